From an optimization exercise on the open Yosys and OpenROAD flow, aimed at small area, a short achievable clock period and few clock cycles; shortcuts taken in it are not production practice.
Where RTL was checked, it was by simulation tests only, not by an equivalence proof against the original.
The runs stand in the order in which they began. Some may have run side by side, so a run need not build on the results above it, and the first need not be the original design.
Not every run is shown, and edits may drop behaviour that the tests do not exercise.
Only the layout flow was run in runs 5 to 7 and 9; the RTL was not checked for function there.
Power is estimated from default activity; no workload was simulated.

**design/flow/run.sh**
```bash
#!/bin/bash
# synth_recipe.tcl (not shown) runs the flow's synth.tcl, then flattens the netlist and writes it again
# the make line also repeats each setting of config.mk as NAME=value (left out here)
make -C /OpenROAD-flow-scripts/flow DESIGN_CONFIG=/design/flow/config.mk WORK_HOME=/design/flow/orfs CLKGATE_MAP_FILE= SYNTH_SCRIPT=/design/flow/synth_recipe.tcl finish
```
**design/flow/config.mk**
```make
export PLATFORM = sky130hd
export DESIGN_NAME = zmc_profile
export DESIGN_NICKNAME = zmc_profile
export VERILOG_FILES = /design/flow/design.v
export SDC_FILE = /design/flow/constraint.sdc
export NUM_CORES = 4
export LEC_CHECK = 0
export CAP_MARGIN = 20
export CORE_MARGIN = 2
export CORE_UTILIZATION = 40
export PLACE_DENSITY = 0.6
export SLEW_MARGIN = 20
```
**design/flow/constraint.sdc**
```tcl
create_clock -name core_clock -period 22.0 [get_ports {clk}]
set_input_delay 4.4000 -clock core_clock [delete_from_list [all_inputs] [get_ports {clk}]]
set_output_delay 4.4000 -clock core_clock [all_outputs]
set_load 0.01 [all_outputs]
```
**design/flow/design.v**
```verilog
module zmc_pdiv #(
    parameter NW = 48,    
    parameter DW = 34     
) (
    input               clk,
    input               rst,
    input               start,
    input  [NW-1:0]     dividend,
    input  [DW-1:0]     divisor,
    output reg          busy,
    output reg          done,
    output reg [NW-1:0] quot,
    output reg [DW-1:0] rem
);
    reg [$clog2(NW+1)-1:0] count;
    reg [DW-1:0]           dvs;
    wire [DW:0]   shifted = {rem, quot[NW-1]};
    wire [DW+1:0] trial   = {1'b0, shifted} - {2'b00, dvs};
    always @(posedge clk) begin
        if (rst) begin
            busy  <= 1'b0;
            done  <= 1'b0;
            count <= 0;
            quot  <= 0;
            rem   <= 0;
            dvs   <= 0;
        end else begin
            done <= 1'b0;
            if (start) begin
                busy  <= 1'b1;
                count <= NW;
                quot  <= dividend;
                rem   <= 0;
                dvs   <= divisor;
            end else if (busy) begin
                if (trial[DW+1]) begin
                    rem  <= shifted[DW-1:0];
                    quot <= {quot[NW-2:0], 1'b0};
                end else begin
                    rem  <= trial[DW-1:0];
                    quot <= {quot[NW-2:0], 1'b1};
                end
                count <= count - 1'b1;
                if (count == 1) begin
                    busy <= 1'b0;
                    done <= 1'b1;
                end
            end
        end
    end
endmodule
module zmc_profile #(
    parameter PPR = 2000    
) (
    input             clk,
    input             rst,
    input             in_valid,
    output            in_ready,
    input             in_op,
    input      [31:0] in_now,
    input      [15:0] in_start,
    input      [15:0] in_target,
    input      [15:0] in_time,
    input      [15:0] in_tad,
    output reg        out_valid,
    output     [15:0] pos_sp,
    output     [1:0]  status
);
    localparam NW = 48;    
    localparam DW = 34;    
    localparam ST_IDLE   = 3'd0;
    localparam ST_DERIVE = 3'd1;
    localparam ST_CALC   = 3'd2;
    localparam ST_DIV    = 3'd3;
    localparam ST_DONE   = 3'd4;
    localparam S_MOVING   = 2'd0;
    localparam S_COMPLETE = 2'd1;
    localparam S_REJECTED = 2'd2;
    localparam S_NOPROF   = 2'd3;
    reg [2:0] state;
    reg        op_q;
    reg [31:0] now_q;
    reg [15:0] start_q, target_q, time_q, tad_q;
    reg        active;
    reg [15:0] p_start;
    reg [31:0] p_time0;
    reg [15:0] p_dist;
    reg [15:0] p_dur;
    reg [15:0] p_tad;
    reg [15:0] pos_sp_q;
    reg [1:0]  status_q;
    assign in_ready = (state == ST_IDLE);
    assign pos_sp   = pos_sp_q;
    assign status   = status_q;
    wire [15:0]        tgt    = target_q % PPR;
    wire signed [17:0] dd     = $signed({2'b00, tgt}) - $signed({2'b00, start_q});
    wire signed [17:0] dd_mod = (dd < 0) ? dd + PPR : dd;
    wire               reject = ({1'b0, time_q} <= {tad_q, 1'b0});
    wire [31:0]   t       = now_q - p_time0;
    wire          finished = (t >= {16'd0, p_dur});
    wire [15:0]   t16     = t[15:0];
    wire [15:0]   tma     = p_dur - p_tad;                  
    wire [DW-1:0] den_acc = {p_tad, 1'b0} * tma;            
    wire [DW-1:0] den_cru = {tma, 1'b0};                    
    wire [15:0]   u       = p_dur - t16;                    
    wire [NW-1:0] num_acc = p_dist * t16 * t16;
    wire [NW-1:0] num_cru = p_dist * ({t16, 1'b0} - p_tad);
    wire [NW-1:0] num_dec = p_dist * (den_acc - u * u);
    wire          in_acc  = (t16 < p_tad);
    wire          in_cru  = !in_acc && (t16 <= tma);
    wire [NW-1:0] num     = in_acc ? num_acc : in_cru ? num_cru : num_dec;
    wire [DW-1:0] den     = in_cru ? den_cru : den_acc;
    wire          div_busy, div_done;
    wire [NW-1:0] div_q;
    wire [DW-1:0] div_r;
    wire [16:0]   sp_sum  = p_start + div_q[15:0];
    wire [16:0]   sp_mod  = (sp_sum >= PPR) ? sp_sum - PPR : sp_sum;
    wire [16:0]   fin_sum = p_start + p_dist;
    wire [16:0]   fin_mod = (fin_sum >= PPR) ? fin_sum - PPR : fin_sum;
    wire div_start = (state == ST_CALC) && active && !finished;
    zmc_pdiv #(.NW(NW), .DW(DW)) u_div (
        .clk(clk), .rst(rst), .start(div_start),
        .dividend(num), .divisor(den),
        .busy(div_busy), .done(div_done), .quot(div_q), .rem(div_r)
    );
    always @(posedge clk) begin
        if (rst) begin
            state     <= ST_IDLE;
            out_valid <= 1'b0;
            op_q      <= 1'b0;
            now_q     <= 32'd0;
            start_q   <= 16'd0;
            target_q  <= 16'd0;
            time_q    <= 16'd0;
            tad_q     <= 16'd0;
            active    <= 1'b0;
            p_start   <= 16'd0;
            p_time0   <= 32'd0;
            p_dist    <= 16'd0;
            p_dur     <= 16'd0;
            p_tad     <= 16'd0;
            pos_sp_q  <= 16'd0;
            status_q  <= 2'd0;
        end else begin
            out_valid <= 1'b0;
            case (state)
                ST_IDLE: begin
                    if (in_valid) begin
                        op_q     <= in_op;
                        now_q    <= in_now;
                        start_q  <= in_start;
                        target_q <= in_target;
                        time_q   <= in_time;
                        tad_q    <= in_tad;
                        state    <= in_op ? ST_DERIVE : ST_CALC;
                    end
                end
                ST_DERIVE: begin
                    if (reject) begin
                        active   <= 1'b0;
                        status_q <= S_REJECTED;
                        state    <= ST_DONE;
                    end else begin
                        active   <= 1'b1;
                        p_start  <= start_q;
                        p_time0  <= now_q;
                        p_dist   <= dd_mod[15:0];
                        p_dur    <= time_q;
                        p_tad    <= tad_q;
                        state    <= ST_CALC;
                    end
                end
                ST_CALC: begin
                    if (!active) begin
                        status_q <= S_NOPROF;
                        state    <= ST_DONE;
                    end else if (finished) begin
                        active   <= 1'b0;
                        pos_sp_q <= fin_mod[15:0];
                        status_q <= S_COMPLETE;
                        state    <= ST_DONE;
                    end else begin
                        state    <= ST_DIV;
                    end
                end
                ST_DIV: begin
                    if (div_done) begin
                        pos_sp_q <= sp_mod[15:0];
                        status_q <= S_MOVING;
                        state    <= ST_DONE;
                    end
                end
                default: begin   
                    out_valid <= 1'b1;
                    state     <= ST_IDLE;
                end
            endcase
        end
    end
endmodule
```
==> impl_results.md, run 1 <==
- Seq/Total Area, Yosys: 0.0732
- Crit path largest cell delay: 810 ps
- Grt total ovfl: 0
- Unrepaired setup endpoints after global routing: false
- CTS H-tree lvls: 2
- CTS tree: built
- Worst Max-Slew Pin Slew: 1150 ps
- Post-CTS setup buffers: 0
- Via Count: 74400
- EDFF count, synth: 0
- Die Y: a little under 500 µm
- Final-layout fill cell count: between 20000 and 25000
- Synth top area share: 0.396
- Port Buffers: 119
- Post-DP HPWL: 229000 µm
- Via-to-Cell Ratio: 5.35
- Fin. max-slew vios: 0
- ANT cells: 0
- CTS Hold Buffers Added: 0
- Largest net degree at the start of global routing: 100
- Final instance area: about 100000 µm²
- Gate Count Post-Synth: 11000
- CTS root buf: clkbuf_16
- Top post-synthesis cells by area: fa_1 (40%), ha_1 (11%), inv_1 (8.9%)
- Initial antenna violation count: 8
- CP arrival: 20540 ps
- Starting Density: 0.401
- Reg area: 6770 µm²
- CP most frequent cell: fa_1
- Die footprint: 234000 µm²
- P&R area growth vs syn: 7.03%
- I/O pins: 120
- Syn avg cell area: 8.39 µm²
- Drt wl/cell: 20.9 µm
- Max-Cap Viols: 0
- Fin. Hold Viols: 0
- Area of the multi-input gates: about 76000 µm²
- DRT Pass-1 Iters: 5
- Slowest stage cell, crit path: o41ai_1
- Clock skew: 79.5 ps
- Routability Congestion: 0.955
- Core box area: 230000 µm²
- Slew Limit Headroom: 0.228
- CP Max Fanout: 16
- Commonest cells after routing, fill and taps aside: inv_1 (2196), nand2_1 (1856), fa_1 (1822)
- Clock Path Buffers: 3
- Commonest non-fill, non-tap cell in the layout: inv_1
- Cell variety after synth: slightly below 100
- Async S/R FF share, synth: 0
- Crit share post-route: 0.911
- Placed inst area: 97200 µm²
- Vias in the first global route: 80100
- Final ANT Viol Nets: 0
- DRC Markers: 0
- Final net count: 13600
- Worst Setup Start Kind: register
- Final Setup Violations: 0
- Ys flop type: dfxtp_1
- Worst Path Class, Setup: register to register
- Synth Warn #: 2
- Aggregate routed wire length: 290000 µm
- Num CTS Buffers: 43
- Die W: 484 µm
- Post-Syn Area: 92200 µm²
- Status: complete, no violations
- HP Class: register to register
- Synth area leader: fa_1
- CTS sink count: 337
- First-pass GRT wire length: between 400000 and 500000 µm
- Yosys reg bits: 337
- Worst-Skew Late Latency: 690 ps
- Reg clk slew, reported paths: ~60 ps
- Share of layout cells above drive strength 1: 0.0378
- Min cycle time layout: 20040 ps
- Drt initial violations: 4777
- Req. time, crit path: 22510 ps
- Setup TNS: 0 ps
- FP Rows: 176
- Crit. End Element: register
- Max Freq: 49.9 MHz
- GRT Util Overall: 0.252
- CTS resizes: 0
## worst paths after layout
path                            slack [ps]                     start  cells past startpoint                     endpoint
worst max-delay path                  1960     p_tad[1]$_SDFFE_PP0P_                     71  u_div.quot[43]$_SDFFE_PP0P_
worst min-delay path                   450  p_time0[27]$_SDFFE_PP0P_                      2     p_time0[27]$_SDFFE_PP0P_
worst max register to register        1960     p_tad[1]$_SDFFE_PP0P_                     71  u_div.quot[43]$_SDFFE_PP0P_
worst min register to register         450  p_time0[27]$_SDFFE_PP0P_                      2     p_time0[27]$_SDFFE_PP0P_
## Yosys cell counts (22+ instances only)
| master | count |
|---|---|
| inv_1 | 2196 |
| nand2_1 | 1857 |
| fa_1 | 1823 |
| ha_1 | 811 |
| nor2_1 | 528 |
| a21oi_1 | 518 |
| clkbuf_1 | 469 |
| and2_1 | 420 |
| dfxtp_1 | 337 |
| o21ai_0 | 244 |
| xnor2_1 | 230 |
| a211oi_1 | 144 |
| xor2_1 | 120 |
| a21o_1 | 117 |
| nand2b_1 | 110 |
| nor3_1 | 95 |
| mux2i_1 | 94 |
| nand3_1 | 92 |
| nor2b_1 | 88 |
| o21a_1 | 76 |
| a31oi_1 | 45 |
| or3_1 | 40 |
| a21boi_0 | 39 |
| o21bai_1 | 38 |
| and3_1 | 35 |
| or2_2 | 30 |
| o31ai_1 | 28 |
| o211ai_1 | 26 |
| nor4_1 | 22 |
## flip-flops by register name, indices dropped and copies added (netlist names)
register,cells
out_valid,1
p_time0,32
p_tad,16
u_div.dvs,32
p_dist,16
active,1
u_div.count,6
u_div.rem,34
target_q,16
u_div.quot,48
p_dur,16
tad_q,16
p_start,16
status_q,2
u_div.busy,1
state,3
pos_sp_q,16
now_q,32
u_div.done,1
start_q,16
time_q,16
## critical path: cells and delay by family, from the launching register on
family	cells	cell delay, ps
adders and majority gates	19	8800
AOI/OAI and AO/OA	22	5150
and+or+nand+nor	13	2160
buffers and inverters	13	1740
xor gates and xnor gates	4	1440
DFF	1	570
## metal layers
| layer | global-route usage | up-vias | part of all wire |
|---|---|---|---|
| met3 | 0.0411 | 643 | 0.069 |
| met2 | 0.422 | 2488 | 0.47 |
| met1 | 0.323 | 37800 | 0.41 |
| li1 | - | 33500 | - |
| met5 | 0 | - | 0.000048 |
| met4 | 0.106 | 2 | 0.051 |
## area by class of cell
class,count,share of cell area
multi-input combinational,7940,0.766
inverter,2213,0.0842
sequential,337,0.0686
tap,3026,0.0384
clock inverter,26,0.00339
timing repair buffer,319,0.0276
clock buffer,52,0.0118
## metrics by stage
stage	instances	hold slack [ps]	util	setup WS, ps
after floorplan	11000	435	-	4570
after global placement	13800	441	0.423	2140
after detailed placement	13800	445	0.423	2020
after CTS	13900	455	0.430	2000
after global routing	13900	475	0.430	501
final	13900	453	0.430	1960
## cells by family (layout without fill, tap and decap cells)
kind of cell,after synthesis,in the layout,synth area share
muxes,107,107,0.0119
DFF,337,337,0.0732
buffers and inverters,2712,2610,0.111
xor gates and xnor gates,351,351,0.0334
other,1,2,0.0000407
AOI/OAI and AO/OA,1462,1462,0.101
and+or+nand+nor,3382,3382,0.163
adders and majority gates,2636,2636,0.506
Testbench counts, summed over its fixed seeds: cycles 622,697.
Power of run 1 is left out: the tool's default activity adds up to more than one toggle a clock period on the data nets, which glitch-free logic cannot reach.
==> inputs of run 2 (changes only) <==
==> design/flow/design.v (replaced) <==
module zmc_pdiv #(
    parameter J = 0               
) (
    input  [J+31:0] rem_in,
    input  [30:0]   den,
    input           hold,
    output [J+30:0] rem_out,
    output          qbit
);
    wire [31:0] top  = rem_in[J+31:J];
    wire [32:0] diff = {1'b0, top} - {2'b00, den};
    assign qbit = !diff[32] && !hold;
    wire [30:0] ntop = qbit ? diff[30:0] : top[30:0];
    generate
        if (J > 0) begin : g_lo
            assign rem_out = {ntop, rem_in[J-1:0]};
        end else begin : g_nolo
            assign rem_out = ntop;
        end
    endgenerate
endmodule
module zmc_profile #(
    parameter PPR = 2000    
) (
    input             clk,
    input             rst,
    input             in_valid,
    output            in_ready,
    input             in_op,
    input      [31:0] in_now,
    input      [15:0] in_start,
    input      [15:0] in_target,
    input      [15:0] in_time,
    input      [15:0] in_tad,
    output reg        out_valid,
    output     [15:0] pos_sp,
    output reg [1:0]  status
);
    localparam S_MOVING   = 2'd0;
    localparam S_COMPLETE = 2'd1;
    localparam S_REJECTED = 2'd2;
    localparam S_NOPROF   = 2'd3;
    localparam [10:0] DREG = 11'b001_0010_0100;
    function integer popc;
        input [10:0] m;
        integer k;
        begin
            popc = 0;
            for (k = 0; k < 11; k = k + 1) popc = popc + m[k];
        end
    endfunction
    localparam integer NDR = popc(DREG);
    localparam integer F = 3 + NDR;      
    reg         rdy_q;
    assign in_ready = rdy_q;
    wire        acc = in_valid && rdy_q;
    reg         active;
    reg  [31:0] t0;
    reg  [15:0] pT, pA;
    reg  [10:0] pStartN, pEN;         
    reg  [10:0] pStart, pE, pD;
    reg  [30:0] pDen;
    reg         v0, op0;
    reg  [31:0] now0;                 
    reg  [F:1]  vv, drv;              
    reg  [1:0]  stt [1:F];            
    reg  [F:1]  dcc, zq;              
    wire        rej   = ({1'b0, pT} <= {pA, 1'b0});
    wire [15:0] kk    = (pA == 16'd0) ? 16'd1 : pA;
    wire [31:0] t     = now0 - t0;
    wire [15:0] t16   = t[15:0];
    wire        fin   = (t[31:16] != 16'd0) || (t16 >= pT);
    wire [15:0] u     = pT - t16;
    wire        ph_a  = (t16 < pA);
    wire        ph_d  = (u < pA);
    wire [16:0] tw    = {t16, 1'b0} - {1'b0, pA};
    wire [16:0] tma2  = {pT, 1'b0} - {pA, 1'b0};
    wire        dflight = |(drv[F-1:1] & vv[F-1:1]);
    wire        hold0   = v0 && op0 && !rej && dflight;
    wire        adv0    = v0 && !hold0;
    wire        dnr0    = v0 && op0 && !rej;      
    reg  [14:0] a1;
    reg  [16:0] b1;
    reg  [1:0]  st_s1;
    reg         dec_s1, zq_s1;
    always @* begin
        a1     = kk[14:0];
        b1     = tma2;
        st_s1  = S_MOVING;
        dec_s1 = 1'b0;
        zq_s1  = 1'b0;
        if (op0) begin
            zq_s1 = 1'b1;
            if (rej) st_s1 = S_REJECTED;
        end else if (!active) begin
            st_s1 = S_NOPROF;
        end else if (fin) begin
            st_s1  = S_COMPLETE;
            dec_s1 = 1'b1;
            zq_s1  = 1'b1;
        end else if (ph_a) begin
            a1 = t16[14:0];
            b1 = {2'b00, t16[14:0]};
        end else if (ph_d) begin
            a1 = u[14:0];
            b1 = {2'b00, u[14:0]};
            dec_s1 = 1'b1;
        end else begin
            b1 = tw;
        end
    end
    wire [15:0] tgt = now0[31:16];
    wire [11:0] e_s = {1'b0, tgt[10:0]} + {2'b00, tgt[15:11], 5'd0} + {3'b000, tgt[15:11], 4'd0};
    wire [10:0] e_m = (e_s >= 12'd2000) ? e_s - 12'd2000 : e_s[10:0];
    reg  [14:0] a_q;
    reg  [16:0] b_q;
    wire [31:0] prod = a_q * b_q;
    wire [11:0] dsub = {1'b0, pEN} - {1'b0, pStartN};
    wire [10:0] d_n  = dsub[11] ? dsub[10:0] + 11'd2000 : dsub[10:0];
    reg  [30:0] p_q;
    wire [10:0] deff = drv[2] ? 11'd1 : pD;
    wire [41:0] nn   = deff * p_q;
    wire [41:0] rs [0:11];
    wire [10:0] qs [0:11];
    wire [11:0] fv, fdrv, fdec, fzq;      
    wire [1:0]  fst [0:11];
    reg  [41:0] n_q;
    assign rs[0]  = n_q;
    assign qs[0]  = 11'd0;
    assign fv[0]  = vv[3];
    assign fdrv[0] = drv[3];
    assign fdec[0] = dcc[3];
    assign fzq[0]  = zq[3];
    assign fst[0]  = stt[3];
    genvar s;
    generate
        for (s = 0; s < 11; s = s + 1) begin : g_div
            localparam J = 10 - s;
            wire [J+30:0] ro;
            wire          qb;
            zmc_pdiv #(.J(J)) u_step (
                .rem_in(rs[s][J+31:0]), .den(pDen), .hold(fdrv[s]),
                .rem_out(ro), .qbit(qb)
            );
            wire [41:0] rnext = {{(11-J){1'b0}}, ro};
            wire [10:0] qnext = qs[s] | ({10'd0, qb} << J);
            if (DREG[s]) begin : g_r
                reg [41:0] r_q;
                reg [10:0] q_q;
                always @(posedge clk) begin
                    r_q <= rnext;
                    q_q <= qnext;
                end
                assign rs[s+1]   = r_q;
                assign qs[s+1]   = q_q;
            end else begin : g_w
                assign rs[s+1]   = rnext;
                assign qs[s+1]   = qnext;
            end
        end
    endgenerate
    function integer regidx;       
        input integer sx;
        integer k;
        begin
            regidx = 3;
            for (k = 0; k <= sx; k = k + 1)
                if (DREG[k]) regidx = regidx + 1;
        end
    endfunction
    generate
        for (s = 0; s < 11; s = s + 1) begin : g_fl
            localparam integer RI = regidx(s);
            assign fv[s+1]   = vv[RI];
            assign fdrv[s+1] = drv[RI];
            assign fdec[s+1] = dcc[RI];
            assign fzq[s+1]  = zq[RI];
            assign fst[s+1]  = stt[RI];
        end
    endgenerate
    wire [30:0] rfin = rs[11][30:0];
    wire [10:0] qe   = fzq[11] ? 11'd0 : qs[11];
    wire        nze  = !fzq[11] && (rfin != 31'd0);
    wire [10:0] base = fdec[11] ? pE : (fdrv[11] ? pStartN : pStart);
    wire [12:0] sdn  = {2'b00, base} - {2'b00, qe} - {12'd0, nze};
    wire [12:0] sup  = {2'b00, base} + {2'b00, qe};
    wire [12:0] sdm  = sdn[12] ? sdn + 13'd2000 : sdn;
    wire [12:0] sum  = (sup >= 13'd2000) ? sup - 13'd2000 : sup;
    wire [10:0] posn = fdec[11] ? sdm[10:0] : sum[10:0];
    reg  [10:0] pos_q;
    assign pos_sp = {5'd0, pos_q};
    integer k;
    always @(posedge clk) begin
        if (acc) begin
            op0  <= in_op;
            now0 <= in_op ? {in_target, 5'd0, in_start[10:0]} : in_now;
            if (in_op) begin
                t0 <= in_now;
                pT <= in_time;
                pA <= in_tad;
            end
        end
        a_q <= a1;
        b_q <= b1;
        p_q <= prod[30:0];
        n_q <= nn;
        pos_q  <= posn;
        status <= fst[11];
        for (k = F; k >= 2; k = k - 1) begin
            stt[k] <= stt[k-1];
            dcc[k] <= dcc[k-1];
            zq[k]  <= zq[k-1];
            drv[k] <= drv[k-1];
        end
        stt[1] <= st_s1;
        dcc[1] <= dec_s1;
        zq[1]  <= zq_s1;
        drv[1] <= dnr0;
        if (adv0 && dnr0) begin
            pStartN <= now0[10:0];
            pEN     <= e_m;
        end
        if (vv[1] && drv[1]) pD <= d_n;
        if (fv[11] && fdrv[11]) begin
            pDen   <= rfin;
            pStart <= pStartN;
            pE     <= pEN;
        end
        if (rst) begin
            rdy_q     <= 1'b1;
            v0        <= 1'b0;
            vv        <= {F{1'b0}};
            out_valid <= 1'b0;
            active    <= 1'b0;
        end else begin
            v0 <= acc || hold0;
            vv <= {vv[F-1:1], adv0};
            out_valid <= fv[11];
            if (adv0) begin
                if (op0) active <= !rej;
                else if (active && fin) active <= 1'b0;
            end
            rdy_q <= !(acc && in_op) && !hold0 && !(adv0 && dnr0)
                     && !(|(vv[F-5:1] & drv[F-5:1]));
        end
    end
endmodule
==> run 2 against run 1 <==
Wire length decreased by 49%. Non-clock buffer count decreased by 164. Register-to-register slack improved by 8100 ps. Hold slack got worse by 170 ps. Synthesized area decreased by 37%. Via count decreased by 38%. Utilization increased by 0.88 points. Worst setup slack improved by 8100 ps. Sequential cell count increased by 130. Final area decreased by 35%. Clock-buffer cell count increased by 20. Critical endpoint is now g_div[8].g_r.r_q[11]$_DFF_P_.
==> impl_results.md, run 2 <==
- Post-Place Setup Slack: 10160 ps (+8140 ps)
- Starting Density: 0.403 (+0.00114)
- Min cycle time layout: 11920 ps (-8120 ps)
- Setup TNS: 0 ps (unchanged)
- Fin. Hold Viols: 0 (unchanged)
- Most frequent cells after synthesis: inv_1 (686), ha_1 (684), nand2_1 (645)
- Synth area leader: fa_1
- Worst Max-Slew Pin Slew: 1010 ps (-145 ps)
- Synth top area share: 0.162 (-0.233)
- Core box area: 145000 µm² (-37%)
- Yosys reg bits: 467 (+39%)
- Slew Limit Headroom: 0.328 (+0.101)
- CP arrival: 12470 ps (-8070 ps)
- Post-DP HPWL: 119000 µm (-48%)
- Flip-flop count of the largest register after layout: 108 (+130%)
- Post-CTS setup buffers: 0 (unchanged)
- Crit share post-route: 0.542 (-0.369)
- GR peak layer: met2
- Final setup margin: 10080 ps (+8120 ps)
- P&R area growth vs syn: 8.91%
- CTS Hold Buffers Added: 0 (unchanged)
- EDFF count, synth: 183 (+183)
- Final-layout fill cell count: 14300 (-37%)
- Via Count: 46400 (-38%)
- R2r endpoint: g_div[8].g_r.r_q[11]$_DFF_P_
- Die Y: 387 µm (-20%)
- Met1 usage: 0.257 (-0.0658)
- CTS resizes: 0 (unchanged)
- Final Setup Violations: 0 (unchanged)
- CTS H-tree lvls: 2 (unchanged)
- Top post-synthesis cells by area: fa_1 (16%), ha_1 (15%), dfxtp_1 (9.7%)
- M3 GR Usage: 0.0285 (-0.0126)
- CTS sink count: 467 (+39%)
- Die footprint: 149000 µm² (-36%)
- Setup crit start: pDen[1]$_DFFE_PP_
- GRT Util Overall: 0.194 (-0.0583)
- Aggregate routed wire length: 147000 µm (-49%)
- Num CTS Buffers: 57 (+33%)
- Max-Cap Viols: 0 (unchanged)
- Post-Syn Area: 58500 µm² (-37%)
- Max Freq: 83.9 MHz (+68%)
- Worst Setup Start Kind: register
- Initial antenna violation count: 3 (-5)
- CTS root buf: clkbuf_16
- Slowest stage cell, crit path: edfxtp_1
- FP Rows: 140 (-20%)
- Commonest non-fill, non-tap cell in the layout: inv_1
- Largest net degree at the start of global routing: 66 (-34%)
- Drt wl/cell: 17.2 µm (-18%)
- Gate Count Post-Synth: 6604 (-40%)
- Grt total ovfl: 0 (unchanged)
- Final net count: 7883 (-42%)
- Req. time, crit path: 22560 ps (+50 ps)
- Share of layout cells above drive strength 1: 0.0678 (+0.0299)
- DRC Markers: 0 (unchanged)
- Via-to-Cell Ratio: 5.40 (+0.93%)
- CTS tree: built
- Cell variety after synth: 106 (+9.3%)
- Most frequent cell after synthesis: inv_1
- Top reg by flops: g_div.g_r.r_q
- Reg clk slew, reported paths: 60 ps (about the same)
- I/O pins: 120 (unchanged)
- Critical Path Sink: g_div[8].g_r.r_q[11]$_DFF_P_
- DRT Pass-1 Iters: 6 (+1)
- Fin. max-slew vios: 0 (unchanged)
- Vias in the first global route: 46300 (-42%)
- Crit path largest cell delay: 680 ps (-130 ps)
- HP Start: g_div[2].g_r.q_q[10]$_DFF_P_
- Commonest cells after routing, fill and taps aside: inv_1 (686), ha_1 (684), nand2_1 (645)
- First-pass GRT wire length: 240000 µm (-48%)
- Ys flop type: dfxtp_1
- HP Class: register to register
- ANT cells: 0 (unchanged)
- Synth Warn #: 3 (+1)
- Final core occ: 0.438 (+0.00878)
- Final ANT Viol Nets: 0 (unchanged)
- Status: complete, no violations
- Worst-Skew Late Latency: 710 ps (+20 ps)
- Met2 usage in global routing: 0.329 (-0.0933)
- Syn avg cell area: 8.86 µm² (+5.6%)
- R2R cell count: 40 (-44%)
- Async S/R FF share, synth: 0 (unchanged)
- Unrepaired setup endpoints after global routing: false
- CP Max Fanout: 49 (+33)
- Port Buffers: 109 (-8.4%)
- Worst Path Class, Setup: register to register
- Die W: 387 µm (-20%)
- Clock Path Buffers: 3 (unchanged)
- Largest regs: g_div.g_r.r_q (108), n_q (42)
- Clock skew: 97.7 ps (+18.3 ps)
- Routability Congestion: 0.923 (-3.4%)
- Flop2flop setup slack: 10080 ps (+8120 ps)
- Crit. End Element: register
- Seq/Total Area, Yosys: 0.191 (+0.118)
- Drt initial violations: 2559 (-46%)
- Worst reg2reg startpoint: pDen[1]$_DFFE_PP_
## run 2: kinds of logic after synthesis
| group | synth area share |
|---|---|
| adders and majority gates | 0.309 |
| other | 0.0000641 |
| AOI/OAI and AO/OA | 0.168 |
| muxes | 0.0536 |
| DFF | 0.191 |
| buffers and inverters | 0.0585 |
| xor gates and xnor gates | 0.0656 |
| and+or+nand+nor | 0.155 |
## run 2: worst min path at each step
stage | endpoint | slack [ps] | depth (start not counted)
global route | g_div[8].g_r.q_q[7]$_DFF_P_ | 310 | 0
CTS | g_div[5].g_r.q_q[10]$_DFF_P_ | 300 | 0
global placement | dcc[4]$_DFF_P_ | 310 | 0
detailed placement | g_div[2].g_r.r_q[7]$_DFF_P_ | 310 | 0
finish | g_div[5].g_r.q_q[10]$_DFF_P_ | 290 | 0
floorplan | dcc[2]$_DFF_P_ | 310 | 0
## run 2: per-stage QoR
stage	area, µm²	cells	hold WS (ps)
floorplan	58500	6608	310
global placement	61600	8479	310
detailed placement	61700	8480	312
global route	63700	8587	305
finish	63700	8587	287
CTS	63700	8585	305
## run 2: routing by layer
| layer | share of wire | vias up |
|---|---|---|
| li1 | - | 22900 |
| met1 | 0.46 | 22200 |
| met2 | 0.47 | 1035 |
| met3 | 0.049 | 210 |
| met4 | 0.023 | 0 |
| met5 | 0 | - |
## run 2: worst max-delay path: cells and delay by family, from the launching register on
kind                     cells  cell delay, ps
AO/OA/AOI/OAI               23            6090
multiplexers                 3             910
AND/OR/NAND/NOR              5             960
flip-flops                   1             680
adder cells (fa/ha/maj)      3            1160
buffers and inverters        6            1840
## run 2: area by class of cell
type | count | area, µm² | area share
Sequential cell | 467 | 11200 | 0.175
Multi-Input combinational cell | 5253 | 44000 | 0.691
Timing Repair Buffer | 155 | 1500 | 0.0235
Clock inverter | 33 | 422 | 0.00662
Inverter | 690 | 2590 | 0.0407
Clock buffer | 72 | 1610 | 0.0252
Tap cell | 1917 | 2400 | 0.0376
Testbench counts for the RTL of run 2, summed over its fixed seeds: cycles 12,555.
Power of run 2 is left out for the same reason.
==> inputs of run 3 (changes only) <==
==> design/flow/design.v (replaced) <==
module zmc_pdiv #(
    parameter J = 0               
) (
    input  [J+31:0] rem_in,
    input  [30:0]   den,
    output [J+30:0] rem_out,      
    output          qbit
);
    wire [31:0] top  = rem_in[J+31:J];
    wire [32:0] diff = {1'b0, top} - {2'b00, den};
    assign qbit = !diff[32];
    wire [30:0] ntop = qbit ? diff[30:0] : top[30:0];
    generate
        if (J > 0) begin : g_lo
            assign rem_out = {ntop, rem_in[J-1:0]};
        end else begin : g_nolo
            assign rem_out = ntop;
        end
    endgenerate
endmodule
module zmc_profile #(
    parameter PPR = 2000    
) (
    input             clk,
    input             rst,
    input             in_valid,
    output            in_ready,
    input             in_op,
    input      [31:0] in_now,
    input      [15:0] in_start,
    input      [15:0] in_target,
    input      [15:0] in_time,
    input      [15:0] in_tad,
    output reg        out_valid,
    output     [15:0] pos_sp,
    output reg [1:0]  status
);
    localparam S_MOVING   = 2'd0;
    localparam S_COMPLETE = 2'd1;
    localparam S_REJECTED = 2'd2;
    localparam S_NOPROF   = 2'd3;
    localparam [10:0] DREG = 11'b010_1010_1010;
    function integer popc;
        input [10:0] m;
        integer k;
        begin
            popc = 0;
            for (k = 0; k < 11; k = k + 1) popc = popc + m[k];
        end
    endfunction
    localparam integer F = 3 + popc(DREG);
    reg         rdy_q;
    assign in_ready = rdy_q;
    wire        acc = in_valid && rdy_q;
    reg         v0, op0;
    reg  [31:0] now0;
    reg  [15:0] tgt0, tim0, tad0;
    reg  [10:0] st0;
    reg         active, cb;
    reg  [31:0] t0;
    reg  [15:0] pT, pTmA;
    reg  [14:0] pA;
    reg  [10:0] pStartN, pEN;         
    reg  [10:0] pStart, pE, pD;
    reg  [30:0] den0, den1;
    reg  [F:1]  vv, drv, bk, dcc, zq;
    reg  [1:0]  stt [1:F];
    wire [16:0] tdiff = {1'b0, tim0} - {1'b0, tad0};           
    wire        rej   = ({1'b0, tim0} <= {tad0, 1'b0});
    wire [14:0] kd    = (tad0[14:0] == 15'd0) ? 15'd1 : tad0[14:0];
    wire [14:0] ks    = (pA == 15'd0) ? 15'd1 : pA;
    wire [31:0] t     = now0 - t0;
    wire [15:0] t16   = t[15:0];
    wire        fin   = (t[31:16] != 16'd0) || (t16 >= pT);
    wire [15:0] u     = pT - t16;
    wire        ph_a  = (t16 < {1'b0, pA});
    wire        ph_d  = (t16 > pTmA);
    wire [16:0] tw    = {t16, 1'b0} - {2'b00, pA};
    wire        dflight = |(vv[F-1:1] & drv[F-1:1]);
    wire        dnr0    = v0 && op0 && !rej;
    wire        hold0   = dnr0 && dflight;
    wire        adv0    = v0 && !hold0;
    reg  [14:0] a1;
    reg  [16:0] b1;
    reg  [1:0]  st_s1;
    reg         dec_s1, zq_s1, bk_s1;
    always @* begin
        a1     = ks;
        b1     = tw;
        bk_s1  = cb;
        st_s1  = S_MOVING;
        dec_s1 = 1'b0;
        zq_s1  = 1'b0;
        if (op0) begin
            a1    = kd;
            b1    = {tdiff[15:0], 1'b0};
            bk_s1 = !cb;
            zq_s1 = 1'b1;
            if (rej) st_s1 = S_REJECTED;
        end else if (!active) begin
            st_s1 = S_NOPROF;
        end else if (fin) begin
            st_s1  = S_COMPLETE;
            dec_s1 = 1'b1;
            zq_s1  = 1'b1;
        end else if (ph_a) begin
            a1 = t16[14:0];
            b1 = {2'b00, t16[14:0]};
        end else if (ph_d) begin
            a1 = u[14:0];
            b1 = {2'b00, u[14:0]};
            dec_s1 = 1'b1;
        end
    end
    wire [11:0] e_s = {1'b0, tgt0[10:0]} + {2'b00, tgt0[15:11], 5'd0}
                    + {3'b000, tgt0[15:11], 4'd0};
    wire [10:0] e_m = (e_s >= 12'd2000) ? e_s - 12'd2000 : e_s[10:0];
    reg  [14:0] a_q;
    reg  [16:0] b_q;
    wire [31:0] prod = a_q * b_q;
    wire [11:0] dsub = {1'b0, pEN} - {1'b0, pStartN};
    wire [10:0] d_n  = dsub[11] ? dsub[10:0] + 11'd2000 : dsub[10:0];
    reg  [30:0] p_q;
    wire [10:0] deff = drv[2] ? 11'd0 : pD;
    wire [41:0] nn   = deff * p_q;
    wire [41:0] rs [0:11];
    wire [10:0] qs [0:11];
    wire [11:0] fv, fdrv, fdec, fzq, fbk;     
    wire [1:0]  fst [0:11];
    reg  [41:0] n_q;
    assign rs[0]   = n_q;
    assign qs[0]   = 11'd0;
    assign fv[0]   = vv[3];
    assign fdrv[0] = drv[3];
    assign fdec[0] = dcc[3];
    assign fzq[0]  = zq[3];
    assign fbk[0]  = bk[3];
    assign fst[0]  = stt[3];
    genvar s;
    generate
        for (s = 0; s < 11; s = s + 1) begin : g_div
            localparam J = 10 - s;
            wire [J+30:0] ro;
            wire          qb;
            wire [30:0]   dn = fbk[s] ? den1 : den0;
            zmc_pdiv #(.J(J)) u_step (
                .rem_in(rs[s][J+31:0]), .den(dn), .rem_out(ro), .qbit(qb)
            );
            wire [41:0] rnext = {{(11-J){1'b0}}, ro};
            wire [10:0] qnext = qs[s] | ({10'd0, qb} << J);
            if (DREG[s]) begin : g_r
                reg [41:0] r_q;
                reg [10:0] q_q;
                always @(posedge clk) begin
                    r_q <= rnext;
                    q_q <= qnext;
                end
                assign rs[s+1] = r_q;
                assign qs[s+1] = q_q;
            end else begin : g_w
                assign rs[s+1] = rnext;
                assign qs[s+1] = qnext;
            end
        end
    endgenerate
    function integer regidx;
        input integer sx;
        integer k;
        begin
            regidx = 3;
            for (k = 0; k <= sx; k = k + 1)
                if (DREG[k]) regidx = regidx + 1;
        end
    endfunction
    generate
        for (s = 0; s < 11; s = s + 1) begin : g_fl
            localparam integer RI = regidx(s);
            assign fv[s+1]   = vv[RI];
            assign fdrv[s+1] = drv[RI];
            assign fdec[s+1] = dcc[RI];
            assign fzq[s+1]  = zq[RI];
            assign fbk[s+1]  = bk[RI];
            assign fst[s+1]  = stt[RI];
        end
    endgenerate
    wire [30:0] rfin = rs[11][30:0];
    wire [10:0] qe   = fzq[11] ? 11'd0 : qs[11];
    wire        nze  = !fzq[11] && (rfin != 31'd0);
    wire [10:0] base = fdec[11] ? pE : (fdrv[11] ? pStartN : pStart);
    wire [12:0] sdn  = {2'b00, base} - {2'b00, qe} - {12'd0, nze};
    wire [12:0] sup  = {2'b00, base} + {2'b00, qe};
    wire [12:0] sdm  = sdn[12] ? sdn + 13'd2000 : sdn;
    wire [12:0] sum  = (sup >= 13'd2000) ? sup - 13'd2000 : sup;
    wire [10:0] posn = fdec[11] ? sdm[10:0] : sum[10:0];
    reg  [10:0] pos_q;
    assign pos_sp = {5'd0, pos_q};
    wire dfl_next = (adv0 && dnr0) || |(vv[F-2:1] & drv[F-2:1]);
    integer k;
    always @(posedge clk) begin
        if (rdy_q) begin
            op0  <= in_op;
            now0 <= in_now;
            tgt0 <= in_target;
            st0  <= in_start[10:0];
            tim0 <= in_time;
            tad0 <= in_tad;
        end
        if (adv0 && op0) begin
            t0   <= now0;
            pT   <= tim0;
            pA   <= tad0[14:0];
            pTmA <= tdiff[15:0];
            if (!rej) begin
                pStartN <= st0;
                pEN     <= e_m;
            end
        end
        a_q <= a1;
        b_q <= b1;
        p_q <= prod[30:0];
        n_q <= nn;
        if (vv[1] && drv[1]) begin
            if (bk[1]) den1 <= prod[30:0];
            else       den0 <= prod[30:0];
            pD <= d_n;
        end
        if (fv[11] && fdrv[11]) begin
            pStart <= pStartN;
            pE     <= pEN;
        end
        pos_q  <= posn;
        status <= fst[11];
        for (k = F; k >= 2; k = k - 1) begin
            stt[k] <= stt[k-1];
            dcc[k] <= dcc[k-1];
            zq[k]  <= zq[k-1];
            drv[k] <= drv[k-1];
            bk[k]  <= bk[k-1];
        end
        stt[1] <= st_s1;
        dcc[1] <= dec_s1;
        zq[1]  <= zq_s1;
        drv[1] <= dnr0;
        bk[1]  <= bk_s1;
        if (adv0 && dnr0) cb <= !cb;
        if (rst) begin
            rdy_q     <= 1'b1;
            v0        <= 1'b0;
            vv        <= {F{1'b0}};
            out_valid <= 1'b0;
            active    <= 1'b0;
        end else begin
            v0 <= acc || hold0;
            vv <= {vv[F-1:1], adv0};
            out_valid <= fv[11];
            if (adv0) begin
                if (op0) active <= !rej;
                else if (active && fin) active <= 1'b0;
            end
            rdy_q <= !(((acc && in_op) || hold0) && dfl_next);
        end
    end
endmodule
==> run 3 against run 2 <==
Wire length increased by 15%. Critical path depth decreased by 9. Hold slack improved by 35 ps. Sequential cell count increased by 210. Die area increased by 11%. First-iteration DRC count increased by 7.7%. Global-route usage increased by 0.86 points. Clock-buffer cell count increased by 33. Register-to-register slack improved by 2700 ps. Sequential share of layout area increased by 5.7 points. Worst setup slack improved by 2700 ps. Synthesized cell count increased by 5.7%. Critical endpoint is now g_div[5].g_r.r_q[20]$_DFF_P_. Largest cell class unchanged.
==> impl_results.md, run 3 <==
- Max Freq: 109 MHz (+29%)
- Starting Density: 0.401 (-0.00145)
- Unrepaired setup endpoints after global routing: false
- CP Buf/Inv Count: 5 (-1)
- Clock Path Buffers: 3 (unchanged)
- Largest family of logic cells by synthesized area: adder cells
- Commonest cells after routing, fill and taps aside: nand2_1 (734), ha_1 (698), inv_1 (655)
- Slowest stage cell, crit path: a2111oi_0
- Core box area: 162000 µm² (+12%)
- Final net count: 8264 (+4.8%)
- Post-synthesis adder-cell area fraction: 0.280 (-0.0283)
- Req. time, crit path: 22570 ps (about the same)
- CTS root buf: clkbuf_16
- Vias in the first global route: 51300 (+11%)
- Flip-flop count of the largest register after layout: 180 (+67%)
- Top reg by flops: g_div.g_r.r_q
- Die footprint: 166000 µm² (+11%)
- Fin. Hold Viols: 0 (unchanged)
- WHS Endpoint: bk[3]$_DFF_P_
- CP Max Fanout: 44 (-10%)
- CTS tree: built
- Die Y: 407 µm (+5.4%)
- Worst-Skew Late Latency: 690 ps (-20 ps)
- Final ANT Viol Nets: 0 (unchanged)
- DRT Pass-1 Iters: 6 (unchanged)
- Fin. max-slew vios: 0 (unchanged)
- Syn avg cell area: 9.32 µm² (+5.2%)
- Largest regs: g_div.g_r.r_q (180), n_q (42)
- HP Start: bk[2]$_DFF_P_
- Worst reg2reg startpoint: bk[5]$_DFF_P_
- Crit. End Element: register
- Drt initial violations: 2755 (+7.7%)
- Status: complete, no violations
- Hold_ws: 322 ps (+34.5 ps)
- Async S/R FF share, synth: 0 (unchanged)
- Die W: 407 µm (+5.4%)
- Post-CTS setup buffers: 0 (unchanged)
- Post-Syn Area: 65100 µm² (+11%)
- DRC Markers: 0 (unchanged)
- Min cycle time layout: 9210 ps (-2710 ps)
- Worst Path Class, Setup: register to register
- Via Count: 50100 (+7.9%)
- Crit path largest cell delay: 580 ps (-100 ps)
- Ys flop type: dfxtp_1
- P&R area growth vs syn: 8.87% (about the same)
- Routability Congestion: 0.936 (+1.4%)
- R2R cell count: 31 (-23%)
- Drt wl/cell: 18.3 µm (+6.8%)
- Xor and xnor area share after synthesis: 0.0594 (-0.00627)
- Synth area leader: fa_1
- CTS H-tree lvls: 3 (+1)
- Gate Count Post-Synth: 6978 (+5.7%)
- Synth top area share: 0.146 (-0.0163)
- Synth Warn #: 3 (unchanged)
- First-pass GRT wire length: 273000 µm (+14%)
- Port Buffers: 109 (unchanged)
- Cell variety after synth: 100 (-5.7%)
- CTS Hold Buffers Added: 0 (unchanged)
- Post-synthesis mux area share: 0.0663 (+0.0127)
- Most frequent cells after synthesis: nand2_1 (734), ha_1 (698), inv_1 (655)
- Top post-synthesis cells by area: fa_1 (15%), ha_1 (13%), edfxtp_1 (13%)
- R2r endpoint: g_div[5].g_r.r_q[20]$_DFF_P_
- CTS sink count: 677 (+45%)
- FP Rows: 148 (+5.7%)
- Post-synthesis simple-gate area fraction: 0.140 (-0.0151)
- Via-to-Cell Ratio: 5.42 (+0.44%)
- Flop2flop setup slack: 12790 ps (+2710 ps)
- Initial antenna violation count: 1 (-2)
- Num CTS Buffers: 76 (+33%)
- Compound-Gate Fraction of Synth Area: 0.150 (-0.0182)
- Setup TNS: 0 ps (unchanged)
- Hold depth: 0 (unchanged)
- Max-Cap Viols: 0 (unchanged)
- Final-layout fill cell count: 15800 (+10%)
- Largest net degree at the start of global routing: 66 (unchanged)
- GR peak layer: met2
- Grt total ovfl: 0 (unchanged)
- Commonest non-fill, non-tap cell in the layout: nand2_1
- HP Class: register to register
- Post-DP HPWL: 135000 µm (+14%)
- CTS resizes: 0 (unchanged)
- Reg clk slew, reported paths: 70 ps (about the same)
- Most frequent cell after synthesis: nand2_1
- Share of layout cells above drive strength 1: 0.0624 (-0.00535)
- Met1 usage: 0.262 (+0.00476)
- Final Setup Violations: 0 (unchanged)
- Worst Setup Start Kind: register
- Worst Max-Slew Pin Slew: 1050 ps (+40.7 ps)
- EDFF count, synth: 289 (+58%)
- Seq/Total Area, Yosys: 0.253 (+0.0617)
- CP most frequent cell: a21oi_1
- Yosys reg bits: 677 (+45%)
- M3 GR Usage: 0.0247 (-0.00380)
- Clock skew: 17.6 ps (-80.2 ps)
- Met2 usage in global routing: 0.344 (+0.0147)
- Crit share post-route: 0.419 (-0.123)
- CP arrival: 9780 ps (-2690 ps)
- Aggregate routed wire length: 169000 µm (+15%)
- GRT Util Overall: 0.203 (+0.00861)
- Slew Limit Headroom: 0.302 (-0.0264)
- I/O pins: 120 (unchanged)
- Top Family by Delay on Critical Path: compound AO/OA/AOI/OAI gates
==> run 3: changes by cell type in the layout (fill, tap and decap cells not counted), sizes merged, moves of 26 or more <==
cell    change
edfxtp    +106
inv        -32
mux2i     +138
dfxtp     +104
a22oi      +26
nand2      +88
clkbuf     +33
==> run 3: kinds of logic (layout without fill, tap and decap cells) <==
group	Yosys count	after routing
buf+inv	881	949
other cells	1	9
xor+xnor	441	441
fa+ha+maj	1173	1173
flops	677	677
compound gates	1495	1495
mux	406	406
simple gates	1904	1904
==> run 3: worst reg2reg max path, delay by kind of cell (launching register included) <==
family | cells | cell delay (ps)
buffers and inverters | 5 | 1410
DFF | 1 | 320
AOI/OAI and AO/OA | 18 | 5070
and+or+nand+nor | 3 | 470
muxes | 2 | 700
adders and majority gates | 3 | 1110
==> run 3: cell type report <==
cell class	instances	area, µm²	share of cell area
repair buffers	154	1460	0.0206
well taps	2175	2720	0.0384
clock buffers	105	2170	0.0306
multi-input cells	5424	45300	0.640
flip-flops and latches	677	16500	0.232
diodes	4	10.0	0.000141
inverters	658	2470	0.0349
clock inverters	32	233	0.00329
==> run 3: metrics by stage <==
step | setup slack, ps | utilization | cells | cell area (µm²)
2_1_floorplan | 14900 | - | 6982 | 65100
3_3_place_gp | 12710 | 0.422 | 9086 | 68400
3_5_place_dp | 12530 | 0.422 | 9086 | 68400
4_1_cts | 12450 | 0.436 | 9223 | 70800
5_1_grt | 12050 | 0.437 | 9226 | 70800
6_report | 12790 | 0.437 | 9229 | 70800
==> run 3: worst max-delay path by stage <==
stage,startpoint,to,slack [ps],depth (start not counted)
after global placement,bk[5]$_DFF_P_,g_div[5].g_r.r_q[23]$_DFF_P_,12710,30
after floorplan,bk[3]$_DFF_P_,g_div[1].g_r.r_q[18]$_DFF_P_,14900,29
after detailed placement,bk[5]$_DFF_P_,g_div[5].g_r.r_q[20]$_DFF_P_,12530,30
final,bk[5]$_DFF_P_,g_div[5].g_r.r_q[20]$_DFF_P_,12790,31
after CTS,bk[5]$_DFF_P_,g_div[5].g_r.r_q[20]$_DFF_P_,12450,30
after global routing,bk[5]$_DFF_P_,g_div[5].g_r.r_q[20]$_DFF_P_,12050,31
==> run 3: layer usage <==
metal	up-vias	wire, µm
met1	24400	75800
met3	312	7280
li1	24200	-
met4	0	7270
met5	-	0
met2	1128	78900
Testbench counts for the RTL of run 3, summed over its fixed seeds: cycles 12,124.
Power of run 3 is left out for the same reason.
## Run 4: large edit since run 3, in outline
design/flow/design.v: 263 -> 3363 lines; modules unchanged: 1
  zmc_mul1: new, 1351 lines, not shown
  zmc_mul2: new, 1771 lines, shown in part
  zmc_profile: edited, 243 -> 221 lines
==> module zmc_mul2 as of run 4, first 101 of 1771 lines <==
module zmc_mul2 (
    input  [10:0] a,
    input  [30:0] b,
    output [41:0] s,       
    output [41:0] c
);
    wire pp_0_0;
    wire pp_0_1;
    wire pp_0_2;
    wire pp_0_3;
    wire pp_0_4;
    wire pp_0_5;
    wire pp_0_6;
    wire pp_0_7;
    wire pp_0_8;
    wire pp_0_9;
    wire pp_0_10;
    wire pp_0_11;
    wire pp_0_12;
    wire pp_0_13;
    wire pp_0_14;
    wire pp_0_15;
    wire pp_0_16;
    wire pp_0_17;
    wire pp_0_18;
    wire pp_0_19;
    wire pp_0_20;
    wire pp_0_21;
    wire pp_0_22;
    wire pp_0_23;
    wire pp_0_24;
    wire pp_0_25;
    wire pp_0_26;
    wire pp_0_27;
    wire pp_0_28;
    wire pp_0_29;
    wire pp_0_30;
    wire pp_1_0;
    wire pp_1_1;
    wire pp_1_2;
    wire pp_1_3;
    wire pp_1_4;
    wire pp_1_5;
    wire pp_1_6;
    wire pp_1_7;
    wire pp_1_8;
    wire pp_1_9;
    wire pp_1_10;
    wire pp_1_11;
    wire pp_1_12;
    wire pp_1_13;
    wire pp_1_14;
    wire pp_1_15;
    wire pp_1_16;
    wire pp_1_17;
    wire pp_1_18;
    wire pp_1_19;
    wire pp_1_20;
    wire pp_1_21;
    wire pp_1_22;
    wire pp_1_23;
    wire pp_1_24;
    wire pp_1_25;
    wire pp_1_26;
    wire pp_1_27;
    wire pp_1_28;
    wire pp_1_29;
    wire pp_1_30;
    wire pp_2_0;
    wire pp_2_1;
    wire pp_2_2;
    wire pp_2_3;
    wire pp_2_4;
    wire pp_2_5;
    wire pp_2_6;
    wire pp_2_7;
    wire pp_2_8;
    wire pp_2_9;
    wire pp_2_10;
    wire pp_2_11;
    wire pp_2_12;
    wire pp_2_13;
    wire pp_2_14;
    wire pp_2_15;
    wire pp_2_16;
    wire pp_2_17;
    wire pp_2_18;
    wire pp_2_19;
    wire pp_2_20;
    wire pp_2_21;
    wire pp_2_22;
    wire pp_2_23;
    wire pp_2_24;
    wire pp_2_25;
    wire pp_2_26;
    wire pp_2_27;
    wire pp_2_28;
    wire pp_2_29;
    wire pp_2_30;
    wire pp_3_0;
    wire pp_3_1;
==> module zmc_profile as of run 4 <==
module zmc_profile #(
    parameter PPR = 2000    
) (
    input             clk,
    input             rst,
    input             in_valid,
    output            in_ready,
    input             in_op,
    input      [31:0] in_now,
    input      [15:0] in_start,
    input      [15:0] in_target,
    input      [15:0] in_time,
    input      [15:0] in_tad,
    output reg        out_valid,
    output     [15:0] pos_sp,
    output reg [1:0]  status
);
    localparam S_MOVING   = 2'd0;
    localparam S_COMPLETE = 2'd1;
    localparam S_REJECTED = 2'd2;
    localparam S_NOPROF   = 2'd3;
    localparam SEL_CRU = 2'd0, SEL_ACC = 2'd1, SEL_DEC = 2'd2, SEL_DRV = 2'd3;
    localparam integer F = 17;
    reg         rdy_q;
    assign in_ready = rdy_q;
    wire        acc = in_valid && rdy_q;
    reg         v0, op0;
    reg  [31:0] now0;
    reg  [15:0] tgt0, tim0, tad0;
    reg  [10:0] st0;
    reg         active, cb;
    reg  [31:0] t0;
    reg  [15:0] pT, pTmA;
    reg  [14:0] pA;
    reg  [10:0] pStartN, pEN;         
    reg  [10:0] pStart, pE, pD;
    reg  [30:0] den0, den1;
    reg  [F:1]  vv, drv, bk, dcc, zq;
    reg  [1:0]  stt [1:F];
    wire [16:0] tdiff = {1'b0, tim0} - {1'b0, tad0};           
    wire        rej   = ({1'b0, tim0} <= {tad0, 1'b0});
    wire [31:0] t     = now0 - t0;
    wire [15:0] t16   = t[15:0];
    wire        fin   = (t[31:16] != 16'd0) || (t16 >= pT);
    wire        ph_a  = (t16 < {1'b0, pA});
    wire        ph_d  = (t16 > pTmA);
    wire        dflight = |(vv[F-1:1] & drv[F-1:1]);
    wire        dnr0    = v0 && op0 && !rej;
    wire        hold0   = dnr0 && dflight;
    wire        adv0    = v0 && !hold0;
    reg  [1:0]  sel_s1, st_s1;
    reg         dec_s1, zq_s1, bk_s1;
    always @* begin
        sel_s1 = SEL_CRU;
        bk_s1  = cb;
        st_s1  = S_MOVING;
        dec_s1 = 1'b0;
        zq_s1  = 1'b0;
        if (op0) begin
            sel_s1 = SEL_DRV;
            bk_s1  = !cb;
            zq_s1  = 1'b1;
            if (rej) st_s1 = S_REJECTED;
        end else if (!active) begin
            st_s1 = S_NOPROF;
        end else if (fin) begin
            st_s1  = S_COMPLETE;
            dec_s1 = 1'b1;
            zq_s1  = 1'b1;
        end else if (ph_a) begin
            sel_s1 = SEL_ACC;
        end else if (ph_d) begin
            sel_s1 = SEL_DEC;
            dec_s1 = 1'b1;
        end
    end
    wire [11:0] e_s = {1'b0, tgt0[10:0]} + {2'b00, tgt0[15:11], 5'd0}
                    + {3'b000, tgt0[15:11], 4'd0};
    wire [10:0] e_m = (e_s >= 12'd2000) ? e_s - 12'd2000 : e_s[10:0];
    reg  [15:0] t16_1;
    reg  [1:0]  sel_1;
    wire [15:0] u  = pT - t16_1;
    wire [16:0] tw = {t16_1, 1'b0} - {2'b00, pA};
    wire [14:0] ks = (pA == 15'd0) ? 15'd1 : pA;
    reg  [14:0] a1;
    reg  [16:0] b1;
    always @* begin
        case (sel_1)
            SEL_ACC: begin a1 = t16_1[14:0]; b1 = {2'b00, t16_1[14:0]}; end
            SEL_DEC: begin a1 = u[14:0];     b1 = {2'b00, u[14:0]};     end
            SEL_DRV: begin a1 = ks;          b1 = {pTmA, 1'b0};         end
            default: begin a1 = ks;          b1 = tw;                   end
        endcase
    end
    reg  [14:0] a_2;
    reg  [16:0] b_2;
    wire [30:0] m1s, m1c;
    zmc_mul1 u_mul1 (.a(a_2), .b(b_2), .s(m1s), .c(m1c));
    reg  [30:0] m1s_3, m1c_3;
    wire [30:0] prod = m1s_3 + m1c_3;
    wire [11:0] dsub = {1'b0, pEN} - {1'b0, pStartN};
    wire [10:0] d_n  = dsub[11] ? dsub[10:0] + 11'd2000 : dsub[10:0];
    reg  [30:0] p_4;
    wire [10:0] deff = drv[4] ? 11'd0 : pD;
    wire [41:0] m2s, m2c;
    zmc_mul2 u_mul2 (.a(deff), .b(p_4), .s(m2s), .c(m2c));
    reg  [41:0] m2s_5, m2c_5;
    wire [41:0] nn = m2s_5 + m2c_5;
    wire [41:0] rs [0:11];
    wire [10:0] qs [0:11];
    reg  [41:0] n_6;
    assign rs[0] = n_6;
    assign qs[0] = 11'd0;
    genvar s;
    generate
        for (s = 0; s < 11; s = s + 1) begin : g_div
            localparam J = 10 - s;
            wire [J+30:0] ro;
            wire          qb;
            wire [30:0]   dn = bk[6+s] ? den1 : den0;
            zmc_pdiv #(.J(J)) u_step (
                .rem_in(rs[s][J+31:0]), .den(dn), .rem_out(ro), .qbit(qb)
            );
            reg [J+30:0] r_q;
            reg [10-J:0] q_q;
            always @(posedge clk) begin
                r_q <= ro;
                q_q <= {qs[s][10:J+1], qb};
            end
            assign rs[s+1] = {{(11-J){1'b0}}, r_q};
            if (J > 0) begin : g_q
                assign qs[s+1] = {q_q, {J{1'b0}}};
            end else begin : g_q0
                assign qs[s+1] = q_q;
            end
        end
    endgenerate
    wire [30:0] rfin = rs[11][30:0];
    wire [10:0] qe   = zq[F] ? 11'd0 : qs[11];
    wire        nze  = !zq[F] && (rfin != 31'd0);
    wire [10:0] base = dcc[F] ? pE : (drv[F] ? pStartN : pStart);
    wire [12:0] sdn  = {2'b00, base} - {2'b00, qe} - {12'd0, nze};
    wire [12:0] sup  = {2'b00, base} + {2'b00, qe};
    wire [12:0] sdm  = sdn[12] ? sdn + 13'd2000 : sdn;
    wire [12:0] sum  = (sup >= 13'd2000) ? sup - 13'd2000 : sup;
    wire [10:0] posn = dcc[F] ? sdm[10:0] : sum[10:0];
    reg  [10:0] pos_q;
    assign pos_sp = {5'd0, pos_q};
    wire dfl_next = (adv0 && dnr0) || |(vv[F-2:1] & drv[F-2:1]);
    integer k;
    always @(posedge clk) begin
        if (rdy_q) begin
            op0  <= in_op;
            now0 <= in_now;
            tgt0 <= in_target;
            st0  <= in_start[10:0];
            tim0 <= in_time;
            tad0 <= in_tad;
        end
        if (v0 && op0) begin
            t0   <= now0;
            pT   <= tim0;
            pA   <= tad0[14:0];
            pTmA <= tdiff[15:0];
        end
        if (adv0 && dnr0) begin
            pStartN <= st0;
            pEN     <= e_m;
        end
        t16_1 <= t16;
        sel_1 <= sel_s1;
        a_2   <= a1;
        b_2   <= b1;
        m1s_3 <= m1s;
        m1c_3 <= m1c;
        p_4   <= prod;
        m2s_5 <= m2s;
        m2c_5 <= m2c;
        n_6   <= nn;
        if (vv[3] && drv[3]) begin
            if (bk[3]) den1 <= prod;
            else       den0 <= prod;
            pD <= d_n;
        end
        if (vv[F] && drv[F]) begin
            pStart <= pStartN;
            pE     <= pEN;
        end
        pos_q  <= posn;
        status <= stt[F];
        for (k = F; k >= 2; k = k - 1) begin
            stt[k] <= stt[k-1];
            dcc[k] <= dcc[k-1];
            zq[k]  <= zq[k-1];
            drv[k] <= drv[k-1];
            bk[k]  <= bk[k-1];
        end
        stt[1] <= st_s1;
        dcc[1] <= dec_s1;
        zq[1]  <= zq_s1;
        drv[1] <= dnr0;
        bk[1]  <= bk_s1;
        if (adv0 && dnr0) cb <= !cb;
        if (rst) begin
            rdy_q     <= 1'b1;
            v0        <= 1'b0;
            vv        <= {F{1'b0}};
            out_valid <= 1'b0;
            active    <= 1'b0;
        end else begin
            v0 <= acc || hold0;
            vv <= {vv[F-1:1], adv0};
            out_valid <= vv[F];
            if (adv0) begin
                if (op0) active <= !rej;
                else if (active && fin) active <= 1'b0;
            end
            rdy_q <= !(((acc && in_op) || hold0) && dfl_next);
        end
    end
endmodule
==> run 4 against run 3 <==
Still clean on timing, DRC and antenna. First-iteration DRC count fell by 5.8%. Die area up 17%. Synthesized area increased by 17%. Hold slack got worse by 1.8 ps. Global-route usage shrank 2.7 points. Utilization up 0.65 points. Worst setup slack improved by 2700 ps. Sequential share of layout area increased by 7.7 points. Via count grew 7.9%. Wire length increased by 0.30%. Sequential cell count rose by 474. Register-to-register slack gained 3300 ps. Critical path type is now register to output pin. Highest routed layer unchanged.
==> impl_results.md, run 4 <==
- Status: complete, no violations
- Leakage power: 37.7 nW
- CTS root buf: clkbuf_16
- Clock skew: 27.6 ps (+10.0 ps)
- Met2 usage in global routing: 0.318 (-0.0263)
- FP Rows: 160 (+8.1%)
- Worst reg2reg startpoint: bk[8]$_DFF_P_
- Cell variety after synth: 84 (-16%)
- Core box area: 190000 µm² (+17%)
- Met1 usage: 0.212 (-0.0504)
- Die footprint: 194000 µm² (+17%)
- Share of layout cells above drive strength 1: 0.0525 (-0.00991)
- Post-synthesis mux area share: 0.0608 (-0.00552)
- Async S/R FF share, synth: 0 (unchanged)
- CTS H-tree lvls: 4 (+1)
- Via-to-Cell Ratio: 5.15 (-5.1%)
- First-pass GRT wire length: 280000 µm (+2.5%)
- Yosys reg bits: 1151 (+70%)
- Max Freq: 154 MHz (+42%)
- Routability Congestion: 0.903 (-3.6%)
- Xor and xnor area share after synthesis: 0.0516 (-0.00773)
- CP Max Fanout: 30 (-32%)
- WHS Endpoint: g_div[5].q_q[4]$_DFF_P_
- Syn avg cell area: 9.63 µm² (+3.3%)
- Fin. Hold Viols: 0 (unchanged)
- Largest family of logic cells by synthesized area: adder cells
- Hold depth: 0 (unchanged)
- CTS Hold Buffers Added: 0 (unchanged)
- Final instance area: 84000 µm² (+19%)
- Post-DP HPWL: 133000 µm (-1.5%)
- Placed inst area: 79500 µm² (+16%)
- Drt initial violations: 2596 (-5.8%)
- Req. time, crit path: 17600 ps (-4970 ps)
- Crit. End Element: output pin
- Fin. max-slew vios: 0 (unchanged)
- Final net count: 9071 (+9.8%)
- Final core occ: 0.443 (+0.00647)
- Ys flop type: dfxtp_1
- Num CTS Buffers: 135 (+78%)
- Via Count: 54000 (+7.9%)
- Setup crit start: rdy_q$_SDFF_PP1_
- Die Y: 440 µm (+8.1%)
- Grt total ovfl: 0 (unchanged)
- Reg clk slew, reported paths: 60 ps (about the same)
- Most frequent cell after synthesis: dfxtp_1
- Crit share post-route: 0.295 (-0.123)
- Compound-Gate Fraction of Synth Area: 0.131 (-0.0189)
- Seq/Total Area, Yosys: 0.341 (+0.0877)
- Post-synthesis simple-gate area fraction: 0.130 (-0.00922)
- Setup TNS: 0 ps (unchanged)
- Final Setup Violations: 0 (unchanged)
- Largest regs: g_div.r_q (396), g_div.q_q (66), n_6 (42)
- Largest net degree at the start of global routing: 62 (-6.1%)
- Synth top area share: 0.227 (+0.0804)
- Drt wl/cell: 16.2 µm (-12%)
- Slew Limit Headroom: 0.257 (-0.0455)
- Peak VDD IR: 0.101 mV
- Worst Setup Start Kind: register
- P&R area growth vs syn: 10.3%
- Min cycle time layout: 6490 ps (-2710 ps)
- Commonest non-fill, non-tap cell in the layout: dfxtp_1
- Flip-flop count of the largest register after layout: 396 (+120%)
- I/O pins: 120 (unchanged)
- Unrepaired setup endpoints after global routing: false
- Starting Density: 0.402 (+0.000661)
- GR peak layer: met2
- Commonest cells after routing, fill and taps aside: dfxtp_1 (850), inv_1 (838), nand2_1 (660)
- Final ANT Viol Nets: 0 (unchanged)
- DRC Markers: 0 (unchanged)
- Worst path cell trace: clkdlybuf4s50_1
- CTS resizes: 0 (unchanged)
- Final setup margin: 15510 ps (+2710 ps)
- Gate Count Post-Synth: 7911 (+13%)
- Crit path largest cell delay: 650 ps (+70 ps)
- Post-CTS setup buffers: 0 (unchanged)
- CTS sink count: 1151 (+70%)
- R2R cell count: 15 (-52%)
- Die W: 440 µm (+8.1%)
- Aggregate routed wire length: 170000 µm (+0.30%)
- Worst-Skew Late Latency: 790 ps (+100 ps)
- CP Buf/Inv Count: 1 (-4)
- Hold_ws: 320 ps (-1.85 ps)
- R2r endpoint: g_div[3].r_q[11]$_DFF_P_
- Slowest stage cell, crit path: dfxtp_4
- Max-Cap Viols: 0 (unchanged)
- CP arrival: 2100 ps (-7680 ps)
- Top reg by flops: g_div.r_q
- DRT Pass-1 Iters: 5 (-1)
- HP Start: g_div[4].q_q[3]$_DFF_P_
- Placed cell count: 10200 (+13%)
- PD cells: around 150 nW/µm²
- Initial antenna violation count: 2 (+1)
- Top post-synthesis cells by area: dfxtp_1 (23%), fa_1 (13%), edfxtp_1 (11%)
- Synth area leader: dfxtp_1
- Tot Pwr: 12.4 mW
- HP Class: register to register
- Post-Syn Area: 76200 µm² (+17%)
- CTS tree: built
- Top Family by Delay on Critical Path: flip-flops
- Final-layout fill cell count: 17800 (+13%)
- Most frequent cells after synthesis: dfxtp_1 (862), inv_1 (839), nand2_1 (660)
- Worst Max-Slew Pin Slew: 1120 ps (+68.2 ps)
- Clock Path Buffers: 3 (unchanged)
- Flop2flop setup slack: 16120 ps (+3330 ps)
- Port Buffers: 109 (unchanged)
- Post-synthesis adder-cell area fraction: 0.228 (-0.0523)
- Final std cells w/o fill: 10500 (+14%)
- GRT Util Overall: 0.176 (-0.0271)
- Vias in the first global route: 56300 (+9.8%)
- Post-Place Setup Slack: 16080 ps (+3550 ps)
- Worst Path Class, Setup: register to output pin
- Synth Warn #: 5 (+2)
- EDFF count, synth: 289 (unchanged)
- M3 GR Usage: 0.0253 (+0.000593)
==> run 4: cell count changes after synthesis, sizes merged, moves of 115 or more <==
cell,before,now
mux2i,207,369
inv,656,840
dfxtp,388,862
clkbuf,166,281
mux2,199,83
o21ai,306,423
and2,242,427
==> run 4: kinds of logic (layout without fill, tap and decap cells) <==
logic type / count (synthesis) / count (layout)
muxes: 452 / 452
adders and majority gates: 1101 / 1101
buffers and inverters: 1167 / 1232
AOI/OAI and AO/OA: 1584 / 1584
and+or+nand+nor: 2006 / 2006
other: 1 / 7
xor gates and xnor gates: 449 / 449
DFF: 1151 / 1151
==> run 4: layer usage <==
layer	vias up	wire length, µm
met5	-	0
met4	0	4980
met3	330	6260
met2	994	84100
met1	26000	74400
li1	26700	-
==> run 4: worst max-delay path by stage <==
stage	slack, ps	to	cells past startpoint
after floorplan	15240	in_ready	0
after global placement	16080	rdy_q$_SDFF_PP1_	3
after detailed placement	16080	rdy_q$_SDFF_PP1_	3
after CTS	15370	in_ready	1
after global routing	15370	in_ready	1
final	15510	in_ready	1
==> run 4: power by group <==
group          internal, mW  leakage (nW)  switching (mW)
Combinational          2.91          25.5            3.77
Clock                  1.33          2.19           0.933
Sequential             3.02          9.99           0.472
==> run 4: worst register-to-register path, stage by stage, from the launching register on <==
cell      delay, ps
dfxtp_2        1000
mux2_2          430
ha_1            220
fa_1            440
nor2b_1         180
o31a_1          200
o211a_1         230
o21ai_0         210
o31ai_1         560
a41oi_1         350
a311oi_1        540
o21a_1          210
nor3_2           40
buf_4           210
inv_2           510
mux2_2          450
==> run 4: area by class of cell <==
cell class / count / area [µm²] / share of cell area
Antenna cell: 2 / 5.00 / 0.0000596
Sequential cell: 1151 / 26000 / 0.309
Timing Repair Buffer: 144 / 1350 / 0.0161
Inverter: 841 / 3160 / 0.0376
Tap cell: 2511 / 3140 / 0.0374
Clock buffer: 177 / 3700 / 0.0441
Clock inverter: 70 / 818 / 0.00974
Multi-Input combinational cell: 5597 / 45900 / 0.546
Testbench counts for the RTL of run 4, summed over its fixed seeds: cycles 12,327.
==> inputs of run 5 (changes only) <==
--- a/design/flow/design.v
+++ b/design/flow/design.v
@@ -3157,83 +3157,67 @@
     output     [15:0] pos_sp,
     output reg [1:0]  status
 );
-    localparam S_MOVING   = 2'd0;
-    localparam S_COMPLETE = 2'd1;
-    localparam S_REJECTED = 2'd2;
-    localparam S_NOPROF   = 2'd3;
-    localparam SEL_CRU = 2'd0, SEL_ACC = 2'd1, SEL_DEC = 2'd2, SEL_DRV = 2'd3;
+    localparam K_MOV = 3'b000, K_DEC = 3'b010, K_DRV = 3'b100;
+    localparam K_CMP = 3'b011, K_REJ = 3'b001, K_IDL = 3'b101;
     localparam integer F = 17;
-    reg         rdy_q;
+    reg         rdy_q, nrdy;
     assign in_ready = rdy_q;
-    wire        acc = in_valid && rdy_q;
+    wire        acc = in_valid && !nrdy;
     reg         v0, op0;
     reg  [31:0] now0;
     reg  [15:0] tgt0, tim0, tad0;
     reg  [10:0] st0;
     reg         active, cb;
     reg  [31:0] t0;
-    reg  [15:0] pT, pTmA;
+    reg  [15:0] pT;
     reg  [14:0] pA;
     reg  [10:0] pStartN, pEN;         
     reg  [10:0] pStart, pE, pD;
     reg  [30:0] den0, den1;
-    reg  [F:1]  vv, drv, bk, dcc, zq;
-    reg  [1:0]  stt [1:F];
-    wire [16:0] tdiff = {1'b0, tim0} - {1'b0, tad0};           
+    reg  [F:1]  vv, bk, bkn;
+    reg  [2:0]  kd [1:F];
+    wire [F:1]  drv;
+    genvar g;
+    generate
+        for (g = 1; g <= F; g = g + 1) begin : g_drv
+            assign drv[g] = kd[g][2] && !kd[g][0];
+        end
+    endgenerate
     wire        rej   = ({1'b0, tim0} <= {tad0, 1'b0});
     wire [31:0] t     = now0 - t0;
     wire [15:0] t16   = t[15:0];
     wire        fin   = (t[31:16] != 16'd0) || (t16 >= pT);
-    wire        ph_a  = (t16 < {1'b0, pA});
-    wire        ph_d  = (t16 > pTmA);
     wire        dflight = |(vv[F-1:1] & drv[F-1:1]);
     wire        dnr0    = v0 && op0 && !rej;
     wire        hold0   = dnr0 && dflight;
     wire        adv0    = v0 && !hold0;
-    reg  [1:0]  sel_s1, st_s1;
-    reg         dec_s1, zq_s1, bk_s1;
+    reg  [2:0]  k_s1;
     always @* begin
-        sel_s1 = SEL_CRU;
-        bk_s1  = cb;
-        st_s1  = S_MOVING;
-        dec_s1 = 1'b0;
-        zq_s1  = 1'b0;
-        if (op0) begin
-            sel_s1 = SEL_DRV;
-            bk_s1  = !cb;
-            zq_s1  = 1'b1;
-            if (rej) st_s1 = S_REJECTED;
-        end else if (!active) begin
-            st_s1 = S_NOPROF;
-        end else if (fin) begin
-            st_s1  = S_COMPLETE;
-            dec_s1 = 1'b1;
-            zq_s1  = 1'b1;
-        end else if (ph_a) begin
-            sel_s1 = SEL_ACC;
-        end else if (ph_d) begin
-            sel_s1 = SEL_DEC;
-            dec_s1 = 1'b1;
-        end
+        if (op0)          k_s1 = rej ? K_REJ : K_DRV;
+        else if (!active) k_s1 = K_IDL;
+        else if (fin)     k_s1 = K_CMP;
+        else              k_s1 = K_MOV;
     end
+    wire        bk_s1 = op0 ? !cb : cb;
     wire [11:0] e_s = {1'b0, tgt0[10:0]} + {2'b00, tgt0[15:11], 5'd0}
                     + {3'b000, tgt0[15:11], 4'd0};
     wire [10:0] e_m = (e_s >= 12'd2000) ? e_s - 12'd2000 : e_s[10:0];
     reg  [15:0] t16_1;
-    reg  [1:0]  sel_1;
-    wire [15:0] u  = pT - t16_1;
-    wire [16:0] tw = {t16_1, 1'b0} - {2'b00, pA};
-    wire [14:0] ks = (pA == 15'd0) ? 15'd1 : pA;
+    wire [15:0] u    = pT - t16_1;
+    wire        ph_a = (t16_1 < {1'b0, pA});
+    wire        ph_d = (u < {1'b0, pA});
+    wire [16:0] tw   = {t16_1, 1'b0} - {2'b00, pA};
+    wire [15:0] tma  = pT - {1'b0, pA};
+    wire [14:0] ks   = (pA == 15'd0) ? 15'd1 : pA;
     reg  [14:0] a1;
     reg  [16:0] b1;
     always @* begin
-        case (sel_1)
-            SEL_ACC: begin a1 = t16_1[14:0]; b1 = {2'b00, t16_1[14:0]}; end
-            SEL_DEC: begin a1 = u[14:0];     b1 = {2'b00, u[14:0]};     end
-            SEL_DRV: begin a1 = ks;          b1 = {pTmA, 1'b0};         end
-            default: begin a1 = ks;          b1 = tw;                   end
-        endcase
+        if (kd[1][2])  begin a1 = ks;          b1 = {tma, 1'b0};          end
+        else if (ph_a) begin a1 = t16_1[14:0]; b1 = {2'b00, t16_1[14:0]}; end
+        else if (ph_d) begin a1 = u[14:0];     b1 = {2'b00, u[14:0]};     end
+        else           begin a1 = ks;          b1 = tw;                   end
     end
+    wire [2:0]  k_s2 = (kd[1] == K_MOV && !ph_a && ph_d) ? K_DEC : kd[1];
     reg  [14:0] a_2;
     reg  [16:0] b_2;
     wire [30:0] m1s, m1c;
@@ -3259,15 +3243,22 @@
             localparam J = 10 - s;
             wire [J+30:0] ro;
             wire          qb;
-            wire [30:0]   dn = bk[6+s] ? den1 : den0;
+            wire [30:0]   dn = {bkn[6+s] ? den0[30:16] : den1[30:16],
+                                bk[6+s]  ? den1[15:0]  : den0[15:0]};
             zmc_pdiv #(.J(J)) u_step (
                 .rem_in(rs[s][J+31:0]), .den(dn), .rem_out(ro), .qbit(qb)
             );
             reg [J+30:0] r_q;
             reg [10-J:0] q_q;
+            wire [10-J:0] qn;
+            if (J < 10) begin : g_qn
+                assign qn = {qs[s][10:J+1], qb};
+            end else begin : g_qn0
+                assign qn = qb;
+            end
             always @(posedge clk) begin
                 r_q <= ro;
-                q_q <= {qs[s][10:J+1], qb};
+                q_q <= qn;
             end
             assign rs[s+1] = {{(11-J){1'b0}}, r_q};
             if (J > 0) begin : g_q
@@ -3278,20 +3269,22 @@
         end
     endgenerate
     wire [30:0] rfin = rs[11][30:0];
-    wire [10:0] qe   = zq[F] ? 11'd0 : qs[11];
-    wire        nze  = !zq[F] && (rfin != 31'd0);
-    wire [10:0] base = dcc[F] ? pE : (drv[F] ? pStartN : pStart);
+    wire        zqF  = kd[F][2] || kd[F][0];
+    wire        decF = kd[F][1];
+    wire [10:0] qe   = zqF ? 11'd0 : qs[11];
+    wire        nze  = !zqF && (rfin != 31'd0);
+    wire [10:0] base = decF ? pE : (drv[F] ? pStartN : pStart);
     wire [12:0] sdn  = {2'b00, base} - {2'b00, qe} - {12'd0, nze};
     wire [12:0] sup  = {2'b00, base} + {2'b00, qe};
     wire [12:0] sdm  = sdn[12] ? sdn + 13'd2000 : sdn;
     wire [12:0] sum  = (sup >= 13'd2000) ? sup - 13'd2000 : sup;
-    wire [10:0] posn = dcc[F] ? sdm[10:0] : sum[10:0];
+    wire [10:0] posn = decF ? sdm[10:0] : sum[10:0];
     reg  [10:0] pos_q;
     assign pos_sp = {5'd0, pos_q};
     wire dfl_next = (adv0 && dnr0) || |(vv[F-2:1] & drv[F-2:1]);
     integer k;
     always @(posedge clk) begin
-        if (rdy_q) begin
+        if (!nrdy) begin
             op0  <= in_op;
             now0 <= in_now;
             tgt0 <= in_target;
@@ -3303,14 +3296,12 @@
             t0   <= now0;
             pT   <= tim0;
             pA   <= tad0[14:0];
-            pTmA <= tdiff[15:0];
         end
         if (adv0 && dnr0) begin
             pStartN <= st0;
             pEN     <= e_m;
         end
         t16_1 <= t16;
-        sel_1 <= sel_s1;
         a_2   <= a1;
         b_2   <= b1;
         m1s_3 <= m1s;
@@ -3329,22 +3320,22 @@
             pE     <= pEN;
         end
         pos_q  <= posn;
-        status <= stt[F];
-        for (k = F; k >= 2; k = k - 1) begin
-            stt[k] <= stt[k-1];
-            dcc[k] <= dcc[k-1];
-            zq[k]  <= zq[k-1];
-            drv[k] <= drv[k-1];
+        status <= {kd[F][0] && !kd[F][1], kd[F][0] && (kd[F][1] || kd[F][2])};
+        for (k = F; k >= 3; k = k - 1) begin
+            kd[k]  <= kd[k-1];
             bk[k]  <= bk[k-1];
+            bkn[k] <= bkn[k-1];
         end
-        stt[1] <= st_s1;
-        dcc[1] <= dec_s1;
-        zq[1]  <= zq_s1;
-        drv[1] <= dnr0;
+        kd[2]  <= k_s2;
+        bk[2]  <= bk[1];
+        bkn[2] <= bkn[1];
+        kd[1]  <= k_s1;
         bk[1]  <= bk_s1;
+        bkn[1] <= !bk_s1;
         if (adv0 && dnr0) cb <= !cb;
         if (rst) begin
             rdy_q     <= 1'b1;
+            nrdy      <= 1'b0;
             v0        <= 1'b0;
             vv        <= {F{1'b0}};
             out_valid <= 1'b0;
@@ -3358,6 +3349,7 @@
                 else if (active && fin) active <= 1'b0;
             end
             rdy_q <= !(((acc && in_op) || hold0) && dfl_next);
+            nrdy  <= ((acc && in_op) || hold0) && dfl_next;
         end
     end
 endmodule
==> run 5 against run 4 <==
Register-to-register slack improved by 350 ps. Utilization is essentially flat. Sequential cell count shrank 35. Clock skew is 2.0 ps lower. Synthesized cell count rose by 0.25%. Clock-buffer cell count is 8 higher. Final area up 0.21%.
==> impl_results.md, run 5 <==
- CP Buf/Inv Count: 1 (unchanged)
- Ys flop type: dfxtp_1
- Reg clk slew, reported paths: 60 ps (about the same)
- Crit path largest cell delay: 590 ps (-60 ps)
- Post-Place Setup Slack: 16170 ps (+89.7 ps)
- Die Y: 441 µm (about the same)
- Commonest non-fill, non-tap cell in the layout: dfxtp_1
- Final Setup Violations: 0 (unchanged)
- Most frequent cells after synthesis: dfxtp_1 (843), inv_1 (818), nand2_1 (621)
- Crit share post-route: 0.277 (-0.0184)
- Worst Path Class, Setup: register to output pin
- Drt initial violations: 2724 (+4.9%)
- Unrepaired setup endpoints after global routing: false
- CTS sink count: 1116 (-3.0%)
- Syn avg cell area: 9.62 µm² (-0.10%)
- Worst Setup Start Kind: register
- Status: complete, no violations
- Post-DP HPWL: 139000 µm (+4.0%)
- Worst-Skew Late Latency: 780 ps (about the same)
- P&R area growth vs syn: 10.4% (about the same)
- Port Buffers: 109 (unchanged)
- DRT Pass-1 Iters: 6 (+1)
- Max-Cap Viols: 0 (unchanged)
- Top Family by Delay on Critical Path: buffers and inverters
- EDFF count, synth: 273 (-5.5%)
- Cell variety after synth: 103 (+23%)
- Synth Warn #: 3 (-2)
- Clock Path Buffers: 3 (unchanged)
- First-pass GRT wire length: 288000 µm (+3.0%)
- I/O pins: 120 (unchanged)
- Fin. Hold Viols: 0 (unchanged)
- Drt wl/cell: 16.7 µm (+3.0%)
- Top post-synthesis cells by area: dfxtp_1 (22%), fa_1 (13%), edfxtp_1 (11%)
- Aggregate routed wire length: 175000 µm (+3.2%)
- CTS root buf: clkbuf_16
- Most frequent cell after synthesis: dfxtp_1
- CTS Hold Buffers Added: 0 (unchanged)
- Vias in the first global route: 58100 (+3.2%)
- Gate Count Post-Synth: 7931 (+0.25%)
- Flip-flop count of the largest register after layout: 396 (unchanged)
- GR peak layer: met2
- Yosys reg bits: 1116 (-3.0%)
- Met1 usage: 0.215 (+0.00324)
- Worst path cell trace: clkdlybuf4s50_1
- HP Class: register to register
- Met2 usage in global routing: 0.324 (+0.00618)
- Slew Limit Headroom: 0.191 (-0.0652)
- Synth area leader: dfxtp_1
- Die W: 441 µm (about the same)
- Min cycle time layout: 6090 ps (-405 ps)
- FP Rows: 160 (unchanged)
- Post-CTS setup buffers: 0 (unchanged)
- Largest net degree at the start of global routing: 141 (+130%)
- GRT Util Overall: 0.181 (+0.00490)
- Synth top area share: 0.221 (-0.00533)
- Final-layout fill cell count: 17900 (+0.45%)
- Worst Max-Slew Pin Slew: 1200 ps (+82.1 ps)
- DRC Markers: 0 (unchanged)
- Final instance area: 84200 µm² (+0.21%)
- Num CTS Buffers: 131 (-3.0%)
- Routability Congestion: 0.931 (+3.1%)
- Placed inst area: 79700 µm² (+0.21%)
- CTS H-tree lvls: 4 (unchanged)
- Max Freq: 164 MHz (+6.6%)
- CP Max Fanout: 1 (-97%)
- Clock skew: 25.6 ps (-2.04 ps)
- Starting Density: 0.402 (about the same)
- Setup TNS: 0 ps (unchanged)
- CTS tree: built
- Post-Syn Area: 76300 µm² (+0.15%)
- CP arrival: 1690 ps (-410 ps)
- Slowest stage cell, crit path: clkdlybuf4s50_1
- Final net count: 9082 (+0.12%)
- Via Count: 55300 (+2.4%)
- Async S/R FF share, synth: 0 (unchanged)
- Share of layout cells above drive strength 1: 0.0582 (+0.00567)
- Final setup margin: 15910 ps (+405 ps)
- Top reg by flops: g_div.r_q
- Core box area: 190000 µm² (+0.11%)
- Largest regs: g_div.r_q (396), g_div.q_q (66), kd (51)
- Grt total ovfl: 0 (unchanged)
- Final ANT Viol Nets: 0 (unchanged)
- Req. time, crit path: 17600 ps (about the same)
- Commonest cells after routing, fill and taps aside: dfxtp_1 (843), inv_1 (817), nand2_1 (621)
- Die footprint: 194000 µm² (+0.15%)
- Initial antenna violation count: 3 (+1)
- Via-to-Cell Ratio: 5.27 (+2.3%)
- M3 GR Usage: 0.0273 (+0.00205)
- Seq/Total Area, Yosys: 0.329 (-0.0118)
- Crit. End Element: output pin
- Fin. max-slew vios: 0 (unchanged)
- CTS resizes: 0 (unchanged)
==> run 5: changes by cell type after synthesis, moves of 37 or more <==
cell and change:
xor2_1 -38, o21ai_0 -50, nand2_1 -39, and2_1 -209
a21oi_1 -37, and3_1 +220, mux2_2 +56
==> run 5: cell families (layout without fill, tap and decap cells) <==
logic type | after synthesis | after routing | share of synthesized area
multiplexers | 517 | 517 | 0.0702
other | 1 | 6 | 0.0000492
AND/OR/NAND/NOR | 2002 | 2002 | 0.131
adder cells (fa/ha/maj) | 1096 | 1096 | 0.227
flip-flops | 1116 | 1116 | 0.329
buffers and inverters | 1154 | 1212 | 0.0576
XOR/XNOR | 427 | 427 | 0.0490
AO/OA/AOI/OAI | 1618 | 1618 | 0.136
==> run 5: final cells by class <==
type                            instances  area (µm²)  share of cell area
Clock inverter                         55         825             0.00979
Multi-Input combinational cell       5665       47000               0.558
Clock buffer                          185        3710              0.0440
Antenna cell                            1        2.50           0.0000297
Tap cell                             2511        3140              0.0373
Inverter                              821        3080              0.0366
Timing Repair Buffer                  151        1410              0.0167
Sequential cell                      1116       25100               0.298
==> run 5: worst reg2reg max path, stage by stage, from the launching register on <==
cell      delay (ps)
edfxtp_1         400
inv_1            110
ha_1             170
inv_1             50
fa_1             400
a21o_1           200
a21o_1           200
a21oi_1          200
o21ai_0          180
nand4_1          190
nand2_1           70
nor2_1           110
xnor2_1          210
ha_1             300
inv_1             70
o21ai_0          130
o31ai_1          420
nand2_1           90
or4_1            530
nand2_1           80
buf_4            360
nand2_1          430
o22a_1           310
o22a_1           190
==> run 5: final timing paths <==
kind	start	endpoint	slack (ps)	depth (start not counted)
setup / recovery	rdy_q$_SDFF_PP1_	in_ready	15910	1
setup reg to reg	pT[0]$_DFFE_PP_	a_2[8]$_DFF_P_	16470	23
hold reg to reg	g_div[9].q_q[8]$_DFF_P_	g_div[10].q_q[9]$_DFF_P_	320	0
hold / removal	g_div[9].q_q[8]$_DFF_P_	g_div[10].q_q[9]$_DFF_P_	320	0
==> run 5: per-stage QoR <==
step                      hold slack [ps]  instances   util
after floorplan                       310       7935      -
after global placement                312      10300  0.420
after detailed placement              312      10300  0.420
after CTS                             315      10500  0.444
after global routing                  322      10500  0.444
final                                 317      10500  0.444
==> run 5: per-layer routing <==
metal  wire length [µm]  share of wire  vias up
met1              75600           0.43    26700
met5                 13       0.000074        -
met3               6750          0.039      383
met4               6570          0.038        2
li1                   -              -    27200
met2              86100           0.49     1056
Power of run 5 is not shown: the default activity estimate is doubtful for this run.
==> inputs of run 6 (changes only) <==
==> design/flow/config.mk (replaced) <==
export PLATFORM = sky130hd
export DESIGN_NAME = zmc_profile
export DESIGN_NICKNAME = zmc_profile
export VERILOG_FILES = /design/flow/design.v
export SDC_FILE = /design/flow/constraint.sdc
export NUM_CORES = 4
export LEC_CHECK = 0
export CAP_MARGIN = 60
export CORE_MARGIN = 2
export CORE_UTILIZATION = 55
export PLACE_DENSITY = 0.7
export SLEW_MARGIN = 60
==> run 6 against run 5 <==
Still clean. Sequential share of layout area up 0.26 points. Global-route usage increased by 6.8 points. Clock skew rose by 8.1 ps. Register-to-register slack improved by 340 ps. Critical path depth did not move. Sequential cell count is the same. Cell count is 6.6% lower. Synthesized cell count stayed put.
==> impl_results.md, run 6 <==
- Flip-flop count of the largest register after layout: 396 (unchanged)
- Most frequent cells after synthesis: dfxtp_1 (843), inv_1 (818), nand2_1 (621)
- Reg clk slew, reported paths: 70 ps (about the same)
- Synth area leader: dfxtp_1
- I/O pins: 120 (unchanged)
- Die W: 376 µm (-15%)
- Async S/R FF share, synth: 0 (unchanged)
- Final net count: 9104 (+0.24%)
- Clock Path Buffers: 3 (unchanged)
- Worst path cell trace: clkdlybuf4s50_1
- Vias in the first global route: 58600 (+0.76%)
- Worst Max-Slew Pin Slew: 626 ps (-571 ps)
- Synth Warn #: 3 (unchanged)
- DR WL met3: 6890 µm (+2.0%)
- Drt wl/cell: 17.9 µm (+7.5%)
- Synth top area share: 0.221 (unchanged)
- Fin. Hold Viols: 0 (unchanged)
- Slew Limit Headroom: 0.578 (+0.387)
- Crit. End Element: output pin
- Top sig layer: met4
- Share of layout cells above drive strength 1: 0.0703 (+0.0121)
- CTS Hold Buffers Added: 0 (unchanged)
- Worst-Skew Late Latency: 770 ps (about the same)
- Max-Cap Viols: 0 (unchanged)
- Aggregate routed wire length: 176000 µm (+0.40%)
- Final Setup Violations: 0 (unchanged)
- Min cycle time layout: 6060 ps (-30.8 ps)
- CTS H-tree lvls: 4 (unchanged)
- Starting Density: 0.555 (+0.153)
- Num CTS Buffers: 130 (-0.76%)
- Req. time, crit path: 17600 ps (about the same)
- Gate Count Post-Synth: 7931 (unchanged)
- Slowest stage cell, crit path: clkdlybuf4s50_1
- Largest regs: g_div.r_q (396), g_div.q_q (66), kd (51)
- Final ANT Viol Nets: 0 (unchanged)
- Top Family by Delay on Critical Path: buffers and inverters
- Met2 wire len: 90500 µm (+5.0%)
- Clock skew: 33.7 ps (+8.11 ps)
- DRC Markers: 0 (unchanged)
- CTS root buf: clkbuf_16
- CTS tree: built
- Crit share post-route: 0.275 (-0.00140)
- Crit path largest cell delay: 580 ps (about the same)
- Via Count: 56300 (+1.7%)
- Yosys reg bits: 1116 (unchanged)
- GRT Util Overall: 0.248 (+0.0677)
- Via-to-Cell Ratio: 5.74 (+9.0%)
- Fin. max-slew vios: 0 (unchanged)
- Cell variety after synth: 103 (unchanged)
- Drt initial violations: 2960 (+8.7%)
- P&R area growth vs syn: 9.66%
- Seq/Total Area, Yosys: 0.329 (unchanged)
- DRT Pass-1 Iters: 7 (+1)
- Top post-synthesis cells by area: dfxtp_1 (22%), fa_1 (13%), edfxtp_1 (11%)
- Setup TNS: 0 ps (unchanged)
- Status: complete, no violations
- Grt total ovfl: 0 (unchanged)
- Commonest non-fill, non-tap cell in the layout: inv_1
- DRT met1 WL: 70800 µm (-6.4%)
- CP arrival: 1660 ps (-30 ps)
- Unrepaired setup endpoints after global routing: false
- CP Buf/Inv Count: 1 (unchanged)
- EDFF count, synth: 273 (unchanged)
- Top reg by flops: g_div.r_q
- Die Y: 376 µm (-15%)
- Final-layout fill cell count: 11300 (-37%)
- Syn avg cell area: 9.62 µm² (unchanged)
- Worst Setup Start Kind: register
- Commonest cells after routing, fill and taps aside: inv_1 (817), dfxtp_1 (804), nand2_1 (621)
- CTS sink count: 1116 (unchanged)
- FP Rows: 136 (-15%)
- Core box area: 137000 µm² (-28%)
- ANT cells: 0 (-1)
- Die footprint: 142000 µm² (-27%)
- HP Class: register to register
- Initial antenna violation count: 1 (-2)
- Post-DP HPWL: 139000 µm (+0.24%)
- First-pass GRT wire length: 287000 µm (-0.41%)
- CP Max Fanout: 1 (unchanged)
- CTS resizes: 0 (unchanged)
- Post-CTS setup buffers: 0 (unchanged)
- Routability Congestion: 0.914 (-1.8%)
- Port Buffers: 109 (unchanged)
- Worst Path Class, Setup: register to output pin
- Max Freq: 165 MHz (+0.51%)
- Post-Syn Area: 76300 µm² (unchanged)
- Ys flop type: dfxtp_1
- Largest net degree at the start of global routing: 88 (-38%)
- Most frequent cell after synthesis: dfxtp_1
==> run 6: cell counts after synthesis <==
No cell type changed its count.
==> run 6: logic make-up (layout without fill, tap and decap cells) <==
| logic type | count (synthesis) | count (layout) | share of synthesized area |
|---|---|---|---|
| muxes | 517 | 517 | 0.0702 |
| DFF | 1116 | 1116 | 0.329 |
| adders and majority gates | 1096 | 1096 | 0.227 |
| xor gates and xnor gates | 427 | 427 | 0.0490 |
| and+or+nand+nor | 2002 | 2002 | 0.131 |
| other | 1 | 5 | 0.0000492 |
| AOI/OAI and AO/OA | 1618 | 1618 | 0.136 |
| buffers and inverters | 1154 | 1233 | 0.0576 |
==> run 6: area by class of cell <==
type	count	area, µm²	area share
Timing Repair Buffer	174	1620	0.0194
Clock inverter	71	832	0.00995
Clock buffer	167	3630	0.0434
Multi-Input combinational cell	5665	47100	0.563
Tap cell	1794	2240	0.0268
Inverter	821	3080	0.0369
Sequential cell	1116	25100	0.300
==> run 6: metal layers <==
layer | track usage | vias up
li1 | - | 27200
met1 | 0.279 | 27400
met2 | 0.461 | 1244
met3 | 0.0338 | 458
met4 | 0.116 | 0
met5 | 0 | -
==> run 6: per-stage QoR <==
| step | utilization | hold WS [ps] | worst slack (ps) | std cells | cell area (µm²) |
|---|---|---|---|---|---|
| global route | 0.608 | 320 | 15870 | 9808 | 83600 |
| detailed placement | 0.575 | 312 | 16660 | 9569 | 79100 |
| CTS | 0.608 | 318 | 15880 | 9807 | 83600 |
| floorplan | - | 310 | 17070 | 7935 | 76300 |
| finish | 0.608 | 314 | 15940 | 9808 | 83600 |
| global placement | 0.573 | 310 | 16260 | 9552 | 78800 |
==> run 6: worst paths after layout <==
check / start / endpoint / slack [ps] / depth (start not counted)
setup reg to reg: pT[0]$_DFFE_PP_ / b_2[14]$_DFF_P_ / 16810 / 22
setup / recovery: out_valid$_SDFF_PP0_ / out_valid / 15940 / 1
hold reg to reg: g_div[8].q_q[8]$_DFF_P_ / g_div[9].q_q[9]$_DFF_P_ / 310 / 0
hold / removal: g_div[8].q_q[8]$_DFF_P_ / g_div[9].q_q[9]$_DFF_P_ / 310 / 0
==> run 6: worst register-to-register path, stage by stage (launching register included) <==
cell and delay (ps):
edfxtp_1 390, inv_1 100, ha_1 170, inv_1 50
fa_1 400, a21o_1 200, a21o_1 200, a21oi_1 220
o21ai_0 180, nand4_1 210, nand2_1 70, nor2_1 110
xnor2_1 210, ha_1 290, inv_1 60, o21ai_0 140
o31ai_1 490, nand2_1 80, or4_1 540, nand2_1 110
buf_4 360, mux2i_1 130, a221oi_1 370
Power of run 6 is not shown: the default activity estimate is doubtful for this run.
==> inputs of run 7 (changes only) <==
==> design/flow/flow/run.sh (new file) <==
#!/bin/bash
# The standard layout, with the port buffers made from buf_2 cells instead of
# the default choice (a delay buffer).
set -o pipefail
export BUFFER_PORTS_ARGS="-buffer_cell sky130_fd_sc_hd__buf_2"
bash standard.sh > standard.log 2>&1
==> design/flow/standard.sh (new file) <==
#!/bin/bash
# synth_recipe.tcl (not shown) runs the flow's synth.tcl, then flattens the netlist and writes it again
# the make line also repeats each setting of config.mk as NAME=value (left out here)
make -C /OpenROAD-flow-scripts/flow DESIGN_CONFIG=/design/flow/config.mk WORK_HOME=/design/flow/orfs CLKGATE_MAP_FILE= SYNTH_SCRIPT=/design/flow/synth_recipe.tcl "${@:-finish}"
removed: design/flow/run.sh
==> run 7 against run 6 <==
Still clean. Die area unchanged. Via count decreased by 0.41%. Cell count about the same. Non-clock buffer count decreased by 1. Global-route usage decreased by 0.057 points. Worst setup slack improved by 380 ps. Fmax increased by 6.7%. Sequential share of layout area increased by 0.29 points. Register-to-register slack got worse by 490 ps. Sequential cell count unchanged. Clock-buffer cell count increased by 2. Critical path depth increased by 24. Critical endpoint is now a_2[12]$_DFF_P_.
==> impl_results.md, run 7 <==
- EDFF count, synth: 273 (unchanged)
- Final ANT Viol Nets: 0 (unchanged)
- Min cycle time layout: 5680 ps (-380 ps)
- Seq/Total Area, Yosys: 0.329 (unchanged)
- Syn avg cell area: 9.62 µm² (unchanged)
- Max Freq: 176 MHz (+6.7%)
- CP Max Fanout: 32 (+31)
- CTS root buf: clkbuf_16
- Starting Density: 0.555 (unchanged)
- Area of the multi-input gates: 47100 µm² (about the same)
- CP arrival: 6330 ps (+4670 ps)
- Synth area leader: dfxtp_1
- CTS H-tree lvls: 3 (-1)
- FP Rows: 136 (unchanged)
- Unrepaired setup endpoints after global routing: false
- Reg clk slew, reported paths: 60 ps (about the same)
- I/O pins: 120 (unchanged)
- Die Y: 376 µm (unchanged)
- HP Class: register to register
- Worst Path Class, Setup: register to register
- Largest regs: g_div.r_q (396), g_div.q_q (66), kd (51)
- Worst Setup Start Kind: register
- Die W: 376 µm (unchanged)
- Top reg by flops: g_div.r_q
- Setup TNS: 0 ps (unchanged)
- Aggregate routed wire length: 176000 µm (about the same)
- Via Count: 56000 (-0.41%)
- Num CTS Buffers: 119 (-8.5%)
- DRC Markers: 0 (unchanged)
- Initial antenna violation count: 2 (+1)
- DRT Pass-1 Iters: 6 (-1)
- Largest net degree at the start of global routing: 125 (+42%)
- Post-CTS setup buffers: 0 (unchanged)
- Die footprint: 142000 µm² (unchanged)
- Most frequent cells after synthesis: dfxtp_1 (843), inv_1 (818), nand2_1 (621)
- CTS Hold Buffers Added: 0 (unchanged)
- Synth Warn #: 3 (unchanged)
- CTS resizes: 0 (unchanged)
- CP most frequent cell: nand2_1
- Post-Syn Area: 76300 µm² (unchanged)
- Final Setup Violations: 0 (unchanged)
- Clock skew: 41.6 ps (+7.96 ps)
- Commonest cells after routing, fill and taps aside: inv_1 (817), dfxtp_1 (800), nand2_1 (621)
- Req. time, crit path: 22650 ps (+5050 ps)
- Routability Congestion: 0.902 (-1.3%)
- Slew Limit Headroom: 0.580 (+0.00199)
- Clock Path Buffers: 3 (unchanged)
- Grt total ovfl: 0 (unchanged)
- Core box area: 137000 µm² (unchanged)
- Via-to-Cell Ratio: 5.72 (-0.34%)
- Slowest stage cell, crit path: or4_1
- WHS Endpoint: g_div[2].r_q[1]$_DFF_P_
- Worst Max-Slew Pin Slew: 624 ps (-2.95 ps)
- Fin. max-slew vios: 0 (unchanged)
- Cell variety after synth: 103 (unchanged)
- P&R area growth vs syn: 8.61%
- Final net count: 9092 (-0.13%)
- CTS sink count: 1116 (unchanged)
- Post-Place Setup Slack: 16410 ps (-255 ps)
- Fin. Hold Viols: 0 (unchanged)
- GRT Util Overall: 0.248 (-0.000567)
- Drt initial violations: 3082 (+4.1%)
- Hold depth: 0 (unchanged)
- Crit path largest cell delay: 540 ps (-40 ps)
- First-pass GRT wire length: 287000 µm (about the same)
- R2r endpoint: a_2[12]$_DFF_P_
- R2R cell count: 25 (+14%)
- HP Start: g_div[1].r_q[1]$_DFF_P_
- Final-layout fill cell count: 11400 (+1.1%)
- Drt wl/cell: 17.9 µm (about the same)
- Synth top area share: 0.221 (unchanged)
- Flop2flop setup slack: 16320 ps (-490 ps)
- Commonest non-fill, non-tap cell in the layout: inv_1
- Most frequent cell after synthesis: dfxtp_1
- Crit. End Element: register
- Max-Cap Viols: 0 (unchanged)
- Vias in the first global route: 58500 (-0.16%)
- Port Buffers: 109 (unchanged)
- Async S/R FF share, synth: 0 (unchanged)
- Gate Count Post-Synth: 7931 (unchanged)
- Final setup margin: 16320 ps (+380 ps)
- Yosys reg bits: 1116 (unchanged)
- Post-DP HPWL: 139000 µm (about the same)
- Final core occ: 0.603 (-0.00579)
- Top post-synthesis cells by area: dfxtp_1 (22%), fa_1 (13%), edfxtp_1 (11%)
- Status: complete, no violations
- CTS tree: built
- Ys flop type: dfxtp_1
- Flip-flop count of the largest register after layout: 396 (unchanged)
- Worst reg2reg startpoint: pT[0]$_DFFE_PP_
- Crit share post-route: 0.258 (-0.0173)
- Reg area: 25100 µm² (about the same)
- Worst-Skew Late Latency: 760 ps (about the same)
- Share of layout cells above drive strength 1: 0.0816 (+0.0114)
-- run 7: cell count changes in the layout (fill, tap and decap cells not counted), moves of 5 or more --
cell,previous run,this run
diode_2,0,6
clkinv_1,14,3
clkbuf_16,133,120
buf_2,2,110
clkbuf_1,16,32
inv_6,7,2
clkinv_2,22,17
dfxtp_2,37,42
clkdlybuf4s50_1,108,0
-- run 7: worst max-delay path, delay by kind of cell (launching register included) --
kind	cells	cell delay, ps
adders and majority gates	3	880
buffers and inverters	4	580
and+or+nand+nor	7	1500
AOI/OAI and AO/OA	10	1960
DFF	1	390
xor gates and xnor gates	1	210
-- run 7: cells by family after synthesis --
kind of cell / after synthesis / share of synthesized area
other cells: 1 / 0.0000492
simple gates: 2002 / 0.131
flops: 1116 / 0.329
xor+xnor: 427 / 0.0490
buf+inv: 1154 / 0.0576
fa+ha+maj: 1096 / 0.227
compound gates: 1618 / 0.136
mux: 517 / 0.0702
-- run 7: worst max-delay path by stage --
stage	depth (start not counted)	end	start	slack (ps)
2_1_floorplan	2	nrdy$_SDFF_PP0_	rst	17070
3_3_place_gp	25	a_2[8]$_DFF_P_	pT[0]$_DFFE_PP_	16480
3_5_place_dp	25	a_2[8]$_DFF_P_	pT[0]$_DFFE_PP_	16410
4_1_cts	1	out_valid	out_valid$_SDFF_PP0_	16330
5_1_grt	25	a_2[12]$_DFF_P_	pT[0]$_DFFE_PP_	15940
6_report	25	a_2[12]$_DFF_P_	pT[0]$_DFFE_PP_	16320
-- run 7: area by class of cell --
| class | count | area share |
|---|---|---|
| Tap cell | 1794 | 0.0271 |
| Antenna cell | 6 | 0.000181 |
| Clock buffer | 169 | 0.0404 |
| Multi-Input combinational cell | 5665 | 0.568 |
| Clock inverter | 57 | 0.0103 |
| Inverter | 821 | 0.0372 |
| Sequential cell | 1116 | 0.303 |
| Timing Repair Buffer | 173 | 0.0130 |
-- run 7: per-layer routing --
metal / wire (µm) / track usage / part of all wire
met3: 6140 / 0.0279 / 0.035
met1: 71200 / 0.280 / 0.41
met5: 0 / 0 / 0
met4: 8140 / 0.118 / 0.046
met2: 90200 / 0.462 / 0.51
-- run 7: per-stage QoR --
stage,hold slack [ps],cell area (µm²),cells
4_1_cts,309,82700,9791
6_report,310,82900,9801
2_1_floorplan,310,76300,7935
3_5_place_dp,312,78500,9565
5_1_grt,315,82900,9801
3_3_place_gp,310,78200,9546
Power of run 7 is not shown: the default activity estimate is doubtful for this run.
==> inputs of run 8 (changes only) <==
--- a/design/flow/design.v
+++ b/design/flow/design.v
@@ -1,22 +1,23 @@
-module zmc_pdiv #(
-    parameter J = 0               
-) (
-    input  [J+31:0] rem_in,
-    input  [30:0]   den,
-    output [J+30:0] rem_out,      
-    output          qbit
+module zmc_pdiv (
+    input  [32:0] ws,
+    input  [32:0] wc,
+    input         bi,           
+    input  [30:0] dn,
+    output [32:0] ws_o,
+    output [32:0] wc_o,
+    output        qp,           
+    output        qn            
 );
-    wire [31:0] top  = rem_in[J+31:J];
-    wire [32:0] diff = {1'b0, top} - {2'b00, den};
-    assign qbit = !diff[32];
-    wire [30:0] ntop = qbit ? diff[30:0] : top[30:0];
-    generate
-        if (J > 0) begin : g_lo
-            assign rem_out = {ntop, rem_in[J-1:0]};
-        end else begin : g_nolo
-            assign rem_out = ntop;
-        end
-    endgenerate
+    wire [3:0]  e  = ws[32:29] + wc[32:29];    
+    assign qp = !e[3];
+    assign qn = e[3] && (e != 4'b1111);
+    wire [32:0] ys = {ws[31:0], bi};
+    wire [32:0] yc = {wc[31:0], 1'b0};
+    wire [32:0] d  = {2'b00, dn};
+    wire [32:0] op = ({33{qp}} & ~d) | ({33{qn}} & d);
+    wire [32:0] mj = (ys & yc) | (ys & op) | (yc & op);
+    assign ws_o = ys ^ yc ^ op;
+    assign wc_o = {mj[31:0], qp};               
 endmodule
 module zmc_mul1 (
     input  [14:0] a,
@@ -3159,21 +3160,23 @@
 );
     localparam K_MOV = 3'b000, K_DEC = 3'b010, K_DRV = 3'b100;
     localparam K_CMP = 3'b011, K_REJ = 3'b001, K_IDL = 3'b101;
-    localparam integer F = 17;
+    localparam integer F = 13;
     reg         rdy_q, nrdy;
     assign in_ready = rdy_q;
     wire        acc = in_valid && !nrdy;
     reg         v0, op0;
-    reg  [31:0] now0;
-    reg  [15:0] tgt0, tim0, tad0;
-    reg  [10:0] st0;
+    reg  [31:0] now0;                 
+    reg  [15:0] tim0, tad0;
+    wire [15:0] tgt0 = now0[31:16];
+    wire [10:0] st0  = now0[10:0];
     reg         active, cb;
     reg  [31:0] t0;
-    reg  [15:0] pT;
+    reg  [15:0] pT, pTmA;
     reg  [14:0] pA;
     reg  [10:0] pStartN, pEN;         
     reg  [10:0] pStart, pE, pD;
-    reg  [30:0] den0, den1;
+    reg  [29:0] dn0, dn1;             
+    reg  [4:0]  lz0, lz1;
     reg  [F:1]  vv, bk, bkn;
     reg  [2:0]  kd [1:F];
     wire [F:1]  drv;
@@ -3187,6 +3190,9 @@
     wire [31:0] t     = now0 - t0;
     wire [15:0] t16   = t[15:0];
     wire        fin   = (t[31:16] != 16'd0) || (t16 >= pT);
+    wire        ph_a  = (t16 < {1'b0, pA});
+    wire        ph_d  = (t16 > pTmA);
+    wire [15:0] tdiff = tim0 - tad0;                           
     wire        dflight = |(vv[F-1:1] & drv[F-1:1]);
     wire        dnr0    = v0 && op0 && !rej;
     wire        hold0   = dnr0 && dflight;
@@ -3203,82 +3209,127 @@
                     + {3'b000, tgt0[15:11], 4'd0};
     wire [10:0] e_m = (e_s >= 12'd2000) ? e_s - 12'd2000 : e_s[10:0];
     reg  [15:0] t16_1;
+    reg         pha_1, phd_1;
     wire [15:0] u    = pT - t16_1;
-    wire        ph_a = (t16_1 < {1'b0, pA});
-    wire        ph_d = (u < {1'b0, pA});
     wire [16:0] tw   = {t16_1, 1'b0} - {2'b00, pA};
-    wire [15:0] tma  = pT - {1'b0, pA};
     wire [14:0] ks   = (pA == 15'd0) ? 15'd1 : pA;
     reg  [14:0] a1;
     reg  [16:0] b1;
     always @* begin
-        if (kd[1][2])  begin a1 = ks;          b1 = {tma, 1'b0};          end
-        else if (ph_a) begin a1 = t16_1[14:0]; b1 = {2'b00, t16_1[14:0]}; end
-        else if (ph_d) begin a1 = u[14:0];     b1 = {2'b00, u[14:0]};     end
-        else           begin a1 = ks;          b1 = tw;                   end
+        if (kd[1][2])   begin a1 = ks;          b1 = {pTmA, 1'b0};         end
+        else if (pha_1) begin a1 = t16_1[14:0]; b1 = {2'b00, t16_1[14:0]}; end
+        else if (phd_1) begin a1 = u[14:0];     b1 = {2'b00, u[14:0]};     end
+        else            begin a1 = ks;          b1 = tw;                   end
     end
-    wire [2:0]  k_s2 = (kd[1] == K_MOV && !ph_a && ph_d) ? K_DEC : kd[1];
+    wire [2:0]  k_s2 = (kd[1] == K_MOV && !pha_1 && phd_1) ? K_DEC : kd[1];
     reg  [14:0] a_2;
     reg  [16:0] b_2;
     wire [30:0] m1s, m1c;
     zmc_mul1 u_mul1 (.a(a_2), .b(b_2), .s(m1s), .c(m1c));
     reg  [30:0] m1s_3, m1c_3;
     wire [30:0] prod = m1s_3 + m1c_3;
+    reg  [30:0] p_4;
+    wire [31:0] lx = {p_4, 1'b1};
+    wire [7:0]  lg;                           
+    wire [1:0]  ll [0:7];                     
+    genvar g4;
+    generate
+        for (g4 = 0; g4 < 8; g4 = g4 + 1) begin : g_lz
+            wire [3:0] nb = lx[4*g4+3:4*g4];
+            assign lg[g4] = |nb;
+            assign ll[g4] = nb[3] ? 2'd0 : nb[2] ? 2'd1 : nb[1] ? 2'd2 : 2'd3;
+        end
+    endgenerate
+    wire        li2 = |lg[7:4];
+    wire        li1 = li2 ? |lg[7:6] : |lg[3:2];
+    wire        li0 = li2 ? (li1 ? lg[7] : lg[5]) : (li1 ? lg[3] : lg[1]);
+    wire [1:0]  lsel = ll[{li2, li1, li0}];
+    wire [4:0]  lzp  = {~li2, ~li1, ~li0, lsel};
+    wire [4:0]  amt  = drv[4] ? lzp : (bk[4] ? lz1 : lz0);
+    wire [30:0] pn   = p_4 << amt;
     wire [11:0] dsub = {1'b0, pEN} - {1'b0, pStartN};
     wire [10:0] d_n  = dsub[11] ? dsub[10:0] + 11'd2000 : dsub[10:0];
-    reg  [30:0] p_4;
-    wire [10:0] deff = drv[4] ? 11'd0 : pD;
+    reg  [30:0] pn_5;
+    wire [10:0] deff = drv[5] ? 11'd0 : pD;
     wire [41:0] m2s, m2c;
-    zmc_mul2 u_mul2 (.a(deff), .b(p_4), .s(m2s), .c(m2c));
-    reg  [41:0] m2s_5, m2c_5;
-    wire [41:0] nn = m2s_5 + m2c_5;
-    wire [41:0] rs [0:11];
-    wire [10:0] qs [0:11];
-    reg  [41:0] n_6;
-    assign rs[0] = n_6;
-    assign qs[0] = 11'd0;
+    zmc_mul2 u_mul2 (.a(deff), .b(pn_5), .s(m2s), .c(m2c));
+    reg  [41:0] m2s_6, m2c_6;
+    wire [41:0] nn = m2s_6 + m2c_6;
+    wire [32:0] ws_a [0:11];
+    wire [32:0] wc_a [0:11];
+    wire [10:0] nb_a [0:11];
+    wire [10:0] qp_a [0:11];
+    wire [10:0] qn_a [0:11];
+    assign ws_a[0] = {2'b00, nn[41:11]};
+    assign wc_a[0] = 33'd0;
+    assign nb_a[0] = nn[10:0];
+    assign qp_a[0] = 11'd0;
+    assign qn_a[0] = 11'd0;
     genvar s;
     generate
-        for (s = 0; s < 11; s = s + 1) begin : g_div
-            localparam J = 10 - s;
-            wire [J+30:0] ro;
-            wire          qb;
-            wire [30:0]   dn = {bkn[6+s] ? den0[30:16] : den1[30:16],
-                                bk[6+s]  ? den1[15:0]  : den0[15:0]};
-            zmc_pdiv #(.J(J)) u_step (
-                .rem_in(rs[s][J+31:0]), .den(dn), .rem_out(ro), .qbit(qb)
+        for (s = 0; s < 11; s = s + 1) begin : g_srt
+            localparam J  = 10 - s;           
+            localparam RI = (s == 0) ? 6 : 7 + (s - 1) / 2;    
+            wire [30:0] dn = {1'b1, bkn[RI] ? dn0[29:15] : dn1[29:15],
+                                    bk[RI]  ? dn1[14:0]  : dn0[14:0]};
+            wire [32:0] wso, wco;
+            wire        qpb, qnb;
+            zmc_pdiv u_step (
+                .ws(ws_a[s]), .wc(wc_a[s]), .bi(nb_a[s][J]), .dn(dn),
+                .ws_o(wso), .wc_o(wco), .qp(qpb), .qn(qnb)
             );
-            reg [J+30:0] r_q;
-            reg [10-J:0] q_q;
-            wire [10-J:0] qn;
-            if (J < 10) begin : g_qn
-                assign qn = {qs[s][10:J+1], qb};
-            end else begin : g_qn0
-                assign qn = qb;
-            end
-            always @(posedge clk) begin
-                r_q <= ro;
-                q_q <= qn;
-            end
-            assign rs[s+1] = {{(11-J){1'b0}}, r_q};
-            if (J > 0) begin : g_q
-                assign qs[s+1] = {q_q, {J{1'b0}}};
-            end else begin : g_q0
-                assign qs[s+1] = q_q;
+            wire [10:0] qpn = qp_a[s] | ({10'd0, qpb} << J);
+            wire [10:0] qnn = qn_a[s] | ({10'd0, qnb} << J);
+            if ((s % 2) == 0) begin : g_r
+                reg [32:0] ws_q, wc_q;
+                reg [10:0] nb_q, qp_q, qn_q;
+                always @(posedge clk) begin
+                    ws_q <= wso;
+                    wc_q <= wco;
+                    nb_q <= nb_a[s];
+                    qp_q <= qpn;
+                    qn_q <= qnn;
+                end
+                assign ws_a[s+1] = ws_q;
+                assign wc_a[s+1] = wc_q;
+                assign nb_a[s+1] = nb_q;
+                assign qp_a[s+1] = qp_q;
+                assign qn_a[s+1] = qn_q;
+            end else begin : g_w
+                assign ws_a[s+1] = wso;
+                assign wc_a[s+1] = wco;
+                assign nb_a[s+1] = nb_a[s];
+                assign qp_a[s+1] = qpn;
+                assign qn_a[s+1] = qnn;
             end
         end
     endgenerate
-    wire [30:0] rfin = rs[11][30:0];
+    wire [32:0] rws  = ws_a[11], rwc = wc_a[11];      
+    wire [32:0] rsum = rws + rwc;
+    wire [30:0] dnf  = {1'b1, bkn[12] ? dn0[29:15] : dn1[29:15],
+                              bk[12]  ? dn1[14:0]  : dn0[14:0]};
+    wire [32:0] dz   = {2'b00, dnf};
+    wire [32:0] ts   = rws ^ rwc ^ dz;
+    wire [32:0] tc   = {((rws & rwc) | (rws & dz) | (rwc & dz)), 1'b0} ;
+    wire        z0   = ((rws ^ rwc) == {(rws[31:0] | rwc[31:0]), 1'b0});
+    wire        zd   = ((ts ^ tc) == {(ts[31:0] | tc[31:0]), 1'b0});
+    wire        rneg = rsum[32];
+    wire [10:0] qs   = qp_a[11] - qn_a[11];
+    reg         neg_13, nz_13;
+    reg  [10:0] qs_13;
     wire        zqF  = kd[F][2] || kd[F][0];
     wire        decF = kd[F][1];
-    wire [10:0] qe   = zqF ? 11'd0 : qs[11];
-    wire        nze  = !zqF && (rfin != 31'd0);
+    wire [10:0] qe   = zqF ? 11'd0 : qs_13;
+    wire        ng   = !zqF && neg_13;
+    wire        nze  = !zqF && nz_13;
     wire [10:0] base = decF ? pE : (drv[F] ? pStartN : pStart);
-    wire [12:0] sdn  = {2'b00, base} - {2'b00, qe} - {12'd0, nze};
-    wire [12:0] sup  = {2'b00, base} + {2'b00, qe};
-    wire [12:0] sdm  = sdn[12] ? sdn + 13'd2000 : sdn;
-    wire [12:0] sum  = (sup >= 13'd2000) ? sup - 13'd2000 : sup;
-    wire [10:0] posn = decF ? sdm[10:0] : sum[10:0];
+    wire [12:0] qx   = decF ? ~{2'b00, qe} : {2'b00, qe};
+    wire [12:0] cx   = decF ? {11'd0, ng, !ng && !nze} - {12'd0, ng && nze}
+                            : {13{ng}};
+    wire [12:0] sv   = {2'b00, base} + qx + cx;       
+    wire [12:0] svp  = sv + 13'd2000;
+    wire [12:0] svm  = sv - 13'd2000;
+    wire [10:0] posn = sv[12] ? svp[10:0] : (!svm[12] ? svm[10:0] : sv[10:0]);
     reg  [10:0] pos_q;
     assign pos_sp = {5'd0, pos_q};
     wire dfl_next = (adv0 && dnr0) || |(vv[F-2:1] & drv[F-2:1]);
@@ -3286,33 +3337,37 @@
     always @(posedge clk) begin
         if (!nrdy) begin
             op0  <= in_op;
-            now0 <= in_now;
-            tgt0 <= in_target;
-            st0  <= in_start[10:0];
+            now0 <= in_op ? {in_target, 5'd0, in_start[10:0]} : in_now;
             tim0 <= in_time;
             tad0 <= in_tad;
         end
+        if (acc && in_op) t0 <= in_now;
         if (v0 && op0) begin
-            t0   <= now0;
             pT   <= tim0;
             pA   <= tad0[14:0];
+            pTmA <= tdiff;
         end
         if (adv0 && dnr0) begin
             pStartN <= st0;
             pEN     <= e_m;
         end
         t16_1 <= t16;
+        pha_1 <= ph_a;
+        phd_1 <= ph_d;
         a_2   <= a1;
         b_2   <= b1;
         m1s_3 <= m1s;
         m1c_3 <= m1c;
         p_4   <= prod;
-        m2s_5 <= m2s;
-        m2c_5 <= m2c;
-        n_6   <= nn;
-        if (vv[3] && drv[3]) begin
-            if (bk[3]) den1 <= prod;
-            else       den0 <= prod;
+        pn_5  <= pn;
+        m2s_6 <= m2s;
+        m2c_6 <= m2c;
+        neg_13 <= rneg;
+        nz_13  <= rneg ? !zd : !z0;
+        qs_13  <= qs;
+        if (vv[4] && drv[4]) begin
+            if (bk[4]) begin dn1 <= pn[29:0]; lz1 <= amt; end
+            else       begin dn0 <= pn[29:0]; lz0 <= amt; end
             pD <= d_n;
         end
         if (vv[F] && drv[F]) begin
==> run 8 against run 7 <==
Critical endpoint is now in_ready. Hold slack got worse by 21 ps. Fmax increased by 0.32%. Highest routed layer unchanged. Critical path depth decreased by 24.
==> impl_results.md, run 8 <==
- Seq/Total Area, Yosys: 0.348 (+0.0198)
- CTS Hold Buffers Added: 0 (unchanged)
- Final net count: 7839 (-14%)
- Gate Count Post-Synth: 6454 (-19%)
- Fin. Hold Viols: 0 (unchanged)
- Final Setup Violations: 0 (unchanged)
- CP Buf/Inv Count: 1 (-3)
- Setup TNS: 0 ps (unchanged)
- I/O pins: 120 (unchanged)
- Final instance area: 78200 µm² (-5.6%)
- Largest net degree at the start of global routing: 134 (+7.2%)
- CP Max Fanout: 1 (-97%)
- Worst Max-Slew Pin Slew: 617 ps (-6.33 ps)
- DRT Pass-1 Iters: 5 (-1)
- Final setup margin: 16340 ps (+18.1 ps)
- Via-to-Cell Ratio: 5.35 (-6.4%)
- Worst Path Class, Setup: register to output pin
- Max Freq: 177 MHz (+0.32%)
- CTS tree: built
- Port Buffers: 109 (unchanged)
- Cell variety after synth: 86 (-17%)
- Drt wl/cell: 18.8 µm (+4.6%)
- ANT cells: 0 (-6)
- CTS resizes: 0 (unchanged)
- Hold_ws: 288 ps (-21.2 ps)
- Top post-synthesis cells by area: dfxtp_1 (24%), fa_1 (23%), edfxtp_1 (11%)
- Share of layout cells above drive strength 1: 0.0883 (+0.00665)
- Clock Path Buffers: 3 (unchanged)
- Most frequent cell after synthesis: inv_1
- Worst Setup Start Kind: register
- CP arrival: 1260 ps (-5070 ps)
- Num CTS Buffers: 116 (-2.5%)
- Via Count: 44500 (-21%)
- CTS root buf: clkbuf_16
- Die footprint: 133000 µm² (-6.2%)
- Commonest cells after routing, fill and taps aside: inv_1 (972), fa_1 (828), dfxtp_1 (794)
- Synth Warn #: 3 (unchanged)
- Placed inst area: 74000 µm² (-5.8%)
- Flip-flop count of the largest register after layout: 197 (-50%)
- Post-Syn Area: 71500 µm² (-6.3%)
- GRT Util Overall: 0.241 (-0.00625)
- Slowest stage cell, crit path: dfxtp_1
- FP Rows: 132 (-2.9%)
- First-pass GRT wire length: 254000 µm (-12%)
- Most frequent cells after synthesis: inv_1 (974), dfxtp_1 (839), fa_1 (828)
- Ys flop type: dfxtp_1
- Die W: 364 µm (-3.2%)
- P&R area growth vs syn: 9.42%
- Crit share post-route: 0.257 (-0.000823)
- Slew Limit Headroom: 0.589 (+0.00861)
- Reg clk slew, reported paths: 60 ps (about the same)
- Synth top area share: 0.235 (+0.0138)
- Async S/R FF share, synth: 0 (unchanged)
- Req. time, crit path: 17600 ps (-5050 ps)
- Crit path largest cell delay: 380 ps (-160 ps)
- Synth area leader: dfxtp_1
- Status: complete, no violations
- DRC Markers: 0 (unchanged)
- Top reg by flops: g_srt.g_r.ws_q
- Max-Cap Viols: 0 (unchanged)
- Post-Place Setup Slack: 15940 ps (-471 ps)
- Yosys reg bits: 1109 (-0.63%)
- Unrepaired setup endpoints after global routing: false
- Worst-Skew Late Latency: 740 ps (-20 ps)
- Routability Congestion: 0.887 (-1.6%)
- Core box area: 129000 µm² (-6.1%)
- Commonest non-fill, non-tap cell in the layout: inv_1
- Initial antenna violation count: 1 (-1)
- HP Class: register to register
- Worst path cell trace: buf_2
- Post-CTS setup buffers: 0 (unchanged)
- CTS sink count: 1109 (-0.63%)
- Aggregate routed wire length: 156000 µm (-11%)
- Die Y: 364 µm (-3.2%)
- Crit. End Element: output pin
- Starting Density: 0.553 (-0.00148)
- Grt total ovfl: 0 (unchanged)
- Final ANT Viol Nets: 0 (unchanged)
- Clock skew: 68.3 ps (+26.7 ps)
- Syn avg cell area: 11.1 µm² (+15%)
- Vias in the first global route: 47600 (-19%)
- Drt initial violations: 2633 (-15%)
- Largest regs: g_srt.g_r.ws_q (197), g_srt.g_r.wc_q (196), m2s_6 (41)
- Post-DP HPWL: 124000 µm (-11%)
- Top Family by Delay on Critical Path: flip-flops
- EDFF count, synth: 270 (-1.1%)
- CTS H-tree lvls: 3 (unchanged)
- Min cycle time layout: 5660 ps (-18.1 ps)
- Fin. max-slew vios: 0 (unchanged)
-- run 8: changes by cell type after synthesis, moves of 177 or more --
cell | before | now
fa_1 | 479 | 828
a21oi_1 | 419 | 169
mux2i_1 | 376 | 568
nor2_1 | 335 | 157
ha_1 | 617 | 440
nand2_1 | 621 | 378
o21ai_0 | 373 | 135
-- run 8: cell families after synthesis --
| logic type | after synthesis | share of synthesized area |
|---|---|---|
| other | 1 | 0.0000525 |
| muxes | 645 | 0.0918 |
| and+or+nand+nor | 1260 | 0.0918 |
| AOI/OAI and AO/OA | 649 | 0.0587 |
| buffers and inverters | 1244 | 0.0662 |
| DFF | 1109 | 0.348 |
| xor gates and xnor gates | 278 | 0.0341 |
| adders and majority gates | 1268 | 0.309 |
-- run 8: final timing paths --
kind	start	depth (start not counted)	to	slack, ps
setup / recovery	rdy_q$_SDFF_PP1_	1	in_ready	16340
hold / removal	g_srt[0].g_r.nb_q[3]$_DFF_P_	0	g_srt[2].g_r.nb_q[3]$_DFF_P_	290
setup reg to reg	now0[0]$_DFFE_PN_	22	kd[1][0]$_DFF_P_	16470
hold reg to reg	g_srt[0].g_r.nb_q[3]$_DFF_P_	0	g_srt[2].g_r.nb_q[3]$_DFF_P_	290
-- run 8: layout make-up --
cell class,count,area [µm²]
fillers,10500,51000
multi-input cells,4105,42300
flip-flops and latches,1109,25000
inverters,976,3660
clock buffers,153,3230
well taps,1742,2180
repair buffers,163,1040
clock inverters,65,860
-- run 8: metal layers --
layer,track usage,vias to the layer above,share of wire
met5,0,-,0
met4,0.0953,0,0.040
met3,0.0310,286,0.038
met2,0.424,957,0.50
met1,0.303,22200,0.43
li1,-,21100,-
-- run 8: per-stage QoR --
step / std cells / utilization
CTS: 8309 / 0.605
detailed placement: 8091 / 0.573
floorplan: 6458 / -
global route: 8313 / 0.605
global placement: 8066 / 0.569
finish: 8313 / 0.605
Testbench counts for the RTL of run 8, summed over its fixed seeds: cycles 12,218.
Power of run 8 is left out: the tool's default activity adds up to more than one toggle a clock period on the data nets, which glitch-free logic cannot reach.
==> run 9: too many edits to list; what changed since run 8 <==
design/flow/design.v: 3410 -> 2707 lines; modules unchanged: 2
  zmc_mul2: edited, 1771 -> 1047 lines, shown in part
  zmc_profile: edited, 267 -> 288 lines
==> module zmc_mul2, changes in run 9, first 94 of 2182 lines <==
@@ -1,548 +1,209 @@
 module zmc_mul2 (
-    input  [10:0] a,
-    input  [30:0] b,
-    output [41:0] s,       
+    input  [30:0] x,
+    input  [5:0] neg,      
+    input  [5:0] one,
+    input  [5:0] two,
+    output [41:0] s,        
     output [41:0] c
 );
-    wire pp_0_0;
-    wire pp_0_1;
-    wire pp_0_2;
-    wire pp_0_3;
-    wire pp_0_4;
-    wire pp_0_5;
-    wire pp_0_6;
-    wire pp_0_7;
-    wire pp_0_8;
-    wire pp_0_9;
-    wire pp_0_10;
-    wire pp_0_11;
-    wire pp_0_12;
-    wire pp_0_13;
-    wire pp_0_14;
-    wire pp_0_15;
-    wire pp_0_16;
-    wire pp_0_17;
-    wire pp_0_18;
-    wire pp_0_19;
-    wire pp_0_20;
-    wire pp_0_21;
-    wire pp_0_22;
-    wire pp_0_23;
-    wire pp_0_24;
-    wire pp_0_25;
-    wire pp_0_26;
-    wire pp_0_27;
-    wire pp_0_28;
-    wire pp_0_29;
-    wire pp_0_30;
-    wire pp_1_0;
-    wire pp_1_1;
-    wire pp_1_2;
-    wire pp_1_3;
-    wire pp_1_4;
-    wire pp_1_5;
-    wire pp_1_6;
-    wire pp_1_7;
-    wire pp_1_8;
-    wire pp_1_9;
-    wire pp_1_10;
-    wire pp_1_11;
-    wire pp_1_12;
-    wire pp_1_13;
-    wire pp_1_14;
-    wire pp_1_15;
-    wire pp_1_16;
-    wire pp_1_17;
-    wire pp_1_18;
-    wire pp_1_19;
-    wire pp_1_20;
-    wire pp_1_21;
-    wire pp_1_22;
-    wire pp_1_23;
-    wire pp_1_24;
-    wire pp_1_25;
-    wire pp_1_26;
-    wire pp_1_27;
-    wire pp_1_28;
-    wire pp_1_29;
-    wire pp_1_30;
-    wire pp_2_0;
-    wire pp_2_1;
-    wire pp_2_2;
-    wire pp_2_3;
-    wire pp_2_4;
-    wire pp_2_5;
-    wire pp_2_6;
-    wire pp_2_7;
-    wire pp_2_8;
-    wire pp_2_9;
-    wire pp_2_10;
-    wire pp_2_11;
-    wire pp_2_12;
-    wire pp_2_13;
-    wire pp_2_14;
-    wire pp_2_15;
-    wire pp_2_16;
-    wire pp_2_17;
-    wire pp_2_18;
-    wire pp_2_19;
==> module zmc_profile, changes in run 9 <==
@@ -31,7 +31,8 @@
     reg  [15:0] pT, pTmA;
     reg  [14:0] pA;
     reg  [10:0] pStartN, pEN;         
-    reg  [10:0] pStart, pE, pD;
+    reg  [10:0] pStart, pE;
+    reg  [5:0]  pBn, pBo, pBt;        
     reg  [29:0] dn0, dn1;             
     reg  [4:0]  lz0, lz1;
     reg  [F:1]  vv, bk, bkn;
@@ -106,10 +107,28 @@
     wire [30:0] pn   = p_4 << amt;
     wire [11:0] dsub = {1'b0, pEN} - {1'b0, pStartN};
     wire [10:0] d_n  = dsub[11] ? dsub[10:0] + 11'd2000 : dsub[10:0];
+    wire [5:0]  dbn, dbo, dbt;
+    genvar gb;
+    generate
+        for (gb = 0; gb < 6; gb = gb + 1) begin : g_bd
+            wire [2:0] tb;
+            if (gb == 0) begin : g0
+                assign tb = {d_n[1:0], 1'b0};
+            end else if (gb == 5) begin : g5
+                assign tb = {1'b0, d_n[10:9]};
+            end else begin : gm
+                assign tb = d_n[2*gb+1:2*gb-1];
+            end
+            assign dbn[gb] = tb[2] && !(tb[1] && tb[0]);
+            assign dbo[gb] = tb[1] ^ tb[0];
+            assign dbt[gb] = (tb[2] && !tb[1] && !tb[0]) || (!tb[2] && tb[1] && tb[0]);
+        end
+    endgenerate
     reg  [30:0] pn_5;
-    wire [10:0] deff = drv[5] ? 11'd0 : pD;
+    wire        dz5  = drv[5];            
     wire [41:0] m2s, m2c;
-    zmc_mul2 u_mul2 (.a(deff), .b(pn_5), .s(m2s), .c(m2c));
+    zmc_mul2 u_mul2 (.x(pn_5), .neg(pBn & {6{!dz5}}), .one(pBo & {6{!dz5}}),
+                     .two(pBt & {6{!dz5}}), .s(m2s), .c(m2c));
     reg  [41:0] m2s_6, m2c_6;
     wire [41:0] nn = m2s_6 + m2c_6;
     wire [32:0] ws_a [0:11];
@@ -225,7 +244,9 @@
         if (vv[4] && drv[4]) begin
             if (bk[4]) begin dn1 <= pn[29:0]; lz1 <= amt; end
             else       begin dn0 <= pn[29:0]; lz0 <= amt; end
-            pD <= d_n;
+            pBn <= dbn;
+            pBo <= dbo;
+            pBt <= dbt;
         end
         if (vv[F] && drv[F]) begin
             pStart <= pStartN;
==> run 9 against run 8 <==
Clock-buffer cell count up 3. Global-route usage down 0.073 points. Critical path depth up 22. Non-clock buffer count down 4. Utilization down 0.14 points. Wire length down 0.24%. Largest cell class unchanged. Still clean. Fmax down 3.4%. Register-to-register slack worse by 330 ps. Cell count down 2.3%.
==> impl_results.md, run 9 <==
- Die footprint: 131000 µm² (-1.6%)
- Routability Congestion: 0.909 (+2.4%)
- Aggregate routed wire length: 156000 µm (-0.24%)
- R2r endpoint: kd[1][0]$_DFF_P_
- CTS root buf: clkbuf_16
- Setup TNS: 0 ps (unchanged)
- CP Max Fanout: 4 (+3)
- Final-layout fill cell count: 10300 (-2.6%)
- Fin. Hold Viols: 0 (unchanged)
- ANT cells: 0 (unchanged)
- CTS tree: built
- Largest family of logic cells by synthesized area: adder cells
- Hold depth: 0 (unchanged)
- Via Count: 44900 (+0.89%)
- Most frequent cell after synthesis: dfxtp_1
- Commonest cells after routing, fill and taps aside: inv_1 (809), dfxtp_1 (797), fa_1 (683)
- Crit. End Element: register
- Clock Path Buffers: 3 (unchanged)
- WHS Endpoint: g_srt[8].g_r.qp_q[7]$_DFF_P_
- Worst Setup Start Kind: register
- Vias in the first global route: 47400 (-0.47%)
- Top post-synthesis cells by area: dfxtp_1 (24%), fa_1 (19%), edfxtp_1 (12%)
- Post-Syn Area: 70300 µm² (-1.6%)
- Flop2flop setup slack: 16140 ps (-330 ps)
- CTS sink count: 1117 (+0.72%)
- Final Setup Violations: 0 (unchanged)
- Worst Path Class, Setup: register to register
- Reg clk slew, reported paths: 70 ps (about the same)
- GRT Util Overall: 0.241 (-0.000728)
- CTS resizes: 0 (unchanged)
- Worst Max-Slew Pin Slew: 645 ps (+27.7 ps)
- Post-synthesis mux area share: 0.0916 (-0.000220)
- Starting Density: 0.553 (about the same)
- CTS Hold Buffers Added: 0 (unchanged)
- Die W: 362 µm (-0.79%)
- Commonest non-fill, non-tap cell in the layout: inv_1
- Async S/R FF share, synth: 0 (unchanged)
- Grt total ovfl: 0 (unchanged)
- Largest net degree at the start of global routing: 67 (-50%)
- First-pass GRT wire length: 252000 µm (-0.92%)
- Seq/Total Area, Yosys: 0.357 (+0.00878)
- Clock skew: 31.4 ps (-36.9 ps)
- P&R area growth vs syn: 9.25%
- Compound-Gate Fraction of Synth Area: 0.0844 (+0.0258)
- HP Class: register to register
- Fin. max-slew vios: 0 (unchanged)
- Drt initial violations: 2641 (+0.30%)
- Crit share post-route: 0.266 (+0.00900)
- Max Freq: 171 MHz (-3.4%)
- Worst reg2reg startpoint: now0[0]$_DFFE_PN_
- R2R cell count: 23 (+4.5%)
- Slew Limit Headroom: 0.569 (-0.0193)
- Worst-Skew Late Latency: 730 ps (about the same)
- DRC Markers: 0 (unchanged)
- EDFF count, synth: 276 (+2.2%)
- Final net count: 7625 (-2.7%)
- Synth Warn #: 3 (unchanged)
- CTS H-tree lvls: 3 (unchanged)
- Ys flop type: dfxtp_1
- Initial antenna violation count: 5 (+4)
- Unrepaired setup endpoints after global routing: false
- FP Rows: 131 (-0.76%)
- Cell variety after synth: 89 (+3.5%)
- Post-synthesis simple-gate area fraction: 0.0755 (-0.0163)
- CP arrival: 6450 ps (+5190 ps)
- Post-synthesis adder-cell area fraction: 0.279 (-0.0301)
- Core box area: 127000 µm² (-1.5%)
- Gate Count Post-Synth: 6358 (-1.5%)
- HP Start: g_srt[6].g_r.qp_q[7]$_DFF_P_
- I/O pins: 120 (unchanged)
- Xor and xnor area share after synthesis: 0.0534 (+0.0194)
- Port Buffers: 109 (unchanged)
- Synth top area share: 0.239 (+0.00438)
- Drt wl/cell: 19.1 µm (+2.1%)
- Via-to-Cell Ratio: 5.52 (+3.3%)
- Final ANT Viol Nets: 0 (unchanged)
- DRT Pass-1 Iters: 6 (+1)
- Max-Cap Viols: 0 (unchanged)
- Synth area leader: dfxtp_1
- Die Y: 362 µm (-0.79%)
- Status: complete, no violations
- Syn avg cell area: 11.1 µm² (-0.11%)
- Yosys reg bits: 1117 (+0.72%)
- Largest regs: g_srt.g_r.ws_q (197), g_srt.g_r.wc_q (196), m2s_6 (42)
- Post-CTS setup buffers: 0 (unchanged)
- Share of layout cells above drive strength 1: 0.0892 (+0.000897)
- Top reg by flops: g_srt.g_r.ws_q
- Flip-flop count of the largest register after layout: 197 (unchanged)
- Most frequent cells after synthesis: dfxtp_1 (841), inv_1 (812), fa_1 (683)
- Req. time, crit path: 22590 ps (+4990 ps)
- Num CTS Buffers: 113 (-2.6%)
- Min cycle time layout: 5860 ps (+198 ps)
- Post-DP HPWL: 123000 µm (-0.66%)
run 9: cell types whose count changed after synthesis, moves of 31 or more:
cell / before / now
xnor2_1: 190 / 338
a22oi_1: 16 / 194
ha_1: 440 / 474
nand2_1: 378 / 283
nor2_1: 157 / 194
and3_1: 240 / 24
nand3_1: 31 / 62
fa_1: 828 / 683
inv_1: 974 / 812
run 9: logic make-up (layout without fill, tap and decap cells):
group | after synthesis | count (layout)
xor+xnor | 429 | 429
mux | 634 | 634
other cells | 1 | 5
fa+ha+maj | 1158 | 1158
simple gates | 1051 | 1051
buf+inv | 1087 | 1185
flops | 1117 | 1117
compound gates | 881 | 881
run 9: per-layer routing:
layer  up-vias  wire (µm)  share of wire  track usage
met5         -          0              0            0
met4         0       5770          0.037       0.0882
met3       281       6950          0.045       0.0314
met2      1099      78400           0.50        0.430
met1     22200      64400           0.41        0.298
li1      21300          -              -            -
run 9: worst max-delay path: stages (launching register included):
cell	delay, ps
edfxtp_1	430
inv_1	90
ha_1	170
inv_1	60
fa_1	430
a21oi_1	200
o22a_1	270
a21oi_1	130
o21ai_0	170
nand2_1	120
a21o_1	190
a21o_1	200
a21o_1	180
a21oi_1	230
xnor2_2	240
ha_1	330
nor2b_1	130
o21ai_0	370
o311ai_0	240
a2111oi_0	370
o2111ai_1	200
nor4b_1	410
o2111ai_2	330
o21ba_1	270
run 9: final cells by class:
cell class	count	area [µm²]	area share
multi-input cells	4158	41600	0.542
well taps	1662	2080	0.0271
clock inverters	51	634	0.00826
repair buffers	159	970	0.0126
inverters	819	3080	0.0401
clock buffers	156	3280	0.0427
flip-flops and latches	1117	25200	0.328
run 9: how the worst max path moves through the flow:
| stage | from | to | slack, ps | depth (start not counted) |
|---|---|---|---|---|
| floorplan | in_op | rdy_q$_SDFF_PP1_ | 15990 | 5 |
| global placement | g_srt[0].g_r.ws_q[30]$_DFF_P_ | g_srt[2].g_r.ws_q[1]$_DFF_P_ | 15590 | 17 |
| detailed placement | in_op | rdy_q$_SDFF_PP1_ | 16000 | 6 |
| CTS | now0[0]$_DFFE_PN_ | kd[1][0]$_DFF_P_ | 16090 | 23 |
| global route | now0[0]$_DFFE_PN_ | kd[1][0]$_DFF_P_ | 15800 | 23 |
| finish | now0[0]$_DFFE_PN_ | kd[1][0]$_DFF_P_ | 16140 | 23 |
run 9: through the flow:
stage | utilization | setup WS [ps] | instance area [µm²] | hold WS (ps) | instances
after floorplan | - | 15990 | 70300 | 310 | 6362
after global placement | 0.568 | 15590 | 72300 | 310 | 7907
after detailed placement | 0.572 | 16000 | 72800 | 312 | 7913
after CTS | 0.603 | 16090 | 76700 | 322 | 8120
after global routing | 0.604 | 15800 | 76800 | 326 | 8122
final | 0.604 | 16140 | 76800 | 321 | 8122
Power of run 9 is left out for the same reason.
==> inputs of run 10 (changes only) <==
--- a/design/flow/design.v
+++ b/design/flow/design.v
@@ -20,419 +20,166 @@
     assign wc_o = {mj[31:0], qp};               
 endmodule
 module zmc_mul1 (
-    input  [14:0] a,
-    input  [16:0] b,
-    output [30:0] s,       
+    input  [14:0] x,
+    input  [8:0] neg,      
+    input  [8:0] one,
+    input  [8:0] two,
+    output [30:0] s,        
     output [30:0] c
 );
-    wire pp_0_0;
-    wire pp_0_1;
-    wire pp_0_2;
-    wire pp_0_3;
-    wire pp_0_4;
-    wire pp_0_5;
-    wire pp_0_6;
-    wire pp_0_7;
-    wire pp_0_8;
-    wire pp_0_9;
-    wire pp_0_10;
-    wire pp_0_11;
-    wire pp_0_12;
-    wire pp_0_13;
-    wire pp_0_14;
-    wire pp_0_15;
-    wire pp_0_16;
-    wire pp_1_0;
-    wire pp_1_1;
-    wire pp_1_2;
-    wire pp_1_3;
-    wire pp_1_4;
-    wire pp_1_5;
-    wire pp_1_6;
-    wire pp_1_7;
-    wire pp_1_8;
-    wire pp_1_9;
-    wire pp_1_10;
-    wire pp_1_11;
-    wire pp_1_12;
-    wire pp_1_13;
-    wire pp_1_14;
-    wire pp_1_15;
-    wire pp_1_16;
-    wire pp_2_0;
-    wire pp_2_1;
-    wire pp_2_2;
-    wire pp_2_3;
-    wire pp_2_4;
-    wire pp_2_5;
-    wire pp_2_6;
-    wire pp_2_7;
-    wire pp_2_8;
-    wire pp_2_9;
-    wire pp_2_10;
-    wire pp_2_11;
-    wire pp_2_12;
-    wire pp_2_13;
-    wire pp_2_14;
-    wire pp_2_15;
-    wire pp_2_16;
-    wire pp_3_0;
-    wire pp_3_1;
-    wire pp_3_2;
-    wire pp_3_3;
-    wire pp_3_4;
-    wire pp_3_5;
-    wire pp_3_6;
-    wire pp_3_7;
-    wire pp_3_8;
-    wire pp_3_9;
-    wire pp_3_10;
-    wire pp_3_11;
-    wire pp_3_12;
-    wire pp_3_13;
-    wire pp_3_14;
-    wire pp_3_15;
-    wire pp_3_16;
-    wire pp_4_0;
-    wire pp_4_1;
-    wire pp_4_2;
-    wire pp_4_3;
-    wire pp_4_4;
-    wire pp_4_5;
-    wire pp_4_6;
-    wire pp_4_7;
-    wire pp_4_8;
-    wire pp_4_9;
-    wire pp_4_10;
-    wire pp_4_11;
-    wire pp_4_12;
-    wire pp_4_13;
-    wire pp_4_14;
-    wire pp_4_15;
-    wire pp_4_16;
-    wire pp_5_0;
-    wire pp_5_1;
-    wire pp_5_2;
-    wire pp_5_3;
-    wire pp_5_4;
-    wire pp_5_5;
-    wire pp_5_6;
-    wire pp_5_7;
-    wire pp_5_8;
-    wire pp_5_9;
-    wire pp_5_10;
-    wire pp_5_11;
-    wire pp_5_12;
-    wire pp_5_13;
-    wire pp_5_14;
-    wire pp_5_15;
-    wire pp_5_16;
-    wire pp_6_0;
-    wire pp_6_1;
-    wire pp_6_2;
-    wire pp_6_3;
-    wire pp_6_4;
-    wire pp_6_5;
-    wire pp_6_6;
-    wire pp_6_7;
-    wire pp_6_8;
-    wire pp_6_9;
-    wire pp_6_10;
-    wire pp_6_11;
-    wire pp_6_12;
-    wire pp_6_13;
-    wire pp_6_14;
-    wire pp_6_15;
-    wire pp_6_16;
-    wire pp_7_0;
-    wire pp_7_1;
-    wire pp_7_2;
-    wire pp_7_3;
-    wire pp_7_4;
-    wire pp_7_5;
-    wire pp_7_6;
-    wire pp_7_7;
-    wire pp_7_8;
-    wire pp_7_9;
-    wire pp_7_10;
-    wire pp_7_11;
-    wire pp_7_12;
-    wire pp_7_13;
-    wire pp_7_14;
-    wire pp_7_15;
-    wire pp_7_16;
-    wire pp_8_0;
-    wire pp_8_1;
-    wire pp_8_2;
-    wire pp_8_3;
-    wire pp_8_4;
-    wire pp_8_5;
-    wire pp_8_6;
-    wire pp_8_7;
-    wire pp_8_8;
-    wire pp_8_9;
-    wire pp_8_10;
-    wire pp_8_11;
-    wire pp_8_12;
-    wire pp_8_13;
-    wire pp_8_14;
-    wire pp_8_15;
-    wire pp_8_16;
-    wire pp_9_0;
-    wire pp_9_1;
-    wire pp_9_2;
-    wire pp_9_3;
-    wire pp_9_4;
-    wire pp_9_5;
-    wire pp_9_6;
-    wire pp_9_7;
-    wire pp_9_8;
-    wire pp_9_9;
-    wire pp_9_10;
-    wire pp_9_11;
-    wire pp_9_12;
-    wire pp_9_13;
-    wire pp_9_14;
-    wire pp_9_15;
-    wire pp_9_16;
-    wire pp_10_0;
-    wire pp_10_1;
-    wire pp_10_2;
-    wire pp_10_3;
-    wire pp_10_4;
-    wire pp_10_5;
-    wire pp_10_6;
-    wire pp_10_7;
-    wire pp_10_8;
-    wire pp_10_9;
-    wire pp_10_10;
-    wire pp_10_11;
-    wire pp_10_12;
-    wire pp_10_13;
-    wire pp_10_14;
-    wire pp_10_15;
-    wire pp_10_16;
-    wire pp_11_0;
-    wire pp_11_1;
-    wire pp_11_2;
-    wire pp_11_3;
-    wire pp_11_4;
-    wire pp_11_5;
-    wire pp_11_6;
-    wire pp_11_7;
-    wire pp_11_8;
-    wire pp_11_9;
-    wire pp_11_10;
-    wire pp_11_11;
-    wire pp_11_12;
-    wire pp_11_13;
-    wire pp_11_14;
-    wire pp_11_15;
-    wire pp_11_16;
-    wire pp_12_0;
-    wire pp_12_1;
-    wire pp_12_2;
-    wire pp_12_3;
-    wire pp_12_4;
-    wire pp_12_5;
-    wire pp_12_6;
-    wire pp_12_7;
-    wire pp_12_8;
-    wire pp_12_9;
-    wire pp_12_10;
-    wire pp_12_11;
-    wire pp_12_12;
-    wire pp_12_13;
-    wire pp_12_14;
-    wire pp_12_15;
-    wire pp_12_16;
-    wire pp_13_0;
-    wire pp_13_1;
-    wire pp_13_2;
-    wire pp_13_3;
-    wire pp_13_4;
-    wire pp_13_5;
-    wire pp_13_6;
-    wire pp_13_7;
-    wire pp_13_8;
-    wire pp_13_9;
-    wire pp_13_10;
-    wire pp_13_11;
-    wire pp_13_12;
-    wire pp_13_13;
-    wire pp_13_14;
-    wire pp_13_15;
-    wire pp_13_16;
-    wire pp_14_0;
-    wire pp_14_1;
-    wire pp_14_2;
-    wire pp_14_3;
-    wire pp_14_4;
-    wire pp_14_5;
-    wire pp_14_6;
-    wire pp_14_7;
-    wire pp_14_8;
-    wire pp_14_9;
-    wire pp_14_10;
-    wire pp_14_11;
-    wire pp_14_12;
-    wire pp_14_13;
-    wire pp_14_14;
-    wire pp_14_15;
-    wire pp_14_16;
-    wire w1;
-    wire w2;
-    wire w3;
-    wire w4;
-    wire w5;
-    wire w6;
-    wire w7;
-    wire w8;
-    wire w9;
-    wire w10;
-    wire w11;
-    wire w12;
-    wire w13;
-    wire w14;
-    wire w15;
-    wire w16;
-    wire w17;
-    wire w18;
-    wire w19;
-    wire w20;
-    wire w21;
-    wire w22;
-    wire w23;
-    wire w24;
-    wire w25;
-    wire w26;
-    wire w27;
-    wire w28;
-    wire w29;
-    wire w30;
-    wire w31;
-    wire w32;
-    wire w33;
-    wire w34;
-    wire w35;
-    wire w36;
-    wire w37;
-    wire w38;
-    wire w39;
-    wire w40;
-    wire w41;
-    wire w42;
-    wire w43;
-    wire w44;
-    wire w45;
-    wire w46;
-    wire w47;
-    wire w48;
-    wire w49;
-    wire w50;
-    wire w51;
-    wire w52;
-    wire w53;
-    wire w54;
-    wire w55;
-    wire w56;
-    wire w57;
-    wire w58;
-    wire w59;
-    wire w60;
-    wire w61;
-    wire w62;
-    wire w63;
-    wire w64;
-    wire w65;
-    wire w66;
-    wire w67;
-    wire w68;
-    wire w69;
-    wire w70;
-    wire w71;
-    wire w72;
-    wire w73;
-    wire w74;
-    wire w75;
-    wire w76;
-    wire w77;
-    wire w78;
-    wire w79;
-    wire w80;
-    wire w81;
-    wire w82;
-    wire w83;
-    wire w84;
-    wire w85;
-    wire w86;
-    wire w87;
-    wire w88;
-    wire w89;
-    wire w90;
-    wire w91;
-    wire w92;
-    wire w93;
-    wire w94;
-    wire w95;
-    wire w96;
-    wire w97;
-    wire w98;
-    wire w99;
-    wire w100;
-    wire w101;
-    wire w102;
-    wire w103;
-    wire w104;
-    wire w105;
-    wire w106;
-    wire w107;
-    wire w108;
-    wire w109;
-    wire w110;
-    wire w111;
-    wire w112;
-    wire w113;
-    wire w114;
-    wire w115;
-    wire w116;
-    wire w117;
-    wire w118;
-    wire w119;
-    wire w120;
-    wire w121;
-    wire w122;
-    wire w123;
-    wire w124;
-    wire w125;
-    wire w126;
-    wire w127;
-    wire w128;
-    wire w129;
-    wire w130;
-    wire w131;
-    wire w132;
-    wire w133;
-    wire w134;
-    wire w135;
-    wire w136;
-    wire w137;
-    wire w138;
-    wire w139;
-    wire w140;
-    wire w141;
-    wire w142;
-    wire w143;
-    wire w144;
-    wire w145;
-    wire w146;
-    wire w147;
-    wire w148;
-    wire w149;
-    wire w150;
-    wire w151;
-    wire w152;
-    wire w153;
+    wire bp1;
+    wire bp2;
+    wire bp3;
+    wire bp4;
+    wire bp5;
+    wire bp6;
+    wire bp7;
+    wire bp8;
+    wire bp9;
+    wire bp10;
+    wire bp11;
+    wire bp12;
+    wire bp13;
+    wire bp14;
+    wire bp15;
+    wire bp16;
+    wire bs17;
+    wire bp18;
+    wire bp19;
+    wire bp20;
+    wire bp21;
+    wire bp22;
+    wire bp23;
+    wire bp24;
+    wire bp25;
+    wire bp26;
+    wire bp27;
+    wire bp28;
+    wire bp29;
+    wire bp30;
+    wire bp31;
+    wire bp32;
+    wire bp33;
+    wire bs34;
+    wire bp35;
+    wire bp36;
+    wire bp37;
+    wire bp38;
+    wire bp39;
+    wire bp40;
+    wire bp41;
+    wire bp42;
+    wire bp43;
+    wire bp44;
+    wire bp45;
+    wire bp46;
+    wire bp47;
+    wire bp48;
+    wire bp49;
+    wire bp50;
+    wire bs51;
+    wire bp52;
+    wire bp53;
+    wire bp54;
+    wire bp55;
+    wire bp56;
+    wire bp57;
+    wire bp58;
+    wire bp59;
+    wire bp60;
+    wire bp61;
+    wire bp62;
+    wire bp63;
+    wire bp64;
+    wire bp65;
+    wire bp66;
+    wire bp67;
+    wire bs68;
+    wire bp69;
+    wire bp70;
+    wire bp71;
+    wire bp72;
+    wire bp73;
+    wire bp74;
+    wire bp75;
+    wire bp76;
+    wire bp77;
+    wire bp78;
+    wire bp79;
+    wire bp80;
+    wire bp81;
+    wire bp82;
+    wire bp83;
+    wire bp84;
+    wire bs85;
+    wire bp86;
+    wire bp87;
+    wire bp88;
+    wire bp89;
+    wire bp90;
+    wire bp91;
+    wire bp92;
+    wire bp93;
+    wire bp94;
+    wire bp95;
+    wire bp96;
+    wire bp97;
+    wire bp98;
+    wire bp99;
+    wire bp100;
+    wire bp101;
+    wire bs102;
+    wire bp103;
+    wire bp104;
+    wire bp105;
+    wire bp106;
+    wire bp107;
+    wire bp108;
+    wire bp109;
+    wire bp110;
+    wire bp111;
+    wire bp112;
+    wire bp113;
+    wire bp114;
+    wire bp115;
+    wire bp116;
+    wire bp117;
+    wire bp118;
+    wire bs119;
+    wire bp120;
+    wire bp121;
+    wire bp122;
+    wire bp123;
+    wire bp124;
+    wire bp125;
+    wire bp126;
+    wire bp127;
+    wire bp128;
+    wire bp129;
+    wire bp130;
+    wire bp131;
+    wire bp132;
+    wire bp133;
+    wire bp134;
+    wire bp135;
+    wire bs136;
+    wire bp137;
+    wire bp138;
+    wire bp139;
+    wire bp140;
+    wire bp141;
+    wire bp142;
+    wire bp143;
+    wire bp144;
+    wire bp145;
+    wire bp146;
+    wire bp147;
+    wire bp148;
+    wire bp149;
+    wire bp150;
+    wire bp151;
+    wire bp152;
+    wire bs153;
     wire w154;
     wire w155;
     wire w156;
@@ -687,688 +434,415 @@
     wire w405;
     wire w406;
     wire w407;
-    wire w408;
-    wire w409;
-    wire w410;
-    wire w411;
-    wire w412;
-    wire w413;
-    wire w414;
-    wire w415;
-    wire w416;
-    assign pp_0_0 = a[0] & b[0];
-    assign pp_0_1 = a[0] & b[1];
-    assign pp_0_2 = a[0] & b[2];
-    assign pp_0_3 = a[0] & b[3];
-    assign pp_0_4 = a[0] & b[4];
-    assign pp_0_5 = a[0] & b[5];
-    assign pp_0_6 = a[0] & b[6];
-    assign pp_0_7 = a[0] & b[7];
-    assign pp_0_8 = a[0] & b[8];
-    assign pp_0_9 = a[0] & b[9];
-    assign pp_0_10 = a[0] & b[10];
-    assign pp_0_11 = a[0] & b[11];
-    assign pp_0_12 = a[0] & b[12];
-    assign pp_0_13 = a[0] & b[13];
-    assign pp_0_14 = a[0] & b[14];
-    assign pp_0_15 = a[0] & b[15];
-    assign pp_0_16 = a[0] & b[16];
-    assign pp_1_0 = a[1] & b[0];
-    assign pp_1_1 = a[1] & b[1];
-    assign pp_1_2 = a[1] & b[2];
-    assign pp_1_3 = a[1] & b[3];
-    assign pp_1_4 = a[1] & b[4];
-    assign pp_1_5 = a[1] & b[5];
-    assign pp_1_6 = a[1] & b[6];
-    assign pp_1_7 = a[1] & b[7];
-    assign pp_1_8 = a[1] & b[8];
-    assign pp_1_9 = a[1] & b[9];
-    assign pp_1_10 = a[1] & b[10];
-    assign pp_1_11 = a[1] & b[11];
-    assign pp_1_12 = a[1] & b[12];
-    assign pp_1_13 = a[1] & b[13];
-    assign pp_1_14 = a[1] & b[14];
-    assign pp_1_15 = a[1] & b[15];
-    assign pp_1_16 = a[1] & b[16];
-    assign pp_2_0 = a[2] & b[0];
-    assign pp_2_1 = a[2] & b[1];
-    assign pp_2_2 = a[2] & b[2];
-    assign pp_2_3 = a[2] & b[3];
-    assign pp_2_4 = a[2] & b[4];
-    assign pp_2_5 = a[2] & b[5];
-    assign pp_2_6 = a[2] & b[6];
-    assign pp_2_7 = a[2] & b[7];
-    assign pp_2_8 = a[2] & b[8];
-    assign pp_2_9 = a[2] & b[9];
-    assign pp_2_10 = a[2] & b[10];
-    assign pp_2_11 = a[2] & b[11];
-    assign pp_2_12 = a[2] & b[12];
-    assign pp_2_13 = a[2] & b[13];
-    assign pp_2_14 = a[2] & b[14];
-    assign pp_2_15 = a[2] & b[15];
-    assign pp_2_16 = a[2] & b[16];
-    assign pp_3_0 = a[3] & b[0];
-    assign pp_3_1 = a[3] & b[1];
-    assign pp_3_2 = a[3] & b[2];
-    assign pp_3_3 = a[3] & b[3];
-    assign pp_3_4 = a[3] & b[4];
-    assign pp_3_5 = a[3] & b[5];
-    assign pp_3_6 = a[3] & b[6];
-    assign pp_3_7 = a[3] & b[7];
-    assign pp_3_8 = a[3] & b[8];
-    assign pp_3_9 = a[3] & b[9];
-    assign pp_3_10 = a[3] & b[10];
-    assign pp_3_11 = a[3] & b[11];
-    assign pp_3_12 = a[3] & b[12];
-    assign pp_3_13 = a[3] & b[13];
-    assign pp_3_14 = a[3] & b[14];
-    assign pp_3_15 = a[3] & b[15];
-    assign pp_3_16 = a[3] & b[16];
-    assign pp_4_0 = a[4] & b[0];
-    assign pp_4_1 = a[4] & b[1];
-    assign pp_4_2 = a[4] & b[2];
-    assign pp_4_3 = a[4] & b[3];
-    assign pp_4_4 = a[4] & b[4];
-    assign pp_4_5 = a[4] & b[5];
-    assign pp_4_6 = a[4] & b[6];
-    assign pp_4_7 = a[4] & b[7];
-    assign pp_4_8 = a[4] & b[8];
-    assign pp_4_9 = a[4] & b[9];
-    assign pp_4_10 = a[4] & b[10];
-    assign pp_4_11 = a[4] & b[11];
-    assign pp_4_12 = a[4] & b[12];
-    assign pp_4_13 = a[4] & b[13];
-    assign pp_4_14 = a[4] & b[14];
-    assign pp_4_15 = a[4] & b[15];
-    assign pp_4_16 = a[4] & b[16];
-    assign pp_5_0 = a[5] & b[0];
-    assign pp_5_1 = a[5] & b[1];
-    assign pp_5_2 = a[5] & b[2];
-    assign pp_5_3 = a[5] & b[3];
-    assign pp_5_4 = a[5] & b[4];
-    assign pp_5_5 = a[5] & b[5];
-    assign pp_5_6 = a[5] & b[6];
-    assign pp_5_7 = a[5] & b[7];
-    assign pp_5_8 = a[5] & b[8];
-    assign pp_5_9 = a[5] & b[9];
-    assign pp_5_10 = a[5] & b[10];
-    assign pp_5_11 = a[5] & b[11];
-    assign pp_5_12 = a[5] & b[12];
-    assign pp_5_13 = a[5] & b[13];
-    assign pp_5_14 = a[5] & b[14];
-    assign pp_5_15 = a[5] & b[15];
-    assign pp_5_16 = a[5] & b[16];
-    assign pp_6_0 = a[6] & b[0];
-    assign pp_6_1 = a[6] & b[1];
-    assign pp_6_2 = a[6] & b[2];
-    assign pp_6_3 = a[6] & b[3];
-    assign pp_6_4 = a[6] & b[4];
-    assign pp_6_5 = a[6] & b[5];
-    assign pp_6_6 = a[6] & b[6];
-    assign pp_6_7 = a[6] & b[7];
-    assign pp_6_8 = a[6] & b[8];
-    assign pp_6_9 = a[6] & b[9];
-    assign pp_6_10 = a[6] & b[10];
-    assign pp_6_11 = a[6] & b[11];
-    assign pp_6_12 = a[6] & b[12];
-    assign pp_6_13 = a[6] & b[13];
-    assign pp_6_14 = a[6] & b[14];
-    assign pp_6_15 = a[6] & b[15];
-    assign pp_6_16 = a[6] & b[16];
-    assign pp_7_0 = a[7] & b[0];
-    assign pp_7_1 = a[7] & b[1];
-    assign pp_7_2 = a[7] & b[2];
-    assign pp_7_3 = a[7] & b[3];
-    assign pp_7_4 = a[7] & b[4];
-    assign pp_7_5 = a[7] & b[5];
-    assign pp_7_6 = a[7] & b[6];
-    assign pp_7_7 = a[7] & b[7];
-    assign pp_7_8 = a[7] & b[8];
-    assign pp_7_9 = a[7] & b[9];
-    assign pp_7_10 = a[7] & b[10];
-    assign pp_7_11 = a[7] & b[11];
-    assign pp_7_12 = a[7] & b[12];
-    assign pp_7_13 = a[7] & b[13];
-    assign pp_7_14 = a[7] & b[14];
-    assign pp_7_15 = a[7] & b[15];
-    assign pp_7_16 = a[7] & b[16];
-    assign pp_8_0 = a[8] & b[0];
-    assign pp_8_1 = a[8] & b[1];
-    assign pp_8_2 = a[8] & b[2];
-    assign pp_8_3 = a[8] & b[3];
-    assign pp_8_4 = a[8] & b[4];
-    assign pp_8_5 = a[8] & b[5];
-    assign pp_8_6 = a[8] & b[6];
-    assign pp_8_7 = a[8] & b[7];
-    assign pp_8_8 = a[8] & b[8];
-    assign pp_8_9 = a[8] & b[9];
-    assign pp_8_10 = a[8] & b[10];
-    assign pp_8_11 = a[8] & b[11];
-    assign pp_8_12 = a[8] & b[12];
-    assign pp_8_13 = a[8] & b[13];
-    assign pp_8_14 = a[8] & b[14];
-    assign pp_8_15 = a[8] & b[15];
-    assign pp_8_16 = a[8] & b[16];
-    assign pp_9_0 = a[9] & b[0];
-    assign pp_9_1 = a[9] & b[1];
-    assign pp_9_2 = a[9] & b[2];
-    assign pp_9_3 = a[9] & b[3];
-    assign pp_9_4 = a[9] & b[4];
-    assign pp_9_5 = a[9] & b[5];
-    assign pp_9_6 = a[9] & b[6];
-    assign pp_9_7 = a[9] & b[7];
-    assign pp_9_8 = a[9] & b[8];
-    assign pp_9_9 = a[9] & b[9];
-    assign pp_9_10 = a[9] & b[10];
-    assign pp_9_11 = a[9] & b[11];
-    assign pp_9_12 = a[9] & b[12];
-    assign pp_9_13 = a[9] & b[13];
-    assign pp_9_14 = a[9] & b[14];
-    assign pp_9_15 = a[9] & b[15];
-    assign pp_9_16 = a[9] & b[16];
-    assign pp_10_0 = a[10] & b[0];
-    assign pp_10_1 = a[10] & b[1];
-    assign pp_10_2 = a[10] & b[2];
-    assign pp_10_3 = a[10] & b[3];
-    assign pp_10_4 = a[10] & b[4];
-    assign pp_10_5 = a[10] & b[5];
-    assign pp_10_6 = a[10] & b[6];
-    assign pp_10_7 = a[10] & b[7];
-    assign pp_10_8 = a[10] & b[8];
-    assign pp_10_9 = a[10] & b[9];
-    assign pp_10_10 = a[10] & b[10];
-    assign pp_10_11 = a[10] & b[11];
-    assign pp_10_12 = a[10] & b[12];
-    assign pp_10_13 = a[10] & b[13];
-    assign pp_10_14 = a[10] & b[14];
-    assign pp_10_15 = a[10] & b[15];
-    assign pp_10_16 = a[10] & b[16];
-    assign pp_11_0 = a[11] & b[0];
-    assign pp_11_1 = a[11] & b[1];
-    assign pp_11_2 = a[11] & b[2];
-    assign pp_11_3 = a[11] & b[3];
-    assign pp_11_4 = a[11] & b[4];
-    assign pp_11_5 = a[11] & b[5];
-    assign pp_11_6 = a[11] & b[6];
-    assign pp_11_7 = a[11] & b[7];
-    assign pp_11_8 = a[11] & b[8];
-    assign pp_11_9 = a[11] & b[9];
-    assign pp_11_10 = a[11] & b[10];
-    assign pp_11_11 = a[11] & b[11];
-    assign pp_11_12 = a[11] & b[12];
-    assign pp_11_13 = a[11] & b[13];
-    assign pp_11_14 = a[11] & b[14];
-    assign pp_11_15 = a[11] & b[15];
-    assign pp_11_16 = a[11] & b[16];
-    assign pp_12_0 = a[12] & b[0];
-    assign pp_12_1 = a[12] & b[1];
-    assign pp_12_2 = a[12] & b[2];
-    assign pp_12_3 = a[12] & b[3];
-    assign pp_12_4 = a[12] & b[4];
-    assign pp_12_5 = a[12] & b[5];
-    assign pp_12_6 = a[12] & b[6];
-    assign pp_12_7 = a[12] & b[7];
-    assign pp_12_8 = a[12] & b[8];
-    assign pp_12_9 = a[12] & b[9];
-    assign pp_12_10 = a[12] & b[10];
-    assign pp_12_11 = a[12] & b[11];
-    assign pp_12_12 = a[12] & b[12];
-    assign pp_12_13 = a[12] & b[13];
-    assign pp_12_14 = a[12] & b[14];
-    assign pp_12_15 = a[12] & b[15];
-    assign pp_12_16 = a[12] & b[16];
-    assign pp_13_0 = a[13] & b[0];
-    assign pp_13_1 = a[13] & b[1];
-    assign pp_13_2 = a[13] & b[2];
-    assign pp_13_3 = a[13] & b[3];
-    assign pp_13_4 = a[13] & b[4];
-    assign pp_13_5 = a[13] & b[5];
-    assign pp_13_6 = a[13] & b[6];
-    assign pp_13_7 = a[13] & b[7];
-    assign pp_13_8 = a[13] & b[8];
-    assign pp_13_9 = a[13] & b[9];
-    assign pp_13_10 = a[13] & b[10];
-    assign pp_13_11 = a[13] & b[11];
-    assign pp_13_12 = a[13] & b[12];
-    assign pp_13_13 = a[13] & b[13];
-    assign pp_13_14 = a[13] & b[14];
-    assign pp_13_15 = a[13] & b[15];
-    assign pp_13_16 = a[13] & b[16];
-    assign pp_14_0 = a[14] & b[0];
-    assign pp_14_1 = a[14] & b[1];
-    assign pp_14_2 = a[14] & b[2];
-    assign pp_14_3 = a[14] & b[3];
-    assign pp_14_4 = a[14] & b[4];
-    assign pp_14_5 = a[14] & b[5];
-    assign pp_14_6 = a[14] & b[6];
-    assign pp_14_7 = a[14] & b[7];
-    assign pp_14_8 = a[14] & b[8];
-    assign pp_14_9 = a[14] & b[9];
-    assign pp_14_10 = a[14] & b[10];
-    assign pp_14_11 = a[14] & b[11];
-    assign pp_14_12 = a[14] & b[12];
-    assign pp_14_13 = a[14] & b[13];
-    assign pp_14_14 = a[14] & b[14];
-    assign pp_14_15 = a[14] & b[15];
-    assign pp_14_16 = a[14] & b[16];
-    assign w1 = pp_0_13 ^ pp_1_12;
-    assign w2 = pp_0_13 & pp_1_12;
-    assign w3 = pp_0_14 ^ pp_1_13 ^ pp_2_12;
-    assign w4 = (pp_0_14 & pp_1_13) | (pp_0_14 & pp_2_12) | (pp_1_13 & pp_2_12);
-    assign w5 = pp_3_11 ^ pp_4_10;
-    assign w6 = pp_3_11 & pp_4_10;
-    assign w7 = pp_0_15 ^ pp_1_14 ^ pp_2_13;
-    assign w8 = (pp_0_15 & pp_1_14) | (pp_0_15 & pp_2_13) | (pp_1_14 & pp_2_13);
-    assign w9 = pp_3_12 ^ pp_4_11 ^ pp_5_10;
-    assign w10 = (pp_3_12 & pp_4_11) | (pp_3_12 & pp_5_10) | (pp_4_11 & pp_5_10);
-    assign w11 = pp_0_16 ^ pp_1_15 ^ pp_2_14;
-    assign w12 = (pp_0_16 & pp_1_15) | (pp_0_16 & pp_2_14) | (pp_1_15 & pp_2_14);
-    assign w13 = pp_3_13 ^ pp_4_12 ^ pp_5_11;
-    assign w14 = (pp_3_13 & pp_4_12) | (pp_3_13 & pp_5_11) | (pp_4_12 & pp_5_11);
-    assign w15 = pp_1_16 ^ pp_2_15 ^ pp_3_14;
-    assign w16 = (pp_1_16 & pp_2_15) | (pp_1_16 & pp_3_14) | (pp_2_15 & pp_3_14);
-    assign w17 = pp_4_13 ^ pp_5_12;
-    assign w18 = pp_4_13 & pp_5_12;
-    assign w19 = pp_2_16 ^ pp_3_15 ^ pp_4_14;
-    assign w20 = (pp_2_16 & pp_3_15) | (pp_2_16 & pp_4_14) | (pp_3_15 & pp_4_14);
-    assign w21 = pp_0_9 ^ pp_1_8;
-    assign w22 = pp_0_9 & pp_1_8;
-    assign w23 = pp_0_10 ^ pp_1_9 ^ pp_2_8;
-    assign w24 = (pp_0_10 & pp_1_9) | (pp_0_10 & pp_2_8) | (pp_1_9 & pp_2_8);
-    assign w25 = pp_3_7 ^ pp_4_6;
-    assign w26 = pp_3_7 & pp_4_6;
-    assign w27 = pp_0_11 ^ pp_1_10 ^ pp_2_9;
-    assign w28 = (pp_0_11 & pp_1_10) | (pp_0_11 & pp_2_9) | (pp_1_10 & pp_2_9);
-    assign w29 = pp_3_8 ^ pp_4_7 ^ pp_5_6;
-    assign w30 = (pp_3_8 & pp_4_7) | (pp_3_8 & pp_5_6) | (pp_4_7 & pp_5_6);
-    assign w31 = pp_6_5 ^ pp_7_4;
-    assign w32 = pp_6_5 & pp_7_4;
-    assign w33 = pp_0_12 ^ pp_1_11 ^ pp_2_10;
-    assign w34 = (pp_0_12 & pp_1_11) | (pp_0_12 & pp_2_10) | (pp_1_11 & pp_2_10);
-    assign w35 = pp_3_9 ^ pp_4_8 ^ pp_5_7;
-    assign w36 = (pp_3_9 & pp_4_8) | (pp_3_9 & pp_5_7) | (pp_4_8 & pp_5_7);
-    assign w37 = pp_6_6 ^ pp_7_5 ^ pp_8_4;
-    assign w38 = (pp_6_6 & pp_7_5) | (pp_6_6 & pp_8_4) | (pp_7_5 & pp_8_4);
-    assign w39 = pp_9_3 ^ pp_10_2;
-    assign w40 = pp_9_3 & pp_10_2;
-    assign w41 = w1 ^ pp_2_11 ^ pp_3_10;
-    assign w42 = (w1 & pp_2_11) | (w1 & pp_3_10) | (pp_2_11 & pp_3_10);
-    assign w43 = pp_4_9 ^ pp_5_8 ^ pp_6_7;
-    assign w44 = (pp_4_9 & pp_5_8) | (pp_4_9 & pp_6_7) | (pp_5_8 & pp_6_7);
-    assign w45 = pp_7_6 ^ pp_8_5 ^ pp_9_4;
-    assign w46 = (pp_7_6 & pp_8_5) | (pp_7_6 & pp_9_4) | (pp_8_5 & pp_9_4);
-    assign w47 = pp_10_3 ^ pp_11_2 ^ pp_12_1;
-    assign w48 = (pp_10_3 & pp_11_2) | (pp_10_3 & pp_12_1) | (pp_11_2 & pp_12_1);
-    assign w49 = w2 ^ w3 ^ w5;
-    assign w50 = (w2 & w3) | (w2 & w5) | (w3 & w5);
-    assign w51 = pp_5_9 ^ pp_6_8 ^ pp_7_7;
-    assign w52 = (pp_5_9 & pp_6_8) | (pp_5_9 & pp_7_7) | (pp_6_8 & pp_7_7);
-    assign w53 = pp_8_6 ^ pp_9_5 ^ pp_10_4;
-    assign w54 = (pp_8_6 & pp_9_5) | (pp_8_6 & pp_10_4) | (pp_9_5 & pp_10_4);
-    assign w55 = pp_11_3 ^ pp_12_2 ^ pp_13_1;
-    assign w56 = (pp_11_3 & pp_12_2) | (pp_11_3 & pp_13_1) | (pp_12_2 & pp_13_1);
-    assign w57 = w4 ^ w6 ^ w7;
-    assign w58 = (w4 & w6) | (w4 & w7) | (w6 & w7);
-    assign w59 = w9 ^ pp_6_9 ^ pp_7_8;
-    assign w60 = (w9 & pp_6_9) | (w9 & pp_7_8) | (pp_6_9 & pp_7_8);
-    assign w61 = pp_8_7 ^ pp_9_6 ^ pp_10_5;
-    assign w62 = (pp_8_7 & pp_9_6) | (pp_8_7 & pp_10_5) | (pp_9_6 & pp_10_5);
-    assign w63 = pp_11_4 ^ pp_12_3 ^ pp_13_2;
-    assign w64 = (pp_11_4 & pp_12_3) | (pp_11_4 & pp_13_2) | (pp_12_3 & pp_13_2);
-    assign w65 = w8 ^ w10 ^ w11;
-    assign w66 = (w8 & w10) | (w8 & w11) | (w10 & w11);
-    assign w67 = w13 ^ pp_6_10 ^ pp_7_9;
-    assign w68 = (w13 & pp_6_10) | (w13 & pp_7_9) | (pp_6_10 & pp_7_9);
-    assign w69 = pp_8_8 ^ pp_9_7 ^ pp_10_6;
-    assign w70 = (pp_8_8 & pp_9_7) | (pp_8_8 & pp_10_6) | (pp_9_7 & pp_10_6);
-    assign w71 = pp_11_5 ^ pp_12_4 ^ pp_13_3;
-    assign w72 = (pp_11_5 & pp_12_4) | (pp_11_5 & pp_13_3) | (pp_12_4 & pp_13_3);
-    assign w73 = w12 ^ w14 ^ w15;
-    assign w74 = (w12 & w14) | (w12 & w15) | (w14 & w15);
-    assign w75 = w17 ^ pp_6_11 ^ pp_7_10;
-    assign w76 = (w17 & pp_6_11) | (w17 & pp_7_10) | (pp_6_11 & pp_7_10);
-    assign w77 = pp_8_9 ^ pp_9_8 ^ pp_10_7;
-    assign w78 = (pp_8_9 & pp_9_8) | (pp_8_9 & pp_10_7) | (pp_9_8 & pp_10_7);
-    assign w79 = pp_11_6 ^ pp_12_5 ^ pp_13_4;
-    assign w80 = (pp_11_6 & pp_12_5) | (pp_11_6 & pp_13_4) | (pp_12_5 & pp_13_4);
-    assign w81 = w16 ^ w18 ^ w19;
-    assign w82 = (w16 & w18) | (w16 & w19) | (w18 & w19);
-    assign w83 = pp_5_13 ^ pp_6_12 ^ pp_7_11;
-    assign w84 = (pp_5_13 & pp_6_12) | (pp_5_13 & pp_7_11) | (pp_6_12 & pp_7_11);
-    assign w85 = pp_8_10 ^ pp_9_9 ^ pp_10_8;
-    assign w86 = (pp_8_10 & pp_9_9) | (pp_8_10 & pp_10_8) | (pp_9_9 & pp_10_8);
-    assign w87 = pp_11_7 ^ pp_12_6 ^ pp_13_5;
-    assign w88 = (pp_11_7 & pp_12_6) | (pp_11_7 & pp_13_5) | (pp_12_6 & pp_13_5);
-    assign w89 = w20 ^ pp_3_16 ^ pp_4_15;
-    assign w90 = (w20 & pp_3_16) | (w20 & pp_4_15) | (pp_3_16 & pp_4_15);
-    assign w91 = pp_5_14 ^ pp_6_13 ^ pp_7_12;
-    assign w92 = (pp_5_14 & pp_6_13) | (pp_5_14 & pp_7_12) | (pp_6_13 & pp_7_12);
-    assign w93 = pp_8_11 ^ pp_9_10 ^ pp_10_9;
-    assign w94 = (pp_8_11 & pp_9_10) | (pp_8_11 & pp_10_9) | (pp_9_10 & pp_10_9);
-    assign w95 = pp_11_8 ^ pp_12_7 ^ pp_13_6;
-    assign w96 = (pp_11_8 & pp_12_7) | (pp_11_8 & pp_13_6) | (pp_12_7 & pp_13_6);
-    assign w97 = pp_4_16 ^ pp_5_15 ^ pp_6_14;
-    assign w98 = (pp_4_16 & pp_5_15) | (pp_4_16 & pp_6_14) | (pp_5_15 & pp_6_14);
-    assign w99 = pp_7_13 ^ pp_8_12 ^ pp_9_11;
-    assign w100 = (pp_7_13 & pp_8_12) | (pp_7_13 & pp_9_11) | (pp_8_12 & pp_9_11);
-    assign w101 = pp_10_10 ^ pp_11_9 ^ pp_12_8;
-    assign w102 = (pp_10_10 & pp_11_9) | (pp_10_10 & pp_12_8) | (pp_11_9 & pp_12_8);
-    assign w103 = pp_5_16 ^ pp_6_15 ^ pp_7_14;
-    assign w104 = (pp_5_16 & pp_6_15) | (pp_5_16 & pp_7_14) | (pp_6_15 & pp_7_14);
-    assign w105 = pp_8_13 ^ pp_9_12 ^ pp_10_11;
-    assign w106 = (pp_8_13 & pp_9_12) | (pp_8_13 & pp_10_11) | (pp_9_12 & pp_10_11);
-    assign w107 = pp_6_16 ^ pp_7_15 ^ pp_8_14;
-    assign w108 = (pp_6_16 & pp_7_15) | (pp_6_16 & pp_8_14) | (pp_7_15 & pp_8_14);
-    assign w109 = pp_0_6 ^ pp_1_5;
-    assign w110 = pp_0_6 & pp_1_5;
-    assign w111 = pp_0_7 ^ pp_1_6 ^ pp_2_5;
-    assign w112 = (pp_0_7 & pp_1_6) | (pp_0_7 & pp_2_5) | (pp_1_6 & pp_2_5);
-    assign w113 = pp_3_4 ^ pp_4_3;
-    assign w114 = pp_3_4 & pp_4_3;
-    assign w115 = pp_0_8 ^ pp_1_7 ^ pp_2_6;
-    assign w116 = (pp_0_8 & pp_1_7) | (pp_0_8 & pp_2_6) | (pp_1_7 & pp_2_6);
-    assign w117 = pp_3_5 ^ pp_4_4 ^ pp_5_3;
-    assign w118 = (pp_3_5 & pp_4_4) | (pp_3_5 & pp_5_3) | (pp_4_4 & pp_5_3);
-    assign w119 = pp_6_2 ^ pp_7_1;
-    assign w120 = pp_6_2 & pp_7_1;
-    assign w121 = w21 ^ pp_2_7 ^ pp_3_6;
-    assign w122 = (w21 & pp_2_7) | (w21 & pp_3_6) | (pp_2_7 & pp_3_6);
-    assign w123 = pp_4_5 ^ pp_5_4 ^ pp_6_3;
-    assign w124 = (pp_4_5 & pp_5_4) | (pp_4_5 & pp_6_3) | (pp_5_4 & pp_6_3);
-    assign w125 = pp_7_2 ^ pp_8_1 ^ pp_9_0;
-    assign w126 = (pp_7_2 & pp_8_1) | (pp_7_2 & pp_9_0) | (pp_8_1 & pp_9_0);
-    assign w127 = w22 ^ w23 ^ w25;
-    assign w128 = (w22 & w23) | (w22 & w25) | (w23 & w25);
-    assign w129 = pp_5_5 ^ pp_6_4 ^ pp_7_3;
-    assign w130 = (pp_5_5 & pp_6_4) | (pp_5_5 & pp_7_3) | (pp_6_4 & pp_7_3);
-    assign w131 = pp_8_2 ^ pp_9_1 ^ pp_10_0;
-    assign w132 = (pp_8_2 & pp_9_1) | (pp_8_2 & pp_10_0) | (pp_9_1 & pp_10_0);
-    assign w133 = w24 ^ w26 ^ w27;
-    assign w134 = (w24 & w26) | (w24 & w27) | (w26 & w27);
-    assign w135 = w29 ^ w31 ^ pp_8_3;
-    assign w136 = (w29 & w31) | (w29 & pp_8_3) | (w31 & pp_8_3);
-    assign w137 = pp_9_2 ^ pp_10_1 ^ pp_11_0;
-    assign w138 = (pp_9_2 & pp_10_1) | (pp_9_2 & pp_11_0) | (pp_10_1 & pp_11_0);
-    assign w139 = w28 ^ w30 ^ w32;
-    assign w140 = (w28 & w30) | (w28 & w32) | (w30 & w32);
-    assign w141 = w33 ^ w35 ^ w37;
-    assign w142 = (w33 & w35) | (w33 & w37) | (w35 & w37);
-    assign w143 = w39 ^ pp_11_1 ^ pp_12_0;
-    assign w144 = (w39 & pp_11_1) | (w39 & pp_12_0) | (pp_11_1 & pp_12_0);
-    assign w145 = w34 ^ w36 ^ w38;
-    assign w146 = (w34 & w36) | (w34 & w38) | (w36 & w38);
-    assign w147 = w40 ^ w41 ^ w43;
-    assign w148 = (w40 & w41) | (w40 & w43) | (w41 & w43);
-    assign w149 = w45 ^ w47 ^ pp_13_0;
-    assign w150 = (w45 & w47) | (w45 & pp_13_0) | (w47 & pp_13_0);
-    assign w151 = w42 ^ w44 ^ w46;
-    assign w152 = (w42 & w44) | (w42 & w46) | (w44 & w46);
-    assign w153 = w48 ^ w49 ^ w51;
-    assign w154 = (w48 & w49) | (w48 & w51) | (w49 & w51);
-    assign w155 = w53 ^ w55 ^ pp_14_0;
-    assign w156 = (w53 & w55) | (w53 & pp_14_0) | (w55 & pp_14_0);
-    assign w157 = w50 ^ w52 ^ w54;
-    assign w158 = (w50 & w52) | (w50 & w54) | (w52 & w54);
-    assign w159 = w56 ^ w57 ^ w59;
-    assign w160 = (w56 & w57) | (w56 & w59) | (w57 & w59);
-    assign w161 = w61 ^ w63 ^ pp_14_1;
-    assign w162 = (w61 & w63) | (w61 & pp_14_1) | (w63 & pp_14_1);
-    assign w163 = w58 ^ w60 ^ w62;
-    assign w164 = (w58 & w60) | (w58 & w62) | (w60 & w62);
-    assign w165 = w64 ^ w65 ^ w67;
-    assign w166 = (w64 & w65) | (w64 & w67) | (w65 & w67);
-    assign w167 = w69 ^ w71 ^ pp_14_2;
-    assign w168 = (w69 & w71) | (w69 & pp_14_2) | (w71 & pp_14_2);
-    assign w169 = w66 ^ w68 ^ w70;
-    assign w170 = (w66 & w68) | (w66 & w70) | (w68 & w70);
-    assign w171 = w72 ^ w73 ^ w75;
-    assign w172 = (w72 & w73) | (w72 & w75) | (w73 & w75);
-    assign w173 = w77 ^ w79 ^ pp_14_3;
-    assign w174 = (w77 & w79) | (w77 & pp_14_3) | (w79 & pp_14_3);
-    assign w175 = w74 ^ w76 ^ w78;
-    assign w176 = (w74 & w76) | (w74 & w78) | (w76 & w78);
-    assign w177 = w80 ^ w81 ^ w83;
-    assign w178 = (w80 & w81) | (w80 & w83) | (w81 & w83);
-    assign w179 = w85 ^ w87 ^ pp_14_4;
-    assign w180 = (w85 & w87) | (w85 & pp_14_4) | (w87 & pp_14_4);
-    assign w181 = w82 ^ w84 ^ w86;
-    assign w182 = (w82 & w84) | (w82 & w86) | (w84 & w86);
-    assign w183 = w88 ^ w89 ^ w91;
-    assign w184 = (w88 & w89) | (w88 & w91) | (w89 & w91);
-    assign w185 = w93 ^ w95 ^ pp_14_5;
-    assign w186 = (w93 & w95) | (w93 & pp_14_5) | (w95 & pp_14_5);
-    assign w187 = w90 ^ w92 ^ w94;
-    assign w188 = (w90 & w92) | (w90 & w94) | (w92 & w94);
-    assign w189 = w96 ^ w97 ^ w99;
-    assign w190 = (w96 & w97) | (w96 & w99) | (w97 & w99);
-    assign w191 = w101 ^ pp_13_7 ^ pp_14_6;
-    assign w192 = (w101 & pp_13_7) | (w101 & pp_14_6) | (pp_13_7 & pp_14_6);
-    assign w193 = w98 ^ w100 ^ w102;
-    assign w194 = (w98 & w100) | (w98 & w102) | (w100 & w102);
-    assign w195 = w103 ^ w105 ^ pp_11_10;
-    assign w196 = (w103 & w105) | (w103 & pp_11_10) | (w105 & pp_11_10);
-    assign w197 = pp_12_9 ^ pp_13_8 ^ pp_14_7;
-    assign w198 = (pp_12_9 & pp_13_8) | (pp_12_9 & pp_14_7) | (pp_13_8 & pp_14_7);
-    assign w199 = w104 ^ w106 ^ w107;
-    assign w200 = (w104 & w106) | (w104 & w107) | (w106 & w107);
-    assign w201 = pp_9_13 ^ pp_10_12 ^ pp_11_11;
-    assign w202 = (pp_9_13 & pp_10_12) | (pp_9_13 & pp_11_11) | (pp_10_12 & pp_11_11);
-    assign w203 = pp_12_10 ^ pp_13_9 ^ pp_14_8;
-    assign w204 = (pp_12_10 & pp_13_9) | (pp_12_10 & pp_14_8) | (pp_13_9 & pp_14_8);
-    assign w205 = w108 ^ pp_7_16 ^ pp_8_15;
-    assign w206 = (w108 & pp_7_16) | (w108 & pp_8_15) | (pp_7_16 & pp_8_15);
-    assign w207 = pp_9_14 ^ pp_10_13 ^ pp_11_12;
-    assign w208 = (pp_9_14 & pp_10_13) | (pp_9_14 & pp_11_12) | (pp_10_13 & pp_11_12);
-    assign w209 = pp_12_11 ^ pp_13_10 ^ pp_14_9;
-    assign w210 = (pp_12_11 & pp_13_10) | (pp_12_11 & pp_14_9) | (pp_13_10 & pp_14_9);
-    assign w211 = pp_8_16 ^ pp_9_15 ^ pp_10_14;
-    assign w212 = (pp_8_16 & pp_9_15) | (pp_8_16 & pp_10_14) | (pp_9_15 & pp_10_14);
-    assign w213 = pp_11_13 ^ pp_12_12 ^ pp_13_11;
-    assign w214 = (pp_11_13 & pp_12_12) | (pp_11_13 & pp_13_11) | (pp_12_12 & pp_13_11);
-    assign w215 = pp_9_16 ^ pp_10_15 ^ pp_11_14;
-    assign w216 = (pp_9_16 & pp_10_15) | (pp_9_16 & pp_11_14) | (pp_10_15 & pp_11_14);
-    assign w217 = pp_0_4 ^ pp_1_3;
-    assign w218 = pp_0_4 & pp_1_3;
-    assign w219 = pp_0_5 ^ pp_1_4 ^ pp_2_3;
-    assign w220 = (pp_0_5 & pp_1_4) | (pp_0_5 & pp_2_3) | (pp_1_4 & pp_2_3);
-    assign w221 = pp_3_2 ^ pp_4_1;
-    assign w222 = pp_3_2 & pp_4_1;
-    assign w223 = w109 ^ pp_2_4 ^ pp_3_3;
-    assign w224 = (w109 & pp_2_4) | (w109 & pp_3_3) | (pp_2_4 & pp_3_3);
-    assign w225 = pp_4_2 ^ pp_5_1 ^ pp_6_0;
-    assign w226 = (pp_4_2 & pp_5_1) | (pp_4_2 & pp_6_0) | (pp_5_1 & pp_6_0);
-    assign w227 = w110 ^ w111 ^ w113;
-    assign w228 = (w110 & w111) | (w110 & w113) | (w111 & w113);
-    assign w229 = pp_5_2 ^ pp_6_1 ^ pp_7_0;
-    assign w230 = (pp_5_2 & pp_6_1) | (pp_5_2 & pp_7_0) | (pp_6_1 & pp_7_0);
-    assign w231 = w112 ^ w114 ^ w115;
-    assign w232 = (w112 & w114) | (w112 & w115) | (w114 & w115);
-    assign w233 = w117 ^ w119 ^ pp_8_0;
-    assign w234 = (w117 & w119) | (w117 & pp_8_0) | (w119 & pp_8_0);
-    assign w235 = w116 ^ w118 ^ w120;
-    assign w236 = (w116 & w118) | (w116 & w120) | (w118 & w120);
-    assign w237 = w121 ^ w123 ^ w125;
-    assign w238 = (w121 & w123) | (w121 & w125) | (w123 & w125);
-    assign w239 = w122 ^ w124 ^ w126;
-    assign w240 = (w122 & w124) | (w122 & w126) | (w124 & w126);
-    assign w241 = w127 ^ w129 ^ w131;
-    assign w242 = (w127 & w129) | (w127 & w131) | (w129 & w131);
-    assign w243 = w128 ^ w130 ^ w132;
-    assign w244 = (w128 & w130) | (w128 & w132) | (w130 & w132);
-    assign w245 = w133 ^ w135 ^ w137;
-    assign w246 = (w133 & w135) | (w133 & w137) | (w135 & w137);
-    assign w247 = w134 ^ w136 ^ w138;
-    assign w248 = (w134 & w136) | (w134 & w138) | (w136 & w138);
-    assign w249 = w139 ^ w141 ^ w143;
-    assign w250 = (w139 & w141) | (w139 & w143) | (w141 & w143);
-    assign w251 = w140 ^ w142 ^ w144;
-    assign w252 = (w140 & w142) | (w140 & w144) | (w142 & w144);
-    assign w253 = w145 ^ w147 ^ w149;
-    assign w254 = (w145 & w147) | (w145 & w149) | (w147 & w149);
-    assign w255 = w146 ^ w148 ^ w150;
-    assign w256 = (w146 & w148) | (w146 & w150) | (w148 & w150);
-    assign w257 = w151 ^ w153 ^ w155;
-    assign w258 = (w151 & w153) | (w151 & w155) | (w153 & w155);
-    assign w259 = w152 ^ w154 ^ w156;
-    assign w260 = (w152 & w154) | (w152 & w156) | (w154 & w156);
-    assign w261 = w157 ^ w159 ^ w161;
-    assign w262 = (w157 & w159) | (w157 & w161) | (w159 & w161);
-    assign w263 = w158 ^ w160 ^ w162;
-    assign w264 = (w158 & w160) | (w158 & w162) | (w160 & w162);
-    assign w265 = w163 ^ w165 ^ w167;
-    assign w266 = (w163 & w165) | (w163 & w167) | (w165 & w167);
-    assign w267 = w164 ^ w166 ^ w168;
-    assign w268 = (w164 & w166) | (w164 & w168) | (w166 & w168);
-    assign w269 = w169 ^ w171 ^ w173;
-    assign w270 = (w169 & w171) | (w169 & w173) | (w171 & w173);
-    assign w271 = w170 ^ w172 ^ w174;
-    assign w272 = (w170 & w172) | (w170 & w174) | (w172 & w174);
-    assign w273 = w175 ^ w177 ^ w179;
-    assign w274 = (w175 & w177) | (w175 & w179) | (w177 & w179);
-    assign w275 = w176 ^ w178 ^ w180;
-    assign w276 = (w176 & w178) | (w176 & w180) | (w178 & w180);
-    assign w277 = w181 ^ w183 ^ w185;
-    assign w278 = (w181 & w183) | (w181 & w185) | (w183 & w185);
-    assign w279 = w182 ^ w184 ^ w186;
-    assign w280 = (w182 & w184) | (w182 & w186) | (w184 & w186);
-    assign w281 = w187 ^ w189 ^ w191;
-    assign w282 = (w187 & w189) | (w187 & w191) | (w189 & w191);
-    assign w283 = w188 ^ w190 ^ w192;
-    assign w284 = (w188 & w190) | (w188 & w192) | (w190 & w192);
-    assign w285 = w193 ^ w195 ^ w197;
-    assign w286 = (w193 & w195) | (w193 & w197) | (w195 & w197);
-    assign w287 = w194 ^ w196 ^ w198;
-    assign w288 = (w194 & w196) | (w194 & w198) | (w196 & w198);
-    assign w289 = w199 ^ w201 ^ w203;
-    assign w290 = (w199 & w201) | (w199 & w203) | (w201 & w203);
-    assign w291 = w200 ^ w202 ^ w204;
-    assign w292 = (w200 & w202) | (w200 & w204) | (w202 & w204);
-    assign w293 = w205 ^ w207 ^ w209;
-    assign w294 = (w205 & w207) | (w205 & w209) | (w207 & w209);
-    assign w295 = w206 ^ w208 ^ w210;
-    assign w296 = (w206 & w208) | (w206 & w210) | (w208 & w210);
-    assign w297 = w211 ^ w213 ^ pp_14_10;
-    assign w298 = (w211 & w213) | (w211 & pp_14_10) | (w213 & pp_14_10);
-    assign w299 = w212 ^ w214 ^ w215;
-    assign w300 = (w212 & w214) | (w212 & w215) | (w214 & w215);
-    assign w301 = pp_12_13 ^ pp_13_12 ^ pp_14_11;
-    assign w302 = (pp_12_13 & pp_13_12) | (pp_12_13 & pp_14_11) | (pp_13_12 & pp_14_11);
-    assign w303 = w216 ^ pp_10_16 ^ pp_11_15;
-    assign w304 = (w216 & pp_10_16) | (w216 & pp_11_15) | (pp_10_16 & pp_11_15);
-    assign w305 = pp_12_14 ^ pp_13_13 ^ pp_14_12;
-    assign w306 = (pp_12_14 & pp_13_13) | (pp_12_14 & pp_14_12) | (pp_13_13 & pp_14_12);
-    assign w307 = pp_11_16 ^ pp_12_15 ^ pp_13_14;
-    assign w308 = (pp_11_16 & pp_12_15) | (pp_11_16 & pp_13_14) | (pp_12_15 & pp_13_14);
-    assign w309 = pp_0_3 ^ pp_1_2;
-    assign w310 = pp_0_3 & pp_1_2;
-    assign w311 = w217 ^ pp_2_2 ^ pp_3_1;
-    assign w312 = (w217 & pp_2_2) | (w217 & pp_3_1) | (pp_2_2 & pp_3_1);
-    assign w313 = w218 ^ w219 ^ w221;
-    assign w314 = (w218 & w219) | (w218 & w221) | (w219 & w221);
-    assign w315 = w220 ^ w222 ^ w223;
-    assign w316 = (w220 & w222) | (w220 & w223) | (w222 & w223);
-    assign w317 = w224 ^ w226 ^ w227;
-    assign w318 = (w224 & w226) | (w224 & w227) | (w226 & w227);
-    assign w319 = w228 ^ w230 ^ w231;
-    assign w320 = (w228 & w230) | (w228 & w231) | (w230 & w231);
-    assign w321 = w232 ^ w234 ^ w235;
-    assign w322 = (w232 & w234) | (w232 & w235) | (w234 & w235);
-    assign w323 = w236 ^ w238 ^ w239;
-    assign w324 = (w236 & w238) | (w236 & w239) | (w238 & w239);
-    assign w325 = w240 ^ w242 ^ w243;
-    assign w326 = (w240 & w242) | (w240 & w243) | (w242 & w243);
-    assign w327 = w244 ^ w246 ^ w247;
-    assign w328 = (w244 & w246) | (w244 & w247) | (w246 & w247);
-    assign w329 = w248 ^ w250 ^ w251;
-    assign w330 = (w248 & w250) | (w248 & w251) | (w250 & w251);
-    assign w331 = w252 ^ w254 ^ w255;
-    assign w332 = (w252 & w254) | (w252 & w255) | (w254 & w255);
-    assign w333 = w256 ^ w258 ^ w259;
-    assign w334 = (w256 & w258) | (w256 & w259) | (w258 & w259);
-    assign w335 = w260 ^ w262 ^ w263;
-    assign w336 = (w260 & w262) | (w260 & w263) | (w262 & w263);
-    assign w337 = w264 ^ w266 ^ w267;
-    assign w338 = (w264 & w266) | (w264 & w267) | (w266 & w267);
-    assign w339 = w268 ^ w270 ^ w271;
-    assign w340 = (w268 & w270) | (w268 & w271) | (w270 & w271);
-    assign w341 = w272 ^ w274 ^ w275;
-    assign w342 = (w272 & w274) | (w272 & w275) | (w274 & w275);
-    assign w343 = w276 ^ w278 ^ w279;
-    assign w344 = (w276 & w278) | (w276 & w279) | (w278 & w279);
-    assign w345 = w280 ^ w282 ^ w283;
-    assign w346 = (w280 & w282) | (w280 & w283) | (w282 & w283);
-    assign w347 = w284 ^ w286 ^ w287;
-    assign w348 = (w284 & w286) | (w284 & w287) | (w286 & w287);
-    assign w349 = w288 ^ w290 ^ w291;
-    assign w350 = (w288 & w290) | (w288 & w291) | (w290 & w291);
-    assign w351 = w292 ^ w294 ^ w295;
-    assign w352 = (w292 & w294) | (w292 & w295) | (w294 & w295);
-    assign w353 = w296 ^ w298 ^ w299;
-    assign w354 = (w296 & w298) | (w296 & w299) | (w298 & w299);
-    assign w355 = w300 ^ w302 ^ w303;
-    assign w356 = (w300 & w302) | (w300 & w303) | (w302 & w303);
-    assign w357 = w304 ^ w306 ^ w307;
-    assign w358 = (w304 & w306) | (w304 & w307) | (w306 & w307);
-    assign w359 = w308 ^ pp_12_16 ^ pp_13_15;
-    assign w360 = (w308 & pp_12_16) | (w308 & pp_13_15) | (pp_12_16 & pp_13_15);
-    assign w361 = pp_0_2 ^ pp_1_1;
-    assign w362 = pp_0_2 & pp_1_1;
-    assign w363 = w309 ^ pp_2_1 ^ pp_3_0;
-    assign w364 = (w309 & pp_2_1) | (w309 & pp_3_0) | (pp_2_1 & pp_3_0);
-    assign w365 = w310 ^ w311 ^ pp_4_0;
-    assign w366 = (w310 & w311) | (w310 & pp_4_0) | (w311 & pp_4_0);
-    assign w367 = w312 ^ w313 ^ pp_5_0;
-    assign w368 = (w312 & w313) | (w312 & pp_5_0) | (w313 & pp_5_0);
-    assign w369 = w314 ^ w315 ^ w225;
-    assign w370 = (w314 & w315) | (w314 & w225) | (w315 & w225);
-    assign w371 = w316 ^ w317 ^ w229;
-    assign w372 = (w316 & w317) | (w316 & w229) | (w317 & w229);
-    assign w373 = w318 ^ w319 ^ w233;
-    assign w374 = (w318 & w319) | (w318 & w233) | (w319 & w233);
-    assign w375 = w320 ^ w321 ^ w237;
-    assign w376 = (w320 & w321) | (w320 & w237) | (w321 & w237);
-    assign w377 = w322 ^ w323 ^ w241;
-    assign w378 = (w322 & w323) | (w322 & w241) | (w323 & w241);
-    assign w379 = w324 ^ w325 ^ w245;
-    assign w380 = (w324 & w325) | (w324 & w245) | (w325 & w245);
-    assign w381 = w326 ^ w327 ^ w249;
-    assign w382 = (w326 & w327) | (w326 & w249) | (w327 & w249);
-    assign w383 = w328 ^ w329 ^ w253;
-    assign w384 = (w328 & w329) | (w328 & w253) | (w329 & w253);
-    assign w385 = w330 ^ w331 ^ w257;
-    assign w386 = (w330 & w331) | (w330 & w257) | (w331 & w257);
-    assign w387 = w332 ^ w333 ^ w261;
-    assign w388 = (w332 & w333) | (w332 & w261) | (w333 & w261);
-    assign w389 = w334 ^ w335 ^ w265;
-    assign w390 = (w334 & w335) | (w334 & w265) | (w335 & w265);
-    assign w391 = w336 ^ w337 ^ w269;
-    assign w392 = (w336 & w337) | (w336 & w269) | (w337 & w269);
-    assign w393 = w338 ^ w339 ^ w273;
-    assign w394 = (w338 & w339) | (w338 & w273) | (w339 & w273);
-    assign w395 = w340 ^ w341 ^ w277;
-    assign w396 = (w340 & w341) | (w340 & w277) | (w341 & w277);
-    assign w397 = w342 ^ w343 ^ w281;
-    assign w398 = (w342 & w343) | (w342 & w281) | (w343 & w281);
-    assign w399 = w344 ^ w345 ^ w285;
-    assign w400 = (w344 & w345) | (w344 & w285) | (w345 & w285);
-    assign w401 = w346 ^ w347 ^ w289;
-    assign w402 = (w346 & w347) | (w346 & w289) | (w347 & w289);
-    assign w403 = w348 ^ w349 ^ w293;
-    assign w404 = (w348 & w349) | (w348 & w293) | (w349 & w293);
-    assign w405 = w350 ^ w351 ^ w297;
-    assign w406 = (w350 & w351) | (w350 & w297) | (w351 & w297);
-    assign w407 = w352 ^ w353 ^ w301;
-    assign w408 = (w352 & w353) | (w352 & w301) | (w353 & w301);
-    assign w409 = w354 ^ w355 ^ w305;
-    assign w410 = (w354 & w355) | (w354 & w305) | (w355 & w305);
-    assign w411 = w356 ^ w357 ^ pp_14_13;
-    assign w412 = (w356 & w357) | (w356 & pp_14_13) | (w357 & pp_14_13);
-    assign w413 = w358 ^ w359 ^ pp_14_14;
-    assign w414 = (w358 & w359) | (w358 & pp_14_14) | (w359 & pp_14_14);
-    assign w415 = w360 ^ pp_13_16 ^ pp_14_15;
-    assign w416 = (w360 & pp_13_16) | (w360 & pp_14_15) | (pp_13_16 & pp_14_15);
-    assign s = {w416, w414, w412, w410, w408, w406, w404, w402, w400, w398, w396, w394, w392, w390, w388, w386, w384, w382, w380, w378, w376, w374, w372, w370, w368, w366, w364, w362, w361, pp_0_1, pp_0_0};
-    assign c = {pp_14_16, w415, w413, w411, w409, w407, w405, w403, w401, w399, w397, w395, w393, w391, w389, w387, w385, w383, w381, w379, w377, w375, w373, w371, w369, w367, w365, w363, pp_2_0, pp_1_0, 1'b0};
+    assign bp1 = ((one[0] & x[0])) ^ neg[0];
+    assign bp2 = ((one[0] & x[1]) | (two[0] & x[0])) ^ neg[0];
+    assign bp3 = ((one[0] & x[2]) | (two[0] & x[1])) ^ neg[0];
+    assign bp4 = ((one[0] & x[3]) | (two[0] & x[2])) ^ neg[0];
+    assign bp5 = ((one[0] & x[4]) | (two[0] & x[3])) ^ neg[0];
+    assign bp6 = ((one[0] & x[5]) | (two[0] & x[4])) ^ neg[0];
+    assign bp7 = ((one[0] & x[6]) | (two[0] & x[5])) ^ neg[0];
+    assign bp8 = ((one[0] & x[7]) | (two[0] & x[6])) ^ neg[0];
+    assign bp9 = ((one[0] & x[8]) | (two[0] & x[7])) ^ neg[0];
+    assign bp10 = ((one[0] & x[9]) | (two[0] & x[8])) ^ neg[0];
+    assign bp11 = ((one[0] & x[10]) | (two[0] & x[9])) ^ neg[0];
+    assign bp12 = ((one[0] & x[11]) | (two[0] & x[10])) ^ neg[0];
+    assign bp13 = ((one[0] & x[12]) | (two[0] & x[11])) ^ neg[0];
+    assign bp14 = ((one[0] & x[13]) | (two[0] & x[12])) ^ neg[0];
+    assign bp15 = ((one[0] & x[14]) | (two[0] & x[13])) ^ neg[0];
+    assign bp16 = ((two[0] & x[14])) ^ neg[0];
+    assign bs17 = ~neg[0];
+    assign bp18 = ((one[1] & x[0])) ^ neg[1];
+    assign bp19 = ((one[1] & x[1]) | (two[1] & x[0])) ^ neg[1];
+    assign bp20 = ((one[1] & x[2]) | (two[1] & x[1])) ^ neg[1];
+    assign bp21 = ((one[1] & x[3]) | (two[1] & x[2])) ^ neg[1];
+    assign bp22 = ((one[1] & x[4]) | (two[1] & x[3])) ^ neg[1];
+    assign bp23 = ((one[1] & x[5]) | (two[1] & x[4])) ^ neg[1];
+    assign bp24 = ((one[1] & x[6]) | (two[1] & x[5])) ^ neg[1];
+    assign bp25 = ((one[1] & x[7]) | (two[1] & x[6])) ^ neg[1];
+    assign bp26 = ((one[1] & x[8]) | (two[1] & x[7])) ^ neg[1];
+    assign bp27 = ((one[1] & x[9]) | (two[1] & x[8])) ^ neg[1];
+    assign bp28 = ((one[1] & x[10]) | (two[1] & x[9])) ^ neg[1];
+    assign bp29 = ((one[1] & x[11]) | (two[1] & x[10])) ^ neg[1];
+    assign bp30 = ((one[1] & x[12]) | (two[1] & x[11])) ^ neg[1];
+    assign bp31 = ((one[1] & x[13]) | (two[1] & x[12])) ^ neg[1];
+    assign bp32 = ((one[1] & x[14]) | (two[1] & x[13])) ^ neg[1];
+    assign bp33 = ((two[1] & x[14])) ^ neg[1];
+    assign bs34 = ~neg[1];
+    assign bp35 = ((one[2] & x[0])) ^ neg[2];
+    assign bp36 = ((one[2] & x[1]) | (two[2] & x[0])) ^ neg[2];
+    assign bp37 = ((one[2] & x[2]) | (two[2] & x[1])) ^ neg[2];
+    assign bp38 = ((one[2] & x[3]) | (two[2] & x[2])) ^ neg[2];
+    assign bp39 = ((one[2] & x[4]) | (two[2] & x[3])) ^ neg[2];
+    assign bp40 = ((one[2] & x[5]) | (two[2] & x[4])) ^ neg[2];
+    assign bp41 = ((one[2] & x[6]) | (two[2] & x[5])) ^ neg[2];
+    assign bp42 = ((one[2] & x[7]) | (two[2] & x[6])) ^ neg[2];
+    assign bp43 = ((one[2] & x[8]) | (two[2] & x[7])) ^ neg[2];
+    assign bp44 = ((one[2] & x[9]) | (two[2] & x[8])) ^ neg[2];
+    assign bp45 = ((one[2] & x[10]) | (two[2] & x[9])) ^ neg[2];
+    assign bp46 = ((one[2] & x[11]) | (two[2] & x[10])) ^ neg[2];
+    assign bp47 = ((one[2] & x[12]) | (two[2] & x[11])) ^ neg[2];
+    assign bp48 = ((one[2] & x[13]) | (two[2] & x[12])) ^ neg[2];
+    assign bp49 = ((one[2] & x[14]) | (two[2] & x[13])) ^ neg[2];
+    assign bp50 = ((two[2] & x[14])) ^ neg[2];
+    assign bs51 = ~neg[2];
+    assign bp52 = ((one[3] & x[0])) ^ neg[3];
+    assign bp53 = ((one[3] & x[1]) | (two[3] & x[0])) ^ neg[3];
+    assign bp54 = ((one[3] & x[2]) | (two[3] & x[1])) ^ neg[3];
+    assign bp55 = ((one[3] & x[3]) | (two[3] & x[2])) ^ neg[3];
+    assign bp56 = ((one[3] & x[4]) | (two[3] & x[3])) ^ neg[3];
+    assign bp57 = ((one[3] & x[5]) | (two[3] & x[4])) ^ neg[3];
+    assign bp58 = ((one[3] & x[6]) | (two[3] & x[5])) ^ neg[3];
+    assign bp59 = ((one[3] & x[7]) | (two[3] & x[6])) ^ neg[3];
+    assign bp60 = ((one[3] & x[8]) | (two[3] & x[7])) ^ neg[3];
+    assign bp61 = ((one[3] & x[9]) | (two[3] & x[8])) ^ neg[3];
+    assign bp62 = ((one[3] & x[10]) | (two[3] & x[9])) ^ neg[3];
+    assign bp63 = ((one[3] & x[11]) | (two[3] & x[10])) ^ neg[3];
+    assign bp64 = ((one[3] & x[12]) | (two[3] & x[11])) ^ neg[3];
+    assign bp65 = ((one[3] & x[13]) | (two[3] & x[12])) ^ neg[3];
+    assign bp66 = ((one[3] & x[14]) | (two[3] & x[13])) ^ neg[3];
+    assign bp67 = ((two[3] & x[14])) ^ neg[3];
+    assign bs68 = ~neg[3];
+    assign bp69 = ((one[4] & x[0])) ^ neg[4];
+    assign bp70 = ((one[4] & x[1]) | (two[4] & x[0])) ^ neg[4];
+    assign bp71 = ((one[4] & x[2]) | (two[4] & x[1])) ^ neg[4];
+    assign bp72 = ((one[4] & x[3]) | (two[4] & x[2])) ^ neg[4];
+    assign bp73 = ((one[4] & x[4]) | (two[4] & x[3])) ^ neg[4];
+    assign bp74 = ((one[4] & x[5]) | (two[4] & x[4])) ^ neg[4];
+    assign bp75 = ((one[4] & x[6]) | (two[4] & x[5])) ^ neg[4];
+    assign bp76 = ((one[4] & x[7]) | (two[4] & x[6])) ^ neg[4];
+    assign bp77 = ((one[4] & x[8]) | (two[4] & x[7])) ^ neg[4];
+    assign bp78 = ((one[4] & x[9]) | (two[4] & x[8])) ^ neg[4];
+    assign bp79 = ((one[4] & x[10]) | (two[4] & x[9])) ^ neg[4];
+    assign bp80 = ((one[4] & x[11]) | (two[4] & x[10])) ^ neg[4];
+    assign bp81 = ((one[4] & x[12]) | (two[4] & x[11])) ^ neg[4];
+    assign bp82 = ((one[4] & x[13]) | (two[4] & x[12])) ^ neg[4];
+    assign bp83 = ((one[4] & x[14]) | (two[4] & x[13])) ^ neg[4];
+    assign bp84 = ((two[4] & x[14])) ^ neg[4];
+    assign bs85 = ~neg[4];
+    assign bp86 = ((one[5] & x[0])) ^ neg[5];
+    assign bp87 = ((one[5] & x[1]) | (two[5] & x[0])) ^ neg[5];
+    assign bp88 = ((one[5] & x[2]) | (two[5] & x[1])) ^ neg[5];
+    assign bp89 = ((one[5] & x[3]) | (two[5] & x[2])) ^ neg[5];
+    assign bp90 = ((one[5] & x[4]) | (two[5] & x[3])) ^ neg[5];
+    assign bp91 = ((one[5] & x[5]) | (two[5] & x[4])) ^ neg[5];
+    assign bp92 = ((one[5] & x[6]) | (two[5] & x[5])) ^ neg[5];
+    assign bp93 = ((one[5] & x[7]) | (two[5] & x[6])) ^ neg[5];
+    assign bp94 = ((one[5] & x[8]) | (two[5] & x[7])) ^ neg[5];
+    assign bp95 = ((one[5] & x[9]) | (two[5] & x[8])) ^ neg[5];
+    assign bp96 = ((one[5] & x[10]) | (two[5] & x[9])) ^ neg[5];
+    assign bp97 = ((one[5] & x[11]) | (two[5] & x[10])) ^ neg[5];
+    assign bp98 = ((one[5] & x[12]) | (two[5] & x[11])) ^ neg[5];
+    assign bp99 = ((one[5] & x[13]) | (two[5] & x[12])) ^ neg[5];
+    assign bp100 = ((one[5] & x[14]) | (two[5] & x[13])) ^ neg[5];
+    assign bp101 = ((two[5] & x[14])) ^ neg[5];
+    assign bs102 = ~neg[5];
+    assign bp103 = ((one[6] & x[0])) ^ neg[6];
+    assign bp104 = ((one[6] & x[1]) | (two[6] & x[0])) ^ neg[6];
+    assign bp105 = ((one[6] & x[2]) | (two[6] & x[1])) ^ neg[6];
+    assign bp106 = ((one[6] & x[3]) | (two[6] & x[2])) ^ neg[6];
+    assign bp107 = ((one[6] & x[4]) | (two[6] & x[3])) ^ neg[6];
+    assign bp108 = ((one[6] & x[5]) | (two[6] & x[4])) ^ neg[6];
+    assign bp109 = ((one[6] & x[6]) | (two[6] & x[5])) ^ neg[6];
+    assign bp110 = ((one[6] & x[7]) | (two[6] & x[6])) ^ neg[6];
+    assign bp111 = ((one[6] & x[8]) | (two[6] & x[7])) ^ neg[6];
+    assign bp112 = ((one[6] & x[9]) | (two[6] & x[8])) ^ neg[6];
+    assign bp113 = ((one[6] & x[10]) | (two[6] & x[9])) ^ neg[6];
+    assign bp114 = ((one[6] & x[11]) | (two[6] & x[10])) ^ neg[6];
+    assign bp115 = ((one[6] & x[12]) | (two[6] & x[11])) ^ neg[6];
+    assign bp116 = ((one[6] & x[13]) | (two[6] & x[12])) ^ neg[6];
+    assign bp117 = ((one[6] & x[14]) | (two[6] & x[13])) ^ neg[6];
+    assign bp118 = ((two[6] & x[14])) ^ neg[6];
+    assign bs119 = ~neg[6];
+    assign bp120 = ((one[7] & x[0])) ^ neg[7];
+    assign bp121 = ((one[7] & x[1]) | (two[7] & x[0])) ^ neg[7];
+    assign bp122 = ((one[7] & x[2]) | (two[7] & x[1])) ^ neg[7];
+    assign bp123 = ((one[7] & x[3]) | (two[7] & x[2])) ^ neg[7];
+    assign bp124 = ((one[7] & x[4]) | (two[7] & x[3])) ^ neg[7];
+    assign bp125 = ((one[7] & x[5]) | (two[7] & x[4])) ^ neg[7];
+    assign bp126 = ((one[7] & x[6]) | (two[7] & x[5])) ^ neg[7];
+    assign bp127 = ((one[7] & x[7]) | (two[7] & x[6])) ^ neg[7];
+    assign bp128 = ((one[7] & x[8]) | (two[7] & x[7])) ^ neg[7];
+    assign bp129 = ((one[7] & x[9]) | (two[7] & x[8])) ^ neg[7];
+    assign bp130 = ((one[7] & x[10]) | (two[7] & x[9])) ^ neg[7];
+    assign bp131 = ((one[7] & x[11]) | (two[7] & x[10])) ^ neg[7];
+    assign bp132 = ((one[7] & x[12]) | (two[7] & x[11])) ^ neg[7];
+    assign bp133 = ((one[7] & x[13]) | (two[7] & x[12])) ^ neg[7];
+    assign bp134 = ((one[7] & x[14]) | (two[7] & x[13])) ^ neg[7];
+    assign bp135 = ((two[7] & x[14])) ^ neg[7];
+    assign bs136 = ~neg[7];
+    assign bp137 = ((one[8] & x[0])) ^ neg[8];
+    assign bp138 = ((one[8] & x[1]) | (two[8] & x[0])) ^ neg[8];
+    assign bp139 = ((one[8] & x[2]) | (two[8] & x[1])) ^ neg[8];
+    assign bp140 = ((one[8] & x[3]) | (two[8] & x[2])) ^ neg[8];
+    assign bp141 = ((one[8] & x[4]) | (two[8] & x[3])) ^ neg[8];
+    assign bp142 = ((one[8] & x[5]) | (two[8] & x[4])) ^ neg[8];
+    assign bp143 = ((one[8] & x[6]) | (two[8] & x[5])) ^ neg[8];
+    assign bp144 = ((one[8] & x[7]) | (two[8] & x[6])) ^ neg[8];
+    assign bp145 = ((one[8] & x[8]) | (two[8] & x[7])) ^ neg[8];
+    assign bp146 = ((one[8] & x[9]) | (two[8] & x[8])) ^ neg[8];
+    assign bp147 = ((one[8] & x[10]) | (two[8] & x[9])) ^ neg[8];
+    assign bp148 = ((one[8] & x[11]) | (two[8] & x[10])) ^ neg[8];
+    assign bp149 = ((one[8] & x[12]) | (two[8] & x[11])) ^ neg[8];
+    assign bp150 = ((one[8] & x[13]) | (two[8] & x[12])) ^ neg[8];
+    assign bp151 = ((one[8] & x[14]) | (two[8] & x[13])) ^ neg[8];
+    assign bp152 = ((two[8] & x[14])) ^ neg[8];
+    assign bs153 = ~neg[8];
+    assign w154 = bs17 ^ bp32 ^ bp47;
+    assign w155 = (bs17 & bp32) | (bs17 & bp47) | (bp32 & bp47);
+    assign w156 = bp33 ^ bp48;
+    assign w157 = bp33 & bp48;
+    assign w158 = bp11 ^ bp26;
+    assign w159 = bp11 & bp26;
+    assign w160 = bp12 ^ bp27;
+    assign w161 = bp12 & bp27;
+    assign w162 = bp13 ^ bp28 ^ bp43;
+    assign w163 = (bp13 & bp28) | (bp13 & bp43) | (bp28 & bp43);
+    assign w164 = bp58 ^ bp73;
+    assign w165 = bp58 & bp73;
+    assign w166 = bp14 ^ bp29 ^ bp44;
+    assign w167 = (bp14 & bp29) | (bp14 & bp44) | (bp29 & bp44);
+    assign w168 = bp59 ^ bp74;
+    assign w169 = bp59 & bp74;
+    assign w170 = bp15 ^ bp30 ^ bp45;
+    assign w171 = (bp15 & bp30) | (bp15 & bp45) | (bp30 & bp45);
+    assign w172 = bp60 ^ bp75 ^ bp90;
+    assign w173 = (bp60 & bp75) | (bp60 & bp90) | (bp75 & bp90);
+    assign w174 = bp105 ^ bp120;
+    assign w175 = bp105 & bp120;
+    assign w176 = bp16 ^ bp31 ^ bp46;
+    assign w177 = (bp16 & bp31) | (bp16 & bp46) | (bp31 & bp46);
+    assign w178 = bp61 ^ bp76 ^ bp91;
+    assign w179 = (bp61 & bp76) | (bp61 & bp91) | (bp76 & bp91);
+    assign w180 = bp106 ^ bp121;
+    assign w181 = bp106 & bp121;
+    assign w182 = w154 ^ bp62 ^ bp77;
+    assign w183 = (w154 & bp62) | (w154 & bp77) | (bp62 & bp77);
+    assign w184 = bp92 ^ bp107 ^ bp122;
+    assign w185 = (bp92 & bp107) | (bp92 & bp122) | (bp107 & bp122);
+    assign w186 = bp137 ^ neg[8] ^ 1'b1;
+    assign w187 = (bp137 & neg[8]) | (bp137 & 1'b1) | (neg[8] & 1'b1);
+    assign w188 = w155 ^ w156 ^ bp63;
+    assign w189 = (w155 & w156) | (w155 & bp63) | (w156 & bp63);
+    assign w190 = bp78 ^ bp93 ^ bp108;
+    assign w191 = (bp78 & bp93) | (bp78 & bp108) | (bp93 & bp108);
+    assign w192 = bp123 ^ bp138 ^ 1'b1;
+    assign w193 = (bp123 & bp138) | (bp123 & 1'b1) | (bp138 & 1'b1);
+    assign w194 = w157 ^ bs34 ^ bp49;
+    assign w195 = (w157 & bs34) | (w157 & bp49) | (bs34 & bp49);
+    assign w196 = bp64 ^ bp79 ^ bp94;
+    assign w197 = (bp64 & bp79) | (bp64 & bp94) | (bp79 & bp94);
+    assign w198 = bp109 ^ bp124 ^ bp139;
+    assign w199 = (bp109 & bp124) | (bp109 & bp139) | (bp124 & bp139);
+    assign w200 = bp50 ^ bp65 ^ bp80;
+    assign w201 = (bp50 & bp65) | (bp50 & bp80) | (bp65 & bp80);
+    assign w202 = bp95 ^ bp110 ^ bp125;
+    assign w203 = (bp95 & bp110) | (bp95 & bp125) | (bp110 & bp125);
+    assign w204 = bp140 ^ 1'b1;
+    assign w205 = bp140 & 1'b1;
+    assign w206 = bs51 ^ bp66 ^ bp81;
+    assign w207 = (bs51 & bp66) | (bs51 & bp81) | (bp66 & bp81);
+    assign w208 = bp96 ^ bp111 ^ bp126;
+    assign w209 = (bp96 & bp111) | (bp96 & bp126) | (bp111 & bp126);
+    assign w210 = bp67 ^ bp82 ^ bp97;
+    assign w211 = (bp67 & bp82) | (bp67 & bp97) | (bp82 & bp97);
+    assign w212 = bp112 ^ bp127;
+    assign w213 = bp112 & bp127;
+    assign w214 = bs68 ^ bp83 ^ bp98;
+    assign w215 = (bs68 & bp83) | (bs68 & bp98) | (bp83 & bp98);
+    assign w216 = bp84 ^ bp99;
+    assign w217 = bp84 & bp99;
+    assign w218 = bp7 ^ bp22;
+    assign w219 = bp7 & bp22;
+    assign w220 = bp8 ^ bp23;
+    assign w221 = bp8 & bp23;
+    assign w222 = bp9 ^ bp24 ^ bp39;
+    assign w223 = (bp9 & bp24) | (bp9 & bp39) | (bp24 & bp39);
+    assign w224 = bp54 ^ bp69;
+    assign w225 = bp54 & bp69;
+    assign w226 = bp10 ^ bp25 ^ bp40;
+    assign w227 = (bp10 & bp25) | (bp10 & bp40) | (bp25 & bp40);
+    assign w228 = bp55 ^ bp70;
+    assign w229 = bp55 & bp70;
+    assign w230 = w158 ^ bp41 ^ bp56;
+    assign w231 = (w158 & bp41) | (w158 & bp56) | (bp41 & bp56);
+    assign w232 = bp71 ^ bp86 ^ neg[5];
+    assign w233 = (bp71 & bp86) | (bp71 & neg[5]) | (bp86 & neg[5]);
+    assign w234 = w159 ^ w160 ^ bp42;
+    assign w235 = (w159 & w160) | (w159 & bp42) | (w160 & bp42);
+    assign w236 = bp57 ^ bp72 ^ bp87;
+    assign w237 = (bp57 & bp72) | (bp57 & bp87) | (bp72 & bp87);
+    assign w238 = w161 ^ w162 ^ w164;
+    assign w239 = (w161 & w162) | (w161 & w164) | (w162 & w164);
+    assign w240 = bp88 ^ bp103 ^ neg[6];
+    assign w241 = (bp88 & bp103) | (bp88 & neg[6]) | (bp103 & neg[6]);
+    assign w242 = w163 ^ w165 ^ w166;
+    assign w243 = (w163 & w165) | (w163 & w166) | (w165 & w166);
+    assign w244 = w168 ^ bp89 ^ bp104;
+    assign w245 = (w168 & bp89) | (w168 & bp104) | (bp89 & bp104);
+    assign w246 = w167 ^ w169 ^ w170;
+    assign w247 = (w167 & w169) | (w167 & w170) | (w169 & w170);
+    assign w248 = w172 ^ w174 ^ neg[7];
+    assign w249 = (w172 & w174) | (w172 & neg[7]) | (w174 & neg[7]);
+    assign w250 = w171 ^ w173 ^ w175;
+    assign w251 = (w171 & w173) | (w171 & w175) | (w173 & w175);
+    assign w252 = w176 ^ w178 ^ w180;
+    assign w253 = (w176 & w178) | (w176 & w180) | (w178 & w180);
+    assign w254 = w177 ^ w179 ^ w181;
+    assign w255 = (w177 & w179) | (w177 & w181) | (w179 & w181);
+    assign w256 = w182 ^ w184 ^ w186;
+    assign w257 = (w182 & w184) | (w182 & w186) | (w184 & w186);
+    assign w258 = w183 ^ w185 ^ w187;
+    assign w259 = (w183 & w185) | (w183 & w187) | (w185 & w187);
+    assign w260 = w188 ^ w190 ^ w192;
+    assign w261 = (w188 & w190) | (w188 & w192) | (w190 & w192);
+    assign w262 = w189 ^ w191 ^ w193;
+    assign w263 = (w189 & w191) | (w189 & w193) | (w191 & w193);
+    assign w264 = w194 ^ w196 ^ w198;
+    assign w265 = (w194 & w196) | (w194 & w198) | (w196 & w198);
+    assign w266 = w195 ^ w197 ^ w199;
+    assign w267 = (w195 & w197) | (w195 & w199) | (w197 & w199);
+    assign w268 = w200 ^ w202 ^ w204;
+    assign w269 = (w200 & w202) | (w200 & w204) | (w202 & w204);
+    assign w270 = w201 ^ w203 ^ w205;
+    assign w271 = (w201 & w203) | (w201 & w205) | (w203 & w205);
+    assign w272 = w206 ^ w208 ^ bp141;
+    assign w273 = (w206 & w208) | (w206 & bp141) | (w208 & bp141);
+    assign w274 = w207 ^ w209 ^ w210;
+    assign w275 = (w207 & w209) | (w207 & w210) | (w209 & w210);
+    assign w276 = w212 ^ bp142 ^ 1'b1;
+    assign w277 = (w212 & bp142) | (w212 & 1'b1) | (bp142 & 1'b1);
+    assign w278 = w211 ^ w213 ^ w214;
+    assign w279 = (w211 & w213) | (w211 & w214) | (w213 & w214);
+    assign w280 = bp113 ^ bp128 ^ bp143;
+    assign w281 = (bp113 & bp128) | (bp113 & bp143) | (bp128 & bp143);
+    assign w282 = w215 ^ w216 ^ bp114;
+    assign w283 = (w215 & w216) | (w215 & bp114) | (w216 & bp114);
+    assign w284 = bp129 ^ bp144 ^ 1'b1;
+    assign w285 = (bp129 & bp144) | (bp129 & 1'b1) | (bp144 & 1'b1);
+    assign w286 = w217 ^ bs85 ^ bp100;
+    assign w287 = (w217 & bs85) | (w217 & bp100) | (bs85 & bp100);
+    assign w288 = bp115 ^ bp130 ^ bp145;
+    assign w289 = (bp115 & bp130) | (bp115 & bp145) | (bp130 & bp145);
+    assign w290 = bp101 ^ bp116 ^ bp131;
+    assign w291 = (bp101 & bp116) | (bp101 & bp131) | (bp116 & bp131);
+    assign w292 = bp146 ^ 1'b1;
+    assign w293 = bp146 & 1'b1;
+    assign w294 = bs102 ^ bp117 ^ bp132;
+    assign w295 = (bs102 & bp117) | (bs102 & bp132) | (bp117 & bp132);
+    assign w296 = bp118 ^ bp133;
+    assign w297 = bp118 & bp133;
+    assign w298 = bp5 ^ bp20;
+    assign w299 = bp5 & bp20;
+    assign w300 = bp6 ^ bp21;
+    assign w301 = bp6 & bp21;
+    assign w302 = w218 ^ bp37 ^ bp52;
+    assign w303 = (w218 & bp37) | (w218 & bp52) | (bp37 & bp52);
+    assign w304 = w219 ^ w220 ^ bp38;
+    assign w305 = (w219 & w220) | (w219 & bp38) | (w220 & bp38);
+    assign w306 = w221 ^ w222 ^ w224;
+    assign w307 = (w221 & w222) | (w221 & w224) | (w222 & w224);
+    assign w308 = w223 ^ w225 ^ w226;
+    assign w309 = (w223 & w225) | (w223 & w226) | (w225 & w226);
+    assign w310 = w227 ^ w229 ^ w230;
+    assign w311 = (w227 & w229) | (w227 & w230) | (w229 & w230);
+    assign w312 = w231 ^ w233 ^ w234;
+    assign w313 = (w231 & w233) | (w231 & w234) | (w233 & w234);
+    assign w314 = w235 ^ w237 ^ w238;
+    assign w315 = (w235 & w237) | (w235 & w238) | (w237 & w238);
+    assign w316 = w239 ^ w241 ^ w242;
+    assign w317 = (w239 & w241) | (w239 & w242) | (w241 & w242);
+    assign w318 = w243 ^ w245 ^ w246;
+    assign w319 = (w243 & w245) | (w243 & w246) | (w245 & w246);
+    assign w320 = w247 ^ w249 ^ w250;
+    assign w321 = (w247 & w249) | (w247 & w250) | (w249 & w250);
+    assign w322 = w251 ^ w253 ^ w254;
+    assign w323 = (w251 & w253) | (w251 & w254) | (w253 & w254);
+    assign w324 = w255 ^ w257 ^ w258;
+    assign w325 = (w255 & w257) | (w255 & w258) | (w257 & w258);
+    assign w326 = w259 ^ w261 ^ w262;
+    assign w327 = (w259 & w261) | (w259 & w262) | (w261 & w262);
+    assign w328 = w263 ^ w265 ^ w266;
+    assign w329 = (w263 & w265) | (w263 & w266) | (w265 & w266);
+    assign w330 = w267 ^ w269 ^ w270;
+    assign w331 = (w267 & w269) | (w267 & w270) | (w269 & w270);
+    assign w332 = w271 ^ w273 ^ w274;
+    assign w333 = (w271 & w273) | (w271 & w274) | (w273 & w274);
+    assign w334 = w275 ^ w277 ^ w278;
+    assign w335 = (w275 & w277) | (w275 & w278) | (w277 & w278);
+    assign w336 = w279 ^ w281 ^ w282;
+    assign w337 = (w279 & w281) | (w279 & w282) | (w281 & w282);
+    assign w338 = w283 ^ w285 ^ w286;
+    assign w339 = (w283 & w285) | (w283 & w286) | (w285 & w286);
+    assign w340 = w287 ^ w289 ^ w290;
+    assign w341 = (w287 & w289) | (w287 & w290) | (w289 & w290);
+    assign w342 = w291 ^ w293 ^ w294;
+    assign w343 = (w291 & w293) | (w291 & w294) | (w293 & w294);
+    assign w344 = w295 ^ w296 ^ bp148;
+    assign w345 = (w295 & w296) | (w295 & bp148) | (w296 & bp148);
+    assign w346 = w297 ^ bs119 ^ bp134;
+    assign w347 = (w297 & bs119) | (w297 & bp134) | (bs119 & bp134);
+    assign w348 = bp135 ^ bp150;
+    assign w349 = bp135 & bp150;
+    assign w350 = bp3 ^ bp18;
+    assign w351 = bp3 & bp18;
+    assign w352 = bp4 ^ bp19;
+    assign w353 = bp4 & bp19;
+    assign w354 = w298 ^ bp35 ^ neg[2];
+    assign w355 = (w298 & bp35) | (w298 & neg[2]) | (bp35 & neg[2]);
+    assign w356 = w299 ^ w300 ^ bp36;
+    assign w357 = (w299 & w300) | (w299 & bp36) | (w300 & bp36);
+    assign w358 = w301 ^ w302 ^ neg[3];
+    assign w359 = (w301 & w302) | (w301 & neg[3]) | (w302 & neg[3]);
+    assign w360 = w303 ^ w304 ^ bp53;
+    assign w361 = (w303 & w304) | (w303 & bp53) | (w304 & bp53);
+    assign w362 = w305 ^ w306 ^ neg[4];
+    assign w363 = (w305 & w306) | (w305 & neg[4]) | (w306 & neg[4]);
+    assign w364 = w307 ^ w308 ^ w228;
+    assign w365 = (w307 & w308) | (w307 & w228) | (w308 & w228);
+    assign w366 = w309 ^ w310 ^ w232;
+    assign w367 = (w309 & w310) | (w309 & w232) | (w310 & w232);
+    assign w368 = w311 ^ w312 ^ w236;
+    assign w369 = (w311 & w312) | (w311 & w236) | (w312 & w236);
+    assign w370 = w313 ^ w314 ^ w240;
+    assign w371 = (w313 & w314) | (w313 & w240) | (w314 & w240);
+    assign w372 = w315 ^ w316 ^ w244;
+    assign w373 = (w315 & w316) | (w315 & w244) | (w316 & w244);
+    assign w374 = w317 ^ w318 ^ w248;
+    assign w375 = (w317 & w318) | (w317 & w248) | (w318 & w248);
+    assign w376 = w319 ^ w320 ^ w252;
+    assign w377 = (w319 & w320) | (w319 & w252) | (w320 & w252);
+    assign w378 = w321 ^ w322 ^ w256;
+    assign w379 = (w321 & w322) | (w321 & w256) | (w322 & w256);
+    assign w380 = w323 ^ w324 ^ w260;
+    assign w381 = (w323 & w324) | (w323 & w260) | (w324 & w260);
+    assign w382 = w325 ^ w326 ^ w264;
+    assign w383 = (w325 & w326) | (w325 & w264) | (w326 & w264);
+    assign w384 = w327 ^ w328 ^ w268;
+    assign w385 = (w327 & w328) | (w327 & w268) | (w328 & w268);
+    assign w386 = w329 ^ w330 ^ w272;
+    assign w387 = (w329 & w330) | (w329 & w272) | (w330 & w272);
+    assign w388 = w331 ^ w332 ^ w276;
+    assign w389 = (w331 & w332) | (w331 & w276) | (w332 & w276);
+    assign w390 = w333 ^ w334 ^ w280;
+    assign w391 = (w333 & w334) | (w333 & w280) | (w334 & w280);
+    assign w392 = w335 ^ w336 ^ w284;
+    assign w393 = (w335 & w336) | (w335 & w284) | (w336 & w284);
+    assign w394 = w337 ^ w338 ^ w288;
+    assign w395 = (w337 & w338) | (w337 & w288) | (w338 & w288);
+    assign w396 = w339 ^ w340 ^ w292;
+    assign w397 = (w339 & w340) | (w339 & w292) | (w340 & w292);
+    assign w398 = w341 ^ w342 ^ bp147;
+    assign w399 = (w341 & w342) | (w341 & bp147) | (w342 & bp147);
+    assign w400 = w343 ^ w344 ^ 1'b1;
+    assign w401 = (w343 & w344) | (w343 & 1'b1) | (w344 & 1'b1);
+    assign w402 = w345 ^ w346 ^ bp149;
+    assign w403 = (w345 & w346) | (w345 & bp149) | (w346 & bp149);
+    assign w404 = w347 ^ w348 ^ 1'b1;
+    assign w405 = (w347 & w348) | (w347 & 1'b1) | (w348 & 1'b1);
+    assign w406 = w349 ^ bs136 ^ bp151;
+    assign w407 = (w349 & bs136) | (w349 & bp151) | (bs136 & bp151);
+    assign s = {w405, w403, w401, w399, w397, w395, w393, w391, w389, w387, w385, w383, w381, w379, w377, w375, w373, w371, w369, w367, w365, w363, w361, w359, w357, w355, w353, w351, w350, bp2, bp1};
+    assign c = {w406, w404, w402, w400, w398, w396, w394, w392, w390, w388, w386, w384, w382, w380, w378, w376, w374, w372, w370, w368, w366, w364, w362, w360, w358, w356, w354, w352, neg[1], 1'b0, neg[0]};
 endmodule
 module zmc_mul2 (
     input  [30:0] x,
@@ -2502,7 +1976,24 @@
     reg  [14:0] a_2;
     reg  [16:0] b_2;
     wire [30:0] m1s, m1c;
-    zmc_mul1 u_mul1 (.a(a_2), .b(b_2), .s(m1s), .c(m1c));
+    wire [8:0]  b2n, b2o, b2t;                
+    genvar gm;
+    generate
+        for (gm = 0; gm < 9; gm = gm + 1) begin : g_b2
+            wire [2:0] tb;
+            if (gm == 0) begin : g0
+                assign tb = {b_2[1:0], 1'b0};
+            end else if (gm == 8) begin : g8
+                assign tb = {1'b0, b_2[16:15]};
+            end else begin : gmid
+                assign tb = b_2[2*gm+1:2*gm-1];
+            end
+            assign b2n[gm] = tb[2] && !(tb[1] && tb[0]);
+            assign b2o[gm] = tb[1] ^ tb[0];
+            assign b2t[gm] = (tb[2] && !tb[1] && !tb[0]) || (!tb[2] && tb[1] && tb[0]);
+        end
+    endgenerate
+    zmc_mul1 u_mul1 (.x(a_2), .neg(b2n), .one(b2o), .two(b2t), .s(m1s), .c(m1c));
     reg  [30:0] m1s_3, m1c_3;
     wire [30:0] prod = m1s_3 + m1c_3;
     reg  [30:0] p_4;
@@ -2610,15 +2101,16 @@
     wire        zd   = ((ts ^ tc) == {(ts[31:0] | tc[31:0]), 1'b0});
     wire        rneg = rsum[32];
     wire [10:0] qs   = qp_a[11] - qn_a[11];
+    wire        zq12 = kd[12][2] || kd[12][0];
+    wire        dc12 = kd[12][1];
+    wire [12:0] qx_n = {13{dc12}} ^ {2'b00, qs & {11{!zq12}}};
     reg         neg_13, nz_13;
-    reg  [10:0] qs_13;
-    wire        zqF  = kd[F][2] || kd[F][0];
+    reg  [12:0] qx_13;
     wire        decF = kd[F][1];
-    wire [10:0] qe   = zqF ? 11'd0 : qs_13;
-    wire        ng   = !zqF && neg_13;
-    wire        nze  = !zqF && nz_13;
+    wire        ng   = neg_13;
+    wire        nze  = nz_13;
     wire [10:0] base = decF ? pE : (drv[F] ? pStartN : pStart);
-    wire [12:0] qx   = decF ? ~{2'b00, qe} : {2'b00, qe};
+    wire [12:0] qx   = qx_13;
     wire [12:0] cx   = decF ? {11'd0, ng, !ng && !nze} - {12'd0, ng && nze}
                             : {13{ng}};
     wire [12:0] sv   = {2'b00, base} + qx + cx;       
@@ -2657,9 +2149,9 @@
         pn_5  <= pn;
         m2s_6 <= m2s;
         m2c_6 <= m2c;
-        neg_13 <= rneg;
-        nz_13  <= rneg ? !zd : !z0;
-        qs_13  <= qs;
+        neg_13 <= !zq12 && rneg;
+        nz_13  <= !zq12 && (rneg ? !zd : !z0);
+        qx_13  <= qx_n;
         if (vv[4] && drv[4]) begin
             if (bk[4]) begin dn1 <= pn[29:0]; lz1 <= amt; end
             else       begin dn0 <= pn[29:0]; lz0 <= amt; end
==> run 10 against run 9 <==
Still clean. Register-to-register slack improved by 220 ps. Non-clock buffer count rose by 17. Critical path depth fell by 22. Final area fell by 0.96%. Clock skew rose by 17 ps. Synthesized cell count fell by 1.1%. Via count rose by 1.1%. Critical path type is now register to output pin. Largest cell class unchanged. Highest routed layer unchanged.
==> impl_results.md, run 10 <==
- Status: complete, no violations
- CP arrival: 1290 ps (-5160 ps)
- CTS tree: built
- Post-Place Setup Slack: 16080 ps (+81.6 ps)
- CTS Hold Buffers Added: 0 (unchanged)
- Drt wl/cell: 19.6 µm (+2.4%)
- HP Class: register to register
- I/O pins: 120 (unchanged)
- Largest net degree at the start of global routing: 68 (+1.5%)
- Initial antenna violation count: 3 (-2)
- Clock skew: 48.0 ps (+16.6 ps)
- Yosys reg bits: 1117 (unchanged)
- Die W: 359 µm (-0.68%)
- Slowest stage cell, crit path: dfxtp_1
- Hold depth: 0 (unchanged)
- Syn avg cell area: 11.0 µm² (-0.22%)
- Routability Congestion: 0.895 (-1.5%)
- Clock Path Buffers: 3 (unchanged)
- Seq/Total Area, Yosys: 0.362 (+0.00494)
- GRT Util Overall: 0.244 (+0.00336)
- Largest regs: g_srt.g_r.ws_q (197), g_srt.g_r.wc_q (196), m2s_6 (42)
- R2R cell count: 24 (+4.3%)
- Final Setup Violations: 0 (unchanged)
- Max-Cap Viols: 0 (unchanged)
- Post-DP HPWL: 122000 µm (-0.98%)
- Most frequent cell after synthesis: dfxtp_1
- Commonest cells after routing, fill and taps aside: dfxtp_1 (802), inv_1 (699), mux2i_1 (581), fa_1 (581), ha_1 (484)
- Crit share post-route: 0.259 (-0.00765)
- CTS H-tree lvls: 3 (unchanged)
- Flop2flop setup slack: 16360 ps (+220 ps)
- Fin. max-slew vios: 0 (unchanged)
- Worst Path Class, Setup: register to output pin
- Fin. Hold Viols: 0 (unchanged)
- Top post-synthesis cells by area: dfxtp_1 (24%), fa_1 (17%), edfxtp_1 (12%)
- Via Count: 45400 (+1.1%)
- Synth top area share: 0.243 (+0.00331)
- Vias in the first global route: 47200 (-0.46%)
- Unrepaired setup endpoints after global routing: false
- Core box area: 125000 µm² (-1.4%)
- Crit. End Element: output pin
- Post-Syn Area: 69400 µm² (-1.4%)
- EDFF count, synth: 276 (unchanged)
- WP depth: 1 (-96%)
- Worst Max-Slew Pin Slew: 684 ps (+38.9 ps)
- Port Buffers: 109 (unchanged)
- Synth area leader: dfxtp_1
- Via-to-Cell Ratio: 5.65 (+2.3%)
- Final ANT Viol Nets: 0 (unchanged)
- Worst-Skew Late Latency: 730 ps (about the same)
- Synth Warn #: 3 (unchanged)
- CTS sink count: 1117 (unchanged)
- Grt total ovfl: 0 (unchanged)
- Aggregate routed wire length: 157000 µm (+1.2%)
- Final setup margin: 16310 ps (+168 ps)
- Max Freq: 176 MHz (+3.0%)
- Top reg by flops: g_srt.g_r.ws_q
- First-pass GRT wire length: 253000 µm (+0.50%)
- Ys flop type: dfxtp_1
- Req. time, crit path: 17600 ps (-4990 ps)
- Top Family by Delay on Critical Path: flip-flops
- Worst reg2reg startpoint: now0[0]$_DFFE_PN_
- Die footprint: 129000 µm² (-1.4%)
- Async S/R FF share, synth: 0 (unchanged)
- Post-CTS setup buffers: 0 (unchanged)
- Setup crit start: pos_q[0]$_DFF_P_
- CTS resizes: 0 (unchanged)
- Drt initial violations: 3005 (+14%)
- FP Rows: 130 (-0.76%)
- Final-layout fill cell count: 10200 (-0.98%)
- Reg clk slew, reported paths: 60 ps (about the same)
- P&R area growth vs syn: 9.70%
- Cell variety after synth: 80 (-10%)
- CTS root buf: clkbuf_16
- R2r endpoint: kd[1][0]$_DFF_P_
- Slew Limit Headroom: 0.543 (-0.0267)
- Setup TNS: 0 ps (unchanged)
- DRC Markers: 0 (unchanged)
- Die Y: 359 µm (-0.68%)
- Critical Path Sink: pos_sp[0]
- Starting Density: 0.553 (about the same)
- CP Buf/Inv Count: 1 (-1)
- Final net count: 7447 (-2.3%)
- Commonest non-fill, non-tap cell in the layout: dfxtp_1
- Min cycle time layout: 5690 ps (-168 ps)
- Most frequent cells after synthesis: dfxtp_1 (841), inv_1 (706), fa_1 (581), mux2i_1 (581), ha_1 (492)
- CP Max Fanout: 1 (-3)
- Num CTS Buffers: 116 (+2.7%)
- Worst Setup Start Kind: register
- DRT Pass-1 Iters: 6 (unchanged)
- Share of layout cells above drive strength 1: 0.0931 (+0.00398)
- Crit path largest cell delay: 430 ps (about the same)
- Worst path cell trace: buf_2
- Flip-flop count of the largest register after layout: 197 (unchanged)
- Gate Count Post-Synth: 6285 (-1.1%)
==> run 10: changes by cell type after synthesis, moves of 18 or more <==
cell and delta:
a21oi_1 +23, a22oi_1 +108, and2_1 -176, clkbuf_1 +27
fa_1 -102, ha_1 +18, inv_1 -106, mux2i_1 +20
nand2_1 -38, xnor2_1 +101, xor2_1 +34
==> run 10: layout make-up <==
| class | count | area [µm²] | area share |
|---|---|---|---|
| Tap cell | 1650 | 2060 | 0.0271 |
| Timing Repair Buffer | 176 | 1110 | 0.0146 |
| Clock inverter | 52 | 672 | 0.00883 |
| Antenna cell | 1 | 2.50 | 0.0000329 |
| Multi-Input combinational cell | 4151 | 40900 | 0.537 |
| Clock buffer | 169 | 3530 | 0.0465 |
| Inverter | 712 | 2670 | 0.0351 |
| Sequential cell | 1117 | 25200 | 0.331 |
==> run 10: logic make-up after synthesis <==
group | count (synthesis) | share of synthesized area
XOR/XNOR | 564 | 0.0712
AND/OR/NAND/NOR | 838 | 0.0591
AO/OA/AOI/OAI | 1022 | 0.100
multiplexers | 647 | 0.0946
other | 1 | 0.0000541
flip-flops | 1117 | 0.362
buffers and inverters | 1021 | 0.0560
adder cells (fa/ha/maj) | 1075 | 0.257
==> run 10: through the flow <==
step           cells  hold slack, ps   util  cell area [µm²]
3_3_place_gp    7797             310  0.569            71300
6_report        8028             322  0.607            76100
3_5_place_dp    7803             312  0.572            71700
5_1_grt         8027             321  0.607            76100
4_1_cts         8024             324  0.606            75900
2_1_floorplan   6289             310      -            69400
==> run 10: worst min-delay path by stage <==
stage	from	slack (ps)	to
6_report	g_srt[8].g_r.qn_q[9]$_DFF_P_	320	g_srt[10].g_r.qn_q[9]$_DFF_P_
5_1_grt	g_srt[8].g_r.qn_q[9]$_DFF_P_	320	g_srt[10].g_r.qn_q[9]$_DFF_P_
4_1_cts	g_srt[8].g_r.qn_q[9]$_DFF_P_	320	g_srt[10].g_r.qn_q[9]$_DFF_P_
3_5_place_dp	g_srt[6].g_r.qn_q[7]$_DFF_P_	310	g_srt[8].g_r.qn_q[7]$_DFF_P_
3_3_place_gp	bkn[3]$_DFF_P_	310	bkn[4]$_DFF_P_
2_1_floorplan	bk[0]$_DFF_P_	310	bk[1]$_DFF_P_
==> run 10: routing by layer <==
layer  GRT usage  wire length, µm  vias to the layer above
met3      0.0297             6640                      304
met5           0                0                        -
met4      0.0922             5980                        0
li1            -                -                    21400
met1       0.307            66700                    22400
met2       0.430            78100                     1190
Testbench counts for the RTL of run 10, summed over its fixed seeds: cycles 12,218.
Power of run 10 is left out for the same reason.
==> inputs of run 11 (changes only) <==
--- a/design/flow/design.v
+++ b/design/flow/design.v
@@ -849,8 +849,8 @@
     input  [5:0] neg,      
     input  [5:0] one,
     input  [5:0] two,
-    output [41:0] s,        
-    output [41:0] c
+    output [43:0] s,        
+    output [43:0] c
 );
     wire bp1;
     wire bp2;
@@ -1888,8 +1888,8 @@
     assign w516 = (w438 & bs165) | (w438 & bp196) | (bs165 & bp196);
     assign w517 = bp197 ^ 1'b1;
     assign w518 = bp197 & 1'b1;
-    assign s = {w516, w514, w512, w510, w508, w506, w504, w502, w500, w498, w496, w494, w492, w490, w488, w486, w484, w482, w480, w478, w476, w474, w472, w470, w468, w466, w464, w462, w460, w458, w456, w454, w452, w450, w448, w446, w444, w442, w440, w439, bp2, bp1};
-    assign c = {w517, w515, w513, w511, w509, w507, w505, w503, w501, w499, w497, w495, w493, w491, w489, w487, w485, w483, w481, w479, w477, w475, w473, w471, w469, w467, w465, w463, w461, w459, w457, w455, w453, w451, w449, w447, w445, w443, w441, neg[1], 1'b0, neg[0]};
+    assign s = {1'b1, w518, w516, w514, w512, w510, w508, w506, w504, w502, w500, w498, w496, w494, w492, w490, w488, w486, w484, w482, w480, w478, w476, w474, w472, w470, w468, w466, w464, w462, w460, w458, w456, w454, w452, w450, w448, w446, w444, w442, w440, w439, bp2, bp1};
+    assign c = {1'b0, bs198, w517, w515, w513, w511, w509, w507, w505, w503, w501, w499, w497, w495, w493, w491, w489, w487, w485, w483, w481, w479, w477, w475, w473, w471, w469, w467, w465, w463, w461, w459, w457, w455, w453, w451, w449, w447, w445, w443, w441, neg[1], 1'b0, neg[0]};
 endmodule
 module zmc_profile #(
     parameter PPR = 2000    
@@ -1910,7 +1910,7 @@
 );
     localparam K_MOV = 3'b000, K_DEC = 3'b010, K_DRV = 3'b100;
     localparam K_CMP = 3'b011, K_REJ = 3'b001, K_IDL = 3'b101;
-    localparam integer F = 13;
+    localparam integer F = 11;
     reg         rdy_q, nrdy;
     assign in_ready = rdy_q;
     wire        acc = in_valid && !nrdy;
@@ -1938,9 +1938,11 @@
         end
     endgenerate
     wire        rej   = ({1'b0, tim0} <= {tad0, 1'b0});
-    wire [31:0] t     = now0 - t0;
+    wire [32:0] tf    = {1'b0, now0} - {1'b0, t0};
+    wire [31:0] t     = tf[31:0];
     wire [15:0] t16   = t[15:0];
-    wire        fin   = (t[31:16] != 16'd0) || (t16 >= pT);
+    wire [33:0] y3    = {2'b00, now0} - {2'b00, t0} - {18'd0, pT};
+    wire        fin   = tf[32] ? (!y3[33] || y3[32]) : !y3[33];
     wire        ph_a  = (t16 < {1'b0, pA});
     wire        ph_d  = (t16 > pTmA);
     wire [15:0] tdiff = tim0 - tad0;                           
@@ -1953,28 +1955,27 @@
         if (op0)          k_s1 = rej ? K_REJ : K_DRV;
         else if (!active) k_s1 = K_IDL;
         else if (fin)     k_s1 = K_CMP;
+        else if (!ph_a && ph_d) k_s1 = K_DEC;
         else              k_s1 = K_MOV;
     end
     wire        bk_s1 = op0 ? !cb : cb;
     wire [11:0] e_s = {1'b0, tgt0[10:0]} + {2'b00, tgt0[15:11], 5'd0}
                     + {3'b000, tgt0[15:11], 4'd0};
     wire [10:0] e_m = (e_s >= 12'd2000) ? e_s - 12'd2000 : e_s[10:0];
-    reg  [15:0] t16_1;
-    reg         pha_1, phd_1;
-    wire [15:0] u    = pT - t16_1;
-    wire [16:0] tw   = {t16_1, 1'b0} - {2'b00, pA};
+    wire [15:0] u    = pT - t16;
+    wire [16:0] tw   = {t16, 1'b0} - {2'b00, pA};
     wire [14:0] ks   = (pA == 15'd0) ? 15'd1 : pA;
+    wire [14:0] kd0  = (tad0[14:0] == 15'd0) ? 15'd1 : tad0[14:0];
     reg  [14:0] a1;
     reg  [16:0] b1;
     always @* begin
-        if (kd[1][2])   begin a1 = ks;          b1 = {pTmA, 1'b0};         end
-        else if (pha_1) begin a1 = t16_1[14:0]; b1 = {2'b00, t16_1[14:0]}; end
-        else if (phd_1) begin a1 = u[14:0];     b1 = {2'b00, u[14:0]};     end
-        else            begin a1 = ks;          b1 = tw;                   end
+        if (op0)       begin a1 = kd0;       b1 = {tdiff, 1'b0};         end
+        else if (ph_a) begin a1 = t16[14:0]; b1 = {2'b00, t16[14:0]};    end
+        else if (ph_d) begin a1 = u[14:0];   b1 = {2'b00, u[14:0]};      end
+        else           begin a1 = ks;        b1 = tw;                    end
     end
-    wire [2:0]  k_s2 = (kd[1] == K_MOV && !pha_1 && phd_1) ? K_DEC : kd[1];
-    reg  [14:0] a_2;
-    reg  [16:0] b_2;
+    reg  [14:0] a_1;
+    reg  [16:0] b_1;
     wire [30:0] m1s, m1c;
     wire [8:0]  b2n, b2o, b2t;                
     genvar gm;
@@ -1982,22 +1983,22 @@
         for (gm = 0; gm < 9; gm = gm + 1) begin : g_b2
             wire [2:0] tb;
             if (gm == 0) begin : g0
-                assign tb = {b_2[1:0], 1'b0};
+                assign tb = {b_1[1:0], 1'b0};
             end else if (gm == 8) begin : g8
-                assign tb = {1'b0, b_2[16:15]};
+                assign tb = {1'b0, b_1[16:15]};
             end else begin : gmid
-                assign tb = b_2[2*gm+1:2*gm-1];
+                assign tb = b_1[2*gm+1:2*gm-1];
             end
             assign b2n[gm] = tb[2] && !(tb[1] && tb[0]);
             assign b2o[gm] = tb[1] ^ tb[0];
             assign b2t[gm] = (tb[2] && !tb[1] && !tb[0]) || (!tb[2] && tb[1] && tb[0]);
         end
     endgenerate
-    zmc_mul1 u_mul1 (.x(a_2), .neg(b2n), .one(b2o), .two(b2t), .s(m1s), .c(m1c));
-    reg  [30:0] m1s_3, m1c_3;
-    wire [30:0] prod = m1s_3 + m1c_3;
-    reg  [30:0] p_4;
-    wire [31:0] lx = {p_4, 1'b1};
+    zmc_mul1 u_mul1 (.x(a_1), .neg(b2n), .one(b2o), .two(b2t), .s(m1s), .c(m1c));
+    reg  [30:0] m1s_2, m1c_2;
+    wire [30:0] prod = m1s_2 + m1c_2;
+    reg  [30:0] p_3;
+    wire [31:0] lx = {p_3, 1'b1};
     wire [7:0]  lg;                           
     wire [1:0]  ll [0:7];                     
     genvar g4;
@@ -2013,8 +2014,8 @@
     wire        li0 = li2 ? (li1 ? lg[7] : lg[5]) : (li1 ? lg[3] : lg[1]);
     wire [1:0]  lsel = ll[{li2, li1, li0}];
     wire [4:0]  lzp  = {~li2, ~li1, ~li0, lsel};
-    wire [4:0]  amt  = drv[4] ? lzp : (bk[4] ? lz1 : lz0);
-    wire [30:0] pn   = p_4 << amt;
+    wire [4:0]  amt  = drv[3] ? lzp : (bk[3] ? lz1 : lz0);
+    wire [30:0] pn   = p_3 << amt;
     wire [11:0] dsub = {1'b0, pEN} - {1'b0, pStartN};
     wire [10:0] d_n  = dsub[11] ? dsub[10:0] + 11'd2000 : dsub[10:0];
     wire [5:0]  dbn, dbo, dbt;
@@ -2034,28 +2035,38 @@
             assign dbt[gb] = (tb[2] && !tb[1] && !tb[0]) || (!tb[2] && tb[1] && tb[0]);
         end
     endgenerate
-    reg  [30:0] pn_5;
-    wire        dz5  = drv[5];            
-    wire [41:0] m2s, m2c;
-    zmc_mul2 u_mul2 (.x(pn_5), .neg(pBn & {6{!dz5}}), .one(pBo & {6{!dz5}}),
-                     .two(pBt & {6{!dz5}}), .s(m2s), .c(m2c));
-    reg  [41:0] m2s_6, m2c_6;
-    wire [41:0] nn = m2s_6 + m2c_6;
-    wire [32:0] ws_a [0:11];
-    wire [32:0] wc_a [0:11];
-    wire [10:0] nb_a [0:11];
-    wire [10:0] qp_a [0:11];
-    wire [10:0] qn_a [0:11];
-    assign ws_a[0] = {2'b00, nn[41:11]};
-    assign wc_a[0] = 33'd0;
-    assign nb_a[0] = nn[10:0];
-    assign qp_a[0] = 11'd0;
-    assign qn_a[0] = 11'd0;
+    reg  [30:0] pn_4;
+    wire [43:0] m2s, m2c;                 
+    zmc_mul2 u_mul2 (.x(pn_4), .neg(pBn), .one(pBo), .two(pBt),
+                     .s(m2s), .c(m2c));
+    wire [11:0] nlo  = {1'b0, m2s[10:0]} + {1'b0, m2c[10:0]};
+    wire [30:0] dn4  = {1'b1, bkn[4] ? dn0[29:15] : dn1[29:15],
+                              bk[4]  ? dn1[14:0]  : dn0[14:0]};
+    wire [32:0] f0a  = {m2s[42:11], nlo[10]};
+    wire [32:0] f0b  = {m2c[42:11], 1'b1};
+    wire [32:0] f0c  = ~{2'b00, dn4};
+    wire [32:0] f1s  = f0a ^ f0b ^ f0c;
+    wire [32:0] f1c  = {((f0a & f0b) | (f0a & f0c) | (f0b & f0c)), 1'b0};
+    wire [32:0] f0d  = {31'd0, nlo[11], 1'b0};
+    wire [32:0] ws1  = f1s ^ f1c ^ f0d;
+    wire [32:0] wc1  = {((f1s & f1c) | (f1s & f0d) | (f1c & f0d)), 1'b0};
+    wire [32:0] ws_a [1:11];
+    wire [32:0] wc_a [1:11];
+    wire [10:0] nb_a [1:11];
+    wire [10:0] qp_a [1:11];
+    wire [10:0] qn_a [1:11];
+    reg  [32:0] ws_5, wc_5;
+    reg  [9:0]  nb_5;
+    assign ws_a[1] = ws_5;
+    assign wc_a[1] = wc_5;
+    assign nb_a[1] = {1'b0, nb_5};
+    assign qp_a[1] = 11'b100_0000_0000;
+    assign qn_a[1] = 11'd0;
     genvar s;
     generate
-        for (s = 0; s < 11; s = s + 1) begin : g_srt
+        for (s = 1; s < 11; s = s + 1) begin : g_srt
             localparam J  = 10 - s;           
-            localparam RI = (s == 0) ? 6 : 7 + (s - 1) / 2;    
+            localparam RI = 5 + (s - 1) / 2;  
             wire [30:0] dn = {1'b1, bkn[RI] ? dn0[29:15] : dn1[29:15],
                                     bk[RI]  ? dn1[14:0]  : dn0[14:0]};
             wire [32:0] wso, wco;
@@ -2092,8 +2103,8 @@
     endgenerate
     wire [32:0] rws  = ws_a[11], rwc = wc_a[11];      
     wire [32:0] rsum = rws + rwc;
-    wire [30:0] dnf  = {1'b1, bkn[12] ? dn0[29:15] : dn1[29:15],
-                              bk[12]  ? dn1[14:0]  : dn0[14:0]};
+    wire [30:0] dnf  = {1'b1, bkn[10] ? dn0[29:15] : dn1[29:15],
+                              bk[10]  ? dn1[14:0]  : dn0[14:0]};
     wire [32:0] dz   = {2'b00, dnf};
     wire [32:0] ts   = rws ^ rwc ^ dz;
     wire [32:0] tc   = {((rws & rwc) | (rws & dz) | (rwc & dz)), 1'b0} ;
@@ -2101,16 +2112,16 @@
     wire        zd   = ((ts ^ tc) == {(ts[31:0] | tc[31:0]), 1'b0});
     wire        rneg = rsum[32];
     wire [10:0] qs   = qp_a[11] - qn_a[11];
-    wire        zq12 = kd[12][2] || kd[12][0];
-    wire        dc12 = kd[12][1];
-    wire [12:0] qx_n = {13{dc12}} ^ {2'b00, qs & {11{!zq12}}};
-    reg         neg_13, nz_13;
-    reg  [12:0] qx_13;
+    wire        zq10 = kd[10][2] || kd[10][0];
+    wire        dc10 = kd[10][1];
+    wire [12:0] qx_n = {13{dc10}} ^ {2'b00, qs & {11{!zq10}}};
+    reg         neg_11, nz_11;
+    reg  [12:0] qx_11;
     wire        decF = kd[F][1];
-    wire        ng   = neg_13;
-    wire        nze  = nz_13;
+    wire        ng   = neg_11;
+    wire        nze  = nz_11;
     wire [10:0] base = decF ? pE : (drv[F] ? pStartN : pStart);
-    wire [12:0] qx   = qx_13;
+    wire [12:0] qx   = qx_11;
     wire [12:0] cx   = decF ? {11'd0, ng, !ng && !nze} - {12'd0, ng && nze}
                             : {13{ng}};
     wire [12:0] sv   = {2'b00, base} + qx + cx;       
@@ -2138,22 +2149,20 @@
             pStartN <= st0;
             pEN     <= e_m;
         end
-        t16_1 <= t16;
-        pha_1 <= ph_a;
-        phd_1 <= ph_d;
-        a_2   <= a1;
-        b_2   <= b1;
-        m1s_3 <= m1s;
-        m1c_3 <= m1c;
-        p_4   <= prod;
-        pn_5  <= pn;
-        m2s_6 <= m2s;
-        m2c_6 <= m2c;
-        neg_13 <= !zq12 && rneg;
-        nz_13  <= !zq12 && (rneg ? !zd : !z0);
-        qx_13  <= qx_n;
-        if (vv[4] && drv[4]) begin
-            if (bk[4]) begin dn1 <= pn[29:0]; lz1 <= amt; end
+        a_1   <= a1;
+        b_1   <= b1;
+        m1s_2 <= m1s;
+        m1c_2 <= m1c;
+        p_3   <= prod;
+        pn_4  <= pn;
+        ws_5  <= ws1;
+        wc_5  <= wc1;
+        nb_5  <= nlo[9:0];
+        neg_11 <= !zq10 && rneg;
+        nz_11  <= !zq10 && (rneg ? !zd : !z0);
+        qx_11  <= qx_n;
+        if (vv[3] && drv[3]) begin
+            if (bk[3]) begin dn1 <= pn[29:0]; lz1 <= amt; end
             else       begin dn0 <= pn[29:0]; lz0 <= amt; end
             pBn <= dbn;
             pBo <= dbo;
@@ -2165,14 +2174,11 @@
         end
         pos_q  <= posn;
         status <= {kd[F][0] && !kd[F][1], kd[F][0] && (kd[F][1] || kd[F][2])};
-        for (k = F; k >= 3; k = k - 1) begin
+        for (k = F; k >= 2; k = k - 1) begin
             kd[k]  <= kd[k-1];
             bk[k]  <= bk[k-1];
             bkn[k] <= bkn[k-1];
         end
-        kd[2]  <= k_s2;
-        bk[2]  <= bk[1];
-        bkn[2] <= bkn[1];
         kd[1]  <= k_s1;
         bk[1]  <= bk_s1;
         bkn[1] <= !bk_s1;
==> run 11 against run 10 <==
Sequential share of layout area is 1.4 points lower. Fmax is 0.78% lower. Cell count decreased by 4.5%. Die area down 4.4%. Synthesized area decreased by 4.4%. Non-clock buffer count rose by 4. Still clean. Hold slack lost 4.4 ps.
==> impl_results.md, run 11 <==
- Worst-Skew Late Latency: 740 ps (about the same)
- Setup TNS: 0 ps (unchanged)
- Die footprint: 123000 µm² (-4.4%)
- Reg area: 22900 µm² (-8.9%)
- Post-Syn Area: 66300 µm² (-4.4%)
- Routability Congestion: 0.907 (+1.4%)
- EDFF count, synth: 276 (unchanged)
- Min cycle time layout: 5740 ps (+44.5 ps)
- HP Class: register to register
- Clock skew: 104 ps (+56.2 ps)
- Final-layout fill cell count: 9796 (-3.5%)
- CTS root buf: clkbuf_16
- I/O pins: 120 (unchanged)
- Final net count: 7138 (-4.1%)
- HP Start: kd[8][1]$_DFF_P_
- DRC Markers: 0 (unchanged)
- ANT cells: 0 (-1)
- Core box area: 120000 µm² (-4.5%)
- Synth Warn #: 3 (unchanged)
- Port Buffers: 109 (unchanged)
- Largest net degree at the start of global routing: 68 (unchanged)
- First-pass GRT wire length: 249000 µm (-1.6%)
- Area of the multi-input gates: 40000 µm² (-2.2%)
- Via-to-Cell Ratio: 5.63 (-0.30%)
- Reg clk slew, reported paths: 60 ps (about the same)
- R2r endpoint: kd[1][0]$_DFF_P_
- Flop2flop setup slack: 16260 ps (-100 ps)
- CP arrival: 6340 ps (+5050 ps)
- P&R area growth vs syn: 9.19%
- CTS H-tree lvls: 3 (unchanged)
- Clock Path Buffers: 3 (unchanged)
- Vias in the first global route: 44700 (-5.2%)
- Synth area leader: dfxtp_1
- Gate Count Post-Synth: 5972 (-5.0%)
- Drt wl/cell: 20.4 µm (+4.0%)
- Share of layout cells above drive strength 1: 0.0949 (+0.00171)
- Hold_ws: 318 ps (-4.35 ps)
- Via Count: 43200 (-4.8%)
- FP Rows: 127 (-2.3%)
- Cell variety after synth: 90 (+13%)
- Worst Max-Slew Pin Slew: 658 ps (-26.0 ps)
- DRT Pass-1 Iters: 10 (+4)
- Most frequent cell after synthesis: dfxtp_1
- Most frequent cells after synthesis: dfxtp_1 (729), inv_1 (695), fa_1 (610)
- Fin. Hold Viols: 0 (unchanged)
- Synth top area share: 0.220 (-0.0225)
- Max-Cap Viols: 0 (unchanged)
- Ys flop type: dfxtp_1
- Hold depth: 0 (unchanged)
- Post-DP HPWL: 122000 µm (-0.20%)
- Post-CTS setup buffers: 0 (unchanged)
- Aggregate routed wire length: 156000 µm (-0.74%)
- Fin. max-slew vios: 0 (unchanged)
- Slew Limit Headroom: 0.561 (+0.0183)
- Largest regs: g_srt.g_r.wc_q (165), g_srt.g_r.ws_q (165)
- Crit share post-route: 0.261 (+0.00202)
- Starting Density: 0.553 (about the same)
- Crit. End Element: register
- Initial antenna violation count: 0 (-3)
- Final Setup Violations: 0 (unchanged)
- Max Freq: 174 MHz (-0.78%)
- Worst reg2reg startpoint: now0[0]$_DFFE_PN_
- Die W: 351 µm (-2.2%)
- Status: complete, no violations
- Yosys reg bits: 1005 (-10%)
- CTS resizes: 0 (unchanged)
- CTS sink count: 1005 (-10%)
- R2R cell count: 22 (-8.3%)
- Top post-synthesis cells by area: dfxtp_1 (22%), fa_1 (18%), edfxtp_1 (13%)
- Worst Setup Start Kind: register
- Unrepaired setup endpoints after global routing: false
- Grt total ovfl: 0 (unchanged)
- Die Y: 351 µm (-2.2%)
- CTS Hold Buffers Added: 0 (unchanged)
- Commonest non-fill, non-tap cell in the layout: dfxtp_1
- Final core occ: 0.604 (-0.00274)
- WHS Endpoint: kd[9][1]$_DFF_P_
- GRT Util Overall: 0.256 (+0.0121)
- Syn avg cell area: 11.1 µm² (+0.56%)
- CP Max Fanout: 6 (+5)
- CTS tree: built
- Req. time, crit path: 22600 ps (+5000 ps)
- Drt initial violations: 2903 (-3.4%)
- Final ANT Viol Nets: 0 (unchanged)
- Worst Path Class, Setup: register to register
- Seq/Total Area, Yosys: 0.345 (-0.0170)
- Num CTS Buffers: 104 (-10%)
- Async S/R FF share, synth: 0 (unchanged)
- Commonest cells after routing, fill and taps aside: dfxtp_1 (695), inv_1 (689), fa_1 (610)
run 11: per-stage QoR:
stage	setup slack (ps)	cell area, µm²	cells
6_report	16260	72400	7663
5_1_grt	15900	72400	7663
4_1_cts	16280	72300	7662
3_5_place_dp	16140	68600	7465
3_3_place_gp	15640	68100	7445
2_1_floorplan	16110	66300	5976
run 11: per-layer routing:
layer	routed length, µm	GRT usage	up-vias
li1	-	-	20300
met1	66400	0.330	21400
met2	75100	0.437	1238
met3	7720	0.0292	283
met4	6930	0.110	0
met5	0	0	-
run 11: cells by family (layout without fill, tap and decap cells):
family / after synthesis / after routing / synth area share
xor+xnor: 545 / 545 / 0.0720
mux: 639 / 639 / 0.0984
flops: 1005 / 1005 / 0.345
compound gates: 967 / 967 / 0.0994
simple gates: 728 / 728 / 0.0540
fa+ha+maj: 1080 / 1080 / 0.273
buf+inv: 1007 / 1082 / 0.0580
other cells: 1 / 5 / 0.0000566
run 11: cell type report:
class / instances / share of cell area
sequential: 1005 / 0.317
clock inverter: 51 / 0.00942
tap: 1612 / 0.0279
timing repair buffer: 180 / 0.0158
clock buffer: 146 / 0.0412
multi-input combinational: 3964 / 0.552
inverter: 705 / 0.0367
run 11: worst max path at each step:
stage,start,end,slack (ps),depth (start not counted)
after global placement,wc_5[30]$_DFF_P_,g_srt[2].g_r.ws_q[21]$_DFF_P_,15640,17
after global routing,now0[0]$_DFFE_PN_,a_1[12]$_DFF_P_,15900,21
final,now0[0]$_DFFE_PN_,kd[1][0]$_DFF_P_,16260,22
after CTS,rdy_q$_SDFF_PP1_,in_ready,16280,1
after detailed placement,in_op,nrdy$_SDFF_PP0_,16140,5
after floorplan,in_op,nrdy$_SDFF_PP0_,16110,4
run 11: critical path, cell delays in order (launching register included):
cell and delay [ps]:
edfxtp_1 440, inv_1 100, ha_1 170, inv_1 50, fa_1 440, a211oi_1 340, o21ai_0 190, o21ai_1 310
o21ba_2 190, o21bai_1 70, xnor2_1 420, inv_1 220, ha_1 420, a21oi_1 150, o21ai_0 140, a22oi_1 200
o21ai_0 170, a311oi_1 260, o2111ai_1 220, a2111o_1 440, nor4_2 360, and2_1 240, a21boi_1 70
Testbench counts for the RTL of run 11, summed over its fixed seeds: cycles 12,179.
Power of run 11 is left out for the same reason.
==> inputs of run 12 (changes only) <==
--- a/design/flow/config.mk
+++ b/design/flow/config.mk
@@ -5,8 +5,8 @@
 export SDC_FILE = /design/flow/constraint.sdc
 export NUM_CORES = 4
 export LEC_CHECK = 0
-export CAP_MARGIN = 60
+export CAP_MARGIN = 20
 export CORE_MARGIN = 2
 export CORE_UTILIZATION = 55
 export PLACE_DENSITY = 0.7
-export SLEW_MARGIN = 60
+export SLEW_MARGIN = 20
==> run 12 against run 11 <==
Global-route usage fell by 0.057 points. Die area unchanged. Largest cell class unchanged. Hold slack lost 12 ps. Synthesized cell count is the same. Cell count shrank 0.27%.
==> impl_results.md, run 12 <==
- Status: complete, no violations
- Most frequent cell after synthesis: dfxtp_1
- Num CTS Buffers: 103 (-0.96%)
- Commonest cells after routing, fill and taps aside: dfxtp_1 (729), inv_1 (695), fa_1 (610)
- CTS root buf: clkbuf_16
- Core box area: 120000 µm² (unchanged)
- Slew Limit Headroom: 0.237 (-0.324)
- Worst Max-Slew Pin Slew: 1140 ps (+485 ps)
- Async S/R FF share, synth: 0 (unchanged)
- Synth top area share: 0.220 (unchanged)
- Drt initial violations: 2923 (+0.69%)
- Fin. max-slew vios: 0 (unchanged)
- Unrepaired setup endpoints after global routing: false
- Seq/Total Area, Yosys: 0.345 (unchanged)
- Flop2flop setup slack: 15990 ps (-270 ps)
- Aggregate routed wire length: 156000 µm (-0.44%)
- CTS Hold Buffers Added: 0 (unchanged)
- Placed cell count: 7447 (-0.24%)
- Syn avg cell area: 11.1 µm² (unchanged)
- Most frequent cells after synthesis: dfxtp_1 (729), inv_1 (695), fa_1 (610)
- First-pass GRT wire length: 248000 µm (-0.37%)
- Worst path cell trace: inv_1, ha_1, inv_1, fa_1, a211oi_1, o21ai_0, o21ai_0, o21ba_2, o21bai_1, xnor2_1, inv_1, ha_1, a21oi_1, o21ai_0, a22oi_1, o21ai_0, a311oi_1, o2111ai_1, a2111o_1, nor4_1, and2_1, a21boi_1
- Post-Syn Area: 66300 µm² (unchanged)
- HP Class: register to register
- CP most frequent cell: o21ai_0
- Via-to-Cell Ratio: 5.64 (+0.15%)
- Die W: 351 µm (unchanged)
- DRC Markers: 0 (unchanged)
- Crit share post-route: 0.273 (+0.0123)
- Max-Cap Viols: 0 (unchanged)
- Worst Setup Start Kind: register
- Via Count: 43100 (-0.12%)
- P&R area growth vs syn: 8.34%
- Crit path largest cell delay: 600 ps (+160 ps)
- Routability Congestion: 0.907 (unchanged)
- Final ANT Viol Nets: 0 (unchanged)
- CTS sink count: 1005 (unchanged)
- Port Buffers: 109 (unchanged)
- CP arrival: 6620 ps (+280 ps)
- Starting Density: 0.553 (unchanged)
- Die Y: 351 µm (unchanged)
- CP Max Fanout: 6 (unchanged)
- Final instance area: 71800 µm² (-0.78%)
- DRT Pass-1 Iters: 6 (-4)
- Top Family by Delay on Critical Path: compound AO/OA/AOI/OAI gates
- Grt total ovfl: 0 (unchanged)
- R2R cell count: 22 (unchanged)
- Die footprint: 123000 µm² (unchanged)
- Synth area leader: dfxtp_1
- Synth Warn #: 3 (unchanged)
- FP Rows: 127 (unchanged)
- Max Freq: 166 MHz (-4.5%)
- EDFF count, synth: 276 (unchanged)
- Fin. Hold Viols: 0 (unchanged)
- Hold depth: 0 (unchanged)
- Min cycle time layout: 6010 ps (+271 ps)
- Final std cells w/o fill: 7642 (-0.27%)
- Post-DP HPWL: 122000 µm (-0.39%)
- CTS H-tree lvls: 3 (unchanged)
- Slowest stage cell, crit path: nor4_1
- Clock Path Buffers: 3 (unchanged)
- WP depth: 22 (unchanged)
- Ys flop type: dfxtp_1
- Vias in the first global route: 44800 (+0.11%)
- GRT Util Overall: 0.256 (-0.000571)
- Worst Path Class, Setup: register to register
- Worst-Skew Late Latency: 720 ps (-20 ps)
- Drt wl/cell: 20.3 µm (-0.17%)
- Share of layout cells above drive strength 1: 0.0775 (-0.0174)
- Final Setup Violations: 0 (unchanged)
- CTS resizes: 0 (unchanged)
- Crit. End Element: register
- Reg clk slew, reported paths: 60 ps (about the same)
- Clock skew: 75.7 ps (-28.6 ps)
- Placed inst area: 68200 µm² (-0.66%)
- Post-CTS setup buffers: 0 (unchanged)
- Yosys reg bits: 1005 (unchanged)
- Req. time, crit path: 22610 ps (about the same)
- Gate Count Post-Synth: 5972 (unchanged)
- Largest net degree at the start of global routing: 68 (unchanged)
- Final net count: 7121 (-0.24%)
- Setup TNS: 0 ps (unchanged)
- Largest regs: g_srt.g_r.wc_q (165), g_srt.g_r.ws_q (165)
- Cell variety after synth: 90 (unchanged)
- CTS tree: built
- Top post-synthesis cells by area: dfxtp_1 (22%), fa_1 (18%), edfxtp_1 (13%)
- Commonest non-fill, non-tap cell in the layout: dfxtp_1
- CP Buf/Inv Count: 3 (unchanged)
- Initial antenna violation count: 1 (+1)
- I/O pins: 120 (unchanged)
run 12: cell count changes in the layout (fill, tap and decap cells not counted), moves of 5 or more:
| cell | previous run | this run |
|---|---|---|
| ha_1 | 463 | 468 |
| nor2_1 | 142 | 150 |
| buf_6 | 5 | 0 |
| xnor2_1 | 404 | 412 |
| dfxtp_1 | 695 | 729 |
| nand2_2 | 0 | 7 |
| xnor2_2 | 17 | 10 |
| buf_4 | 61 | 50 |
| dfxtp_2 | 34 | 0 |
| ha_2 | 5 | 0 |
| inv_1 | 689 | 695 |
| nand2_4 | 9 | 1 |
| nor2_2 | 8 | 0 |
run 12: path summary, 6_finish.rpt:
check / end / from
setup / recovery: kd[1][0]$_DFF_P_ / now0[0]$_DFFE_PN_
hold reg to reg: kd[9][1]$_DFF_P_ / kd[8][1]$_DFF_P_
setup reg to reg: kd[1][0]$_DFF_P_ / now0[0]$_DFFE_PN_
hold / removal: kd[9][1]$_DFF_P_ / kd[8][1]$_DFF_P_
run 12: cells by family after synthesis:
logic type      synth area share
compound gates            0.0994
fa+ha+maj                  0.273
xor+xnor                  0.0720
mux                       0.0984
other cells            0.0000566
simple gates              0.0540
flops                      0.345
buf+inv                   0.0580
run 12: routing by layer:
layer	GRT usage	routed length (µm)	vias up
li1	-	-	20200
met3	0.0310	7880	312
met1	0.327	65900	21300
met4	0.116	7300	0
met2	0.434	74400	1283
met5	0	0	-
run 12: layout make-up:
cell class | instances | area [µm²]
clock inverter | 48 | 602
antenna | 1 | 2.50
timing repair buffer | 164 | 1010
fill | 9823 | 48000
clock buffer | 143 | 2950
inverter | 705 | 2650
multi-input combinational | 3964 | 39700
tap | 1612 | 2020
sequential | 1005 | 22900
run 12: metrics by stage:
step | hold slack, ps | util | setup WS (ps)
detailed placement | 312 | 0.569 | 15520
floorplan | 310 | - | 16110
finish | 306 | 0.599 | 15990
global route | 324 | 0.599 | 15640
CTS | 303 | 0.599 | 15530
global placement | 310 | 0.569 | 15640
Power of run 12 is left out for the same reason.
==> inputs of run 13 (changes only) <==
--- a/design/flow/design.v
+++ b/design/flow/design.v
@@ -1914,15 +1914,15 @@
     reg         rdy_q, nrdy;
     assign in_ready = rdy_q;
     wire        acc = in_valid && !nrdy;
-    reg         v0, op0;
+    reg         v0, op0, rej0;
     reg  [31:0] now0;                 
-    reg  [15:0] tim0, tad0;
     wire [15:0] tgt0 = now0[31:16];
     wire [10:0] st0  = now0[10:0];
     reg         active, cb;
     reg  [31:0] t0;
     reg  [15:0] pT, pTmA;
-    reg  [14:0] pA;
+    reg  [15:0] pA16;                 
+    wire [14:0] pA = pA16[14:0];
     reg  [10:0] pStartN, pEN;         
     reg  [10:0] pStart, pE;
     reg  [5:0]  pBn, pBo, pBt;        
@@ -1937,7 +1937,7 @@
             assign drv[g] = kd[g][2] && !kd[g][0];
         end
     endgenerate
-    wire        rej   = ({1'b0, tim0} <= {tad0, 1'b0});
+    wire        rej   = rej0;       
     wire [32:0] tf    = {1'b0, now0} - {1'b0, t0};
     wire [31:0] t     = tf[31:0];
     wire [15:0] t16   = t[15:0];
@@ -1945,8 +1945,8 @@
     wire        fin   = tf[32] ? (!y3[33] || y3[32]) : !y3[33];
     wire        ph_a  = (t16 < {1'b0, pA});
     wire        ph_d  = (t16 > pTmA);
-    wire [15:0] tdiff = tim0 - tad0;                           
-    wire        dflight = |(vv[F-1:1] & drv[F-1:1]);
+    wire [15:0] tdiff = pT - pA16;                             
+    wire        dflight = |(vv[F-2:1] & drv[F-2:1]);
     wire        dnr0    = v0 && op0 && !rej;
     wire        hold0   = dnr0 && dflight;
     wire        adv0    = v0 && !hold0;
@@ -1955,9 +1955,10 @@
         if (op0)          k_s1 = rej ? K_REJ : K_DRV;
         else if (!active) k_s1 = K_IDL;
         else if (fin)     k_s1 = K_CMP;
-        else if (!ph_a && ph_d) k_s1 = K_DEC;
         else              k_s1 = K_MOV;
     end
+    reg         dph_1;
+    wire [2:0]  k_s2 = (kd[1] == K_MOV && dph_1) ? K_DEC : kd[1];
     wire        bk_s1 = op0 ? !cb : cb;
     wire [11:0] e_s = {1'b0, tgt0[10:0]} + {2'b00, tgt0[15:11], 5'd0}
                     + {3'b000, tgt0[15:11], 4'd0};
@@ -1965,11 +1966,10 @@
     wire [15:0] u    = pT - t16;
     wire [16:0] tw   = {t16, 1'b0} - {2'b00, pA};
     wire [14:0] ks   = (pA == 15'd0) ? 15'd1 : pA;
-    wire [14:0] kd0  = (tad0[14:0] == 15'd0) ? 15'd1 : tad0[14:0];
     reg  [14:0] a1;
     reg  [16:0] b1;
     always @* begin
-        if (op0)       begin a1 = kd0;       b1 = {tdiff, 1'b0};         end
+        if (op0)       begin a1 = ks;        b1 = {tdiff, 1'b0};         end
         else if (ph_a) begin a1 = t16[14:0]; b1 = {2'b00, t16[14:0]};    end
         else if (ph_d) begin a1 = u[14:0];   b1 = {2'b00, u[14:0]};      end
         else           begin a1 = ks;        b1 = tw;                    end
@@ -2115,12 +2115,14 @@
     wire        zq10 = kd[10][2] || kd[10][0];
     wire        dc10 = kd[10][1];
     wire [12:0] qx_n = {13{dc10}} ^ {2'b00, qs & {11{!zq10}}};
+    wire [10:0] base_n = dc10 ? pE : (drv[F-1] ? pStartN : pStart);
+    reg  [10:0] base_11;
     reg         neg_11, nz_11;
     reg  [12:0] qx_11;
     wire        decF = kd[F][1];
     wire        ng   = neg_11;
     wire        nze  = nz_11;
-    wire [10:0] base = decF ? pE : (drv[F] ? pStartN : pStart);
+    wire [10:0] base = base_11;
     wire [12:0] qx   = qx_11;
     wire [12:0] cx   = decF ? {11'd0, ng, !ng && !nze} - {12'd0, ng && nze}
                             : {13{ng}};
@@ -2130,21 +2132,20 @@
     wire [10:0] posn = sv[12] ? svp[10:0] : (!svm[12] ? svm[10:0] : sv[10:0]);
     reg  [10:0] pos_q;
     assign pos_sp = {5'd0, pos_q};
-    wire dfl_next = (adv0 && dnr0) || |(vv[F-2:1] & drv[F-2:1]);
+    wire dfl_next = (adv0 && dnr0) || |(vv[F-3:1] & drv[F-3:1]);
     integer k;
     always @(posedge clk) begin
         if (!nrdy) begin
             op0  <= in_op;
+            rej0 <= ({1'b0, in_time} <= {in_tad, 1'b0});
             now0 <= in_op ? {in_target, 5'd0, in_start[10:0]} : in_now;
-            tim0 <= in_time;
-            tad0 <= in_tad;
         end
-        if (acc && in_op) t0 <= in_now;
-        if (v0 && op0) begin
-            pT   <= tim0;
-            pA   <= tad0[14:0];
-            pTmA <= tdiff;
+        if (acc && in_op) begin
+            t0   <= in_now;
+            pT   <= in_time;
+            pA16 <= in_tad;
         end
+        if (v0 && op0) pTmA <= tdiff;
         if (adv0 && dnr0) begin
             pStartN <= st0;
             pEN     <= e_m;
@@ -2168,20 +2169,24 @@
             pBo <= dbo;
             pBt <= dbt;
         end
-        if (vv[F] && drv[F]) begin
+        base_11 <= base_n;
+        if (vv[F-1] && drv[F-1]) begin
             pStart <= pStartN;
             pE     <= pEN;
         end
         pos_q  <= posn;
         status <= {kd[F][0] && !kd[F][1], kd[F][0] && (kd[F][1] || kd[F][2])};
-        for (k = F; k >= 2; k = k - 1) begin
+        for (k = F; k >= 3; k = k - 1)
             kd[k]  <= kd[k-1];
+        kd[2]  <= k_s2;
+        dph_1  <= !ph_a && ph_d;
+        for (k = F; k >= 2; k = k - 1)
             bk[k]  <= bk[k-1];
+        for (k = F; k >= 5; k = k - 1)
             bkn[k] <= bkn[k-1];
-        end
+        bkn[4] <= !bk[3];                 
         kd[1]  <= k_s1;
         bk[1]  <= bk_s1;
-        bkn[1] <= !bk_s1;
         if (adv0 && dnr0) cb <= !cb;
         if (rst) begin
             rdy_q     <= 1'b1;
--- a/design/flow/config.mk
+++ b/design/flow/config.mk
@@ -5,8 +5,8 @@
 export SDC_FILE = /design/flow/constraint.sdc
 export NUM_CORES = 4
 export LEC_CHECK = 0
-export CAP_MARGIN = 20
+export CAP_MARGIN = 60
 export CORE_MARGIN = 2
 export CORE_UTILIZATION = 55
 export PLACE_DENSITY = 0.7
-export SLEW_MARGIN = 20
+export SLEW_MARGIN = 60
==> run 13 against run 12 <==
Wire length is 2.7% lower. Via count is 1.1% lower. Synthesized area is 0.62% lower. Sequential share of layout area is 1.0 points lower. Critical path depth is 10 lower. Global-route usage is 0.50 points lower. Largest cell class unchanged. Worst setup slack better by 210 ps.
==> impl_results.md, run 13 <==
- Status: complete, no violations
- CP Buf/Inv Count: 1 (-2)
- CP most frequent cell: o21a_1
- DRC Markers: 0 (unchanged)
- CTS tree: built
- Setup TNS: 0 ps (unchanged)
- Post-Place Setup Slack: 15490 ps (-30.6 ps)
- Reg clk slew, reported paths: 60 ps (about the same)
- Slowest stage cell, crit path: ha_1
- Clock skew: 49.2 ps (-26.5 ps)
- Yosys reg bits: 984 (-2.1%)
- EDFF count, synth: 246 (-11%)
- Unrepaired setup endpoints after global routing: false
- Syn avg cell area: 11.0 µm² (-0.44%)
- CP Max Fanout: 2 (-4)
- CTS sink count: 984 (-2.1%)
- Worst-Skew Late Latency: 700 ps (-20 ps)
- Final setup margin: 16200 ps (+208 ps)
- Gate Count Post-Synth: 5961 (-0.18%)
- GRT Util Overall: 0.251 (-0.00503)
- Crit. End Element: register
- Crit share post-route: 0.264 (-0.00945)
- Worst Path Class, Setup: input port to register
- Max-Cap Viols: 0 (unchanged)
- Crit path largest cell delay: 290 ps (-310 ps)
- Initial antenna violation count: 0 (-1)
- WP depth: 12 (-45%)
- Clock Path Buffers: 3 (unchanged)
- Req. time, crit path: 22530 ps (-80 ps)
- Die footprint: 123000 µm² (-0.62%)
- I/O pins: 120 (unchanged)
- Die Y: 350 µm (-0.31%)
- Port Buffers: 109 (unchanged)
- Grt total ovfl: 0 (unchanged)
- Synth Warn #: 3 (unchanged)
- Most frequent cells after synthesis: dfxtp_1 (738), inv_1 (738), fa_1 (610)
- FP Rows: 126 (-0.79%)
- Synth area leader: dfxtp_1
- Max Freq: 172 MHz (+3.6%)
- Via Count: 42700 (-1.1%)
- Min cycle time layout: 5800 ps (-208 ps)
- Post-Syn Area: 65900 µm² (-0.62%)
- First-pass GRT wire length: 243000 µm (-1.9%)
- Via-to-Cell Ratio: 5.58 (-1.0%)
- Num CTS Buffers: 106 (+2.9%)
- Fin. Hold Viols: 0 (unchanged)
- Post-CTS setup buffers: 0 (unchanged)
- Die W: 350 µm (-0.31%)
- CTS H-tree lvls: 3 (unchanged)
- Seq/Total Area, Yosys: 0.336 (-0.00877)
- Top post-synthesis cells by area: dfxtp_1 (22%), fa_1 (19%), edfxtp_1 (11%)
- R2R cell count: 21 (-4.5%)
- HP Class: register to register
- Hold_ws: 323 ps (+17.0 ps)
- Worst path cell trace: buf_2, ha_1, nor2b_1, o21a_1, o21a_1, o21a_1, o21a_1, o21a_1, o21a_1, o21ai_0, a21oi_1, o21ai_0
- Starting Density: 0.556 (+0.00312)
- Routability Congestion: 0.919 (+1.3%)
- Commonest non-fill, non-tap cell in the layout: inv_1
- Worst Max-Slew Pin Slew: 593 ps (-550 ps)
- Top Family by Delay on Critical Path: compound AO/OA/AOI/OAI gates
- P&R area growth vs syn: 9.21%
- Worst Setup Start Kind: input port
- Core box area: 118000 µm² (-1.2%)
- Drt wl/cell: 19.8 µm (-2.7%)
- DRT Pass-1 Iters: 6 (unchanged)
- Slew Limit Headroom: 0.604 (+0.368)
- Vias in the first global route: 44300 (-1.0%)
- Largest regs: g_srt.g_r.wc_q (165), g_srt.g_r.ws_q (165)
- CTS Hold Buffers Added: 0 (unchanged)
- Async S/R FF share, synth: 0 (unchanged)
- Post-DP HPWL: 119000 µm (-1.9%)
- Final net count: 7126 (+0.070%)
- Synth top area share: 0.224 (+0.00412)
- CTS root buf: clkbuf_16
- Aggregate routed wire length: 151000 µm (-2.7%)
- Share of layout cells above drive strength 1: 0.0942 (+0.0168)
- Hold depth: 0 (unchanged)
- Ys flop type: dfxtp_1
- ANT cells: 0 (-1)
- Cell variety after synth: 92 (+2.2%)
- Largest net degree at the start of global routing: 70 (+2.9%)
- CP arrival: 6330 ps (-290 ps)
- Final ANT Viol Nets: 0 (unchanged)
- Drt initial violations: 2759 (-5.6%)
- Fin. max-slew vios: 0 (unchanged)
- CTS resizes: 0 (unchanged)
- Commonest cells after routing, fill and taps aside: inv_1 (733), dfxtp_1 (709), fa_1 (610)
- Final Setup Violations: 0 (unchanged)
-- run 13: cell types whose count changed after synthesis, sizes merged, moves of 9 or more --
cell / previous run / this run
inv: 702 / 743
mux2i: 562 / 597
edfxtp: 276 / 246
nand2: 229 / 199
a21oi: 189 / 160
a22o: 26 / 7
xnor2: 422 / 406
xor2: 123 / 138
a221o: 5 / 17
a211oi: 18 / 29
dfxtp: 729 / 738
o21a: 26 / 35
o21ai: 140 / 131
-- run 13: area by class of cell --
type	instances	area, µm²
fill	9647	46500
multi-input combinational	3935	40100
sequential	984	22200
clock buffer	156	3240
inverter	744	2800
tap	1600	2000
timing repair buffer	177	1100
clock inverter	43	449
-- run 13: layer usage --
metal / vias to the layer above / GRT usage / wire length [µm]
li1: 20200 / - / -
met1: 21000 / 0.318 / 63600
met2: 1175 / 0.436 / 74300
met3: 268 / 0.0273 / 7300
met4: 0 / 0.104 / 6120
met5: - / 0 / 0
-- run 13: per-stage QoR --
step	std cells	instance area, µm²	utilization
6_report	7639	71900	0.608
5_1_grt	7639	71900	0.608
4_1_cts	7637	71800	0.607
3_5_place_dp	7438	68100	0.575
3_3_place_gp	7430	67800	0.572
2_1_floorplan	5965	65900	-
-- run 13: path summary, 6_finish.rpt --
path	start	end	slack, ps
worst min-delay path	g_srt[2].g_r.qn_q[8]$_DFF_P_	g_srt[4].g_r.qn_q[8]$_DFF_P_	320
worst max-delay path	in_time[2]	rej0$_DFFE_PN_	16200
worst min register to register	g_srt[2].g_r.qn_q[8]$_DFF_P_	g_srt[4].g_r.qn_q[8]$_DFF_P_	320
worst max register to register	now0[0]$_DFFE_PN_	active$_SDFFE_PP0P_	16420
-- run 13: cell families (layout without fill, tap and decap cells) --
logic type | after synthesis | in the layout | share of synthesized area
XOR/XNOR | 544 | 544 | 0.0723
other | 1 | 5 | 0.0000569
adder cells (fa/ha/maj) | 1080 | 1080 | 0.275
AND/OR/NAND/NOR | 694 | 694 | 0.0529
AO/OA/AOI/OAI | 937 | 937 | 0.0989
flip-flops | 984 | 984 | 0.336
buffers and inverters | 1046 | 1120 | 0.0607
multiplexers | 675 | 675 | 0.104
Testbench counts for the RTL of run 13, summed over its fixed seeds: cycles 12,168.
Power of run 13 is left out for the same reason.
==> inputs of run 14 (changes only) <==
--- a/design/flow/config.mk
+++ b/design/flow/config.mk
@@ -8,5 +8,6 @@
 export CAP_MARGIN = 60
 export CORE_MARGIN = 2
 export CORE_UTILIZATION = 55
+export CTS_BUF_LIST = sky130_fd_sc_hd__clkbuf_4 sky130_fd_sc_hd__clkbuf_8
 export PLACE_DENSITY = 0.7
 export SLEW_MARGIN = 60
==> run 14 against run 13 <==
Highest routed layer unchanged. Critical endpoint is now in_ready. Wire length up 0.38%. First-iteration DRC count up 0.22%. Global-route usage up 0.14 points. Hold slack worse by 26 ps.
==> impl_results.md, run 14 <==
- FP Rows: 126 (unchanged)
- CTS root buf: clkbuf_8
- Drt initial violations: 2765 (+0.22%)
- Via-to-Cell Ratio: 5.57 (-0.17%)
- Most frequent cells after synthesis: dfxtp_1 (738), inv_1 (738), fa_1 (610)
- Syn avg cell area: 11.0 µm² (unchanged)
- CTS Hold Buffers Added: 0 (unchanged)
- Top post-synthesis cells by area: dfxtp_1 (22%), fa_1 (19%), edfxtp_1 (11%)
- First-pass GRT wire length: 244000 µm (+0.24%)
- Worst-Skew Late Latency: 860 ps (+160 ps)
- CP Max Fanout: 1 (-1)
- Clock Path Buffers: 3 (unchanged)
- Die Y: 350 µm (unchanged)
- Starting Density: 0.556 (unchanged)
- Die footprint: 123000 µm² (unchanged)
- Gate Count Post-Synth: 5961 (unchanged)
- Clock skew: 48.9 ps (-0.272 ps)
- Final Setup Violations: 0 (unchanged)
- Cell variety after synth: 92 (unchanged)
- Setup TNS: 0 ps (unchanged)
- Hold_ws: 297 ps (-26.2 ps)
- I/O pins: 120 (unchanged)
- Aggregate routed wire length: 152000 µm (+0.38%)
- Unrepaired setup endpoints after global routing: false
- Crit share post-route: 0.262 (-0.00187)
- Min cycle time layout: 5760 ps (-41.1 ps)
- Seq/Total Area, Yosys: 0.336 (unchanged)
- CP arrival: 1360 ps (-4970 ps)
- Commonest non-fill, non-tap cell in the layout: inv_1
- Commonest cells after routing, fill and taps aside: inv_1 (733), dfxtp_1 (709), fa_1 (610)
- CTS resizes: 0 (unchanged)
- Largest regs: g_srt.g_r.wc_q (165), g_srt.g_r.ws_q (165)
- Worst Setup Start Kind: register
- Port Buffers: 109 (unchanged)
- Crit. End Element: output pin
- Final ANT Viol Nets: 0 (unchanged)
- Max Freq: 174 MHz (+0.71%)
- DRT Pass-1 Iters: 6 (unchanged)
- EDFF count, synth: 246 (unchanged)
- Fin. Hold Viols: 0 (unchanged)
- Largest net degree at the start of global routing: 70 (unchanged)
- Synth area leader: dfxtp_1
- Top Family by Delay on Critical Path: flip-flops
- Post-Syn Area: 65900 µm² (unchanged)
- Drt wl/cell: 19.6 µm (-0.99%)
- Final net count: 7183 (+0.80%)
- Ys flop type: dfxtp_1
- DRC Markers: 0 (unchanged)
- Post-CTS setup buffers: 0 (unchanged)
- CP Buf/Inv Count: 1 (unchanged)
- Synth top area share: 0.224 (unchanged)
- Req. time, crit path: 17600 ps (-4930 ps)
- Num CTS Buffers: 163 (+54%)
- Slew Limit Headroom: 0.575 (-0.0290)
- Routability Congestion: 0.919 (unchanged)
- Core box area: 118000 µm² (unchanged)
- Die W: 350 µm (unchanged)
- Slowest stage cell, crit path: dfxtp_1
- Worst Max-Slew Pin Slew: 635 ps (+42.0 ps)
- HP Class: register to register
- Async S/R FF share, synth: 0 (unchanged)
- Yosys reg bits: 984 (unchanged)
- Status: complete, no violations
- CTS tree: built
- Share of layout cells above drive strength 1: 0.112 (+0.0183)
- Vias in the first global route: 44900 (+1.2%)
- Max-Cap Viols: 0 (unchanged)
- CTS H-tree lvls: 4 (+1)
- Fin. max-slew vios: 0 (unchanged)
- Reg clk slew, reported paths: 60 ps (about the same)
- Crit path largest cell delay: 370 ps (+80 ps)
- P&R area growth vs syn: 9.03%
- Initial antenna violation count: 1 (+1)
- Synth Warn #: 3 (unchanged)
- CTS sink count: 984 (unchanged)
- Grt total ovfl: 0 (unchanged)
- Via Count: 43200 (+1.2%)
- Worst Path Class, Setup: register to output pin
- GRT Util Overall: 0.252 (+0.00143)
- Post-DP HPWL: 119000 µm (unchanged)
- Worst path cell trace: buf_2
[run 14: cell counts after synthesis]
Identical to the previous run, type by type.
[run 14: metal layers]
layer | share of wire | GRT usage
met4 | 0.042 | 0.113
met3 | 0.050 | 0.0342
met2 | 0.49 | 0.435
met5 | 0 | 0
met1 | 0.42 | 0.315
[run 14: final cells by class]
type	instances	area, µm²
antenna	1	2.50
clock buffer	256	3160
clock inverter	47	408
fill	9712	46600
inverter	744	2800
multi-input combinational	3935	40100
sequential	984	22200
tap	1600	2000
timing repair buffer	177	1100
[run 14: kinds of logic (layout without fill, tap and decap cells)]
logic type | Yosys count | after routing | share of synthesized area
other cells | 1 | 6 | 0.0000569
simple gates | 694 | 694 | 0.0529
compound gates | 937 | 937 | 0.0989
mux | 675 | 675 | 0.104
flops | 984 | 984 | 0.336
buf+inv | 1046 | 1224 | 0.0607
fa+ha+maj | 1080 | 1080 | 0.275
xor+xnor | 544 | 544 | 0.0723
[run 14: worst paths after layout]
| check | start | end | slack (ps) | depth (start not counted) |
|---|---|---|---|---|
| max | rdy_q$_SDFF_PP1_ | in_ready | 16240 | 1 |
| min | g_srt[6].g_r.qn_q[6]$_DFF_P_ | g_srt[8].g_r.qn_q[6]$_DFF_P_ | 300 | 0 |
| max reg2reg | now0[0]$_DFFE_PN_ | active$_SDFFE_PP0P_ | 16340 | 21 |
| min reg2reg | g_srt[6].g_r.qn_q[6]$_DFF_P_ | g_srt[8].g_r.qn_q[6]$_DFF_P_ | 300 | 0 |
[run 14: stage by stage]
step	instances	worst slack, ps	utilization	area, µm²
3_3_place_gp	7430	15410	0.572	67800
4_1_cts	7741	16130	0.606	71700
5_1_grt	7744	15950	0.607	71800
6_report	7744	16240	0.607	71800
3_5_place_dp	7438	15490	0.575	68100
2_1_floorplan	5965	15180	-	65900
Power of run 14 is left out for the same reason.
==> inputs of run 15 (changes only) <==
--- a/design/flow/design.v
+++ b/design/flow/design.v
@@ -1914,7 +1914,8 @@
     reg         rdy_q, nrdy;
     assign in_ready = rdy_q;
     wire        acc = in_valid && !nrdy;
-    reg         v0, op0, rej0;
+    reg         v0, op0, rj_lt, rj_eq, rj_le;
+    wire [16:0] in_2a = {in_tad, 1'b0};
     reg  [31:0] now0;                 
     wire [15:0] tgt0 = now0[31:16];
     wire [10:0] st0  = now0[10:0];
@@ -1937,7 +1938,7 @@
             assign drv[g] = kd[g][2] && !kd[g][0];
         end
     endgenerate
-    wire        rej   = rej0;       
+    wire        rej   = rj_lt || (rj_eq && rj_le);
     wire [32:0] tf    = {1'b0, now0} - {1'b0, t0};
     wire [31:0] t     = tf[31:0];
     wire [15:0] t16   = t[15:0];
@@ -2137,7 +2138,9 @@
     always @(posedge clk) begin
         if (!nrdy) begin
             op0  <= in_op;
-            rej0 <= ({1'b0, in_time} <= {in_tad, 1'b0});
+            rj_lt <= ({1'b0, in_time[15:8]} < in_2a[16:8]);
+            rj_eq <= ({1'b0, in_time[15:8]} == in_2a[16:8]);
+            rj_le <= (in_time[7:0] <= in_2a[7:0]);
             now0 <= in_op ? {in_target, 5'd0, in_start[10:0]} : in_now;
         end
         if (acc && in_op) begin
--- a/design/flow/config.mk
+++ b/design/flow/config.mk
@@ -8,6 +8,5 @@
 export CAP_MARGIN = 60
 export CORE_MARGIN = 2
 export CORE_UTILIZATION = 55
-export CTS_BUF_LIST = sky130_fd_sc_hd__clkbuf_4 sky130_fd_sc_hd__clkbuf_8
 export PLACE_DENSITY = 0.7
 export SLEW_MARGIN = 60
==> run 15 against run 14 <==
Non-clock buffer count grew 8. Cell count shrank 0.27%. Utilization fell by 0.26 points. Wire length rose by 4.7%. First-iteration DRC count is 4.0% higher. Critical path type unchanged. Highest routed layer is now met5.
==> impl_results.md, run 15 <==
- Via-to-Cell Ratio: 5.67 (+1.7%)
- DRT Pass-1 Iters: 6 (unchanged)
- Top Family by Delay on Critical Path: flip-flops
- Port Buffers: 109 (unchanged)
- Most frequent cell after synthesis: inv_1
- Via Count: 43800 (+1.5%)
- Crit. End Element: output pin
- Reg clk slew, reported paths: 60 ps (about the same)
- Initial antenna violation count: 2 (+1)
- Synth area leader: dfxtp_1
- Yosys reg bits: 986 (+0.20%)
- CTS sink count: 986 (+0.20%)
- Final net count: 7198 (+0.21%)
- Starting Density: 0.552 (-0.00432)
- Worst path cell trace: buf_2
- CTS Hold Buffers Added: 0 (unchanged)
- Cell variety after synth: 91 (-1.1%)
- Core box area: 119000 µm² (+0.93%)
- Post-CTS setup buffers: 0 (unchanged)
- DRC Markers: 0 (unchanged)
- Clock skew: 43.8 ps (-5.17 ps)
- Syn avg cell area: 10.9 µm² (-0.92%)
- Die W: 350 µm (about the same)
- Async S/R FF share, synth: 0 (unchanged)
- P&R area growth vs syn: 9.41%
- Die Y: 350 µm (about the same)
- Min cycle time layout: 5650 ps (-105 ps)
- Die footprint: 123000 µm² (+0.14%)
- Worst Setup Start Kind: register
- Drt wl/cell: 20.6 µm (+5.0%)
- Num CTS Buffers: 104 (-36%)
- Final-layout fill cell count: 9814 (+1.1%)
- CTS H-tree lvls: 3 (-1)
- I/O pins: 120 (unchanged)
- FP Rows: 127 (+0.79%)
- CP Max Fanout: 1 (unchanged)
- Clock Path Buffers: 3 (unchanged)
- Crit share post-route: 0.257 (-0.00476)
- Post-DP HPWL: 123000 µm (+3.0%)
- Final ANT Viol Nets: 0 (unchanged)
- ANT cells: 0 (-1)
- Fin. Hold Viols: 0 (unchanged)
- HP Class: register to register
- EDFF count, synth: 248 (+0.81%)
- Synth top area share: 0.224 (-0.000323)
- Commonest non-fill, non-tap cell in the layout: inv_1
- Vias in the first global route: 45300 (+1.1%)
- Status: complete, no violations
- Top post-synthesis cells by area: dfxtp_1 (22%), fa_1 (19%), edfxtp_1 (11%)
- CP arrival: 1250 ps (-110 ps)
- Max-Cap Viols: 0 (unchanged)
- Crit path largest cell delay: 400 ps (+30 ps)
- Synth Warn #: 3 (unchanged)
- Req. time, crit path: 17600 ps (about the same)
- Worst-Skew Late Latency: 720 ps (-140 ps)
- Routability Congestion: 0.915 (-0.36%)
- Largest net degree at the start of global routing: 58 (-17%)
- Worst Path Class, Setup: register to output pin
- Largest regs: g_srt.g_r.wc_q (165), g_srt.g_r.ws_q (165)
- Slew Limit Headroom: 0.584 (+0.00879)
- Commonest cells after routing, fill and taps aside: inv_1 (739), dfxtp_1 (709), fa_1 (610)
- Fin. max-slew vios: 0 (unchanged)
- Setup TNS: 0 ps (unchanged)
- Slowest stage cell, crit path: dfxtp_1
- Final Setup Violations: 0 (unchanged)
- CTS root buf: clkbuf_16
- Max Freq: 177 MHz (+1.9%)
- Grt total ovfl: 0 (unchanged)
- CP Buf/Inv Count: 1 (unchanged)
- Worst Max-Slew Pin Slew: 622 ps (-12.9 ps)
- Ys flop type: dfxtp_1
- Unrepaired setup endpoints after global routing: false
- Aggregate routed wire length: 159000 µm (+4.7%)
- CTS resizes: 0 (unchanged)
- Most frequent cells after synthesis: inv_1 (744), dfxtp_1 (738), fa_1 (610)
- First-pass GRT wire length: 253000 µm (+3.6%)
- CTS tree: built
- Share of layout cells above drive strength 1: 0.0980 (-0.0145)
- Post-Syn Area: 66000 µm² (+0.14%)
- Gate Count Post-Synth: 6025 (+1.1%)
- GRT Util Overall: 0.262 (+0.0104)
- Drt initial violations: 2875 (+4.0%)
- Seq/Total Area, Yosys: 0.337 (+0.000425)
[run 15: cell count changes after synthesis, sizes merged, moves of 9 or more]
| cell | change |
|---|---|
| nand2 | +11 |
| nor2 | +25 |
| o21bai | -10 |
| a21oi | +24 |
| o21a | -12 |
| o211ai | +10 |
| inv | +9 |
| nand3 | +23 |
| a221o | -16 |
| mux2i | -39 |
| mux2 | +9 |
[run 15: routing by layer]
layer / routed length [µm] / track usage / share of wire / vias to the layer above
li1: - / - / - / 20400
met1: 66300 / 0.334 / 0.42 / 21600
met2: 76800 / 0.450 / 0.48 / 1358
met3: 8350 / 0.0339 / 0.053 / 352
met4: 7540 / 0.112 / 0.047 / 2
met5: 13 / 0 / 0.000082 / -
[run 15: path summary, 6_finish.rpt]
check | startpoint | endpoint | slack (ps) | cells after the start
max | rdy_q$_SDFF_PP1_ | in_ready | 16350 | 1
min | kd[4][1]$_DFF_P_ | kd[5][1]$_DFF_P_ | 320 | 0
max reg2reg | now0[4]$_DFFE_PN_ | kd[1][0]$_DFF_P_ | 16530 | 17
min reg2reg | kd[4][1]$_DFF_P_ | kd[5][1]$_DFF_P_ | 320 | 0
[run 15: area by class of cell]
class	instances	area, µm²	share of cell area
inverters	754	2840	0.0394
well taps	1612	2020	0.0279
clock buffers	133	2960	0.0410
multi-input cells	3989	40200	0.558
repair buffers	185	1170	0.0162
clock inverters	64	688	0.00954
flip-flops and latches	986	22300	0.308
[run 15: cells by family (layout without fill, tap and decap cells)]
group | after synthesis | count (layout) | synth area share
xor gates and xnor gates | 542 | 542 | 0.0720
and+or+nand+nor | 743 | 743 | 0.0547
muxes | 648 | 648 | 0.101
buffers and inverters | 1054 | 1136 | 0.0608
other | 1 | 5 | 0.0000569
adders and majority gates | 1080 | 1080 | 0.274
AOI/OAI and AO/OA | 971 | 971 | 0.101
DFF | 986 | 986 | 0.337
[run 15: per-stage QoR]
step / hold slack [ps] / util / std cells / worst slack [ps] / instance area, µm²
floorplan: 310 / - / 6029 / 15180 / 66000
global placement: 311 / 0.569 / 7512 / 15350 / 67900
detailed placement: 312 / 0.572 / 7522 / 15800 / 68300
CTS: 323 / 0.602 / 7719 / 16310 / 72000
global route: 326 / 0.604 / 7723 / 16190 / 72200
finish: 319 / 0.604 / 7723 / 16350 / 72200
Testbench counts for the RTL of run 15, summed over its fixed seeds: cycles 12,168.
Power of run 15 is left out for the same reason.
==> inputs of run 16 (changes only) <==
--- a/design/flow/config.mk
+++ b/design/flow/config.mk
@@ -7,6 +7,6 @@
 export LEC_CHECK = 0
 export CAP_MARGIN = 60
 export CORE_MARGIN = 2
-export CORE_UTILIZATION = 55
-export PLACE_DENSITY = 0.7
+export CORE_UTILIZATION = 70
+export PLACE_DENSITY = 0.8
 export SLEW_MARGIN = 60
==> run 16 against run 15 <==
Sequential share of layout area increased by 0.30 points. Sequential cell count unchanged. Synthesized cell count unchanged. Highest routed layer is now met4. Clock-buffer cell count decreased by 2. Non-clock buffer count decreased by 1. Worst setup slack got worse by 50 ps. Die area decreased by 21%. Critical endpoint is now g_srt[2].g_r.ws_q[28]$_DFF_P_. Utilization increased by 16 points. Wire length about the same. Still clean on timing, DRC and antenna.
==> impl_results.md, run 16 <==
- Commonest cells after routing, fill and taps aside: inv_1 (739), dfxtp_1 (711), fa_1 (610)
- Crit. End Element: register
- Final ANT Viol Nets: 0 (unchanged)
- Slew Limit Headroom: 0.573 (-0.0106)
- Initial antenna violation count: 4 (+2)
- Worst-Skew Late Latency: 710 ps (about the same)
- Final core occ: 0.766 (+0.162)
- Crit share post-route: 0.259 (+0.00225)
- Flop2flop setup slack: 16300 ps (-230 ps)
- Area of the multi-input gates: 40200 µm² (about the same)
- Slowest stage cell, crit path: fa_1
- Post-synthesis adder-cell area fraction: 0.274 (unchanged)
- Die W: 311 µm (-11%)
- Fin. Hold Viols: 0 (unchanged)
- Gate Count Post-Synth: 6025 (unchanged)
- Post-CTS setup buffers: 0 (unchanged)
- Worst reg2reg startpoint: ws_5[30]$_DFF_P_
- First-pass GRT wire length: 252000 µm (about the same)
- Async S/R FF share, synth: 0 (unchanged)
- Reg area: 22300 µm² (about the same)
- HP Class: register to register
- Synth top area share: 0.224 (unchanged)
- Starting Density: 0.707 (+0.155)
- Aggregate routed wire length: 159000 µm (about the same)
- Die Y: 311 µm (-11%)
- Via Count: 44600 (+1.8%)
- CTS Hold Buffers Added: 0 (unchanged)
- Xor and xnor area share after synthesis: 0.0720 (unchanged)
- GRT Util Overall: 0.330 (+0.0678)
- CTS H-tree lvls: 3 (unchanged)
- CTS tree: built
- Seq/Total Area, Yosys: 0.337 (unchanged)
- Setup TNS: 0 ps (unchanged)
- DRC Markers: 0 (unchanged)
- CTS sink count: 986 (unchanged)
- HP Start: kd[3][1]$_DFF_P_
- Commonest non-fill, non-tap cell in the layout: inv_1
- Reg clk slew, reported paths: 60 ps (about the same)
- Most frequent cell after synthesis: inv_1
- Share of layout cells above drive strength 1: 0.0944 (-0.00364)
- Post-DP HPWL: 121000 µm (-1.5%)
- Drt initial violations: 3385 (+18%)
- Final-layout fill cell count: 6160 (-37%)
- Largest regs: g_srt.g_r.wc_q (165), g_srt.g_r.ws_q (165)
- Synth Warn #: 3 (unchanged)
- Hold depth: 0 (unchanged)
- Top post-synthesis cells by area: dfxtp_1 (22%), fa_1 (19%), edfxtp_1 (11%)
- Status: complete, no violations
- Worst path cell trace: ha_1, a21o_1, a21oi_1, xnor2_2, buf_4, nand2_4, mux2i_1, fa_1, ha_1, a21o_1, a21oi_1, xnor2_1, xnor2_2, buf_4, nand2_4, mux2i_1, fa_1
- CTS resizes: 0 (unchanged)
- CP arrival: 6280 ps (+5030 ps)
- Syn avg cell area: 10.9 µm² (unchanged)
- Post-Syn Area: 66000 µm² (unchanged)
- I/O pins: 120 (unchanged)
- Most frequent cells after synthesis: inv_1 (744), dfxtp_1 (738), fa_1 (610)
- Met2 usage in global routing: 0.566 (+0.116)
- Req. time, crit path: 22570 ps (+4970 ps)
- Final Setup Violations: 0 (unchanged)
- Largest net degree at the start of global routing: 63 (+8.6%)
- Routability Congestion: 0.923 (+0.87%)
- R2R cell count: 17 (unchanged)
- CP Max Fanout: 34 (+33)
- Core box area: 93300 µm² (-22%)
- Met1 usage: 0.410 (+0.0761)
- WHS Endpoint: kd[4][1]$_DFF_P_
- Drt wl/cell: 21.6 µm (+5.0%)
- Cell variety after synth: 91 (unchanged)
- Fin. max-slew vios: 0 (unchanged)
- M3 GR Usage: 0.0397 (+0.00573)
- R2r endpoint: g_srt[2].g_r.ws_q[28]$_DFF_P_
- GR peak layer: met2
- Num CTS Buffers: 101 (-2.9%)
- Worst Setup Start Kind: register
- Compound-Gate Fraction of Synth Area: 0.101 (unchanged)
- Worst Path Class, Setup: register to register
- Grt total ovfl: 0 (unchanged)
- Largest family of logic cells by synthesized area: adder cells
- Ys flop type: dfxtp_1
- DRT Pass-1 Iters: 6 (unchanged)
- Via-to-Cell Ratio: 6.06 (+6.9%)
- Max Freq: 175 MHz (-0.87%)
- Final net count: 7194 (-0.056%)
- Yosys reg bits: 986 (unchanged)
- Vias in the first global route: 46600 (+2.8%)
- Die footprint: 96700 µm² (-21%)
- Synth area leader: dfxtp_1
- P&R area growth vs syn: 8.36%
- Post-synthesis simple-gate area fraction: 0.0547 (unchanged)
- EDFF count, synth: 248 (unchanged)
- Max-Cap Viols: 0 (unchanged)
- FP Rows: 112 (-12%)
- Port Buffers: 109 (unchanged)
- Clock Path Buffers: 3 (unchanged)
- Crit path largest cell delay: 490 ps (+90 ps)
- Clock skew: 44.2 ps (+0.371 ps)
- Post-synthesis mux area share: 0.101 (unchanged)
- Worst Max-Slew Pin Slew: 637 ps (+15.7 ps)
- Min cycle time layout: 5700 ps (+49.6 ps)
- CTS root buf: clkbuf_16
- Unrepaired setup endpoints after global routing: false
-- run 16: cell count changes in the layout (fill, tap and decap cells not counted), sizes merged --
cell,before,now
buf,184,182
bufinv,9,6
clkbuf,134,133
clkinv,43,34
clkinvlp,8,11
diode,0,4
inv,758,762
-- run 16: worst max-delay path by stage --
stage,endpoint,cells past startpoint,from
global placement,g_srt[2].g_r.ws_q[18]$_DFF_P_,17,ws_5[30]$_DFF_P_
detailed placement,rj_lt$_DFFE_PN_,13,in_tad[8]
CTS,in_ready,1,rdy_q$_SDFF_PP1_
floorplan,rdy_q$_SDFF_PP1_,5,in_op
global route,g_srt[2].g_r.ws_q[28]$_DFF_P_,17,ws_5[30]$_DFF_P_
finish,g_srt[2].g_r.ws_q[28]$_DFF_P_,17,ws_5[30]$_DFF_P_
-- run 16: stage by stage --
stage,hold slack (ps),setup slack [ps],instances,area [µm²]
5_1_grt,321,16050,7361,71500
3_3_place_gp,310,15540,7152,67500
6_report,319,16300,7361,71500
4_1_cts,315,16340,7354,71400
2_1_floorplan,310,15180,6029,66000
3_5_place_dp,312,15850,7164,67900
-- run 16: layout make-up --
| class | count | share of cell area |
|---|---|---|
| inverters | 754 | 0.0397 |
| clock inverters | 59 | 0.00914 |
| flip-flops and latches | 986 | 0.311 |
| repair buffers | 184 | 0.0162 |
| well taps | 1254 | 0.0220 |
| multi-input cells | 3989 | 0.563 |
| clock buffers | 131 | 0.0387 |
| diodes | 4 | 0.000140 |
-- run 16: metal layers --
| layer | part of all wire | wire length, µm |
|---|---|---|
| met1 | 0.39 | 62500 |
| met2 | 0.49 | 78100 |
| met3 | 0.059 | 9380 |
| met4 | 0.057 | 9080 |
| met5 | 0 | 0 |
-- run 16: critical path, delay by kind of cell (launching register included) --
family          cells  cell delay, ps
xor+xnor            3             560
simple gates        2             670
compound gates      4             890
buf+inv             2             820
flops               1             460
mux                 2             650
fa+ha+maj           4            1530
-- run 16: cell families after synthesis --
group,Yosys count
flip-flops,986
multiplexers,648
adder cells (fa/ha/maj),1080
buffers and inverters,1054
AO/OA/AOI/OAI,971
AND/OR/NAND/NOR,743
other,1
XOR/XNOR,542
Power of run 16 is left out for the same reason.
==> inputs of run 17 (changes only) <==
==> design/flow/config.mk (replaced) <==
export PLATFORM = sky130hd
export DESIGN_NAME = zmc_profile
export DESIGN_NICKNAME = zmc_profile
export VERILOG_FILES = /design/flow/design.v
export SDC_FILE = /design/flow/constraint.sdc
export NUM_CORES = 4
export LEC_CHECK = 0
export CAP_MARGIN = 40
export CORE_MARGIN = 2
export CORE_UTILIZATION = 55
export PLACE_DENSITY = 0.7
export SLEW_MARGIN = 40
==> run 17 against run 16 <==
Worst setup slack got worse by 110 ps. Die area increased by 27%. Global-route usage fell by 6.6 points. Register-to-register slack worse by 110 ps. Final area grew 0.28%. Fmax decreased by 1.9%. Utilization decreased by 17 points. Critical path depth unchanged. Cell count rose by 4.7%. Synthesized cell count unchanged. Clock skew grew 17 ps. Highest routed layer unchanged.
==> impl_results.md, run 17 <==
- Status: complete, no violations
- Synth area leader: dfxtp_1
- HP Start: g_srt[6].g_r.qn_q[7]$_DFF_P_
- Final std cells w/o fill: 7708 (+4.7%)
- Setup crit start: ws_5[30]$_DFF_P_
- Drt wl/cell: 20.7 µm (-4.3%)
- Placed cell count: 7513 (+4.9%)
- Unrepaired setup endpoints after global routing: false
- Crit share post-route: 0.264 (+0.00510)
- Top Family by Delay on Critical Path: adder cells
- Die Y: 350 µm (+13%)
- Most frequent cell after synthesis: inv_1
- Synth top area share: 0.224 (unchanged)
- Num CTS Buffers: 105 (+4.0%)
- Synth Warn #: 3 (unchanged)
- Routability Congestion: 0.915 (-0.87%)
- Commonest non-fill, non-tap cell in the layout: inv_1
- Crit. End Element: register
- CTS sink count: 986 (unchanged)
- Fin. Hold Viols: 0 (unchanged)
- GRT Util Overall: 0.264 (-0.0659)
- Commonest cells after routing, fill and taps aside: inv_1 (744), dfxtp_1 (717), fa_1 (610)
- Worst path cell trace: ha_1, a21o_1, a21oi_1, xnor2_2, buf_4, nand2_2, mux2i_1, fa_1, ha_1, a21o_1, a21oi_1, xnor2_1, xnor2_2, buf_4, nand2_2, mux2i_1, fa_1
- Reg clk slew, reported paths: 60 ps (about the same)
- Setup TNS: 0 ps (unchanged)
- Hold depth: 0 (unchanged)
- Compound-Gate Fraction of Synth Area: 0.101 (unchanged)
- WHS Endpoint: g_srt[8].g_r.qn_q[7]$_DFF_P_
- Syn avg cell area: 10.9 µm² (unchanged)
- Share of layout cells above drive strength 1: 0.0848 (-0.00956)
- CTS H-tree lvls: 3 (unchanged)
- Cell variety after synth: 91 (unchanged)
- CTS Hold Buffers Added: 0 (unchanged)
- Xor and xnor area share after synthesis: 0.0720 (unchanged)
- Top post-synthesis cells by area: dfxtp_1 (22%), fa_1 (19%), edfxtp_1 (11%)
- Clock Path Buffers: 3 (unchanged)
- Max Freq: 172 MHz (-1.9%)
- Min cycle time layout: 5820 ps (+112 ps)
- Final net count: 7186 (-0.11%)
- R2r endpoint: g_srt[2].g_r.ws_q[19]$_DFF_P_
- Crit path largest cell delay: 520 ps (+30 ps)
- Worst Path Class, Setup: register to register
- R2R cell count: 17 (unchanged)
- CP Buf/Inv Count: 2 (unchanged)
- Worst Setup Start Kind: register
- Async S/R FF share, synth: 0 (unchanged)
- Final ANT Viol Nets: 0 (unchanged)
- EDFF count, synth: 248 (unchanged)
- Clock skew: 60.7 ps (+16.5 ps)
- Post-DP HPWL: 123000 µm (+1.7%)
- CP Max Fanout: 34 (unchanged)
- Worst-Skew Late Latency: 720 ps (about the same)
- Ys flop type: dfxtp_1
- Post-CTS setup buffers: 0 (unchanged)
- Fin. max-slew vios: 0 (unchanged)
- Largest regs: g_srt.g_r.wc_q (165), g_srt.g_r.ws_q (165)
- Drt initial violations: 3033 (-10%)
- DRT Pass-1 Iters: 6 (unchanged)
- FP Rows: 127 (+13%)
- Via-to-Cell Ratio: 5.68 (-6.3%)
- Worst Max-Slew Pin Slew: 883 ps (+245 ps)
- Grt total ovfl: 0 (unchanged)
- Initial antenna violation count: 1 (-3)
- Post-synthesis adder-cell area fraction: 0.274 (unchanged)
- Req. time, crit path: 22570 ps (about the same)
- Final Setup Violations: 0 (unchanged)
- CP arrival: 6380 ps (+100 ps)
- Slew Limit Headroom: 0.411 (-0.163)
- Via Count: 43800 (-1.9%)
- Flop2flop setup slack: 16180 ps (-110 ps)
- Aggregate routed wire length: 159000 µm (+0.19%)
- Post-synthesis mux area share: 0.101 (unchanged)
- Seq/Total Area, Yosys: 0.337 (unchanged)
- Starting Density: 0.552 (-0.155)
- HP Class: register to register
- Core box area: 119000 µm² (+28%)
- Worst reg2reg startpoint: ws_5[30]$_DFF_P_
- CTS tree: built
- Die footprint: 123000 µm² (+27%)
- P&R area growth vs syn: 8.66%
- Gate Count Post-Synth: 6025 (unchanged)
- Post-Syn Area: 66000 µm² (unchanged)
- First-pass GRT wire length: 255000 µm (+0.90%)
- I/O pins: 120 (unchanged)
- CTS resizes: 0 (unchanged)
- Die W: 350 µm (+13%)
- Slowest stage cell, crit path: nand2_2
- Largest family of logic cells by synthesized area: adder cells
- Vias in the first global route: 45800 (-1.8%)
- Post-synthesis simple-gate area fraction: 0.0547 (unchanged)
- Final core occ: 0.600 (-0.166)
- Port Buffers: 109 (unchanged)
- CTS root buf: clkbuf_16
- Most frequent cells after synthesis: inv_1 (744), dfxtp_1 (738), fa_1 (610)
- Max-Cap Viols: 0 (unchanged)
- Largest net degree at the start of global routing: 58 (-7.9%)
- Yosys reg bits: 986 (unchanged)
- DRC Markers: 0 (unchanged)
run 17: changes by cell type in the layout (fill, tap and decap cells not counted), moves of 6 or more:
cell / delta
buf_6: -8
nor2_2: -6
dfxtp_1: +6
dfxtp_2: -6
nand2_4: -6
nor2_1: +6
run 17: how the worst max path moves through the flow:
stage	end	slack [ps]	depth (start not counted)
floorplan	rdy_q$_SDFF_PP1_	15180	5
global placement	g_srt[2].g_r.ws_q[19]$_DFF_P_	15350	17
detailed placement	pT[1]$_DFFE_PP_	15340	3
CTS	pT[0]$_DFFE_PP_	16080	3
global route	g_srt[2].g_r.ws_q[24]$_DFF_P_	15820	17
finish	g_srt[2].g_r.ws_q[19]$_DFF_P_	16180	17
run 17: cell type report:
cell class / count / area, µm²
Inverter: 754 / 2840
Antenna cell: 1 / 2.50
Multi-Input combinational cell: 3989 / 39900
Clock inverter: 51 / 678
Tap cell: 1612 / 2020
Fill cell: 9955 / 47800
Clock buffer: 143 / 2920
Sequential cell: 986 / 22200
Timing Repair Buffer: 172 / 1020
run 17: cell families after synthesis:
group | count (synthesis)
AO/OA/AOI/OAI | 971
multiplexers | 648
other | 1
AND/OR/NAND/NOR | 743
adder cells (fa/ha/maj) | 1080
buffers and inverters | 1054
XOR/XNOR | 542
flip-flops | 986
run 17: metrics by stage:
| step | setup slack [ps] | area (µm²) | hold WS [ps] |
|---|---|---|---|
| floorplan | 15180 | 66000 | 310 |
| global placement | 15350 | 67900 | 311 |
| detailed placement | 15340 | 68000 | 312 |
| CTS | 16080 | 71600 | 325 |
| global route | 15820 | 71700 | 329 |
| finish | 16180 | 71700 | 324 |
run 17: layer usage:
layer,vias to the layer above,GRT usage,part of all wire
met4,0,0.115,0.044
met2,1389,0.451,0.48
met5,-,0,0
met3,322,0.0342,0.055
met1,21700,0.336,0.42
li1,20400,-,-
run 17: worst register-to-register path: stages (launching register included):
cell,delay [ps]
dfxtp_1,450
ha_1,270
a21o_1,170
a21oi_1,230
xnor2_2,140
buf_4,370
nand2_2,500
mux2i_1,360
fa_1,480
ha_1,250
a21o_1,180
a21oi_1,180
xnor2_1,180
xnor2_2,130
buf_4,390
nand2_2,530
mux2i_1,410
fa_1,440
Power of run 17 is left out for the same reason.
==> inputs of run 18 (changes only) <==
==> design/flow/config.mk (replaced) <==
export PLATFORM = sky130hd
export DESIGN_NAME = zmc_profile
export DESIGN_NICKNAME = zmc_profile
export VERILOG_FILES = /design/flow/design.v
export SDC_FILE = /design/flow/constraint.sdc
export NUM_CORES = 4
export LEC_CHECK = 0
export CAP_MARGIN = 60
export CORE_MARGIN = 2
export CORE_UTILIZATION = 55
export PLACE_DENSITY = 0.8
export SLEW_MARGIN = 60
==> run 18 against run 17 <==
First-iteration DRC count increased by 3.9%. Wire length decreased by 1.8%. Critical endpoint is now in_ready. Clock-buffer cell count increased by 4. Clock skew down 15 ps. Register-to-register slack improved by 290 ps. Critical path type is now register to output pin. Critical path depth down 16. Via count increased by 0.90%. Global-route usage fell by 0.76 points. Still clean.
==> impl_results.md, run 18 <==
- Max Freq: 177 MHz (+2.9%)
- Hold_ws: 318 ps (-5.82 ps)
- Num CTS Buffers: 104 (-0.95%)
- Max-Cap Viols: 0 (unchanged)
- Final instance area: 72100 µm² (+0.55%)
- HP Start: g_srt[6].g_r.qp_q[7]$_DFF_P_
- Worst-Skew Late Latency: 710 ps (about the same)
- Via Count: 44200 (+0.90%)
- Share of layout cells above drive strength 1: 0.0960 (+0.0112)
- CTS resizes: 0 (unchanged)
- Async S/R FF share, synth: 0 (unchanged)
- Post-Syn Area: 66000 µm² (unchanged)
- Final-layout fill cell count: 9468 (-4.9%)
- Hold depth: 0 (unchanged)
- Worst Path Class, Setup: register to output pin
- Top Family by Delay on Critical Path: flip-flops
- Fin. Hold Viols: 0 (unchanged)
- Area of the multi-input gates: 40300 µm² (+0.80%)
- Commonest cells after routing, fill and taps aside: inv_1 (739), dfxtp_1 (711), fa_1 (610)
- CP Max Fanout: 1 (-97%)
- Setup crit start: rdy_q$_SDFF_PP1_
- Crit path largest cell delay: 390 ps (-130 ps)
- Drt initial violations: 3151 (+3.9%)
- Die footprint: 123000 µm² (unchanged)
- WHS Endpoint: g_srt[8].g_r.qp_q[7]$_DFF_P_
- Most frequent cells after synthesis: inv_1 (744), dfxtp_1 (738), fa_1 (610)
- Reg area: 22300 µm² (about the same)
- Vias in the first global route: 46400 (+1.4%)
- CTS root buf: clkbuf_16
- Setup TNS: 0 ps (unchanged)
- Slowest stage cell, crit path: dfxtp_1
- P&R area growth vs syn: 9.26%
- HP Class: register to register
- Port Buffers: 109 (unchanged)
- Unrepaired setup endpoints after global routing: false
- Aggregate routed wire length: 157000 µm (-1.8%)
- Placed inst area: 68300 µm² (+0.44%)
- Syn avg cell area: 10.9 µm² (unchanged)
- Grt total ovfl: 0 (unchanged)
- Largest net degree at the start of global routing: 54 (-6.9%)
- Final Setup Violations: 0 (unchanged)
- Status: complete, no violations
- Core box area: 119000 µm² (unchanged)
- Top post-synthesis cells by area: dfxtp_1 (22%), fa_1 (19%), edfxtp_1 (11%)
- Reg clk slew, reported paths: 60 ps (about the same)
- Clock skew: 45.7 ps (-15.0 ps)
- Req. time, crit path: 17600 ps (-4970 ps)
- Crit share post-route: 0.257 (-0.00743)
- Min cycle time layout: 5650 ps (-163 ps)
- Largest regs: g_srt.g_r.wc_q (165), g_srt.g_r.ws_q (165)
- Final core occ: 0.603 (+0.00328)
- CP Buf/Inv Count: 1 (-1)
- Ys flop type: dfxtp_1
- Worst Setup Start Kind: register
- Seq/Total Area, Yosys: 0.337 (unchanged)
- Gate Count Post-Synth: 6025 (unchanged)
- Worst reg2reg startpoint: now0[0]$_DFFE_PN_
- I/O pins: 120 (unchanged)
- Die Y: 350 µm (unchanged)
- Cell variety after synth: 91 (unchanged)
- Commonest non-fill, non-tap cell in the layout: inv_1
- Drt wl/cell: 20.3 µm (-1.9%)
- Synth top area share: 0.224 (unchanged)
- CP arrival: 1250 ps (-5130 ps)
- Post-DP HPWL: 120000 µm (-2.3%)
- Synth Warn #: 3 (unchanged)
- Flop2flop setup slack: 16470 ps (+290 ps)
- Worst Max-Slew Pin Slew: 658 ps (-225 ps)
- Routability Congestion: 0.922 (+0.76%)
- Clock Path Buffers: 3 (unchanged)
- Crit. End Element: output pin
- Yosys reg bits: 986 (unchanged)
- CTS H-tree lvls: 3 (unchanged)
- Slew Limit Headroom: 0.559 (+0.148)
- CTS sink count: 986 (unchanged)
- Post-CTS setup buffers: 0 (unchanged)
- Synth area leader: dfxtp_1
- GRT Util Overall: 0.257 (-0.00757)
- R2r endpoint: b_1[14]$_DFF_P_
- Most frequent cell after synthesis: inv_1
- Final net count: 7189 (+0.042%)
- R2R cell count: 19 (+2)
- Fin. max-slew vios: 0 (unchanged)
- Die W: 350 µm (unchanged)
- DRC Markers: 0 (unchanged)
- Via-to-Cell Ratio: 5.72 (+0.81%)
- EDFF count, synth: 248 (unchanged)
- DRT Pass-1 Iters: 8 (+2)
- Starting Density: 0.552 (unchanged)
- CTS Hold Buffers Added: 0 (unchanged)
- Worst path cell trace: buf_2
- CTS tree: built
- Final ANT Viol Nets: 0 (unchanged)
- FP Rows: 127 (unchanged)
- First-pass GRT wire length: 250000 µm (-2.0%)
- Initial antenna violation count: 2 (+1)
==> run 18: through the flow <==
step                      setup slack (ps)  std cells
final                                16350       7715
after floorplan                      15180       6029
after global routing                 16230       7713
after detailed placement             15780       7515
after global placement               15470       7508
after CTS                            16300       7711
==> run 18: worst max-delay path by stage <==
stage / endpoint / slack, ps / depth (start not counted)
6_report: in_ready / 16350 / 1
5_1_grt: kd[1][0]$_DFF_P_ / 16230 / 17
2_1_floorplan: rdy_q$_SDFF_PP1_ / 15180 / 5
3_3_place_gp: pT[1]$_DFFE_PP_ / 15470 / 3
4_1_cts: in_ready / 16300 / 1
3_5_place_dp: rj_lt$_DFFE_PN_ / 15780 / 12
==> run 18: cell families (layout without fill, tap and decap cells) <==
family / after synthesis / after routing / share of synthesized area
DFF: 986 / 986 / 0.337
buffers and inverters: 1054 / 1126 / 0.0608
AOI/OAI and AO/OA: 971 / 971 / 0.101
and+or+nand+nor: 743 / 743 / 0.0547
muxes: 648 / 648 / 0.101
adders and majority gates: 1080 / 1080 / 0.274
other: 1 / 7 / 0.0000569
xor gates and xnor gates: 542 / 542 / 0.0720
==> run 18: final cells by class <==
| cell class | count | share of cell area |
|---|---|---|
| multi-input cells | 3989 | 0.559 |
| well taps | 1612 | 0.0280 |
| clock buffers | 147 | 0.0424 |
| clock inverters | 49 | 0.00755 |
| diodes | 2 | 0.0000694 |
| inverters | 754 | 0.0394 |
| repair buffers | 176 | 0.0150 |
| flip-flops and latches | 986 | 0.309 |
==> run 18: metal layers <==
metal / GRT usage / up-vias / part of all wire / wire length, µm
met3: 0.0297 / 346 / 0.055 / 8670
met2: 0.453 / 1470 / 0.50 / 77700
met4: 0.100 / 2 / 0.039 / 6160
li1: - / 20400 / - / -
met5: 0 / - / 0.000070 / 11
met1: 0.321 / 21900 / 0.41 / 64000
Power of run 18 is left out for the same reason.

[static timing again, ports no longer ideal]
The results above use ideal ports. As a check the final layouts listed here were re-extracted and re-timed, cells and wires unchanged.
Step 1 (the two cells are an assumption about what drives the block):
set clk [get_ports {clk}]
set_driving_cell -lib_cell sky130_fd_sc_hd__clkbuf_16 $clk
set_driving_cell -lib_cell sky130_fd_sc_hd__buf_2 [delete_from_list [all_inputs] $clk]
Step 2 adds t to the input delays and takes it off the output delays; t is the mean of the earliest and latest rising clock arrival at the registers after step 1. Input paths then give back, and output paths get back, about the clock's delay inside the block.
Three values: no drivers, after step 1, after step 2; two values: the first two.
run	t, ns	setup slack, ns	worst hold slack (ns)	worst register clock-pin slew, ns
run 1	0.724	1.962 / 1.962 / 1.962	0.453 / 0.453 / 0.453	0.10 / 0.10
run 2	0.738	10.080 / 10.080 / 10.080	0.287 / 0.287 / 0.287	0.07 / 0.07
run 3	0.762	12.791 / 12.791 / 12.791	0.322 / 0.322 / 0.322	0.07 / 0.07
run 4	0.854	15.505 / 15.425 / 16.045	0.320 / 0.320 / 0.320	0.07 / 0.07
run 5	0.848	15.910 / 15.829 / 16.152	0.317 / 0.317 / 0.317	0.07 / 0.07
run 6	0.834	15.941 / 15.863 / 16.632	0.314 / 0.314 / 0.314	0.07 / 0.07
run 7	0.814	16.320 / 16.320 / 16.320	0.310 / 0.310 / 0.310	0.07 / 0.07
run 8	0.782	16.338 / 16.267 / 15.961	0.288 / 0.288 / 0.288	0.07 / 0.07
run 9	0.782	16.140 / 16.140 / 16.026	0.321 / 0.321 / 0.321	0.07 / 0.07
run 10	0.786	16.308 / 16.232 / 16.106	0.322 / 0.322 / 0.322	0.07 / 0.07
run 11	0.751	16.264 / 16.257 / 16.200	0.318 / 0.318 / 0.318	0.07 / 0.07
run 12	0.751	15.993 / 15.993 / 15.878	0.306 / 0.306 / 0.306	0.07 / 0.07
run 13	0.748	16.201 / 16.252 / 15.505	0.323 / 0.323 / 0.323	0.07 / 0.07
run 14	0.897	16.242 / 16.178 / 15.512	0.297 / 0.297 / 0.297	0.07 / 0.07
run 15	0.770	16.347 / 16.270 / 15.801	0.319 / 0.319 / 0.319	0.07 / 0.07
run 16	0.756	16.297 / 16.297 / 15.860	0.319 / 0.319 / 0.319	0.07 / 0.07
run 17	0.770	16.185 / 16.185 / 15.637	0.324 / 0.324 / 0.324	0.07 / 0.07
run 18	0.772	16.348 / 16.272 / 15.727	0.318 / 0.318 / 0.318	0.07 / 0.07
After both steps setup and hold are still met in every run listed. For run 14, which loses most, drivers alone change the setup slack by -0.064 ns; drivers and shift together by -0.730 ns.
